This is an optimization exercise on Yosys and OpenROAD, whose aim is small area, a short achievable clock period and few clock cycles, not a production implementation.
Where RTL was checked, it was by simulation tests only, not by an equivalence proof against the original.
Order is by start time. A run may have started before the one above it ended, and the first run may already hold edits.
Not every run is shown, and edits may drop behaviour that the tests do not exercise.
The RTL of runs 2 to 12, 22 to 25 and 27 was laid out without a check of its function.
Power figures rest on the tool's default switching activity, not on a simulated workload.

===== run.sh =====
#!/bin/bash
# synth_recipe.tcl (not shown) runs the flow's synth.tcl, then flattens the netlist and writes it again
# the make line also repeats each setting of config.mk as NAME=value (left out here)
make -C /OpenROAD-flow-scripts/flow DESIGN_CONFIG=/design/flow/config.mk WORK_HOME=/design/flow/orfs CLKGATE_MAP_FILE= SYNTH_SCRIPT=/design/flow/synth_recipe.tcl finish

===== config.mk =====
export PLATFORM = sky130hd
export DESIGN_NAME = cpu4
export DESIGN_NICKNAME = cpu4
export VERILOG_FILES = /design/flow/design.v
export SDC_FILE = /design/flow/constraint.sdc
export NUM_CORES = 4
export LEC_CHECK = 0
export CAP_MARGIN = 20
export CORE_MARGIN = 2
export CORE_UTILIZATION = 40
export SLEW_MARGIN = 20

===== constraint.sdc =====
create_clock -name core_clock -period 5.0 [get_ports {clk}]
set_input_delay 1.0000 -clock core_clock [delete_from_list [all_inputs] [get_ports {clk}]]
set_output_delay 1.0000 -clock core_clock [all_outputs]
set_load 0.01 [all_outputs]

===== design.v =====
module cpu4 (
    input  wire       clk,
    input  wire       rst,         
    output wire [7:0] rom_addr,
    input  wire [7:0] rom_data,
    input  wire       img_we,
    input  wire [3:0] img_addr,
    input  wire [3:0] img_data,
    input  wire       in_valid,
    input  wire [3:0] in_data,
    input  wire [3:0] sw_toggle,
    output wire       out_valid,
    output wire [3:0] out_data,
    output wire [3:0] led,
    output wire [3:0] sw,
    output wire       waiting,
    output wire       halted
);
    localparam [1:0] S_FETCH = 2'd0,
                     S_EXEC  = 2'd1,
                     S_WAIT  = 2'd2,
                     S_HALT  = 2'd3;
    localparam [3:0] OP_NOP  = 4'h0, OP_LDA  = 4'h1, OP_LDI = 4'h2, OP_STA = 4'h3,
                     OP_ADD  = 4'h4, OP_SUB  = 4'h5, OP_AND = 4'h6, OP_OR  = 4'h7,
                     OP_XOR  = 4'h8, OP_LDAI = 4'h9, OP_STAI = 4'hA, OP_JMP = 4'hB,
                     OP_JZ   = 4'hC, OP_JC   = 4'hD, OP_CALL = 4'hE, OP_EXT = 4'hF;
    localparam [3:0] X_HLT = 4'h0, X_RST = 4'h1, X_OUT = 4'h2, X_NOT = 4'h3,
                     X_PUSH = 4'h4, X_POP = 4'h5, X_RET = 4'h6;
    reg  [1:0] state;
    reg  [7:0] pc;
    reg  [7:0] ir;
    reg  [3:0] acc;
    reg        zf, cf;
    reg  [4:0] sp;            
    reg  [3:0] ram   [0:15];
    reg  [7:0] stack [0:15];  
    reg  [3:0] led_r;
    reg  [3:0] sw_r;
    wire [3:0] op = ir[7:4];
    wire [3:0] n  = ir[3:0];
    wire [3:0] ram_n    = ram[n];
    wire [3:0] ram_ind  = ram[ram_n];
    wire [4:0] sum      = {1'b0, acc} + {1'b0, ram_n};
    wire [4:0] diff     = {1'b0, acc} - {1'b0, ram_n};
    wire [7:0] pc_inc   = pc + 8'd1;
    wire       sp_full  = (sp == 5'd16);
    wire       sp_empty = (sp == 5'd0);
    wire [3:0] sp_idx   = sp[3:0];
    wire [3:0] sp_dec   = sp[3:0] - 4'd1;
    integer i;
    always @(posedge clk) begin
        if (rst) begin
            state <= S_FETCH;
            pc    <= 8'd0;
            acc   <= 4'd0;
            zf    <= 1'b0;
            cf    <= 1'b0;
            sp    <= 5'd0;
            led_r <= 4'd0;
            for (i = 0; i < 16; i = i + 1)
                ram[i] <= 4'd0;
        end else begin
            case (state)
            S_FETCH: begin
                if (img_we) begin
                    ram[img_addr] <= img_data;
                end else begin
                    ir    <= rom_data;
                    pc    <= pc_inc;
                    state <= S_EXEC;
                end
            end
            S_EXEC: begin
                state <= S_FETCH;
                case (op)
                OP_NOP: ;
                OP_LDA: begin
                    if (n == 4'd14) begin
                        state <= S_WAIT;
                    end else begin
                        acc <= ram_n;
                        zf  <= (ram_n == 4'd0);
                    end
                end
                OP_LDI: begin
                    acc <= n;
                    zf  <= (n == 4'd0);
                end
                OP_STA: begin
                    ram[n] <= acc;
                    if (n == 4'd15)
                        led_r <= acc;
                end
                OP_ADD: begin
                    acc <= sum[3:0];
                    cf  <= sum[4];
                    zf  <= (sum[3:0] == 4'd0);
                end
                OP_SUB: begin
                    acc <= diff[3:0];
                    cf  <= diff[4];
                    zf  <= (diff[3:0] == 4'd0);
                end
                OP_AND: begin
                    acc <= acc & ram_n;
                    zf  <= ((acc & ram_n) == 4'd0);
                end
                OP_OR: begin
                    acc <= acc | ram_n;
                    zf  <= ((acc | ram_n) == 4'd0);
                end
                OP_XOR: begin
                    acc <= acc ^ ram_n;
                    zf  <= ((acc ^ ram_n) == 4'd0);
                end
                OP_LDAI: begin
                    acc <= ram_ind;
                    zf  <= (ram_ind == 4'd0);
                end
                OP_STAI: begin
                    ram[ram_n] <= acc;
                end
                OP_JMP: begin
                    pc <= rom_data;
                end
                OP_JZ: begin
                    pc <= zf ? rom_data : pc_inc;
                end
                OP_JC: begin
                    pc <= cf ? rom_data : pc_inc;
                end
                OP_CALL: begin
                    if (!sp_full) begin
                        stack[sp_idx] <= pc_inc;
                        sp <= sp + 5'd1;
                    end
                    pc <= rom_data;
                end
                OP_EXT: begin
                    case (n)
                    X_HLT: state <= S_HALT;
                    X_RST: begin
                        pc    <= 8'd0;
                        acc   <= 4'd0;
                        zf    <= 1'b0;
                        cf    <= 1'b0;
                        sp    <= 5'd0;
                        led_r <= 4'd0;
                        for (i = 0; i < 16; i = i + 1)
                            ram[i] <= 4'd0;
                    end
                    X_OUT: ;  
                    X_NOT: begin
                        acc <= ~acc;
                        zf  <= (acc == 4'hF);
                    end
                    X_PUSH: begin
                        if (!sp_full) begin
                            stack[sp_idx] <= {4'd0, acc};
                            sp <= sp + 5'd1;
                        end
                    end
                    X_POP: begin
                        if (!sp_empty) begin
                            acc <= stack[sp_dec][3:0];
                            sp  <= sp - 5'd1;
                        end
                    end
                    X_RET: begin
                        if (!sp_empty) begin
                            pc <= stack[sp_dec];
                            sp <= sp - 5'd1;
                        end
                    end
                    default: ;  
                    endcase
                end
                default: ;
                endcase
            end
            S_WAIT: begin
                if (in_valid) begin
                    acc     <= in_data;
                    ram[14] <= in_data;
                    zf      <= (in_data == 4'd0);
                    state   <= S_FETCH;
                end
            end
            default: ;  
            endcase
        end
    end
    always @(posedge clk) begin
        if (rst)
            sw_r <= 4'd0;
        else
            sw_r <= sw_r ^ sw_toggle;
    end
    assign rom_addr  = pc;
    assign out_valid = (state == S_EXEC) && (ir == 8'hF2);
    assign out_data  = acc;
    assign led       = led_r;
    assign sw        = sw_r;
    assign waiting   = (state == S_WAIT);
    assign halted    = (state == S_HALT);
endmodule

==> results of run 1 <==
kinds of logic after synthesis:
family | after synthesis | synth area share
fa+ha+maj | 24 | 0.0257
simple gates | 355 | 0.135
mux | 117 | 0.151
flops | 233 | 0.544
xor+xnor | 17 | 0.0121
buf+inv | 81 | 0.0340
compound gates | 177 | 0.0980
state kept, by name, summed over array words and instances (netlist names), named ones only:
| register | cells |
|---|---|
| led_r | 4 |
| sw_r | 4 |
| zf | 1 |
| pc | 8 |
| cf | 1 |
| stack | 128 |
| sp | 5 |
| acc | 4 |
| ir | 8 |
| state | 2 |
| ram | 64 |
cell usage after synthesis (13+ instances only):
master	count
nand2_1	86
nor2b_1	22
inv_1	24
a21oi_1	38
nor3_1	18
nor2_1	139
ha_1	22
nand3_1	18
mux2i_1	47
mux2_2	13
edfxtp_1	200
clkbuf_1	36
nand2b_1	23
o21ai_0	34
mux4_2	48
dfxtp_1	33
power by group:
part | switching [W] | internal [W] | total (W) | leakage [nW]
clock network | 0.000783 | 0.00113 | 0.00191 | 0.422
registers | 0.0000879 | 0.00218 | 0.00227 | 2.22
logic | 0.000509 | 0.000339 | 0.000848 | 2.23
layout make-up:
class	instances	area (um^2)	share of cell area
inverter	26	103	0.00730
multi-input combinational	690	5210	0.371
tap	396	495	0.0353
sequential	233	6670	0.474
timing repair buffer	74	693	0.0493
clock buffer	39	769	0.0547
clock inverter	9	113	0.00801
how the worst max path moves through the flow:
stage | from | endpoint
2_1_floorplan | sp[0] | pc[7]
3_3_place_gp | flip-flop | zf
6_report | flip-flop | zf
5_1_grt | flip-flop | zf
3_5_place_dp | rst | ram[0][2]
4_1_cts | flip-flop | zf
worst max-delay path, cell delays in order (launching register included):
cell and delay, ps:
dfxtp_1 780, mux4_1 640, mux4_2 640, inv_1 260, ha_1 350, xor2_1 190
or4b_2 620, o21ai_0 240, nor3_1 70, nor2_1 90, o21ai_0 110, o31ai_2 80
layer usage:
layer / wire (um) / up-vias / share of wire
met5: 0 / - / 0
met4: 837 / 0 / 0.025
met3: 2470 / 49 / 0.075
met2: 15500 / 336 / 0.47
met1: 14200 / 4296 / 0.43
li1: - / 3903 / -
metrics by stage:
| step | cell area [um^2] | total power (W) | util | setup WS [ps] |
|---|---|---|---|---|
| 6_report | 14100 | 0.00503 | 0.463 | 813 |
| 4_1_cts | 14000 | 0.00506 | 0.462 | 821 |
| 3_3_place_gp | 13200 | 0.00315 | 0.433 | 858 |
| 3_5_place_dp | 13200 | 0.00315 | 0.433 | 806 |
| 2_1_floorplan | 12300 | 0.00286 | - | 685 |
| 5_1_grt | 14100 | 0.00522 | 0.463 | 582 |
==> impl_metrics.env, run 1 <==
export IMPL_status="finished clean"
export IMPL_async_flop_share=0
export IMPL_grtUsageMet1=0.296
export IMPL_nets=1103
export IMPL_grt_use_total=0.207
export IMPL_ys_warnings_count=1
export IMPL_syn_area_mm2=0.0123
export IMPL_grt_pass1_wl_um=50300
export IMPL_n_fill_cell=2733
export IMPL_ctsResizeCount=0
export IMPL_cts_setup_buffers=0
export IMPL_hold_path_class="reg2reg"
export IMPL_hold_viol=0
export IMPL_cp_end_kind="flip-flop"
export IMPL_r2r_cells=11
export IMPL_yosysTopAreaCell="edfxtp_1"
export IMPL_finalSetupViolations=0
export IMPL_synth_area_leaders="edfxtp_1 (49%), mux4_2 (8.8%), dfxtp_1 (5.4%), nor2_1 (4.3%), mux2i_1 (3.8%)"
export IMPL_antenna_found_initial=0
export IMPL_min_from="sw_r[0]"
export IMPL_place_congestion=0.899
export IMPL_slew_headroom=0.358
export IMPL_hold_end="sw_r[0]"
export IMPL_cp_max_fo=14
export IMPL_cap_violations=0
export IMPL_power_density_mw_per_mm2=358
export IMPL_vdd_drop_max_v=0.000333
export IMPL_drtIter0Drc=845
export IMPL_first_pass_iters=5
export IMPL_root_buffer="clkbuf_16"
export IMPL_hold_depth=2
export IMPL_synth_top_area_share=0.490
export IMPL_drive_gt1_frac=0.143
export IMPL_min_period_ps=4190
export IMPL_grt_pass1_vias=8398
export IMPL_vias_per_cell=5.85
export IMPL_num_vias=8584
export IMPL_required_ps=5450
export IMPL_clock_path_buffers=3
export IMPL_period_share=0.837
export IMPL_r2r_end="zf"
export IMPL_instances_no_fill=1467
export IMPL_fin_tns_setup_ps=0
export IMPL_grt_max_degree=40
export IMPL_synth_cell_types=80
export IMPL_drc=0
export IMPL_fin_worst_skew_ps=26.9
export IMPL_antenna_left=0
export IMPL_critical_path_class="reg2reg"
export IMPL_place_port_buffers=50
export IMPL_tightestPinTransition_ps=958
export IMPL_n_antenna_cell=0
export IMPL_p_leak_nw=4.88
export IMPL_clk_pin_slew_ps=60
export IMPL_top_usage_layer="met2"
export IMPL_cts_tree="done"
export IMPL_final_common_cell="edfxtp_1"
export IMPL_cts_htree_levels=1
export IMPL_wl_per_cell_um=22.5
export IMPL_syn2layout_area_growth_pct=14.6
export IMPL_cts_hold_buf=0
export IMPL_hpwl_um=23000
export IMPL_rsz0062_at_grt="no"
export IMPL_synth_seq_cells=233
export IMPL_clock_fmax_mhz=239
export IMPL_rrSetupSlack_ps=810
export IMPL_synthCells=1004
export IMPL_synth_enable_flop_cells=200
export IMPL_ys_flop_type="edfxtp_1"
export IMPL_grt_overflow=0
export IMPL_dp_cells=1418
export IMPL_synth_avg_cell_area_um2=12.2
export IMPL_cts_sinks=233
export IMPL_die_w_um=179
export IMPL_maxSlewViolCount=0
export IMPL_row_count=64
export IMPL_fp_coreArea_mm2=0.0303
export IMPL_clkLatencyLatePin_ps=550
export IMPL_cp_arrival_ps=4630
export IMPL_ys_seq_area_frac=0.544
export IMPL_die_area_mm2=0.0321
export IMPL_whs_ps=517
export IMPL_ios=51
export IMPL_routed_wl_um=33100
export IMPL_mostFrequentLayoutCells="edfxtp_1 (200), nor2_1 (136), nand2_1 (86), clkdlybuf4s50_1 (50), mux4_2 (48)"
export IMPL_numCtsBuffers=26
export IMPL_dieHeight_um=179
export IMPL_gr_usage_met3=0.0331
export IMPL_gr_usage_met2=0.329
export IMPL_setup_worst_path_start_class="flip-flop"
export IMPL_synth_net_count=1056
export IMPL_start_util=0.404
Testbench counts, summed over its fixed seeds: cycles 217,480.
==> run 2, diff against run 1 <==
==> design.v (replaced) <==
module cpu4 (
    input  wire       clk,
    input  wire       rst,         
    output wire [7:0] rom_addr,
    input  wire [7:0] rom_data,
    input  wire       img_we,
    input  wire [3:0] img_addr,
    input  wire [3:0] img_data,
    input  wire       in_valid,
    input  wire [3:0] in_data,
    input  wire [3:0] sw_toggle,
    output wire       out_valid,
    output wire [3:0] out_data,
    output wire [3:0] led,
    output wire [3:0] sw,
    output wire       waiting,
    output wire       halted
);
    reg  [7:0] pc;
    reg  [3:0] acc;
    reg        zf, cf;
    reg  [4:0] sp;            
    reg  [3:0] ram   [0:15];
    reg  [7:0] stack [0:15];  
    reg  [3:0] led_r;
    reg  [3:0] sw_r;
    reg        jp;            
    reg        wt;            
    reg        ht;            
    reg        ov;            
    wire [3:0] op = rom_data[7:4];
    wire [3:0] n  = rom_data[3:0];
    wire       run      = ~jp & ~wt & ~ht & ~img_we;
    wire [3:0] ram_n    = ram[n];
    wire [3:0] ram_ind  = ram[ram_n];
    wire [4:0] sum      = {1'b0, acc} + {1'b0, ram_n};
    wire [4:0] diff     = {1'b0, acc} - {1'b0, ram_n};
    wire [7:0] pc_inc   = pc + 8'd1;
    wire [7:0] pc_inc2  = pc + 8'd2;
    wire       sp_full  = sp[4];
    wire       sp_empty = (sp == 5'd0);
    wire [3:0] sp_dec   = sp[3:0] - 4'd1;
    wire [7:0] stk_top  = stack[sp_dec];
    wire is_ext = (op == 4'hF);
    wire x_rst  = is_ext && (n == 4'h1);
    reg        ram_we;
    reg  [3:0] ram_wa;
    reg  [3:0] ram_wd;
    always @(*) begin
        ram_we = 1'b0;
        ram_wa = n;
        ram_wd = acc;
        if (img_we) begin
            ram_we = 1'b1;
            ram_wa = img_addr;
            ram_wd = img_data;
        end else if (wt) begin
            ram_we = in_valid;
            ram_wa = 4'd14;
            ram_wd = in_data;
        end else if (run && op == 4'h3) begin
            ram_we = 1'b1;
        end else if (run && op == 4'hA) begin
            ram_we = 1'b1;
            ram_wa = ram_n;
        end
    end
    wire ram_clr = rst | (run & x_rst);
    integer i;
    always @(posedge clk) begin
        for (i = 0; i < 16; i = i + 1)
            if (ram_clr || (ram_we && ram_wa == i))
                ram[i] <= ram_clr ? 4'd0 : ram_wd;
    end
    wire stk_push = run && !sp_full && (op == 4'hE || rom_data == 8'hF4);
    wire [7:0] stk_wd = (op == 4'hE) ? pc_inc2 : {4'd0, acc};
    always @(posedge clk) begin
        if (stk_push)
            stack[sp[3:0]] <= stk_wd;
    end
    always @(posedge clk) begin
        if (rst) begin
            pc    <= 8'd0;
            acc   <= 4'd0;
            zf    <= 1'b0;
            cf    <= 1'b0;
            sp    <= 5'd0;
            led_r <= 4'd0;
            jp    <= 1'b0;
            wt    <= 1'b0;
            ht    <= 1'b0;
            ov    <= 1'b0;
        end else begin
            ov <= 1'b0;
            if (img_we || ht) begin
            end else if (wt) begin
                if (in_valid) begin
                    acc <= in_data;
                    zf  <= (in_data == 4'd0);
                    wt  <= 1'b0;
                end
            end else if (jp) begin
                pc <= rom_data;
                jp <= 1'b0;
            end else begin
                pc <= pc_inc;
                case (op)
                4'h0: ;
                4'h1: begin
                    if (n == 4'd14) begin
                        wt <= 1'b1;
                    end else begin
                        acc <= ram_n;
                        zf  <= (ram_n == 4'd0);
                    end
                end
                4'h2: begin
                    acc <= n;
                    zf  <= (n == 4'd0);
                end
                4'h3: begin
                    if (n == 4'd15)
                        led_r <= acc;
                end
                4'h4: begin
                    acc <= sum[3:0];
                    cf  <= sum[4];
                    zf  <= (sum[3:0] == 4'd0);
                end
                4'h5: begin
                    acc <= diff[3:0];
                    cf  <= diff[4];
                    zf  <= (diff[3:0] == 4'd0);
                end
                4'h6: begin
                    acc <= acc & ram_n;
                    zf  <= ((acc & ram_n) == 4'd0);
                end
                4'h7: begin
                    acc <= acc | ram_n;
                    zf  <= ((acc | ram_n) == 4'd0);
                end
                4'h8: begin
                    acc <= acc ^ ram_n;
                    zf  <= ((acc ^ ram_n) == 4'd0);
                end
                4'h9: begin
                    acc <= ram_ind;
                    zf  <= (ram_ind == 4'd0);
                end
                4'hA: ;
                4'hB: jp <= 1'b1;
                4'hC: if (zf) jp <= 1'b1; else pc <= pc_inc2;
                4'hD: if (cf) jp <= 1'b1; else pc <= pc_inc2;
                4'hE: begin
                    jp <= 1'b1;
                    if (!sp_full)
                        sp <= sp + 5'd1;
                end
                default: begin
                    case (n)
                    4'h0: ht <= 1'b1;
                    4'h1: begin
                        pc    <= 8'd0;
                        acc   <= 4'd0;
                        zf    <= 1'b0;
                        cf    <= 1'b0;
                        sp    <= 5'd0;
                        led_r <= 4'd0;
                    end
                    4'h2: ov <= 1'b1;
                    4'h3: begin
                        acc <= ~acc;
                        zf  <= (acc == 4'hF);
                    end
                    4'h4: if (!sp_full) sp <= sp + 5'd1;
                    4'h5: if (!sp_empty) begin
                        acc <= stk_top[3:0];
                        sp  <= sp - 5'd1;
                    end
                    4'h6: if (!sp_empty) begin
                        pc <= stk_top;
                        sp <= sp - 5'd1;
                    end
                    default: ;
                    endcase
                end
                endcase
            end
        end
    end
    always @(posedge clk) begin
        if (rst)
            sw_r <= 4'd0;
        else
            sw_r <= sw_r ^ sw_toggle;
    end
    assign rom_addr  = pc;
    assign out_valid = ov;
    assign out_data  = acc;
    assign led       = led_r;
    assign sw        = sw_r;
    assign waiting   = wt;
    assign halted    = ht;
endmodule
==> run 2 against run 1 <==
Net effect:
- synthesized cell count down 0.20%
- sequential power is 6% lower
- worst setup slack gained 11 ps
- clock-buffer cell count fell by 5
- core utilization rose by 2.2 points
- register-to-register slack better by 610 ps
- synthesized area shrank 3.8%
- critical endpoint unchanged
==> impl_metrics.env, run 2 <==
export IMPL_switching_power_w=0.00123
export IMPL_mostFrequentLayoutCells="edfxtp_1 (192), nor2_1 (90), nand2_1 (82), buf_4 (71), a21oi_1 (59)"
export IMPL_drc=0
export IMPL_wl_per_cell_um=23.3
export IMPL_min_period_ps=4180
export IMPL_grt_pass1_wl_um=53000
export IMPL_cp_max_fo=37
export IMPL_synth_area_leaders="edfxtp_1 (49%), mux4_2 (6.9%), dfxtp_1 (5.3%), nor2_1 (2.9%), mux2i_1 (2.7%)"
export IMPL_critical_path_class="in2reg"
export IMPL_r2r_end="ram[13][3]"
export IMPL_r2r_start="wt"
export IMPL_rsz0062_at_grt="no"
export IMPL_ys_seq_area_frac=0.542
export IMPL_first_pass_iters=6
export IMPL_maxSlewViolCount=0
export IMPL_synth_cell_types=84
export IMPL_fin_worst_skew_ps=13.1
export IMPL_die_area_mm2=0.0309
export IMPL_drive_gt1_frac=0.161
export IMPL_ys_warnings_count=2
export IMPL_numCtsBuffers=26
export IMPL_period_share=0.835
export IMPL_n_antenna_cell=0
export IMPL_hold_path_class="reg2reg"
export IMPL_vdd_drop_max_v=0.000278
export IMPL_num_vias=8963
export IMPL_ys_flop_type="edfxtp_1"
export IMPL_status="finished clean"
export IMPL_grt_max_degree=39
export IMPL_clk_pin_slew_ps=60
export IMPL_intPower_w=0.00363
export IMPL_synth_top_area_share=0.489
export IMPL_ys_top_cells_by_count="edfxtp_1 (192), nor2_1 (91), nand2_1 (82)"
export IMPL_slew_headroom=0.422
export IMPL_grt_pass1_vias=8586
export IMPL_fin_tns_setup_ps=0
export IMPL_largest_reg_flops=128
export IMPL_cp_end_kind="flip-flop"
export IMPL_clkPwrFrac=0.430
export IMPL_routed_wl_um=34800
export IMPL_start_util=0.409
export IMPL_rrSetupSlack_ps=1420
export IMPL_yosysTopAreaCell="edfxtp_1"
export IMPL_antenna_left=0
export IMPL_switching_share=0.254
export IMPL_cts_tree="done"
export IMPL_cts_setup_buffers=0
export IMPL_syn_area_mm2=0.0118
export IMPL_tightestPinTransition_ps=866
export IMPL_power_density_mw_per_mm2=347
export IMPL_required_ps=5430
export IMPL_cts_htree_levels=1
export IMPL_hold_end="led_r[1]"
export IMPL_hpwl_um=25000
export IMPL_row_count=62
export IMPL_hold_viol=0
export IMPL_cp_arrival_ps=4610
export IMPL_p_comb_frac=0.131
export IMPL_antenna_found_initial=0
export IMPL_synth_net_count=1050
export IMPL_clkLatencyLatePin_ps=550
export IMPL_root_buffer="clkbuf_16"
export IMPL_final_common_cell="edfxtp_1"
export IMPL_grt_use_total=0.224
export IMPL_clock_path_buffers=3
export IMPL_ctsResizeCount=0
export IMPL_cts_hold_buf=0
export IMPL_synthCells=1002
export IMPL_synth_seq_cells=223
export IMPL_p_leak_nw=4.64
export IMPL_sequentialPowerShare=0.439
export IMPL_power_w=0.00486
export IMPL_clock_fmax_mhz=239
export IMPL_cap_violations=0
export IMPL_synth_enable_flop_cells=192
export IMPL_vias_per_cell=6.00
export IMPL_finalSetupViolations=0
export IMPL_cts_sinks=223
export IMPL_min_from="led_r[1]"
export IMPL_async_flop_share=0
export IMPL_syn2layout_area_growth_pct=18.8
export IMPL_synth_most_common_cell="edfxtp_1"
export IMPL_synth_avg_cell_area_um2=11.8
export IMPL_r2r_cells=10
export IMPL_nets=1139
export IMPL_grt_overflow=0
export IMPL_fp_coreArea_mm2=0.0289
export IMPL_hold_depth=2
export IMPL_place_port_buffers=50
export IMPL_ios=51
export IMPL_die_w_um=176
export IMPL_dieHeight_um=176
export IMPL_drtIter0Drc=1122
export IMPL_setup_worst_path_start_class="input port"
export IMPL_place_congestion=0.966
==> run 2: worst max-delay path by stage <==
stage	start	endpoint	slack, ps	cells past startpoint
4_1_cts	rom_data[1]	zf	920	13
3_3_place_gp	rom_data[1]	zf	440	16
2_1_floorplan	sp[0]	pc[6]	860	16
3_5_place_dp	rom_data[1]	zf	370	13
5_1_grt	rom_data[1]	zf	740	13
6_report	rom_data[1]	zf	820	13
==> run 2: through the flow <==
step | worst slack [ps] | cells | instance area, um^2 | utilization | hold WS, ps
floorplan | 857 | 1002 | 11800 | - | 476
global placement | 436 | 1447 | 13000 | 0.452 | 439
detailed placement | 373 | 1447 | 13000 | 0.452 | 449
CTS | 916 | 1494 | 14000 | 0.485 | 458
global route | 737 | 1494 | 14000 | 0.485 | 501
finish | 823 | 1494 | 14000 | 0.485 | 456
==> run 2: kinds of logic after synthesis <==
family | share of synthesized area
fa+ha+maj | 0.0225
xor+xnor | 0.0126
mux | 0.0988
flops | 0.542
buf+inv | 0.0385
simple gates | 0.146
compound gates | 0.140
==> run 2: worst max-delay path, cell delays in order <==
cell and delay [ps]:
clkdlybuf4s50_1 440, buf_12 190, and2_1 250, a22o_1 260, a2111o_1 420, o21a_2 300, inv_2 140, buf_4 300
mux2i_1 240, o211ai_1 100, o2111a_1 180, or4b_1 520, o41ai_2 250
==> run 2: routing by layer <==
layer / GRT usage / vias to the layer above / wire length [um]
met5: 0 / - / 0
met2: 0.360 / 424 / 16300
met3: 0.0361 / 99 / 2470
met4: 0.0830 / 0 / 1330
li1: - / 4046 / -
met1: 0.306 / 4394 / 14700
==> run 2: final cells by class <==
type / count / area [um^2]
multi-input combinational: 687 / 4950
fill: 2573 / 14900
clock buffer: 34 / 741
inverter: 28 / 105
sequential: 223 / 6390
tap: 384 / 480
clock inverter: 13 / 226
timing repair buffer: 125 / 1110
==> run 2: power by group through the flow <==
stage / logic [W] / registers [W] / clock network, W
after floorplan: 0.000393 / 0.00214 / 0
after global placement: 0.000629 / 0.00217 / 0
after detailed placement: 0.000621 / 0.00217 / 0
after CTS: 0.000624 / 0.00213 / 0.00213
after global routing: 0.000681 / 0.00213 / 0.00221
final: 0.000637 / 0.00213 / 0.00209
==> run 3, diff against run 2 <==
--- a/config.mk
+++ b/config.mk
@@ -6,6 +6,8 @@
 export NUM_CORES = 4
 export LEC_CHECK = 0
+export ABC_CLOCK_PERIOD_IN_PS = 2500
 export CAP_MARGIN = 20
 export CORE_MARGIN = 2
 export CORE_UTILIZATION = 40
+export SETUP_SLACK_MARGIN = 2.0
 export SLEW_MARGIN = 20
==> run 3 against run 2 <==
Net effect:
- still clean on timing, DRC and antenna
- global-route usage up 1.8 points
- core utilization up 6.9 points
- die area unchanged
- synthesized area unchanged
- sequential share of layout area down 5.7 points
- clock power down 18%
- worst setup slack better by 790 ps
- register-to-register slack better by 520 ps
- total power down 1.0%
- critical endpoint unchanged
==> impl_metrics.env, run 3 <==
export IMPL_status="finished clean"
export IMPL_grt_max_degree=39
export IMPL_rsz0062_at_grt="yes"
export IMPL_clock_path_buffers=3
export IMPL_tightestPinTransition_ps=842
export IMPL_path_cells="buf_12 -> buf_12 -> buf_4 -> nand3b_1 -> a21oi_4 -> a2111o_1 -> o22a_4 -> buf_12 -> clkinv_8 -> buf_4 -> buf_4 -> nor2_2 -> o221ai_2 -> o2111a_2 -> or4b_4 -> o41ai_2"
export IMPL_slew_headroom=0.438
export IMPL_power_density_mw_per_mm2=301
export IMPL_grt_overflow=0
export IMPL_ys_flop_type="edfxtp_1"
export IMPL_post_dp_cell_area_mm2=0.0133
export IMPL_hold_viol=0
export IMPL_period_share=0.677
export IMPL_clkLatencyLatePin_ps=550
export IMPL_cts_htree_levels=1
export IMPL_vias_per_cell=6.18
export IMPL_critPathSlowestCell="or4b_4"
export IMPL_switching_power_w=0.00133
export IMPL_die_area_mm2=0.0309
export IMPL_sequentialPowerShare=0.445
export IMPL_final_area_mm2=0.0160
export IMPL_num_vias=9680
export IMPL_mostFrequentLayoutCells="edfxtp_1 (192), buf_4 (99), nand2_1 (69), nor2_1 (68), a21oi_1 (48)"
export IMPL_max_stage_delay_ps=520
export IMPL_fin_tns_setup_ps=0
export IMPL_wl_per_cell_um=24.5
export IMPL_cp_max_fo=10
export IMPL_cts_sinks=223
export IMPL_final_common_cell="edfxtp_1"
export IMPL_setup_worst_path_start_class="input port"
export IMPL_nets=1212
export IMPL_first_pass_iters=5
export IMPL_synth_enable_flop_cells=192
export IMPL_synth_avg_cell_area_um2=11.8
export IMPL_drtIter0Drc=1216
export IMPL_clk_pin_slew_ps=60
export IMPL_crit_buf_inv=7
export IMPL_maxSlewViolCount=0
export IMPL_p_leak_nw=5.27
export IMPL_hpwl_um=25200
export IMPL_clock_fmax_mhz=296
export IMPL_grt_pass1_vias=9338
export IMPL_clkPwrFrac=0.358
export IMPL_grt_pass1_wl_um=57200
export IMPL_yosysTopAreaCell="edfxtp_1"
export IMPL_fin_worst_skew_ps=32.9
export IMPL_largest_reg_flops=128
export IMPL_synth_top_area_share=0.489
export IMPL_intPower_w=0.00348
export IMPL_syn_area_mm2=0.0118
export IMPL_die_w_um=176
export IMPL_p_comb_frac=0.196
export IMPL_root_buffer="clkbuf_16"
export IMPL_ys_warnings_count=2
export IMPL_async_flop_share=0
export IMPL_syn2layout_area_growth_pct=35.8
export IMPL_routed_wl_um=38400
export IMPL_row_count=62
export IMPL_hold_path_class="reg2reg"
export IMPL_cap_violations=0
export IMPL_critical_path_class="in2reg"
export IMPL_grt_use_total=0.242
export IMPL_numCtsBuffers=25
export IMPL_switching_share=0.277
export IMPL_antenna_left=0
export IMPL_fin_util=0.555
export IMPL_whs_ps=457
export IMPL_cts_tree="done"
export IMPL_synthCells=1002
export IMPL_synth_cell_types=84
export IMPL_required_ps=5440
export IMPL_fp_coreArea_mm2=0.0289
export IMPL_synth_area_leaders="edfxtp_1 (49%), mux4_2 (6.9%), dfxtp_1 (5.3%), nor2_1 (2.9%), mux2i_1 (2.7%)"
export IMPL_cp_end_kind="flip-flop"
export IMPL_vdd_drop_max_v=0.000270
export IMPL_cp_arrival_ps=3820
export IMPL_ys_top_cells_by_count="edfxtp_1 (192), nor2_1 (91), nand2_1 (82)"
export IMPL_antenna_found_initial=0
export IMPL_start_util=0.409
export IMPL_place_congestion=0.964
export IMPL_n_antenna_cell=0
export IMPL_ios=51
export IMPL_min_period_ps=3380
export IMPL_synth_most_common_cell="edfxtp_1"
export IMPL_finalSetupViolations=0
export IMPL_n_fill_cell=2374
export IMPL_ys_seq_area_frac=0.542
export IMPL_drc=0
export IMPL_drive_gt1_frac=0.338
export IMPL_synth_seq_cells=223
export IMPL_synth_net_count=1050
export IMPL_place_port_buffers=50
export IMPL_dieHeight_um=176
export IMPL_cp_top_family="compound AO/OA/AOI/OAI gates"
## run 3: cell counts after synthesis
No cell type changed its count.
## run 3: per-layer routing
| metal | up-vias | global-route usage | wire (um) |
|---|---|---|---|
| met5 | - | 0 | 0 |
| met4 | 0 | 0.0906 | 1820 |
| met3 | 153 | 0.0344 | 3010 |
| li1 | 4209 | - | - |
| met2 | 550 | 0.402 | 18200 |
| met1 | 4768 | 0.324 | 15300 |
## run 3: final timing paths
path	startpoint	end	slack [ps]	cells after the start
worst min-delay path	led_r[2]	led_r[2]	460	2
worst min register to register	led_r[2]	led_r[2]	460	2
worst max register to register	ram[7][0]	zf	1940	11
worst max-delay path	rom_data[1]	zf	1620	16
## run 3: cell type report
class / instances / area [um^2] / area share
Inverter: 28 / 138 / 0.00860
Sequential cell: 223 / 6390 / 0.399
Clock buffer: 27 / 633 / 0.0395
Clock inverter: 18 / 135 / 0.00844
Tap cell: 384 / 480 / 0.0300
Timing Repair Buffer: 199 / 2160 / 0.135
Multi-Input combinational cell: 687 / 6070 / 0.379
## run 3: cell families (layout without fill, tap and decap cells)
logic type / Yosys count / after routing / share of synthesized area
AO/OA/AOI/OAI: 242 / 242 / 0.140
XOR/XNOR: 17 / 17 / 0.0126
adder cells (fa/ha/maj): 20 / 20 / 0.0225
buffers and inverters: 92 / 272 / 0.0385
flip-flops: 223 / 223 / 0.542
multiplexers: 71 / 71 / 0.0988
AND/OR/NAND/NOR: 337 / 337 / 0.146
## run 3: timing repair
action / in CTS / in global routing
hold endpoints to repair: 0 / 0
endpoints found under the setup margin: 339 / 300
gates resized for setup: 158 / 72
setup buffers: 67 / 30
cloned: 8 / 1
hold buffers: 0 / 0
pin swaps: 53 / 28
## run 3: power by group through the flow
stage / sequential [W] / combinational [W] / clock, W
after detailed placement: 0.00217 / 0.000646 / 0
after floorplan: 0.00214 / 0.000446 / 0
after CTS: 0.00214 / 0.000841 / 0.00176
after global placement: 0.00218 / 0.000647 / 0
after global routing: 0.00214 / 0.000992 / 0.00183
final: 0.00214 / 0.000946 / 0.00172
## run 3: tightest hold or removal path, cell delays in order, from the launching register on
cell and delay (ps):
dfxtp_1 310, nand2_1 50, a21oi_1 50
## run 3: per-stage QoR
| stage | worst slack [ps] | instances | power, W |
|---|---|---|---|
| 6_report | 1620 | 1566 | 0.00481 |
| 5_1_grt | 1570 | 1566 | 0.00497 |
| 4_1_cts | 1660 | 1535 | 0.00474 |
| 3_5_place_dp | 402 | 1415 | 0.00282 |
| 3_3_place_gp | 446 | 1415 | 0.00282 |
| 2_1_floorplan | 1160 | 1002 | 0.00259 |
==> run 4, diff against run 3 <==
--- a/config.mk
+++ b/config.mk
@@ -6,8 +6,8 @@
 export NUM_CORES = 4
 export LEC_CHECK = 0
-export ABC_CLOCK_PERIOD_IN_PS = 2500
+export ABC_CLOCK_PERIOD_IN_PS = 3000
 export CAP_MARGIN = 20
 export CORE_MARGIN = 2
 export CORE_UTILIZATION = 40
-export SETUP_SLACK_MARGIN = 2.0
+export SETUP_SLACK_MARGIN = 1.2
 export SLEW_MARGIN = 20
==> run 4 against run 3 <==
Net effect:
- register-to-register slack got worse by 250 ps
- synthesized area unchanged
- via count decreased by 7.0%
- sequential share of layout area increased by 5.4 points
- combinational power decreased by 28%
- critical path depth decreased by 6
- critical path type unchanged
- still clean on timing, DRC and antenna
- first-iteration DRC count decreased by 16%
- worst setup slack got worse by 270 ps
==> impl_metrics.env, run 4 <==
export IMPL_status="finished clean"
export IMPL_first_pass_iters=8
export IMPL_mostFrequentLayoutCells="edfxtp_1 (192), nor2_1 (88), nand2_1 (81), buf_4 (81), a21oi_1 (59)"
export IMPL_dieHeight_um=176
export IMPL_nets=1151
export IMPL_wl_per_cell_um=23.4
export IMPL_cts_htree_levels=1
export IMPL_power_density_mw_per_mm2=331
export IMPL_r2r_cells=11
export IMPL_fp_coreArea_mm2=0.0289
export IMPL_cts_hold_buf=0
export IMPL_synth_net_count=1050
export IMPL_drc=0
export IMPL_cp_max_fo=11
export IMPL_largest_reg_flops=128
export IMPL_hold_path_class="reg2reg"
export IMPL_synth_most_common_cell="edfxtp_1"
export IMPL_vias_per_cell=5.98
export IMPL_r2r_end="pc[3]"
export IMPL_syn_area_mm2=0.0118
export IMPL_drtIter0Drc=1022
export IMPL_grt_pass1_vias=8708
export IMPL_numCtsBuffers=25
export IMPL_fin_worst_skew_ps=25.0
export IMPL_top_layer="met4"
export IMPL_ys_seq_area_frac=0.542
export IMPL_rrSetupSlack_ps=1690
export IMPL_r2r_start="sp[1]"
export IMPL_clk_pin_slew_ps=70
export IMPL_syn2layout_area_growth_pct=19.6
export IMPL_cp_arrival_ps=4110
export IMPL_ys_warnings_count=2
export IMPL_start_util=0.409
export IMPL_power_w=0.00466
export IMPL_hpwl_um=25200
export IMPL_antenna_found_initial=0
export IMPL_fin_tns_setup_ps=0
export IMPL_setup_worst_path_start_class="input port"
export IMPL_tightestPinTransition_ps=1010
export IMPL_period_share=0.731
export IMPL_synth_top_area_share=0.489
export IMPL_p_leak_nw=4.68
export IMPL_grt_pass1_wl_um=53400
export IMPL_synth_avg_cell_area_um2=11.8
export IMPL_clkLatencyLatePin_ps=540
export IMPL_maxSlewViolCount=0
export IMPL_drive_gt1_frac=0.189
export IMPL_place_congestion=0.950
export IMPL_drt_met1_wl_um=14900
export IMPL_min_period_ps=3650
export IMPL_cap_violations=0
export IMPL_row_count=62
export IMPL_cts_tree="done"
export IMPL_ys_flop_type="edfxtp_1"
export IMPL_ios=51
export IMPL_cts_sinks=223
export IMPL_grt_max_degree=39
export IMPL_async_flop_share=0
export IMPL_synth_enable_flop_cells=192
export IMPL_synth_seq_cells=223
export IMPL_hold_viol=0
export IMPL_root_buffer="clkbuf_16"
export IMPL_wl_met3_um=2300
export IMPL_critical_path_class="in2reg"
export IMPL_n_antenna_cell=0
export IMPL_die_area_mm2=0.0309
export IMPL_crit_start="rom_data[4]"
export IMPL_finalSetupViolations=0
export IMPL_crit_path_end="zf"
export IMPL_vdd_drop_max_v=0.000317
export IMPL_die_w_um=176
export IMPL_grt_overflow=0
export IMPL_synthCells=1002
export IMPL_synth_area_leaders="edfxtp_1 (49%), mux4_2 (6.9%), dfxtp_1 (5.3%), nor2_1 (2.9%), mux2i_1 (2.7%)"
export IMPL_ys_top_cells_by_count="edfxtp_1 (192), nor2_1 (91), nand2_1 (82)"
export IMPL_place_port_buffers=50
export IMPL_clock_path_buffers=3
export IMPL_required_ps=5460
export IMPL_clock_fmax_mhz=274
export IMPL_synth_cell_types=84
export IMPL_cp_end_kind="flip-flop"
export IMPL_yosysTopAreaCell="edfxtp_1"
export IMPL_grt_use_total=0.227
export IMPL_route_met2_wl_um=16400
export IMPL_num_vias=9000
export IMPL_antenna_left=0
export IMPL_routed_wl_um=35200
export IMPL_slew_headroom=0.321
export IMPL_rsz0062_at_grt="no"
export IMPL_final_common_cell="edfxtp_1"
run 4: power breakdown:
part           internal [W]  switching (W)
clock network       0.00108       0.000765
registers           0.00208      0.0000557
logic              0.000266       0.000414
total               0.00343        0.00123
run 4: worst min-delay path by stage:
stage | startpoint | to | slack [ps] | cells after the start
after floorplan | led_r[0] | led_r[0] | 480 | 2
final | led_r[1] | led_r[1] | 450 | 2
after detailed placement | led_r[1] | led_r[1] | 440 | 2
after global routing | led_r[0] | led_r[0] | 480 | 2
after CTS | led_r[1] | led_r[1] | 450 | 2
after global placement | led_r[0] | led_r[0] | 440 | 2
run 4: cell families (layout without fill, tap and decap cells):
group	Yosys count	count (layout)	synth area share
simple gates	337	337	0.146
fa+ha+maj	20	20	0.0225
flops	223	223	0.542
buf+inv	92	212	0.0385
compound gates	242	242	0.140
mux	71	71	0.0988
xor+xnor	17	17	0.0126
run 4: per-layer routing:
layer	up-vias	track usage
li1	4090	-
met1	4400	0.306
met2	412	0.368
met3	98	0.0338
met4	0	0.0926
met5	-	0
run 4: cell type report:
class,count,area (um^2)
Multi-Input combinational cell,687,5050
Clock inverter,20,208
Clock buffer,26,629
Timing Repair Buffer,138,1230
Inverter,28,110
Sequential cell,223,6390
Tap cell,384,480
Fill cell,2577,14800
run 4: per-stage QoR:
| step | area, um^2 | utilization | worst slack (ps) | cells | hold slack [ps] |
|---|---|---|---|---|---|
| 4_1_cts | 14000 | 0.486 | 1230 | 1504 | 452 |
| 2_1_floorplan | 11800 | - | 1160 | 1002 | 476 |
| 3_5_place_dp | 13100 | 0.453 | 302 | 1453 | 444 |
| 3_3_place_gp | 13100 | 0.453 | 374 | 1453 | 440 |
| 6_report | 14100 | 0.488 | 1350 | 1506 | 450 |
| 5_1_grt | 14100 | 0.488 | 1250 | 1506 | 483 |
run 4: what timing repair did:
action                     in CTS  in global routing
gates cloned                    2                  0
pin swaps                       2                  5
resized for setup              15                 21
setup buffers                   3                  2
setup endpoints to repair      44                 97
run 4: worst max-delay path: stages:
cell	delay [ps]
clkdlybuf4s50_1	800
nor2b_1	460
o31a_1	200
o211ai_1	100
a21boi_0	450
o31ai_1	180
mux2i_1	150
nor2_1	120
or4b_1	460
o41ai_2	190
==> run 5, diff against run 4 <==
==> design.v (replaced) <==
module cpu4 (
    input  wire       clk,
    input  wire       rst,         
    output wire [7:0] rom_addr,
    input  wire [7:0] rom_data,
    input  wire       img_we,
    input  wire [3:0] img_addr,
    input  wire [3:0] img_data,
    input  wire       in_valid,
    input  wire [3:0] in_data,
    input  wire [3:0] sw_toggle,
    output wire       out_valid,
    output wire [3:0] out_data,
    output wire [3:0] led,
    output wire [3:0] sw,
    output wire       waiting,
    output wire       halted
);
    reg  [7:0] pc;
    reg  [7:0] ir;            
    reg        iv;            
    reg  [3:0] opv;           
    reg        jp;            
    reg  [3:0] acc;
    reg        zf, cf;
    reg  [4:0] sp;            
    reg  [3:0] ram   [0:15];
    reg  [7:0] stack [0:15];  
    reg  [3:0] led_r;
    reg  [3:0] sw_r;
    reg        wt;            
    reg        ht;            
    reg        ov;            
    wire [3:0] op = ir[7:4];
    wire [3:0] n  = ir[3:0];
    wire       is_ext   = (op == 4'hF);
    wire       sp_full  = sp[4];
    wire       sp_empty = (sp == 5'd0);
    wire [3:0] sp_dec   = sp[3:0] - 4'd1;
    wire [7:0] stk_top  = stack[sp_dec];
    wire [3:0] ram_ind  = ram[opv];
    wire [4:0] sum      = {1'b0, acc} + {1'b0, opv};
    wire [4:0] diff     = {1'b0, acc} - {1'b0, opv};
    wire [7:0] pc_inc   = pc + 8'd1;
    wire [7:0] pc_inc2  = pc + 8'd2;
    wire e_go   = iv & ~wt & ~ht & ~img_we;
    wire e_lda14 = (op == 4'h1) && (n == 4'd14);
    wire e_hlt  = is_ext && (n == 4'h0);
    wire e_rst  = is_ext && (n == 4'h1);
    wire e_ret  = is_ext && (n == 4'h6) && !sp_empty;
    wire kill   = e_go & (e_lda14 | e_hlt | e_rst | e_ret);
    reg  [3:0] acc_e;
    reg        zf_e, cf_e;
    always @(*) begin
        acc_e = acc;
        zf_e  = zf;
        cf_e  = cf;
        case (op)
        4'h1: if (n != 4'd14) begin acc_e = opv; zf_e = (opv == 4'd0); end
        4'h2: begin acc_e = n; zf_e = (n == 4'd0); end
        4'h4: begin acc_e = sum[3:0]; cf_e = sum[4]; zf_e = (sum[3:0] == 4'd0); end
        4'h5: begin acc_e = diff[3:0]; cf_e = diff[4]; zf_e = (diff[3:0] == 4'd0); end
        4'h6: begin acc_e = acc & opv; zf_e = ((acc & opv) == 4'd0); end
        4'h7: begin acc_e = acc | opv; zf_e = ((acc | opv) == 4'd0); end
        4'h8: begin acc_e = acc ^ opv; zf_e = ((acc ^ opv) == 4'd0); end
        4'h9: begin acc_e = ram_ind; zf_e = (ram_ind == 4'd0); end
        4'hF: begin
            case (n)
            4'h1: begin acc_e = 4'd0; zf_e = 1'b0; cf_e = 1'b0; end
            4'h3: begin acc_e = ~acc; zf_e = (acc == 4'hF); end
            4'h5: if (!sp_empty) acc_e = stk_top[3:0];
            default: ;
            endcase
        end
        default: ;
        endcase
    end
    wire z_next = e_go ? zf_e : (wt & in_valid) ? (in_data == 4'd0) : zf;
    wire c_next = e_go ? cf_e : cf;
    reg        ram_we;
    reg  [3:0] ram_wa;
    reg  [3:0] ram_wd;
    always @(*) begin
        ram_we = 1'b0;
        ram_wa = n;
        ram_wd = acc;
        if (img_we) begin
            ram_we = 1'b1;
            ram_wa = img_addr;
            ram_wd = img_data;
        end else if (wt) begin
            ram_we = in_valid;
            ram_wa = 4'd14;
            ram_wd = in_data;
        end else if (e_go && op == 4'h3) begin
            ram_we = 1'b1;
        end else if (e_go && op == 4'hA) begin
            ram_we = 1'b1;
            ram_wa = opv;
        end
    end
    wire ram_clr = rst | (e_go & e_rst);
    integer i;
    always @(posedge clk) begin
        for (i = 0; i < 16; i = i + 1)
            if (ram_clr || (ram_we && ram_wa == i))
                ram[i] <= ram_clr ? 4'd0 : ram_wd;
    end
    wire stk_push = e_go && !sp_full && (op == 4'hE || ir == 8'hF4);
    wire [7:0] stk_wd = (op == 4'hE) ? pc_inc : {4'd0, acc};
    always @(posedge clk) begin
        if (stk_push)
            stack[sp[3:0]] <= stk_wd;
    end
    wire [3:0] f_op  = rom_data[7:4];
    wire [3:0] f_n   = rom_data[3:0];
    wire       f_go  = (~iv | e_go) & ~kill & ~ht & ~(wt & ~in_valid);
    wire [3:0] f_opv = (ram_we && ram_wa == f_n) ? ram_wd : ram[f_n];
    always @(posedge clk) begin
        if (rst) begin
            pc    <= 8'd0;
            iv    <= 1'b0;
            jp    <= 1'b0;
            acc   <= 4'd0;
            zf    <= 1'b0;
            cf    <= 1'b0;
            sp    <= 5'd0;
            led_r <= 4'd0;
            wt    <= 1'b0;
            ht    <= 1'b0;
            ov    <= 1'b0;
        end else begin
            ov <= 1'b0;
            if (e_go) begin
                acc <= acc_e;
                zf  <= zf_e;
                cf  <= cf_e;
                case (op)
                4'h1: if (n == 4'd14) wt <= 1'b1;
                4'h3: if (n == 4'd15) led_r <= acc;
                4'hE: if (!sp_full) sp <= sp + 5'd1;
                4'hF: begin
                    case (n)
                    4'h0: ht <= 1'b1;
                    4'h1: begin
                        pc    <= 8'd0;
                        sp    <= 5'd0;
                        led_r <= 4'd0;
                    end
                    4'h2: ov <= 1'b1;
                    4'h4: if (!sp_full) sp <= sp + 5'd1;
                    4'h5: if (!sp_empty) sp <= sp - 5'd1;
                    4'h6: if (!sp_empty) begin
                        pc <= stk_top;
                        sp <= sp - 5'd1;
                    end
                    default: ;
                    endcase
                end
                default: ;
                endcase
            end else if (wt && in_valid) begin
                acc <= in_data;
                zf  <= (in_data == 4'd0);
                wt  <= 1'b0;
            end
            if (e_go)
                iv <= 1'b0;
            if (!f_go && !e_go && img_we && ir[3:0] == img_addr)
                opv <= img_data;    
            if (f_go) begin
                if (jp) begin
                    pc <= rom_data;
                    jp <= 1'b0;
                end else begin
                    case (f_op)
                    4'hB: begin
                        pc <= pc_inc;
                        jp <= 1'b1;
                    end
                    4'hC: begin
                        if (z_next) begin pc <= pc_inc; jp <= 1'b1; end
                        else pc <= pc_inc2;
                    end
                    4'hD: begin
                        if (c_next) begin pc <= pc_inc; jp <= 1'b1; end
                        else pc <= pc_inc2;
                    end
                    4'hE: begin
                        pc <= pc_inc;
                        jp <= 1'b1;
                        ir <= rom_data;
                        iv <= 1'b1;
                    end
                    default: begin
                        pc  <= pc_inc;
                        ir  <= rom_data;
                        opv <= f_opv;
                        iv  <= 1'b1;
                    end
                    endcase
                end
            end
        end
    end
    always @(posedge clk) begin
        if (rst)
            sw_r <= 4'd0;
        else
            sw_r <= sw_r ^ sw_toggle;
    end
    assign rom_addr  = pc;
    assign out_valid = ov;
    assign out_data  = acc;
    assign led       = led_r;
    assign sw        = sw_r;
    assign waiting   = wt;
    assign halted    = ht;
endmodule
==> run 5 against run 4 <==
Net effect:
- critical path type is now reg2reg
- non-clock buffer count is 35 lower
- combinational power is 5.9% higher
- worst setup slack improved by 9.8 ps
- largest cell class unchanged
- highest routed layer unchanged
- final cell count rose by 4.2%
- critical endpoint is now pc[3]
==> impl_metrics.env, run 5 <==
export IMPL_place_port_buffers=50
export IMPL_fin_worst_skew_ps=60.7
export IMPL_synth_fa_ha_area_frac=0.0210
export IMPL_max_stage_delay_ps=540
export IMPL_fin_tns_setup_ps=0
export IMPL_power_w=0.00506
export IMPL_cts_sinks=236
export IMPL_clk_pin_slew_ps=60
export IMPL_wl_per_cell_um=22.7
export IMPL_syn2layout_area_growth_pct=16.5
export IMPL_grt_pass1_vias=9099
export IMPL_clock_fmax_mhz=274
export IMPL_ys_warnings_count=2
export IMPL_numCtsBuffers=28
export IMPL_routed_wl_um=35700
export IMPL_multi_input_area_mm2=0.00546
export IMPL_mostFrequentLayoutCells="edfxtp_1 (204), nor2_1 (101), nand2_1 (82), o21ai_0 (69), a21oi_1 (64)"
export IMPL_top_layer="met4"
export IMPL_synthCells=1081
export IMPL_num_vias=9485
export IMPL_crit_cells=11
export IMPL_fin_ws_ps=1360
export IMPL_vdd_drop_max_v=0.000249
export IMPL_grt_use_total=0.214
export IMPL_synthMuxAreaShare=0.107
export IMPL_cap_violations=0
export IMPL_slew_headroom=0.241
export IMPL_clock_path_buffers=3
export IMPL_hold_viol=0
export IMPL_antenna_left=0
export IMPL_rsz0062_at_grt="yes"
export IMPL_synth_avg_cell_area_um2=11.7
export IMPL_hold_depth=2
export IMPL_nets=1194
export IMPL_regArea_mm2=0.00677
export IMPL_first_pass_iters=6
export IMPL_cts_htree_levels=1
export IMPL_dp_cells=1517
export IMPL_synth_compound_area_frac=0.145
export IMPL_n_fill_cell=2786
export IMPL_synth_seq_cells=236
export IMPL_grt_pass1_wl_um=55100
export IMPL_hpwl_um=24900
export IMPL_cp_end_kind="flip-flop"
export IMPL_drt_met1_wl_um=15300
export IMPL_route_met2_wl_um=16600
export IMPL_r2r_cells=11
export IMPL_ys_flop_type="edfxtp_1"
export IMPL_setup_worst_path_start_class="flip-flop"
export IMPL_die_w_um=182
export IMPL_row_count=65
export IMPL_dieHeight_um=182
export IMPL_wl_met3_um=2800
export IMPL_ys_top_cells_by_count="edfxtp_1 (204), nor2_1 (102), nand2_1 (82)"
export IMPL_cp_top_family="compound AO/OA/AOI/OAI gates"
export IMPL_place_ws_ps=880
export IMPL_crit_top_cell="buf_4"
export IMPL_critical_path_class="reg2reg"
export IMPL_largest_reg_flops=128
export IMPL_synth_area_leaders="edfxtp_1 (49%), mux4_2 (7.5%), dfxtp_1 (5.1%), nor2_1 (3.0%), o21ai_0 (2.7%)"
export IMPL_synthSimpleGateAreaFrac=0.137
export IMPL_power_density_mw_per_mm2=344
export IMPL_async_flop_share=0
export IMPL_maxSlewViolCount=0
export IMPL_yosys_area_share_xor_xnor=0.0215
export IMPL_cts_tree="done"
export IMPL_p_leak_nw=5.01
export IMPL_ios=51
export IMPL_hold_path_class="reg2reg"
export IMPL_n_antenna_cell=0
export IMPL_synth_comb_area_leader="compound AO/OA/AOI/OAI gates"
export IMPL_start_util=0.403
export IMPL_clkLatencyLatePin_ps=580
export IMPL_antenna_found_initial=0
export IMPL_crit_buf_inv=2
export IMPL_cp_arrival_ps=4140
export IMPL_cts_hold_buf=0
export IMPL_synth_net_count=1129
export IMPL_critPathSlowestCell="mux4_2"
export IMPL_place_congestion=0.937
export IMPL_status="finished clean"
export IMPL_synth_top_area_share=0.486
export IMPL_final_common_cell="edfxtp_1"
export IMPL_min_period_ps=3640
export IMPL_period_share=0.729
export IMPL_post_dp_cell_area_mm2=0.0137
export IMPL_grt_max_degree=39
export IMPL_final_area_mm2=0.0147
export IMPL_yosysTopAreaCell="edfxtp_1"
export IMPL_root_buffer="clkbuf_16"
export IMPL_instances_no_fill=1570
export IMPL_synth_cell_types=85
export IMPL_drc=0
export IMPL_cp_max_fo=28
export IMPL_required_ps=5500
export IMPL_drive_gt1_frac=0.146
export IMPL_syn_area_mm2=0.0126
export IMPL_finalSetupViolations=0
export IMPL_fp_coreArea_mm2=0.0313
export IMPL_die_area_mm2=0.0330
export IMPL_path_cells="buf_4 -> mux4_2 -> and3_1 -> a31oi_1 -> o311ai_0 -> nor4_1 -> buf_4 -> o31ai_2 -> xnor2_1 -> a2111o_1 -> a221oi_2"
export IMPL_vias_per_cell=6.04
export IMPL_tightestPinTransition_ps=1130
export IMPL_synth_enable_flop_cells=204
export IMPL_grt_overflow=0
export IMPL_ys_seq_area_frac=0.537
export IMPL_drtIter0Drc=1160
export IMPL_synth_most_common_cell="edfxtp_1"
==> run 5: changes by cell type after synthesis, sizes merged, moves of 7 or more <==
cell,previous run,this run
o21ai,52,70
edfxtp,192,204
clkbuf,28,39
nand3b,24,13
nor2,93,102
a211oi,2,10
mux4,36,44
nand3,25,33
xnor2,11,19
buf,36,29
==> run 5: stage by stage <==
step | hold slack, ps | util
after floorplan | 461 | -
after global placement | 473 | 0.438
after detailed placement | 488 | 0.438
after CTS | 506 | 0.468
after global routing | 540 | 0.469
final | 498 | 0.469
==> run 5: power breakdown <==
| group | internal [W] | switching, W | total (W) |
|---|---|---|---|
| Clock | 0.00119 | 0.000843 | 0.00203 |
| Combinational | 0.000284 | 0.000435 | 0.000720 |
| Sequential | 0.00221 | 0.0000909 | 0.00231 |
| Total | 0.00369 | 0.00137 | 0.00506 |
==> run 5: cell type report <==
class | instances | area share
clock buffer | 31 | 0.0485
clock inverter | 21 | 0.0151
inverter | 31 | 0.00818
multi-input combinational | 746 | 0.372
sequential | 236 | 0.461
tap | 402 | 0.0342
timing repair buffer | 103 | 0.0614
==> run 5: path summary, 6_finish.rpt <==
check                start       end  slack [ps]
setup / recovery    opv[0]     pc[3]        1360
hold / removal    led_r[1]  led_r[1]         500
setup reg to reg    opv[0]     pc[3]        1360
hold reg to reg   led_r[1]  led_r[1]         500
==> run 5: cell families (layout without fill, tap and decap cells) <==
| logic type | after synthesis | count (layout) |
|---|---|---|
| adders and majority gates | 20 | 20 |
| buffers and inverters | 99 | 186 |
| DFF | 236 | 236 |
| and+or+nand+nor | 346 | 346 |
| muxes | 78 | 78 |
| xor gates and xnor gates | 31 | 31 |
| AOI/OAI and AO/OA | 271 | 271 |
==> run 5: what timing repair did <==
action                                  CTS  global route
cloned                                    0             0
endpoints found under the setup margin    1             7
setup buffers                             0             1
resized for setup                         1             3
==> run 5: worst reg2reg max path, stage by stage (launching register included) <==
cell,delay [ps]
edfxtp_1,470
buf_4,400
mux4_2,560
and3_1,190
a31oi_1,300
o311ai_0,200
nor4_1,400
buf_4,210
o31ai_2,70
xnor2_1,130
a2111o_1,430
a221oi_2,240
==> run 5: per-layer routing <==
layer	up-vias	GRT usage
met5	-	0
met4	0	0.0576
met3	66	0.0375
met2	438	0.342
met1	4665	0.303
li1	4316	-
==> run 6, diff against run 5 <==
--- a/config.mk
+++ b/config.mk
@@ -6,8 +6,8 @@
 export NUM_CORES = 4
 export LEC_CHECK = 0
-export ABC_CLOCK_PERIOD_IN_PS = 3000
+export ABC_CLOCK_PERIOD_IN_PS = 2500
 export CAP_MARGIN = 20
 export CORE_MARGIN = 2
 export CORE_UTILIZATION = 40
-export SETUP_SLACK_MARGIN = 1.2
+export SETUP_SLACK_MARGIN = 2.2
 export SLEW_MARGIN = 20
==> run 6 against run 5 <==
Net effect:
- worst hold slack is essentially flat
- total power grew 1.8%
- final cell count grew 3.8%
- largest cell class unchanged
- clock power shrank 7%
- global-route usage grew 1.2 points
- still clean on timing, DRC and antenna
- clock-buffer cell count shrank 1
- highest routed layer unchanged
- synthesized cell count is the same
==> impl_metrics.env, run 6 <==
export IMPL_status="finished clean"
export IMPL_synth_net_count=1129
export IMPL_ys_top_cells_by_count="edfxtp_1 (204), nor2_1 (102), nand2_1 (82)"
export IMPL_numCtsBuffers=26
export IMPL_wl_per_cell_um=23.4
export IMPL_min_period_ps=3040
export IMPL_die_w_um=182
export IMPL_synth_seq_cells=236
export IMPL_path_cells="buf_6 -> bufbuf_16 -> nor2b_1 -> a22o_1 -> a222oi_1 -> a31oi_2 -> nor4_2 -> buf_4 -> o31ai_4 -> xnor2_1 -> a2111o_1 -> a221oi_2"
export IMPL_vias_per_cell=6.09
export IMPL_grt_pass1_vias=9499
export IMPL_power_density_mw_per_mm2=320
export IMPL_intPower_w=0.00371
export IMPL_cts_hold_buf=0
export IMPL_crit_start="opv[0]"
export IMPL_dp_cells=1499
export IMPL_largest_reg_flops=128
export IMPL_final_common_cell="edfxtp_1"
export IMPL_antenna_left=0
export IMPL_clock_fmax_mhz=328
export IMPL_critPathSlowestCell="a2111o_1"
export IMPL_ys_flop_type="edfxtp_1"
export IMPL_synth_most_common_cell="edfxtp_1"
export IMPL_p_comb_frac=0.190
export IMPL_r2r_cells=12
export IMPL_num_vias=9930
export IMPL_cp_arrival_ps=3530
export IMPL_power_w=0.00515
export IMPL_antenna_found_initial=0
export IMPL_n_antenna_cell=0
export IMPL_cp_max_fo=11
export IMPL_maxSlewViolCount=0
export IMPL_hold_depth=2
export IMPL_cts_sinks=236
export IMPL_sequentialPowerShare=0.445
export IMPL_slew_headroom=0.391
export IMPL_fin_tns_setup_ps=0
export IMPL_grt_pass1_wl_um=57800
export IMPL_n_fill_cell=2713
export IMPL_synth_avg_cell_area_um2=11.7
export IMPL_ys_warnings_count=2
export IMPL_synthSimpleGateAreaFrac=0.137
export IMPL_synth_enable_flop_cells=204
export IMPL_r2r_start="opv[0]"
export IMPL_rsz0062_at_grt="yes"
export IMPL_drtIter0Drc=999
export IMPL_mostFrequentLayoutCells="edfxtp_1 (204), buf_4 (89), nor2_1 (84), nand2_1 (74), a21oi_1 (58)"
export IMPL_switching_power_w=0.00144
export IMPL_synth_compound_area_frac=0.145
export IMPL_nets=1256
export IMPL_hpwl_um=25800
export IMPL_async_flop_share=0
export IMPL_finalSetupViolations=0
export IMPL_p_leak_nw=5.49
export IMPL_cts_htree_levels=1
export IMPL_switching_share=0.279
export IMPL_synthCells=1081
export IMPL_instances_no_fill=1630
export IMPL_min_from="led_r[0]"
export IMPL_max_stage_delay_ps=430
export IMPL_syn2layout_area_growth_pct=27.5
export IMPL_period_share=0.609
export IMPL_routed_wl_um=38100
export IMPL_clkPwrFrac=0.365
export IMPL_cp_end_kind="flip-flop"
export IMPL_setup_worst_path_start_class="flip-flop"
export IMPL_cap_violations=0
export IMPL_fp_coreArea_mm2=0.0313
export IMPL_synth_area_leaders="edfxtp_1 (49%), mux4_2 (7.5%), dfxtp_1 (5.1%), nor2_1 (3.0%), o21ai_0 (2.7%)"
export IMPL_hold_viol=0
export IMPL_synth_cell_types=85
export IMPL_clk_pin_slew_ps=70
export IMPL_grt_overflow=0
export IMPL_clock_path_buffers=3
export IMPL_fin_worst_skew_ps=44.4
export IMPL_rrSetupSlack_ps=1960
export IMPL_critical_path_class="reg2reg"
export IMPL_dieHeight_um=182
export IMPL_drc=0
export IMPL_ios=51
export IMPL_grt_use_total=0.227
export IMPL_required_ps=5480
export IMPL_clkLatencyLatePin_ps=560
export IMPL_ys_seq_area_frac=0.537
export IMPL_cts_tree="done"
export IMPL_place_congestion=0.940
export IMPL_syn_area_mm2=0.0126
export IMPL_start_util=0.403
export IMPL_hold_end="led_r[0]"
export IMPL_synth_comb_area_leader="compound AO/OA/AOI/OAI gates"
export IMPL_first_pass_iters=6
export IMPL_grt_max_degree=39
export IMPL_drive_gt1_frac=0.283
export IMPL_vdd_drop_max_v=0.000291
export IMPL_yosys_area_share_xor_xnor=0.0215
export IMPL_row_count=65
export IMPL_place_port_buffers=50
export IMPL_synth_fa_ha_area_frac=0.0210
export IMPL_yosysTopAreaCell="edfxtp_1"
export IMPL_die_area_mm2=0.0330
export IMPL_r2r_end="pc[3]"
export IMPL_synthMuxAreaShare=0.107
export IMPL_tightestPinTransition_ps=910
export IMPL_synth_top_area_share=0.486
export IMPL_root_buffer="clkbuf_16"
export IMPL_hold_path_class="reg2reg"
-- run 6: cell count changes in the layout (fill, tap and decap cells not counted), moves of 10 or more --
cell / change
buf_12: +10
buf_4: +37
nor2_4: +14
o21ai_2: +12
buf_6: +12
nor2_1: -17
o21ai_0: -17
-- run 6: layout make-up --
class / count / area (um^2) / share of cell area
tap: 402 / 503 / 0.0313
sequential: 236 / 6780 / 0.422
inverter: 31 / 135 / 0.00840
multi-input combinational: 746 / 6180 / 0.384
clock buffer: 30 / 666 / 0.0414
timing repair buffer: 167 / 1630 / 0.102
clock inverter: 18 / 179 / 0.0111
-- run 6: repair_timing --
item | in CTS | in global routing
setup buffers | 50 | 30
gates cloned | 3 | 0
pin swaps | 26 | 32
gates resized for setup | 98 | 75
endpoints found under the setup margin | 370 | 249
-- run 6: critical path, delay by kind of cell, from the launching register on --
| family | cells | cell delay, ps |
|---|---|---|
| xor+xnor | 1 | 130 |
| compound gates | 6 | 1390 |
| simple gates | 2 | 410 |
| flops | 1 | 420 |
| buf+inv | 3 | 630 |
-- run 6: worst max path at each step --
stage / endpoint / slack [ps] / depth (start not counted)
2_1_floorplan: pc[3] / 1920 / 10
4_1_cts: pc[3] / 2000 / 13
6_report: pc[3] / 1960 / 12
3_5_place_dp: opv[0] / 880 / 11
3_3_place_gp: opv[0] / 950 / 11
5_1_grt: pc[3] / 1820 / 12
-- run 6: per-stage QoR --
stage / setup WS [ps] / hold WS [ps] / util / area, um^2
3_5_place_dp: 879 / 481 / 0.441 / 13800
4_1_cts: 2000 / 495 / 0.496 / 15500
3_3_place_gp: 946 / 475 / 0.441 / 13800
2_1_floorplan: 1920 / 466 / - / 12900
5_1_grt: 1820 / 522 / 0.514 / 16100
6_report: 1960 / 498 / 0.514 / 16100
-- run 6: cells by family after synthesis --
family          after synthesis
compound gates              271
mux                          78
simple gates                346
buf+inv                      99
flops                       236
xor+xnor                     31
fa+ha+maj                    20
-- run 6: power groups by stage --
stage	sequential, W	combinational, W	clock (W)
after floorplan	0.00230	0.000490	0
after global placement	0.00235	0.000715	0
after detailed placement	0.00235	0.000715	0
after CTS	0.00229	0.000905	0.00192
after global routing	0.00230	0.00104	0.00200
final	0.00229	0.000980	0.00188
-- run 6: per-layer routing --
layer	vias up	global-route usage	routed length, um
li1	4433	-	-
met1	4867	0.313	15800
met2	527	0.361	17600
met3	103	0.0387	3150
met4	0	0.0842	1510
met5	-	0	0
==> run 7, diff against run 6 <==
--- a/design.v
+++ b/design.v
@@ -44,5 +44,5 @@
     wire [7:0] pc_inc   = pc + 8'd1;
     wire [7:0] pc_inc2  = pc + 8'd2;
-    wire e_go   = iv & ~wt & ~ht & ~img_we;
+    wire e_go   = iv & ~wt & ~ht;    
     wire e_lda14 = (op == 4'h1) && (n == 4'd14);
     wire e_hlt  = is_ext && (n == 4'h0);
@@ -76,6 +76,8 @@
         endcase
     end
-    wire z_next = e_go ? zf_e : (wt & in_valid) ? (in_data == 4'd0) : zf;
-    wire c_next = e_go ? cf_e : cf;
+    wire e_zmod = iv & ((op == 4'h1) | (op == 4'h2) | (op == 4'h4) | (op == 4'h5) |
+                        (op == 4'h6) | (op == 4'h7) | (op == 4'h8) | (op == 4'h9) |
+                        (ir == 8'hF3));
+    wire e_cmod = iv & ((op == 4'h4) | (op == 4'h5));
     reg        ram_we;
     reg  [3:0] ram_wa;
@@ -115,5 +117,6 @@
     wire [3:0] f_op  = rom_data[7:4];
     wire [3:0] f_n   = rom_data[3:0];
-    wire       f_go  = (~iv | e_go) & ~kill & ~ht & ~(wt & ~in_valid);
+    wire       f_br  = ~jp & (((f_op == 4'hC) & e_zmod) | ((f_op == 4'hD) & e_cmod));
+    wire       f_go  = (~iv | e_go) & ~kill & ~ht & ~wt & ~img_we & ~f_br;
     wire [3:0] f_opv = (ram_we && ram_wa == f_n) ? ram_wd : ram[f_n];
     always @(posedge clk) begin
@@ -167,6 +170,4 @@
             if (e_go)
                 iv <= 1'b0;
-            if (!f_go && !e_go && img_we && ir[3:0] == img_addr)
-                opv <= img_data;    
             if (f_go) begin
                 if (jp) begin
@@ -180,9 +181,9 @@
                     end
                     4'hC: begin
-                        if (z_next) begin pc <= pc_inc; jp <= 1'b1; end
+                        if (zf) begin pc <= pc_inc; jp <= 1'b1; end
                         else pc <= pc_inc2;
                     end
                     4'hD: begin
-                        if (c_next) begin pc <= pc_inc; jp <= 1'b1; end
+                        if (cf) begin pc <= pc_inc; jp <= 1'b1; end
                         else pc <= pc_inc2;
                     end
--- a/config.mk
+++ b/config.mk
@@ -10,4 +10,6 @@
 export CORE_MARGIN = 2
 export CORE_UTILIZATION = 40
+export CTS_BUF_LIST = sky130_fd_sc_hd__clkbuf_4
+export CTS_CLUSTER_SIZE = 16
 export SETUP_SLACK_MARGIN = 2.2
 export SLEW_MARGIN = 20
==> run 7 against run 6 <==
Net effect:
- clock power decreased by 12%
- final area down 9.0%
- synthesized cell count shrank 5.1%
- clock skew decreased by 9.7 ps
- highest routed layer unchanged
- synthesized area down 2.4%
- non-clock buffer count decreased by 61
- critical path depth fell by 11
- sequential power fell by 2%
- first-iteration DRC count grew 7.7%
- wire length fell by 7.6%
- worst setup slack improved by 310 ps
==> impl_metrics.env, run 7 <==
export IMPL_grt_max_degree=38
export IMPL_required_ps=4000
export IMPL_num_vias=9309
export IMPL_row_count=64
export IMPL_min_from="led_r[0]"
export IMPL_synth_enable_flop_cells=204
export IMPL_power_density_mw_per_mm2=300
export IMPL_crit_buf_inv=1
export IMPL_mostFrequentLayoutCells="edfxtp_1 (204), clkbuf_4 (86), nor2_1 (73), a21oi_1 (63), nand2_1 (63)"
export IMPL_die_area_mm2=0.0322
export IMPL_clock_fmax_mhz=365
export IMPL_antenna_found_initial=1
export IMPL_antenna_left=0
export IMPL_max_stage_delay_ps=580
export IMPL_largest_reg_flops=128
export IMPL_vias_per_cell=5.93
export IMPL_hold_depth=2
export IMPL_instances_no_fill=1571
export IMPL_rrSetupSlack_ps=2260
export IMPL_hold_end="led_r[0]"
export IMPL_place_congestion=0.946
export IMPL_critical_path_class="reg2out"
export IMPL_ys_flop_type="edfxtp_1"
export IMPL_drtIter0Drc=1076
export IMPL_drive_gt1_frac=0.232
export IMPL_hold_path_class="reg2reg"
export IMPL_synth_cell_types=87
export IMPL_cp_max_fo=8
export IMPL_r2r_cells=8
export IMPL_grt_use_total=0.212
export IMPL_fp_coreArea_mm2=0.0304
export IMPL_die_w_um=179
export IMPL_first_pass_iters=5
export IMPL_p_leak_nw=4.86
export IMPL_setup_worst_path_start_class="flip-flop"
export IMPL_place_port_buffers=50
export IMPL_numCtsBuffers=61
export IMPL_fin_worst_skew_ps=34.7
export IMPL_synthCells=1026
export IMPL_cts_tree="done"
export IMPL_cts_htree_levels=2
export IMPL_fin_tns_setup_ps=0
export IMPL_clk_pin_slew_ps=70
export IMPL_routed_wl_um=35200
export IMPL_r2r_end="zf"
export IMPL_start_util=0.405
export IMPL_synth_avg_cell_area_um2=12.0
export IMPL_cts_sinks=236
export IMPL_cp_end_kind="output pin"
export IMPL_critPathSlowestCell="clkdlybuf4s50_1"
export IMPL_root_buffer="clkbuf_4"
export IMPL_syn_area_mm2=0.0123
export IMPL_async_flop_share=0
export IMPL_synth_area_leaders="edfxtp_1 (50%), mux4_2 (6.2%), dfxtp_1 (5.2%), mux2i_1 (3.3%), a21oi_1 (2.7%)"
export IMPL_cap_violations=0
export IMPL_path_cells="clkdlybuf4s50_1"
export IMPL_r2r_start="opv[0]"
export IMPL_hold_viol=0
export IMPL_ys_warnings_count=2
export IMPL_period_share=0.548
export IMPL_status="finished clean"
export IMPL_dieHeight_um=179
export IMPL_wl_per_cell_um=22.4
export IMPL_clkLatencyLatePin_ps=720
export IMPL_nets=1173
export IMPL_clock_path_buffers=3
export IMPL_min_period_ps=2740
export IMPL_yosysTopAreaCell="edfxtp_1"
export IMPL_cp_arrival_ps=1740
export IMPL_rsz0062_at_grt="yes"
export IMPL_finalSetupViolations=0
export IMPL_grt_pass1_vias=8868
export IMPL_slew_headroom=0.289
export IMPL_synth_most_common_cell="edfxtp_1"
export IMPL_tightestPinTransition_ps=1060
export IMPL_cp_top_family="buffers and inverters"
export IMPL_ys_seq_area_frac=0.550
export IMPL_ios=51
export IMPL_hpwl_um=24200
export IMPL_drc=0
export IMPL_synth_net_count=1074
export IMPL_grt_overflow=0
export IMPL_synth_top_area_share=0.498
export IMPL_vdd_drop_max_v=0.000177
export IMPL_synth_seq_cells=236
export IMPL_syn2layout_area_growth_pct=18.8
export IMPL_ys_top_cells_by_count="edfxtp_1 (204), nor2_1 (84), a21oi_1 (67)"
export IMPL_grt_pass1_wl_um=53700
export IMPL_maxSlewViolCount=0
export IMPL_dp_cells=1437
export IMPL_cts_hold_buf=0
export IMPL_n_fill_cell=2816
export IMPL_final_common_cell="edfxtp_1"
-- run 7: changes by cell type after synthesis, sizes merged, moves of 8 or more --
cell   delta
nand2    -17
nor2     -17
mux2i    +13
o21ai    -13
nor3     +12
nand3     -9
o22ai     +8
o31ai     -8
-- run 7: kinds of logic (layout without fill, tap and decap cells) --
group           count (synthesis)  count (layout)  synth area share
flops                         236             236             0.550
compound gates                257             257             0.139
mux                            87              87             0.113
buf+inv                       100             248            0.0329
xor+xnor                       23              23            0.0185
other cells                     0               1                 0
fa+ha+maj                      20              20            0.0215
simple gates                  303             303             0.126
-- run 7: timing repair --
action                                  4_1_cts  5_1_grt
endpoints found under the setup margin      259      199
gates resized for setup                      63       55
setup buffers                                 0       21
pin swaps                                     0        2
-- run 7: through the flow --
| stage | utilization | area, um^2 | total power, W | worst slack [ps] | hold WS, ps |
|---|---|---|---|---|---|
| finish | 0.481 | 14600 | 0.00440 | 2260 | 499 |
| detailed placement | 0.437 | 13300 | 0.00273 | 1300 | 483 |
| floorplan | - | 12300 | 0.00255 | 2190 | 470 |
| global placement | 0.437 | 13300 | 0.00274 | 1330 | 477 |
| CTS | 0.467 | 14200 | 0.00441 | 2090 | 500 |
| global route | 0.481 | 14600 | 0.00460 | 2120 | 537 |
-- run 7: tightest hold or removal path, cell delays in order, from the launching register on --
cell and delay (ps):
dfxtp_1 330, a21oi_1 60, nor2_1 70
-- run 7: worst max-delay path by stage --
stage	to	start	depth (start not counted)	slack [ps]
after floorplan	acc[1]	sp[0]	12	2190
after global placement	ram[3][0]	img_we	6	1330
after detailed placement	opv[0]	img_we	8	1300
after CTS	ram[15][1]	ir[7]	8	2090
after global routing	ram[2][2]	ir[7]	8	2120
final	out_data[3]	acc[3]	1	2260
-- run 7: power by group --
group / internal [W] / total, W / leakage (nW) / switching (W)
sequential: 0.00219 / 0.00225 / 2.11 / 0.0000619
combinational: 0.000189 / 0.000483 / 2.29 / 0.000294
clock: 0.000848 / 0.00166 / 0.466 / 0.000810
total: 0.00323 / 0.00440 / 4.86 / 0.00117
-- run 7: cell type report --
class / instances / area (um^2) / area share
Inverter: 30 / 125 / 0.00855
Clock inverter: 27 / 155 / 0.0106
Antenna cell: 1 / 2.50 / 0.000171
Sequential cell: 236 / 6800 / 0.464
Clock buffer: 85 / 638 / 0.0436
Timing Repair Buffer: 106 / 972 / 0.0664
Multi-Input combinational cell: 690 / 5450 / 0.372
Tap cell: 396 / 495 / 0.0339
-- run 7: metal layers --
layer,vias up,global-route usage,routed length (um)
li1,4225,-,-
met1,4604,0.296,15200
met4,0,0.0829,1190
met3,76,0.0456,2600
met2,404,0.325,16200
met5,-,0,0
==> run 8, diff against run 7 <==
--- a/config.mk
+++ b/config.mk
@@ -10,6 +10,4 @@
 export CORE_MARGIN = 2
 export CORE_UTILIZATION = 40
-export CTS_BUF_LIST = sky130_fd_sc_hd__clkbuf_4
-export CTS_CLUSTER_SIZE = 16
 export SETUP_SLACK_MARGIN = 2.2
 export SLEW_MARGIN = 20
==> run 8 against run 7 <==
Net effect:
- clock skew down 6.3 ps
- largest cell class unchanged
- sequential power barely moved
- total power up 4.6%
- final cell count shrank 4.3%
- worst hold slack got worse by 6.8 ps
- die area did not move
- still clean on timing, DRC and antenna
==> impl_metrics.env, run 8 <==
export IMPL_min_period_ps=2750
export IMPL_place_congestion=0.946
export IMPL_fin_util=0.481
export IMPL_place_ws_ps=1300
export IMPL_syn_area_mm2=0.0123
export IMPL_maxSlewViolCount=0
export IMPL_drtIter0Drc=1045
export IMPL_cp_end_kind="output pin"
export IMPL_vias_per_cell=6.00
export IMPL_synth_top_area_share=0.498
export IMPL_n_antenna_cell=0
export IMPL_clk_pin_slew_ps=60
export IMPL_nets=1136
export IMPL_path_cells="clkdlybuf4s50_1"
export IMPL_crit_buf_inv=1
export IMPL_cp_arrival_ps=1750
export IMPL_synth_area_leaders="edfxtp_1 (50%), mux4_2 (6.2%), dfxtp_1 (5.2%), mux2i_1 (3.3%), a21oi_1 (2.7%)"
export IMPL_synth_enable_flop_cells=204
export IMPL_row_count=64
export IMPL_ys_flop_type="edfxtp_1"
export IMPL_numCtsBuffers=26
export IMPL_start_util=0.405
export IMPL_drive_gt1_frac=0.191
export IMPL_cap_violations=0
export IMPL_antenna_found_initial=0
export IMPL_cp_max_fo=17
export IMPL_slew_headroom=0.270
export IMPL_final_common_cell="edfxtp_1"
export IMPL_synth_net_count=1074
export IMPL_grt_use_total=0.210
export IMPL_cts_sinks=236
export IMPL_final_area_mm2=0.0147
export IMPL_wl_per_cell_um=23.1
export IMPL_fp_coreArea_mm2=0.0304
export IMPL_ios=51
export IMPL_syn2layout_area_growth_pct=19.0
export IMPL_antenna_left=0
export IMPL_period_share=0.551
export IMPL_grt_max_degree=38
export IMPL_drc=0
export IMPL_p_comb_frac=0.105
export IMPL_sequentialPowerShare=0.491
export IMPL_cts_tree="done"
export IMPL_tightestPinTransition_ps=1090
export IMPL_ys_warnings_count=2
export IMPL_status="finished clean"
export IMPL_post_dp_cell_area_mm2=0.0133
export IMPL_num_vias=9021
export IMPL_clkLatencyLatePin_ps=550
export IMPL_critPathSlowestCell="clkdlybuf4s50_1"
export IMPL_die_w_um=179
export IMPL_clock_path_buffers=3
export IMPL_cts_hold_buf=0
export IMPL_grt_pass1_vias=8597
export IMPL_switching_share=0.246
export IMPL_vdd_drop_max_v=0.000257
export IMPL_routed_wl_um=34800
export IMPL_clkPwrFrac=0.404
export IMPL_synth_cell_types=87
export IMPL_hold_path_class="reg2reg"
export IMPL_place_port_buffers=50
export IMPL_ys_top_cells_by_count="edfxtp_1 (204), nor2_1 (84), a21oi_1 (67)"
export IMPL_synth_seq_cells=236
export IMPL_cp_top_family="buffers and inverters"
export IMPL_mostFrequentLayoutCells="edfxtp_1 (204), nor2_1 (73), a21oi_1 (63), nand2_1 (61)"
export IMPL_cts_htree_levels=1
export IMPL_hold_viol=0
export IMPL_ys_seq_area_frac=0.550
export IMPL_required_ps=4000
export IMPL_switching_power_w=0.00113
export IMPL_synth_most_common_cell="edfxtp_1"
export IMPL_p_leak_nw=4.80
export IMPL_grt_pass1_wl_um=53200
export IMPL_fin_ws_ps=2250
export IMPL_fin_tns_setup_ps=0
export IMPL_critical_path_class="reg2out"
export IMPL_dieHeight_um=179
export IMPL_async_flop_share=0
export IMPL_root_buffer="clkbuf_16"
export IMPL_die_area_mm2=0.0322
export IMPL_first_pass_iters=5
export IMPL_fin_worst_skew_ps=28.5
export IMPL_max_stage_delay_ps=620
export IMPL_largest_reg_flops=128
export IMPL_grt_overflow=0
export IMPL_synth_avg_cell_area_um2=12.0
export IMPL_yosysTopAreaCell="edfxtp_1"
export IMPL_finalSetupViolations=0
export IMPL_power_density_mw_per_mm2=314
export IMPL_clock_fmax_mhz=363
export IMPL_intPower_w=0.00346
export IMPL_hpwl_um=24200
export IMPL_rsz0062_at_grt="yes"
export IMPL_synthCells=1026
export IMPL_setup_worst_path_start_class="flip-flop"
run 8: cell counts after synthesis:
Identical to the previous run, type by type.
run 8: stage by stage:
step                hold slack, ps  instances  power [W]
global route                   535       1504    0.00476
floorplan                      470       1026    0.00255
CTS                            498       1488    0.00460
global placement               477       1437    0.00274
detailed placement             483       1437    0.00273
finish                         492       1504    0.00460
run 8: final timing paths:
kind | end | depth (start not counted) | slack, ps | start
worst max-delay path | waiting | 1 | 2250 | wt
worst min register to register | led_r[0] | 2 | 490 | led_r[0]
worst min-delay path | led_r[0] | 2 | 490 | led_r[0]
worst max register to register | zf | 8 | 2270 | opv[0]
run 8: power by group through the flow:
stage               clock network [W]  registers, W  logic (W)
floorplan                           0       0.00227   0.000285
global placement                    0       0.00230   0.000439
detailed placement                  0       0.00229   0.000439
CTS                           0.00190       0.00225   0.000450
global route                  0.00198       0.00226   0.000521
finish                        0.00186       0.00226   0.000485
run 8: cell type report:
cell class                 count  area [um^2]
tap                          396          495
multi-input combinational    690         5460
inverter                      30          125
fill                        2770        15800
timing repair buffer         104          966
clock inverter                14          138
clock buffer                  34          691
sequential                   236         6780
run 8: metal layers:
metal	track usage	wire length [um]	vias to the layer above
met4	0.0637	985	0
met5	0	0	-
met1	0.297	15100	4476
met2	0.328	16100	368
li1	-	-	4116
met3	0.0405	2630	61
run 8: cell families after synthesis:
kind of cell,after synthesis,share of synthesized area
buf+inv,100,0.0329
xor+xnor,23,0.0185
fa+ha+maj,20,0.0215
compound gates,257,0.139
simple gates,303,0.126
flops,236,0.550
mux,87,0.113
run 8: what timing repair did:
item                                    in CTS  in global routing
gates resized for setup                     55                 58
endpoints found under the setup margin     273                212
gates cloned                                 0                  0
setup buffers                                3                 16
pin swaps                                    0                  4
==> run 9, diff against run 8 <==
==> flow/run.sh (new file) <==
#!/bin/bash
# The standard layout (standard.sh: the standard flow's synthesis and ORFS flow, unchanged),
# with the ports buffered by sky130_fd_sc_hd__buf_2 instead of the cell
# buffer_ports picks by default. Every port still gets its own buffer.
set -euo pipefail
export BUFFER_PORTS_ARGS="-buffer_cell sky130_fd_sc_hd__buf_2"
bash standard.sh finish > standard.log 2>&1
==> standard.sh (new file) <==
#!/bin/bash
# synth_recipe.tcl (not shown) runs the flow's synth.tcl, then flattens the netlist and writes it again
# the make line also repeats each setting of config.mk as NAME=value (left out here)
make -C /OpenROAD-flow-scripts/flow DESIGN_CONFIG=/design/flow/config.mk WORK_HOME=/design/flow/orfs CLKGATE_MAP_FILE= SYNTH_SCRIPT=/design/flow/synth_recipe.tcl "${@:-finish}"
removed: run.sh
==> run 9 against run 8 <==
Net effect:
- maximum frequency decreased by 3.9%
- wire length increased by 4.1%
- register-to-register slack got worse by 130 ps
- sequential power about the same
- clock power increased by 8%
- final cell count unchanged
- total power increased by 2.8%
- combinational power decreased by 4.5%
- critical path depth increased by 7
- global-route usage increased by 0.79 points
- worst hold slack got worse by 3.4 ps
- final area decreased by 2.5%
==> impl_metrics.env, run 9 <==
export IMPL_status="finished clean"
export IMPL_synth_most_common_cell="edfxtp_1"
export IMPL_yosys_area_share_xor_xnor=0.0185
export IMPL_cap_violations=0
export IMPL_grt_overflow=0
export IMPL_cp_arrival_ps=3350
export IMPL_ys_top_cells_by_count="edfxtp_1 (204), nor2_1 (84), a21oi_1 (67)"
export IMPL_power_density_mw_per_mm2=331
export IMPL_place_congestion=0.942
export IMPL_die_w_um=179
export IMPL_regArea_mm2=0.00678
export IMPL_multi_input_area_mm2=0.00533
export IMPL_fin_tns_setup_ps=0
export IMPL_antenna_left=0
export IMPL_required_ps=5490
export IMPL_p_leak_nw=4.81
export IMPL_synthMuxAreaShare=0.113
export IMPL_first_pass_iters=5
export IMPL_drive_gt1_frac=0.222
export IMPL_ys_seq_area_frac=0.550
export IMPL_ys_warnings_count=2
export IMPL_antenna_found_initial=0
export IMPL_instances_no_fill=1504
export IMPL_fin_worst_skew_ps=14.7
export IMPL_mostFrequentLayoutCells="edfxtp_1 (204), nor2_1 (70), a21oi_1 (67), nand2_1 (65), buf_2 (50)"
export IMPL_synthSimpleGateAreaFrac=0.126
export IMPL_grt_pass1_vias=8813
export IMPL_clk_pin_slew_ps=60
export IMPL_finalSetupViolations=0
export IMPL_numCtsBuffers=27
export IMPL_tightestPinTransition_ps=833
export IMPL_ios=51
export IMPL_num_vias=9217
export IMPL_critical_path_class="reg2reg"
export IMPL_yosysTopAreaCell="edfxtp_1"
export IMPL_largest_reg_flops=128
export IMPL_wl_per_cell_um=24.1
export IMPL_slew_headroom=0.445
export IMPL_syn_area_mm2=0.0123
export IMPL_row_count=64
export IMPL_vias_per_cell=6.13
export IMPL_cts_sinks=236
export IMPL_dieHeight_um=179
export IMPL_fin_util=0.470
export IMPL_synth_enable_flop_cells=204
export IMPL_cts_tree="done"
export IMPL_synth_area_leaders="edfxtp_1 (50%), mux4_2 (6.2%), dfxtp_1 (5.2%), mux2i_1 (3.3%), a21oi_1 (2.7%)"
export IMPL_hold_viol=0
export IMPL_clkLatencyLatePin_ps=540
export IMPL_cts_htree_levels=1
export IMPL_hold_path_class="reg2reg"
export IMPL_final_common_cell="edfxtp_1"
export IMPL_min_period_ps=2860
export IMPL_synth_seq_cells=236
export IMPL_routed_wl_um=36200
export IMPL_synth_compound_area_frac=0.139
export IMPL_ys_flop_type="edfxtp_1"
export IMPL_synthCells=1026
export IMPL_synth_comb_area_leader="compound AO/OA/AOI/OAI gates"
export IMPL_synth_cell_types=87
export IMPL_start_util=0.405
export IMPL_setup_worst_path_start_class="flip-flop"
export IMPL_async_flop_share=0
export IMPL_period_share=0.573
export IMPL_clock_path_buffers=3
export IMPL_cp_end_kind="flip-flop"
export IMPL_synth_avg_cell_area_um2=12.0
export IMPL_die_area_mm2=0.0322
export IMPL_synth_fa_ha_area_frac=0.0215
export IMPL_rrSetupSlack_ps=2140
export IMPL_root_buffer="clkbuf_16"
export IMPL_drtIter0Drc=1097
export IMPL_grt_use_total=0.218
export IMPL_cts_hold_buf=0
export IMPL_nets=1135
export IMPL_fp_coreArea_mm2=0.0304
export IMPL_synth_top_area_share=0.498
export IMPL_rsz0062_at_grt="yes"
export IMPL_vdd_drop_max_v=0.000293
export IMPL_syn2layout_area_growth_pct=16.1
export IMPL_synth_net_count=1074
export IMPL_cp_max_fo=9
export IMPL_dp_cells=1430
export IMPL_grt_max_degree=38
export IMPL_n_antenna_cell=0
export IMPL_maxSlewViolCount=0
export IMPL_drc=0
export IMPL_n_fill_cell=2780
export IMPL_place_port_buffers=50
export IMPL_grt_pass1_wl_um=54600
export IMPL_hpwl_um=25100
export IMPL_clock_fmax_mhz=349
## run 9: cell counts after synthesis
Identical to the previous run, type by type.
## run 9: what timing repair did
action / in CTS / in global routing
gates resized for setup: 56 / 17
setup endpoints to repair: 284 / 77
pin swaps: 2 / 1
setup buffers: 16 / 8
## run 9: area by class of cell
| class | instances | area share |
|---|---|---|
| flip-flops and latches | 236 | 0.474 |
| multi-input cells | 690 | 0.373 |
| clock buffers | 32 | 0.0486 |
| repair buffers | 102 | 0.0465 |
| well taps | 396 | 0.0347 |
| clock inverters | 18 | 0.0147 |
| inverters | 30 | 0.00840 |
## run 9: worst paths after layout
path | from | end | cells after the start
hold / removal | led_r[2] | led_r[2] | 2
setup / recovery | opv[0] | zf | 8
setup reg to reg | opv[0] | zf | 8
hold reg to reg | led_r[2] | led_r[2] | 2
## run 9: routing by layer
layer  routed length, um  up-vias  global-route usage
met5                   0        -                   0
met2               16600      451               0.342
li1                    -     4113                   -
met4                1330        0              0.0846
met3                2740       79              0.0359
met1               15500     4574               0.304
## run 9: kinds of logic after synthesis
family | after synthesis
xor+xnor | 23
flops | 236
buf+inv | 100
simple gates | 303
compound gates | 257
fa+ha+maj | 20
mux | 87
## run 9: worst max-delay path, stage by stage (launching register included)
cell and delay [ps]:
edfxtp_1 380, clkinv_1 360, ha_1 520, or4_1 570, or3_1 320, a211o_1 310
nand4_1 110, a2bb2oi_1 60, a21bo_2 180
## run 9: report_power, final
group          switching [W]  internal (W)
combinational       0.000296      0.000167
clock               0.000805       0.00121
sequential         0.0000590       0.00219
## run 9: stage by stage
stage / worst slack [ps] / instance area, um^2 / power (W) / hold slack, ps
2_1_floorplan: 2190 / 12300 / 0.00255 / 470
3_3_place_gp: 1560 / 13000 / 0.00272 / 468
6_report: 2140 / 14300 / 0.00473 / 488
3_5_place_dp: 1450 / 13000 / 0.00271 / 480
4_1_cts: 2200 / 14200 / 0.00474 / 493
5_1_grt: 2100 / 14300 / 0.00487 / 509
==> run 10, diff against run 9 <==
==> design.v (replaced) <==
module cpu4 (
    input  wire       clk,
    input  wire       rst,         
    output wire [7:0] rom_addr,
    input  wire [7:0] rom_data,
    input  wire       img_we,
    input  wire [3:0] img_addr,
    input  wire [3:0] img_data,
    input  wire       in_valid,
    input  wire [3:0] in_data,
    input  wire [3:0] sw_toggle,
    output wire       out_valid,
    output wire [3:0] out_data,
    output wire [3:0] led,
    output wire [3:0] sw,
    output wire       waiting,
    output wire       halted
);
    reg  [7:0] pc;
    reg  [7:0] ir;            
    reg        iv;            
    reg  [3:0] opv;           
    reg        c_sta;         
    reg        c_stai;        
    reg        c_push;        
    reg        c_zmod;        
    reg        c_cmod;        
    reg        c_kill;        
    reg        jp;            
    reg  [3:0] acc;
    reg        zf, cf;
    reg  [3:0] spm;           
    reg        s_empty;       
    reg        s_full;        
    reg  [3:0] ram   [0:15];
    reg  [7:0] stack [0:15];  
    reg  [3:0] led_r;
    reg  [3:0] sw_r;
    reg        wt;            
    reg        ht;            
    reg        ov;            
    wire [3:0] op = ir[7:4];
    wire [3:0] n  = ir[3:0];
    wire       e_ext  = (op == 4'hF);
    wire       e_rst  = iv & e_ext & (n == 4'h1);
    wire       e_pop  = iv & e_ext & (n == 4'h5) & ~s_empty;
    wire       e_ret  = iv & e_ext & (n == 4'h6) & ~s_empty;
    wire       e_push = iv & c_push & ~s_full;
    wire       kill   = iv & c_kill;
    wire [7:0] stk_top = stack[spm];
    wire [3:0] ram_ind = ram[opv];
    wire [4:0] sum     = {1'b0, acc} + {1'b0, opv};
    wire [4:0] diff    = {1'b0, acc} - {1'b0, opv};
    wire [3:0] negacc  = 4'd0 - acc;
    wire [7:0] pc_inc  = pc + 8'd1;
    wire [7:0] pc_inc2 = pc + 8'd2;
    wire       opv_z   = (opv == 4'd0);
    wire       acc_z   = (acc == 4'd0);
    wire       eq      = (opv == acc);
    reg  [3:0] acc_e;
    reg        zf_e, cf_e;
    always @(*) begin
        acc_e = acc;
        zf_e  = zf;
        cf_e  = cf;
        case (op)
        4'h1: begin acc_e = opv; zf_e = opv_z; end
        4'h2: begin acc_e = n; zf_e = (n == 4'd0); end
        4'h4: begin acc_e = sum[3:0]; cf_e = sum[4]; zf_e = (opv == negacc); end
        4'h5: begin acc_e = diff[3:0]; cf_e = diff[4]; zf_e = eq; end
        4'h6: begin acc_e = acc & opv; zf_e = ((acc & opv) == 4'd0); end
        4'h7: begin acc_e = acc | opv; zf_e = acc_z & opv_z; end
        4'h8: begin acc_e = acc ^ opv; zf_e = eq; end
        4'h9: begin acc_e = ram_ind; zf_e = (ram_ind == 4'd0); end
        4'hF: begin
            case (n)
            4'h1: begin acc_e = 4'd0; zf_e = 1'b0; cf_e = 1'b0; end
            4'h3: begin acc_e = ~acc; zf_e = (acc == 4'hF); end
            4'h5: if (!s_empty) acc_e = stk_top[3:0];
            default: ;
            endcase
        end
        default: ;
        endcase
    end
    wire       ram_clr = rst | e_rst;
    wire [3:0] ram_wd  = ram_clr ? 4'd0 : img_we ? img_data : wt ? in_data : acc;
    integer i;
    always @(posedge clk) begin
        for (i = 0; i < 16; i = i + 1)
            if (ram_clr || (img_we && img_addr == i) || (wt && in_valid && i == 14) ||
                (iv && c_sta && n == i) || (iv && c_stai && opv == i))
                ram[i] <= ram_wd;
    end
    wire [7:0] stk_wd = (op == 4'hE) ? pc_inc : {4'd0, acc};
    always @(posedge clk) begin
        for (i = 0; i < 16; i = i + 1)
            if (e_push && spm == ((i + 15) % 16))
                stack[i] <= stk_wd;
    end
    wire [3:0] f_op  = rom_data[7:4];
    wire [3:0] f_n   = rom_data[3:0];
    wire       f_br  = ~jp & iv & (((f_op == 4'hC) & c_zmod) | ((f_op == 4'hD) & c_cmod));
    wire       f_go  = ~kill & ~ht & ~wt & ~img_we & ~f_br;
    wire       f_fwd = iv & ((c_sta & (n == f_n)) | (c_stai & (opv == f_n)));
    wire [3:0] f_opv = f_fwd ? acc : ram[f_n];
    wire       d_zmod = (f_op == 4'h1) | (f_op == 4'h2) | (f_op == 4'h4) | (f_op == 4'h5) |
                        (f_op == 4'h6) | (f_op == 4'h7) | (f_op == 4'h8) | (f_op == 4'h9) |
                        (rom_data == 8'hF3);
    wire       d_cmod = (f_op == 4'h4) | (f_op == 4'h5);
    wire       d_kill = (rom_data == 8'h1E) | (rom_data == 8'hF0) | (rom_data == 8'hF1) |
                        (rom_data == 8'hF6);
    always @(posedge clk) begin
        if (rst) begin
            pc      <= 8'd0;
            iv      <= 1'b0;
            jp      <= 1'b0;
            acc     <= 4'd0;
            zf      <= 1'b0;
            cf      <= 1'b0;
            spm     <= 4'd15;
            s_empty <= 1'b1;
            s_full  <= 1'b0;
            led_r   <= 4'd0;
            wt      <= 1'b0;
            ht      <= 1'b0;
            ov      <= 1'b0;
        end else begin
            ov <= iv & (ir == 8'hF2);
            if (iv) begin
                acc <= acc_e;
                zf  <= zf_e;
                cf  <= cf_e;
            end else if (wt && in_valid) begin
                acc <= in_data;
                zf  <= (in_data == 4'd0);
                wt  <= 1'b0;
            end
            if (iv && ir == 8'h1E) wt <= 1'b1;
            if (iv && ir == 8'hF0) ht <= 1'b1;
            if (iv && c_sta && n == 4'd15) led_r <= acc;
            if (e_push) begin
                spm     <= spm + 4'd1;
                s_empty <= 1'b0;
                s_full  <= (spm == 4'd14);
            end
            if (e_pop || e_ret) begin
                spm     <= spm - 4'd1;
                s_full  <= 1'b0;
                s_empty <= (spm == 4'd0);
            end
            if (e_rst) begin
                spm     <= 4'd15;
                s_empty <= 1'b1;
                s_full  <= 1'b0;
                led_r   <= 4'd0;
            end
            if (e_ret) pc <= stk_top;
            if (e_rst) pc <= 8'd0;
            iv <= 1'b0;
            if (f_go) begin
                if (jp) begin
                    pc <= rom_data;
                    jp <= 1'b0;
                end else begin
                    case (f_op)
                    4'hB: begin
                        pc <= pc_inc;
                        jp <= 1'b1;
                    end
                    4'hC: begin
                        if (zf) begin pc <= pc_inc; jp <= 1'b1; end
                        else pc <= pc_inc2;
                    end
                    4'hD: begin
                        if (cf) begin pc <= pc_inc; jp <= 1'b1; end
                        else pc <= pc_inc2;
                    end
                    default: begin
                        pc     <= pc_inc;
                        jp     <= (f_op == 4'hE);
                        ir     <= rom_data;
                        opv    <= f_opv;
                        iv     <= 1'b1;
                        c_sta  <= (f_op == 4'h3);
                        c_stai <= (f_op == 4'hA);
                        c_push <= (f_op == 4'hE) | (rom_data == 8'hF4);
                        c_zmod <= d_zmod;
                        c_cmod <= d_cmod;
                        c_kill <= d_kill;
                    end
                    endcase
                end
            end
        end
    end
    always @(posedge clk) begin
        if (rst)
            sw_r <= 4'd0;
        else
            sw_r <= sw_r ^ sw_toggle;
    end
    assign rom_addr  = pc;
    assign out_valid = ov;
    assign out_data  = acc;
    assign led       = led_r;
    assign sw        = sw_r;
    assign waiting   = wt;
    assign halted    = ht;
endmodule
==> run 10 against run 9 <==
Net effect:
- non-clock buffer count fell by 19
- register-to-register slack better by 130 ps
- final cell count rose by 5.1%
- synthesized cell count increased by 10%
- total power rose by 3.9%
- die area increased by 2.8%
- global-route usage up 1.3 points
- worst setup slack better by 130 ps
- first-iteration DRC count grew 32%
- still clean
- combinational power grew 16%
- largest power group unchanged
==> impl_metrics.env, run 10 <==
export IMPL_status="finished clean"
export IMPL_grt_max_degree=52
export IMPL_drc=0
export IMPL_first_pass_iters=6
export IMPL_grt_overflow=0
export IMPL_synth_avg_cell_area_um2=11.2
export IMPL_routed_wl_um=39200
export IMPL_vdd_drop_max_v=0.000258
export IMPL_cts_sinks=243
export IMPL_clock_fmax_mhz=366
export IMPL_clk_pin_slew_ps=60
export IMPL_power_w=0.00491
export IMPL_cap_violations=0
export IMPL_die_w_um=182
export IMPL_syn_area_mm2=0.0127
export IMPL_synth_enable_flop_cells=210
export IMPL_die_area_mm2=0.0331
export IMPL_rsz0062_at_grt="yes"
export IMPL_cp_arrival_ps=2900
export IMPL_instances_no_fill=1581
export IMPL_fp_coreArea_mm2=0.0314
export IMPL_synth_seq_cells=243
export IMPL_hold_path_class="reg2reg"
export IMPL_tightestPinTransition_ps=1090
export IMPL_yosysTopAreaCell="edfxtp_1"
export IMPL_fin_worst_skew_ps=17.8
export IMPL_cp_end_kind="flip-flop"
export IMPL_async_flop_share=0
export IMPL_synth_top_area_share=0.498
export IMPL_period_share=0.547
export IMPL_start_util=0.403
export IMPL_hold_viol=0
export IMPL_ys_seq_area_frac=0.550
export IMPL_fin_tns_setup_ps=0
export IMPL_synth_net_count=1183
export IMPL_wl_per_cell_um=24.8
export IMPL_ys_flop_type="edfxtp_1"
export IMPL_required_ps=5160
export IMPL_ys_warnings_count=3
export IMPL_dieHeight_um=182
export IMPL_place_congestion=0.965
export IMPL_critPathSlowestCell="nor2_1"
export IMPL_antenna_left=0
export IMPL_n_fill_cell=2902
export IMPL_maxSlewViolCount=0
export IMPL_setup_worst_path_start_class="flip-flop"
export IMPL_grt_pass1_wl_um=58600
export IMPL_finalSetupViolations=0
export IMPL_largest_reg_flops=128
export IMPL_row_count=65
export IMPL_p_leak_nw=4.95
export IMPL_vias_per_cell=6.28
export IMPL_clkLatencyLatePin_ps=560
export IMPL_max_stage_delay_ps=890
export IMPL_cts_tree="done"
export IMPL_syn2layout_area_growth_pct=13.1
export IMPL_hpwl_um=26200
export IMPL_mostFrequentLayoutCells="edfxtp_1 (210), nor2_1 (87), nand2_1 (84), a21oi_1 (58), buf_2 (50)"
export IMPL_place_port_buffers=50
export IMPL_path_cells="buf_4 -> nand2b_1 -> nor2_1"
export IMPL_synth_area_leaders="edfxtp_1 (50%), dfxtp_1 (5.2%), mux2i_1 (2.9%), nor2_1 (2.9%), nand2_1 (2.5%)"
export IMPL_num_vias=9935
export IMPL_ios=51
export IMPL_cts_htree_levels=1
export IMPL_grt_use_total=0.231
export IMPL_critical_path_class="reg2reg"
export IMPL_grt_pass1_vias=9174
export IMPL_clock_path_buffers=3
export IMPL_nets=1207
export IMPL_final_common_cell="edfxtp_1"
export IMPL_min_period_ps=2740
export IMPL_cp_max_fo=31
export IMPL_dp_cells=1511
export IMPL_drtIter0Drc=1448
export IMPL_root_buffer="clkbuf_16"
export IMPL_synthCells=1132
export IMPL_slew_headroom=0.274
export IMPL_drive_gt1_frac=0.155
export IMPL_synth_cell_types=81
export IMPL_ys_top_cells_by_count="edfxtp_1 (210), nor2_1 (98), nand2_1 (84)"
export IMPL_numCtsBuffers=28
export IMPL_synth_most_common_cell="edfxtp_1"
export IMPL_antenna_found_initial=3
export IMPL_power_density_mw_per_mm2=343
==> run 10: changes by cell type after synthesis, sizes merged, moves of 13 or more <==
cell	change
nor2	+13
mux4	-31
a222oi	+17
nand2	+19
clkbuf	+21
nand3	+20
==> run 10: logic make-up after synthesis <==
kind of cell,count (synthesis),share of synthesized area
xor gates and xnor gates,33,0.0228
adders and majority gates,23,0.0239
buffers and inverters,116,0.0363
muxes,59,0.0562
and+or+nand+nor,376,0.149
DFF,243,0.550
AOI/OAI and AO/OA,282,0.162
==> run 10: path summary, 6_finish.rpt <==
kind | startpoint | endpoint | slack (ps) | cells after the start
setup / recovery | spm[2] | stack[8][3] | 2260 | 3
hold / removal | cf | cf | 470 | 2
setup reg to reg | spm[2] | stack[8][3] | 2260 | 3
hold reg to reg | cf | cf | 470 | 2
==> run 10: critical path: cells and delay by family (launching register included) <==
kind | cells | cell delay [ps]
buffers and inverters | 1 | 380
and+or+nand+nor | 2 | 1150
DFF | 1 | 800
==> run 10: through the flow <==
| step | instance area, um^2 | worst slack (ps) | hold WS [ps] | utilization |
|---|---|---|---|---|
| 2_1_floorplan | 12700 | 2020 | 434 | - |
| 3_3_place_gp | 13200 | 1600 | 447 | 0.421 |
| 3_5_place_dp | 13200 | 1570 | 457 | 0.421 |
| 4_1_cts | 14200 | 2040 | 465 | 0.452 |
| 5_1_grt | 14300 | 2180 | 524 | 0.456 |
| 6_report | 14300 | 2260 | 469 | 0.456 |
==> run 10: area by class of cell <==
class | count | area (um^2) | share of cell area
sequential | 243 | 6970 | 0.487
multi-input combinational | 773 | 5330 | 0.373
clock buffer | 33 | 719 | 0.0503
tap | 402 | 503 | 0.0351
timing repair buffer | 83 | 502 | 0.0350
clock inverter | 18 | 178 | 0.0124
inverter | 27 | 101 | 0.00708
antenna | 2 | 5.00 | 0.000350
==> run 10: timing repair <==
action                                 4_1_cts  5_1_grt
resized for setup                            7       12
setup endpoints to repair                  142      141
endpoints found under the hold margin        0        0
setup buffers                                8        8
pin swaps                                    0        0
hold buffers                                 0        0
==> run 10: layer usage <==
metal / track usage / share of wire / up-vias
met5: 0 / 0.00031 / -
met4: 0.0800 / 0.036 / 2
met3: 0.0403 / 0.092 / 93
met2: 0.356 / 0.45 / 598
met1: 0.330 / 0.42 / 4838
li1: - / - / 4404
==> run 10: power by group <==
group / switching, W / leakage, nW / internal (W)
registers: 0.0000810 / 2.21 / 0.00227
clock network: 0.000841 / 0.435 / 0.00118
logic: 0.000339 / 2.31 / 0.000198
==> run 11, diff against run 10 <==
--- a/config.mk
+++ b/config.mk
@@ -6,8 +6,8 @@
 export NUM_CORES = 4
 export LEC_CHECK = 0
-export ABC_CLOCK_PERIOD_IN_PS = 2500
+export ABC_CLOCK_PERIOD_IN_PS = 2200
 export CAP_MARGIN = 20
 export CORE_MARGIN = 2
 export CORE_UTILIZATION = 40
-export SETUP_SLACK_MARGIN = 2.2
+export SETUP_SLACK_MARGIN = 2.6
 export SLEW_MARGIN = 20
==> run 11 against run 10 <==
Net effect:
- worst hold slack better by 9.2 ps
- global-route usage up 0.21 points
- first-iteration DRC count rose by 14%
- sequential cell count unchanged
- synthesized area unchanged
- maximum frequency grew 12%
- combinational power is 14% higher
- highest routed layer unchanged
==> impl_metrics.env, run 11 <==
export IMPL_grt_pass1_vias=9390
export IMPL_gr_usage_met2=0.358
export IMPL_critPathSlowestCell="or4_4"
export IMPL_hpwl_um=26200
export IMPL_synth_enable_flop_cells=210
export IMPL_clk_pin_slew_ps=70
export IMPL_max_stage_delay_ps=590
export IMPL_slew_headroom=0.391
export IMPL_num_vias=10100
export IMPL_ios=51
export IMPL_synth_net_count=1183
export IMPL_vdd_drop_max_v=0.000287
export IMPL_hold_depth=2
export IMPL_synth_avg_cell_area_um2=11.2
export IMPL_grtUsageMet1=0.337
export IMPL_clock_path_buffers=3
export IMPL_root_buffer="clkbuf_16"
export IMPL_whs_ps=478
export IMPL_mostFrequentLayoutCells="edfxtp_1 (210), nand2_1 (84), nor2_1 (76), a21oi_1 (53), buf_4 (50)"
export IMPL_critical_path_class="reg2reg"
export IMPL_grt_use_total=0.233
export IMPL_place_port_buffers=50
export IMPL_synth_cell_types=81
export IMPL_required_ps=5460
export IMPL_yosysTopAreaCell="edfxtp_1"
export IMPL_fin_tns_setup_ps=0
export IMPL_synth_area_leaders="edfxtp_1 (50%), dfxtp_1 (5.2%), mux2i_1 (2.9%), nor2_1 (2.9%), nand2_1 (2.5%)"
export IMPL_period_share=0.490
export IMPL_r2r_end="zf"
export IMPL_rsz0062_at_grt="yes"
export IMPL_r2r_start="opv[2]"
export IMPL_clock_fmax_mhz=408
export IMPL_p_leak_nw=5.19
export IMPL_die_w_um=182
export IMPL_min_period_ps=2450
export IMPL_cp_end_kind="flip-flop"
export IMPL_row_count=65
export IMPL_numCtsBuffers=28
export IMPL_grt_overflow=0
export IMPL_cts_sinks=243
export IMPL_largest_reg_flops=128
export IMPL_antenna_left=0
export IMPL_routed_wl_um=39600
export IMPL_cp_arrival_ps=2920
export IMPL_ys_top_cells_by_count="edfxtp_1 (210), nor2_1 (98), nand2_1 (84)"
export IMPL_ys_seq_area_frac=0.550
export IMPL_start_util=0.403
export IMPL_place_congestion=0.928
export IMPL_antenna_found_initial=3
export IMPL_top_usage_layer="met2"
export IMPL_synth_top_area_share=0.498
export IMPL_tightestPinTransition_ps=910
export IMPL_nets=1237
export IMPL_async_flop_share=0
export IMPL_rrSetupSlack_ps=2550
export IMPL_drtIter0Drc=1648
export IMPL_cp_max_fo=5
export IMPL_cts_tree="done"
export IMPL_hold_path_class="reg2reg"
export IMPL_syn_area_mm2=0.0127
export IMPL_maxSlewViolCount=0
export IMPL_drive_gt1_frac=0.232
export IMPL_status="finished clean"
export IMPL_grt_max_degree=52
export IMPL_final_common_cell="edfxtp_1"
export IMPL_n_fill_cell=2842
export IMPL_synthCells=1132
export IMPL_vias_per_cell=6.24
export IMPL_drc=0
export IMPL_hold_viol=0
export IMPL_syn2layout_area_growth_pct=19.0
export IMPL_synth_seq_cells=243
export IMPL_wl_per_cell_um=24.6
export IMPL_power_w=0.00504
export IMPL_die_area_mm2=0.0331
export IMPL_cap_violations=0
export IMPL_gr_usage_met3=0.0385
export IMPL_finalSetupViolations=0
export IMPL_synth_most_common_cell="edfxtp_1"
export IMPL_dieHeight_um=182
export IMPL_fp_coreArea_mm2=0.0314
export IMPL_clkLatencyLatePin_ps=590
export IMPL_ys_warnings_count=3
export IMPL_grt_pass1_wl_um=59000
export IMPL_crit_top_cell="or4_4"
export IMPL_hold_end="cf"
export IMPL_power_density_mw_per_mm2=334
export IMPL_min_from="cf"
export IMPL_setup_worst_path_start_class="flip-flop"
export IMPL_first_pass_iters=9
export IMPL_r2r_cells=7
export IMPL_fin_worst_skew_ps=51.2
export IMPL_path_cells="buf_6 -> or4_4 -> or2_4 -> o311ai_1 -> nand3_1 -> or4_4 -> a211oi_2"
export IMPL_cts_htree_levels=1
export IMPL_ys_flop_type="edfxtp_1"
-- run 11: what timing repair did --
item / CTS / global route
hold buffers: 0 / 0
endpoints found under the setup margin: 368 / 169
resized for setup: 73 / 55
gates cloned: 1 / 0
pin swaps: 4 / 17
setup buffers: 25 / 18
-- run 11: stage by stage --
stage,area (um^2),setup slack [ps],util,std cells
after CTS,14700,2470,0.468,1592
final,15100,2550,0.480,1611
after global routing,15100,2490,0.480,1610
after detailed placement,13200,1730,0.422,1514
after global placement,13200,1710,0.422,1514
after floorplan,12800,2020,-,1132
-- run 11: worst max-delay path, delay by kind of cell, from the launching register on --
| family | cells | cell delay (ps) |
|---|---|---|
| and+or+nand+nor | 4 | 1520 |
| DFF | 1 | 440 |
| AOI/OAI and AO/OA | 2 | 250 |
| buffers and inverters | 1 | 160 |
-- run 11: cells by family (layout without fill, tap and decap cells) --
logic type,Yosys count,count (layout),synth area share
compound gates,282,282,0.162
simple gates,376,376,0.149
other cells,0,1,0
xor+xnor,33,33,0.0228
mux,59,59,0.0562
buf+inv,116,192,0.0363
fa+ha+maj,23,23,0.0239
flops,243,243,0.550
-- run 11: where the power goes --
part	internal [W]	switching [W]
combinational	0.000241	0.000369
clock	0.00120	0.000889
sequential	0.00227	0.0000752
-- run 11: metal layers --
metal  up-vias  wire (um)
li1       4474          -
met1      4938      17100
met2       542      17900
met3        92       3370
met4         4       1260
met5         -         27
-- run 11: how the worst max path moves through the flow --
stage,start,end,slack (ps)
6_report,opv[2],zf,2550
5_1_grt,opv[0],zf,2490
4_1_cts,iv,stack[4][6],2470
3_5_place_dp,rom_data[4],pc[0],1730
3_3_place_gp,rom_data[4],pc[0],1710
2_1_floorplan,rom_data[4],c_cmod,2020
-- run 11: final cells by class --
type	count	area, um^2	area share
Clock buffer	31	712	0.0472
Clock inverter	21	234	0.0155
Tap cell	402	503	0.0334
Multi-Input combinational cell	773	5660	0.375
Sequential cell	243	6990	0.464
Inverter	27	115	0.00764
Timing Repair Buffer	113	851	0.0565
Antenna cell	1	2.50	0.000166
==> run 12, diff against run 11 <==
--- a/config.mk
+++ b/config.mk
@@ -6,8 +6,8 @@
 export NUM_CORES = 4
 export LEC_CHECK = 0
-export ABC_CLOCK_PERIOD_IN_PS = 2200
+export ABC_CLOCK_PERIOD_IN_PS = 2000
 export CAP_MARGIN = 20
 export CORE_MARGIN = 2
 export CORE_UTILIZATION = 40
-export SETUP_SLACK_MARGIN = 2.6
+export SETUP_SLACK_MARGIN = 3.0
 export SLEW_MARGIN = 20
==> run 12 against run 11 <==
Net effect:
- combinational power is 32% higher
- synthesized cell count unchanged
- non-clock buffer count rose by 100
- highest routed layer unchanged
- clock-buffer cell count shrank 2
- via count increased by 7.5%
- sequential share of layout area shrank 5.2 points
- final area grew 14%
- clock skew fell by 13 ps
- total power increased by 2.3%
- still clean on timing, DRC and antenna
- die area is the same
- final cell count rose by 6.1%
==> impl_metrics.env, run 12 <==
export IMPL_status="finished clean"
export IMPL_r2r_start="opv[3]"
export IMPL_critical_path_class="reg2reg"
export IMPL_async_flop_share=0
export IMPL_fin_worst_skew_ps=37.8
export IMPL_first_pass_iters=5
export IMPL_vias_per_cell=6.32
export IMPL_power_density_mw_per_mm2=301
export IMPL_critPathSlowestCell="or4_4"
export IMPL_crit_buf_inv=2
export IMPL_slew_headroom=0.485
export IMPL_finalSetupViolations=0
export IMPL_numCtsBuffers=27
export IMPL_maxSlewViolCount=0
export IMPL_vdd_drop_max_v=0.000286
export IMPL_path_cells="buf_6 -> or4_4 -> buf_4 -> nor2_4 -> a21oi_4 -> or4_4 -> a211oi_2"
export IMPL_switching_share=0.267
export IMPL_die_w_um=182
export IMPL_ys_top_cells_by_count="edfxtp_1 (210), nor2_1 (98), nand2_1 (84)"
export IMPL_drive_gt1_frac=0.366
export IMPL_synth_enable_flop_cells=210
export IMPL_antenna_found_initial=4
export IMPL_grt_use_total=0.256
export IMPL_clock_path_buffers=3
export IMPL_synth_net_count=1183
export IMPL_dieHeight_um=182
export IMPL_crit_top_cell="or4_4"
export IMPL_hpwl_um=26500
export IMPL_synth_top_area_share=0.498
export IMPL_syn2layout_area_growth_pct=35.1
export IMPL_cp_end_kind="flip-flop"
export IMPL_tightestPinTransition_ps=766
export IMPL_final_common_cell="edfxtp_1"
export IMPL_ios=51
export IMPL_hold_end="led_r[2]"
export IMPL_drtIter0Drc=1444
export IMPL_ys_warnings_count=3
export IMPL_hold_depth=2
export IMPL_ys_flop_type="edfxtp_1"
export IMPL_intPower_w=0.00378
export IMPL_synth_area_leaders="edfxtp_1 (50%), dfxtp_1 (5.2%), mux2i_1 (2.9%), nor2_1 (2.9%), nand2_1 (2.5%)"
export IMPL_sequentialPowerShare=0.452
export IMPL_place_ws_ps=1710
export IMPL_root_buffer="clkbuf_16"
export IMPL_synthCells=1132
export IMPL_fin_tns_setup_ps=0
export IMPL_switching_power_w=0.00138
export IMPL_p_comb_frac=0.157
export IMPL_synth_most_common_cell="edfxtp_1"
export IMPL_cp_top_family="simple AND/OR/NAND/NOR gates"
export IMPL_antenna_left=0
export IMPL_synth_avg_cell_area_um2=11.2
export IMPL_place_port_buffers=50
export IMPL_start_util=0.403
export IMPL_cap_violations=0
export IMPL_clock_fmax_mhz=423
export IMPL_routed_wl_um=43900
export IMPL_grt_max_degree=32
export IMPL_hold_path_class="reg2reg"
export IMPL_row_count=65
export IMPL_cp_arrival_ps=2830
export IMPL_grt_pass1_vias=10100
export IMPL_p_leak_nw=5.99
export IMPL_rsz0062_at_grt="yes"
export IMPL_cts_sinks=243
export IMPL_hold_viol=0
export IMPL_grt_pass1_wl_um=64500
export IMPL_largest_reg_flops=128
export IMPL_wl_per_cell_um=25.7
export IMPL_r2r_end="zf"
export IMPL_nets=1337
export IMPL_cp_max_fo=3
export IMPL_yosysTopAreaCell="edfxtp_1"
export IMPL_fin_ws_ps=2630
export IMPL_max_stage_delay_ps=570
export IMPL_grt_overflow=0
export IMPL_num_vias=10800
export IMPL_place_congestion=0.973
export IMPL_setup_worst_path_start_class="flip-flop"
export IMPL_period_share=0.473
export IMPL_syn_area_mm2=0.0127
export IMPL_cts_tree="done"
export IMPL_r2r_cells=7
export IMPL_clkPwrFrac=0.391
export IMPL_min_period_ps=2370
export IMPL_rrSetupSlack_ps=2630
export IMPL_cts_htree_levels=1
export IMPL_clkLatencyLatePin_ps=570
export IMPL_cts_hold_buf=0
export IMPL_synth_cell_types=81
export IMPL_die_area_mm2=0.0331
export IMPL_required_ps=5460
export IMPL_clk_pin_slew_ps=70
export IMPL_drc=0
export IMPL_synth_seq_cells=243
export IMPL_min_from="led_r[2]"
export IMPL_fp_coreArea_mm2=0.0314
export IMPL_mostFrequentLayoutCells="edfxtp_1 (210), buf_4 (107), nand2_1 (77), nor2_1 (63), buf_6 (48)"
export IMPL_ys_seq_area_frac=0.550
-- run 12: cell type report --
class	instances	area, um^2
diodes	2	5.00
repair buffers	213	2220
clock inverters	20	214
inverters	27	136
well taps	402	503
fillers	2608	14300
flip-flops and latches	243	7050
multi-input cells	774	6300
clock buffers	29	683
-- run 12: logic make-up after synthesis --
kind of cell | count (synthesis) | share of synthesized area
flip-flops | 243 | 0.550
AO/OA/AOI/OAI | 282 | 0.162
AND/OR/NAND/NOR | 376 | 0.149
buffers and inverters | 116 | 0.0363
adder cells (fa/ha/maj) | 23 | 0.0239
XOR/XNOR | 33 | 0.0228
multiplexers | 59 | 0.0562
-- run 12: power by group through the flow --
stage	sequential (W)	clock (W)	combinational, W
4_1_cts	0.00232	0.00206	0.000712
6_report	0.00233	0.00202	0.000807
3_3_place_gp	0.00240	0	0.000514
3_5_place_dp	0.00239	0	0.000516
5_1_grt	0.00233	0.00213	0.000851
2_1_floorplan	0.00234	0	0.000393
-- run 12: worst max path at each step --
stage                     slack (ps)      to  cells past startpoint         from
final                           2630      zf                      7       opv[3]
after global routing            2600      zf                      7       opv[1]
after CTS                       2560      zf                      8       opv[2]
after detailed placement        1710   pc[0]                      7  rom_data[4]
after global placement          1790   pc[0]                      7  rom_data[4]
after floorplan                 2020  c_cmod                      5  rom_data[4]
-- run 12: layer usage --
layer / GRT usage / vias to the layer above / share of wire
met3: 0.0533 / 126 / 0.094
met2: 0.392 / 623 / 0.45
li1: - / 4690 / -
met4: 0.103 / 4 / 0.047
met5: 0 / - / 0.00052
met1: 0.355 / 5365 / 0.41
-- run 12: metrics by stage --
step	power (W)	instance area [um^2]	hold WS [ps]	util	std cells
2_1_floorplan	0.00274	13100	434	-	1132
3_3_place_gp	0.00291	13300	451	0.425	1509
3_5_place_dp	0.00291	13400	475	0.425	1509
4_1_cts	0.00509	16200	492	0.516	1662
5_1_grt	0.00532	17100	516	0.545	1708
6_report	0.00516	17100	498	0.545	1710
-- run 12: what timing repair did --
action | CTS | global route
setup endpoints to repair | 457 | 371
setup buffers | 95 | 43
gates cloned | 9 | 3
pin swaps | 48 | 60
resized for setup | 248 | 101
-- run 12: worst register-to-register path, cell delays in order (launching register included) --
cell and delay, ps:
edfxtp_1 460, buf_6 160, or4_4 570, buf_4 190, nor2_4 100, a21oi_4 50
or4_4 540, a211oi_2 210
==> run 13, diff against run 12 <==
--- a/design.v
+++ b/design.v
@@ -112,4 +112,14 @@
                         (rom_data == 8'hF6);
     always @(posedge clk) begin
+        ir     <= rom_data;
+        opv    <= f_opv;
+        c_sta  <= (f_op == 4'h3);
+        c_stai <= (f_op == 4'hA);
+        c_push <= (f_op == 4'hE) | (rom_data == 8'hF4);
+        c_zmod <= d_zmod;
+        c_cmod <= d_cmod;
+        c_kill <= d_kill;
+    end
+    always @(posedge clk) begin
         if (rst) begin
             pc      <= 8'd0;
@@ -180,13 +190,5 @@
                         pc     <= pc_inc;
                         jp     <= (f_op == 4'hE);
-                        ir     <= rom_data;
-                        opv    <= f_opv;
                         iv     <= 1'b1;
-                        c_sta  <= (f_op == 4'h3);
-                        c_stai <= (f_op == 4'hA);
-                        c_push <= (f_op == 4'hE) | (rom_data == 8'hF4);
-                        c_zmod <= d_zmod;
-                        c_cmod <= d_cmod;
-                        c_kill <= d_kill;
                     end
                     endcase
--- a/config.mk
+++ b/config.mk
@@ -6,8 +6,8 @@
 export NUM_CORES = 4
 export LEC_CHECK = 0
-export ABC_CLOCK_PERIOD_IN_PS = 2000
+export ABC_CLOCK_PERIOD_IN_PS = 2200
 export CAP_MARGIN = 20
 export CORE_MARGIN = 2
 export CORE_UTILIZATION = 40
-export SETUP_SLACK_MARGIN = 3.0
+export SETUP_SLACK_MARGIN = 2.6
 export SLEW_MARGIN = 20
==> run 13 against run 12 <==
Net effect:
- still clean
- final area decreased by 14%
- worst hold slack gained 10 ps
- register-to-register slack lost 20 ps
- clock skew is 25 ps lower
- maximum frequency decreased by 0.91%
==> impl_metrics.env, run 13 <==
export IMPL_status="finished clean"
export IMPL_p_leak_nw=5.18
export IMPL_period_share=0.478
export IMPL_required_ps=5490
export IMPL_ys_seq_area_frac=0.537
export IMPL_power_density_mw_per_mm2=340
export IMPL_synth_cell_types=82
export IMPL_path_cells="buf_12 -> nor2b_2 -> a221oi_1 -> o311ai_0 -> nand3_1 -> a31oi_1"
export IMPL_instances_no_fill=1589
export IMPL_fp_coreArea_mm2=0.0313
export IMPL_cts_hold_buf=0
export IMPL_tightestPinTransition_ps=683
export IMPL_vias_per_cell=6.27
export IMPL_cap_violations=0
export IMPL_hold_viol=0
export IMPL_clock_path_buffers=3
export IMPL_ys_flop_type="edfxtp_1"
export IMPL_dieHeight_um=182
export IMPL_syn_area_mm2=0.0126
export IMPL_synth_enable_flop_cells=192
export IMPL_first_pass_iters=8
export IMPL_setup_worst_path_start_class="flip-flop"
export IMPL_grt_use_total=0.239
export IMPL_row_count=65
export IMPL_multi_input_area_mm2=0.00561
export IMPL_final_common_cell="edfxtp_1"
export IMPL_hold_path_class="reg2reg"
export IMPL_regArea_mm2=0.00682
export IMPL_synth_top_area_share=0.456
export IMPL_max_stage_delay_ps=660
export IMPL_clk_pin_slew_ps=60
export IMPL_fin_tns_setup_ps=0
export IMPL_n_fill_cell=2882
export IMPL_power_w=0.00503
export IMPL_place_port_buffers=50
export IMPL_grt_pass1_wl_um=60100
export IMPL_finalSetupViolations=0
export IMPL_cts_sinks=243
export IMPL_rrSetupSlack_ps=2610
export IMPL_grt_overflow=0
export IMPL_drtIter0Drc=1129
export IMPL_drive_gt1_frac=0.228
export IMPL_die_area_mm2=0.0330
export IMPL_cts_tree="done"
export IMPL_maxSlewViolCount=0
export IMPL_root_buffer="clkbuf_16"
export IMPL_cts_htree_levels=1
export IMPL_vdd_drop_max_v=0.000251
export IMPL_critical_path_class="reg2reg"
export IMPL_nets=1220
export IMPL_num_vias=9965
export IMPL_place_congestion=0.950
export IMPL_antenna_left=0
export IMPL_async_flop_share=0
export IMPL_synthCells=1122
export IMPL_start_util=0.403
export IMPL_synth_most_common_cell="edfxtp_1"
export IMPL_ios=51
export IMPL_grt_max_degree=37
export IMPL_clock_fmax_mhz=419
export IMPL_rsz0062_at_grt="yes"
export IMPL_ys_warnings_count=3
export IMPL_synth_avg_cell_area_um2=11.3
export IMPL_mostFrequentLayoutCells="edfxtp_1 (192), nand2_1 (79), nor2_1 (72), buf_4 (48), buf_2 (47)"
export IMPL_drc=0
export IMPL_place_ws_ps=1830
export IMPL_cp_max_fo=24
export IMPL_slew_headroom=0.539
export IMPL_cp_end_kind="flip-flop"
export IMPL_yosysTopAreaCell="edfxtp_1"
export IMPL_cp_arrival_ps=2880
export IMPL_critPathSlowestCell="o311ai_0"
export IMPL_largest_reg_flops=128
export IMPL_numCtsBuffers=28
export IMPL_crit_buf_inv=1
export IMPL_die_w_um=182
export IMPL_hpwl_um=26100
export IMPL_syn2layout_area_growth_pct=17.1
export IMPL_ys_top_cells_by_count="edfxtp_1 (192), nand2_1 (80), nor2_1 (80)"
export IMPL_wl_per_cell_um=25.4
export IMPL_fin_ws_ps=2610
export IMPL_n_antenna_cell=0
export IMPL_fin_worst_skew_ps=12.3
export IMPL_synth_net_count=1173
export IMPL_synth_seq_cells=243
export IMPL_antenna_found_initial=0
export IMPL_grt_pass1_vias=9448
export IMPL_dp_cells=1500
export IMPL_cp_top_family="compound AO/OA/AOI/OAI gates"
export IMPL_clkLatencyLatePin_ps=570
export IMPL_routed_wl_um=40400
export IMPL_min_period_ps=2390
export IMPL_synth_area_leaders="edfxtp_1 (46%), dfxtp_1 (8.1%), mux2i_1 (2.4%), nand2_1 (2.4%), nor2_1 (2.4%)"
-- run 13: changes by cell type after synthesis, moves of 8 or more --
cell / before / now
a31oi_1: 7 / 19
o21ai_0: 44 / 32
nor2_1: 98 / 80
a22oi_1: 17 / 31
mux2_2: 14 / 22
dfxtp_1: 33 / 51
a22o_1: 3 / 15
a21oi_1: 59 / 41
edfxtp_1: 210 / 192
buf_2: 13 / 30
clkbuf_1: 66 / 46
xor2_1: 18 / 10
-- run 13: area by class of cell --
| cell class | count | share of cell area |
|---|---|---|
| Clock buffer | 30 | 0.0479 |
| Clock inverter | 18 | 0.0144 |
| Inverter | 31 | 0.00939 |
| Multi-Input combinational cell | 759 | 0.379 |
| Sequential cell | 243 | 0.461 |
| Tap cell | 402 | 0.0340 |
| Timing Repair Buffer | 106 | 0.0535 |
-- run 13: logic make-up (layout without fill, tap and decap cells) --
group / count (synthesis) / after routing / share of synthesized area
buffers and inverters: 120 / 185 / 0.0398
DFF: 243 / 243 / 0.537
AOI/OAI and AO/OA: 276 / 276 / 0.164
xor gates and xnor gates: 32 / 32 / 0.0222
and+or+nand+nor: 365 / 365 / 0.151
adders and majority gates: 23 / 23 / 0.0240
muxes: 63 / 63 / 0.0624
-- run 13: layer usage --
| metal | wire, um | vias up | GRT usage |
|---|---|---|---|
| met5 | 0 | - | 0 |
| li1 | - | 4401 | - |
| met1 | 16800 | 4931 | 0.323 |
| met2 | 18800 | 524 | 0.378 |
| met3 | 3340 | 109 | 0.0483 |
| met4 | 1500 | 0 | 0.0930 |
-- run 13: tightest hold or removal path: cells and delay by family, from the launching register on --
family	cells	cell delay, ps
AND/OR/NAND/NOR	2	150
flip-flops	1	320
-- run 13: path summary, 6_finish.rpt --
kind | start | endpoint | cells past startpoint
hold / removal | s_full | s_full | 2
setup / recovery | opv[2] | acc[0] | 6
hold reg to reg | s_full | s_full | 2
setup reg to reg | opv[2] | acc[0] | 6
-- run 13: stage by stage --
| step | hold slack, ps | utilization | cell area (um^2) |
|---|---|---|---|
| floorplan | 466 | - | 12700 |
| global placement | 484 | 0.419 | 13100 |
| detailed placement | 493 | 0.419 | 13100 |
| CTS | 504 | 0.459 | 14400 |
| global route | 521 | 0.472 | 14800 |
| finish | 508 | 0.472 | 14800 |
-- run 13: repair_timing --
| action | in CTS | in global routing |
|---|---|---|
| setup buffers | 15 | 24 |
| setup endpoints to repair | 287 | 178 |
| resized for setup | 57 | 51 |
| pin swaps | 4 | 6 |
| gates cloned | 1 | 1 |
-- run 13: power breakdown --
group          switching (W)  internal (W)
Clock               0.000848       0.00123
Combinational       0.000398      0.000252
Sequential         0.0000669       0.00224
Testbench counts for the RTL of run 13, summed over its fixed seeds: cycles 120,587.
==> run 14, diff against run 13 <==
--- a/design.v
+++ b/design.v
@@ -27,4 +27,6 @@
     reg        c_cmod;        
     reg        c_kill;        
+    reg        c_stk;         
+    reg        clr_p;         
     reg        jp;            
     reg  [3:0] acc;
@@ -45,5 +47,5 @@
     wire       e_rst  = iv & e_ext & (n == 4'h1);
     wire       e_pop  = iv & e_ext & (n == 4'h5) & ~s_empty;
-    wire       e_ret  = iv & e_ext & (n == 4'h6) & ~s_empty;
+    wire       e_ret  = iv & e_ext & (n == 4'h6) & ~s_empty;    
     wire       e_push = iv & c_push & ~s_full;
     wire       kill   = iv & c_kill;
@@ -84,5 +86,5 @@
         endcase
     end
-    wire       ram_clr = rst | e_rst;
+    wire       ram_clr = rst | clr_p;
     wire [3:0] ram_wd  = ram_clr ? 4'd0 : img_we ? img_data : wt ? in_data : acc;
     integer i;
@@ -101,6 +103,8 @@
     wire [3:0] f_op  = rom_data[7:4];
     wire [3:0] f_n   = rom_data[3:0];
-    wire       f_br  = ~jp & iv & (((f_op == 4'hC) & c_zmod) | ((f_op == 4'hD) & c_cmod));
-    wire       f_go  = ~kill & ~ht & ~wt & ~img_we & ~f_br;
+    wire       f_ret = (rom_data == 8'hF6);
+    wire       f_br  = ~jp & iv & (((f_op == 4'hC) & c_zmod) | ((f_op == 4'hD) & c_cmod) |
+                                   (f_ret & c_stk));
+    wire       f_go  = ~kill & ~ht & ~wt & ~img_we & ~clr_p & ~f_br;
     wire       f_fwd = iv & ((c_sta & (n == f_n)) | (c_stai & (opv == f_n)));
     wire [3:0] f_opv = f_fwd ? acc : ram[f_n];
@@ -109,6 +113,6 @@
                         (rom_data == 8'hF3);
     wire       d_cmod = (f_op == 4'h4) | (f_op == 4'h5);
-    wire       d_kill = (rom_data == 8'h1E) | (rom_data == 8'hF0) | (rom_data == 8'hF1) |
-                        (rom_data == 8'hF6);
+    wire       d_kill = (rom_data == 8'h1E) | (rom_data == 8'hF0) | (rom_data == 8'hF1);
+    wire       d_stk  = (f_op == 4'hE) | (rom_data == 8'hF4) | (rom_data == 8'hF5) | f_ret;
     always @(posedge clk) begin
         ir     <= rom_data;
@@ -120,4 +124,5 @@
         c_cmod <= d_cmod;
         c_kill <= d_kill;
+        c_stk  <= d_stk;
     end
     always @(posedge clk) begin
@@ -136,5 +141,7 @@
             ht      <= 1'b0;
             ov      <= 1'b0;
+            clr_p   <= 1'b0;
         end else begin
+            clr_p <= e_rst;
             ov <= iv & (ir == 8'hF2);
             if (iv) begin
@@ -166,5 +173,4 @@
                 led_r   <= 4'd0;
             end
-            if (e_ret) pc <= stk_top;
             if (e_rst) pc <= 8'd0;
             iv <= 1'b0;
@@ -188,5 +194,5 @@
                     end
                     default: begin
-                        pc     <= pc_inc;
+                        pc     <= (f_ret && !s_empty) ? stk_top : pc_inc;
                         jp     <= (f_op == 4'hE);
                         iv     <= 1'b1;
==> run 14 against run 13 <==
Net effect:
- critical path type unchanged
- critical endpoint is now stack[8][1]
- synthesized cell count rose by 3.3%
- synthesized area grew 0.65%
- maximum frequency shrank 1.6%
- critical path depth down 2
- die area grew 0.64%
- register-to-register slack got worse by 40 ps
- worst setup slack worse by 40 ps
- first-iteration DRC count up 11%
- sequential cell count is 2 higher
- via count up 3.0%
- still clean
==> impl_metrics.env, run 14 <==
export IMPL_status="finished clean"
export IMPL_slew_headroom=0.374
export IMPL_synth_comb_area_leader="simple AND/OR/NAND/NOR gates"
export IMPL_synth_most_common_cell="edfxtp_1"
export IMPL_first_pass_iters=6
export IMPL_period_share=0.485
export IMPL_drc=0
export IMPL_antenna_left=0
export IMPL_drtIter0Drc=1248
export IMPL_synth_seq_cells=245
export IMPL_cts_htree_levels=1
export IMPL_mostFrequentLayoutCells="edfxtp_1 (192), nand2_1 (82), nor2_1 (80), nand3_1 (54), a21oi_1 (48)"
export IMPL_synthMuxAreaShare=0.0456
export IMPL_dp_cells=1552
export IMPL_fin_worst_skew_ps=20.7
export IMPL_synth_fa_ha_area_frac=0.0238
export IMPL_fp_coreArea_mm2=0.0314
export IMPL_clk_pin_slew_ps=60
export IMPL_syn_area_mm2=0.0127
export IMPL_maxSlewViolCount=0
export IMPL_setup_worst_path_start_class="flip-flop"
export IMPL_place_congestion=0.928
export IMPL_clock_fmax_mhz=412
export IMPL_clkLatencyLatePin_ps=570
export IMPL_async_flop_share=0
export IMPL_required_ps=5190
export IMPL_row_count=65
export IMPL_n_fill_cell=2869
export IMPL_hold_path_class="reg2reg"
export IMPL_antenna_found_initial=0
export IMPL_ys_top_cells_by_count="edfxtp_1 (192), nor2_1 (87), nand2_1 (83)"
export IMPL_synth_top_area_share=0.453
export IMPL_ys_seq_area_frac=0.537
export IMPL_start_util=0.405
export IMPL_synth_net_count=1210
export IMPL_grt_pass1_wl_um=61800
export IMPL_yosysTopAreaCell="edfxtp_1"
export IMPL_die_w_um=182
export IMPL_power_density_mw_per_mm2=348
export IMPL_cp_arrival_ps=2620
export IMPL_critical_path_class="reg2reg"
export IMPL_synth_enable_flop_cells=192
export IMPL_cts_tree="done"
export IMPL_tightestPinTransition_ps=933
export IMPL_routed_wl_um=41700
export IMPL_finalSetupViolations=0
export IMPL_synth_avg_cell_area_um2=11.0
export IMPL_wl_per_cell_um=25.7
export IMPL_syn2layout_area_growth_pct=16.2
export IMPL_die_area_mm2=0.0332
export IMPL_rsz0062_at_grt="yes"
export IMPL_vias_per_cell=6.32
export IMPL_final_common_cell="edfxtp_1"
export IMPL_synth_compound_area_frac=0.166
export IMPL_synthSimpleGateAreaFrac=0.166
export IMPL_root_buffer="clkbuf_16"
export IMPL_place_port_buffers=50
export IMPL_synthCells=1159
export IMPL_cap_violations=0
export IMPL_min_period_ps=2430
export IMPL_cts_sinks=245
export IMPL_fin_util=0.471
export IMPL_ios=51
export IMPL_p_leak_nw=5.21
export IMPL_largest_reg_flops=128
export IMPL_cp_max_fo=27
export IMPL_drive_gt1_frac=0.193
export IMPL_num_vias=10300
export IMPL_cp_end_kind="flip-flop"
export IMPL_yosys_area_share_xor_xnor=0.0207
export IMPL_synth_cell_types=90
export IMPL_hold_viol=0
export IMPL_grt_use_total=0.245
export IMPL_whs_ps=490
export IMPL_vdd_drop_max_v=0.000277
export IMPL_grt_max_degree=38
export IMPL_n_antenna_cell=0
export IMPL_clock_path_buffers=3
export IMPL_numCtsBuffers=27
export IMPL_nets=1253
export IMPL_grt_pass1_vias=9683
export IMPL_ys_flop_type="edfxtp_1"
export IMPL_ys_warnings_count=3
export IMPL_r2r_cells=4
export IMPL_dieHeight_um=182
export IMPL_hpwl_um=28500
export IMPL_fin_tns_setup_ps=0
export IMPL_synth_area_leaders="edfxtp_1 (45%), dfxtp_1 (8.3%), mux2i_1 (2.8%), nor2_1 (2.6%), a22oi_1 (2.5%)"
export IMPL_instances_no_fill=1625
export IMPL_grt_overflow=0
export IMPL_hold_depth=2
-- run 14: routing by layer --
metal  up-vias  track usage  part of all wire
met1      5114        0.332              0.42
li1       4579            -                 -
met5         -            0                 0
met4         0       0.0684             0.028
met3        81       0.0295             0.069
met2       494        0.414              0.48
-- run 14: worst max-delay path: stages, from the launching register on --
cell	delay, ps
dfxtp_1	310
buf_4	290
and3b_1	400
nand2_1	270
nor3_2	770
-- run 14: path summary, 6_finish.rpt --
check | start | end | slack [ps]
worst max-delay path | iv | stack[8][1] | 2570
worst min-delay path | led_r[2] | led_r[2] | 490
worst max register to register | iv | stack[8][1] | 2570
worst min register to register | led_r[2] | led_r[2] | 490
-- run 14: area by class of cell --
| class | count | area, um^2 | share of cell area |
|---|---|---|---|
| timing repair buffer | 100 | 693 | 0.0469 |
| tap | 402 | 503 | 0.0340 |
| clock inverter | 20 | 289 | 0.0196 |
| inverter | 31 | 131 | 0.00889 |
| clock buffer | 30 | 687 | 0.0465 |
| sequential | 245 | 6860 | 0.464 |
| multi-input combinational | 797 | 5610 | 0.380 |
-- run 14: what timing repair did --
| item | CTS | global route |
|---|---|---|
| cloned | 1 | 0 |
| setup endpoints to repair | 128 | 47 |
| hold buffers | 0 | 0 |
| setup buffers | 10 | 12 |
| gates resized for setup | 58 | 25 |
| pin swaps | 5 | 4 |
-- run 14: report_power, final --
group	switching, W	internal (W)	total (W)
Clock	0.000854	0.00135	0.00221
Sequential	0.0000717	0.00225	0.00232
Combinational	0.000388	0.000227	0.000615
-- run 14: cells by family (layout without fill, tap and decap cells) --
group	Yosys count	in the layout
AOI/OAI and AO/OA	288	288
muxes	52	52
xor gates and xnor gates	30	30
buffers and inverters	117	181
adders and majority gates	23	23
DFF	245	245
and+or+nand+nor	404	404
-- run 14: through the flow --
step / area, um^2 / power, W / setup slack [ps]
2_1_floorplan: 12800 / 0.00272 / 2520
3_3_place_gp: 13300 / 0.00292 / 1780
3_5_place_dp: 13300 / 0.00292 / 1740
4_1_cts: 14600 / 0.00515 / 2600
5_1_grt: 14800 / 0.00529 / 2470
6_report: 14800 / 0.00515 / 2570
Testbench counts for the RTL of run 14, summed over its fixed seeds: cycles 119,591.
==> run 15, diff against run 14 <==
--- a/config.mk
+++ b/config.mk
@@ -10,4 +10,7 @@
 export CORE_MARGIN = 2
 export CORE_UTILIZATION = 40
+export CTS_BUF_LIST = sky130_fd_sc_hd__clkbuf_16
+export CTS_CLUSTER_DIAMETER = 90
+export CTS_CLUSTER_SIZE = 28
 export SETUP_SLACK_MARGIN = 2.6
 export SLEW_MARGIN = 20
==> run 15 against run 14 <==
Net effect:
- still clean
- sequential power about the same
- sequential share of layout area rose by 1.6 points
- synthesized area unchanged
- synthesized cell count stayed put
- via count down 0.97%
- final cell count decreased by 1.5%
- register-to-register slack improved by 20 ps
- core utilization fell by 1.6 points
- non-clock buffer count is 3 higher
- critical path depth grew 3
- total power decreased by 19%
- clock skew grew 26 ps
- highest routed layer unchanged
==> impl_metrics.env, run 15 <==
export IMPL_n_antenna_cell=0
export IMPL_cts_sinks=245
export IMPL_cp_top_family="simple AND/OR/NAND/NOR gates"
export IMPL_ys_flop_type="edfxtp_1"
export IMPL_rsz0062_at_grt="yes"
export IMPL_num_vias=10200
export IMPL_rrSetupSlack_ps=2590
export IMPL_critical_path_class="reg2reg"
export IMPL_cts_tree="done"
export IMPL_final_common_cell="edfxtp_1"
export IMPL_die_w_um=182
export IMPL_largest_reg_flops=128
export IMPL_clkLatencyLatePin_ps=520
export IMPL_grt_pass1_wl_um=61300
export IMPL_clkPwrFrac=0.299
export IMPL_maxSlewViolCount=0
export IMPL_cap_violations=0
export IMPL_switching_power_w=0.00117
export IMPL_ys_seq_area_frac=0.537
export IMPL_switching_share=0.279
export IMPL_ios=51
export IMPL_syn_area_mm2=0.0127
export IMPL_synth_cell_types=90
export IMPL_tightestPinTransition_ps=859
export IMPL_min_period_ps=2410
export IMPL_first_pass_iters=6
export IMPL_cts_hold_buf=0
export IMPL_required_ps=5360
export IMPL_period_share=0.482
export IMPL_p_comb_frac=0.147
export IMPL_cp_max_fo=12
export IMPL_vdd_drop_max_v=0.000257
export IMPL_path_cells="inv_1 -> ha_4 -> or4_1 -> or3_1 -> nand4b_1 -> o311a_1 -> a311oi_1"
export IMPL_die_area_mm2=0.0332
export IMPL_clock_fmax_mhz=415
export IMPL_start_util=0.405
export IMPL_drive_gt1_frac=0.183
export IMPL_status="finished clean"
export IMPL_fin_tns_setup_ps=0
export IMPL_dieHeight_um=182
export IMPL_sequentialPowerShare=0.555
export IMPL_async_flop_share=0
export IMPL_drtIter0Drc=1284
export IMPL_power_w=0.00418
export IMPL_grt_max_degree=38
export IMPL_max_stage_delay_ps=590
export IMPL_hold_viol=0
export IMPL_fin_worst_skew_ps=46.6
export IMPL_place_congestion=0.928
export IMPL_routed_wl_um=41100
export IMPL_wl_per_cell_um=25.7
export IMPL_place_port_buffers=50
export IMPL_synth_net_count=1210
export IMPL_numCtsBuffers=14
export IMPL_intPower_w=0.00302
export IMPL_synth_seq_cells=245
export IMPL_vias_per_cell=6.35
export IMPL_grt_pass1_vias=9607
export IMPL_nets=1243
export IMPL_syn2layout_area_growth_pct=12.2
export IMPL_ys_top_cells_by_count="edfxtp_1 (192), nor2_1 (87), nand2_1 (83)"
export IMPL_cp_arrival_ps=2770
export IMPL_grt_overflow=0
export IMPL_critPathSlowestCell="or4_1"
export IMPL_clock_path_buffers=3
export IMPL_hold_path_class="reg2reg"
export IMPL_setup_worst_path_start_class="flip-flop"
export IMPL_p_leak_nw=4.95
export IMPL_finalSetupViolations=0
export IMPL_ys_warnings_count=3
export IMPL_antenna_found_initial=0
export IMPL_fin_ws_ps=2590
export IMPL_mostFrequentLayoutCells="edfxtp_1 (192), nand2_1 (82), nor2_1 (80), nand3_1 (55)"
export IMPL_synthCells=1159
export IMPL_crit_buf_inv=1
export IMPL_place_ws_ps=1740
export IMPL_row_count=65
export IMPL_clk_pin_slew_ps=100
export IMPL_cts_htree_levels=1
export IMPL_synth_area_leaders="edfxtp_1 (45%), dfxtp_1 (8.3%), mux2i_1 (2.8%), nor2_1 (2.6%), a22oi_1 (2.5%)"
export IMPL_cp_end_kind="flip-flop"
export IMPL_synth_most_common_cell="edfxtp_1"
export IMPL_yosysTopAreaCell="edfxtp_1"
export IMPL_antenna_left=0
export IMPL_power_density_mw_per_mm2=293
export IMPL_fp_coreArea_mm2=0.0314
export IMPL_synth_top_area_share=0.453
export IMPL_hpwl_um=28500
export IMPL_grt_use_total=0.242
export IMPL_root_buffer="clkbuf_16"
export IMPL_synth_enable_flop_cells=192
export IMPL_synth_avg_cell_area_um2=11.0
export IMPL_drc=0
export IMPL_slew_headroom=0.424
## run 15: cell type report
type / instances / area (um^2)
clock inverter: 9 / 80.1
fill: 2927 / 17100
multi-input combinational: 797 / 5620
sequential: 245 / 6860
tap: 402 / 503
clock buffer: 14 / 350
timing repair buffer: 103 / 719
inverter: 31 / 135
## run 15: worst reg2reg max path: stages, from the launching register on
cell and delay [ps]:
dfxtp_2 410, inv_1 140, ha_4 250, or4_1 600, or3_1 400, nand4b_1 120
o311a_1 240, a311oi_1 110
## run 15: through the flow
| step | util | area [um^2] | cells | hold slack (ps) |
|---|---|---|---|---|
| CTS | 0.449 | 14100 | 1590 | 505 |
| global route | 0.455 | 14300 | 1601 | 539 |
| floorplan | - | 12800 | 1159 | 452 |
| detailed placement | 0.424 | 13300 | 1552 | 479 |
| finish | 0.455 | 14300 | 1601 | 498 |
| global placement | 0.424 | 13300 | 1552 | 476 |
## run 15: power groups by stage
stage,logic (W),clock network (W),registers [W]
global route,0.000655,0.00133,0.00232
finish,0.000613,0.00125,0.00232
floorplan,0.000387,0,0.00233
detailed placement,0.000552,0,0.00236
global placement,0.000550,0,0.00237
CTS,0.000594,0.00127,0.00232
## run 15: cell families after synthesis
group                      after synthesis  share of synthesized area
muxes                                   52                     0.0456
xor gates and xnor gates                30                     0.0207
buffers and inverters                  117                     0.0411
DFF                                    245                      0.537
adders and majority gates               23                     0.0238
AOI/OAI and AO/OA                      288                      0.166
and+or+nand+nor                        404                      0.166
## run 15: timing repair
item                       in CTS  in global routing
setup endpoints to repair     156                 63
gates cloned                    1                  0
gates resized for setup        62                 27
setup buffers                  14                 11
pin swaps                       5                  4
## run 15: final timing paths
kind / startpoint / endpoint / depth (start not counted)
setup reg to reg: spm[1] / acc[2] / 7
hold / removal: led_r[2] / led_r[2] / 2
setup / recovery: spm[1] / acc[2] / 7
hold reg to reg: led_r[2] / led_r[2] / 2
## run 15: layer usage
metal	routed length, um	global-route usage
met5	0	0
met1	17700	0.331
met2	19900	0.409
met4	1180	0.0658
met3	2310	0.0275
==> run 16, diff against run 15 <==
--- a/config.mk
+++ b/config.mk
@@ -9,8 +9,8 @@
 export CAP_MARGIN = 20
 export CORE_MARGIN = 2
-export CORE_UTILIZATION = 40
+export CORE_UTILIZATION = 60
 export CTS_BUF_LIST = sky130_fd_sc_hd__clkbuf_16
-export CTS_CLUSTER_DIAMETER = 90
-export CTS_CLUSTER_SIZE = 28
+export CTS_CLUSTER_DIAMETER = 80
+export CTS_CLUSTER_SIZE = 22
 export SETUP_SLACK_MARGIN = 2.6
 export SLEW_MARGIN = 20
==> run 16 against run 15 <==
Net effect:
- core utilization grew 23 points
- largest power group unchanged
- wire length is 3.3% lower
- sequential power is essentially flat
- still clean on timing, DRC and antenna
- global-route usage up 10 points
- critical endpoint unchanged
- clock-buffer cell count up 2
==> impl_metrics.env, run 16 <==
export IMPL_synth_most_common_cell="edfxtp_1"
export IMPL_status="finished clean"
export IMPL_synth_fa_ha_area_frac=0.0238
export IMPL_row_count=53
export IMPL_fin_worst_skew_ps=32.5
export IMPL_place_port_buffers=50
export IMPL_grt_use_total=0.346
export IMPL_slew_headroom=0.433
export IMPL_die_w_um=150
export IMPL_numCtsBuffers=16
export IMPL_start_util=0.609
export IMPL_min_period_ps=2360
export IMPL_hold_end="led_r[2]"
export IMPL_ios=51
export IMPL_largest_reg_flops=128
export IMPL_power_w=0.00428
export IMPL_ys_seq_area_frac=0.537
export IMPL_vias_per_cell=7.08
export IMPL_finalSetupViolations=0
export IMPL_final_common_cell="edfxtp_1"
export IMPL_synth_enable_flop_cells=192
export IMPL_clkLatencyLatePin_ps=520
export IMPL_synthCells=1159
export IMPL_num_vias=10500
export IMPL_critical_path_class="reg2reg"
export IMPL_wl_per_cell_um=26.9
export IMPL_yosysTopAreaCell="edfxtp_1"
export IMPL_cp_end_kind="flip-flop"
export IMPL_root_buffer="clkbuf_16"
export IMPL_period_share=0.473
export IMPL_required_ps=5400
export IMPL_hold_path_class="reg2reg"
export IMPL_fin_tns_setup_ps=0
export IMPL_drive_gt1_frac=0.187
export IMPL_hpwl_um=26700
export IMPL_ys_warnings_count=3
export IMPL_setup_worst_path_start_class="flip-flop"
export IMPL_synth_top_area_share=0.453
export IMPL_maxSlewViolCount=0
export IMPL_vdd_drop_max_v=0.000389
export IMPL_dp_cells=1422
export IMPL_synth_comb_area_leader="simple AND/OR/NAND/NOR gates"
export IMPL_synth_avg_cell_area_um2=11.0
export IMPL_place_congestion=0.961
export IMPL_ys_top_cells_by_count="edfxtp_1 (192), nor2_1 (87), nand2_1 (83)"
export IMPL_r2r_cells=9
export IMPL_p_leak_nw=5.00
export IMPL_whs_ps=502
export IMPL_power_density_mw_per_mm2=300
export IMPL_r2r_end="acc[2]"
export IMPL_r2r_start="spm[0]"
export IMPL_cts_htree_levels=1
export IMPL_clock_fmax_mhz=423
export IMPL_cts_sinks=245
export IMPL_min_from="led_r[2]"
export IMPL_clk_pin_slew_ps=90
export IMPL_synth_seq_cells=245
export IMPL_synth_area_leaders="edfxtp_1 (45%), dfxtp_1 (8.3%), mux2i_1 (2.8%), nor2_1 (2.6%), a22oi_1 (2.5%)"
export IMPL_first_pass_iters=6
export IMPL_synth_compound_area_frac=0.166
export IMPL_cap_violations=0
export IMPL_drtIter0Drc=1356
export IMPL_cp_max_fo=14
export IMPL_grt_max_degree=51
export IMPL_nets=1241
export IMPL_synth_net_count=1210
export IMPL_tightestPinTransition_ps=849
export IMPL_hold_depth=2
export IMPL_routed_wl_um=39700
export IMPL_fin_util=0.683
export IMPL_syn2layout_area_growth_pct=12.2
export IMPL_n_antenna_cell=0
export IMPL_syn_area_mm2=0.0127
export IMPL_fp_coreArea_mm2=0.0209
export IMPL_cts_hold_buf=0
export IMPL_synthSimpleGateAreaFrac=0.166
export IMPL_instances_no_fill=1475
export IMPL_clock_path_buffers=3
export IMPL_antenna_left=0
export IMPL_hold_viol=0
export IMPL_synth_cell_types=90
export IMPL_rsz0062_at_grt="yes"
export IMPL_dieHeight_um=150
export IMPL_drc=0
export IMPL_grt_overflow=0
export IMPL_rrSetupSlack_ps=2640
export IMPL_mostFrequentLayoutCells="edfxtp_1 (192), nand2_1 (82), nor2_1 (79), nand3_1 (55), a21oi_1 (47)"
export IMPL_cp_arrival_ps=2760
export IMPL_die_area_mm2=0.0224
export IMPL_antenna_found_initial=0
export IMPL_grt_pass1_wl_um=58100
export IMPL_cts_tree="done"
export IMPL_yosys_area_share_xor_xnor=0.0207
export IMPL_grt_pass1_vias=9481
export IMPL_ys_flop_type="edfxtp_1"
export IMPL_synthMuxAreaShare=0.0456
export IMPL_async_flop_share=0
run 16: changes by cell type in the layout (fill, tap and decap cells not counted), sizes merged:
cell	change
buf	-9
clkinvlp	+1
inv	+6
clkinv	-4
bufbuf	-1
clkbuf	+8
run 16: where the power goes:
| group | total [W] | switching, W | internal, W |
|---|---|---|---|
| clock network | 0.00133 | 0.000724 | 0.000610 |
| registers | 0.00231 | 0.0000660 | 0.00225 |
| logic | 0.000631 | 0.000399 | 0.000231 |
| total | 0.00428 | 0.00119 | 0.00309 |
run 16: kinds of logic after synthesis:
kind of cell,after synthesis
and+or+nand+nor,404
AOI/OAI and AO/OA,288
DFF,245
buffers and inverters,117
muxes,52
xor gates and xnor gates,30
adders and majority gates,23
run 16: worst max-delay path by stage:
stage           startpoint      to  slack, ps  depth (start not counted)
6_report            spm[0]  acc[2]       2640                          9
5_1_grt             spm[0]  acc[2]       2560                          9
4_1_cts             spm[0]  acc[2]       2560                          9
3_5_place_dp   rom_data[3]   pc[7]       1730                          7
3_3_place_gp   rom_data[3]   pc[7]       1780                          7
2_1_floorplan  rom_data[3]   pc[3]       2520                          8
run 16: per-stage QoR:
step	setup WS [ps]	cell area [um^2]
floorplan	2520	12800
global placement	1780	13100
detailed placement	1730	13100
CTS	2560	14000
global route	2560	14300
finish	2640	14300
run 16: layout make-up:
class / count / area [um^2]
Clock buffer: 16 / 400
Clock inverter: 12 / 90.1
Fill cell: 1563 / 6630
Inverter: 31 / 135
Multi-Input combinational cell: 797 / 5690
Sequential cell: 245 / 6860
Tap cell: 275 / 344
Timing Repair Buffer: 99 / 742
run 16: timing repair:
item	in CTS	in global routing
gates resized for setup	67	41
pin swaps	9	9
setup buffers	17	6
setup endpoints to repair	147	69
cloned	0	2
run 16: layer usage:
layer,up-vias,wire length (um),track usage
li1,4542,-,-
met2,753,17300,0.515
met1,5065,16400,0.522
met3,90,4960,0.0692
met4,0,1020,0.0910
met5,-,0,0
run 16: worst max-delay path: stages, from the launching register on:
cell and delay (ps):
dfxtp_2 370, inv_2 130, ha_4 290, buf_4 230
a221oi_1 120, a31oi_1 220, a311oi_2 60, buf_4 190
o311a_1 370, a311oi_1 260
==> run 17, diff against run 16 <==
--- a/config.mk
+++ b/config.mk
@@ -9,5 +9,5 @@
 export CAP_MARGIN = 20
 export CORE_MARGIN = 2
-export CORE_UTILIZATION = 60
+export CORE_UTILIZATION = 40
 export CTS_BUF_LIST = sky130_fd_sc_hd__clkbuf_16
 export CTS_CLUSTER_DIAMETER = 80
==> run 17 against run 16 <==
Net effect:
- still clean on timing, DRC and antenna
- first-iteration DRC count down 1.9%
- global-route usage is 10 points lower
- via count down 2.7%
- final cell count grew 9.0%
- clock-buffer cell count is 1 higher
- total power rose by 2.0%
- sequential share of layout area fell by 0.48 points
- clock skew down 8.0 ps
- sequential cell count unchanged
- highest routed layer unchanged
==> impl_metrics.env, run 17 <==
export IMPL_status="finished clean"
export IMPL_cp_top_family="flip-flops"
export IMPL_antenna_found_initial=0
export IMPL_rsz0062_at_grt="yes"
export IMPL_grt_overflow=0
export IMPL_cap_violations=0
export IMPL_rrSetupSlack_ps=2690
export IMPL_final_common_cell="edfxtp_1"
export IMPL_row_count=65
export IMPL_place_congestion=0.928
export IMPL_p_comb_frac=0.141
export IMPL_fp_coreArea_mm2=0.0314
export IMPL_hold_viol=0
export IMPL_cts_tree="done"
export IMPL_required_ps=4000
export IMPL_hold_path_class="reg2reg"
export IMPL_power_density_mw_per_mm2=303
export IMPL_grt_use_total=0.244
export IMPL_die_area_mm2=0.0332
export IMPL_wl_per_cell_um=25.8
export IMPL_switching_power_w=0.00123
export IMPL_largest_reg_flops=128
export IMPL_root_buffer="clkbuf_16"
export IMPL_ys_warnings_count=3
export IMPL_clock_fmax_mhz=421
export IMPL_yosysTopAreaCell="edfxtp_1"
export IMPL_synth_top_area_share=0.453
export IMPL_cp_arrival_ps=1380
export IMPL_synthCells=1159
export IMPL_r2r_start="spm[0]"
export IMPL_synth_cell_types=90
export IMPL_fin_worst_skew_ps=24.5
export IMPL_r2r_end="acc[3]"
export IMPL_hold_depth=2
export IMPL_crit_buf_inv=1
export IMPL_n_antenna_cell=0
export IMPL_cp_end_kind="output pin"
export IMPL_fin_tns_setup_ps=0
export IMPL_synth_area_leaders="edfxtp_1 (45%), dfxtp_1 (8.3%), mux2i_1 (2.8%), nor2_1 (2.6%), a22oi_1 (2.5%)"
export IMPL_cts_htree_levels=1
export IMPL_synth_most_common_cell="edfxtp_1"
export IMPL_slew_headroom=0.469
export IMPL_hold_end="led_r[2]"
export IMPL_critPathSlowestCell="dfxtp_1"
export IMPL_ys_flop_type="edfxtp_1"
export IMPL_async_flop_share=0
export IMPL_clk_pin_slew_ps=90
export IMPL_nets=1246
export IMPL_period_share=0.475
export IMPL_synth_seq_cells=245
export IMPL_min_from="led_r[2]"
export IMPL_synth_net_count=1210
export IMPL_drtIter0Drc=1330
export IMPL_clock_path_buffers=3
export IMPL_critical_path_class="reg2out"
export IMPL_multi_input_area_mm2=0.00563
export IMPL_grt_max_degree=38
export IMPL_clkLatencyLatePin_ps=530
export IMPL_place_port_buffers=50
export IMPL_finalSetupViolations=0
export IMPL_r2r_cells=7
export IMPL_hpwl_um=28500
export IMPL_antenna_left=0
export IMPL_switching_share=0.282
export IMPL_crit_cells=1
export IMPL_syn_area_mm2=0.0127
export IMPL_numCtsBuffers=17
export IMPL_cts_sinks=245
export IMPL_num_vias=10200
export IMPL_intPower_w=0.00313
export IMPL_routed_wl_um=41500
export IMPL_die_w_um=182
export IMPL_regArea_mm2=0.00686
export IMPL_p_leak_nw=5.02
export IMPL_ios=51
export IMPL_syn2layout_area_growth_pct=13.3
export IMPL_cts_hold_buf=0
export IMPL_vdd_drop_max_v=0.000296
export IMPL_maxSlewViolCount=0
export IMPL_drive_gt1_frac=0.188
export IMPL_max_stage_delay_ps=620
export IMPL_drc=0
export IMPL_fin_util=0.459
export IMPL_synth_enable_flop_cells=192
export IMPL_grt_pass1_wl_um=61600
export IMPL_ys_seq_area_frac=0.537
export IMPL_synth_avg_cell_area_um2=11.0
export IMPL_dieHeight_um=182
export IMPL_vias_per_cell=6.32
export IMPL_min_period_ps=2380
export IMPL_setup_worst_path_start_class="flip-flop"
export IMPL_path_cells="buf_2"
export IMPL_n_fill_cell=2921
export IMPL_grt_pass1_vias=9617
export IMPL_ys_top_cells_by_count="edfxtp_1 (192), nor2_1 (87), nand2_1 (83)"
export IMPL_sequentialPowerShare=0.532
export IMPL_tightestPinTransition_ps=792
export IMPL_clkPwrFrac=0.327
export IMPL_mostFrequentLayoutCells="edfxtp_1 (192), nand2_1 (82), nor2_1 (79), nand3_1 (55), a21oi_1 (48)"
export IMPL_cp_max_fo=10
export IMPL_first_pass_iters=7
export IMPL_start_util=0.405
==> run 17: cell type report <==
cell class                      count  share of cell area
Inverter                           31             0.00938
Tap cell                          402              0.0349
Sequential cell                   245               0.476
Clock buffer                       17              0.0295
Clock inverter                     13             0.00730
Multi-Input combinational cell    797               0.391
Timing Repair Buffer              103              0.0513
==> run 17: through the flow <==
step	cell area [um^2]	std cells	setup WS, ps	hold WS (ps)	total power, W
global route	14400	1608	2580	535	0.00449
global placement	13300	1552	1780	476	0.00292
finish	14400	1608	2620	492	0.00436
CTS	14200	1595	2600	503	0.00437
floorplan	12800	1159	2520	452	0.00272
detailed placement	13300	1552	1740	479	0.00292
==> run 17: power by group through the flow <==
stage          clock (W)  sequential (W)  combinational, W
2_1_floorplan          0         0.00233          0.000387
3_3_place_gp           0         0.00237          0.000550
3_5_place_dp           0         0.00236          0.000552
4_1_cts          0.00146         0.00232          0.000591
5_1_grt          0.00151         0.00232          0.000656
6_report         0.00143         0.00232          0.000617
==> run 17: kinds of logic (layout without fill, tap and decap cells) <==
logic type,Yosys count,in the layout,share of synthesized area
xor gates and xnor gates,30,30,0.0207
buffers and inverters,117,164,0.0411
muxes,52,52,0.0456
and+or+nand+nor,404,404,0.166
AOI/OAI and AO/OA,288,288,0.166
DFF,245,245,0.537
adders and majority gates,23,23,0.0238
==> run 17: metal layers <==
metal	global-route usage	vias up	share of wire
li1	-	4542	-
met2	0.413	481	0.49
met1	0.333	5061	0.43
met5	0	-	0
met4	0.0642	0	0.028
met3	0.0299	83	0.060
==> run 17: repair_timing <==
item / CTS / global route
endpoints found under the setup margin: 148 / 59
cloned: 1 / 0
setup buffers: 12 / 13
resized for setup: 61 / 35
pin swaps: 5 / 5
==> run 17: worst max-delay path by stage <==
stage	to	startpoint	slack (ps)
2_1_floorplan	pc[3]	rom_data[3]	2520
3_3_place_gp	pc[7]	rom_data[3]	1780
3_5_place_dp	pc[7]	rom_data[3]	1740
4_1_cts	acc[2]	opv[1]	2600
5_1_grt	stack[13][4]	iv	2580
6_report	rom_addr[3]	pc[3]	2620
==> run 18, diff against run 17 <==
--- a/config.mk
+++ b/config.mk
@@ -6,5 +6,5 @@
 export NUM_CORES = 4
 export LEC_CHECK = 0
-export ABC_CLOCK_PERIOD_IN_PS = 2200
+export ABC_AREA = 1
 export CAP_MARGIN = 20
 export CORE_MARGIN = 2
==> run 18 against run 17 <==
Net effect:
- still clean
- clock power rose by 11%
- clock skew fell by 3.1 ps
- synthesized cell count increased by 19%
- total power is 1.7% higher
- critical path depth is 14 higher
- global-route usage is 0.42 points lower
- worst setup slack got worse by 6.0 ps
- sequential share of layout area is 1.1 points higher
- final area down 2.4%
- synthesized area shrank 2.7%
- wire length is 4.3% lower
- critical endpoint is now acc[3]
- largest power group unchanged
==> impl_metrics.env, run 18 <==
export IMPL_hold_viol=0
export IMPL_maxSlewViolCount=0
export IMPL_mostFrequentLayoutCells="nand2_1 (377), edfxtp_1 (192), inv_1 (144), nor2_1 (137), nand3_1 (60)"
export IMPL_drtIter0Drc=1518
export IMPL_synth_avg_cell_area_um2=8.96
export IMPL_period_share=0.476
export IMPL_synth_most_common_cell="nand2_1"
export IMPL_fin_util=0.461
export IMPL_place_port_buffers=50
export IMPL_synth_net_count=1432
export IMPL_dp_cells=1815
export IMPL_min_from="led_r[0]"
export IMPL_clk_pin_slew_ps=80
export IMPL_cap_violations=0
export IMPL_drive_gt1_frac=0.142
export IMPL_largest_reg_flops=128
export IMPL_cp_end_kind="flip-flop"
export IMPL_status="finished clean"
export IMPL_async_flop_share=0
export IMPL_fin_tns_setup_ps=0
export IMPL_synth_fa_ha_area_frac=0.0245
export IMPL_ios=51
export IMPL_synth_comb_area_leader="simple AND/OR/NAND/NOR gates"
export IMPL_synthMuxAreaShare=0
export IMPL_hpwl_um=29200
export IMPL_vias_per_cell=5.58
export IMPL_clock_path_buffers=3
export IMPL_place_congestion=0.998
export IMPL_ys_warnings_count=3
export IMPL_yosysTopAreaCell="edfxtp_1"
export IMPL_num_vias=10400
export IMPL_regArea_mm2=0.00685
export IMPL_numCtsBuffers=19
export IMPL_fp_coreArea_mm2=0.0305
export IMPL_cts_htree_levels=1
export IMPL_grt_pass1_wl_um=59900
export IMPL_root_buffer="clkbuf_16"
export IMPL_start_util=0.405
export IMPL_first_pass_iters=6
export IMPL_syn2layout_area_growth_pct=13.6
export IMPL_routed_wl_um=39700
export IMPL_hold_path_class="reg2reg"
export IMPL_clkLatencyLatePin_ps=530
export IMPL_grt_pass1_vias=9688
export IMPL_row_count=64
export IMPL_cp_arrival_ps=2820
export IMPL_n_fill_cell=2911
export IMPL_die_area_mm2=0.0323
export IMPL_vdd_drop_max_v=0.000268
export IMPL_n_antenna_cell=0
export IMPL_cts_tree="done"
export IMPL_cts_sinks=245
export IMPL_antenna_found_initial=1
export IMPL_power_density_mw_per_mm2=316
export IMPL_final_common_cell="nand2_1"
export IMPL_antenna_left=0
export IMPL_finalSetupViolations=0
export IMPL_grt_use_total=0.240
export IMPL_nets=1499
export IMPL_r2r_end="acc[3]"
export IMPL_yosys_area_share_xor_xnor=0.0156
export IMPL_p_leak_nw=5.61
export IMPL_min_period_ps=2380
export IMPL_syn_area_mm2=0.0124
export IMPL_ys_seq_area_frac=0.552
export IMPL_grt_max_degree=24
export IMPL_grt_overflow=0
export IMPL_dieHeight_um=180
export IMPL_ys_top_cells_by_count="nand2_1 (381), edfxtp_1 (192), nor2_1 (163)"
export IMPL_setup_worst_path_start_class="flip-flop"
export IMPL_hold_depth=2
export IMPL_synth_enable_flop_cells=192
export IMPL_wl_per_cell_um=21.4
export IMPL_critical_path_class="reg2reg"
export IMPL_tightestPinTransition_ps=783
export IMPL_rsz0062_at_grt="yes"
export IMPL_synthCells=1381
export IMPL_synth_cell_types=56
export IMPL_fin_worst_skew_ps=21.5
export IMPL_synth_seq_cells=245
export IMPL_r2r_cells=15
export IMPL_synth_compound_area_frac=0.0983
export IMPL_cp_max_fo=7
export IMPL_clock_fmax_mhz=420
export IMPL_required_ps=5440
export IMPL_r2r_start="opv[2]"
export IMPL_synth_top_area_share=0.466
export IMPL_ys_flop_type="edfxtp_1"
export IMPL_synthSimpleGateAreaFrac=0.249
export IMPL_hold_end="led_r[0]"
export IMPL_die_w_um=180
export IMPL_slew_headroom=0.478
export IMPL_multi_input_area_mm2=0.00505
export IMPL_rrSetupSlack_ps=2620
export IMPL_synth_area_leaders="edfxtp_1 (47%), nand2_1 (12%), dfxtp_1 (8.6%), nor2_1 (4.9%), inv_1 (4.5%)"
export IMPL_instances_no_fill=1857
export IMPL_drc=0
[run 18: changes by cell type in the layout (fill, tap and decap cells not counted), sizes merged, moves of 31 or more]
| cell | delta |
|---|---|
| mux2i | -35 |
| buf | -36 |
| nand4 | +31 |
| nor2 | +87 |
| inv | +134 |
| a22oi | -42 |
| nand2 | +304 |
[run 18: worst max path at each step]
stage               slack [ps]           to         from  cells past startpoint
global route              2570       acc[3]       opv[2]                     15
CTS                       2580  stack[8][7]           iv                      5
finish                    2620       acc[3]       opv[2]                     15
detailed placement        1850    ram[7][2]          rst                      6
floorplan                 2690        pc[1]  rom_data[2]                     14
global placement          1940    ram[6][2]          rst                      6
[run 18: timing repair]
action | in CTS | in global routing
endpoints found under the setup margin | 237 | 180
hold buffers | 0 | 0
setup buffers | 6 | 2
gates resized for setup | 56 | 38
pin swaps | 1 | 2
[run 18: cell families after synthesis]
| group | after synthesis |
|---|---|
| fa+ha+maj | 23 |
| flops | 245 |
| compound gates | 194 |
| buf+inv | 189 |
| xor+xnor | 22 |
| simple gates | 708 |
[run 18: stage by stage]
| stage | hold slack (ps) | setup WS, ps | power, W | area (um^2) |
|---|---|---|---|---|
| 2_1_floorplan | 461 | 2690 | 0.00265 | 12400 |
| 3_3_place_gp | 450 | 1940 | 0.00286 | 13100 |
| 3_5_place_dp | 450 | 1850 | 0.00286 | 13100 |
| 4_1_cts | 461 | 2580 | 0.00444 | 13900 |
| 5_1_grt | 480 | 2570 | 0.00459 | 14100 |
| 6_report | 458 | 2620 | 0.00444 | 14100 |
[run 18: where the power goes]
group	internal (W)	leakage (nW)	switching (W)
sequential	0.00226	2.42	0.0000767
clock	0.000750	0.321	0.000837
combinational	0.000149	2.86	0.000369
[run 18: per-layer routing]
layer  vias up  global-route usage  wire length (um)
li1       4839                   -                 -
met1      4835               0.357             17500
met2       591               0.360             17000
met3        90              0.0361              3760
met4         2              0.0761              1400
met5         -                   0                13
[run 18: final cells by class]
type / count / share of cell area
Sequential cell: 245 / 0.488
Multi-Input combinational cell: 947 / 0.359
Inverter: 169 / 0.0466
Tap cell: 396 / 0.0353
Clock buffer: 19 / 0.0338
Timing Repair Buffer: 66 / 0.0268
Clock inverter: 15 / 0.0109
[run 18: critical path, cell delays in order, from the launching register on]
cell and delay [ps]:
dfxtp_2 390, inv_1 190, nand2_1 200, nor2_1 480, nand2_1 110, nand2_1 90
nor2_1 50, nand2_1 130, nor2_1 80, nor2_1 180, nand2_1 80, nand2_1 70
inv_1 30, nand2_1 50, nand2_1 60, a21oi_2 110
==> run 19, diff against run 18 <==
--- a/config.mk
+++ b/config.mk
@@ -6,5 +6,5 @@
 export NUM_CORES = 4
 export LEC_CHECK = 0
-export ABC_AREA = 1
+export ABC_CLOCK_PERIOD_IN_PS = 3000
 export CAP_MARGIN = 20
 export CORE_MARGIN = 2
==> run 19 against run 18 <==
Net effect:
- still clean on timing, DRC and antenna
- clock power decreased by about 10%
- sequential power barely moved
- global-route usage rose by 0.42 points
- die area grew 2.7%
- final area is 2.4% higher
- worst hold slack improved by 34 ps
- synthesized area up 2.8%
- final cell count decreased by 13%
- wire length up 4.5%
- non-clock buffer count is 37 higher
- core utilization shrank 0.20 points
- maximum frequency is 0.25% higher
==> impl_metrics.env, run 19 <==
export IMPL_period_share=0.475
export IMPL_hold_viol=0
export IMPL_dp_cells=1552
export IMPL_clock_path_buffers=3
export IMPL_min_period_ps=2380
export IMPL_ys_flop_type="edfxtp_1"
export IMPL_final_common_cell="edfxtp_1"
export IMPL_yosysTopAreaCell="edfxtp_1"
export IMPL_cts_hold_buf=0
export IMPL_ys_top_cells_by_count="edfxtp_1 (192), nor2_1 (87), nand2_1 (83)"
export IMPL_p_leak_nw=5.02
export IMPL_hold_path_class="reg2reg"
export IMPL_fin_ws_ps=2620
export IMPL_r2r_cells=7
export IMPL_cp_arrival_ps=1380
export IMPL_synthCells=1159
export IMPL_place_ws_ps=1740
export IMPL_critPathSlowestCell="dfxtp_1"
export IMPL_cts_sinks=245
export IMPL_vias_per_cell=6.32
export IMPL_start_util=0.405
export IMPL_antenna_left=0
export IMPL_path_cells="buf_2"
export IMPL_grt_max_degree=38
export IMPL_first_pass_iters=7
export IMPL_finalSetupViolations=0
export IMPL_r2r_end="acc[3]"
export IMPL_n_antenna_cell=0
export IMPL_fin_worst_skew_ps=24.5
export IMPL_vdd_drop_max_v=0.000296
export IMPL_ys_seq_area_frac=0.537
export IMPL_maxSlewViolCount=0
export IMPL_status="finished clean"
export IMPL_p_comb_frac=0.141
export IMPL_instances_no_fill=1608
export IMPL_ys_warnings_count=3
export IMPL_clkLatencyLatePin_ps=530
export IMPL_syn_area_mm2=0.0127
export IMPL_r2r_start="spm[0]"
export IMPL_rsz0062_at_grt="yes"
export IMPL_grt_pass1_wl_um=61600
export IMPL_drtIter0Drc=1330
export IMPL_synth_net_count=1210
export IMPL_place_port_buffers=50
export IMPL_ios=51
export IMPL_antenna_found_initial=0
export IMPL_hold_depth=2
export IMPL_power_density_mw_per_mm2=303
export IMPL_syn2layout_area_growth_pct=13.3
export IMPL_num_vias=10200
export IMPL_required_ps=4000
export IMPL_slew_headroom=0.469
export IMPL_nets=1246
export IMPL_crit_buf_inv=1
export IMPL_largest_reg_flops=128
export IMPL_routed_wl_um=41500
export IMPL_grt_pass1_vias=9617
export IMPL_synth_most_common_cell="edfxtp_1"
export IMPL_switching_share=0.282
export IMPL_root_buffer="clkbuf_16"
export IMPL_switching_power_w=0.00123
export IMPL_synth_top_area_share=0.453
export IMPL_fin_tns_setup_ps=0
export IMPL_drive_gt1_frac=0.188
export IMPL_mostFrequentLayoutCells="edfxtp_1 (192), nand2_1 (82), nor2_1 (79), nand3_1 (55), a21oi_1 (48)"
export IMPL_power_w=0.00436
export IMPL_min_from="led_r[2]"
export IMPL_cts_htree_levels=1
export IMPL_cp_max_fo=10
export IMPL_clock_fmax_mhz=421
export IMPL_cap_violations=0
export IMPL_hold_end="led_r[2]"
export IMPL_cp_top_family="flip-flops"
export IMPL_synth_area_leaders="edfxtp_1 (45%), dfxtp_1 (8.3%), mux2i_1 (2.8%), nor2_1 (2.6%), a22oi_1 (2.5%)"
export IMPL_synth_seq_cells=245
export IMPL_critical_path_class="reg2out"
export IMPL_numCtsBuffers=17
export IMPL_synth_cell_types=90
export IMPL_clk_pin_slew_ps=90
export IMPL_die_w_um=182
export IMPL_rrSetupSlack_ps=2690
export IMPL_fp_coreArea_mm2=0.0314
export IMPL_drc=0
export IMPL_die_area_mm2=0.0332
export IMPL_grt_use_total=0.244
export IMPL_intPower_w=0.00313
export IMPL_clkPwrFrac=0.327
export IMPL_cp_end_kind="output pin"
export IMPL_async_flop_share=0
export IMPL_max_stage_delay_ps=620
export IMPL_grt_overflow=0
export IMPL_synth_enable_flop_cells=192
export IMPL_dieHeight_um=182
export IMPL_tightestPinTransition_ps=792
export IMPL_place_congestion=0.928
export IMPL_synth_avg_cell_area_um2=11.0
export IMPL_hpwl_um=28500
export IMPL_row_count=65
export IMPL_fin_util=0.459
export IMPL_cts_tree="done"
export IMPL_wl_per_cell_um=25.8
export IMPL_setup_worst_path_start_class="flip-flop"
export IMPL_sequentialPowerShare=0.532
[run 19: cell count changes in the layout (fill, tap and decap cells not counted), sizes merged, moves of 13 or more]
cell	previous run	this run
nor3	17	38
a22oi	0	42
buf	65	101
and3	1	17
a221oi	6	19
nor2	175	88
o21ai	55	33
mux2	0	14
inv	171	37
nand4	45	14
nand2	388	84
nor2b	0	22
mux2i	0	35
nand2b	0	14
[run 19: cells by family (layout without fill, tap and decap cells)]
logic type / Yosys count / after routing / share of synthesized area
AOI/OAI and AO/OA: 288 / 288 / 0.166
xor gates and xnor gates: 30 / 30 / 0.0207
adders and majority gates: 23 / 23 / 0.0238
buffers and inverters: 117 / 164 / 0.0411
DFF: 245 / 245 / 0.537
muxes: 52 / 52 / 0.0456
and+or+nand+nor: 404 / 404 / 0.166
[run 19: cell type report]
cell class / instances / area [um^2]
flip-flops and latches: 245 / 6860
fillers: 2921 / 17000
well taps: 402 / 503
clock buffers: 17 / 425
repair buffers: 103 / 738
clock inverters: 13 / 105
inverters: 31 / 135
multi-input cells: 797 / 5630
[run 19: power groups by stage]
stage	logic, W	clock network, W	registers [W]
floorplan	0.000387	0	0.00233
global placement	0.000550	0	0.00237
detailed placement	0.000552	0	0.00236
CTS	0.000591	0.00146	0.00232
global route	0.000656	0.00151	0.00232
finish	0.000617	0.00143	0.00232
[run 19: stage by stage]
step	hold slack (ps)	instance area (um^2)
6_report	492	14400
5_1_grt	535	14400
4_1_cts	503	14200
3_5_place_dp	479	13300
3_3_place_gp	476	13300
2_1_floorplan	452	12800
[run 19: how the worst max path moves through the flow]
stage / cells past startpoint / to / from / slack [ps]
final: 1 / rom_addr[3] / pc[3] / 2620
after global routing: 5 / stack[13][4] / iv / 2580
after CTS: 7 / acc[2] / opv[1] / 2600
after detailed placement: 7 / pc[7] / rom_data[3] / 1740
after global placement: 7 / pc[7] / rom_data[3] / 1780
after floorplan: 8 / pc[3] / rom_data[3] / 2520
[run 19: per-layer routing]
layer	track usage	wire length, um	vias to the layer above
li1	-	-	4542
met3	0.0299	2480	83
met4	0.0642	1160	0
met1	0.333	17700	5061
met2	0.413	20200	481
met5	0	0	-
[run 19: what timing repair did]
action                                 4_1_cts  5_1_grt
gates cloned                                 1        0
setup endpoints to repair                  148       59
endpoints found under the hold margin        0        0
pin swaps                                    5        5
resized for setup                           61       35
setup buffers                               12       13
==> run 20, diff against run 19 <==
==> flow/run.sh (replaced) <==
#!/bin/bash
set -euo pipefail
export BUFFER_PORTS_ARGS="-buffer_cell sky130_fd_sc_hd__buf_2"
export RECOVER_POWER=100
bash standard.sh finish > standard.log 2>&1
--- a/config.mk
+++ b/config.mk
@@ -6,5 +6,5 @@
 export NUM_CORES = 4
 export LEC_CHECK = 0
-export ABC_CLOCK_PERIOD_IN_PS = 3000
+export ABC_CLOCK_PERIOD_IN_PS = 2200
 export CAP_MARGIN = 20
 export CORE_MARGIN = 2
==> run 20 against run 19 <==
Net effect:
- die area unchanged
- maximum frequency down 32%
- first-iteration DRC count down 11%
- largest cell class unchanged
- total power down 0.32%
- final cell count unchanged
- synthesized cell count unchanged
- final area down 1.7%
- core utilization down 0.76 points
- register-to-register slack worse by 1100 ps
- the layout now fails its checks (max-capacitance violations, max-slew violations)
- via count down 0.69%
- wire length up 0.16%
- clock-buffer cell count unchanged
==> impl_metrics.env, run 20 <==
export IMPL_status="finished with violations"
export IMPL_failed_checks="max-capacitance violations, max-slew violations"
export IMPL_period_share=0.701
export IMPL_synth_top_area_share=0.453
export IMPL_drtIter0Drc=1188
export IMPL_required_ps=5470
export IMPL_antenna_left=0
export IMPL_maxSlewViolCount=89
export IMPL_ys_warnings_count=3
export IMPL_clock_path_buffers=3
export IMPL_numCtsBuffers=17
export IMPL_synth_fa_ha_area_frac=0.0238
export IMPL_die_w_um=182
export IMPL_place_congestion=0.928
export IMPL_fin_tns_setup_ps=0
export IMPL_dieHeight_um=182
export IMPL_place_port_buffers=50
export IMPL_rsz0062_at_grt="yes"
export IMPL_synth_cell_types=90
export IMPL_hold_path_class="reg2reg"
export IMPL_final_common_cell="edfxtp_1"
export IMPL_synth_avg_cell_area_um2=11.0
export IMPL_grt_pass1_wl_um=61600
export IMPL_synthSimpleGateAreaFrac=0.166
export IMPL_grt_overflow=0
export IMPL_synth_comb_area_leader="simple AND/OR/NAND/NOR gates"
export IMPL_nets=1246
export IMPL_cts_sinks=245
export IMPL_ios=51
export IMPL_fp_coreArea_mm2=0.0314
export IMPL_slew_headroom=-0.134
export IMPL_synth_area_leaders="edfxtp_1 (45%), dfxtp_1 (8.3%), mux2i_1 (2.8%), nor2_1 (2.6%), a22oi_1 (2.5%)"
export IMPL_antenna_found_initial=0
export IMPL_grt_max_degree=38
export IMPL_async_flop_share=0
export IMPL_critical_path_class="in2reg"
export IMPL_grt_use_total=0.244
export IMPL_cts_htree_levels=1
export IMPL_p_leak_nw=4.82
export IMPL_cts_hold_buf=0
export IMPL_cp_max_fo=28
export IMPL_synth_enable_flop_cells=192
export IMPL_path_cells="clkbuf_1 -> nand2b_4 -> nor3_1 -> a311oi_4 -> clkbuf_1 -> clkbuf_1 -> a311o_1 -> a31oi_1"
export IMPL_fin_worst_skew_ps=22.3
export IMPL_hold_viol=0
export IMPL_clock_fmax_mhz=285
export IMPL_crit_top_cell="clkbuf_1"
export IMPL_n_fill_cell=2969
export IMPL_die_area_mm2=0.0332
export IMPL_hold_depth=2
export IMPL_syn2layout_area_growth_pct=11.4
export IMPL_vdd_drop_max_v=0.000297
export IMPL_ys_top_cells_by_count="edfxtp_1 (192), nor2_1 (87), nand2_1 (83)"
export IMPL_routed_wl_um=41500
export IMPL_cap_violations=3
export IMPL_syn_area_mm2=0.0127
export IMPL_drc=0
export IMPL_yosys_area_share_xor_xnor=0.0207
export IMPL_power_density_mw_per_mm2=307
export IMPL_largest_reg_flops=128
export IMPL_max_stage_delay_ps=1190
export IMPL_n_antenna_cell=0
export IMPL_num_vias=10100
export IMPL_cp_end_kind="flip-flop"
export IMPL_synth_seq_cells=245
export IMPL_finalSetupViolations=0
export IMPL_min_period_ps=3510
export IMPL_synthCells=1159
export IMPL_row_count=65
export IMPL_setup_worst_path_start_class="input port"
export IMPL_cts_tree="done"
export IMPL_mostFrequentLayoutCells="edfxtp_1 (192), nor2_1 (86), nand2_1 (82), nand3_1 (56), a21oi_1 (48)"
export IMPL_hpwl_um=28500
export IMPL_clk_pin_slew_ps=90
export IMPL_clkLatencyLatePin_ps=530
export IMPL_synth_net_count=1210
export IMPL_wl_per_cell_um=25.8
export IMPL_first_pass_iters=6
export IMPL_tightestPinTransition_ps=1700
export IMPL_start_util=0.405
export IMPL_synthMuxAreaShare=0.0456
export IMPL_yosysTopAreaCell="edfxtp_1"
export IMPL_ys_seq_area_frac=0.537
export IMPL_synth_most_common_cell="edfxtp_1"
export IMPL_grt_pass1_vias=9617
export IMPL_critPathSlowestCell="clkbuf_1"
export IMPL_synth_compound_area_frac=0.166
export IMPL_whs_ps=497
export IMPL_root_buffer="clkbuf_16"
export IMPL_vias_per_cell=6.28
export IMPL_r2r_cells=4
export IMPL_ys_flop_type="edfxtp_1"
export IMPL_drive_gt1_frac=0.130
export IMPL_cp_arrival_ps=3970
## run 20: area by class of cell
| type | count | area (um^2) | share of cell area |
|---|---|---|---|
| clock buffers | 17 | 425 | 0.0300 |
| well taps | 402 | 503 | 0.0355 |
| flip-flops and latches | 245 | 6850 | 0.483 |
| multi-input cells | 797 | 5520 | 0.390 |
| clock inverters | 13 | 105 | 0.00742 |
| inverters | 31 | 135 | 0.00954 |
| repair buffers | 103 | 624 | 0.0441 |
## run 20: layer usage
layer	track usage	vias to the layer above	share of wire	wire length, um
met1	0.333	5028	0.42	17500
met2	0.413	447	0.48	20100
li1	-	4548	-	-
met5	0	-	0	0
met4	0.0642	0	0.026	1100
met3	0.0299	74	0.067	2780
## run 20: logic make-up after synthesis
logic type / Yosys count
adder cells (fa/ha/maj): 23
AO/OA/AOI/OAI: 288
flip-flops: 245
AND/OR/NAND/NOR: 404
buffers and inverters: 117
multiplexers: 52
XOR/XNOR: 30
## run 20: metrics by stage
stage	util	instance area (um^2)	total power, W	setup slack, ps	std cells
2_1_floorplan	-	12800	0.00272	2520	1159
3_5_place_dp	0.424	13300	0.00292	1740	1552
5_1_grt	0.451	14200	0.00448	1350	1608
4_1_cts	0.452	14200	0.00437	2600	1595
6_report	0.451	14200	0.00435	1490	1608
3_3_place_gp	0.424	13300	0.00292	1780	1552
## run 20: path summary, 6_finish.rpt
kind	startpoint	end	slack, ps
worst max-delay path	rom_data[1]	pc[4]	1490
worst max register to register	iv	stack[12][1]	1550
worst min register to register	led_r[2]	led_r[2]	500
worst min-delay path	led_r[2]	led_r[2]	500
## run 20: report_power, final
| group | internal, W | switching, W |
|---|---|---|
| combinational | 0.000218 | 0.000386 |
| clock | 0.000657 | 0.000769 |
| sequential | 0.00225 | 0.0000714 |
## run 20: critical path: cells and delay by family
kind	cells	cell delay, ps
buffers and inverters	3	1660
and+or+nand+nor	2	640
AOI/OAI and AO/OA	3	640
## run 20: repair_timing
item | in CTS | in global routing
gates cloned | 1 | 0
gates resized for setup | 61 | 35
setup buffers | 12 | 13
hold endpoints to repair | 0 | 0
pin swaps | 5 | 5
endpoints found under the setup margin | 148 | 59
==> run 21, diff against run 20 <==
==> flow/run.sh (replaced) <==
#!/bin/bash
# The standard layout (standard.sh: the standard flow's synthesis and ORFS flow, unchanged),
# with the ports buffered by sky130_fd_sc_hd__buf_2 instead of the cell
# buffer_ports picks by default. Every port still gets its own buffer.
set -euo pipefail
export BUFFER_PORTS_ARGS="-buffer_cell sky130_fd_sc_hd__buf_2"
bash standard.sh finish > standard.log 2>&1
--- a/config.mk
+++ b/config.mk
@@ -7,5 +7,5 @@
 export LEC_CHECK = 0
 export ABC_CLOCK_PERIOD_IN_PS = 2200
-export CAP_MARGIN = 20
+export CAP_MARGIN = 10
 export CORE_MARGIN = 2
 export CORE_UTILIZATION = 40
@@ -14,3 +14,3 @@
 export CTS_CLUSTER_SIZE = 22
 export SETUP_SLACK_MARGIN = 2.6
-export SLEW_MARGIN = 20
+export SLEW_MARGIN = 10
==> run 21 against run 20 <==
Net effect:
- global-route usage unchanged
- clock power about the same
- die area unchanged
- register-to-register slack better by 1100 ps
- core utilization up 0.76 points
- the run now finishes clean
- largest power group unchanged
- first-iteration DRC count up 12%
- worst hold slack worse by 4.9 ps
- final cell count unchanged
- combinational power up 2%
==> impl_metrics.env, run 21 <==
export IMPL_setup_worst_path_start_class="flip-flop"
export IMPL_root_buffer="clkbuf_16"
export IMPL_dieHeight_um=182
export IMPL_drive_gt1_frac=0.188
export IMPL_fp_coreArea_mm2=0.0314
export IMPL_max_stage_delay_ps=620
export IMPL_rrSetupSlack_ps=2690
export IMPL_final_common_cell="edfxtp_1"
export IMPL_required_ps=4000
export IMPL_power_density_mw_per_mm2=303
export IMPL_finalSetupViolations=0
export IMPL_synth_net_count=1210
export IMPL_fin_worst_skew_ps=24.5
export IMPL_n_antenna_cell=0
export IMPL_period_share=0.475
export IMPL_grt_pass1_wl_um=61600
export IMPL_routed_wl_um=41500
export IMPL_synth_cell_types=90
export IMPL_p_leak_nw=5.02
export IMPL_dp_cells=1552
export IMPL_slew_headroom=0.469
export IMPL_grt_pass1_vias=9617
export IMPL_tightestPinTransition_ps=792
export IMPL_die_area_mm2=0.0332
export IMPL_multi_input_area_mm2=0.00563
export IMPL_critical_path_class="reg2out"
export IMPL_first_pass_iters=7
export IMPL_maxSlewViolCount=0
export IMPL_place_congestion=0.928
export IMPL_instances_no_fill=1608
export IMPL_cts_tree="done"
export IMPL_cp_max_fo=10
export IMPL_hold_end="led_r[2]"
export IMPL_r2r_start="spm[0]"
export IMPL_regArea_mm2=0.00686
export IMPL_numCtsBuffers=17
export IMPL_cp_arrival_ps=1380
export IMPL_synth_avg_cell_area_um2=11.0
export IMPL_status="finished clean"
export IMPL_clock_path_buffers=3
export IMPL_place_port_buffers=50
export IMPL_power_w=0.00436
export IMPL_hpwl_um=28500
export IMPL_clk_pin_slew_ps=90
export IMPL_async_flop_share=0
export IMPL_clkLatencyLatePin_ps=530
export IMPL_fin_tns_setup_ps=0
export IMPL_ys_flop_type="edfxtp_1"
export IMPL_cp_top_family="flip-flops"
export IMPL_grt_use_total=0.244
export IMPL_synth_seq_cells=245
export IMPL_row_count=65
export IMPL_syn_area_mm2=0.0127
export IMPL_largest_reg_flops=128
export IMPL_antenna_found_initial=0
export IMPL_die_w_um=182
export IMPL_ios=51
export IMPL_synthCells=1159
export IMPL_ys_top_cells_by_count="edfxtp_1 (192), nor2_1 (87), nand2_1 (83)"
export IMPL_mostFrequentLayoutCells="edfxtp_1 (192), nand2_1 (82), nor2_1 (79), nand3_1 (55), a21oi_1 (48)"
export IMPL_critPathSlowestCell="dfxtp_1"
export IMPL_yosysTopAreaCell="edfxtp_1"
export IMPL_crit_buf_inv=1
export IMPL_grt_max_degree=38
export IMPL_synth_top_area_share=0.453
export IMPL_num_vias=10200
export IMPL_hold_path_class="reg2reg"
export IMPL_syn2layout_area_growth_pct=13.3
export IMPL_nets=1246
export IMPL_vias_per_cell=6.32
export IMPL_cp_end_kind="output pin"
export IMPL_cap_violations=0
export IMPL_synth_enable_flop_cells=192
export IMPL_cts_sinks=245
export IMPL_crit_start="pc[3]"
export IMPL_synth_most_common_cell="edfxtp_1"
export IMPL_r2r_end="acc[3]"
export IMPL_start_util=0.405
export IMPL_rsz0062_at_grt="yes"
export IMPL_clock_fmax_mhz=421
export IMPL_min_from="led_r[2]"
export IMPL_cts_htree_levels=1
export IMPL_ys_warnings_count=3
export IMPL_vdd_drop_max_v=0.000296
export IMPL_synth_area_leaders="edfxtp_1 (45%), dfxtp_1 (8.3%), mux2i_1 (2.8%), nor2_1 (2.6%), a22oi_1 (2.5%)"
export IMPL_drtIter0Drc=1330
export IMPL_ys_seq_area_frac=0.537
export IMPL_r2r_cells=7
export IMPL_cts_hold_buf=0
export IMPL_path_cells="buf_2"
export IMPL_grt_overflow=0
export IMPL_hold_depth=2
export IMPL_antenna_left=0
export IMPL_min_period_ps=2380
export IMPL_hold_viol=0
export IMPL_drc=0
export IMPL_n_fill_cell=2921
export IMPL_wl_per_cell_um=25.8
-- run 21: cell count changes in the layout (fill, tap and decap cells not counted), moves of 6 or more --
cell / delta
clkbuf_1: -44
buf_2: +22
nor2_1: -7
buf_4: +20
dfxtp_1: -6
and2_0: -7
-- run 21: kinds of logic (layout without fill, tap and decap cells) --
family,after synthesis,in the layout,share of synthesized area
buffers and inverters,117,164,0.0411
and+or+nand+nor,404,404,0.166
DFF,245,245,0.537
AOI/OAI and AO/OA,288,288,0.166
adders and majority gates,23,23,0.0238
xor gates and xnor gates,30,30,0.0207
muxes,52,52,0.0456
-- run 21: how the worst max path moves through the flow --
stage | end | depth (start not counted)
floorplan | pc[3] | 8
global placement | pc[7] | 7
detailed placement | pc[7] | 7
CTS | acc[2] | 7
global route | stack[13][4] | 5
finish | rom_addr[3] | 1
-- run 21: area by class of cell --
type / instances / share of cell area
clock buffers: 17 / 0.0295
multi-input cells: 797 / 0.391
flip-flops and latches: 245 / 0.476
clock inverters: 13 / 0.00730
inverters: 31 / 0.00938
well taps: 402 / 0.0349
repair buffers: 103 / 0.0513
-- run 21: timing repair --
| item | in CTS | in global routing |
|---|---|---|
| gates resized for setup | 61 | 35 |
| endpoints found under the hold margin | 0 | 0 |
| setup endpoints to repair | 148 | 59 |
| pin swaps | 5 | 5 |
| cloned | 1 | 0 |
| setup buffers | 12 | 13 |
-- run 21: metrics by stage --
stage / utilization / cell area [um^2] / hold WS, ps / worst slack, ps
after CTS: 0.452 / 14200 / 503 / 2600
after global routing: 0.459 / 14400 / 535 / 2580
after floorplan: - / 12800 / 452 / 2520
after global placement: 0.424 / 13300 / 476 / 1780
after detailed placement: 0.424 / 13300 / 479 / 1740
final: 0.459 / 14400 / 492 / 2620
-- run 21: power breakdown --
group / leakage [nW] / total (W) / internal, W / switching (W)
sequential: 2.29 / 0.00232 / 0.00225 / 0.0000713
combinational: 2.45 / 0.000617 / 0.000228 / 0.000388
clock: 0.279 / 0.00143 / 0.000657 / 0.000771
-- run 21: per-layer routing --
layer | track usage | wire length [um]
met5 | 0 | 0
met3 | 0.0299 | 2480
met2 | 0.413 | 20200
met1 | 0.333 | 17700
met4 | 0.0642 | 1160
==> run 22, diff against run 21 <==
--- a/design.v
+++ b/design.v
@@ -24,8 +24,4 @@
     reg        c_stai;        
     reg        c_push;        
-    reg        c_zmod;        
-    reg        c_cmod;        
-    reg        c_kill;        
-    reg        c_stk;         
     reg        clr_p;         
     reg        jp;            
@@ -49,5 +45,10 @@
     wire       e_ret  = iv & e_ext & (n == 4'h6) & ~s_empty;    
     wire       e_push = iv & c_push & ~s_full;
-    wire       kill   = iv & c_kill;
+    wire       e_zmod = (op == 4'h1) | (op == 4'h2) | (op == 4'h4) | (op == 4'h5) |
+                        (op == 4'h6) | (op == 4'h7) | (op == 4'h8) | (op == 4'h9) |
+                        (ir == 8'hF3);
+    wire       e_cmod = (op == 4'h4) | (op == 4'h5);
+    wire       e_stk  = (op == 4'hE) | (ir == 8'hF4) | (ir == 8'hF5) | (ir == 8'hF6);
+    wire       kill   = iv & ((ir == 8'h1E) | (ir == 8'hF0) | (ir == 8'hF1));
     wire [7:0] stk_top = stack[spm];
     wire [3:0] ram_ind = ram[opv];
@@ -104,15 +105,9 @@
     wire [3:0] f_n   = rom_data[3:0];
     wire       f_ret = (rom_data == 8'hF6);
-    wire       f_br  = ~jp & iv & (((f_op == 4'hC) & c_zmod) | ((f_op == 4'hD) & c_cmod) |
-                                   (f_ret & c_stk));
+    wire       f_br  = ~jp & iv & (((f_op == 4'hC) & e_zmod) | ((f_op == 4'hD) & e_cmod) |
+                                   (f_ret & e_stk));
     wire       f_go  = ~kill & ~ht & ~wt & ~img_we & ~clr_p & ~f_br;
     wire       f_fwd = iv & ((c_sta & (n == f_n)) | (c_stai & (opv == f_n)));
     wire [3:0] f_opv = f_fwd ? acc : ram[f_n];
-    wire       d_zmod = (f_op == 4'h1) | (f_op == 4'h2) | (f_op == 4'h4) | (f_op == 4'h5) |
-                        (f_op == 4'h6) | (f_op == 4'h7) | (f_op == 4'h8) | (f_op == 4'h9) |
-                        (rom_data == 8'hF3);
-    wire       d_cmod = (f_op == 4'h4) | (f_op == 4'h5);
-    wire       d_kill = (rom_data == 8'h1E) | (rom_data == 8'hF0) | (rom_data == 8'hF1);
-    wire       d_stk  = (f_op == 4'hE) | (rom_data == 8'hF4) | (rom_data == 8'hF5) | f_ret;
     always @(posedge clk) begin
         ir     <= rom_data;
@@ -121,8 +116,4 @@
         c_stai <= (f_op == 4'hA);
         c_push <= (f_op == 4'hE) | (rom_data == 8'hF4);
-        c_zmod <= d_zmod;
-        c_cmod <= d_cmod;
-        c_kill <= d_kill;
-        c_stk  <= d_stk;
     end
     always @(posedge clk) begin
--- a/config.mk
+++ b/config.mk
@@ -7,5 +7,5 @@
 export LEC_CHECK = 0
 export ABC_CLOCK_PERIOD_IN_PS = 2200
-export CAP_MARGIN = 10
+export CAP_MARGIN = 20
 export CORE_MARGIN = 2
 export CORE_UTILIZATION = 40
@@ -14,3 +14,3 @@
 export CTS_CLUSTER_SIZE = 22
 export SETUP_SLACK_MARGIN = 2.6
-export SLEW_MARGIN = 10
+export SLEW_MARGIN = 20
==> run 22 against run 21 <==
Net effect:
- combinational power rose by 3%
- register-to-register slack got worse by 180 ps
- maximum frequency fell by 4.7%
- sequential power barely moved
- largest cell class unchanged
==> impl_metrics.env, run 22 <==
export IMPL_dieHeight_um=181
export IMPL_setup_worst_path_start_class="flip-flop"
export IMPL_synth_compound_area_frac=0.176
export IMPL_die_w_um=181
export IMPL_grt_overflow=0
export IMPL_clk_pin_slew_ps=90
export IMPL_top_layer="met4"
export IMPL_syn2layout_area_growth_pct=16.2
export IMPL_vias_per_cell=6.37
export IMPL_first_pass_iters=6
export IMPL_drt_met1_wl_um=17900
export IMPL_cts_hold_buf=0
export IMPL_cp_top_family="compound AO/OA/AOI/OAI gates"
export IMPL_route_met2_wl_um=17700
export IMPL_cts_htree_levels=1
export IMPL_place_congestion=0.922
export IMPL_min_period_ps=2490
export IMPL_n_antenna_cell=0
export IMPL_start_util=0.408
export IMPL_clock_path_buffers=3
export IMPL_routed_wl_um=40000
export IMPL_vdd_drop_max_v=0.000209
export IMPL_fp_coreArea_mm2=0.0308
export IMPL_rsz0062_at_grt="yes"
export IMPL_clock_fmax_mhz=401
export IMPL_post_dp_cell_area_mm2=0.0131
export IMPL_cts_sinks=241
export IMPL_max_stage_delay_ps=410
export IMPL_mostFrequentLayoutCells="edfxtp_1 (192), nand2_1 (72), nor2_1 (66), a21oi_1 (51), nand3_1 (50)"
export IMPL_synth_most_common_cell="edfxtp_1"
export IMPL_critPathSlowestCell="dfxtp_4"
export IMPL_r2r_start="spm[1]"
export IMPL_final_common_cell="edfxtp_1"
export IMPL_synth_fa_ha_area_frac=0.0248
export IMPL_wl_per_cell_um=25.2
export IMPL_final_area_mm2=0.0146
export IMPL_period_share=0.498
export IMPL_cp_arrival_ps=2860
export IMPL_crit_cells=10
export IMPL_synth_comb_area_leader="compound AO/OA/AOI/OAI gates"
export IMPL_synth_enable_flop_cells=192
export IMPL_row_count=64
export IMPL_maxSlewViolCount=0
export IMPL_p_leak_nw=5.10
export IMPL_drc=0
export IMPL_drtIter0Drc=1266
export IMPL_ys_warnings_count=3
export IMPL_grt_use_total=0.236
export IMPL_cp_end_kind="flip-flop"
export IMPL_synthSimpleGateAreaFrac=0.153
export IMPL_grt_pass1_vias=9486
export IMPL_status="finished clean"
export IMPL_cp_max_fo=12
export IMPL_ys_top_cells_by_count="edfxtp_1 (192), nor2_1 (76), nand2_1 (72)"
export IMPL_slew_headroom=0.277
export IMPL_synth_cell_types=83
export IMPL_critical_path_class="reg2reg"
export IMPL_grt_max_degree=45
export IMPL_nets=1232
export IMPL_finalSetupViolations=0
export IMPL_fin_tns_setup_ps=0
export IMPL_crit_start="spm[1]"
export IMPL_ios=51
export IMPL_drive_gt1_frac=0.232
export IMPL_cap_violations=0
export IMPL_r2r_cells=10
export IMPL_yosysTopAreaCell="edfxtp_1"
export IMPL_rrSetupSlack_ps=2510
export IMPL_cts_tree="done"
export IMPL_r2r_end="acc[2]"
export IMPL_synth_area_leaders="edfxtp_1 (46%), dfxtp_1 (7.8%), nor2_1 (2.3%), a21oi_1 (2.2%), nand2_1 (2.1%)"
export IMPL_tightestPinTransition_ps=1080
export IMPL_fin_worst_skew_ps=27.1
export IMPL_synth_avg_cell_area_um2=11.1
export IMPL_async_flop_share=0
export IMPL_synth_top_area_share=0.458
export IMPL_hold_viol=0
export IMPL_syn_area_mm2=0.0126
export IMPL_wl_met3_um=3260
export IMPL_power_density_mw_per_mm2=298
export IMPL_antenna_left=0
export IMPL_synthMuxAreaShare=0.0512
export IMPL_n_fill_cell=2751
export IMPL_crit_path_end="acc[2]"
export IMPL_ys_flop_type="edfxtp_1"
export IMPL_place_port_buffers=50
export IMPL_crit_buf_inv=3
export IMPL_die_area_mm2=0.0329
export IMPL_largest_reg_flops=128
export IMPL_grt_pass1_wl_um=60100
export IMPL_num_vias=10100
export IMPL_numCtsBuffers=17
export IMPL_antenna_found_initial=0
export IMPL_root_buffer="clkbuf_16"
export IMPL_clkLatencyLatePin_ps=520
export IMPL_synthCells=1136
export IMPL_synth_seq_cells=241
export IMPL_ys_seq_area_frac=0.536
export IMPL_hold_path_class="reg2reg"
export IMPL_synth_net_count=1187
export IMPL_required_ps=5360
export IMPL_yosys_area_share_xor_xnor=0.0202
export IMPL_hpwl_um=25800
export IMPL_path_cells="inv_4 -> ha_4 -> buf_12 -> buf_6 -> a222oi_1 -> a21oi_1 -> a22oi_2 -> nor2_2 -> a2111oi_2 -> a211oi_1"
==> run 22: cell count changes after synthesis, sizes merged, moves of 7 or more <==
cell	before	now
inv	31	22
nor2	88	76
a21oi	48	55
mux2i	35	25
nor3	38	31
a22oi	42	34
a32o	1	8
nand2	84	72
a311oi	11	4
==> run 22: worst min path at each step <==
stage,startpoint,endpoint,cells past startpoint
after global placement,led_r[0],led_r[0],2
after CTS,led_r[1],led_r[1],2
final,led_r[1],led_r[1],2
after global routing,s_full,s_full,2
after floorplan,s_full,s_full,2
after detailed placement,led_r[1],led_r[1],2
==> run 22: kinds of logic (layout without fill, tap and decap cells) <==
| kind of cell | count (synthesis) | after routing |
|---|---|---|
| DFF | 241 | 241 |
| muxes | 52 | 52 |
| and+or+nand+nor | 370 | 370 |
| xor gates and xnor gates | 29 | 29 |
| adders and majority gates | 24 | 24 |
| AOI/OAI and AO/OA | 306 | 306 |
| buffers and inverters | 114 | 169 |
==> run 22: power breakdown <==
| group | internal (W) | leakage, nW | switching, W |
|---|---|---|---|
| combinational | 0.000246 | 2.59 | 0.000391 |
| clock | 0.000656 | 0.270 | 0.000777 |
| sequential | 0.00222 | 2.24 | 0.0000740 |
==> run 22: per-layer routing <==
layer | up-vias | track usage
li1 | 4499 | -
met1 | 5028 | 0.352
met2 | 503 | 0.359
met3 | 72 | 0.0371
met4 | 0 | 0.0618
met5 | - | 0
==> run 22: metrics by stage <==
step / instances / hold slack [ps] / utilization / setup slack (ps) / power (W)
finish: 1587 / 492 / 0.475 / 2510 / 0.00436
CTS: 1562 / 502 / 0.460 / 2460 / 0.00433
floorplan: 1136 / 472 / - / 2390 / 0.00270
detailed placement: 1511 / 481 / 0.426 / 1460 / 0.00290
global route: 1587 / 529 / 0.475 / 2420 / 0.00450
global placement: 1511 / 470 / 0.426 / 1520 / 0.00289
==> run 22: timing repair <==
| item | in CTS | in global routing |
|---|---|---|
| endpoints found under the setup margin | 291 | 213 |
| setup buffers | 20 | 23 |
| cloned | 2 | 1 |
| gates resized for setup | 92 | 57 |
| pin swaps | 20 | 32 |
==> run 22: worst min-delay path, cell delays in order, from the launching register on <==
cell	delay (ps)
dfxtp_1	330
mux2i_1	60
nor2_1	70
==> run 22: final cells by class <==
type                            count  area (um^2)  share of cell area
Clock buffer                       17          425              0.0291
Clock inverter                     12          103             0.00701
Inverter                           26          116             0.00795
Multi-Input combinational cell    781         5770               0.394
Sequential cell                   241         6790               0.464
Tap cell                          396          495              0.0338
Timing Repair Buffer              114          937              0.0640
==> run 23, diff against run 22 <==
--- a/design.v
+++ b/design.v
@@ -24,8 +24,14 @@
     reg        c_stai;        
     reg        c_push;        
+    reg        c_zmod;        
+    reg        c_cmod;        
+    reg        c_kill;        
+    reg        c_stk;         
     reg        clr_p;         
     reg        jp;            
     reg  [3:0] acc;
-    reg        zf, cf;
+    reg        zs;            
+    reg        zsave;         
+    reg        cf;
     reg  [3:0] spm;           
     reg        s_empty;       
@@ -45,40 +51,33 @@
     wire       e_ret  = iv & e_ext & (n == 4'h6) & ~s_empty;    
     wire       e_push = iv & c_push & ~s_full;
-    wire       e_zmod = (op == 4'h1) | (op == 4'h2) | (op == 4'h4) | (op == 4'h5) |
-                        (op == 4'h6) | (op == 4'h7) | (op == 4'h8) | (op == 4'h9) |
-                        (ir == 8'hF3);
-    wire       e_cmod = (op == 4'h4) | (op == 4'h5);
-    wire       e_stk  = (op == 4'hE) | (ir == 8'hF4) | (ir == 8'hF5) | (ir == 8'hF6);
-    wire       kill   = iv & ((ir == 8'h1E) | (ir == 8'hF0) | (ir == 8'hF1));
+    wire       kill   = iv & c_kill;
     wire [7:0] stk_top = stack[spm];
     wire [3:0] ram_ind = ram[opv];
     wire [4:0] sum     = {1'b0, acc} + {1'b0, opv};
     wire [4:0] diff    = {1'b0, acc} - {1'b0, opv};
-    wire [3:0] negacc  = 4'd0 - acc;
     wire [7:0] pc_inc  = pc + 8'd1;
     wire [7:0] pc_inc2 = pc + 8'd2;
-    wire       opv_z   = (opv == 4'd0);
-    wire       acc_z   = (acc == 4'd0);
-    wire       eq      = (opv == acc);
+    wire       zf      = zs ? (acc == 4'd0) : zsave;
     reg  [3:0] acc_e;
-    reg        zf_e, cf_e;
+    reg        zs_e, zsave_e, cf_e;
     always @(*) begin
-        acc_e = acc;
-        zf_e  = zf;
-        cf_e  = cf;
+        acc_e   = acc;
+        zs_e    = zs;
+        zsave_e = zsave;
+        cf_e    = cf;
         case (op)
-        4'h1: begin acc_e = opv; zf_e = opv_z; end
-        4'h2: begin acc_e = n; zf_e = (n == 4'd0); end
-        4'h4: begin acc_e = sum[3:0]; cf_e = sum[4]; zf_e = (opv == negacc); end
-        4'h5: begin acc_e = diff[3:0]; cf_e = diff[4]; zf_e = eq; end
-        4'h6: begin acc_e = acc & opv; zf_e = ((acc & opv) == 4'd0); end
-        4'h7: begin acc_e = acc | opv; zf_e = acc_z & opv_z; end
-        4'h8: begin acc_e = acc ^ opv; zf_e = eq; end
-        4'h9: begin acc_e = ram_ind; zf_e = (ram_ind == 4'd0); end
+        4'h1: begin acc_e = opv; zs_e = 1'b1; end
+        4'h2: begin acc_e = n; zs_e = 1'b1; end
+        4'h4: begin acc_e = sum[3:0]; cf_e = sum[4]; zs_e = 1'b1; end
+        4'h5: begin acc_e = diff[3:0]; cf_e = diff[4]; zs_e = 1'b1; end
+        4'h6: begin acc_e = acc & opv; zs_e = 1'b1; end
+        4'h7: begin acc_e = acc | opv; zs_e = 1'b1; end
+        4'h8: begin acc_e = acc ^ opv; zs_e = 1'b1; end
+        4'h9: begin acc_e = ram_ind; zs_e = 1'b1; end
         4'hF: begin
             case (n)
-            4'h1: begin acc_e = 4'd0; zf_e = 1'b0; cf_e = 1'b0; end
-            4'h3: begin acc_e = ~acc; zf_e = (acc == 4'hF); end
-            4'h5: if (!s_empty) acc_e = stk_top[3:0];
+            4'h1: begin acc_e = 4'd0; zs_e = 1'b0; zsave_e = 1'b0; cf_e = 1'b0; end
+            4'h3: begin acc_e = ~acc; zs_e = 1'b1; end
+            4'h5: if (!s_empty) begin acc_e = stk_top[3:0]; zs_e = 1'b0; zsave_e = zf; end
             default: ;
             endcase
@@ -105,9 +104,15 @@
     wire [3:0] f_n   = rom_data[3:0];
     wire       f_ret = (rom_data == 8'hF6);
-    wire       f_br  = ~jp & iv & (((f_op == 4'hC) & e_zmod) | ((f_op == 4'hD) & e_cmod) |
-                                   (f_ret & e_stk));
+    wire       f_br  = ~jp & iv & (((f_op == 4'hC) & c_zmod) | ((f_op == 4'hD) & c_cmod) |
+                                   (f_ret & c_stk));
     wire       f_go  = ~kill & ~ht & ~wt & ~img_we & ~clr_p & ~f_br;
     wire       f_fwd = iv & ((c_sta & (n == f_n)) | (c_stai & (opv == f_n)));
     wire [3:0] f_opv = f_fwd ? acc : ram[f_n];
+    wire       d_zmod = (f_op == 4'h1) | (f_op == 4'h2) | (f_op == 4'h4) | (f_op == 4'h5) |
+                        (f_op == 4'h6) | (f_op == 4'h7) | (f_op == 4'h8) | (f_op == 4'h9) |
+                        (rom_data == 8'hF3);
+    wire       d_cmod = (f_op == 4'h4) | (f_op == 4'h5);
+    wire       d_kill = (rom_data == 8'h1E) | (rom_data == 8'hF0) | (rom_data == 8'hF1);
+    wire       d_stk  = (f_op == 4'hE) | (rom_data == 8'hF4) | (rom_data == 8'hF5) | f_ret;
     always @(posedge clk) begin
         ir     <= rom_data;
@@ -116,4 +121,8 @@
         c_stai <= (f_op == 4'hA);
         c_push <= (f_op == 4'hE) | (rom_data == 8'hF4);
+        c_zmod <= d_zmod;
+        c_cmod <= d_cmod;
+        c_kill <= d_kill;
+        c_stk  <= d_stk;
     end
     always @(posedge clk) begin
@@ -123,5 +132,6 @@
             jp      <= 1'b0;
             acc     <= 4'd0;
-            zf      <= 1'b0;
+            zs      <= 1'b0;
+            zsave   <= 1'b0;
             cf      <= 1'b0;
             spm     <= 4'd15;
@@ -137,10 +147,11 @@
             ov <= iv & (ir == 8'hF2);
             if (iv) begin
-                acc <= acc_e;
-                zf  <= zf_e;
-                cf  <= cf_e;
+                acc   <= acc_e;
+                zs    <= zs_e;
+                zsave <= zsave_e;
+                cf    <= cf_e;
             end else if (wt && in_valid) begin
                 acc <= in_data;
-                zf  <= (in_data == 4'd0);
+                zs  <= 1'b1;
                 wt  <= 1'b0;
             end
==> run 23 against run 22 <==
Net effect:
- first-iteration DRC count up 4.2%
- critical path type unchanged
- worst setup slack better by 48 ps
- non-clock buffer count is 10 higher
- clock skew up 9.7 ps
- via count increased by 1.3%
- global-route usage rose by 0.12 points
- register-to-register slack gained 50 ps
- synthesized cell count increased by 2.8%
- final cell count rose by 3.3%
- sequential share of layout area is 0.40 points higher
==> impl_metrics.env, run 23 <==
export IMPL_vdd_drop_max_v=0.000225
export IMPL_hold_path_class="reg2reg"
export IMPL_ys_flop_type="edfxtp_1"
export IMPL_dieHeight_um=182
export IMPL_yosysTopAreaCell="edfxtp_1"
export IMPL_slew_headroom=0.457
export IMPL_grtUsageMet1=0.362
export IMPL_synth_seq_cells=246
export IMPL_finalSetupViolations=0
export IMPL_cts_htree_levels=1
export IMPL_row_count=65
export IMPL_syn2layout_area_growth_pct=16.3
export IMPL_synth_compound_area_frac=0.178
export IMPL_grt_use_total=0.238
export IMPL_mostFrequentLayoutCells="edfxtp_1 (192), nand2_1 (98), nor2_1 (64), buf_4 (57), a21oi_1 (56)"
export IMPL_cts_sinks=246
export IMPL_power_w=0.00440
export IMPL_ios=51
export IMPL_whs_ps=472
export IMPL_synthSimpleGateAreaFrac=0.153
export IMPL_fin_tns_setup_ps=0
export IMPL_place_port_buffers=50
export IMPL_syn_area_mm2=0.0126
export IMPL_clock_fmax_mhz=409
export IMPL_fp_coreArea_mm2=0.0313
export IMPL_power_density_mw_per_mm2=300
export IMPL_antenna_left=0
export IMPL_top_usage_layer="met1"
export IMPL_numCtsBuffers=18
export IMPL_grt_pass1_wl_um=59800
export IMPL_period_share=0.489
export IMPL_status="finished clean"
export IMPL_num_vias=10200
export IMPL_drive_gt1_frac=0.216
export IMPL_grt_max_degree=34
export IMPL_drc=0
export IMPL_vias_per_cell=6.24
export IMPL_clk_pin_slew_ps=90
export IMPL_start_util=0.404
export IMPL_hold_viol=0
export IMPL_synth_comb_area_leader="compound AO/OA/AOI/OAI gates"
export IMPL_die_area_mm2=0.0330
export IMPL_synth_fa_ha_area_frac=0.0220
export IMPL_min_period_ps=2440
export IMPL_ys_warnings_count=3
export IMPL_place_congestion=0.950
export IMPL_synth_most_common_cell="edfxtp_1"
export IMPL_yosys_area_share_xor_xnor=0.0180
export IMPL_clock_path_buffers=3
export IMPL_gr_usage_met2=0.359
export IMPL_wl_per_cell_um=24.9
export IMPL_dp_cells=1559
export IMPL_drtIter0Drc=1319
export IMPL_ys_seq_area_frac=0.542
export IMPL_rsz0062_at_grt="yes"
export IMPL_critical_path_class="reg2reg"
export IMPL_hpwl_um=27500
export IMPL_required_ps=5400
export IMPL_n_fill_cell=2878
export IMPL_antenna_found_initial=0
export IMPL_cts_hold_buf=0
export IMPL_synthMuxAreaShare=0.0479
export IMPL_fin_worst_skew_ps=36.8
export IMPL_synthCells=1168
export IMPL_routed_wl_um=40900
export IMPL_cts_tree="done"
export IMPL_gr_usage_met3=0.0265
export IMPL_root_buffer="clkbuf_16"
export IMPL_synth_net_count=1217
export IMPL_ys_top_cells_by_count="edfxtp_1 (192), nand2_1 (98), nor2_1 (89)"
export IMPL_p_leak_nw=5.15
export IMPL_nets=1275
export IMPL_grt_overflow=0
export IMPL_fin_util=0.469
export IMPL_tightestPinTransition_ps=815
export IMPL_synth_avg_cell_area_um2=10.8
export IMPL_instances_no_fill=1639
export IMPL_cap_violations=0
export IMPL_clkLatencyLatePin_ps=520
export IMPL_maxSlewViolCount=0
export IMPL_setup_worst_path_start_class="flip-flop"
export IMPL_synth_enable_flop_cells=192
export IMPL_n_antenna_cell=0
export IMPL_largest_reg_flops=128
export IMPL_die_w_um=182
export IMPL_async_flop_share=0
export IMPL_synth_cell_types=83
export IMPL_synth_area_leaders="edfxtp_1 (46%), dfxtp_1 (8.6%), nand2_1 (2.9%), mux2i_1 (2.8%), nor2_1 (2.6%)"
export IMPL_grt_pass1_vias=9283
export IMPL_cp_max_fo=9
export IMPL_cp_arrival_ps=2840
export IMPL_cp_end_kind="flip-flop"
export IMPL_synth_top_area_share=0.456
export IMPL_final_common_cell="edfxtp_1"
export IMPL_first_pass_iters=5
run 23: layer usage:
layer	part of all wire	vias up	wire length (um)
met5	0	-	0
met4	0.022	0	910
met3	0.075	53	3080
met2	0.44	508	18100
met1	0.46	5066	18800
li1	-	4608	-
run 23: worst max-delay path, stage by stage (launching register included):
cell,delay [ps]
dfxtp_4,370
buf_4,150
ha_4,200
buf_12,150
or3_4,420
or2_4,310
o21ai_1,190
a21oi_2,70
a2111oi_2,350
a211oi_1,120
run 23: worst paths after layout:
kind         slack (ps)  endpoint   start  cells past startpoint
max                2560     pc[3]  spm[0]                      9
min                 470        ht      ht                      2
min reg2reg         470        ht      ht                      2
max reg2reg        2560     pc[3]  spm[0]                      9
run 23: timing repair:
action / in CTS / in global routing
endpoints found under the hold margin: 0 / 0
cloned: 0 / 3
pin swaps: 3 / 34
resized for setup: 59 / 77
setup buffers: 7 / 39
setup endpoints to repair: 217 / 123
run 23: metrics by stage:
| stage | worst slack, ps | instance area [um^2] |
|---|---|---|
| finish | 2560 | 14700 |
| global route | 2460 | 14700 |
| CTS | 2340 | 14000 |
| detailed placement | 1690 | 13200 |
| global placement | 1760 | 13200 |
| floorplan | 2570 | 12600 |
run 23: area by class of cell:
cell class	instances	area (um^2)	area share
Multi-Input combinational cell	808	5660	0.385
Clock inverter	12	111	0.00758
Inverter	28	116	0.00792
Timing Repair Buffer	124	953	0.0649
Sequential cell	246	6880	0.468
Clock buffer	19	475	0.0324
Tap cell	402	503	0.0342
run 23: cell families (layout without fill, tap and decap cells):
| kind of cell | after synthesis | in the layout |
|---|---|---|
| compound gates | 320 | 321 |
| xor+xnor | 26 | 26 |
| fa+ha+maj | 21 | 21 |
| buf+inv | 115 | 183 |
| flops | 246 | 246 |
| mux | 54 | 54 |
| simple gates | 386 | 386 |
run 23: report_power, final:
| group | switching (W) | internal (W) |
|---|---|---|
| Clock | 0.000789 | 0.000728 |
| Sequential | 0.0000697 | 0.00225 |
| Combinational | 0.000358 | 0.000206 |
| Total | 0.00122 | 0.00319 |
==> run 24, diff against run 23 <==
--- a/config.mk
+++ b/config.mk
@@ -6,5 +6,4 @@
 export NUM_CORES = 4
 export LEC_CHECK = 0
-export ABC_CLOCK_PERIOD_IN_PS = 2200
 export CAP_MARGIN = 20
 export CORE_MARGIN = 2
@@ -13,4 +12,4 @@
 export CTS_CLUSTER_DIAMETER = 80
 export CTS_CLUSTER_SIZE = 22
-export SETUP_SLACK_MARGIN = 2.6
+export SETUP_SLACK_MARGIN = 2.75
 export SLEW_MARGIN = 20
==> run 24 against run 23 <==
Net effect:
- maximum frequency increased by 0.83%
- total power decreased by 0.64%
- highest routed layer unchanged
- critical endpoint is now acc[1]
- register-to-register slack better by 20 ps
- sequential power about the same
- final cell count is essentially flat
- sequential share of layout area fell by 1.5 points
- wire length rose by 2.7%
- non-clock buffer count is 2 higher
- largest power group unchanged
==> impl_metrics.env, run 24 <==
export IMPL_status="finished clean"
export IMPL_grt_max_degree=36
export IMPL_tightestPinTransition_ps=745
export IMPL_syn_area_mm2=0.0126
export IMPL_min_from="led_r[1]"
export IMPL_sequentialPowerShare=0.531
export IMPL_drive_gt1_frac=0.240
export IMPL_syn2layout_area_growth_pct=20.3
export IMPL_ios=51
export IMPL_nets=1277
export IMPL_synth_comb_area_leader="compound AO/OA/AOI/OAI gates"
export IMPL_antenna_found_initial=0
export IMPL_clk_pin_slew_ps=80
export IMPL_clkPwrFrac=0.339
export IMPL_cts_tree="done"
export IMPL_num_vias=10400
export IMPL_mostFrequentLayoutCells="edfxtp_1 (192), nand2_1 (97), nor2_1 (62), a21oi_1 (52), buf_4 (47)"
export IMPL_ys_seq_area_frac=0.542
export IMPL_intPower_w=0.00315
export IMPL_synthMuxAreaShare=0.0479
export IMPL_first_pass_iters=7
export IMPL_synth_seq_cells=246
export IMPL_instances_no_fill=1640
export IMPL_cp_max_fo=4
export IMPL_synth_enable_flop_cells=192
export IMPL_fin_worst_skew_ps=45.3
export IMPL_setup_worst_path_start_class="flip-flop"
export IMPL_largest_reg_flops=128
export IMPL_drtIter0Drc=1568
export IMPL_synth_area_leaders="edfxtp_1 (46%), dfxtp_1 (8.6%), nand2_1 (2.9%), mux2i_1 (2.8%), nor2_1 (2.6%)"
export IMPL_cp_arrival_ps=2800
export IMPL_numCtsBuffers=18
export IMPL_clkLatencyLatePin_ps=540
export IMPL_power_density_mw_per_mm2=288
export IMPL_synth_cell_types=83
export IMPL_grt_overflow=0
export IMPL_hpwl_um=27100
export IMPL_finalSetupViolations=0
export IMPL_clock_path_buffers=3
export IMPL_cap_violations=0
export IMPL_n_antenna_cell=0
export IMPL_synth_avg_cell_area_um2=10.8
export IMPL_synthCells=1168
export IMPL_die_area_mm2=0.0330
export IMPL_vdd_drop_max_v=0.000256
export IMPL_yosysTopAreaCell="edfxtp_1"
export IMPL_p_leak_nw=5.30
export IMPL_place_congestion=0.919
export IMPL_ys_top_cells_by_count="edfxtp_1 (192), nand2_1 (98), nor2_1 (89)"
export IMPL_min_period_ps=2420
export IMPL_synth_fa_ha_area_frac=0.0220
export IMPL_power_w=0.00437
export IMPL_critical_path_class="reg2reg"
export IMPL_synthSimpleGateAreaFrac=0.153
export IMPL_dieHeight_um=182
export IMPL_die_w_um=182
export IMPL_slew_headroom=0.501
export IMPL_synth_top_area_share=0.456
export IMPL_maxSlewViolCount=0
export IMPL_fp_coreArea_mm2=0.0313
export IMPL_grt_use_total=0.244
export IMPL_cts_sinks=246
export IMPL_rsz0062_at_grt="yes"
export IMPL_ys_warnings_count=3
export IMPL_hold_viol=0
export IMPL_wl_per_cell_um=25.6
export IMPL_switching_power_w=0.00122
export IMPL_synth_compound_area_frac=0.178
export IMPL_clock_fmax_mhz=413
export IMPL_final_common_cell="edfxtp_1"
export IMPL_start_util=0.404
export IMPL_p_comb_frac=0.130
export IMPL_crit_start="spm[1]"
export IMPL_place_port_buffers=50
export IMPL_required_ps=5380
export IMPL_drc=0
export IMPL_yosys_area_share_xor_xnor=0.0180
export IMPL_r2r_start="spm[1]"
export IMPL_synth_most_common_cell="edfxtp_1"
export IMPL_ys_flop_type="edfxtp_1"
export IMPL_cts_hold_buf=0
export IMPL_synth_net_count=1217
export IMPL_grt_pass1_wl_um=61100
export IMPL_vias_per_cell=6.36
export IMPL_dp_cells=1556
export IMPL_period_share=0.485
export IMPL_root_buffer="clkbuf_16"
export IMPL_async_flop_share=0
export IMPL_fin_tns_setup_ps=0
export IMPL_row_count=65
export IMPL_antenna_left=0
export IMPL_cts_htree_levels=1
export IMPL_routed_wl_um=42000
export IMPL_grt_pass1_vias=9570
export IMPL_switching_share=0.279
export IMPL_cp_end_kind="flip-flop"
export IMPL_hold_path_class="reg2reg"
## run 24: cell counts after synthesis
Identical to the previous run, type by type.
## run 24: kinds of logic after synthesis
| logic type | Yosys count |
|---|---|
| adder cells (fa/ha/maj) | 21 |
| buffers and inverters | 115 |
| flip-flops | 246 |
| multiplexers | 54 |
| AND/OR/NAND/NOR | 386 |
| XOR/XNOR | 26 |
| AO/OA/AOI/OAI | 320 |
## run 24: per-layer routing
layer,routed length [um],part of all wire,vias up,global-route usage
met2,18700,0.44,541,0.370
met1,18100,0.43,5182,0.350
met5,0,0,-,0
met3,3740,0.089,95,0.0487
li1,-,-,4619,-
met4,1440,0.034,0,0.0833
## run 24: worst paths after layout
kind,slack [ps],to,cells after the start
worst max-delay path,2580,acc[1],11
worst min-delay path,490,led_r[1],2
worst max register to register,2580,acc[1],11
worst min register to register,490,led_r[1],2
## run 24: area by class of cell
class                   instances  area [um^2]
flip-flops and latches        246         6890
well taps                     402          503
inverters                      28          114
fillers                      2800        16100
clock inverters                12          121
repair buffers                126         1220
multi-input cells             808         5900
clock buffers                  18          450
## run 24: power by group through the flow
stage	Clock, W	Sequential, W	Combinational (W)
after floorplan	0	0.00233	0.000359
after global routing	0.00157	0.00233	0.000611
final	0.00148	0.00232	0.000571
after global placement	0	0.00237	0.000511
after CTS	0.00149	0.00232	0.000540
after detailed placement	0	0.00237	0.000510
## run 24: worst max-delay path: stages (launching register included)
cell and delay (ps):
dfxtp_4 370, clkinvlp_4 140, ha_4 200, buf_4 140, clkbuf_16 150, buf_4 130
a22o_1 200, o22ai_1 150, or3_1 210, a31oi_2 160, o31ai_2 320, o211ai_1 130
## run 24: timing repair
action,in CTS,in global routing
setup buffers,24,23
gates resized for setup,134,59
hold endpoints to repair,0,0
setup endpoints to repair,275,228
cloned,5,2
pin swaps,24,31
## run 24: stage by stage
step	util	hold slack [ps]	area [um^2]	setup slack, ps
6_report	0.485	486	15200	2580
3_5_place_dp	0.423	474	13200	1690
5_1_grt	0.485	514	15200	2520
3_3_place_gp	0.423	458	13200	1570
4_1_cts	0.468	491	14600	2500
2_1_floorplan	-	459	12700	2570
==> run 25, diff against run 24 <==
--- a/design.v
+++ b/design.v
@@ -31,12 +31,10 @@
     reg        jp;            
     reg  [3:0] acc;
-    reg        zs;            
-    reg        zsave;         
-    reg        cf;
+    reg        zf, cf;
     reg  [3:0] spm;           
     reg        s_empty;       
     reg        s_full;        
-    reg  [3:0] ram   [0:15];
-    reg  [7:0] stack [0:15];  
+    reg  [63:0] ram;          
+    reg  [127:0] stack;       
     reg  [3:0] led_r;
     reg  [3:0] sw_r;
@@ -52,32 +50,34 @@
     wire       e_push = iv & c_push & ~s_full;
     wire       kill   = iv & c_kill;
-    wire [7:0] stk_top = stack[spm];
-    wire [3:0] ram_ind = ram[opv];
+    wire [7:0] stk_top = stack[8*spm +: 8];
+    wire [3:0] ram_ind = ram[4*opv +: 4];
     wire [4:0] sum     = {1'b0, acc} + {1'b0, opv};
     wire [4:0] diff    = {1'b0, acc} - {1'b0, opv};
+    wire [3:0] negacc  = 4'd0 - acc;
     wire [7:0] pc_inc  = pc + 8'd1;
     wire [7:0] pc_inc2 = pc + 8'd2;
-    wire       zf      = zs ? (acc == 4'd0) : zsave;
+    wire       opv_z   = (opv == 4'd0);
+    wire       acc_z   = (acc == 4'd0);
+    wire       eq      = (opv == acc);
     reg  [3:0] acc_e;
-    reg        zs_e, zsave_e, cf_e;
+    reg        zf_e, cf_e;
     always @(*) begin
-        acc_e   = acc;
-        zs_e    = zs;
-        zsave_e = zsave;
-        cf_e    = cf;
+        acc_e = acc;
+        zf_e  = zf;
+        cf_e  = cf;
         case (op)
-        4'h1: begin acc_e = opv; zs_e = 1'b1; end
-        4'h2: begin acc_e = n; zs_e = 1'b1; end
-        4'h4: begin acc_e = sum[3:0]; cf_e = sum[4]; zs_e = 1'b1; end
-        4'h5: begin acc_e = diff[3:0]; cf_e = diff[4]; zs_e = 1'b1; end
-        4'h6: begin acc_e = acc & opv; zs_e = 1'b1; end
-        4'h7: begin acc_e = acc | opv; zs_e = 1'b1; end
-        4'h8: begin acc_e = acc ^ opv; zs_e = 1'b1; end
-        4'h9: begin acc_e = ram_ind; zs_e = 1'b1; end
+        4'h1: begin acc_e = opv; zf_e = opv_z; end
+        4'h2: begin acc_e = n; zf_e = (n == 4'd0); end
+        4'h4: begin acc_e = sum[3:0]; cf_e = sum[4]; zf_e = (opv == negacc); end
+        4'h5: begin acc_e = diff[3:0]; cf_e = diff[4]; zf_e = eq; end
+        4'h6: begin acc_e = acc & opv; zf_e = ((acc & opv) == 4'd0); end
+        4'h7: begin acc_e = acc | opv; zf_e = acc_z & opv_z; end
+        4'h8: begin acc_e = acc ^ opv; zf_e = eq; end
+        4'h9: begin acc_e = ram_ind; zf_e = (ram_ind == 4'd0); end
         4'hF: begin
             case (n)
-            4'h1: begin acc_e = 4'd0; zs_e = 1'b0; zsave_e = 1'b0; cf_e = 1'b0; end
-            4'h3: begin acc_e = ~acc; zs_e = 1'b1; end
-            4'h5: if (!s_empty) begin acc_e = stk_top[3:0]; zs_e = 1'b0; zsave_e = zf; end
+            4'h1: begin acc_e = 4'd0; zf_e = 1'b0; cf_e = 1'b0; end
+            4'h3: begin acc_e = ~acc; zf_e = (acc == 4'hF); end
+            4'h5: if (!s_empty) acc_e = stk_top[3:0];
             default: ;
             endcase
@@ -93,5 +93,5 @@
             if (ram_clr || (img_we && img_addr == i) || (wt && in_valid && i == 14) ||
                 (iv && c_sta && n == i) || (iv && c_stai && opv == i))
-                ram[i] <= ram_wd;
+                ram[4*i +: 4] <= ram_wd;
     end
     wire [7:0] stk_wd = (op == 4'hE) ? pc_inc : {4'd0, acc};
@@ -99,5 +99,5 @@
         for (i = 0; i < 16; i = i + 1)
             if (e_push && spm == ((i + 15) % 16))
-                stack[i] <= stk_wd;
+                stack[8*i +: 8] <= stk_wd;
     end
     wire [3:0] f_op  = rom_data[7:4];
@@ -108,5 +108,5 @@
     wire       f_go  = ~kill & ~ht & ~wt & ~img_we & ~clr_p & ~f_br;
     wire       f_fwd = iv & ((c_sta & (n == f_n)) | (c_stai & (opv == f_n)));
-    wire [3:0] f_opv = f_fwd ? acc : ram[f_n];
+    wire [3:0] f_opv = f_fwd ? acc : ram[4*f_n +: 4];
     wire       d_zmod = (f_op == 4'h1) | (f_op == 4'h2) | (f_op == 4'h4) | (f_op == 4'h5) |
                         (f_op == 4'h6) | (f_op == 4'h7) | (f_op == 4'h8) | (f_op == 4'h9) |
@@ -132,6 +132,5 @@
             jp      <= 1'b0;
             acc     <= 4'd0;
-            zs      <= 1'b0;
-            zsave   <= 1'b0;
+            zf      <= 1'b0;
             cf      <= 1'b0;
             spm     <= 4'd15;
@@ -147,11 +146,10 @@
             ov <= iv & (ir == 8'hF2);
             if (iv) begin
-                acc   <= acc_e;
-                zs    <= zs_e;
-                zsave <= zsave_e;
-                cf    <= cf_e;
+                acc <= acc_e;
+                zf  <= zf_e;
+                cf  <= cf_e;
             end else if (wt && in_valid) begin
                 acc <= in_data;
-                zs  <= 1'b1;
+                zf  <= (in_data == 4'd0);
                 wt  <= 1'b0;
             end
--- a/config.mk
+++ b/config.mk
@@ -6,4 +6,5 @@
 export NUM_CORES = 4
 export LEC_CHECK = 0
+export ABC_CLOCK_PERIOD_IN_PS = 2200
 export CAP_MARGIN = 20
 export CORE_MARGIN = 2
@@ -12,4 +13,4 @@
 export CTS_CLUSTER_DIAMETER = 80
 export CTS_CLUSTER_SIZE = 22
-export SETUP_SLACK_MARGIN = 2.75
+export SETUP_SLACK_MARGIN = 2.6
 export SLEW_MARGIN = 20
==> run 25 against run 24 <==
Net effect:
- non-clock buffer count down 43
- sequential power hardly changed
- final area shrank 8.1%
- critical path depth shrank 2
- worst setup slack lost 3.0 ps
- core utilization fell by 3.0 points
- sequential cell count decreased by 1
- combinational power decreased by 0.9%
- final cell count shrank 12%
- synthesized cell count decreased by 14%
==> impl_metrics.env, run 25 <==
export IMPL_status="finished clean"
export IMPL_hold_path_class="reg2reg"
export IMPL_max_stage_delay_ps=490
export IMPL_wl_per_cell_um=24.3
export IMPL_top_usage_layer="met2"
export IMPL_power_density_mw_per_mm2=303
export IMPL_largest_reg_flops=128
export IMPL_min_period_ps=2430
export IMPL_cp_max_fo=4
export IMPL_hold_viol=0
export IMPL_cts_sinks=245
export IMPL_cts_htree_levels=1
export IMPL_fp_coreArea_mm2=0.0307
export IMPL_num_vias=8884
export IMPL_switching_power_w=0.00114
export IMPL_async_flop_share=0
export IMPL_n_fill_cell=2795
export IMPL_synth_enable_flop_cells=192
export IMPL_grtUsageMet1=0.316
export IMPL_clock_path_buffers=3
export IMPL_mostFrequentLayoutCells="edfxtp_1 (192), nand2_1 (92), nor2_1 (65), mux4_2 (60), buf_2 (48)"
export IMPL_start_util=0.408
export IMPL_clkLatencyLatePin_ps=520
export IMPL_place_ws_ps=1850
export IMPL_cp_arrival_ps=2790
export IMPL_numCtsBuffers=16
export IMPL_ys_seq_area_frac=0.545
export IMPL_drc=0
export IMPL_grt_use_total=0.210
export IMPL_post_dp_cell_area_mm2=0.0131
export IMPL_clkPwrFrac=0.316
export IMPL_final_common_cell="edfxtp_1"
export IMPL_synth_avg_cell_area_um2=12.4
export IMPL_cts_hold_buf=0
export IMPL_gr_usage_met2=0.324
export IMPL_sequentialPowerShare=0.550
export IMPL_antenna_found_initial=1
export IMPL_synthCells=1009
export IMPL_finalSetupViolations=0
export IMPL_grt_pass1_wl_um=53400
export IMPL_grt_pass1_vias=8410
export IMPL_p_comb_frac=0.133
export IMPL_fin_worst_skew_ps=38.0
export IMPL_vias_per_cell=6.13
export IMPL_root_buffer="clkbuf_16"
export IMPL_dp_cells=1403
export IMPL_drtIter0Drc=1124
export IMPL_critPathSlowestCell="mux4_2"
export IMPL_maxSlewViolCount=0
export IMPL_clock_fmax_mhz=412
export IMPL_syn_area_mm2=0.0125
export IMPL_place_congestion=0.915
export IMPL_setup_worst_path_start_class="flip-flop"
export IMPL_synth_most_common_cell="edfxtp_1"
export IMPL_syn2layout_area_growth_pct=11.6
export IMPL_ys_warnings_count=1
export IMPL_p_leak_nw=5.04
export IMPL_slew_headroom=0.268
export IMPL_rsz0062_at_grt="yes"
export IMPL_fin_ws_ps=2570
export IMPL_synth_seq_cells=245
export IMPL_nets=1094
export IMPL_crit_top_cell="inv_1"
export IMPL_routed_wl_um=35300
export IMPL_grt_max_degree=38
export IMPL_synth_area_leaders="edfxtp_1 (46%), mux4_2 (11%), dfxtp_1 (8.5%), nand2_1 (2.8%), nor2_1 (2.6%)"
export IMPL_antenna_left=0
export IMPL_ys_flop_type="edfxtp_1"
export IMPL_crit_buf_inv=2
export IMPL_instances_no_fill=1450
export IMPL_switching_share=0.269
export IMPL_clk_pin_slew_ps=90
export IMPL_critical_path_class="reg2reg"
export IMPL_final_area_mm2=0.0140
export IMPL_ys_top_cells_by_count="edfxtp_1 (192), nand2_1 (93), nor2_1 (86)"
export IMPL_vdd_drop_max_v=0.000226
export IMPL_required_ps=5360
export IMPL_synth_cell_types=80
export IMPL_cp_top_family="adder cells"
export IMPL_drive_gt1_frac=0.233
export IMPL_gr_usage_met3=0.0300
export IMPL_die_w_um=181
export IMPL_path_cells="inv_1 -> ha_1 -> inv_1 -> fa_1 -> mux4_2 -> a32oi_1 -> o211ai_1 -> o311ai_1 -> a221oi_1"
export IMPL_first_pass_iters=6
export IMPL_intPower_w=0.00310
export IMPL_dieHeight_um=181
export IMPL_die_area_mm2=0.0327
export IMPL_yosysTopAreaCell="edfxtp_1"
export IMPL_place_port_buffers=50
export IMPL_tightestPinTransition_ps=1090
export IMPL_cp_end_kind="flip-flop"
export IMPL_cap_violations=0
export IMPL_cts_tree="done"
export IMPL_ios=51
export IMPL_synth_net_count=1060
export IMPL_fin_tns_setup_ps=0
export IMPL_hpwl_um=24100
export IMPL_grt_overflow=0
export IMPL_period_share=0.485
export IMPL_synth_top_area_share=0.460
export IMPL_row_count=64
==> run 25: cell count changes after synthesis, sizes merged, moves of 9 or more <==
cell / delta
o21ai: -10
a21oi: -22
mux4: +59
a22oi: -22
o22ai: -20
nand3: -23
nor3: +9
o211ai: -11
buf: -15
==> run 25: power groups by stage <==
stage,Sequential (W),Combinational (W),Clock [W]
3_5_place_dp,0.00239,0.000519,0
6_report,0.00233,0.000566,0.00134
4_1_cts,0.00234,0.000527,0.00136
3_3_place_gp,0.00239,0.000519,0
2_1_floorplan,0.00233,0.000412,0
5_1_grt,0.00234,0.000606,0.00143
==> run 25: worst reg2reg max path, cell delays in order, from the launching register on <==
cell and delay (ps):
dfxtp_4 360, inv_1 160, ha_1 200, inv_1 60, fa_1 420, mux4_2 490, a32oi_1 160, o211ai_1 100
o311ai_1 240, a221oi_1 110
==> run 25: layout make-up <==
type	instances	area [um^2]	share of cell area
Antenna cell	1	2.50	0.000179
Clock buffer	16	400	0.0287
Clock inverter	12	90.1	0.00645
Inverter	26	105	0.00752
Multi-Input combinational cell	671	5490	0.393
Sequential cell	245	6860	0.491
Tap cell	396	495	0.0355
Timing Repair Buffer	83	524	0.0375
==> run 25: cell families after synthesis <==
family                   Yosys count  synth area share
AND/OR/NAND/NOR                  329             0.126
flip-flops                       245             0.545
AO/OA/AOI/OAI                    186             0.103
multiplexers                     103             0.146
buffers and inverters             93            0.0339
XOR/XNOR                          30            0.0210
adder cells (fa/ha/maj)           23            0.0242
==> run 25: per-stage QoR <==
step / total power (W) / hold slack, ps / utilization
floorplan: 0.00274 / 479 / -
global placement: 0.00291 / 466 / 0.426
detailed placement: 0.00291 / 481 / 0.426
CTS: 0.00423 / 506 / 0.448
global route: 0.00438 / 559 / 0.455
finish: 0.00424 / 499 / 0.456
==> run 25: path summary, 6_finish.rpt <==
| kind | slack (ps) | start | to | cells past startpoint |
|---|---|---|---|---|
| hold / removal | 500 | led_r[1] | led_r[1] | 2 |
| setup / recovery | 2570 | acc[0] | acc[1] | 9 |
| setup reg to reg | 2570 | acc[0] | acc[1] | 9 |
| hold reg to reg | 500 | led_r[1] | led_r[1] | 2 |
==> run 25: layer usage <==
layer	share of wire	vias to the layer above	routed length, um
met3	0.069	46	2440
li1	-	3954	-
met2	0.46	402	16100
met4	0.018	0	644
met1	0.46	4482	16100
met5	0	-	0
==> run 25: what timing repair did <==
item	4_1_cts	5_1_grt
hold endpoints to repair	0	0
resized for setup	46	32
setup buffers	5	13
setup endpoints to repair	278	295
==> run 26, diff against run 25 <==
--- a/design.v
+++ b/design.v
@@ -31,5 +31,7 @@
     reg        jp;            
     reg  [3:0] acc;
-    reg        zf, cf;
+    reg        zs;            
+    reg        zsave;         
+    reg        cf;
     reg  [3:0] spm;           
     reg        s_empty;       
@@ -54,30 +56,28 @@
     wire [4:0] sum     = {1'b0, acc} + {1'b0, opv};
     wire [4:0] diff    = {1'b0, acc} - {1'b0, opv};
-    wire [3:0] negacc  = 4'd0 - acc;
     wire [7:0] pc_inc  = pc + 8'd1;
     wire [7:0] pc_inc2 = pc + 8'd2;
-    wire       opv_z   = (opv == 4'd0);
-    wire       acc_z   = (acc == 4'd0);
-    wire       eq      = (opv == acc);
+    wire       zf      = zs ? (acc == 4'd0) : zsave;
     reg  [3:0] acc_e;
-    reg        zf_e, cf_e;
+    reg        zs_e, zsave_e, cf_e;
     always @(*) begin
-        acc_e = acc;
-        zf_e  = zf;
-        cf_e  = cf;
+        acc_e   = acc;
+        zs_e    = zs;
+        zsave_e = zsave;
+        cf_e    = cf;
         case (op)
-        4'h1: begin acc_e = opv; zf_e = opv_z; end
-        4'h2: begin acc_e = n; zf_e = (n == 4'd0); end
-        4'h4: begin acc_e = sum[3:0]; cf_e = sum[4]; zf_e = (opv == negacc); end
-        4'h5: begin acc_e = diff[3:0]; cf_e = diff[4]; zf_e = eq; end
-        4'h6: begin acc_e = acc & opv; zf_e = ((acc & opv) == 4'd0); end
-        4'h7: begin acc_e = acc | opv; zf_e = acc_z & opv_z; end
-        4'h8: begin acc_e = acc ^ opv; zf_e = eq; end
-        4'h9: begin acc_e = ram_ind; zf_e = (ram_ind == 4'd0); end
+        4'h1: begin acc_e = opv; zs_e = 1'b1; end
+        4'h2: begin acc_e = n; zs_e = 1'b1; end
+        4'h4: begin acc_e = sum[3:0]; cf_e = sum[4]; zs_e = 1'b1; end
+        4'h5: begin acc_e = diff[3:0]; cf_e = diff[4]; zs_e = 1'b1; end
+        4'h6: begin acc_e = acc & opv; zs_e = 1'b1; end
+        4'h7: begin acc_e = acc | opv; zs_e = 1'b1; end
+        4'h8: begin acc_e = acc ^ opv; zs_e = 1'b1; end
+        4'h9: begin acc_e = ram_ind; zs_e = 1'b1; end
         4'hF: begin
             case (n)
-            4'h1: begin acc_e = 4'd0; zf_e = 1'b0; cf_e = 1'b0; end
-            4'h3: begin acc_e = ~acc; zf_e = (acc == 4'hF); end
-            4'h5: if (!s_empty) acc_e = stk_top[3:0];
+            4'h1: begin acc_e = 4'd0; zs_e = 1'b0; zsave_e = 1'b0; cf_e = 1'b0; end
+            4'h3: begin acc_e = ~acc; zs_e = 1'b1; end
+            4'h5: if (!s_empty) begin acc_e = stk_top[3:0]; zs_e = 1'b0; zsave_e = zf; end
             default: ;
             endcase
@@ -132,5 +132,6 @@
             jp      <= 1'b0;
             acc     <= 4'd0;
-            zf      <= 1'b0;
+            zs      <= 1'b0;
+            zsave   <= 1'b0;
             cf      <= 1'b0;
             spm     <= 4'd15;
@@ -146,10 +147,11 @@
             ov <= iv & (ir == 8'hF2);
             if (iv) begin
-                acc <= acc_e;
-                zf  <= zf_e;
-                cf  <= cf_e;
+                acc   <= acc_e;
+                zs    <= zs_e;
+                zsave <= zsave_e;
+                cf    <= cf_e;
             end else if (wt && in_valid) begin
                 acc <= in_data;
-                zf  <= (in_data == 4'd0);
+                zs  <= 1'b1;
                 wt  <= 1'b0;
             end
==> run 26 against run 25 <==
Net effect:
- combinational power is 9.2% lower
- sequential cell count is 1 higher
- synthesized area is 2.1% lower
- sequential power hardly changed
- worst setup slack better by 10 ps
- maximum frequency is 0.41% higher
- total power is 0.83% lower
==> impl_metrics.env, run 26 <==
export IMPL_synth_compound_area_frac=0.101
export IMPL_num_vias=8343
export IMPL_clk_pin_slew_ps=100
export IMPL_required_ps=5430
export IMPL_critical_path_class="in2reg"
export IMPL_synth_comb_area_leader="multiplexers"
export IMPL_synth_area_leaders="edfxtp_1 (47%), mux4_2 (11%), dfxtp_1 (8.8%), mux2i_1 (2.6%), nand2_1 (2.3%)"
export IMPL_post_dp_cell_area_mm2=0.0128
export IMPL_regArea_mm2=0.00688
export IMPL_maxSlewViolCount=0
export IMPL_synth_most_common_cell="edfxtp_1"
export IMPL_whs_ps=499
export IMPL_synthMuxAreaShare=0.141
export IMPL_routed_wl_um=32500
export IMPL_hold_depth=2
export IMPL_cts_tree="done"
export IMPL_fin_tns_setup_ps=0
export IMPL_synth_seq_cells=246
export IMPL_grt_pass1_wl_um=48700
export IMPL_yosysTopAreaCell="edfxtp_1"
export IMPL_final_common_cell="edfxtp_1"
export IMPL_grt_overflow=0
export IMPL_antenna_found_initial=1
export IMPL_numCtsBuffers=16
export IMPL_start_util=0.404
export IMPL_min_from="cf"
export IMPL_synth_net_count=991
export IMPL_max_stage_delay_ps=720
export IMPL_first_pass_iters=5
export IMPL_final_area_mm2=0.0137
export IMPL_drtIter0Drc=947
export IMPL_status="finished clean"
export IMPL_crit_top_cell="a211oi_1"
export IMPL_path_cells="buf_2 -> and4b_2 -> or4b_2 -> a211oi_1 -> a211oi_1 -> o21ai_0"
export IMPL_hpwl_um=22400
export IMPL_synthSimpleGateAreaFrac=0.124
export IMPL_cp_arrival_ps=2850
export IMPL_ys_warnings_count=1
export IMPL_synth_fa_ha_area_frac=0.0227
export IMPL_cts_sinks=246
export IMPL_antenna_left=0
export IMPL_drive_gt1_frac=0.237
export IMPL_clkLatencyLatePin_ps=500
export IMPL_r2r_start="opv[0]"
export IMPL_mostFrequentLayoutCells="edfxtp_1 (192), nand2_1 (75), mux4_2 (59), nor2_1 (52), buf_2 (46)"
export IMPL_hold_path_class="reg2reg"
export IMPL_fp_coreArea_mm2=0.0303
export IMPL_syn_area_mm2=0.0123
export IMPL_tightestPinTransition_ps=954
export IMPL_crit_start="rom_data[3]"
export IMPL_place_port_buffers=50
export IMPL_yosys_area_share_xor_xnor=0.0193
export IMPL_largest_reg_flops=128
export IMPL_power_density_mw_per_mm2=308
export IMPL_wl_per_cell_um=23.5
export IMPL_grt_max_degree=30
export IMPL_setup_worst_path_start_class="input port"
export IMPL_syn2layout_area_growth_pct=11.4
export IMPL_n_fill_cell=2748
export IMPL_rsz0062_at_grt="yes"
export IMPL_grt_use_total=0.203
export IMPL_slew_headroom=0.359
export IMPL_place_congestion=0.929
export IMPL_min_period_ps=2420
export IMPL_grt_pass1_vias=7862
export IMPL_synth_avg_cell_area_um2=13.0
export IMPL_dieHeight_um=179
export IMPL_synth_cell_types=81
export IMPL_cap_violations=0
export IMPL_ios=51
export IMPL_die_area_mm2=0.0321
export IMPL_cp_max_fo=12
export IMPL_ys_flop_type="edfxtp_1"
export IMPL_r2r_cells=6
export IMPL_ys_top_cells_by_count="edfxtp_1 (192), nand2_1 (75), nor2_1 (73)"
export IMPL_ys_seq_area_frac=0.559
export IMPL_cp_end_kind="flip-flop"
export IMPL_multi_input_area_mm2=0.00520
export IMPL_hold_viol=0
export IMPL_vias_per_cell=6.03
export IMPL_n_antenna_cell=0
export IMPL_synth_enable_flop_cells=192
export IMPL_critPathSlowestCell="or4b_2"
export IMPL_p_leak_nw=4.72
export IMPL_finalSetupViolations=0
export IMPL_drc=0
export IMPL_cts_hold_buf=0
export IMPL_vdd_drop_max_v=0.000169
export IMPL_period_share=0.483
export IMPL_synth_top_area_share=0.470
export IMPL_fin_worst_skew_ps=32.2
export IMPL_clock_path_buffers=3
export IMPL_cts_htree_levels=1
export IMPL_row_count=64
export IMPL_die_w_um=179
export IMPL_synthCells=942
export IMPL_root_buffer="clkbuf_16"
export IMPL_nets=1026
export IMPL_clock_fmax_mhz=414
export IMPL_async_flop_share=0
-- run 26: cell count changes in the layout (fill, tap and decap cells not counted), moves of 5 or more --
cell / change
nor2_2: +7
a22o_1: -5
buf_4: -9
nand2b_1: +5
nor2_1: -13
o21ai_1: -11
nor3_1: -18
xnor2_1: -7
a21oi_1: -16
nor2_4: -7
xor2_1: +5
a211oi_1: +7
nand2_1: -17
-- run 26: timing repair --
action,CTS,global route
setup buffers,4,5
gates resized for setup,45,27
endpoints found under the setup margin,308,46
pin swaps,2,2
gates cloned,0,2
-- run 26: area by class of cell --
| type | instances | share of cell area |
|---|---|---|
| Sequential cell | 246 | 0.504 |
| Multi-Input combinational cell | 613 | 0.380 |
| Timing Repair Buffer | 76 | 0.0363 |
| Tap cell | 396 | 0.0363 |
| Clock buffer | 17 | 0.0311 |
| Inverter | 24 | 0.00660 |
| Clock inverter | 11 | 0.00531 |
-- run 26: path summary, 6_finish.rpt --
path	to	slack [ps]
setup / recovery	pc[4]	2580
hold / removal	cf	500
setup reg to reg	acc[2]	2680
hold reg to reg	cf	500
-- run 26: routing by layer --
| layer | track usage | wire [um] | up-vias |
|---|---|---|---|
| li1 | - | - | 3740 |
| met1 | 0.294 | 14500 | 4224 |
| met2 | 0.314 | 15100 | 306 |
| met3 | 0.0303 | 1950 | 71 |
| met4 | 0.0630 | 927 | 2 |
| met5 | 0 | 13 | - |
-- run 26: cells by family after synthesis --
kind of cell,after synthesis
multiplexers,98
AO/OA/AOI/OAI,172
buffers and inverters,85
XOR/XNOR,27
AND/OR/NAND/NOR,293
flip-flops,246
adder cells (fa/ha/maj),21
-- run 26: report_power, final --
part | total [W] | internal, W | leakage, nW | switching (W)
Combinational | 0.000514 | 0.000216 | 2.15 | 0.000298
Sequential | 0.00235 | 0.00226 | 2.31 | 0.0000898
Clock | 0.00134 | 0.000637 | 0.266 | 0.000702
Total | 0.00420 | 0.00312 | 4.72 | 0.00109
-- run 26: metrics by stage --
| stage | setup slack [ps] | util | std cells | power [W] |
|---|---|---|---|---|
| 2_1_floorplan | 2520 | - | 942 | 0.00272 |
| 3_3_place_gp | 1850 | 0.422 | 1344 | 0.00289 |
| 3_5_place_dp | 1790 | 0.422 | 1344 | 0.00289 |
| 4_1_cts | 2600 | 0.444 | 1376 | 0.00422 |
| 5_1_grt | 2520 | 0.450 | 1383 | 0.00436 |
| 6_report | 2580 | 0.450 | 1383 | 0.00420 |
-- run 26: critical path, delay by kind of cell --
kind	cells	cell delay (ps)
compound gates	3	480
simple gates	2	1120
buf+inv	1	240
Testbench counts for the RTL of run 26, summed over its fixed seeds: cycles 119,591.
==> run 27, diff against run 26 <==
--- a/design.v
+++ b/design.v
@@ -28,4 +28,5 @@
     reg        c_kill;        
     reg        c_stk;         
+    reg        c_ldai;        
     reg        clr_p;         
     reg        jp;            
@@ -51,7 +52,7 @@
     wire       e_ret  = iv & e_ext & (n == 4'h6) & ~s_empty;    
     wire       e_push = iv & c_push & ~s_full;
-    wire       kill   = iv & c_kill;
+    wire       ldai1  = iv & c_ldai;
+    wire       kill   = iv & (c_kill | c_ldai);
     wire [7:0] stk_top = stack[8*spm +: 8];
-    wire [3:0] ram_ind = ram[4*opv +: 4];
     wire [4:0] sum     = {1'b0, acc} + {1'b0, opv};
     wire [4:0] diff    = {1'b0, acc} - {1'b0, opv};
@@ -74,5 +75,4 @@
         4'h7: begin acc_e = acc | opv; zs_e = 1'b1; end
         4'h8: begin acc_e = acc ^ opv; zs_e = 1'b1; end
-        4'h9: begin acc_e = ram_ind; zs_e = 1'b1; end
         4'hF: begin
             case (n)
@@ -108,5 +108,6 @@
     wire       f_go  = ~kill & ~ht & ~wt & ~img_we & ~clr_p & ~f_br;
     wire       f_fwd = iv & ((c_sta & (n == f_n)) | (c_stai & (opv == f_n)));
-    wire [3:0] f_opv = f_fwd ? acc : ram[4*f_n +: 4];
+    wire [3:0] f_addr = ldai1 ? opv : f_n;
+    wire [3:0] f_opv = f_fwd ? acc : ram[4*f_addr +: 4];
     wire       d_zmod = (f_op == 4'h1) | (f_op == 4'h2) | (f_op == 4'h4) | (f_op == 4'h5) |
                         (f_op == 4'h6) | (f_op == 4'h7) | (f_op == 4'h8) | (f_op == 4'h9) |
@@ -116,13 +117,26 @@
     wire       d_stk  = (f_op == 4'hE) | (rom_data == 8'hF4) | (rom_data == 8'hF5) | f_ret;
     always @(posedge clk) begin
-        ir     <= rom_data;
         opv    <= f_opv;
-        c_sta  <= (f_op == 4'h3);
-        c_stai <= (f_op == 4'hA);
-        c_push <= (f_op == 4'hE) | (rom_data == 8'hF4);
-        c_zmod <= d_zmod;
-        c_cmod <= d_cmod;
-        c_kill <= d_kill;
-        c_stk  <= d_stk;
+        if (ldai1) begin
+            ir     <= 8'h10;
+            c_sta  <= 1'b0;
+            c_stai <= 1'b0;
+            c_push <= 1'b0;
+            c_zmod <= 1'b1;
+            c_cmod <= 1'b0;
+            c_kill <= 1'b0;
+            c_stk  <= 1'b0;
+            c_ldai <= 1'b0;
+        end else begin
+            ir     <= rom_data;
+            c_sta  <= (f_op == 4'h3);
+            c_stai <= (f_op == 4'hA);
+            c_push <= (f_op == 4'hE) | (rom_data == 8'hF4);
+            c_zmod <= d_zmod;
+            c_cmod <= d_cmod;
+            c_kill <= d_kill;
+            c_stk  <= d_stk;
+            c_ldai <= (f_op == 4'h9);
+        end
     end
     always @(posedge clk) begin
@@ -176,5 +190,5 @@
             end
             if (e_rst) pc <= 8'd0;
-            iv <= 1'b0;
+            iv <= ldai1;
             if (f_go) begin
                 if (jp) begin
--- a/config.mk
+++ b/config.mk
@@ -6,5 +6,4 @@
 export NUM_CORES = 4
 export LEC_CHECK = 0
-export ABC_CLOCK_PERIOD_IN_PS = 2200
 export CAP_MARGIN = 20
 export CORE_MARGIN = 2
@@ -13,4 +12,4 @@
 export CTS_CLUSTER_DIAMETER = 80
 export CTS_CLUSTER_SIZE = 22
-export SETUP_SLACK_MARGIN = 2.6
+export SETUP_SLACK_MARGIN = 2.7
 export SLEW_MARGIN = 20
==> run 27 against run 26 <==
Net effect:
- still clean on timing, DRC and antenna
- total power rose by 1.2%
- core utilization grew 2.2 points
- first-iteration DRC count fell by 13%
- wire length decreased by 6.4%
- synthesized cell count rose by 0.32%
- clock-buffer cell count unchanged
- clock skew shrank 15 ps
- global-route usage decreased by 0.67 points
- worst hold slack worse by 44 ps
==> impl_metrics.env, run 27 <==
export IMPL_synth_comb_area_leader="simple AND/OR/NAND/NOR gates"
export IMPL_synth_avg_cell_area_um2=12.4
export IMPL_critical_path_class="in2reg"
export IMPL_ys_seq_area_frac=0.585
export IMPL_slew_headroom=0.523
export IMPL_numCtsBuffers=16
export IMPL_yosysTopAreaCell="edfxtp_1"
export IMPL_hpwl_um=20500
export IMPL_synth_cell_types=75
export IMPL_syn2layout_area_growth_pct=15.7
export IMPL_grt_use_total=0.196
export IMPL_root_buffer="clkbuf_16"
export IMPL_fin_worst_skew_ps=17.2
export IMPL_synth_area_leaders="edfxtp_1 (49%), dfxtp_1 (9.4%), mux4_2 (6.3%), mux2i_1 (2.5%), nor2_1 (2.4%)"
export IMPL_finalSetupViolations=0
export IMPL_place_congestion=0.843
export IMPL_grt_pass1_wl_um=46500
export IMPL_antenna_left=0
export IMPL_clkLatencyLatePin_ps=500
export IMPL_synth_most_common_cell="edfxtp_1"
export IMPL_start_util=0.408
export IMPL_drtIter0Drc=823
export IMPL_maxSlewViolCount=0
export IMPL_nets=1039
export IMPL_hold_viol=0
export IMPL_ys_warnings_count=1
export IMPL_final_common_cell="edfxtp_1"
export IMPL_grt_overflow=0
export IMPL_min_period_ps=2320
export IMPL_cts_tree="done"
export IMPL_ys_flop_type="edfxtp_1"
export IMPL_n_antenna_cell=0
export IMPL_rrSetupSlack_ps=2770
export IMPL_clock_path_buffers=3
export IMPL_dieHeight_um=175
export IMPL_synth_top_area_share=0.491
export IMPL_routed_wl_um=30400
export IMPL_cp_top_family="compound AO/OA/AOI/OAI gates"
export IMPL_multi_input_area_mm2=0.00489
export IMPL_whs_ps=456
export IMPL_cap_violations=0
export IMPL_fp_coreArea_mm2=0.0288
export IMPL_synthSimpleGateAreaFrac=0.120
export IMPL_drc=0
export IMPL_synthMuxAreaShare=0.105
export IMPL_synth_net_count=994
export IMPL_cts_htree_levels=1
export IMPL_synth_fa_ha_area_frac=0.0236
export IMPL_cp_max_fo=10
export IMPL_path_cells="buf_4 -> or4_4 -> a221oi_4 -> o21ai_1 -> a2111o_1 -> a32o_1"
export IMPL_p_leak_nw=4.67
export IMPL_critPathSlowestCell="or4_4"
export IMPL_place_port_buffers=50
export IMPL_async_flop_share=0
export IMPL_n_fill_cell=2547
export IMPL_status="finished clean"
export IMPL_hold_end="zsave"
export IMPL_synth_seq_cells=247
export IMPL_syn_area_mm2=0.0117
export IMPL_power_w=0.00425
export IMPL_antenna_found_initial=0
export IMPL_tightestPinTransition_ps=714
export IMPL_regArea_mm2=0.00692
export IMPL_power_density_mw_per_mm2=313
export IMPL_crit_cells=6
export IMPL_hold_path_class="reg2reg"
export IMPL_die_area_mm2=0.0308
export IMPL_max_stage_delay_ps=550
export IMPL_synth_compound_area_frac=0.118
export IMPL_largest_reg_flops=128
export IMPL_clock_fmax_mhz=431
export IMPL_drive_gt1_frac=0.234
export IMPL_row_count=62
export IMPL_cp_end_kind="flip-flop"
export IMPL_min_from="zsave"
export IMPL_r2r_end="pc[4]"
export IMPL_mostFrequentLayoutCells="edfxtp_1 (192), nand2_1 (63), nor2_1 (54), a21oi_1 (53), buf_2 (42)"
export IMPL_fin_tns_setup_ps=0
export IMPL_crit_buf_inv=1
export IMPL_cts_hold_buf=0
export IMPL_vdd_drop_max_v=0.000199
export IMPL_yosys_area_share_xor_xnor=0.0194
export IMPL_ios=51
export IMPL_cts_sinks=247
export IMPL_required_ps=5400
export IMPL_synthCells=945
export IMPL_grt_max_degree=33
export IMPL_setup_worst_path_start_class="input port"
export IMPL_first_pass_iters=5
export IMPL_vias_per_cell=5.86
export IMPL_wl_per_cell_um=22.0
export IMPL_period_share=0.464
export IMPL_num_vias=8113
export IMPL_cp_arrival_ps=2720
export IMPL_rsz0062_at_grt="yes"
export IMPL_hold_depth=2
export IMPL_synth_enable_flop_cells=192
export IMPL_r2r_cells=6
export IMPL_grt_pass1_vias=7870
export IMPL_clk_pin_slew_ps=90
export IMPL_r2r_start="spm[3]"
export IMPL_die_w_um=175
export IMPL_ys_top_cells_by_count="edfxtp_1 (192), nor2_1 (76), nand2_1 (64)"
[run 27: cell count changes after synthesis, moves of 6 or more]
cell / before / now
o21ai_0: 30 / 21
and3_1: 6 / 13
a31oi_1: 9 / 15
nand2_1: 75 / 64
a21oi_1: 21 / 55
mux2_2: 7 / 18
clkbuf_1: 20 / 45
buf_6: 6 / 0
o22ai_1: 5 / 11
nor3_1: 17 / 28
buf_2: 26 / 9
mux4_2: 59 / 33
[run 27: final cells by class]
class	instances	area share
repair buffers	86	0.0482
inverters	25	0.00727
flip-flops and latches	247	0.509
well taps	384	0.0354
multi-input cells	614	0.360
clock buffers	17	0.0313
clock inverters	11	0.00884
[run 27: worst max-delay path by stage]
stage           startpoint  endpoint
2_1_floorplan  rom_data[0]     pc[3]
3_3_place_gp   rom_data[5]     pc[1]
3_5_place_dp   rom_data[5]     pc[1]
4_1_cts                 iv    opv[2]
5_1_grt        rom_data[6]     pc[3]
6_report       rom_data[3]     pc[3]
[run 27: timing repair]
action | CTS | global route
gates cloned | 0 | 2
setup endpoints to repair | 284 | 248
hold endpoints to repair | 0 | 0
resized for setup | 84 | 31
setup buffers | 15 | 8
pin swaps | 8 | 8
[run 27: stage by stage]
| stage | worst slack [ps] | instances | instance area, um^2 | utilization |
|---|---|---|---|---|
| finish | 2680 | 1384 | 13600 | 0.472 |
| global route | 2660 | 1384 | 13600 | 0.472 |
| floorplan | 2140 | 945 | 11900 | - |
| detailed placement | 1730 | 1331 | 12400 | 0.431 |
| global placement | 1740 | 1331 | 12400 | 0.431 |
| CTS | 2630 | 1374 | 13400 | 0.465 |
[run 27: worst reg2reg max path, delay by kind of cell (launching register included)]
family                 cells  cell delay, ps
muxes                      2             850
and+or+nand+nor            1              90
AOI/OAI and AO/OA          2             360
DFF                        1             580
buffers and inverters      1             260
[run 27: kinds of logic after synthesis]
family                     Yosys count
DFF                                247
and+or+nand+nor                    286
xor gates and xnor gates            26
AOI/OAI and AO/OA                  200
muxes                               80
adders and majority gates           21
buffers and inverters               85
[run 27: where the power goes]
group	switching, W	internal, W
clock	0.000701	0.000736
sequential	0.0000943	0.00228
combinational	0.000264	0.000180
total	0.00106	0.00319
[run 27: routing by layer]
metal	vias to the layer above	global-route usage	wire [um]
li1	3727	-	-
met2	309	0.305	13900
met5	-	0	0
met1	4044	0.296	13900
met3	33	0.0247	2200
met4	0	0.0399	439
==> run 28, diff against run 27 <==
--- a/design.v
+++ b/design.v
@@ -88,9 +88,12 @@
     wire       ram_clr = rst | clr_p;
     wire [3:0] ram_wd  = ram_clr ? 4'd0 : img_we ? img_data : wt ? in_data : acc;
+    wire [3:0] e_wa    = c_stai ? opv : n;                
+    wire       e_we    = iv & (c_sta | c_stai);
+    wire [3:0] ram_wa  = img_we ? img_addr : wt ? 4'd14 : e_wa;
+    wire       ram_we  = img_we | (wt & in_valid) | e_we;
     integer i;
     always @(posedge clk) begin
         for (i = 0; i < 16; i = i + 1)
-            if (ram_clr || (img_we && img_addr == i) || (wt && in_valid && i == 14) ||
-                (iv && c_sta && n == i) || (iv && c_stai && opv == i))
+            if (ram_clr || (ram_we && ram_wa == i))
                 ram[4*i +: 4] <= ram_wd;
     end
@@ -107,5 +110,5 @@
                                    (f_ret & c_stk));
     wire       f_go  = ~kill & ~ht & ~wt & ~img_we & ~clr_p & ~f_br;
-    wire       f_fwd = iv & ((c_sta & (n == f_n)) | (c_stai & (opv == f_n)));
+    wire       f_fwd = e_we & (e_wa == f_n);
     wire [3:0] f_addr = ldai1 ? opv : f_n;
     wire [3:0] f_opv = f_fwd ? acc : ram[4*f_addr +: 4];
==> run 28 against run 27 <==
Net effect:
- synthesized cell count decreased by 5.8%
- die area decreased by 2.3%
- wire length decreased by 1.7%
- still clean on timing, DRC and antenna
- synthesized area decreased by 2.4%
- core utilization increased by 0.60 points
==> impl_metrics.env, run 28 <==
export IMPL_status="finished clean"
export IMPL_synth_cell_types=74
export IMPL_grt_pass1_vias=7620
export IMPL_whs_ps=472
export IMPL_cts_tree="done"
export IMPL_hold_path_class="reg2reg"
export IMPL_synth_compound_area_frac=0.112
export IMPL_rsz0062_at_grt="yes"
export IMPL_maxSlewViolCount=0
export IMPL_period_share=0.467
export IMPL_numCtsBuffers=16
export IMPL_grt_max_degree=27
export IMPL_syn_area_mm2=0.0115
export IMPL_largest_reg_flops=128
export IMPL_fin_tns_setup_ps=0
export IMPL_root_buffer="clkbuf_16"
export IMPL_row_count=61
export IMPL_drc=0
export IMPL_synth_avg_cell_area_um2=12.9
export IMPL_tightestPinTransition_ps=797
export IMPL_routed_wl_um=29900
export IMPL_ys_flop_type="edfxtp_1"
export IMPL_cp_max_fo=16
export IMPL_drtIter0Drc=769
export IMPL_hpwl_um=19800
export IMPL_ys_warnings_count=1
export IMPL_die_w_um=173
export IMPL_mostFrequentLayoutCells="edfxtp_1 (192), mux2i_1 (54), nor2_1 (54), nand2_1 (51), buf_2 (50)"
export IMPL_hold_depth=2
export IMPL_synth_fa_ha_area_frac=0.0242
export IMPL_nets=997
export IMPL_clock_path_buffers=3
export IMPL_r2r_cells=5
export IMPL_antenna_found_initial=1
export IMPL_max_stage_delay_ps=620
export IMPL_die_area_mm2=0.0300
export IMPL_ios=51
export IMPL_synth_net_count=939
export IMPL_fin_worst_skew_ps=25.0
export IMPL_cp_arrival_ps=2540
export IMPL_power_density_mw_per_mm2=307
export IMPL_yosysTopAreaCell="edfxtp_1"
export IMPL_clock_fmax_mhz=428
export IMPL_dieHeight_um=173
export IMPL_min_period_ps=2330
export IMPL_final_common_cell="edfxtp_1"
export IMPL_cts_sinks=247
export IMPL_cap_violations=0
export IMPL_slew_headroom=0.468
export IMPL_first_pass_iters=5
export IMPL_antenna_left=0
export IMPL_path_cells="ha_1 -> and3_1 -> nand4_1 -> xnor2_1 -> nor2b_2"
export IMPL_wl_per_cell_um=22.4
export IMPL_post_dp_cell_area_mm2=0.0122
export IMPL_num_vias=7662
export IMPL_hold_end="ht"
export IMPL_synthSimpleGateAreaFrac=0.105
export IMPL_synth_most_common_cell="edfxtp_1"
export IMPL_fp_coreArea_mm2=0.0280
export IMPL_clkLatencyLatePin_ps=500
export IMPL_synth_enable_flop_cells=192
export IMPL_cts_htree_levels=1
export IMPL_r2r_start="pc[1]"
export IMPL_finalSetupViolations=0
export IMPL_hold_viol=0
export IMPL_critical_path_class="reg2reg"
export IMPL_required_ps=5210
export IMPL_syn2layout_area_growth_pct=16.8
export IMPL_setup_worst_path_start_class="flip-flop"
export IMPL_place_port_buffers=50
export IMPL_fin_util=0.478
export IMPL_r2r_end="stack[63]"
export IMPL_rrSetupSlack_ps=2670
export IMPL_drive_gt1_frac=0.260
export IMPL_critPathSlowestCell="nor2b_2"
export IMPL_cp_end_kind="flip-flop"
export IMPL_synth_seq_cells=247
export IMPL_clk_pin_slew_ps=90
export IMPL_synthCells=890
export IMPL_async_flop_share=0
export IMPL_place_congestion=0.861
export IMPL_yosys_area_share_xor_xnor=0.0176
export IMPL_grt_use_total=0.196
export IMPL_min_from="ht"
export IMPL_ys_top_cells_by_count="edfxtp_1 (192), nor2_1 (77), nand2_1 (56)"
export IMPL_vias_per_cell=5.73
export IMPL_synth_top_area_share=0.503
export IMPL_synth_area_leaders="edfxtp_1 (50%), dfxtp_1 (9.6%), mux4_2 (5.5%), mux2i_1 (4.7%), nor2_1 (2.5%)"
export IMPL_p_leak_nw=4.84
export IMPL_synth_comb_area_leader="multiplexers"
export IMPL_final_area_mm2=0.0134
export IMPL_cts_hold_buf=0
export IMPL_ys_seq_area_frac=0.599
export IMPL_grt_pass1_wl_um=46000
export IMPL_synthMuxAreaShare=0.113
export IMPL_vdd_drop_max_v=0.000237
export IMPL_start_util=0.409
export IMPL_grt_overflow=0
-- run 28: worst max path at each step --
| stage | from | endpoint | slack [ps] | cells after the start |
|---|---|---|---|---|
| 2_1_floorplan | img_we | ram[48] | 2480 | 5 |
| 3_5_place_dp | rst | ram[25] | 1720 | 3 |
| 4_1_cts | c_stai | ram[27] | 2640 | 4 |
| 5_1_grt | pc[1] | stack[63] | 2490 | 5 |
| 3_3_place_gp | rom_data[0] | opv[2] | 1820 | 8 |
| 6_report | pc[1] | stack[63] | 2670 | 5 |
-- run 28: worst max-delay path: cells and delay by family (launching register included) --
family / cells / cell delay (ps)
adder cells (fa/ha/maj): 1 / 260
XOR/XNOR: 1 / 280
AND/OR/NAND/NOR: 3 / 1000
flip-flops: 1 / 500
-- run 28: where the power goes --
part           internal (W)  leakage, nW  switching [W]
clock              0.000635        0.267       0.000705
combinational      0.000164         2.26       0.000255
sequential          0.00227         2.31      0.0000771
-- run 28: repair_timing --
action                                  4_1_cts  5_1_grt
resized for setup                            71       47
endpoints found under the setup margin      306      228
gates cloned                                  1        2
setup buffers                                17       14
pin swaps                                     3        8
-- run 28: cells by family (layout without fill, tap and decap cells) --
family                   after synthesis  after routing
AO/OA/AOI/OAI                        186            187
XOR/XNOR                              23             23
adder cells (fa/ha/maj)               21             21
buffers and inverters                 83            150
flip-flops                           247            247
multiplexers                          89             89
other                                  0              1
AND/OR/NAND/NOR                      241            241
-- run 28: final cells by class --
class                      count  area, um^2
antenna                        1        2.50
clock buffer                  17         425
timing repair buffer          91         658
multi-input combinational    561        4730
tap                          378         473
inverter                      31         120
clock inverter                11        77.6
sequential                   247        6910
fill                        2506       14600
-- run 28: metal layers --
layer / wire [um] / global-route usage / share of wire / up-vias
met2: 14300 / 0.318 / 0.48 / 260
met5: 0 / 0 / 0 / -
met4: 646 / 0.0519 / 0.022 / 0
met3: 1740 / 0.0316 / 0.058 / 43
li1: - / - / - / 3517
met1: 13300 / 0.275 / 0.44 / 3842
-- run 28: through the flow --
step	setup slack (ps)	total power, W	cells
3_5_place_dp	1720	0.00276	1274
5_1_grt	2490	0.00427	1337
3_3_place_gp	1820	0.00276	1274
4_1_cts	2640	0.00410	1320
6_report	2670	0.00411	1337
2_1_floorplan	2480	0.00263	890
Testbench counts for the RTL of run 28, summed over its fixed seeds: cycles 119,591.
==> run 29, diff against run 28 <==
==> design.v: back to that of run 26 <==
--- a/config.mk
+++ b/config.mk
@@ -12,4 +12,4 @@
 export CTS_CLUSTER_DIAMETER = 80
 export CTS_CLUSTER_SIZE = 22
-export SETUP_SLACK_MARGIN = 2.7
+export SETUP_SLACK_MARGIN = 2.85
 export SLEW_MARGIN = 20
==> run 29 against run 28 <==
Net effect:
- still clean on timing, DRC and antenna
- non-clock buffer count rose by 29
- sequential power is essentially flat
- clock-buffer cell count is the same
- die area up 6.7%
- clock power grew 5%
- worst hold slack improved by 27 ps
- global-route usage increased by 1.2 points
- final area grew 9.2%
- largest cell class unchanged
- final cell count up 6.8%
==> impl_metrics.env, run 29 <==
export IMPL_synth_most_common_cell="edfxtp_1"
export IMPL_async_flop_share=0
export IMPL_n_antenna_cell=0
export IMPL_power_density_mw_per_mm2=299
export IMPL_mostFrequentLayoutCells="edfxtp_1 (192), nand2_1 (75), mux4_2 (59), buf_4 (50), nor2_1 (49)"
export IMPL_dieHeight_um=179
export IMPL_num_vias=8551
export IMPL_drtIter0Drc=783
export IMPL_period_share=0.440
export IMPL_root_buffer="clkbuf_16"
export IMPL_synth_top_area_share=0.470
export IMPL_row_count=64
export IMPL_setup_worst_path_start_class="flip-flop"
export IMPL_n_fill_cell=2598
export IMPL_fp_coreArea_mm2=0.0303
export IMPL_clkLatencyLatePin_ps=510
export IMPL_critical_path_class="reg2reg"
export IMPL_drive_gt1_frac=0.325
export IMPL_tightestPinTransition_ps=827
export IMPL_cap_violations=0
export IMPL_synth_avg_cell_area_um2=13.0
export IMPL_vdd_drop_max_v=0.000198
export IMPL_post_dp_cell_area_mm2=0.0128
export IMPL_first_pass_iters=5
export IMPL_synth_comb_area_leader="multiplexers"
export IMPL_switching_share=0.269
export IMPL_synth_area_leaders="edfxtp_1 (47%), mux4_2 (11%), dfxtp_1 (8.8%), mux2i_1 (2.6%), nand2_1 (2.3%)"
export IMPL_start_util=0.404
export IMPL_status="finished clean"
export IMPL_required_ps=5380
export IMPL_grt_pass1_vias=8093
export IMPL_hold_path_class="reg2reg"
export IMPL_slew_headroom=0.443
export IMPL_cp_max_fo=7
export IMPL_power_w=0.00438
export IMPL_grt_overflow=0
export IMPL_maxSlewViolCount=0
export IMPL_cts_sinks=246
export IMPL_cts_htree_levels=1
export IMPL_fin_worst_skew_ps=22.5
export IMPL_ys_top_cells_by_count="edfxtp_1 (192), nand2_1 (75), nor2_1 (73)"
export IMPL_nets=1070
export IMPL_synthMuxAreaShare=0.141
export IMPL_p_comb_frac=0.144
export IMPL_rsz0062_at_grt="yes"
export IMPL_grt_max_degree=30
export IMPL_grt_pass1_wl_um=49900
export IMPL_ys_warnings_count=1
export IMPL_clock_fmax_mhz=455
export IMPL_cp_end_kind="flip-flop"
export IMPL_synth_fa_ha_area_frac=0.0227
export IMPL_p_leak_nw=5.12
export IMPL_cts_tree="done"
export IMPL_fin_tns_setup_ps=0
export IMPL_ys_seq_area_frac=0.559
export IMPL_clk_pin_slew_ps=90
export IMPL_multi_input_area_mm2=0.00552
export IMPL_syn_area_mm2=0.0123
export IMPL_hpwl_um=22500
export IMPL_synthCells=942
export IMPL_grt_use_total=0.208
export IMPL_wl_per_cell_um=23.9
export IMPL_place_congestion=0.903
export IMPL_fin_ws_ps=2800
export IMPL_ys_flop_type="edfxtp_1"
export IMPL_final_area_mm2=0.0146
export IMPL_intPower_w=0.00320
export IMPL_die_w_um=179
export IMPL_synth_enable_flop_cells=192
export IMPL_antenna_found_initial=0
export IMPL_routed_wl_um=34200
export IMPL_antenna_left=0
export IMPL_hold_viol=0
export IMPL_yosysTopAreaCell="edfxtp_1"
export IMPL_synth_seq_cells=246
export IMPL_place_ws_ps=1820
export IMPL_clock_path_buffers=3
export IMPL_ios=51
export IMPL_vias_per_cell=5.99
export IMPL_final_common_cell="edfxtp_1"
export IMPL_drc=0
export IMPL_finalSetupViolations=0
export IMPL_numCtsBuffers=17
export IMPL_die_area_mm2=0.0321
export IMPL_synth_net_count=991
export IMPL_yosys_area_share_xor_xnor=0.0193
export IMPL_synth_cell_types=81
export IMPL_regArea_mm2=0.00693
export IMPL_place_port_buffers=50
export IMPL_synth_compound_area_frac=0.101
export IMPL_clkPwrFrac=0.322
export IMPL_largest_reg_flops=128
export IMPL_cp_arrival_ps=2580
export IMPL_syn2layout_area_growth_pct=19.4
export IMPL_synthSimpleGateAreaFrac=0.124
export IMPL_min_period_ps=2200
export IMPL_sequentialPowerShare=0.534
export IMPL_switching_power_w=0.00118
[run 29: cell count changes in the layout (fill, tap and decap cells not counted), moves of 9 or more]
cell      previous run  this run
mux2i_1             54        30
buf_4               31        50
o211ai_1             1        10
buf_2               50        40
dfxtp_1             38        27
nand2_1             51        75
mux4_2              29        59
inv_1               37        27
nor2b_1              4        17
o21ai_2             12         0
dfxtp_4              7        18
[run 29: through the flow]
step / std cells / util / hold slack (ps)
finish: 1428 / 0.482 / 499
global route: 1428 / 0.482 / 526
CTS: 1396 / 0.461 / 506
detailed placement: 1341 / 0.423 / 483
global placement: 1341 / 0.423 / 481
floorplan: 942 / - / 460
[run 29: kinds of logic after synthesis]
| family | count (synthesis) |
|---|---|
| and+or+nand+nor | 293 |
| DFF | 246 |
| AOI/OAI and AO/OA | 172 |
| muxes | 98 |
| buffers and inverters | 85 |
| xor gates and xnor gates | 27 |
| adders and majority gates | 21 |
[run 29: final cells by class]
type | instances | share of cell area
Inverter | 24 | 0.00650
Timing Repair Buffer | 120 | 0.0723
Sequential cell | 246 | 0.473
Tap cell | 396 | 0.0339
Multi-Input combinational cell | 612 | 0.378
Clock buffer | 17 | 0.0291
Clock inverter | 13 | 0.00735
[run 29: path summary, 6_finish.rpt]
path | slack (ps) | end | from | cells past startpoint
min | 500 | led_r[0] | led_r[0] | 2
max reg2reg | 2800 | acc[0] | spm[2] | 6
max | 2800 | acc[0] | spm[2] | 6
min reg2reg | 500 | led_r[0] | led_r[0] | 2
[run 29: critical path: stages, from the launching register on]
cell and delay [ps]:
dfxtp_4 440, mux4_2 510, mux2_2 340, and2_1 190, nor3b_1 220, a41o_1 280, a211oi_1 90
[run 29: routing by layer]
layer  wire length, um  global-route usage
met3              2260              0.0369
met4              1390              0.0874
met2             15700               0.321
met1             14800               0.291
met5                 0                   0
[run 29: power groups by stage]
| stage | Combinational, W | Clock (W) | Sequential [W] |
|---|---|---|---|
| 2_1_floorplan | 0.000379 | 0 | 0.00235 |
| 3_3_place_gp | 0.000497 | 0 | 0.00239 |
| 3_5_place_dp | 0.000498 | 0 | 0.00239 |
| 4_1_cts | 0.000548 | 0.00144 | 0.00235 |
| 5_1_grt | 0.000672 | 0.00152 | 0.00235 |
| 6_report | 0.000632 | 0.00141 | 0.00234 |
[run 29: what timing repair did]
action                                  CTS  global route
endpoints found under the setup margin  377           172
gates cloned                              1             2
hold buffers                              0             0
pin swaps                                14            18
setup buffers                            24            30
resized for setup                       123            78
Testbench counts for the RTL of run 29, summed over its fixed seeds: cycles 119,591.
==> run 30, diff against run 29 <==
--- a/config.mk
+++ b/config.mk
@@ -12,4 +12,4 @@
 export CTS_CLUSTER_DIAMETER = 80
 export CTS_CLUSTER_SIZE = 22
-export SETUP_SLACK_MARGIN = 2.85
+export SETUP_SLACK_MARGIN = 2.7
 export SLEW_MARGIN = 20
==> run 30 against run 29 <==
Net effect:
- wire length decreased by 2.5%
- die area unchanged
- synthesized area unchanged
- via count decreased by 1.8%
- sequential power about the same
==> impl_metrics.env, run 30 <==
export IMPL_period_share=0.448
export IMPL_maxSlewViolCount=0
export IMPL_rsz0062_at_grt="no"
export IMPL_max_stage_delay_ps=530
export IMPL_ys_seq_area_frac=0.559
export IMPL_drc=0
export IMPL_place_congestion=0.922
export IMPL_synth_comb_area_leader="multiplexers"
export IMPL_fin_util=0.458
export IMPL_cts_tree="done"
export IMPL_ys_flop_type="edfxtp_1"
export IMPL_synthMuxAreaShare=0.141
export IMPL_cp_end_kind="flip-flop"
export IMPL_die_w_um=179
export IMPL_setup_worst_path_start_class="input port"
export IMPL_synth_top_area_share=0.470
export IMPL_clock_fmax_mhz=447
export IMPL_mostFrequentLayoutCells="edfxtp_1 (192), nand2_1 (75), mux4_2 (59), nor2_1 (55), buf_2 (43)"
export IMPL_crit_start="rom_data[3]"
export IMPL_n_fill_cell=2727
export IMPL_cp_arrival_ps=2630
export IMPL_crit_buf_inv=3
export IMPL_yosysTopAreaCell="edfxtp_1"
export IMPL_path_cells="buf_4 -> and4b_2 -> or4b_4 -> buf_4 -> buf_4 -> a31oi_1 -> a31oi_1"
export IMPL_tightestPinTransition_ps=872
export IMPL_ios=51
export IMPL_antenna_left=0
export IMPL_drtIter0Drc=967
export IMPL_grt_pass1_wl_um=49100
export IMPL_hold_path_class="reg2reg"
export IMPL_synth_fa_ha_area_frac=0.0227
export IMPL_cts_hold_buf=0
export IMPL_required_ps=5390
export IMPL_clock_path_buffers=3
export IMPL_p_leak_nw=4.84
export IMPL_fin_tns_setup_ps=0
export IMPL_die_area_mm2=0.0321
export IMPL_hold_viol=0
export IMPL_grt_use_total=0.205
export IMPL_crit_cells=7
export IMPL_crit_top_cell="buf_4"
export IMPL_min_period_ps=2240
export IMPL_fp_coreArea_mm2=0.0303
export IMPL_critPathSlowestCell="or4b_4"
export IMPL_cts_sinks=246
export IMPL_final_common_cell="edfxtp_1"
export IMPL_synthSimpleGateAreaFrac=0.124
export IMPL_vias_per_cell=6.01
export IMPL_status="finished clean"
export IMPL_syn2layout_area_growth_pct=13.4
export IMPL_async_flop_share=0
export IMPL_vdd_drop_max_v=0.000221
export IMPL_synth_most_common_cell="edfxtp_1"
export IMPL_grt_pass1_vias=7901
export IMPL_drive_gt1_frac=0.261
export IMPL_ys_warnings_count=1
export IMPL_power_density_mw_per_mm2=309
export IMPL_rrSetupSlack_ps=2770
export IMPL_synth_enable_flop_cells=192
export IMPL_cp_max_fo=12
export IMPL_wl_per_cell_um=23.8
export IMPL_clkLatencyLatePin_ps=520
export IMPL_yosys_area_share_xor_xnor=0.0193
export IMPL_num_vias=8399
export IMPL_place_port_buffers=50
export IMPL_cp_top_family="simple AND/OR/NAND/NOR gates"
export IMPL_synth_area_leaders="edfxtp_1 (47%), mux4_2 (11%), dfxtp_1 (8.8%), mux2i_1 (2.6%), nand2_1 (2.3%)"
export IMPL_slew_headroom=0.413
export IMPL_row_count=64
export IMPL_dieHeight_um=179
export IMPL_hpwl_um=22400
export IMPL_root_buffer="clkbuf_16"
export IMPL_antenna_found_initial=0
export IMPL_grt_max_degree=42
export IMPL_cts_htree_levels=1
export IMPL_synth_seq_cells=246
export IMPL_r2r_start="opv[0]"
export IMPL_largest_reg_flops=128
export IMPL_first_pass_iters=6
export IMPL_finalSetupViolations=0
export IMPL_grt_overflow=0
export IMPL_synth_net_count=991
export IMPL_nets=1040
export IMPL_synth_avg_cell_area_um2=13.0
export IMPL_numCtsBuffers=17
export IMPL_syn_area_mm2=0.0123
export IMPL_cap_violations=0
export IMPL_fin_worst_skew_ps=31.0
export IMPL_crit_path_end="pc[1]"
export IMPL_routed_wl_um=33300
export IMPL_n_antenna_cell=0
export IMPL_r2r_end="acc[2]"
export IMPL_ys_top_cells_by_count="edfxtp_1 (192), nand2_1 (75), nor2_1 (73)"
export IMPL_synthCells=942
export IMPL_synth_compound_area_frac=0.101
export IMPL_r2r_cells=7
export IMPL_start_util=0.404
export IMPL_synth_cell_types=81
export IMPL_clk_pin_slew_ps=80
export IMPL_critical_path_class="in2reg"
==> run 30: cell count changes in the layout (fill, tap and decap cells not counted), sizes merged <==
cell	change
a31oi	-1
buf	-32
clkbuf	+2
or4b	+1
==> run 30: cells by family after synthesis <==
kind of cell    after synthesis
flops                       246
buf+inv                      85
simple gates                293
xor+xnor                     27
mux                          98
compound gates              172
fa+ha+maj                    21
==> run 30: worst reg2reg max path, stage by stage, from the launching register on <==
cell and delay (ps):
dfxtp_2 420, buf_8 220, mux4_2 550, nand4_1 120
o21ai_0 120, nor4_2 340, nand4_1 130, a31o_2 250
==> run 30: worst min path at each step <==
stage / start / end / slack [ps] / cells past startpoint
finish: sw_r[3] / sw_r[3] / 510 / 2
floorplan: cf / cf / 460 / 2
detailed placement: led_r[2] / led_r[2] / 490 / 2
CTS: led_r[2] / led_r[2] / 510 / 2
global route: sw_r[2] / sw_r[2] / 550 / 2
global placement: led_r[2] / led_r[2] / 490 / 2
==> run 30: metal layers <==
metal / vias to the layer above / track usage / part of all wire
met2: 337 / 0.318 / 0.46
met3: 57 / 0.0297 / 0.067
met1: 4238 / 0.297 / 0.44
met4: 0 / 0.0647 / 0.029
met5: - / 0 / 0
li1: 3767 / - / -
==> run 30: cell type report <==
cell class	count	area [um^2]	area share
Clock buffer	17	425	0.0306
Clock inverter	13	103	0.00739
Inverter	24	90.1	0.00649
Multi-Input combinational cell	612	5210	0.375
Sequential cell	246	6900	0.496
Tap cell	396	495	0.0357
Timing Repair Buffer	90	673	0.0485
==> run 30: report_power, final <==
group	leakage (nW)	internal (W)	switching (W)
sequential	2.31	0.00226	0.0000908
combinational	2.25	0.000226	0.000301
clock	0.278	0.000655	0.000758
==> run 30: metrics by stage <==
step	worst slack, ps	area [um^2]	instances	power [W]	hold WS, ps
after floorplan	2520	12300	942	0.00272	460
after global placement	1860	12800	1344	0.00289	487
after CTS	2660	13600	1384	0.00430	514
after global routing	2680	13900	1398	0.00446	548
final	2760	13900	1398	0.00429	507
after detailed placement	1820	12800	1344	0.00289	487
==> run 30: timing repair <==
item,4_1_cts,5_1_grt
setup buffers,10,12
gates cloned,0,2
hold endpoints to repair,0,0
setup endpoints to repair,374,137
pin swaps,4,4
resized for setup,51,47
==> run 31, diff against run 30 <==
==> design.v: back to that of run 28 <==
--- a/config.mk
+++ b/config.mk
@@ -12,4 +12,4 @@
 export CTS_CLUSTER_DIAMETER = 80
 export CTS_CLUSTER_SIZE = 22
-export SETUP_SLACK_MARGIN = 2.7
+export SETUP_SLACK_MARGIN = 2.8
 export SLEW_MARGIN = 20
==> run 31 against run 30 <==
Net effect:
- first-iteration DRC count down 36%
- synthesized area fell by 6.4%
- highest routed layer is now met5
- final area decreased by 0.52%
- register-to-register slack got worse by 50 ps
- non-clock buffer count increased by 17
- still clean on timing, DRC and antenna
- sequential cell count increased by 1
- critical path type is now reg2reg
- maximum frequency decreased by 1.7%
- critical path depth decreased by 1
- sequential power about the same
- core utilization increased by 3.6 points
- global-route usage fell by 0.80 points
- worst hold slack got worse by 14 ps
==> impl_metrics.env, run 31 <==
export IMPL_hold_viol=0
export IMPL_place_port_buffers=50
export IMPL_setup_worst_path_start_class="flip-flop"
export IMPL_p_leak_nw=4.98
export IMPL_routed_wl_um=30200
export IMPL_synth_net_count=939
export IMPL_cp_end_kind="flip-flop"
export IMPL_maxSlewViolCount=0
export IMPL_ios=51
export IMPL_fin_tns_setup_ps=0
export IMPL_synth_area_leaders="edfxtp_1 (50%), dfxtp_1 (9.6%), mux4_2 (5.5%), mux2i_1 (4.7%), nor2_1 (2.5%)"
export IMPL_row_count=61
export IMPL_critPathSlowestCell="mux4_1"
export IMPL_die_area_mm2=0.0300
export IMPL_drtIter0Drc=617
export IMPL_cts_htree_levels=1
export IMPL_ys_flop_type="edfxtp_1"
export IMPL_synth_enable_flop_cells=192
export IMPL_synthCells=890
export IMPL_path_cells="buf_12 -> mux4_1 -> mux4_2 -> a221oi_2 -> o21ai_1 -> a32o_1"
export IMPL_num_vias=7709
export IMPL_grt_overflow=0
export IMPL_hpwl_um=20200
export IMPL_syn_area_mm2=0.0115
export IMPL_cp_max_fo=3
export IMPL_syn2layout_area_growth_pct=20.5
export IMPL_root_buffer="clkbuf_16"
export IMPL_synth_cell_types=74
export IMPL_largest_reg_flops=128
export IMPL_status="finished clean"
export IMPL_fp_coreArea_mm2=0.0280
export IMPL_drive_gt1_frac=0.306
export IMPL_synth_most_common_cell="edfxtp_1"
export IMPL_n_antenna_cell=0
export IMPL_grt_use_total=0.197
export IMPL_cts_tree="done"
export IMPL_power_density_mw_per_mm2=303
export IMPL_clk_pin_slew_ps=90
export IMPL_clock_path_buffers=3
export IMPL_async_flop_share=0
export IMPL_dp_cells=1275
export IMPL_final_common_cell="edfxtp_1"
export IMPL_nets=1013
export IMPL_ys_warnings_count=1
export IMPL_hold_path_class="reg2reg"
export IMPL_critical_path_class="reg2reg"
export IMPL_dieHeight_um=173
export IMPL_mostFrequentLayoutCells="edfxtp_1 (192), mux2i_1 (53), nor2_1 (53), nand2_1 (46), buf_4 (45)"
export IMPL_yosysTopAreaCell="edfxtp_1"
export IMPL_start_util=0.409
export IMPL_synth_avg_cell_area_um2=12.9
export IMPL_clock_fmax_mhz=439
export IMPL_antenna_left=0
export IMPL_synth_top_area_share=0.503
export IMPL_cap_violations=0
export IMPL_clkLatencyLatePin_ps=500
export IMPL_ys_top_cells_by_count="edfxtp_1 (192), nor2_1 (77), nand2_1 (56)"
export IMPL_max_stage_delay_ps=540
export IMPL_rsz0062_at_grt="yes"
export IMPL_wl_per_cell_um=22.3
export IMPL_cts_sinks=247
export IMPL_grt_pass1_wl_um=45700
export IMPL_cts_hold_buf=0
export IMPL_period_share=0.455
export IMPL_finalSetupViolations=0
export IMPL_grt_max_degree=28
export IMPL_min_period_ps=2280
export IMPL_antenna_found_initial=1
export IMPL_vdd_drop_max_v=0.000203
export IMPL_grt_pass1_vias=7522
export IMPL_tightestPinTransition_ps=987
export IMPL_fin_worst_skew_ps=22.7
export IMPL_vias_per_cell=5.71
export IMPL_cp_arrival_ps=2670
export IMPL_required_ps=5390
export IMPL_drc=0
export IMPL_numCtsBuffers=17
export IMPL_die_w_um=173
export IMPL_place_congestion=0.902
export IMPL_ys_seq_area_frac=0.599
export IMPL_slew_headroom=0.338
export IMPL_instances_no_fill=1351
export IMPL_synth_seq_cells=247
export IMPL_first_pass_iters=5
## run 31: changes by cell type in the layout (fill, tap and decap cells not counted), moves of 10 or more
cell | previous run | this run
nand2_1 | 75 | 46
buf_4 | 32 | 45
o21ai_4 | 0 | 10
mux2i_1 | 32 | 53
nor2b_1 | 18 | 3
mux4_2 | 59 | 29
## run 31: timing repair
| action | in CTS | in global routing |
|---|---|---|
| setup endpoints to repair | 355 | 188 |
| resized for setup | 83 | 53 |
| pin swaps | 7 | 17 |
| endpoints found under the hold margin | 0 | 0 |
| setup buffers | 23 | 24 |
| cloned | 1 | 0 |
## run 31: area by class of cell
cell class              count  area (um^2)
clock buffers              17          425
clock inverters            11         91.3
fillers                  2421        14200
inverters                  31          120
multi-input cells         560         4920
flip-flops and latches    247         6920
well taps                 378          473
repair buffers            107          861
## run 31: worst max-delay path, delay by kind of cell, from the launching register on
family                 cells  cell delay, ps
muxes                      2            1070
AOI/OAI and AO/OA          3             590
buffers and inverters      1             110
DFF                        1             390
## run 31: routing by layer
metal | GRT usage | part of all wire
met2 | 0.319 | 0.47
met3 | 0.0309 | 0.054
met4 | 0.0561 | 0.031
met1 | 0.275 | 0.44
met5 | 0 | 0.00046
## run 31: stage by stage
stage                     cell area, um^2  utilization  hold WS (ps)  setup slack (ps)  total power [W]
after floorplan                     11900            -           449              2570          0.00266
after global placement              12400        0.442           466              1950          0.00279
after detailed placement            12400        0.442           477              2020          0.00279
after CTS                           13400        0.479           497              2690          0.00417
after global routing                13800        0.493           523              2650          0.00432
final                               13800        0.493           493              2720          0.00418
## run 31: logic make-up (layout without fill, tap and decap cells)
kind of cell	after synthesis	after routing	share of synthesized area
flops	247	247	0.599
mux	89	89	0.113
fa+ha+maj	21	21	0.0242
buf+inv	83	166	0.0296
simple gates	241	241	0.105
xor+xnor	23	23	0.0176
compound gates	186	186	0.112
## run 31: where the power goes
part           internal [W]  switching (W)  leakage (nW)
clock network      0.000649       0.000733         0.264
registers           0.00227      0.0000656          2.31
logic              0.000183       0.000278          2.40
## run 31: worst paths after layout
kind	end	depth (start not counted)	start	slack, ps
max	pc[3]	6	spm[1]	2720
min	led_r[2]	2	led_r[2]	490
max reg2reg	pc[3]	6	spm[1]	2720
min reg2reg	led_r[2]	2	led_r[2]	490
Testbench counts for the RTL of run 31, summed over its fixed seeds: cycles 119,591.
==> run 32, diff against run 31 <==
--- a/config.mk
+++ b/config.mk
@@ -10,6 +10,6 @@
 export CORE_UTILIZATION = 40
 export CTS_BUF_LIST = sky130_fd_sc_hd__clkbuf_16
-export CTS_CLUSTER_DIAMETER = 80
-export CTS_CLUSTER_SIZE = 22
-export SETUP_SLACK_MARGIN = 2.8
+export CTS_CLUSTER_DIAMETER = 90
+export CTS_CLUSTER_SIZE = 26
+export SETUP_SLACK_MARGIN = 2.75
 export SLEW_MARGIN = 20
==> run 32 against run 31 <==
Net effect:
- total power decreased by 3.0%
- non-clock buffer count fell by 27
- still clean on timing, DRC and antenna
- maximum frequency rose by 0.55%
- sequential share of layout area grew 1.9 points
- combinational power decreased by 11%
- die area unchanged
- worst hold slack worse by 7.4 ps
- synthesized cell count unchanged
==> impl_metrics.env, run 32 <==
export IMPL_post_dp_cell_area_mm2=0.0123
export IMPL_synth_seq_cells=247
export IMPL_grt_pass1_wl_um=44500
export IMPL_grt_max_degree=33
export IMPL_grt_pass1_vias=7285
export IMPL_ys_top_cells_by_count="edfxtp_1 (192), nor2_1 (77), nand2_1 (56)"
export IMPL_synth_cell_types=74
export IMPL_clkLatencyLatePin_ps=500
export IMPL_synth_enable_flop_cells=192
export IMPL_hold_viol=0
export IMPL_cp_max_fo=20
export IMPL_crit_buf_inv=0
export IMPL_cp_arrival_ps=2400
export IMPL_antenna_found_initial=0
export IMPL_fin_ws_ps=2740
export IMPL_final_area_mm2=0.0133
export IMPL_setup_worst_path_start_class="flip-flop"
export IMPL_ys_flop_type="edfxtp_1"
export IMPL_clk_pin_slew_ps=100
export IMPL_dieHeight_um=173
export IMPL_fin_worst_skew_ps=33.1
export IMPL_intPower_w=0.00301
export IMPL_place_congestion=0.875
export IMPL_synth_area_leaders="edfxtp_1 (50%), dfxtp_1 (9.6%), mux4_2 (5.5%), mux2i_1 (4.7%), nor2_1 (2.5%)"
export IMPL_syn2layout_area_growth_pct=15.8
export IMPL_syn_area_mm2=0.0115
export IMPL_numCtsBuffers=15
export IMPL_die_area_mm2=0.0300
export IMPL_num_vias=7478
export IMPL_antenna_left=0
export IMPL_cts_htree_levels=1
export IMPL_p_comb_frac=0.101
export IMPL_cp_top_family="simple AND/OR/NAND/NOR gates"
export IMPL_n_antenna_cell=0
export IMPL_maxSlewViolCount=0
export IMPL_cts_sinks=247
export IMPL_ys_warnings_count=1
export IMPL_cp_end_kind="flip-flop"
export IMPL_vdd_drop_max_v=0.000164
export IMPL_routed_wl_um=29200
export IMPL_synth_net_count=939
export IMPL_p_leak_nw=4.74
export IMPL_mostFrequentLayoutCells="edfxtp_1 (192), nor2_1 (55), nand2_1 (54), mux2i_1 (52), buf_2 (49)"
export IMPL_clock_path_buffers=3
export IMPL_power_density_mw_per_mm2=305
export IMPL_slew_headroom=0.280
export IMPL_synth_avg_cell_area_um2=12.9
export IMPL_drc=0
export IMPL_rsz0062_at_grt="yes"
export IMPL_critical_path_class="reg2reg"
export IMPL_final_common_cell="edfxtp_1"
export IMPL_yosysTopAreaCell="edfxtp_1"
export IMPL_fin_util=0.474
export IMPL_vias_per_cell=5.67
export IMPL_status="finished clean"
export IMPL_drtIter0Drc=710
export IMPL_hpwl_um=19900
export IMPL_max_stage_delay_ps=590
export IMPL_synth_top_area_share=0.503
export IMPL_sequentialPowerShare=0.577
export IMPL_rrSetupSlack_ps=2740
export IMPL_clkPwrFrac=0.321
export IMPL_root_buffer="clkbuf_16"
export IMPL_cts_tree="done"
export IMPL_grt_overflow=0
export IMPL_place_port_buffers=50
export IMPL_start_util=0.409
export IMPL_place_ws_ps=2000
export IMPL_fp_coreArea_mm2=0.0280
export IMPL_required_ps=5140
export IMPL_drive_gt1_frac=0.251
export IMPL_ios=51
export IMPL_async_flop_share=0
export IMPL_switching_share=0.258
export IMPL_nets=984
export IMPL_largest_reg_flops=128
export IMPL_synth_most_common_cell="edfxtp_1"
export IMPL_path_cells="nand2_1 -> nor2_2 -> nand2_1 -> nor2_2"
export IMPL_period_share=0.453
export IMPL_critPathSlowestCell="dfxtp_2"
export IMPL_row_count=61
export IMPL_min_period_ps=2260
export IMPL_grt_use_total=0.191
export IMPL_clock_fmax_mhz=442
export IMPL_wl_per_cell_um=22.1
export IMPL_die_w_um=173
export IMPL_cap_violations=0
export IMPL_tightestPinTransition_ps=1070
export IMPL_hold_path_class="reg2reg"
export IMPL_first_pass_iters=5
export IMPL_switching_power_w=0.00105
export IMPL_fin_tns_setup_ps=0
export IMPL_finalSetupViolations=0
export IMPL_cts_hold_buf=0
export IMPL_synthCells=890
export IMPL_ys_seq_area_frac=0.599
==> run 32: area by class of cell <==
cell class / count / area [um^2]
clock buffers: 15 / 375
clock inverters: 9 / 88.8
fillers: 2506 / 14700
inverters: 31 / 116
multi-input cells: 560 / 4770
flip-flops and latches: 247 / 6910
well taps: 378 / 473
repair buffers: 80 / 546
==> run 32: per-layer routing <==
layer,share of wire,track usage,vias up
met2,0.47,0.309,220
li1,-,-,3495
met4,0.028,0.0561,0
met5,0,0,-
met1,0.45,0.267,3706
met3,0.052,0.0303,57
==> run 32: worst paths after layout <==
kind	from	cells after the start	endpoint
setup / recovery	iv	4	stack[33]
hold / removal	zsave	2	zsave
setup reg to reg	iv	4	stack[33]
hold reg to reg	zsave	2	zsave
==> run 32: power by group through the flow <==
stage                     sequential (W)  clock (W)  combinational [W]
final                            0.00234    0.00130           0.000411
after global routing             0.00235    0.00141           0.000450
after CTS                        0.00234    0.00134           0.000403
after detailed placement         0.00239          0           0.000387
after global placement           0.00239          0           0.000385
after floorplan                  0.00235          0           0.000301
==> run 32: cells by family (layout without fill, tap and decap cells) <==
kind of cell             count (synthesis)  after routing  share of synthesized area
buffers and inverters                   83            135                     0.0296
flip-flops                             247            247                      0.599
adder cells (fa/ha/maj)                 21             21                     0.0242
AND/OR/NAND/NOR                        241            241                      0.105
XOR/XNOR                                23             23                     0.0176
AO/OA/AOI/OAI                          186            186                      0.112
multiplexers                            89             89                      0.113
==> run 32: what timing repair did <==
item | 4_1_cts | 5_1_grt
gates resized for setup | 58 | 32
pin swaps | 4 | 3
endpoints found under the setup margin | 322 | 152
setup buffers | 16 | 4
==> run 32: worst reg2reg max path: cells and delay by family (launching register included) <==
kind | cells | cell delay [ps]
DFF | 1 | 590
and+or+nand+nor | 4 | 1310
==> run 32: through the flow <==
step / instances / total power [W] / hold slack (ps)
global route: 1320 / 0.00421 / 527
detailed placement: 1276 / 0.00278 / 480
global placement: 1276 / 0.00277 / 467
floorplan: 890 / 0.00265 / 449
finish: 1320 / 0.00406 / 486
CTS: 1316 / 0.00408 / 493
==> run 33, diff against run 32 <==
--- a/config.mk
+++ b/config.mk
@@ -10,6 +10,6 @@
 export CORE_UTILIZATION = 40
 export CTS_BUF_LIST = sky130_fd_sc_hd__clkbuf_16
-export CTS_CLUSTER_DIAMETER = 90
-export CTS_CLUSTER_SIZE = 26
-export SETUP_SLACK_MARGIN = 2.75
+export CTS_CLUSTER_DIAMETER = 100
+export CTS_CLUSTER_SIZE = 30
+export SETUP_SLACK_MARGIN = 2.8
 export SLEW_MARGIN = 20
==> run 33 against run 32 <==
Net effect:
- highest routed layer unchanged
- final cell count up 2.3%
- still clean
- worst hold slack better by 8.0 ps
- total power up 1.6%
- largest cell class unchanged
- sequential share of layout area down 1.8 points
- sequential cell count unchanged
- clock-buffer cell count unchanged
- register-to-register slack worse by 30 ps
- synthesized cell count unchanged
- clock skew down 4.3 ps
==> impl_metrics.env, run 33 <==
export IMPL_wl_per_cell_um=22.3
export IMPL_power_density_mw_per_mm2=299
export IMPL_tightestPinTransition_ps=1020
export IMPL_num_vias=7695
export IMPL_p_comb_frac=0.116
export IMPL_required_ps=5400
export IMPL_vdd_drop_max_v=0.000195
export IMPL_ios=51
export IMPL_async_flop_share=0
export IMPL_place_ws_ps=2020
export IMPL_start_util=0.409
export IMPL_mostFrequentLayoutCells="edfxtp_1 (192), mux2i_1 (53), nor2_1 (52), buf_4 (50), buf_2 (47)"
export IMPL_die_w_um=173
export IMPL_grt_pass1_wl_um=46000
export IMPL_clk_pin_slew_ps=110
export IMPL_hold_path_class="reg2reg"
export IMPL_clkLatencyLatePin_ps=500
export IMPL_largest_reg_flops=128
export IMPL_switching_share=0.260
export IMPL_drc=0
export IMPL_nets=1014
export IMPL_vias_per_cell=5.70
export IMPL_min_from="zsave"
export IMPL_clock_path_buffers=3
export IMPL_grt_overflow=0
export IMPL_synth_enable_flop_cells=192
export IMPL_period_share=0.458
export IMPL_cts_hold_buf=0
export IMPL_n_fill_cell=2421
export IMPL_ys_flop_type="edfxtp_1"
export IMPL_r2r_end="pc[3]"
export IMPL_crit_start="spm[1]"
export IMPL_die_area_mm2=0.0300
export IMPL_synth_top_area_share=0.503
export IMPL_maxSlewViolCount=0
export IMPL_fp_coreArea_mm2=0.0280
export IMPL_cap_violations=0
export IMPL_cp_end_kind="flip-flop"
export IMPL_synthCells=890
export IMPL_ys_top_cells_by_count="edfxtp_1 (192), nor2_1 (77), nand2_1 (56)"
export IMPL_syn2layout_area_growth_pct=20.3
export IMPL_hold_end="zsave"
export IMPL_synth_avg_cell_area_um2=12.9
export IMPL_multi_input_area_mm2=0.00497
export IMPL_cts_sinks=247
export IMPL_rsz0062_at_grt="yes"
export IMPL_syn_area_mm2=0.0115
export IMPL_row_count=61
export IMPL_cts_tree="done"
export IMPL_power_w=0.00412
export IMPL_min_period_ps=2290
export IMPL_antenna_found_initial=0
export IMPL_critical_path_class="reg2reg"
export IMPL_synth_net_count=939
export IMPL_yosysTopAreaCell="edfxtp_1"
export IMPL_status="finished clean"
export IMPL_cp_arrival_ps=2690
export IMPL_r2r_cells=6
export IMPL_hold_depth=2
export IMPL_cp_max_fo=5
export IMPL_clkPwrFrac=0.319
export IMPL_synth_seq_cells=247
export IMPL_regArea_mm2=0.00693
export IMPL_numCtsBuffers=14
export IMPL_ys_seq_area_frac=0.599
export IMPL_synth_area_leaders="edfxtp_1 (50%), dfxtp_1 (9.6%), mux4_2 (5.5%), mux2i_1 (4.7%), nor2_1 (2.5%)"
export IMPL_slew_headroom=0.316
export IMPL_hpwl_um=20200
export IMPL_place_port_buffers=50
export IMPL_hold_viol=0
export IMPL_synth_most_common_cell="edfxtp_1"
export IMPL_rrSetupSlack_ps=2710
export IMPL_final_common_cell="edfxtp_1"
export IMPL_n_antenna_cell=0
export IMPL_sequentialPowerShare=0.566
export IMPL_routed_wl_um=30200
export IMPL_place_congestion=0.902
export IMPL_first_pass_iters=5
export IMPL_drtIter0Drc=660
export IMPL_root_buffer="clkbuf_16"
export IMPL_setup_worst_path_start_class="flip-flop"
export IMPL_grt_max_degree=32
export IMPL_fin_tns_setup_ps=0
export IMPL_switching_power_w=0.00107
export IMPL_intPower_w=0.00305
export IMPL_drive_gt1_frac=0.312
export IMPL_finalSetupViolations=0
export IMPL_r2r_start="spm[1]"
export IMPL_dieHeight_um=173
export IMPL_synth_cell_types=74
export IMPL_ys_warnings_count=1
export IMPL_fin_worst_skew_ps=28.8
export IMPL_p_leak_nw=4.96
export IMPL_grt_use_total=0.198
export IMPL_cts_htree_levels=1
export IMPL_fin_ws_ps=2710
export IMPL_clock_fmax_mhz=437
export IMPL_antenna_left=0
export IMPL_grt_pass1_vias=7595
[run 33: what timing repair did]
item / CTS / global route
pin swaps: 8 / 19
setup buffers: 30 / 22
setup endpoints to repair: 355 / 174
gates resized for setup: 91 / 53
[run 33: area by class of cell]
type / instances / share of cell area
Clock buffer: 15 / 0.0272
Clock inverter: 9 / 0.00834
Inverter: 31 / 0.00888
Multi-Input combinational cell: 560 / 0.360
Sequential cell: 247 / 0.502
Tap cell: 378 / 0.0343
Timing Repair Buffer: 111 / 0.0592
[run 33: how the worst max path moves through the flow]
stage | endpoint | slack [ps]
2_1_floorplan | ram[16] | 2570
3_3_place_gp | pc[6] | 1950
6_report | pc[3] | 2710
5_1_grt | pc[7] | 2680
4_1_cts | pc[3] | 2710
3_5_place_dp | pc[6] | 2020
[run 33: kinds of logic after synthesis]
group                    count (synthesis)  share of synthesized area
AO/OA/AOI/OAI                          186                      0.112
XOR/XNOR                                23                     0.0176
adder cells (fa/ha/maj)                 21                     0.0242
buffers and inverters                   83                     0.0296
flip-flops                             247                      0.599
multiplexers                            89                      0.113
AND/OR/NAND/NOR                        241                      0.105
[run 33: critical path: stages (launching register included)]
cell,delay [ps]
dfxtp_4,400
buf_6,130
mux4_2,520
mux4_2,540
a221oi_2,230
o21ai_1,100
a32o_1,260
[run 33: through the flow]
step                      instances  cell area, um^2  hold slack [ps]   util
after floorplan                 890            11900              449      -
after global placement         1275            12400              466  0.442
after detailed placement       1275            12400              477  0.442
after CTS                      1329            13400              499  0.479
after global routing           1351            13800              521  0.493
final                          1351            13800              494  0.493
[run 33: metal layers]
layer	track usage	routed length (um)
met1	0.278	13600
met2	0.321	14300
met3	0.0279	1520
met4	0.0586	815
met5	0	0
[run 33: power by group through the flow]
stage	Clock, W	Sequential [W]	Combinational [W]
6_report	0.00131	0.00233	0.000477
5_1_grt	0.00142	0.00234	0.000514
4_1_cts	0.00134	0.00233	0.000441
3_5_place_dp	0	0.00239	0.000400
2_1_floorplan	0	0.00235	0.000308
3_3_place_gp	0	0.00239	0.000398
==> run 34, diff against run 33 <==
==> flow/run.sh (replaced) <==
#!/bin/bash
# The standard layout (standard.sh: the standard flow's synthesis and ORFS flow, unchanged),
# with the ports buffered by sky130_fd_sc_hd__buf_1 instead of the cell
# buffer_ports picks by default. Every port still gets its own buffer.
set -euo pipefail
export BUFFER_PORTS_ARGS="-buffer_cell sky130_fd_sc_hd__buf_1"
bash standard.sh finish > standard.log 2>&1
--- a/config.mk
+++ b/config.mk
@@ -10,6 +10,6 @@
 export CORE_UTILIZATION = 40
 export CTS_BUF_LIST = sky130_fd_sc_hd__clkbuf_16
-export CTS_CLUSTER_DIAMETER = 100
-export CTS_CLUSTER_SIZE = 30
-export SETUP_SLACK_MARGIN = 2.8
+export CTS_CLUSTER_DIAMETER = 90
+export CTS_CLUSTER_SIZE = 26
+export SETUP_SLACK_MARGIN = 2.75
 export SLEW_MARGIN = 20
==> run 34 against run 33 <==
Net effect:
- clock-buffer cell count stayed put
- register-to-register slack hardly changed
- non-clock buffer count is 18 lower
- synthesized cell count stayed put
- sequential power hardly changed
- final cell count is 1.5% lower
- largest power group unchanged
- via count is 1.7% lower
- maximum frequency is 0.54% higher
==> impl_metrics.env, run 34 <==
export IMPL_max_stage_delay_ps=550
export IMPL_p_leak_nw=4.67
export IMPL_slew_headroom=0.453
export IMPL_clock_fmax_mhz=439
export IMPL_fin_worst_skew_ps=39.4
export IMPL_die_w_um=173
export IMPL_drc=0
export IMPL_cts_sinks=247
export IMPL_async_flop_share=0
export IMPL_numCtsBuffers=15
export IMPL_synth_most_common_cell="edfxtp_1"
export IMPL_cp_max_fo=9
export IMPL_wl_per_cell_um=22.0
export IMPL_ios=51
export IMPL_synthCells=890
export IMPL_synth_top_area_share=0.503
export IMPL_r2r_end="pc[2]"
export IMPL_largest_reg_flops=128
export IMPL_yosysTopAreaCell="edfxtp_1"
export IMPL_ys_seq_area_frac=0.599
export IMPL_root_buffer="clkbuf_16"
export IMPL_fin_ws_ps=2720
export IMPL_place_congestion=0.872
export IMPL_grt_pass1_wl_um=45500
export IMPL_row_count=61
export IMPL_rsz0062_at_grt="yes"
export IMPL_antenna_left=0
export IMPL_hold_path_class="reg2reg"
export IMPL_vias_per_cell=5.69
export IMPL_mostFrequentLayoutCells="edfxtp_1 (192), nor2_1 (54), mux2i_1 (53), nand2_1 (51), buf_1 (41)"
export IMPL_cp_arrival_ps=2690
export IMPL_path_cells="buf_12 -> mux4_2 -> a22oi_2 -> nand2_2 -> a221oi_2 -> o21ai_1 -> a32o_1"
export IMPL_r2r_start="spm[0]"
export IMPL_finalSetupViolations=0
export IMPL_synth_area_leaders="edfxtp_1 (50%), dfxtp_1 (9.6%), mux4_2 (5.5%), mux2i_1 (4.7%), nor2_1 (2.5%)"
export IMPL_grt_overflow=0
export IMPL_power_density_mw_per_mm2=302
export IMPL_setup_worst_path_start_class="flip-flop"
export IMPL_drtIter0Drc=734
export IMPL_maxSlewViolCount=0
export IMPL_r2r_cells=7
export IMPL_grt_max_degree=27
export IMPL_dieHeight_um=173
export IMPL_synth_net_count=939
export IMPL_nets=997
export IMPL_fp_coreArea_mm2=0.0280
export IMPL_synth_avg_cell_area_um2=12.9
export IMPL_ys_top_cells_by_count="edfxtp_1 (192), nor2_1 (77), nand2_1 (56)"
export IMPL_drive_gt1_frac=0.238
export IMPL_synth_seq_cells=247
export IMPL_min_period_ps=2280
export IMPL_period_share=0.456
export IMPL_antenna_found_initial=0
export IMPL_clkLatencyLatePin_ps=510
export IMPL_vdd_drop_max_v=0.000214
export IMPL_die_area_mm2=0.0300
export IMPL_first_pass_iters=6
export IMPL_start_util=0.409
export IMPL_ys_warnings_count=1
export IMPL_final_common_cell="edfxtp_1"
export IMPL_rrSetupSlack_ps=2720
export IMPL_grt_pass1_vias=7532
export IMPL_cts_hold_buf=0
export IMPL_place_port_buffers=50
export IMPL_power_w=0.00406
export IMPL_num_vias=7567
export IMPL_synth_cell_types=74
export IMPL_critPathSlowestCell="mux4_2"
export IMPL_hold_depth=2
export IMPL_routed_wl_um=29300
export IMPL_place_ws_ps=1740
export IMPL_synth_enable_flop_cells=192
export IMPL_hpwl_um=19900
export IMPL_cp_end_kind="flip-flop"
export IMPL_ys_flop_type="edfxtp_1"
export IMPL_syn_area_mm2=0.0115
export IMPL_syn2layout_area_growth_pct=17.5
export IMPL_hold_end="zsave"
export IMPL_critical_path_class="reg2reg"
export IMPL_whs_ps=497
export IMPL_cap_violations=0
export IMPL_clk_pin_slew_ps=90
export IMPL_post_dp_cell_area_mm2=0.0123
export IMPL_status="finished clean"
export IMPL_fin_tns_setup_ps=0
export IMPL_cts_tree="done"
export IMPL_hold_viol=0
export IMPL_n_antenna_cell=0
export IMPL_cts_htree_levels=1
export IMPL_clock_path_buffers=3
export IMPL_grt_use_total=0.194
export IMPL_required_ps=5410
export IMPL_final_area_mm2=0.0135
export IMPL_tightestPinTransition_ps=814
export IMPL_min_from="zsave"
[run 34: worst max-delay path by stage]
stage | from | end | slack [ps] | cells past startpoint
floorplan | img_we | ram[16] | 2570 | 5
global placement | rom_data[5] | pc[6] | 1760 | 7
detailed placement | rom_data[7] | pc[6] | 1740 | 7
CTS | spm[1] | pc[3] | 2710 | 6
global route | iv | stack[85] | 2630 | 4
finish | spm[0] | pc[2] | 2720 | 7
[run 34: kinds of logic after synthesis]
kind of cell             after synthesis  synth area share
adder cells (fa/ha/maj)               21            0.0242
AND/OR/NAND/NOR                      241             0.105
flip-flops                           247             0.599
XOR/XNOR                              23            0.0176
multiplexers                          89             0.113
AO/OA/AOI/OAI                        186             0.112
buffers and inverters                 83            0.0296
[run 34: per-layer routing]
layer  track usage  vias up  part of all wire
li1              -     3514                 -
met1         0.272     3808              0.45
met2         0.323      201              0.48
met3        0.0232       44             0.042
met4        0.0463        0             0.020
met5             0        -                 0
[run 34: metrics by stage]
| step | instances | util |
|---|---|---|
| 6_report | 1331 | 0.481 |
| 5_1_grt | 1331 | 0.481 |
| 4_1_cts | 1318 | 0.472 |
| 3_5_place_dp | 1274 | 0.438 |
| 3_3_place_gp | 1274 | 0.437 |
| 2_1_floorplan | 890 | - |
[run 34: worst max-delay path, delay by kind of cell, from the launching register on]
kind,cells,cell delay (ps)
AO/OA/AOI/OAI,4,870
buffers and inverters,1,170
flip-flops,1,450
multiplexers,1,550
AND/OR/NAND/NOR,1,130
[run 34: repair_timing]
item	4_1_cts	5_1_grt
gates resized for setup	96	39
pin swaps	7	12
endpoints found under the setup margin	356	171
gates cloned	0	1
setup buffers	22	12
[run 34: layout make-up]
type                       count  area (um^2)
fill                        2532        14500
sequential                   247         6920
multi-input combinational    560         4860
timing repair buffer          93          651
tap                          378          473
clock buffer                  15          375
inverter                      31          120
clock inverter                 7         80.1
[run 34: where the power goes]
group	total (W)	switching [W]	internal [W]
clock network	0.00129	0.000709	0.000580
logic	0.000431	0.000262	0.000168
registers	0.00234	0.0000719	0.00227
==> run 35, diff against run 34 <==
==> flow/run.sh (replaced) <==
#!/bin/bash
# The standard layout (standard.sh: the standard flow's synthesis and ORFS flow, unchanged),
# with the ports buffered by sky130_fd_sc_hd__buf_2 instead of the cell
# buffer_ports picks by default. Every port still gets its own buffer.
set -euo pipefail
export BUFFER_PORTS_ARGS="-buffer_cell sky130_fd_sc_hd__buf_2"
bash standard.sh finish > standard.log 2>&1
--- a/config.mk
+++ b/config.mk
@@ -8,5 +8,5 @@
 export CAP_MARGIN = 20
 export CORE_MARGIN = 2
-export CORE_UTILIZATION = 40
+export CORE_UTILIZATION = 50
 export CTS_BUF_LIST = sky130_fd_sc_hd__clkbuf_16
 export CTS_CLUSTER_DIAMETER = 90
==> run 35 against run 34 <==
Net effect:
- sequential share of layout area grew 0.60 points
- synthesized area is the same
- clock-buffer cell count shrank 2
- core utilization grew 11 points
- clock skew shrank 15 ps
- worst setup slack gained 29 ps
- critical path type unchanged
- critical endpoint is now pc[3]
==> impl_metrics.env, run 35 <==
export IMPL_dieHeight_um=155
export IMPL_fin_util=0.591
export IMPL_async_flop_share=0
export IMPL_min_from="zsave"
export IMPL_first_pass_iters=5
export IMPL_min_period_ps=2250
export IMPL_synth_area_leaders="edfxtp_1 (50%), dfxtp_1 (9.6%), mux4_2 (5.5%), mux2i_1 (4.7%), nor2_1 (2.5%)"
export IMPL_synth_top_area_share=0.503
export IMPL_finalSetupViolations=0
export IMPL_largest_reg_flops=128
export IMPL_routed_wl_um=29500
export IMPL_vias_per_cell=6.18
export IMPL_hold_path_class="reg2reg"
export IMPL_vdd_drop_max_v=0.000260
export IMPL_rrSetupSlack_ps=2750
export IMPL_power_density_mw_per_mm2=293
export IMPL_grt_overflow=0
export IMPL_r2r_cells=6
export IMPL_clock_path_buffers=3
export IMPL_synth_cell_types=74
export IMPL_synth_avg_cell_area_um2=12.9
export IMPL_root_buffer="clkbuf_16"
export IMPL_ys_seq_area_frac=0.599
export IMPL_clkLatencyLatePin_ps=500
export IMPL_cp_arrival_ps=2650
export IMPL_place_port_buffers=50
export IMPL_synth_net_count=939
export IMPL_switching_power_w=0.000970
export IMPL_ys_warnings_count=1
export IMPL_synthCells=890
export IMPL_grt_pass1_vias=7646
export IMPL_r2r_end="pc[3]"
export IMPL_nets=1001
export IMPL_hold_viol=0
export IMPL_yosysTopAreaCell="edfxtp_1"
export IMPL_die_area_mm2=0.0242
export IMPL_tightestPinTransition_ps=1100
export IMPL_num_vias=7691
export IMPL_die_w_um=155
export IMPL_crit_start="spm[1]"
export IMPL_grt_use_total=0.245
export IMPL_fin_worst_skew_ps=24.3
export IMPL_maxSlewViolCount=0
export IMPL_antenna_found_initial=0
export IMPL_p_comb_frac=0.113
export IMPL_sequentialPowerShare=0.599
export IMPL_setup_worst_path_start_class="flip-flop"
export IMPL_slew_headroom=0.263
export IMPL_period_share=0.450
export IMPL_ys_flop_type="edfxtp_1"
export IMPL_hold_depth=2
export IMPL_cts_tree="done"
export IMPL_synth_seq_cells=247
export IMPL_wl_per_cell_um=23.7
export IMPL_status="finished clean"
export IMPL_intPower_w=0.00293
export IMPL_start_util=0.508
export IMPL_fin_tns_setup_ps=0
export IMPL_drc=0
export IMPL_cts_sinks=247
export IMPL_ys_top_cells_by_count="edfxtp_1 (192), nor2_1 (77), nand2_1 (56)"
export IMPL_rsz0062_at_grt="yes"
export IMPL_grt_pass1_wl_um=45000
export IMPL_syn_area_mm2=0.0115
export IMPL_required_ps=5400
export IMPL_row_count=55
export IMPL_n_antenna_cell=0
export IMPL_place_congestion=0.890
export IMPL_ios=51
export IMPL_place_ws_ps=1990
export IMPL_cp_max_fo=5
export IMPL_final_common_cell="edfxtp_1"
export IMPL_mostFrequentLayoutCells="edfxtp_1 (192), nor2_1 (55), mux2i_1 (54), nand2_1 (52), buf_2 (49)"
export IMPL_antenna_left=0
export IMPL_drtIter0Drc=692
export IMPL_critical_path_class="reg2reg"
export IMPL_clock_fmax_mhz=445
export IMPL_r2r_start="spm[1]"
export IMPL_switching_share=0.249
export IMPL_fin_ws_ps=2750
export IMPL_n_fill_cell=1822
export IMPL_p_leak_nw=4.84
export IMPL_cap_violations=0
export IMPL_numCtsBuffers=13
export IMPL_clkPwrFrac=0.288
export IMPL_drive_gt1_frac=0.271
export IMPL_cp_end_kind="flip-flop"
export IMPL_synth_most_common_cell="edfxtp_1"
export IMPL_fp_coreArea_mm2=0.0226
export IMPL_syn2layout_area_growth_pct=16.2
export IMPL_clk_pin_slew_ps=110
export IMPL_hold_end="zsave"
export IMPL_grt_max_degree=33
export IMPL_synth_enable_flop_cells=192
export IMPL_hpwl_um=20100
export IMPL_cts_htree_levels=1
## run 35: cell counts after synthesis
No cell type changed its count.
## run 35: power groups by stage
stage	Combinational (W)	Clock, W	Sequential (W)
2_1_floorplan	0.000301	0	0.00235
3_3_place_gp	0.000381	0	0.00239
3_5_place_dp	0.000386	0	0.00239
4_1_cts	0.000404	0.00115	0.00234
5_1_grt	0.000482	0.00123	0.00234
6_report	0.000442	0.00112	0.00234
## run 35: layer usage
| layer | part of all wire | track usage | wire length (um) | vias up |
|---|---|---|---|---|
| met4 | 0.024 | 0.0594 | 708 | 0 |
| met1 | 0.43 | 0.333 | 12700 | 3879 |
| li1 | - | - | - | 3530 |
| met3 | 0.050 | 0.0323 | 1480 | 42 |
| met5 | 0 | 0 | 0 | - |
| met2 | 0.49 | 0.421 | 14600 | 240 |
## run 35: worst max-delay path by stage
stage | slack [ps] | end | cells past startpoint
after floorplan | 2570 | ram[16] | 5
after global routing | 2660 | pc[3] | 6
final | 2750 | pc[3] | 6
after global placement | 2090 | pc[7] | 5
after detailed placement | 1990 | pc[7] | 5
after CTS | 2590 | stack[15] | 5
## run 35: logic make-up (layout without fill, tap and decap cells)
family,after synthesis,count (layout),share of synthesized area
multiplexers,89,89,0.113
XOR/XNOR,23,23,0.0176
flip-flops,247,247,0.599
AND/OR/NAND/NOR,241,241,0.105
AO/OA/AOI/OAI,186,186,0.112
adder cells (fa/ha/maj),21,21,0.0242
buffers and inverters,83,152,0.0296
## run 35: what timing repair did
item	4_1_cts	5_1_grt
setup buffers	19	23
endpoints found under the setup margin	295	282
hold buffers	0	0
gates resized for setup	71	42
pin swaps	2	9
hold endpoints to repair	0	0
## run 35: cell type report
cell class                 instances  area, um^2  share of cell area
sequential                       247        6920               0.519
multi-input combinational        560        4850               0.364
timing repair buffer              99         708              0.0531
tap                              285         357              0.0268
clock buffer                      13         325              0.0244
inverter                          31         120             0.00901
clock inverter                     9        51.3             0.00385
## run 35: worst max-delay path: stages (launching register included)
cell	delay [ps]
dfxtp_4	420
buf_6	130
mux4_2	510
mux4_2	510
a221oi_2	240
o21ai_1	90
a32o_1	250
## run 35: per-stage QoR
stage	hold WS [ps]	cell area (um^2)	cells	total power, W
3_5_place_dp	483	12200	1180	0.00278
6_report	497	13300	1244	0.00390
4_1_cts	496	13000	1221	0.00390
2_1_floorplan	449	11800	890	0.00265
3_3_place_gp	469	12200	1179	0.00277
5_1_grt	527	13300	1244	0.00406
==> run 36, diff against run 35 <==
--- a/config.mk
+++ b/config.mk
@@ -8,5 +8,5 @@
 export CAP_MARGIN = 20
 export CORE_MARGIN = 2
-export CORE_UTILIZATION = 50
+export CORE_UTILIZATION = 60
 export CTS_BUF_LIST = sky130_fd_sc_hd__clkbuf_16
 export CTS_CLUSTER_DIAMETER = 90
==> run 36 against run 35 <==
Net effect:
- highest routed layer unchanged
- final area is 1.0% higher
- non-clock buffer count up 15
- clock power about the same
- first-iteration DRC count shrank 1.3%
- clock-buffer cell count unchanged
==> impl_metrics.env, run 36 <==
export IMPL_min_period_ps=2240
export IMPL_first_pass_iters=5
export IMPL_cts_sinks=247
export IMPL_largest_reg_flops=128
export IMPL_hpwl_um=19400
export IMPL_antenna_found_initial=0
export IMPL_dieHeight_um=142
export IMPL_ys_flop_type="edfxtp_1"
export IMPL_vias_per_cell=6.55
export IMPL_syn2layout_area_growth_pct=17.4
export IMPL_grt_use_total=0.291
export IMPL_grt_pass1_wl_um=44800
export IMPL_root_buffer="clkbuf_16"
export IMPL_p_leak_nw=4.92
export IMPL_place_port_buffers=50
export IMPL_required_ps=5380
export IMPL_place_congestion=0.896
export IMPL_clock_path_buffers=3
export IMPL_path_cells="buf_2 -> nand2_2 -> nor3_4 -> a31oi_1 -> a221oi_2 -> a211oi_1 -> a211o_1"
export IMPL_fp_coreArea_mm2=0.0187
export IMPL_maxSlewViolCount=0
export IMPL_clk_pin_slew_ps=110
export IMPL_rsz0062_at_grt="yes"
export IMPL_synth_top_area_share=0.503
export IMPL_cts_htree_levels=1
export IMPL_mostFrequentLayoutCells="edfxtp_1 (192), mux2i_1 (54), nor2_1 (54), buf_4 (53), buf_2 (50)"
export IMPL_hold_viol=0
export IMPL_die_w_um=142
export IMPL_critical_path_class="in2reg"
export IMPL_drtIter0Drc=683
export IMPL_power_w=0.00392
export IMPL_vdd_drop_max_v=0.000434
export IMPL_hold_path_class="reg2reg"
export IMPL_numCtsBuffers=13
export IMPL_yosysTopAreaCell="edfxtp_1"
export IMPL_critPathSlowestCell="a221oi_2"
export IMPL_tightestPinTransition_ps=1060
export IMPL_synth_enable_flop_cells=192
export IMPL_syn_area_mm2=0.0115
export IMPL_status="finished clean"
export IMPL_slew_headroom=0.289
export IMPL_cp_end_kind="flip-flop"
export IMPL_finalSetupViolations=0
export IMPL_die_area_mm2=0.0202
export IMPL_setup_worst_path_start_class="input port"
export IMPL_ys_warnings_count=1
export IMPL_synth_net_count=939
export IMPL_ys_seq_area_frac=0.599
export IMPL_synth_avg_cell_area_um2=12.9
export IMPL_n_antenna_cell=0
export IMPL_ys_top_cells_by_count="edfxtp_1 (192), nor2_1 (77), nand2_1 (56)"
export IMPL_wl_per_cell_um=24.2
export IMPL_fin_tns_setup_ps=0
export IMPL_max_stage_delay_ps=390
export IMPL_clock_fmax_mhz=447
export IMPL_row_count=50
export IMPL_n_fill_cell=1294
export IMPL_cp_arrival_ps=2620
export IMPL_synth_cell_types=74
export IMPL_power_density_mw_per_mm2=291
export IMPL_cts_hold_buf=0
export IMPL_cap_violations=0
export IMPL_async_flop_share=0
export IMPL_drc=0
export IMPL_ios=51
export IMPL_fin_worst_skew_ps=21.0
export IMPL_grt_pass1_vias=7813
export IMPL_antenna_left=0
export IMPL_synth_area_leaders="edfxtp_1 (50%), dfxtp_1 (9.6%), mux4_2 (5.5%), mux2i_1 (4.7%), nor2_1 (2.5%)"
export IMPL_nets=1017
export IMPL_synth_most_common_cell="edfxtp_1"
export IMPL_start_util=0.613
export IMPL_synthCells=890
export IMPL_grt_max_degree=28
export IMPL_synth_seq_cells=247
export IMPL_num_vias=7911
export IMPL_period_share=0.447
export IMPL_final_common_cell="edfxtp_1"
export IMPL_cp_max_fo=11
export IMPL_routed_wl_um=29200
export IMPL_clkLatencyLatePin_ps=490
export IMPL_drive_gt1_frac=0.293
export IMPL_cts_tree="done"
export IMPL_grt_overflow=0
-- run 36: cell counts after synthesis --
No cell type changed its count.
-- run 36: per-layer routing --
metal / part of all wire / wire [um] / track usage / vias to the layer above
met1: 0.41 / 12000 / 0.395 / 3957
met5: 0 / 0 / 0 / -
met4: 0.032 / 928 / 0.0979 / 0
met2: 0.50 / 14500 / 0.495 / 331
met3: 0.060 / 1760 / 0.0326 / 68
li1: - / - / - / 3555
-- run 36: power by group --
group / switching (W) / leakage, nW / total, W / internal (W)
clock network: 0.000627 / 0.199 / 0.00111 / 0.000486
logic: 0.000274 / 2.41 / 0.000459 / 0.000186
registers: 0.0000719 / 2.31 / 0.00235 / 0.00227
total: 0.000973 / 4.92 / 0.00392 / 0.00295
-- run 36: timing repair --
item / in CTS / in global routing
resized for setup: 71 / 48
pin swaps: 5 / 17
cloned: 1 / 0
setup buffers: 24 / 32
endpoints found under the setup margin: 294 / 213
-- run 36: layout make-up --
cell class / instances / area [um^2] / area share
clock buffers: 13 / 325 / 0.0242
clock inverters: 8 / 42.5 / 0.00316
inverters: 31 / 120 / 0.00892
multi-input cells: 561 / 4910 / 0.365
flip-flops and latches: 247 / 6920 / 0.514
well taps: 234 / 293 / 0.0217
repair buffers: 114 / 858 / 0.0637
-- run 36: final timing paths --
path | endpoint | startpoint | depth (start not counted) | slack [ps]
worst max register to register | pc[7] | spm[0] | 7 | 2770
worst min register to register | ht | ht | 2 | 480
worst max-delay path | pc[7] | rom_data[5] | 7 | 2760
worst min-delay path | ht | ht | 2 | 480
-- run 36: critical path: cells and delay by family --
kind	cells	cell delay, ps
AOI/OAI and AO/OA	4	990
and+or+nand+nor	2	430
buffers and inverters	1	200
-- run 36: cells by family (layout without fill, tap and decap cells) --
family                   count (synthesis)  count (layout)  synth area share
adder cells (fa/ha/maj)                 21              21            0.0242
AND/OR/NAND/NOR                        241             241             0.105
multiplexers                            89              89             0.113
AO/OA/AOI/OAI                          186             187             0.112
flip-flops                             247             247             0.599
buffers and inverters                   83             166            0.0296
XOR/XNOR                                23              23            0.0176
-- run 36: stage by stage --
step	setup WS [ps]	hold WS, ps	utilization	area [um^2]	std cells
CTS	2630	474	0.693	13000	1175
global placement	1900	453	0.648	12100	1129
finish	2760	484	0.720	13500	1208
detailed placement	1780	460	0.648	12100	1129
floorplan	2570	449	-	11800	890
global route	2700	522	0.720	13500	1208
==> run 37, diff against run 36 <==
--- a/config.mk
+++ b/config.mk
@@ -8,8 +8,8 @@
 export CAP_MARGIN = 20
 export CORE_MARGIN = 2
-export CORE_UTILIZATION = 60
+export CORE_UTILIZATION = 50
 export CTS_BUF_LIST = sky130_fd_sc_hd__clkbuf_16
 export CTS_CLUSTER_DIAMETER = 90
-export CTS_CLUSTER_SIZE = 26
-export SETUP_SLACK_MARGIN = 2.75
+export CTS_CLUSTER_SIZE = 24
+export SETUP_SLACK_MARGIN = 2.8
 export SLEW_MARGIN = 20
==> run 37 against run 36 <==
Net effect:
- critical endpoint is now pc[3]
- largest cell class unchanged
- still clean on timing, DRC and antenna
- critical path type is now reg2reg
- die area rose by 19%
- sequential power is essentially flat
- clock skew down 11 ps
==> impl_metrics.env, run 37 <==
export IMPL_status="finished clean"
export IMPL_hold_path_class="reg2reg"
export IMPL_routed_wl_um=29600
export IMPL_wl_per_cell_um=23.7
export IMPL_die_area_mm2=0.0242
export IMPL_largest_reg_flops=128
export IMPL_vdd_drop_max_v=0.000255
export IMPL_power_density_mw_per_mm2=301
export IMPL_min_period_ps=2250
export IMPL_synth_most_common_cell="edfxtp_1"
export IMPL_p_leak_nw=4.89
export IMPL_crit_buf_inv=1
export IMPL_mostFrequentLayoutCells="edfxtp_1 (192), nor2_1 (54), mux2i_1 (53), buf_2 (48), nand2_1 (47)"
export IMPL_antenna_left=0
export IMPL_cp_end_kind="flip-flop"
export IMPL_clock_path_buffers=3
export IMPL_synthCells=890
export IMPL_hold_viol=0
export IMPL_die_w_um=155
export IMPL_min_from="zsave"
export IMPL_numCtsBuffers=14
export IMPL_synth_avg_cell_area_um2=12.9
export IMPL_synth_top_area_share=0.503
export IMPL_root_buffer="clkbuf_16"
export IMPL_fin_worst_skew_ps=10.3
export IMPL_maxSlewViolCount=0
export IMPL_cp_top_family="multiplexers"
export IMPL_clk_pin_slew_ps=100
export IMPL_cap_violations=0
export IMPL_path_cells="buf_12 -> mux4_2 -> mux4_2 -> a221oi_2 -> o21ai_1 -> a32o_1"
export IMPL_final_area_mm2=0.0136
export IMPL_critPathSlowestCell="mux4_2"
export IMPL_drive_gt1_frac=0.292
export IMPL_syn_area_mm2=0.0115
export IMPL_cts_hold_buf=0
export IMPL_num_vias=7682
export IMPL_drc=0
export IMPL_grt_overflow=0
export IMPL_row_count=55
export IMPL_setup_worst_path_start_class="flip-flop"
export IMPL_start_util=0.508
export IMPL_place_congestion=0.876
export IMPL_place_port_buffers=50
export IMPL_grt_max_degree=27
export IMPL_dieHeight_um=155
export IMPL_drtIter0Drc=633
export IMPL_finalSetupViolations=0
export IMPL_synth_net_count=939
export IMPL_cts_htree_levels=1
export IMPL_final_common_cell="edfxtp_1"
export IMPL_slew_headroom=0.423
export IMPL_ys_seq_area_frac=0.599
export IMPL_clock_fmax_mhz=445
export IMPL_async_flop_share=0
export IMPL_ios=51
export IMPL_critical_path_class="reg2reg"
export IMPL_grt_use_total=0.246
export IMPL_synth_area_leaders="edfxtp_1 (50%), dfxtp_1 (9.6%), mux4_2 (5.5%), mux2i_1 (4.7%), nor2_1 (2.5%)"
export IMPL_synth_enable_flop_cells=192
export IMPL_cp_max_fo=4
export IMPL_period_share=0.449
export IMPL_first_pass_iters=5
export IMPL_max_stage_delay_ps=540
export IMPL_cts_tree="done"
export IMPL_place_ws_ps=1710
export IMPL_tightestPinTransition_ps=864
export IMPL_synth_cell_types=74
export IMPL_antenna_found_initial=0
export IMPL_grt_pass1_vias=7880
export IMPL_fp_coreArea_mm2=0.0226
export IMPL_nets=1004
export IMPL_ys_flop_type="edfxtp_1"
export IMPL_crit_start="spm[1]"
export IMPL_r2r_start="spm[1]"
export IMPL_cp_arrival_ps=2630
export IMPL_n_antenna_cell=0
export IMPL_vias_per_cell=6.16
export IMPL_cts_sinks=247
export IMPL_ys_warnings_count=1
export IMPL_crit_top_cell="mux4_2"
export IMPL_fin_ws_ps=2750
export IMPL_fin_tns_setup_ps=0
export IMPL_syn2layout_area_growth_pct=18.5
export IMPL_post_dp_cell_area_mm2=0.0122
export IMPL_grt_pass1_wl_um=45600
export IMPL_rsz0062_at_grt="yes"
export IMPL_hpwl_um=20000
export IMPL_synth_seq_cells=247
export IMPL_yosysTopAreaCell="edfxtp_1"
export IMPL_ys_top_cells_by_count="edfxtp_1 (192), nor2_1 (77), nand2_1 (56)"
export IMPL_required_ps=5390
export IMPL_clkLatencyLatePin_ps=480
## run 37: cell type report
class                      count  area [um^2]
clock buffer                  16          400
clock inverter                 8         61.3
inverter                      31          120
tap                          285          357
multi-input combinational    561         4950
fill                        1758         8980
timing repair buffer         100          776
sequential                   247         6920
## run 37: logic make-up (layout without fill, tap and decap cells)
logic type                 count (synthesis)  count (layout)  synth area share
DFF                                      247             247             0.599
xor gates and xnor gates                  23              23            0.0176
adders and majority gates                 21              21            0.0242
muxes                                     89              89             0.113
AOI/OAI and AO/OA                        186             187             0.112
buffers and inverters                     83             155            0.0296
and+or+nand+nor                          241             241             0.105
## run 37: stage by stage
stage          std cells  total power, W  hold WS [ps]   util
5_1_grt             1248         0.00423           545  0.602
6_report            1248         0.00409           508  0.602
2_1_floorplan        890         0.00266           449      -
4_1_cts             1230         0.00409           509  0.588
3_5_place_dp        1177         0.00278           484  0.542
3_3_place_gp        1177         0.00277           466  0.541
## run 37: final timing paths
path         endpoint  slack [ps]  cells past startpoint
max             pc[3]        2750                      6
min             zsave         510                      2
max reg2reg     pc[3]        2750                      6
min reg2reg     zsave         510                      2
## run 37: power breakdown
part	leakage, nW	switching, W	total (W)	internal [W]
combinational	2.34	0.000277	0.000461	0.000184
sequential	2.31	0.0000657	0.00234	0.00227
clock	0.238	0.000659	0.00129	0.000633
## run 37: worst reg2reg max path, stage by stage, from the launching register on
cell and delay (ps):
dfxtp_4 400, buf_12 120, mux4_2 530, mux4_2 540, a221oi_2 230, o21ai_1 90, a32o_1 250
## run 37: repair_timing
| action | in CTS | in global routing |
|---|---|---|
| gates resized for setup | 92 | 34 |
| pin swaps | 6 | 11 |
| setup buffers | 28 | 17 |
| cloned | 1 | 0 |
| endpoints found under the setup margin | 363 | 190 |
## run 37: routing by layer
metal / share of wire / wire (um) / track usage / vias to the layer above
li1: - / - / - / 3527
met1: 0.42 / 12400 / 0.316 / 3859
met2: 0.50 / 14900 / 0.431 / 236
met3: 0.043 / 1270 / 0.0343 / 60
met4: 0.036 / 1060 / 0.0856 / 0
met5: 0 / 0 / 0 / -
==> run 38, diff against run 37 <==
--- a/config.mk
+++ b/config.mk
@@ -8,8 +8,8 @@
 export CAP_MARGIN = 20
 export CORE_MARGIN = 2
-export CORE_UTILIZATION = 50
+export CORE_UTILIZATION = 45
 export CTS_BUF_LIST = sky130_fd_sc_hd__clkbuf_16
 export CTS_CLUSTER_DIAMETER = 90
-export CTS_CLUSTER_SIZE = 24
-export SETUP_SLACK_MARGIN = 2.8
+export CTS_CLUSTER_SIZE = 26
+export SETUP_SLACK_MARGIN = 2.75
 export SLEW_MARGIN = 20
==> run 38 against run 37 <==
Net effect:
- non-clock buffer count fell by 1
- total power barely moved
- worst hold slack got worse by 40 ps
- combinational power fell by 4.8%
- global-route usage fell by 2.1 points
- clock skew rose by 7.2 ps
- sequential cell count did not move
- clock power barely moved
- first-iteration DRC count fell by 14%
- final cell count rose by 3.6%
- synthesized cell count did not move
- maximum frequency fell by 0.62%
==> impl_metrics.env, run 38 <==
export IMPL_hold_viol=0
export IMPL_setup_worst_path_start_class="flip-flop"
export IMPL_synth_seq_cells=247
export IMPL_cp_max_fo=6
export IMPL_fin_util=0.536
export IMPL_antenna_left=0
export IMPL_row_count=58
export IMPL_root_buffer="clkbuf_16"
export IMPL_r2r_cells=6
export IMPL_hpwl_um=20200
export IMPL_r2r_start="spm[1]"
export IMPL_p_leak_nw=4.87
export IMPL_hold_path_class="reg2reg"
export IMPL_synth_area_leaders="edfxtp_1 (50%), dfxtp_1 (9.6%), mux4_2 (5.5%), mux2i_1 (4.7%), nor2_1 (2.5%)"
export IMPL_syn2layout_area_growth_pct=17.2
export IMPL_grt_use_total=0.225
export IMPL_fin_worst_skew_ps=17.6
export IMPL_min_from="ht"
export IMPL_clk_pin_slew_ps=100
export IMPL_cap_violations=0
export IMPL_synth_enable_flop_cells=192
export IMPL_ys_top_cells_by_count="edfxtp_1 (192), nor2_1 (77), nand2_1 (56)"
export IMPL_syn_area_mm2=0.0115
export IMPL_required_ps=5390
export IMPL_start_util=0.457
export IMPL_cp_arrival_ps=2650
export IMPL_ys_flop_type="edfxtp_1"
export IMPL_clock_path_buffers=3
export IMPL_period_share=0.452
export IMPL_drive_gt1_frac=0.278
export IMPL_synth_avg_cell_area_um2=12.9
export IMPL_nets=1003
export IMPL_synth_most_common_cell="edfxtp_1"
export IMPL_ios=51
export IMPL_fp_coreArea_mm2=0.0251
export IMPL_wl_per_cell_um=23.2
export IMPL_rsz0062_at_grt="yes"
export IMPL_cts_htree_levels=1
export IMPL_maxSlewViolCount=0
export IMPL_synthCells=890
export IMPL_yosysTopAreaCell="edfxtp_1"
export IMPL_first_pass_iters=5
export IMPL_largest_reg_flops=128
export IMPL_cts_hold_buf=0
export IMPL_clock_fmax_mhz=442
export IMPL_ys_seq_area_frac=0.599
export IMPL_crit_start="spm[1]"
export IMPL_routed_wl_um=30000
export IMPL_cp_end_kind="flip-flop"
export IMPL_vias_per_cell=5.91
export IMPL_critical_path_class="reg2reg"
export IMPL_slew_headroom=0.262
export IMPL_cts_tree="done"
export IMPL_power_density_mw_per_mm2=304
export IMPL_grt_overflow=0
export IMPL_drc=0
export IMPL_place_port_buffers=50
export IMPL_synth_top_area_share=0.503
export IMPL_cts_sinks=247
export IMPL_hold_depth=2
export IMPL_grt_pass1_vias=7534
export IMPL_mostFrequentLayoutCells="edfxtp_1 (192), nor2_1 (55), mux2i_1 (54), nand2_1 (52), buf_2 (48)"
export IMPL_finalSetupViolations=0
export IMPL_die_w_um=164
export IMPL_grt_pass1_wl_um=45300
export IMPL_async_flop_share=0
export IMPL_drtIter0Drc=543
export IMPL_tightestPinTransition_ps=1100
export IMPL_vdd_drop_max_v=0.000377
export IMPL_grt_max_degree=33
export IMPL_synth_net_count=939
export IMPL_antenna_found_initial=1
export IMPL_fin_tns_setup_ps=0
export IMPL_min_period_ps=2260
export IMPL_die_area_mm2=0.0268
export IMPL_dieHeight_um=164
export IMPL_final_common_cell="edfxtp_1"
export IMPL_synth_cell_types=74
export IMPL_status="finished clean"
export IMPL_num_vias=7640
export IMPL_ys_warnings_count=1
export IMPL_place_congestion=0.886
export IMPL_numCtsBuffers=15
export IMPL_clkLatencyLatePin_ps=500
-- run 38: changes by cell type in the layout (fill, tap and decap cells not counted), moves of 4 or more --
cell | previous run | this run
nor2_4 | 16 | 11
nand2_1 | 47 | 52
buf_12 | 11 | 3
nor2_2 | 7 | 11
nand2_2 | 8 | 3
-- run 38: worst paths after layout --
path | end | slack (ps)
worst max register to register | pc[3] | 2740
worst max-delay path | pc[3] | 2740
worst min-delay path | ht | 470
worst min register to register | ht | 470
-- run 38: critical path: stages, from the launching register on --
cell      delay (ps)
dfxtp_4          390
buf_8            120
mux4_1           550
mux4_2           520
a221oi_2         220
o21ai_1          100
a32o_1           250
-- run 38: final cells by class --
type                            instances  area (um^2)
Clock inverter                         10         91.3
Sequential cell                       247         6920
Antenna cell                            1         2.50
Inverter                               31          124
Clock buffer                           15          375
Fill cell                            2129        11700
Tap cell                              330          413
Multi-Input combinational cell        560         4840
Timing Repair Buffer                   99          687
-- run 38: power by group --
part	switching, W	internal, W
clock	0.000732	0.000584
combinational	0.000268	0.000171
sequential	0.0000651	0.00227
-- run 38: kinds of logic after synthesis --
kind of cell               after synthesis  synth area share
DFF                                    247             0.599
xor gates and xnor gates                23            0.0176
muxes                                   89             0.113
adders and majority gates               21            0.0242
buffers and inverters                   83            0.0296
and+or+nand+nor                        241             0.105
AOI/OAI and AO/OA                      186             0.112
-- run 38: timing repair --
| item | CTS | global route |
|---|---|---|
| pin swaps | 2 | 10 |
| gates resized for setup | 70 | 38 |
| setup endpoints to repair | 251 | 298 |
| setup buffers | 13 | 26 |
| endpoints found under the hold margin | 0 | 0 |
-- run 38: per-stage QoR --
stage          total power (W)  cell area (um^2)  hold WS [ps]  std cells  worst slack (ps)
2_1_floorplan          0.00265             11800           449        890              2570
3_3_place_gp           0.00278             12300           451       1227              1960
3_5_place_dp           0.00278             12300           457       1228              1910
4_1_cts                0.00409             13100           472       1266              2670
5_1_grt                0.00423             13400           514       1293              2680
6_report               0.00409             13400           468       1293              2740
-- run 38: routing by layer --
metal / GRT usage / routed length (um) / vias to the layer above
li1: - / - / 3533
met1: 0.322 / 13300 / 3818
met2: 0.357 / 14200 / 245
met3: 0.0328 / 1730 / 44
met4: 0.0714 / 780 / 0
met5: 0 / 0 / -
==> run 39, diff against run 38 <==
--- a/config.mk
+++ b/config.mk
@@ -8,5 +8,5 @@
 export CAP_MARGIN = 20
 export CORE_MARGIN = 2
-export CORE_UTILIZATION = 45
+export CORE_UTILIZATION = 55
 export CTS_BUF_LIST = sky130_fd_sc_hd__clkbuf_16
 export CTS_CLUSTER_DIAMETER = 90
==> run 39 against run 38 <==
Net effect:
- still clean on timing, DRC and antenna
- critical path depth rose by 1
- combinational power hardly changed
- maximum frequency decreased by 1.2%
- final cell count is 5.2% lower
- worst hold slack gained 18 ps
- first-iteration DRC count up 22%
- wire length decreased by 1.8%
- die area is 18% lower
- clock-buffer cell count decreased by 1
- clock skew is 14 ps higher
- worst setup slack worse by 27 ps
- highest routed layer unchanged
==> impl_metrics.env, run 39 <==
export IMPL_r2r_cells=7
export IMPL_setup_worst_path_start_class="flip-flop"
export IMPL_dp_cells=1166
export IMPL_cts_htree_levels=1
export IMPL_critical_path_class="reg2reg"
export IMPL_place_ws_ps=1820
export IMPL_hpwl_um=19700
export IMPL_drc=0
export IMPL_rrSetupSlack_ps=2710
export IMPL_sequentialPowerShare=0.584
export IMPL_fin_tns_setup_ps=0
export IMPL_hold_end="ht"
export IMPL_place_port_buffers=50
export IMPL_switching_power_w=0.00103
export IMPL_p_comb_frac=0.109
export IMPL_largest_reg_flops=128
export IMPL_nets=997
export IMPL_final_common_cell="edfxtp_1"
export IMPL_cap_violations=0
export IMPL_row_count=52
export IMPL_die_area_mm2=0.0220
export IMPL_clkPwrFrac=0.306
export IMPL_cp_arrival_ps=2630
export IMPL_rsz0062_at_grt="yes"
export IMPL_ys_flop_type="edfxtp_1"
export IMPL_yosysTopAreaCell="edfxtp_1"
export IMPL_grt_overflow=0
export IMPL_clock_path_buffers=3
export IMPL_r2r_end="acc[3]"
export IMPL_cp_end_kind="flip-flop"
export IMPL_drtIter0Drc=665
export IMPL_cp_max_fo=6
export IMPL_status="finished clean"
export IMPL_routed_wl_um=29500
export IMPL_ios=51
export IMPL_p_leak_nw=4.83
export IMPL_dieHeight_um=148
export IMPL_num_vias=7825
export IMPL_cts_tree="done"
export IMPL_synth_most_common_cell="edfxtp_1"
export IMPL_grt_pass1_wl_um=44300
export IMPL_power_density_mw_per_mm2=300
export IMPL_n_antenna_cell=0
export IMPL_root_buffer="clkbuf_16"
export IMPL_place_congestion=0.907
export IMPL_switching_share=0.257
export IMPL_synth_avg_cell_area_um2=12.9
export IMPL_wl_per_cell_um=24.0
export IMPL_period_share=0.458
export IMPL_start_util=0.563
export IMPL_mostFrequentLayoutCells="edfxtp_1 (192), mux2i_1 (54), nor2_1 (54), nand2_1 (50), buf_2 (49)"
export IMPL_path_cells="mux4_2 -> mux4_2 -> buf_4 -> nand2_1 -> nand4_1 -> a21oi_1 -> a2111oi_2"
export IMPL_n_fill_cell=1497
export IMPL_max_stage_delay_ps=550
export IMPL_instances_no_fill=1226
export IMPL_grt_use_total=0.263
export IMPL_clk_pin_slew_ps=100
export IMPL_vias_per_cell=6.38
export IMPL_clkLatencyLatePin_ps=510
export IMPL_fin_ws_ps=2710
export IMPL_fin_util=0.658
export IMPL_critPathSlowestCell="mux4_2"
export IMPL_tightestPinTransition_ps=892
export IMPL_drive_gt1_frac=0.271
export IMPL_crit_top_cell="mux4_2"
export IMPL_synth_seq_cells=247
export IMPL_required_ps=5340
export IMPL_ys_top_cells_by_count="edfxtp_1 (192), nor2_1 (77), nand2_1 (56)"
export IMPL_die_w_um=148
export IMPL_synth_cell_types=74
export IMPL_cts_hold_buf=0
export IMPL_maxSlewViolCount=0
export IMPL_cts_sinks=247
export IMPL_numCtsBuffers=14
export IMPL_clock_fmax_mhz=437
export IMPL_fin_worst_skew_ps=31.2
export IMPL_syn_area_mm2=0.0115
export IMPL_async_flop_share=0
export IMPL_synthCells=890
export IMPL_hold_viol=0
export IMPL_vdd_drop_max_v=0.000278
export IMPL_min_period_ps=2290
export IMPL_synth_top_area_share=0.503
export IMPL_whs_ps=486
export IMPL_min_from="ht"
export IMPL_synth_enable_flop_cells=192
export IMPL_synth_area_leaders="edfxtp_1 (50%), dfxtp_1 (9.6%), mux4_2 (5.5%), mux2i_1 (4.7%), nor2_1 (2.5%)"
export IMPL_hold_path_class="reg2reg"
export IMPL_hold_depth=2
export IMPL_fp_coreArea_mm2=0.0204
export IMPL_synth_net_count=939
export IMPL_finalSetupViolations=0
export IMPL_first_pass_iters=5
export IMPL_r2r_start="spm[1]"
export IMPL_ys_warnings_count=1
export IMPL_antenna_left=0
export IMPL_antenna_found_initial=0
export IMPL_ys_seq_area_frac=0.599
export IMPL_syn2layout_area_growth_pct=16.9
export IMPL_grt_max_degree=28
export IMPL_grt_pass1_vias=7742
export IMPL_intPower_w=0.00299
export IMPL_slew_headroom=0.404
-- run 39: critical path: cells and delay by family (launching register included) --
family                 cells  cell delay (ps)
AO/OA/AOI/OAI              2              230
buffers and inverters      1              180
flip-flops                 1              440
multiplexers               2             1090
AND/OR/NAND/NOR            2              180
-- run 39: cell families after synthesis --
logic type / after synthesis / share of synthesized area
buf+inv: 83 / 0.0296
flops: 247 / 0.599
fa+ha+maj: 21 / 0.0242
compound gates: 186 / 0.112
xor+xnor: 23 / 0.0176
mux: 89 / 0.113
simple gates: 241 / 0.105
-- run 39: worst max path at each step --
| stage | startpoint | to | cells past startpoint |
|---|---|---|---|
| finish | spm[1] | acc[3] | 7 |
| global placement | rom_data[0] | opv[3] | 7 |
| CTS | pc[1] | stack[63] | 5 |
| floorplan | img_we | ram[16] | 5 |
| global route | spm[1] | pc[3] | 5 |
| detailed placement | rom_data[0] | opv[3] | 7 |
-- run 39: what timing repair did --
action,in CTS,in global routing
setup endpoints to repair,286,240
cloned,2,2
setup buffers,10,22
resized for setup,75,41
pin swaps,3,14
-- run 39: area by class of cell --
cell class | instances | area (um^2) | area share
Clock inverter | 10 | 80.1 | 0.00597
Multi-Input combinational cell | 561 | 4890 | 0.365
Clock buffer | 14 | 350 | 0.0261
Timing Repair Buffer | 93 | 712 | 0.0531
Inverter | 31 | 120 | 0.00896
Sequential cell | 247 | 6910 | 0.516
Tap cell | 270 | 338 | 0.0252
-- run 39: metrics by stage --
| step | cell area [um^2] | total power [W] |
|---|---|---|
| after global placement | 12200 | 0.00277 |
| after detailed placement | 12200 | 0.00278 |
| after CTS | 13000 | 0.00400 |
| after floorplan | 11800 | 0.00265 |
| final | 13400 | 0.00402 |
| after global routing | 13400 | 0.00415 |
-- run 39: power by group through the flow --
| stage | logic [W] | registers (W) | clock network (W) |
|---|---|---|---|
| 5_1_grt | 0.000476 | 0.00235 | 0.00132 |
| 6_report | 0.000440 | 0.00235 | 0.00123 |
| 3_3_place_gp | 0.000376 | 0.00240 | 0 |
| 3_5_place_dp | 0.000388 | 0.00239 | 0 |
| 4_1_cts | 0.000403 | 0.00235 | 0.00124 |
| 2_1_floorplan | 0.000301 | 0.00235 | 0 |
-- run 39: metal layers --
layer,vias up,part of all wire,track usage
li1,3525,-,-
met1,3881,0.40,0.343
met2,343,0.50,0.455
met3,76,0.061,0.0319
met4,0,0.038,0.101
met5,-,0,0
==> run 40, diff against run 39 <==
--- a/config.mk
+++ b/config.mk
@@ -8,5 +8,5 @@
 export CAP_MARGIN = 20
 export CORE_MARGIN = 2
-export CORE_UTILIZATION = 55
+export CORE_UTILIZATION = 50
 export CTS_BUF_LIST = sky130_fd_sc_hd__clkbuf_16
 export CTS_CLUSTER_DIAMETER = 90
@@ -14,2 +14,3 @@
 export SETUP_SLACK_MARGIN = 2.75
 export SLEW_MARGIN = 20
+export TNS_END_PERCENT = 30
==> run 40 against run 39 <==
Net effect:
- sequential power about the same
- non-clock buffer count down 1
- total power up 1.2%
- sequential cell count stayed put
- final cell count is 1.1% higher
- largest cell class unchanged
- synthesized cell count stayed put
- clock-buffer cell count is 1 higher
==> impl_metrics.env, run 40 <==
export IMPL_status="finished clean"
export IMPL_finalSetupViolations=0
export IMPL_crit_buf_inv=1
export IMPL_syn_area_mm2=0.0115
export IMPL_critPathSlowestCell="dfxtp_1"
export IMPL_synth_avg_cell_area_um2=12.9
export IMPL_vdd_drop_max_v=0.000350
export IMPL_final_common_cell="edfxtp_1"
export IMPL_grt_pass1_vias=7554
export IMPL_cap_violations=0
export IMPL_vias_per_cell=6.12
export IMPL_antenna_left=0
export IMPL_fin_worst_skew_ps=26.7
export IMPL_p_comb_frac=0.107
export IMPL_first_pass_iters=5
export IMPL_synth_area_leaders="edfxtp_1 (50%), dfxtp_1 (9.6%), mux4_2 (5.5%), mux2i_1 (4.7%), nor2_1 (2.5%)"
export IMPL_cp_top_family="flip-flops"
export IMPL_numCtsBuffers=14
export IMPL_critical_path_class="reg2out"
export IMPL_synth_net_count=939
export IMPL_hold_depth=2
export IMPL_sequentialPowerShare=0.577
export IMPL_r2r_start="spm[2]"
export IMPL_yosysTopAreaCell="edfxtp_1"
export IMPL_drc=0
export IMPL_syn2layout_area_growth_pct=15.6
export IMPL_synth_enable_flop_cells=192
export IMPL_clkPwrFrac=0.317
export IMPL_ys_flop_type="edfxtp_1"
export IMPL_hold_path_class="reg2reg"
export IMPL_cp_end_kind="output pin"
export IMPL_synth_seq_cells=247
export IMPL_antenna_found_initial=0
export IMPL_nets=995
export IMPL_hpwl_um=19800
export IMPL_crit_cells=1
export IMPL_slew_headroom=0.475
export IMPL_largest_reg_flops=128
export IMPL_min_from="zsave"
export IMPL_period_share=0.469
export IMPL_start_util=0.508
export IMPL_path_cells="buf_2"
export IMPL_ys_seq_area_frac=0.599
export IMPL_rrSetupSlack_ps=2710
export IMPL_async_flop_share=0
export IMPL_grt_max_degree=28
export IMPL_drt_met1_wl_um=12400
export IMPL_fp_coreArea_mm2=0.0226
export IMPL_required_ps=4000
export IMPL_place_port_buffers=50
export IMPL_grt_pass1_wl_um=44000
export IMPL_grt_use_total=0.237
export IMPL_n_fill_cell=1821
export IMPL_clock_fmax_mhz=426
export IMPL_hold_viol=0
export IMPL_ios=51
export IMPL_die_w_um=155
export IMPL_synth_top_area_share=0.503
export IMPL_root_buffer="clkbuf_16"
export IMPL_place_congestion=0.914
export IMPL_r2r_cells=6
export IMPL_clkLatencyLatePin_ps=490
export IMPL_power_w=0.00407
export IMPL_synth_cell_types=74
export IMPL_fin_tns_setup_ps=0
export IMPL_top_layer="met4"
export IMPL_cts_tree="done"
export IMPL_route_met2_wl_um=13900
export IMPL_whs_ps=489
export IMPL_synthCells=890
export IMPL_intPower_w=0.00306
export IMPL_clk_pin_slew_ps=100
export IMPL_cp_max_fo=11
export IMPL_ys_warnings_count=1
export IMPL_r2r_end="pc[7]"
export IMPL_dieHeight_um=155
export IMPL_switching_power_w=0.00100
export IMPL_rsz0062_at_grt="yes"
export IMPL_tightestPinTransition_ps=781
export IMPL_wl_per_cell_um=23.2
export IMPL_drive_gt1_frac=0.252
export IMPL_row_count=55
export IMPL_max_stage_delay_ps=640
export IMPL_mostFrequentLayoutCells="edfxtp_1 (192), nor2_1 (55), mux2i_1 (54), nand2_1 (52), buf_2 (50)"
export IMPL_clock_path_buffers=3
export IMPL_num_vias=7584
export IMPL_grt_overflow=0
export IMPL_p_leak_nw=4.78
export IMPL_cts_hold_buf=0
export IMPL_cts_sinks=247
export IMPL_ys_top_cells_by_count="edfxtp_1 (192), nor2_1 (77), nand2_1 (56)"
export IMPL_wl_met3_um=1380
export IMPL_hold_end="zsave"
export IMPL_synth_most_common_cell="edfxtp_1"
export IMPL_switching_share=0.247
export IMPL_cp_arrival_ps=1350
export IMPL_maxSlewViolCount=0
export IMPL_cts_htree_levels=1
export IMPL_die_area_mm2=0.0242
export IMPL_n_antenna_cell=0
export IMPL_setup_worst_path_start_class="flip-flop"
export IMPL_drtIter0Drc=634
export IMPL_min_period_ps=2350
export IMPL_power_density_mw_per_mm2=307
export IMPL_routed_wl_um=28700
==> run 40: cell counts after synthesis <==
No cell type changed its count.
==> run 40: cell type report <==
class,instances,area (um^2),share of cell area
timing repair buffer,92,663,0.0500
inverter,31,120,0.00906
clock buffer,15,375,0.0283
sequential,247,6910,0.521
clock inverter,9,85.1,0.00642
tap,285,357,0.0269
multi-input combinational,560,4750,0.358
==> run 40: how the worst max path moves through the flow <==
stage,start,endpoint,slack [ps]
6_report,wt,waiting,2650
5_1_grt,rom_data[6],pc[0],2580
4_1_cts,ir[6],stack[101],2540
3_5_place_dp,img_we,pc[7],1980
3_3_place_gp,rom_data[0],opv[0],1920
2_1_floorplan,img_we,ram[16],2570
==> run 40: cells by family (layout without fill, tap and decap cells) <==
group / count (synthesis) / count (layout) / share of synthesized area
adders and majority gates: 21 / 21 / 0.0242
xor gates and xnor gates: 23 / 23 / 0.0176
AOI/OAI and AO/OA: 186 / 186 / 0.112
and+or+nand+nor: 241 / 241 / 0.105
buffers and inverters: 83 / 147 / 0.0296
muxes: 89 / 89 / 0.113
DFF: 247 / 247 / 0.599
==> run 40: through the flow <==
| step | setup slack [ps] | area (um^2) | instances | util |
|---|---|---|---|---|
| final | 2650 | 13300 | 1239 | 0.587 |
| after global routing | 2580 | 13300 | 1239 | 0.587 |
| after CTS | 2540 | 13000 | 1226 | 0.576 |
| after detailed placement | 1980 | 12200 | 1181 | 0.539 |
| after global placement | 1920 | 12100 | 1180 | 0.537 |
| after floorplan | 2570 | 11700 | 890 | - |
==> run 40: repair_timing <==
item,4_1_cts,5_1_grt
resized for setup,64,31
endpoints found under the setup margin,310,342
setup buffers,21,12
cloned,0,0
pin swaps,6,4
==> run 40: routing by layer <==
layer,global-route usage,up-vias
met2,0.396,249
met4,0.0861,0
li1,-,3513
met3,0.0329,57
met5,0,-
met1,0.320,3765
==> run 40: power by group through the flow <==
stage / clock network (W) / logic [W] / registers, W
after detailed placement: 0 / 0.000381 / 0.00239
after floorplan: 0 / 0.000292 / 0.00235
after global placement: 0 / 0.000369 / 0.00240
after global routing: 0.00139 / 0.000472 / 0.00235
final: 0.00129 / 0.000433 / 0.00234
after CTS: 0.00131 / 0.000398 / 0.00235

port drivers added, routing unchanged:
How much do the figures lean on ideal ports? The routed layouts below were timed once more, with nothing changed but the port constraints.
Step 1: set_driving_cell puts a clkbuf_16 on clk and a buf_2 on each other input, an assumption about the parent block.
Step 2 moves the port delays by t, midway between the first and last clock arrival at a register: inputs arrive t later, outputs are due t later. That takes back most of the time a late clock gives input paths.
Three values: no drivers, after step 1, after step 2; two values: the first two.
run	shift t [ns]	setup slack, ns	hold slack, ns	latest minus earliest clock arrival (ns)	worst slew at a driven data input, ns
run 1	0.587	0.813 / 0.813 / 0.759	0.517 / 0.517 / 0.517	0.027 / 0.027	0.04
run 2	0.591	0.823 / 0.851 / 0.261	0.456 / 0.456 / 0.456	0.015 / 0.015	0.04
run 3	0.578	1.617 / 1.611 / 1.034	0.457 / 0.457 / 0.457	0.033 / 0.033	0.07
run 4	0.583	1.346 / 1.364 / 0.781	0.450 / 0.450 / 0.450	0.025 / 0.025	0.04
run 5	0.603	1.356 / 1.356 / 0.859	0.498 / 0.498 / 0.498	0.061 / 0.061	0.04
run 6	0.593	1.955 / 1.955 / 1.456	0.498 / 0.498 / 0.498	0.045 / 0.045	0.05
run 7	0.743	2.262 / 2.223 / 1.623	0.499 / 0.499 / 0.499	0.035 / 0.034	0.04
run 8	0.577	2.247 / 2.203 / 1.709	0.492 / 0.492 / 0.492	0.030 / 0.030	0.04
run 9	0.581	2.135 / 2.135 / 1.742	0.488 / 0.488 / 0.488	0.015 / 0.015	0.03
run 10	0.598	2.264 / 2.264 / 1.872	0.469 / 0.469 / 0.469	0.018 / 0.018	0.08
run 11	0.608	2.549 / 2.549 / 2.060	0.478 / 0.478 / 0.478	0.052 / 0.052	0.09
run 12	0.603	2.634 / 2.634 / 2.136	0.498 / 0.498 / 0.498	0.037 / 0.038	0.17
run 13	0.612	2.612 / 2.577 / 2.069	0.508 / 0.508 / 0.508	0.013 / 0.012	0.05
run 14	0.615	2.573 / 2.573 / 2.086	0.490 / 0.490 / 0.490	0.022 / 0.021	0.03
run 15	0.551	2.592 / 2.582 / 2.111	0.498 / 0.498 / 0.498	0.048 / 0.047	0.03
run 16	0.550	2.637 / 2.598 / 2.164	0.502 / 0.502 / 0.502	0.037 / 0.037	0.05
run 17	0.570	2.624 / 2.571 / 2.131	0.492 / 0.492 / 0.492	0.026 / 0.026	0.04
run 18	0.567	2.618 / 2.618 / 2.152	0.458 / 0.458 / 0.458	0.021 / 0.021	0.03
run 19	0.570	2.624 / 2.571 / 2.131	0.492 / 0.492 / 0.492	0.026 / 0.026	0.04
run 20	0.572	1.494 / 1.507 / 0.935	0.497 / 0.497 / 0.497	0.025 / 0.025	0.03
run 21	0.570	2.624 / 2.571 / 2.131	0.492 / 0.492 / 0.492	0.026 / 0.026	0.04
run 22	0.559	2.508 / 2.508 / 2.052	0.492 / 0.492 / 0.492	0.027 / 0.027	0.09
run 23	0.551	2.556 / 2.556 / 2.092	0.472 / 0.472 / 0.472	0.037 / 0.037	0.06
run 24	0.563	2.576 / 2.576 / 2.225	0.486 / 0.486 / 0.486	0.047 / 0.048	0.04
run 25	0.544	2.573 / 2.573 / 2.115	0.499 / 0.499 / 0.499	0.038 / 0.038	0.08
run 26	0.536	2.583 / 2.614 / 2.079	0.499 / 0.499 / 0.499	0.033 / 0.033	0.07
run 27	0.542	2.680 / 2.613 / 2.072	0.456 / 0.456 / 0.456	0.019 / 0.019	0.11
run 28	0.537	2.666 / 2.666 / 2.201	0.472 / 0.472 / 0.472	0.026 / 0.026	0.07
run 29	0.554	2.801 / 2.801 / 2.268	0.499 / 0.499 / 0.499	0.029 / 0.028	0.12
run 30	0.555	2.762 / 2.728 / 2.236	0.507 / 0.507 / 0.507	0.038 / 0.038	0.04
run 31	0.536	2.724 / 2.717 / 2.239	0.493 / 0.493 / 0.493	0.027 / 0.027	0.07
run 32	0.534	2.736 / 2.736 / 2.273	0.486 / 0.486 / 0.486	0.037 / 0.037	0.07
run 33	0.526	2.710 / 2.710 / 2.345	0.494 / 0.494 / 0.494	0.041 / 0.041	0.06
run 34	0.532	2.722 / 2.722 / 2.300	0.497 / 0.497 / 0.497	0.041 / 0.041	0.06
run 35	0.530	2.751 / 2.740 / 2.283	0.497 / 0.497 / 0.497	0.025 / 0.026	0.07
run 36	0.524	2.763 / 2.752 / 2.255	0.484 / 0.484 / 0.484	0.027 / 0.027	0.04
run 37	0.530	2.754 / 2.754 / 2.322	0.508 / 0.508 / 0.508	0.015 / 0.015	0.07
run 38	0.535	2.740 / 2.731 / 2.274	0.468 / 0.468 / 0.468	0.018 / 0.018	0.07
run 39	0.540	2.712 / 2.712 / 2.281	0.486 / 0.486 / 0.486	0.031 / 0.032	0.04
run 40	0.522	2.653 / 2.607 / 2.183	0.489 / 0.489 / 0.489	0.027 / 0.027	0.06
For run 7, which loses most, drivers alone change the setup slack by -0.039 ns; drivers and shift together by -0.639 ns.
